This design comes from an exercise in tuning for small area, a short achievable clock period and few clock cycles on the open sky130 flow, not from production work.
RTL that was checked went through simulation tests only; none was proved equivalent to the original.
The runs stand in the order in which they began. Some may have run side by side, so a run need not build on the results above it, and the first need not be the original design.
The series may have gaps, and a smaller design here may also do less where the tests do not look.
The RTL of runs 2, 4 to 11, 15, 16 and 19 to 27 was laid out without a check of its function.

### flow/design.v
module pzip_packer (
    input  wire       clk,
    input  wire       rst,
    input  wire       in_valid,
    output wire       in_ready,
    input  wire [7:0] in_data,
    input  wire       in_last,
    output wire       out_valid,
    input  wire       out_ready,
    output wire [7:0] out_data,
    output reg        done,
    output reg  [3:0] tlen
);
    localparam [3:0] S_FILL  = 4'd0,    
                     S_CLS   = 4'd1,    
                     S_RLE   = 4'd2,    
                     S_RUN   = 4'd3,    
                     S_RLE_C = 4'd4,    
                     S_RLE_B = 4'd5,    
                     S_RAW   = 4'd6,    
                     S_DTAG  = 4'd7,    
                     S_DFRST = 4'd8,    
                     S_DDLT  = 4'd9,    
                     S_DCODE = 4'd10,   
                     S_TERM  = 4'd11,   
                     S_FLUSH = 4'd12,   
                     S_TRAIL = 4'd13;   
    reg  [3:0]  state;
    reg  [7:0]  w [0:8];      
    reg  [3:0]  wc;           
    reg         last_seen;    
    reg  [3:0]  idx;
    reg  [7:0]  run;
    reg  [7:0]  srt [0:8];
    reg  [2:0]  bits;
    reg  [31:0] code;
    reg  [3:0]  rank [0:8];
    reg  [7:0]  srt_c [0:8];
    reg  [7:0]  dmax;
    reg  [3:0]  bits_c;
    reg  [31:0] code_c;
    reg  [31:0] pw;
    integer i, j;
    always @(*) begin
        for (i = 0; i < 9; i = i + 1) begin
            rank[i] = 4'd0;
            for (j = 0; j < 9; j = j + 1)
                if ((w[j] < w[i]) || ((w[j] == w[i]) && (j < i)))
                    rank[i] = rank[i] + 4'd1;
        end
        for (i = 0; i < 9; i = i + 1) begin
            srt_c[i] = 8'd0;
            for (j = 0; j < 9; j = j + 1)
                if (rank[j] == i)
                    srt_c[i] = w[j];
        end
        dmax = 8'd0;
        for (i = 1; i < 9; i = i + 1)
            if (srt_c[i] - srt_c[i-1] > dmax)
                dmax = srt_c[i] - srt_c[i-1];
        bits_c = dmax[7] ? 4'd8 : dmax[6] ? 4'd7 : dmax[5] ? 4'd6 : dmax[4] ? 4'd5 :
                 dmax[3] ? 4'd4 : dmax[2] ? 4'd3 : dmax[1] ? 4'd2 : dmax[0] ? 4'd1 : 4'd0;
        code_c = 32'd0;
        pw = 32'd1;
        for (i = 0; i < 9; i = i + 1) begin
            code_c = code_c + ({28'd0, rank[i]} + 32'd1) * pw;
            pw = pw * 32'd10;
        end
    end
    reg  [15:0] acc;
    reg  [4:0]  acnt;
    reg  [3:0]  fn;       
    reg  [7:0]  fv;       
    always @(*) begin
        fn = 4'd0;
        fv = 8'd0;
        case (state)
            S_RLE:   begin fn = 4'd3; fv = 8'd0; end
            S_RLE_C: begin fn = 4'd8; fv = run; end
            S_RLE_B: begin fn = 4'd8; fv = w[0]; end
            S_RAW:   begin fn = (idx == 4'd0) ? 4'd3 : 4'd8;
                           fv = (idx == 4'd0) ? 8'd1 : w[idx - 4'd1]; end
            S_DTAG:  begin fn = 4'd3; fv = {5'd0, bits + 3'd2}; end
            S_DFRST: begin fn = 4'd8; fv = srt[0]; end
            S_DDLT:  begin fn = {1'b0, bits}; fv = srt[idx] - srt[idx - 4'd1]; end
            S_DCODE: begin fn = 4'd8; fv = code[31:24]; end
            S_TERM:  begin fn = 4'd3; fv = 8'd7; end
            default: begin fn = 4'd0; fv = 8'd0; end
        endcase
    end
    wire        wr_out    = (state != S_TRAIL) && (acnt >= 5'd8);
    assign out_valid = wr_out || ((state == S_TRAIL) && (idx != wc));
    assign out_data  = (state == S_TRAIL) ? w[idx] : acc[15:8];
    wire        out_fire  = out_valid && out_ready;
    wire        pop       = wr_out && out_ready;
    wire [15:0] acc_pop   = pop ? {acc[7:0], 8'h00} : acc;
    wire [4:0]  cnt_pop   = pop ? (acnt - 5'd8) : acnt;
    wire        wr_ok     = (fn != 4'd0) && (cnt_pop <= 5'd8);
    wire [7:0]  fv_left   = fv << (4'd8 - fn);
    wire [15:0] ins       = {fv_left, 8'h00} >> cnt_pop;
    assign in_ready = !last_seen && (((state == S_FILL) && (wc != 4'd9)) ||
                                     ((state == S_RUN) && (run != 8'd255)));
    wire        accept  = in_valid && in_ready;
    always @(posedge clk) begin
        if (rst) begin
            state     <= S_FILL;
            wc        <= 4'd0;
            last_seen <= 1'b0;
            idx       <= 4'd0;
            acc       <= 16'd0;
            acnt      <= 5'd0;
            done      <= 1'b0;
            tlen      <= 4'd0;
        end else begin
            done <= 1'b0;
            if (wr_ok) begin
                acc  <= acc_pop | ins;
                acnt <= cnt_pop + {1'b0, fn};
            end else begin
                acc  <= acc_pop;
                acnt <= cnt_pop;
            end
            case (state)
                S_FILL: begin
                    if (accept) begin
                        w[wc] <= in_data;
                        wc    <= wc + 4'd1;
                        if (in_last)
                            last_seen <= 1'b1;
                    end
                    if (wc == 4'd9)
                        state <= S_CLS;
                    else if (last_seen)
                        state <= S_TERM;
                end
                S_CLS: begin
                    for (i = 0; i < 9; i = i + 1)
                        srt[i] <= srt_c[i];
                    bits <= bits_c[2:0];
                    code <= code_c;
                    idx  <= 4'd0;
                    if (dmax == 8'd0)
                        state <= S_RLE;
                    else if (bits_c > 4'd4)
                        state <= S_RAW;
                    else
                        state <= S_DTAG;
                end
                S_RLE: if (wr_ok) begin
                    run   <= 8'd9;
                    state <= S_RUN;
                end
                S_RUN: begin
                    if (run == 8'd255 || last_seen) begin
                        wc    <= 4'd0;
                        state <= S_RLE_C;
                    end else if (accept) begin
                        if (in_last)
                            last_seen <= 1'b1;
                        if (in_data == w[0]) begin
                            run <= run + 8'd1;
                        end else begin
                            w[1]  <= in_data;    
                            wc    <= 4'd1;
                            state <= S_RLE_C;
                        end
                    end
                end
                S_RLE_C: if (wr_ok) state <= S_RLE_B;
                S_RLE_B: if (wr_ok) begin
                    if (wc == 4'd1)
                        w[0] <= w[1];
                    state <= S_FILL;
                end
                S_RAW: if (wr_ok) begin
                    idx <= idx + 4'd1;
                    if (idx == 4'd9) begin
                        wc    <= 4'd0;
                        state <= S_FILL;
                    end
                end
                S_DTAG: if (wr_ok) state <= S_DFRST;
                S_DFRST: if (wr_ok) begin
                    idx   <= 4'd1;
                    state <= S_DDLT;
                end
                S_DDLT: if (wr_ok) begin
                    idx <= idx + 4'd1;
                    if (idx == 4'd8) begin
                        idx   <= 4'd0;
                        state <= S_DCODE;
                    end
                end
                S_DCODE: if (wr_ok) begin
                    code <= {code[23:0], 8'h00};
                    idx  <= idx + 4'd1;
                    if (idx == 4'd3) begin
                        wc    <= 4'd0;
                        state <= S_FILL;
                    end
                end
                S_TERM: if (wr_ok) state <= S_FLUSH;
                S_FLUSH: begin
                    if (cnt_pop == 5'd0) begin
                        idx   <= 4'd0;
                        state <= S_TRAIL;
                    end else if (cnt_pop < 5'd8) begin
                        acnt <= 5'd8;
                    end
                end
                S_TRAIL: begin
                    if (idx == wc) begin
                        done      <= 1'b1;
                        tlen      <= wc;
                        wc        <= 4'd0;
                        last_seen <= 1'b0;
                        acc       <= 16'd0;
                        acnt      <= 5'd0;
                        state     <= S_FILL;
                    end else if (out_fire)
                        idx <= idx + 4'd1;
                end
                default: state <= S_FILL;
            endcase
        end
    end
endmodule
### flow/run.sh
#!/bin/bash
# synth_recipe.tcl (not shown) runs the flow's synth.tcl, then flattens the netlist and writes it again
# the make line also repeats each setting of config.mk as NAME=value (left out here)
make -C /OpenROAD-flow-scripts/flow DESIGN_CONFIG=/design/flow/config.mk WORK_HOME=/design/flow/orfs CLKGATE_MAP_FILE= SYNTH_SCRIPT=/design/flow/synth_recipe.tcl finish
### flow/config.mk
export PLATFORM = sky130hd
export DESIGN_NAME = pzip_packer
export DESIGN_NICKNAME = pzip_packer
export VERILOG_FILES = /design/flow/design.v
export SDC_FILE = /design/flow/constraint.sdc
export NUM_CORES = 4
export LEC_CHECK = 0
export CAP_MARGIN = 20
export CORE_MARGIN = 2
export CORE_UTILIZATION = 40
export SLEW_MARGIN = 20
### flow/constraint.sdc
create_clock -name core_clock -period 23.0 [get_ports {clk}]
set_input_delay 4.6000 -clock core_clock [delete_from_list [all_inputs] [get_ports {clk}]]
set_output_delay 4.6000 -clock core_clock [all_outputs]
set_load 0.01 [all_outputs]
==> results of run 1 <==
layout make-up:
| cell class | instances | area, sq um | share of cell area |
|---|---|---|---|
| diodes | 6 | 15.0 | 0.000288 |
| inverters | 440 | 1670 | 0.0319 |
| multi-input cells | 4487 | 37100 | 0.711 |
| clock buffers | 43 | 940 | 0.0180 |
| flip-flops and latches | 286 | 8160 | 0.156 |
| repair buffers | 270 | 2110 | 0.0404 |
| clock inverters | 21 | 283 | 0.00542 |
| well taps | 1536 | 1920 | 0.0368 |
tightest hold or removal path: stages (launching register included):
cell and delay [ns]:
dfxtp_1 0.31, nand2_1 0.05, a21oi_1 0.05
registers in the layout, indices dropped and copies added (netlist names), 5 cells and up, named ones only:
name / cells
w: 128
srt: 72
code: 32
acc: 16
run: 8
acnt: 5
final timing paths:
path                    to  startpoint
setup / recovery  state[0]     w[6][7]
hold / removal      acc[0]      acc[0]
setup reg to reg  state[0]     w[6][7]
hold reg to reg     acc[0]      acc[0]
cell usage after synthesis, types with 27 or more instances:
| library cell | instances | area (sq um) |
|---|---|---|
| ha_1 | 799 | 10000 |
| a21oi_1 | 514 | 2570 |
| inv_1 | 435 | 1630 |
| nor2_1 | 410 | 1540 |
| nand2_1 | 389 | 1460 |
| edfxtp_1 | 243 | 7300 |
| o21ai_0 | 207 | 1040 |
| clkbuf_1 | 193 | 724 |
| xnor2_1 | 189 | 1660 |
| a21o_1 | 127 | 953 |
| fa_1 | 127 | 2540 |
| a211oi_1 | 109 | 818 |
| o211ai_1 | 99 | 743 |
| xor2_1 | 99 | 867 |
| nand3_1 | 96 | 480 |
| nand4_1 | 93 | 582 |
| mux2i_1 | 84 | 841 |
| nor2b_1 | 83 | 519 |
| mux4_2 | 79 | 1780 |
| mux2_2 | 70 | 788 |
| nor3_1 | 65 | 325 |
| o21a_1 | 61 | 458 |
| nand2b_1 | 60 | 375 |
| a221oi_1 | 51 | 447 |
| o21bai_1 | 50 | 375 |
| and3_1 | 43 | 269 |
| dfxtp_1 | 43 | 861 |
| a31oi_1 | 40 | 250 |
| a22oi_1 | 31 | 233 |
| or2_2 | 27 | 169 |
through the flow:
stage	cell area (sq um)	TNS [ns]	util	hold slack, ns	instances
final	52200	0	0.442	0.463	7089
after global routing	52200	-0.135	0.442	0.498	7083
after CTS	51700	0	0.438	0.462	7047
after detailed placement	50400	0	0.428	0.454	6983
after global placement	50400	0	0.428	0.446	6983
after floorplan	47500	0	-	0.437	5436
repair_timing:
action | 4_1_cts | 5_1_grt
setup buffers | 0 | 36
resized for setup | 0 | 61
endpoints found under the setup margin | 0 | 5
endpoints found under the hold margin | 0 | 0
routing by layer:
layer  track usage  wire length, um  share of wire  vias up
li1              -                -              -    20300
met4         0.140            10500          0.057        4
met2         0.462            80000           0.43     2228
met3        0.0453            17200          0.093      466
met5             0               31        0.00017        -
met1         0.394            76500           0.42    21200
logic make-up (layout without fill, tap and decap cells):
logic type	Yosys count	count (layout)	share of synthesized area
AOI/OAI and AO/OA	1574	1574	0.223
DFF	286	286	0.172
buffers and inverters	663	774	0.0529
and+or+nand+nor	1422	1422	0.147
muxes	233	233	0.0718
adders and majority gates	926	926	0.264
other	1	14	0.0000790
xor gates and xnor gates	324	324	0.0688
==> summary.md, run 1 <==
| Metric | Value |
|---|---|
| Max Buffers Root-to-Sink | `3` |
| Hold path cells | `2` |
| Row count | `around 130` |
| Ys Warns | `4` |
| FFs w/ async S/R, synth | `0` |
| CP required | `~23 ns` |
| Delay-heaviest family, CP | `simple AND/OR/NAND/NOR gates` |
| Post-synthesis sequential area ratio | `0.172` |
| Dpl ws | `~0.53 ns` |
| Antenna violations before repair | `4` |
| CP max stage cell | `or4_4` |
| Total CTS buffers | `35` |
| Min Tclk post-route | `between 20 and 25 ns` |
| Share of layout cells above drive strength 1 | `0.116` |
| Worst Reg-to-Reg Cells | `108` |
| Number of cells on the critical path | `between 100 and 150` |
| Class of the worst hold path | `flip-flop to flip-flop` |
| Outcome | `complete, no violations` |
| Fin Clk Skew | `between 0.02 and 0.03 ns` |
| Fin nets | `between 6000 and 7000` |
| Avg WL per Cell | `26.0 um` |
| Hold_buf cts | `0` |
| Core area | `between 100000 and 150000 sq um` |
| Yosys cell types | `137` |
| Tot GR Track Use | `0.294` |
| Crit path capture type | `flip-flop` |
| DR vias | `about 44000` |
| DIE WIDTH | `between 300 and 400 um` |
| DRC | `0` |
| Fmax | `approximately 46 MHz` |
| Netlist Area Pre-Place | `around 47000 sq um` |
| Clock latency (worst-skew pair) | `approximately 0.58 ns` |
| Max-slew violations | `0` |
| Clock sink count | `286` |
| Normalized max-slew margin | `0.274` |
| Area growth from synthesis to layout | `9.89%` |
| Die footprint | `between 100000 and 150000 sq um` |
| WP data arrival | `~22 ns` |
| Crit Path Category | `flip-flop to flip-flop` |
| I/O pins | `28` |
| Clock slew at reported path FFs | `roughly 0.07 ns` |
| Period utilisation layout | `0.946` |
| First-pass GRT wire length | `roughly 270000 um` |
| Routed wire length | `roughly 180000 um` |
| Drt pass-1 iters | `8` |
| Most frequent cells in the layout | `ha_1, a21oi_1, inv_1, nor2_1, nand2_1` |
| Congestion Overflow GR | `0` |
| Port bufs | `27` |
| Largest net degree at the start of global routing | `between 70 and 80` |
| CP startpoint kind | `flip-flop` |
| Root Driver | `clkbuf_16` |
| Mean area per synthesized cell | `roughly 9 sq um` |
| Synthesized flop and latch total | `286` |
| H-tree depth | `2` |
| Most common cell after layout, fill and taps aside | `ha_1` |
| Synth Instances | `around 5400` |
| Final ANT Viol Nets | `0` |
| Fillers | `approximately 12000` |
| Number of enable flip-flop cells after synthesis | `243` |
| Worst path bufs/invs | `10` |
| TritonCTS clock tree | `done` |
| Setup slack after layout | `approximately 1.2 ns` |
| Crit path top cell by count | `ha_1` |
| R2r setup slk | `1.25 ns` |
| CP peak stage delay | `approximately 0.55 ns` |
| Final setup viols | `0` |
| Tightest Pin Transition | `between 1 and 1.5 ns` |
| Gp weighted congestion | `1.03` |
| Via density | `slightly above 6` |
| Max-cap violations | `0` |
| Final HPWL DP | `~150000 um` |
| Initial Util | `0.403` |
| Final hold violation count | `0` |
| Number of global-route vias before repair | `a little over 40000` |
| Most common flop cell mapped by yosys | `edfxtp_1` |
| Starting DRT DRC Count | `around 5500` |
| Die span in y | `~350 um` |
| Maximum fanout along the worst path | `11` |
Testbench counts, summed over its fixed seeds: cycles 83,840.
Power of run 1 is left out: the tool's default activity adds up to more than one toggle a clock period on the data nets, which glitch-free logic cannot reach.
==> run 2, diff against run 1 <==
==> flow/design.v (replaced) <==
module pzip_packer (
    input  wire       clk,
    input  wire       rst,
    input  wire       in_valid,
    output wire       in_ready,
    input  wire [7:0] in_data,
    input  wire       in_last,
    output wire       out_valid,
    input  wire       out_ready,
    output wire [7:0] out_data,
    output reg        done,
    output reg  [3:0] tlen
);
    integer i;
    reg        ih_v, is_v;
    reg  [8:0] ih, is;
    wire       consume;
    assign in_ready = !is_v;
    wire       push_in = in_valid && !is_v;
    always @(posedge clk) begin
        if (rst) begin
            ih_v <= 1'b0;
            is_v <= 1'b0;
        end else if (!ih_v || consume) begin
            if (is_v) begin
                ih   <= is;
                ih_v <= 1'b1;
                is_v <= 1'b0;
            end else begin
                ih   <= {in_last, in_data};
                ih_v <= push_in;
            end
        end else if (push_in) begin
            is   <= {in_last, in_data};
            is_v <= 1'b1;
        end
    end
    wire [7:0] x  = ih[7:0];
    wire       xl = ih[8];
    reg        ov, sv;
    reg  [7:0] ob, sb;
    wire       wpush;
    wire [7:0] wbyte;
    assign out_valid = ov;
    assign out_data  = ob;
    wire       wr_ok = !sv;
    always @(posedge clk) begin
        if (rst) begin
            ov <= 1'b0;
            sv <= 1'b0;
        end else if (!ov || out_ready) begin
            if (sv) begin
                ob <= sb;
                ov <= 1'b1;
                sv <= 1'b0;
            end else begin
                ob <= wbyte;
                ov <= wpush;
            end
        end else if (wpush) begin
            sb <= wbyte;
            sv <= 1'b1;
        end
    end
    reg  [7:0] sa [0:8];      
    reg  [3:0] rk [0:8];      
    reg  [3:0] cnt;           
    reg        pkt_last;      
    reg        run_mode;
    reg  [7:0] rn;            
    reg  [7:0] m [0:8];
    reg  [3:0] wp, rp, mc;
    reg  [42:0] orr;          
    reg  [5:0]  on;           
    reg         orr_v;
    reg  [1:0]  ot;           
    localparam [1:0] T_RLE = 2'd0, T_RAW = 2'd1, T_PD = 2'd2;
    reg  [31:0] za;           
    reg  [31:0] zd;           
    reg  [2:0]  zs;           
    reg         zb;           
    reg  [1:0]  zc;           
    reg         end_p;        
    reg  [3:0]  el;           
    reg  [7:0] orv;
    reg  [7:0] g [1:8];
    always @(*) begin
        orv = 8'd0;
        for (i = 1; i < 9; i = i + 1) begin
            g[i] = sa[i] - sa[i-1];
            orv  = orv | g[i];
        end
    end
    wire       c_rle = (orv == 8'd0);
    wire       c_raw = |orv[7:4];
    wire [2:0] c_b   = orv[3] ? 3'd4 : orv[2] ? 3'd3 : orv[1] ? 3'd2 : 3'd1;
    reg  [31:0] pdl;
    always @(*) begin
        pdl = 32'd0;
        for (i = 1; i < 9; i = i + 1) begin
            case (c_b)
                3'd1: pdl[32-i]          = g[i][0];
                3'd2: pdl[33-2*i -: 2]   = g[i][1:0];
                3'd3: pdl[34-3*i -: 3]   = g[i][2:0];
                default: pdl[35-4*i -: 4] = g[i][3:0];
            endcase
        end
    end
    localparam [2:0] E_IDLE = 3'd0, E_ORR = 3'd1, E_Z = 3'd2, E_M = 3'd3,
                     E_ET = 3'd4, E_EP = 3'd5, E_EM = 3'd6, E_ED = 3'd7;
    reg  [2:0] ep;
    reg  [3:0] ec;            
    reg  [2:0] wn;            
    reg  [7:0] wl;            
    reg        ch_v;          
    reg  [7:0] ch;            
    reg  [3:0] ch_n;          
    reg        m_pop;
    always @(*) begin
        ch_v  = 1'b0;
        ch    = 8'd0;
        ch_n  = 4'd8;
        m_pop = 1'b0;
        case (ep)
            E_ORR: begin
                ch_v = wr_ok;
                ch   = orr[42:35];
                ch_n = (on < 6'd8) ? on[3:0] : 4'd8;
            end
            E_Z: begin
                ch_v = wr_ok && (zs == 3'd4);
                ch   = za[31:24];
            end
            E_M, E_EM: begin
                ch_v  = wr_ok;
                ch    = m[rp];
                m_pop = wr_ok;
            end
            E_ET: begin
                ch_v = wr_ok;
                ch   = 8'hE0;
                ch_n = (wn <= 3'd5) ? (4'd8 - {1'b0, wn}) : 4'd3;
            end
            E_EP: begin
                ch_v = wr_ok;
                ch   = 8'h00;
                ch_n = 4'd8 - {1'b0, wn};
            end
            default: ;
        endcase
    end
    wire [15:0] comb = {wl, 8'h00} | ({ch, 8'h00} >> wn);
    wire [4:0]  tot  = {2'b00, wn} + {1'b0, ch_n};
    assign wpush = ch_v && tot[3];
    assign wbyte = comb[15:8];
    wire eq   = (x == sa[0]);
    wire full = (cnt == 4'd9);
    wire hand = !run_mode && full && !end_p && !orr_v &&
                (c_rle ? 1'b1 : c_raw ? 1'b1 : !zb);
    wire disc = hand && !c_raw;                  
    wire [3:0] mc_b = disc ? 4'd0 : (mc - {3'd0, m_pop});
    wire m_space = (mc_b != 4'd9);
    wire r_ext  = run_mode && ih_v && eq && (rn != 8'd255);
    wire r_brk  = run_mode && ((ih_v && !(eq && (rn != 8'd255))) || (!ih_v && rn == 8'd255));
    wire r_free = !orr_v && !end_p;
    wire r_end  = (r_ext && xl && r_free) || (r_brk && r_free);
    assign consume = ih_v && (
        run_mode ? ((r_ext && (!xl || r_free)) || (r_brk && r_free)) :
        full     ? (hand && !pkt_last && !c_rle && m_space) :
                   (m_space && !(xl && end_p)));
    wire ins = consume && !(run_mode && r_ext);
    wire [3:0] cnt_e = (run_mode || full) ? 4'd0 : cnt;
    reg  [8:0] gt;
    reg  [3:0] q;
    always @(*) begin
        q = 4'd0;
        for (i = 0; i < 9; i = i + 1) begin
            gt[i] = (i >= cnt_e) || (sa[i] > x);
            if (!gt[i]) q = q + 4'd1;
        end
    end
    always @(posedge clk) begin
        if (ins) begin
            for (i = 0; i < 9; i = i + 1)
                if (gt[i])
                    sa[i] <= (i == 0 || !gt[i-1]) ? x : sa[i-1];
            for (i = 0; i < 8; i = i + 1)
                rk[i] <= rk[i+1] + {3'd0, (rk[i+1] > q)};
            rk[8] <= q + 4'd1;
            m[wp] <= x;
        end
    end
    always @(posedge clk) begin
        if (rst) begin
            cnt      <= 4'd0;
            pkt_last <= 1'b0;
            run_mode <= 1'b0;
            wp       <= 4'd0;
            rp       <= 4'd0;
            mc       <= 4'd0;
            orr_v    <= 1'b0;
            zb       <= 1'b0;
            zs       <= 3'd4;
            zc       <= 2'd0;
            end_p    <= 1'b0;
            el       <= 4'd0;
            ep       <= E_IDLE;
            ec       <= 4'd0;
            wn       <= 3'd0;
            wl       <= 8'd0;
            done     <= 1'b0;
            tlen     <= 4'd0;
        end else begin
            done <= 1'b0;
            if (ins)
                wp <= (wp == 4'd8) ? 4'd0 : wp + 4'd1;
            if (disc)
                rp <= wp;
            else if (m_pop)
                rp <= (rp == 4'd8) ? 4'd0 : rp + 4'd1;
            mc <= mc_b + {3'd0, ins};
            if (ins)
                cnt <= cnt_e + 4'd1;
            else if (hand || r_end)
                cnt <= 4'd0;
            if (ins && xl) begin
                if (cnt_e == 4'd8)
                    pkt_last <= 1'b1;
                else begin
                    end_p <= 1'b1;
                    el    <= cnt_e + 4'd1;
                    cnt   <= 4'd0;
                end
            end
            if (hand) begin
                pkt_last <= 1'b0;
                if (c_rle) begin
                    if (pkt_last) begin
                        orr   <= {3'b000, 8'd9, sa[0], 24'd0};
                        on    <= 6'd19;
                        ot    <= T_RLE;
                        orr_v <= 1'b1;
                        end_p <= 1'b1;
                        el    <= 4'd0;
                    end else begin
                        run_mode <= 1'b1;
                        rn       <= 8'd9;
                    end
                end else if (c_raw) begin
                    orr   <= {3'b001, 40'd0};
                    on    <= 6'd3;
                    ot    <= T_RAW;
                    orr_v <= 1'b1;
                    if (pkt_last) begin
                        end_p <= 1'b1;
                        el    <= 4'd0;
                    end
                end else begin
                    orr   <= {c_b + 3'd2, sa[0], pdl};
                    on    <= 6'd11 + {c_b, 3'd0};
                    ot    <= T_PD;
                    orr_v <= 1'b1;
                    za    <= {28'd0, rk[8]};
                    zd    <= {rk[7], rk[6], rk[5], rk[4], rk[3], rk[2], rk[1], rk[0]};
                    zs    <= 3'd0;
                    zb    <= 1'b1;
                    zc    <= 2'd0;
                    if (pkt_last) begin
                        end_p <= 1'b1;
                        el    <= 4'd0;
                    end
                end
            end
            if (run_mode) begin
                if (r_ext && !xl)
                    rn <= rn + 8'd1;
                if (r_end) begin
                    run_mode <= 1'b0;
                    orr      <= {3'b000, (r_ext ? rn + 8'd1 : rn), sa[0], 24'd0};
                    on       <= 6'd19;
                    ot       <= T_RLE;
                    orr_v    <= 1'b1;
                    if (r_ext) begin
                        end_p <= 1'b1;
                        el    <= 4'd0;
                    end
                end
            end
            if (zb && zs != 3'd4) begin
                za <= za * 32'd100 + {24'd0, zd[31:28], 3'd0} + {25'd0, zd[31:28], 1'b0}
                      + {28'd0, zd[27:24]};
                zd <= {zd[23:0], 8'd0};
                zs <= zs + 3'd1;
            end
            if (ch_v) begin
                if (tot[3]) begin
                    wl <= comb[7:0];
                    wn <= tot[2:0];
                end else begin
                    wl <= comb[15:8];
                    wn <= tot[2:0];
                end
            end
            case (ep)
                E_IDLE: begin
                    if (orr_v)
                        ep <= E_ORR;
                    else if (end_p)
                        ep <= E_ET;
                end
                E_ORR: if (ch_v) begin
                    orr <= {orr[34:0], 8'd0};
                    on  <= on - 6'd8;
                    if (on <= 6'd8) begin
                        orr_v <= 1'b0;
                        if (ot == T_PD)
                            ep <= E_Z;
                        else if (ot == T_RAW) begin
                            ep <= E_M;
                            ec <= 4'd9;
                        end else
                            ep <= end_p ? E_ET : E_IDLE;
                    end
                end
                E_Z: if (ch_v) begin
                    za <= {za[23:0], 8'd0};
                    zc <= zc + 2'd1;
                    if (zc == 2'd3) begin
                        zb <= 1'b0;
                        ep <= orr_v ? E_ORR : end_p ? E_ET : E_IDLE;
                    end
                end
                E_M: if (ch_v) begin
                    ec <= ec - 4'd1;
                    if (ec == 4'd1)
                        ep <= orr_v ? E_ORR : end_p ? E_ET : E_IDLE;
                end
                E_ET: if (ch_v) begin
                    if (wn <= 3'd5) begin
                        ep <= (el == 4'd0) ? E_ED : E_EM;
                        ec <= el;
                    end else
                        ep <= E_EP;
                end
                E_EP: if (ch_v) begin
                    ep <= (el == 4'd0) ? E_ED : E_EM;
                    ec <= el;
                end
                E_EM: if (ch_v) begin
                    ec <= ec - 4'd1;
                    if (ec == 4'd1)
                        ep <= E_ED;
                end
                E_ED: begin
                    if (!sv && (!ov || out_ready)) begin
                        done  <= 1'b1;
                        tlen  <= el;
                        end_p <= 1'b0;
                        ep    <= E_IDLE;
                    end
                end
                default: ep <= E_IDLE;
            endcase
        end
    end
endmodule
==> run 2 against run 1 <==
Compared with the run above: still clean on timing, DRC and antenna; global-route usage is 8.7 points lower; critical endpoint is now rk[3][2]; hold slack worse by 0.0080 ns; non-clock buffer count is 214 lower; setup slack better by 13 ns.
==> summary.md, run 2 <==
| Metric | Value |
|---|---|
| Outcome | `complete, no violations` |
| I/O pins | `28 (unchanged)` |
| Tightest Pin Transition | `1.15 ns (+0.0657 ns)` |
| Clock latency (worst-skew pair) | `0.62 ns (+0.04 ns)` |
| Row count | `97 (-23%)` |
| CP required | `23.34 ns (-0.10 ns)` |
| Total CTS buffers | `45 (+29%)` |
| Most common flop cell mapped by yosys | `edfxtp_1` |
| Final setup viols | `0 (unchanged)` |
| Final Instance Area | `31300 sq um (-40%)` |
| First-pass GRT wire length | `122000 um (-54%)` |
| CP max stage cell | `mux2i_2` |
| Top cells by count, synth | `edfxtp_1, ha_1, nand2_1` |
| Core area | `70400 sq um (-40%)` |
| Post-cts resize count | `0 (unchanged)` |
| RSZ-0062 raised after global routing | `false` |
| Diode count | `0 (-6)` |
| Post-placement cell area | `29800 sq um (-41%)` |
| Clock sink count | `398 (+39%)` |
| Fin nets | `3315 (-49%)` |
| Synth top area share | `0.354 (+0.144)` |
| Antenna violations before repair | `0 (-4)` |
| TritonCTS clock tree | `done` |
| Gp weighted congestion | `0.893 (-14%)` |
| Hold_buf cts | `0 (unchanged)` |
| Max Buffers Root-to-Sink | `3 (unchanged)` |
| Root Driver | `clkbuf_16` |
| CP peak stage delay | `0.60 ns (+0.05 ns)` |
| Post-synthesis sequential area ratio | `0.397 (+0.225)` |
| Synthesized flop and latch total | `398 (+39%)` |
| Number of enable flip-flop cells after synthesis | `337 (+39%)` |
| Setup TNS | `0 ns (unchanged)` |
| DIE WIDTH | `271 um (-22%)` |
| Tot GR Track Use | `0.207 (-0.0870)` |
| Crit path capture type | `flip-flop` |
| Port bufs | `27 (unchanged)` |
| Cell taking the most area after synthesis | `edfxtp_1` |
| Initial Util | `0.406 (+0.00307)` |
| Yosys cell types | `93 (-32%)` |
| Max-slew violations | `0 (unchanged)` |
| Routed wire length | `77500 um (-58%)` |
| Avg WL per Cell | `19.7 um (-24%)` |
| Starting DRT DRC Count | `1852 (-66%)` |
| Area growth from synthesis to layout | `9.48%` |
| Die span in y | `271 um (-22%)` |
| Top-count cell post-synth | `edfxtp_1` |
| Final ANT Viol Nets | `0 (unchanged)` |
| Congestion Overflow GR | `0 (unchanged)` |
| Share of layout cells above drive strength 1 | `0.0687 (-0.0471)` |
| Maximum fanout along the worst path | `17 (+6)` |
| CP startpoint kind | `flip-flop` |
| Fmax | `110 MHz (+140%)` |
| Largest net degree at the start of global routing | `80 (+3.9%)` |
| Most common cell after layout, fill and taps aside | `edfxtp_1` |
| Normalized max-slew margin | `0.225 (-0.0493)` |
| Crit Path Category | `flip-flop to flip-flop` |
| Final hold violation count | `0 (unchanged)` |
| Largest cells by area after synthesis | `edfxtp_1, ha_1, dfxtp_1, nand2_1, o21ai_0` |
| Post-CTS Setup Bufs | `0 (unchanged)` |
| Fin Clk Skew | `0.0515 ns (+0.0247 ns)` |
| Most frequent cells in the layout | `edfxtp_1, ha_1, nand2_1, inv_1, o21ai_0` |
| H-tree depth | `2 (unchanged)` |
| Clock slew at reported path FFs | `0.06 ns (about the same)` |
| Min Tclk post-route | `9.10 ns (-12.66 ns)` |
| Drt pass-1 iters | `5 (-3)` |
| Biggest regs | `m x72, sa x72, orr x43` |
| Synth Instances | `2958 (-46%)` |
| FFs w/ async S/R, synth | `0 (unchanged)` |
| Via density | `5.71 (-8.3%)` |
| Period utilisation layout | `0.396 (-0.550)` |
| DRC | `0 (unchanged)` |
| Max-cap violations | `0 (unchanged)` |
| Number of global-route vias before repair | `22000 (-47%)` |
| R2r setup slk | `13.90 ns (+12.66 ns)` |
| Crit path top cell by count | `ha_1` |
| Die footprint | `73500 sq um (-39%)` |
| DR vias | `22400 (-49%)` |
| Class of the worst hold path | `flip-flop to flip-flop` |
| Ys Warns | `5 (+1)` |
| Final HPWL DP | `57800 um (-60%)` |
| Netlist Area Pre-Place | `28600 sq um (-40%)` |
| Mean area per synthesized cell | `9.65 sq um (+10%)` |
| WP data arrival | `9.44 ns (-12.76 ns)` |
## run 2: cell count changes after synthesis, moves of 94 or more
cell / delta
nor2_1: -204
ha_1: -489
edfxtp_1: +94
xnor2_1: -122
inv_1: -152
a21o_1: -97
clkbuf_1: -108
a21oi_1: -324
## run 2: kinds of logic (layout without fill, tap and decap cells)
group,Yosys count,after routing,synth area share
buffers and inverters,392,420,0.0533
and+or+nand+nor,883,883,0.146
muxes,90,90,0.0403
adders and majority gates,348,348,0.162
AOI/OAI and AO/OA,724,724,0.161
xor gates and xnor gates,123,123,0.0394
DFF,398,398,0.397
## run 2: path summary, 6_finish.rpt
check,cells after the start,end,startpoint
min reg2reg,2,wl[6],wl[6]
min,2,wl[6],wl[6]
max,39,rk[3][2],ih[1]
max reg2reg,39,rk[3][2],ih[1]
## run 2: final cells by class
| cell class | count | area, sq um |
|---|---|---|
| flip-flops and latches | 398 | 11300 |
| multi-input cells | 2168 | 15800 |
| repair buffers | 56 | 483 |
| well taps | 940 | 1180 |
| clock buffers | 53 | 1180 |
| clock inverters | 26 | 243 |
| inverters | 285 | 1070 |
| fillers | 6759 | 39100 |
## run 2: metal layers
metal | track usage | routed length [um] | vias up
li1 | - | - | 10700
met1 | 0.292 | 35900 | 10900
met2 | 0.332 | 35500 | 658
met3 | 0.0289 | 4270 | 134
met4 | 0.0580 | 1900 | 0
met5 | 0 | 0 | -
## run 2: through the flow
step | worst slack, ns | instances | hold slack (ns) | util
floorplan | 15.05 | 2958 | 0.433 | -
global placement | 14.09 | 3847 | 0.440 | 0.424
detailed placement | 13.72 | 3847 | 0.449 | 0.424
CTS | 13.66 | 3926 | 0.457 | 0.444
global route | 13.41 | 3926 | 0.476 | 0.444
finish | 13.90 | 3926 | 0.455 | 0.444
## run 2: worst max-delay path: cells and delay by family, from the launching register on
family,cells,cell delay [ns]
muxes,5,1.67
DFF,1,0.56
adders and majority gates,11,3.20
xor gates and xnor gates,2,0.37
buffers and inverters,4,0.86
AOI/OAI and AO/OA,11,1.59
and+or+nand+nor,6,0.57
Power of run 2 is not shown: the default activity estimate is doubtful for this run.
==> run 3, diff against run 2 <==
--- a/flow/design.v
+++ b/flow/design.v
@@ -171,13 +171,26 @@
     wire ins = consume && !(run_mode && r_ext);
     wire [3:0] cnt_e = (run_mode || full) ? 4'd0 : cnt;
+    function automatic gtf(input [7:0] a, input [7:0] b);
+        integer k;
+        reg r;
+        begin
+            r = 1'b0;
+            for (k = 0; k < 8; k = k + 1)
+                r = (a[k] & ~b[k]) | (~(a[k] ^ b[k]) & r);
+            gtf = r;
+        end
+    endfunction
     reg  [8:0] gt;
-    reg  [3:0] q;
+    reg  [8:0] vld;
     always @(*) begin
-        q = 4'd0;
         for (i = 0; i < 9; i = i + 1) begin
-            gt[i] = (i >= cnt_e) || (sa[i] > x);
-            if (!gt[i]) q = q + 4'd1;
+            vld[i] = (cnt_e > i);
+            gt[i] = !vld[i] || gtf(sa[i], x);
         end
     end
+    wire [3:0] q = {!gt[7],
+                    !gt[3] & gt[7],
+                    (!gt[1] & gt[3]) | (!gt[5] & gt[7]),
+                    (!gt[0] & gt[1]) | (!gt[2] & gt[3]) | (!gt[4] & gt[5]) | (!gt[6] & gt[7]) | !gt[8]};
     always @(posedge clk) begin
         if (ins) begin
@@ -288,6 +301,6 @@
             end
             if (zb && zs != 3'd4) begin
-                za <= za * 32'd100 + {24'd0, zd[31:28], 3'd0} + {25'd0, zd[31:28], 1'b0}
-                      + {28'd0, zd[27:24]};
+                za <= {za[25:0], 6'd0} + {za[26:0], 5'd0} + {za[29:0], 2'd0}
+                      + {25'd0, zd[31:28], 3'd0} + {27'd0, zd[31:28], 1'b0} + {28'd0, zd[27:24]};
                 zd <= {zd[23:0], 8'd0};
                 zs <= zs + 3'd1;
==> run 3 against run 2 <==
Compared with the run above: area after synthesis is 6.4% lower; utilization rose by 0.25 points; setup slack better by 2.6 ns; hold slack gained 0.0076 ns; register-to-register slack gained 2.6 ns; critical path depth decreased by 24; fmax up 39%; critical path type unchanged; synthesized cell count down 11%; clock skew fell by 0.0052 ns; count of clock-buffer cells in the layout increased by 6.
==> summary.md, run 3 <==
| Metric | Value |
|---|---|
| Number of global-route vias before repair | `20200 (-8.0%)` |
| Class of the worst hold path | `flip-flop to flip-flop` |
| Cell taking the most area after synthesis | `edfxtp_1` |
| Min Tclk post-route | `6.52 ns (-2.57 ns)` |
| CP startpoint kind | `flip-flop` |
| Area growth from synthesis to layout | `10.3%` |
| Diode count | `0 (unchanged)` |
| CP required | `23.22 ns (-0.12 ns)` |
| Outcome | `complete, no violations` |
| Largest cells by area after synthesis | `edfxtp_1, ha_1, dfxtp_1, nand2_1, o21ai_0` |
| Hold_buf cts | `0 (unchanged)` |
| Multi-input combinational cell area | `14500 sq um (-8.2%)` |
| Initial Util | `0.405 (-0.000674)` |
| CP peak stage delay | `0.90 ns (+0.30 ns)` |
| Top cells by count, synth | `edfxtp_1, nand2_1, ha_1` |
| Max-cap violations | `0 (unchanged)` |
| Synth top area share | `0.379 (+0.0243)` |
| Core area | `66000 sq um (-6.3%)` |
| Mean area per synthesized cell | `10.1 sq um (+4.9%)` |
| First-pass GRT wire length | `116000 um (-4.9%)` |
| Synth Instances | `2639 (-11%)` |
| Via density | `5.82 (+1.9%)` |
| H-tree depth | `2 (unchanged)` |
| Crit path top cell by count | `buf_4` |
| Netlist Area Pre-Place | `26700 sq um (-6.4%)` |
| Fin nets | `2951 (-11%)` |
| FFs w/ async S/R, synth | `0 (unchanged)` |
| Starting DRT DRC Count | `2043 (+10%)` |
| Die footprint | `68900 sq um (-6.3%)` |
| Final HPWL DP | `53600 um (-7.2%)` |
| CP cell instances | `inv_1, ha_1, nand2b_1, a21oi_1, o32ai_1, a2111oi_0, nand4_1, nor4b_1, nand2_1, buf_4, o311ai_1, nand3_2, inv_2, buf_4, and2_1` |
| Drt pass-1 iters | `6 (+1)` |
| Normalized max-slew margin | `0.232 (+0.00699)` |
| Final hold violation count | `0 (unchanged)` |
| Port bufs | `27 (unchanged)` |
| Routed wire length | `73900 um (-4.6%)` |
| Fillers | `6146 (-9.1%)` |
| Crit Path Category | `flip-flop to flip-flop` |
| WP data arrival | `6.74 ns (-2.70 ns)` |
| Tot GR Track Use | `0.211 (+0.00391)` |
| TritonCTS clock tree | `done` |
| Total CTS buffers | `46 (+2.2%)` |
| Die span in y | `262 um (-3.2%)` |
| Number of enable flip-flop cells after synthesis | `337 (unchanged)` |
| Fin Clk Skew | `0.0463 ns (-0.00523 ns)` |
| Largest net degree at the start of global routing | `56 (-30%)` |
| CP max stage cell | `nor4b_1` |
| Root Driver | `clkbuf_16` |
| DIE WIDTH | `262 um (-3.2%)` |
| Most common cell after layout, fill and taps aside | `edfxtp_1` |
| Final setup viols | `0 (unchanged)` |
| Ys Warns | `5 (unchanged)` |
| Congestion Overflow GR | `0 (unchanged)` |
| Maximum fanout along the worst path | `42 (+25)` |
| RSZ-0062 raised after global routing | `false` |
| Clock latency (worst-skew pair) | `0.62 ns (about the same)` |
| Post-cts resize count | `0 (unchanged)` |
| Avg WL per Cell | `20.9 um (+5.8%)` |
| I/O pins | `28 (unchanged)` |
| Row count | `94 (-3.1%)` |
| Max Buffers Root-to-Sink | `3 (unchanged)` |
| Period utilisation layout | `0.284 (-0.112)` |
| FF+latch area | `11300 sq um (about the same)` |
| Synthesized flop and latch total | `398 (unchanged)` |
| Setup TNS | `0 ns (unchanged)` |
| Final ANT Viol Nets | `0 (unchanged)` |
| DR vias | `20600 (-8.2%)` |
| Gp weighted congestion | `0.942 (+5.6%)` |
| Tightest Pin Transition | `1.15 ns (-0.00133 ns)` |
| Fmax | `153 MHz (+39%)` |
| Clock slew at reported path FFs | `0.06 ns (about the same)` |
| Clock sink count | `398 (unchanged)` |
| Antenna violations before repair | `0 (unchanged)` |
| DRC | `0 (unchanged)` |
| Post-CTS Setup Bufs | `0 (unchanged)` |
| Most common flop cell mapped by yosys | `edfxtp_1` |
| Most frequent cells in the layout | `edfxtp_1, nand2_1, ha_1, nor2_1, o21ai_0` |
| Post-synthesis sequential area ratio | `0.424 (+0.0273)` |
| Biggest regs | `m x72, sa x72, orr x43` |
| Share of layout cells above drive strength 1 | `0.0714 (+0.00277)` |
| Max-slew violations | `0 (unchanged)` |
| Yosys cell types | `85 (-8.6%)` |
| Crit path capture type | `flip-flop` |
| Top-count cell post-synth | `edfxtp_1` |
run 3: stage by stage:
stage | hold slack, ns | std cells | worst slack, ns | area [sq um] | util
3_3_place_gp | 0.439 | 3453 | 16.25 | 27900 | 0.423
4_1_cts | 0.462 | 3538 | 16.58 | 29400 | 0.446
3_5_place_dp | 0.454 | 3453 | 16.21 | 27900 | 0.423
5_1_grt | 0.497 | 3538 | 15.93 | 29500 | 0.447
6_report | 0.462 | 3538 | 16.48 | 29500 | 0.447
2_1_floorplan | 0.432 | 2639 | 14.73 | 26700 | -
run 3: logic make-up after synthesis:
group                    count (synthesis)  share of synthesized area
flip-flops                             398                      0.424
AND/OR/NAND/NOR                        829                      0.148
XOR/XNOR                                90                     0.0295
buffers and inverters                  252                     0.0367
multiplexers                            82                     0.0392
adder cells (fa/ha/maj)                301                      0.152
AO/OA/AOI/OAI                          687                      0.170
run 3: layer usage:
metal | wire length (um) | share of wire | track usage | vias up
li1 | - | - | - | 9817
met1 | 33800 | 0.46 | 0.296 | 10000
met2 | 33900 | 0.46 | 0.342 | 630
met5 | 0 | 0 | 0 | -
met4 | 1840 | 0.025 | 0.0586 | 0
met3 | 4310 | 0.058 | 0.0270 | 128
run 3: area by class of cell:
class | instances | area share
tap | 864 | 0.0367
clock buffer | 59 | 0.0425
sequential | 398 | 0.385
timing repair buffer | 58 | 0.0169
clock inverter | 26 | 0.00955
inverter | 144 | 0.0184
multi-input combinational | 1989 | 0.491
run 3: final timing paths:
path         endpoint  cells after the start  startpoint  slack, ns
max          sa[5][5]                     15    sa[1][1]      16.48
min             wl[6]                      2       wl[6]       0.46
max reg2reg  sa[5][5]                     15    sa[1][1]      16.48
min reg2reg     wl[6]                      2       wl[6]       0.46
run 3: worst max-delay path, delay by kind of cell (launching register included):
| kind | cells | cell delay [ns] |
|---|---|---|
| flops | 1 | 0.51 |
| fa+ha+maj | 1 | 0.30 |
| simple gates | 6 | 2.38 |
| compound gates | 4 | 1.65 |
| buf+inv | 4 | 1.26 |
Testbench counts for the RTL of run 3, summed over its fixed seeds: cycles 42,684.
Power of run 3 is not shown: the default activity estimate is doubtful for this run.
==> run 4, diff against run 3 <==
--- a/flow/design.v
+++ b/flow/design.v
@@ -13,4 +13,14 @@
 );
     integer i;
+    function automatic gtf(input [7:0] a, input [7:0] b);
+        integer k;
+        reg r;
+        begin
+            r = 1'b0;
+            for (k = 0; k < 8; k = k + 1)
+                r = (a[k] & ~b[k]) | (~(a[k] ^ b[k]) & r);
+            gtf = r;
+        end
+    endfunction
     reg        ih_v, is_v;
     reg  [8:0] ih, is;
@@ -69,5 +79,5 @@
     reg        run_mode;
     reg  [7:0] rn;            
-    reg  [7:0] m [0:8];
+    reg  [7:0] m [0:9];       
     reg  [3:0] wp, rp, mc;
     reg  [42:0] orr;          
@@ -76,35 +86,45 @@
     reg  [1:0]  ot;           
     localparam [1:0] T_RLE = 2'd0, T_RAW = 2'd1, T_PD = 2'd2;
-    reg  [31:0] za;           
-    reg  [31:0] zd;           
-    reg  [2:0]  zs;           
+    reg  [29:0] za;           
+    reg  [23:0] zd;           
+    reg  [1:0]  zs;           
     reg         zb;           
     reg  [1:0]  zc;           
     reg         end_p;        
     reg  [3:0]  el;           
-    reg  [7:0] orv;
-    reg  [7:0] g [1:8];
+    wire       c_rle = (sa[0] == sa[8]);
+    reg        c_raw;
+    reg  [3:0] lo [1:8];      
+    reg  [3:0] orv;
+    reg        bw;
     always @(*) begin
-        orv = 8'd0;
+        c_raw = 1'b0;
+        orv   = 4'd0;
         for (i = 1; i < 9; i = i + 1) begin
-            g[i] = sa[i] - sa[i-1];
-            orv  = orv | g[i];
+            bw    = gtf({4'd0, sa[i-1][3:0]}, {4'd0, sa[i][3:0]});
+            c_raw = c_raw | (bw ? (sa[i][7:4] != sa[i-1][7:4] + 4'd1)
+                                : (sa[i][7:4] != sa[i-1][7:4]));
+            lo[i] = sa[i][3:0] - sa[i-1][3:0];
+            orv   = orv | lo[i];
         end
     end
-    wire       c_rle = (orv == 8'd0);
-    wire       c_raw = |orv[7:4];
-    wire [2:0] c_b   = orv[3] ? 3'd4 : orv[2] ? 3'd3 : orv[1] ? 3'd2 : 3'd1;
-    reg  [31:0] pdl;
+    wire [2:0] c_b = orv[3] ? 3'd4 : orv[2] ? 3'd3 : orv[1] ? 3'd2 : 3'd1;
+    reg  [31:0] pdl;          
     always @(*) begin
         pdl = 32'd0;
         for (i = 1; i < 9; i = i + 1) begin
             case (c_b)
-                3'd1: pdl[32-i]          = g[i][0];
-                3'd2: pdl[33-2*i -: 2]   = g[i][1:0];
-                3'd3: pdl[34-3*i -: 3]   = g[i][2:0];
-                default: pdl[35-4*i -: 4] = g[i][3:0];
+                3'd1: pdl[32-i]           = lo[i][0];
+                3'd2: pdl[33-2*i -: 2]    = lo[i][1:0];
+                3'd3: pdl[34-3*i -: 3]    = lo[i][2:0];
+                default: pdl[35-4*i -: 4] = lo[i][3:0];
             endcase
         end
     end
+    wire [9:0] zi = {rk[8], 6'd0} + {1'b0, rk[8], 5'd0} + {4'd0, rk[8], 2'd0}
+                  + {3'd0, rk[7], 3'd0} + {5'd0, rk[7], 1'b0} + {6'd0, rk[6]};
+    wire [6:0]  hv = {zd[23:20], 3'd0} + {2'd0, zd[23:20], 1'b0} + {3'd0, zd[19:16]};
+    wire [29:0] hz = {za[23:0], 6'd0} + {1'b0, za[23:0], 5'd0} + {4'd0, za[23:0], 2'd0}
+                   + {23'd0, hv};
     localparam [2:0] E_IDLE = 3'd0, E_ORR = 3'd1, E_Z = 3'd2, E_M = 3'd3,
                      E_ET = 3'd4, E_EP = 3'd5, E_EM = 3'd6, E_ED = 3'd7;
@@ -113,4 +133,5 @@
     reg  [2:0] wn;            
     reg  [7:0] wl;            
+    wire [2:0] ep_e = (ep != E_IDLE) ? ep : orr_v ? E_ORR : end_p ? E_ET : E_IDLE;
     reg        ch_v;          
     reg  [7:0] ch;            
@@ -122,5 +143,5 @@
         ch_n  = 4'd8;
         m_pop = 1'b0;
-        case (ep)
+        case (ep_e)
             E_ORR: begin
                 ch_v = wr_ok;
@@ -129,6 +150,6 @@
             end
             E_Z: begin
-                ch_v = wr_ok && (zs == 3'd4);
-                ch   = za[31:24];
+                ch_v = wr_ok && (zs == 2'd3);
+                ch   = (zc == 2'd0) ? {2'b00, za[29:24]} : za[29:22];
             end
             E_M, E_EM: begin
@@ -154,38 +175,27 @@
     assign wpush = ch_v && tot[3];
     assign wbyte = comb[15:8];
-    wire eq   = (x == sa[0]);
     wire full = (cnt == 4'd9);
-    wire hand = !run_mode && full && !end_p && !orr_v &&
-                (c_rle ? 1'b1 : c_raw ? 1'b1 : !zb);
+    wire eq   = (x == sa[0]);
+    wire hand = !run_mode && full && !end_p && !orr_v && !zb && (mc == 4'd9);
     wire disc = hand && !c_raw;                  
-    wire [3:0] mc_b = disc ? 4'd0 : (mc - {3'd0, m_pop});
-    wire m_space = (mc_b != 4'd9);
-    wire r_ext  = run_mode && ih_v && eq && (rn != 8'd255);
-    wire r_brk  = run_mode && ((ih_v && !(eq && (rn != 8'd255))) || (!ih_v && rn == 8'd255));
+    wire rle_go = hand && c_rle && !pkt_last;    
+    wire rm = run_mode || rle_go;
+    wire [7:0] rn_e = run_mode ? rn : 8'd9;
+    wire r_more = (rn_e != 8'd255);
+    wire r_ext  = rm && ih_v && eq && r_more;
     wire r_free = !orr_v && !end_p;
-    wire r_end  = (r_ext && xl && r_free) || (r_brk && r_free);
+    wire r_end  = r_free && ((r_ext && xl) || (ih_v && !(eq && r_more)) ||
+                             (!ih_v && !r_more));
+    wire m_space = m_pop || (mc != 4'd10);
     assign consume = ih_v && (
-        run_mode ? ((r_ext && (!xl || r_free)) || (r_brk && r_free)) :
-        full     ? (hand && !pkt_last && !c_rle && m_space) :
+        run_mode ? ((r_ext && !xl) || r_end) :
+        full     ? (hand && !pkt_last) :
                    (m_space && !(xl && end_p)));
-    wire ins = consume && !(run_mode && r_ext);
+    wire ins = consume && !r_ext;
     wire [3:0] cnt_e = (run_mode || full) ? 4'd0 : cnt;
-    function automatic gtf(input [7:0] a, input [7:0] b);
-        integer k;
-        reg r;
-        begin
-            r = 1'b0;
-            for (k = 0; k < 8; k = k + 1)
-                r = (a[k] & ~b[k]) | (~(a[k] ^ b[k]) & r);
-            gtf = r;
-        end
-    endfunction
     reg  [8:0] gt;
-    reg  [8:0] vld;
     always @(*) begin
-        for (i = 0; i < 9; i = i + 1) begin
-            vld[i] = (cnt_e > i);
-            gt[i] = !vld[i] || gtf(sa[i], x);
-        end
+        for (i = 0; i < 9; i = i + 1)
+            gt[i] = (i >= cnt_e) || gtf(sa[i], x);
     end
     wire [3:0] q = {!gt[7],
@@ -193,15 +203,22 @@
                     (!gt[1] & gt[3]) | (!gt[5] & gt[7]),
                     (!gt[0] & gt[1]) | (!gt[2] & gt[3]) | (!gt[4] & gt[5]) | (!gt[6] & gt[7]) | !gt[8]};
+    reg  [3:0] rk_n [1:8];
+    always @(*) begin
+        for (i = 1; i < 9; i = i + 1)
+            rk_n[i] = gt[rk[i] - 4'd1] ? rk[i] + 4'd1 : rk[i];
+    end
     always @(posedge clk) begin
         if (ins) begin
             for (i = 0; i < 9; i = i + 1)
                 if (gt[i])
-                    sa[i] <= (i == 0 || !gt[i-1]) ? x : sa[i-1];
+                    sa[i] <= (i == 0) ? x : (gt[i-1] ? sa[i-1] : x);
             for (i = 0; i < 8; i = i + 1)
-                rk[i] <= rk[i+1] + {3'd0, (rk[i+1] > q)};
+                rk[i] <= rk_n[i+1];
             rk[8] <= q + 4'd1;
             m[wp] <= x;
         end
     end
+    wire [3:0] mc_inc = mc + 4'd1;
+    wire [3:0] mc_dec = mc - 4'd1;
     always @(posedge clk) begin
         if (rst) begin
@@ -214,5 +231,5 @@
             orr_v    <= 1'b0;
             zb       <= 1'b0;
-            zs       <= 3'd4;
+            zs       <= 2'd3;
             zc       <= 2'd0;
             end_p    <= 1'b0;
@@ -227,13 +244,18 @@
             done <= 1'b0;
             if (ins)
-                wp <= (wp == 4'd8) ? 4'd0 : wp + 4'd1;
+                wp <= (wp == 4'd9) ? 4'd0 : wp + 4'd1;
             if (disc)
                 rp <= wp;
             else if (m_pop)
-                rp <= (rp == 4'd8) ? 4'd0 : rp + 4'd1;
-            mc <= mc_b + {3'd0, ins};
+                rp <= (rp == 4'd9) ? 4'd0 : rp + 4'd1;
+            if (disc)
+                mc <= {3'd0, ins};
+            else if (ins && !m_pop)
+                mc <= mc_inc;
+            else if (!ins && m_pop)
+                mc <= mc_dec;
             if (ins)
                 cnt <= cnt_e + 4'd1;
-            else if (hand || r_end)
+            else if (hand)
                 cnt <= 4'd0;
             if (ins && xl) begin
@@ -256,7 +278,4 @@
                         end_p <= 1'b1;
                         el    <= 4'd0;
-                    end else begin
-                        run_mode <= 1'b1;
-                        rn       <= 8'd9;
                     end
                 end else if (c_raw) begin
@@ -274,7 +293,7 @@
                     ot    <= T_PD;
                     orr_v <= 1'b1;
-                    za    <= {28'd0, rk[8]};
-                    zd    <= {rk[7], rk[6], rk[5], rk[4], rk[3], rk[2], rk[1], rk[0]};
-                    zs    <= 3'd0;
+                    za    <= {20'd0, zi};
+                    zd    <= {rk[5], rk[4], rk[3], rk[2], rk[1], rk[0]};
+                    zs    <= 2'd0;
                     zb    <= 1'b1;
                     zc    <= 2'd0;
@@ -285,13 +304,12 @@
                 end
             end
-            if (run_mode) begin
-                if (r_ext && !xl)
-                    rn <= rn + 8'd1;
+            if (rm) begin
+                rn       <= (r_ext && !xl) ? rn_e + 8'd1 : rn_e;
+                run_mode <= !r_end;
                 if (r_end) begin
-                    run_mode <= 1'b0;
-                    orr      <= {3'b000, (r_ext ? rn + 8'd1 : rn), sa[0], 24'd0};
-                    on       <= 6'd19;
-                    ot       <= T_RLE;
-                    orr_v    <= 1'b1;
+                    orr   <= {3'b000, (r_ext ? rn_e + 8'd1 : rn_e), sa[0], 24'd0};
+                    on    <= 6'd19;
+                    ot    <= T_RLE;
+                    orr_v <= 1'b1;
                     if (r_ext) begin
                         end_p <= 1'b1;
@@ -300,26 +318,14 @@
                 end
             end
-            if (zb && zs != 3'd4) begin
-                za <= {za[25:0], 6'd0} + {za[26:0], 5'd0} + {za[29:0], 2'd0}
-                      + {25'd0, zd[31:28], 3'd0} + {27'd0, zd[31:28], 1'b0} + {28'd0, zd[27:24]};
-                zd <= {zd[23:0], 8'd0};
-                zs <= zs + 3'd1;
+            if (zb && zs != 2'd3) begin
+                za <= hz;
+                zd <= {zd[15:0], 8'd0};
+                zs <= zs + 2'd1;
             end
             if (ch_v) begin
-                if (tot[3]) begin
-                    wl <= comb[7:0];
-                    wn <= tot[2:0];
-                end else begin
-                    wl <= comb[15:8];
-                    wn <= tot[2:0];
-                end
+                wn <= tot[2:0];
+                wl <= tot[3] ? comb[7:0] : comb[15:8];
             end
-            case (ep)
-                E_IDLE: begin
-                    if (orr_v)
-                        ep <= E_ORR;
-                    else if (end_p)
-                        ep <= E_ET;
-                end
+            case (ep_e)
                 E_ORR: if (ch_v) begin
                     orr <= {orr[34:0], 8'd0};
@@ -333,13 +339,14 @@
                             ec <= 4'd9;
                         end else
-                            ep <= end_p ? E_ET : E_IDLE;
-                    end
+                            ep <= E_IDLE;
+                    end else
+                        ep <= E_ORR;
                 end
                 E_Z: if (ch_v) begin
-                    za <= {za[23:0], 8'd0};
+                    za <= (zc == 2'd0) ? {za[23:0], 6'd0} : {za[21:0], 8'd0};
                     zc <= zc + 2'd1;
                     if (zc == 2'd3) begin
                         zb <= 1'b0;
-                        ep <= orr_v ? E_ORR : end_p ? E_ET : E_IDLE;
+                        ep <= E_IDLE;
                     end
                 end
@@ -347,16 +354,15 @@
                     ec <= ec - 4'd1;
                     if (ec == 4'd1)
-                        ep <= orr_v ? E_ORR : end_p ? E_ET : E_IDLE;
+                        ep <= E_IDLE;
                 end
                 E_ET: if (ch_v) begin
-                    if (wn <= 3'd5) begin
+                    ec <= el;
+                    if (wn <= 3'd5)
                         ep <= (el == 4'd0) ? E_ED : E_EM;
-                        ec <= el;
-                    end else
+                    else
                         ep <= E_EP;
                 end
                 E_EP: if (ch_v) begin
                     ep <= (el == 4'd0) ? E_ED : E_EM;
-                    ec <= el;
                 end
                 E_EM: if (ch_v) begin
@@ -373,5 +379,5 @@
                     end
                 end
-                default: ep <= E_IDLE;
+                default: ;
             endcase
         end
==> run 4 against run 3 <==
Compared with the run above: still clean; area after synthesis rose by 1.9%; utilization shrank 0.40 points; cell count is 0.34% lower; sequential cell count decreased by 3; synthesized cell count increased by 0.45%; critical path depth down 13; die area grew 1.8%; register-to-register slack better by 1.2 ns; count of clock-buffer cells in the layout down 5; clock skew is 0.014 ns lower; critical path type is now flip-flop to primary output; largest cell class unchanged.
==> summary.md, run 4 <==
| Metric | Value |
|---|---|
| Maximum fanout along the worst path | `12 (-71%)` |
| Post-CTS Setup Bufs | `0 (unchanged)` |
| Crit path capture type | `primary output` |
| Class of the worst hold path | `flip-flop to flip-flop` |
| Clock slew at reported path FFs | `0.06 ns (about the same)` |
| Fin nets | `2927 (-0.81%)` |
| Number of enable flip-flop cells after synthesis | `335 (-0.59%)` |
| Most frequent cells in the layout | `edfxtp_1, ha_1, nand2_1, o21ai_0, nor2_1` |
| Routed wire length | `74400 um (+0.63%)` |
| Final ANT Viol Nets | `0 (unchanged)` |
| Final hold violation count | `0 (unchanged)` |
| First-pass GRT wire length | `117000 um (+0.75%)` |
| CP required | `18.40 ns (-4.82 ns)` |
| Share of layout cells above drive strength 1 | `0.0765 (+0.00509)` |
| Tightest Pin Transition | `1.03 ns (-0.117 ns)` |
| Row count | `95 (+1.1%)` |
| FFs w/ async S/R, synth | `0 (unchanged)` |
| Cell taking the most area after synthesis | `edfxtp_1` |
| Congestion Overflow GR | `0 (unchanged)` |
| Synth top area share | `0.370 (-0.00915)` |
| Tot GR Track Use | `0.209 (-0.00150)` |
| Number of global-route vias before repair | `20400 (+0.88%)` |
| Most common cell after layout, fill and taps aside | `edfxtp_1` |
| Min Tclk post-route | `6.42 ns (-0.109 ns)` |
| Delay-heaviest family, CP | `flip-flops` |
| I/O pins | `28 (unchanged)` |
| Largest register FFs | `80` |
| Hold_buf cts | `0 (unchanged)` |
| Largest net degree at the start of global routing | `57 (+1.8%)` |
| Fmax | `156 MHz (+1.7%)` |
| Synthesized flop and latch total | `395 (-0.75%)` |
| Worst path bufs/invs | `2 (-2)` |
| Max-slew violations | `0 (unchanged)` |
| Netlist Area Pre-Place | `27200 sq um (+1.9%)` |
| Final HPWL DP | `54200 um (+1.0%)` |
| Drt pass-1 iters | `8 (+2)` |
| CP cell instances | `inv_1, clkdlybuf4s50_1` |
| Initial Util | `0.405 (about the same)` |
| Biggest regs | `m x80, sa x72, orr x43` |
| Top-count cell post-synth | `edfxtp_1` |
| RSZ-0062 raised after global routing | `false` |
| Ys Warns | `5 (unchanged)` |
| Avg WL per Cell | `21.1 um (+0.97%)` |
| CP startpoint kind | `flip-flop` |
| Via density | `5.95 (+2.2%)` |
| Root Driver | `clkbuf_16` |
| Most common flop cell mapped by yosys | `edfxtp_1` |
| H-tree depth | `2 (unchanged)` |
| Starting DRT DRC Count | `2013 (-1.5%)` |
| Post-synthesis sequential area ratio | `0.414 (-0.0107)` |
| Max Buffers Root-to-Sink | `3 (unchanged)` |
| Fin Clk Skew | `0.0327 ns (-0.0136 ns)` |
| Setup TNS | `0 ns (unchanged)` |
| Die footprint | `70200 sq um (+1.8%)` |
| DIE WIDTH | `265 um (+0.92%)` |
| Total CTS buffers | `43 (-6.5%)` |
| Gp weighted congestion | `0.873 (-7.4%)` |
| Crit Path Category | `flip-flop to primary output` |
| Post-placement cell area | `28400 sq um (+1.6%)` |
| Core Util, Final | `0.443 (-0.00396)` |
| Outcome | `complete, no violations` |
| Diode count | `0 (unchanged)` |
| Clock latency (worst-skew pair) | `0.58 ns (-0.04 ns)` |
| Period utilisation layout | `0.279 (-0.00473)` |
| Top cells by count, synth | `edfxtp_1, ha_1, nand2_1` |
| DR vias | `21000 (+1.8%)` |
| Post-cts resize count | `0 (unchanged)` |
| Area growth from synthesis to layout | `9.41%` |
| Synth Instances | `2651 (+0.45%)` |
| Largest cells by area after synthesis | `edfxtp_1, ha_1, dfxtp_1, o21ai_0, nand2_1` |
| Antenna violations before repair | `0 (unchanged)` |
| Clock sink count | `395 (-0.75%)` |
| CP max stage cell | `dfxtp_1` |
| WP data arrival | `1.82 ns (-4.92 ns)` |
| Die span in y | `265 um (+0.92%)` |
| Yosys cell types | `85 (unchanged)` |
| Normalized max-slew margin | `0.310 (+0.0788)` |
| Core area | `67300 sq um (+2.0%)` |
| Mean area per synthesized cell | `10.3 sq um (+1.4%)` |
| Max-cap violations | `0 (unchanged)` |
| Final setup viols | `0 (unchanged)` |
| Port bufs | `27 (unchanged)` |
| CP peak stage delay | `0.65 ns (-0.25 ns)` |
| Final Instance Area | `29800 sq um (+1.1%)` |
| Biggest register | `m` |
| TritonCTS clock tree | `done` |
| DRC | `0 (unchanged)` |
run 4: changes by cell type after synthesis, sizes merged, moves of 19 or more:
cell and change:
nand2 -69, nor2 -61, xnor2 +38, a21oi +37, mux2i +30, nand2b -22, a221oi -20, clkbuf +20
mux2 +19
run 4: cell type report:
class,count,area (sq um)
multi-input cells,1979,15000
well taps,873,1090
repair buffers,57,490
clock buffers,54,1120
clock inverters,21,278
fillers,6266,37500
flip-flops and latches,395,11300
inverters,147,553
run 4: path summary, 6_finish.rpt:
kind	from	endpoint	slack, ns	depth (start not counted)
setup / recovery	is_v	in_ready	16.58	2
hold / removal	zs[1]	zs[1]	0.48	2
setup reg to reg	ih[2]	mc[3]	17.66	16
hold reg to reg	zs[1]	zs[1]	0.48	2
run 4: logic make-up (layout without fill, tap and decap cells):
group / Yosys count / after routing / synth area share
simple gates: 709 / 709 / 0.125
compound gates: 697 / 697 / 0.165
flops: 395 / 395 / 0.414
fa+ha+maj: 291 / 291 / 0.145
buf+inv: 277 / 279 / 0.0387
mux: 143 / 143 / 0.0673
xor+xnor: 139 / 139 / 0.0447
run 4: metal layers:
metal / part of all wire / routed length (um) / track usage / vias up
li1: - / - / - / 9849
met1: 0.44 / 33100 / 0.289 / 10400
met2: 0.48 / 35500 / 0.347 / 647
met3: 0.054 / 4050 / 0.0257 / 97
met4: 0.024 / 1780 / 0.0580 / 0
met5: 0 / 0 / 0 / -
run 4: tightest hold or removal path, delay by kind of cell, from the launching register on:
kind	cells	cell delay, ns
buf+inv	1	0.05
flops	1	0.32
compound gates	1	0.06
run 4: per-stage QoR:
step           hold WS, ns  setup slack (ns)  instances
2_1_floorplan        0.445             15.32       2651
3_3_place_gp         0.456             16.21       3451
3_5_place_dp         0.477             16.20       3451
4_1_cts              0.489             16.56       3526
5_1_grt              0.506             16.52       3526
6_report             0.483             16.58       3526
Power of run 4 is not shown: the default activity estimate is doubtful for this run.
==> run 5, diff against run 4 <==
--- a/flow/design.v
+++ b/flow/design.v
@@ -26,24 +26,28 @@
     reg  [8:0] ih, is;
     wire       consume;
-    assign in_ready = !is_v;
-    wire       push_in = in_valid && !is_v;
+    wire       push_in = in_valid && in_rdy;
+    reg        in_rdy;        
+    assign in_ready = in_rdy;
+    wire       ih_ld = !ih_v || consume;
     always @(posedge clk) begin
         if (rst) begin
-            ih_v <= 1'b0;
-            is_v <= 1'b0;
-        end else if (!ih_v || consume) begin
-            if (is_v) begin
-                ih   <= is;
-                ih_v <= 1'b1;
-                is_v <= 1'b0;
-            end else begin
-                ih   <= {in_last, in_data};
-                ih_v <= push_in;
-            end
+            ih_v   <= 1'b0;
+            is_v   <= 1'b0;
+            in_rdy <= 1'b1;
+        end else if (ih_ld) begin
+            ih_v   <= is_v || push_in;
+            is_v   <= 1'b0;
+            in_rdy <= 1'b1;
         end else if (push_in) begin
-            is   <= {in_last, in_data};
-            is_v <= 1'b1;
+            is_v   <= 1'b1;
+            in_rdy <= 1'b0;
         end
     end
+    always @(posedge clk) begin
+        if (ih_ld)
+            ih <= is_v ? is : {in_last, in_data};
+        if (!ih_ld && push_in)
+            is <= {in_last, in_data};
+    end
     wire [7:0] x  = ih[7:0];
     wire       xl = ih[8];
@@ -55,22 +59,22 @@
     assign out_data  = ob;
     wire       wr_ok = !sv;
+    wire       ob_ld = !ov || out_ready;
     always @(posedge clk) begin
         if (rst) begin
             ov <= 1'b0;
             sv <= 1'b0;
-        end else if (!ov || out_ready) begin
-            if (sv) begin
-                ob <= sb;
-                ov <= 1'b1;
-                sv <= 1'b0;
-            end else begin
-                ob <= wbyte;
-                ov <= wpush;
-            end
+        end else if (ob_ld) begin
+            ov <= sv || wpush;
+            sv <= 1'b0;
         end else if (wpush) begin
-            sb <= wbyte;
             sv <= 1'b1;
         end
     end
+    always @(posedge clk) begin
+        if (ob_ld)
+            ob <= sv ? sb : wbyte;
+        if (!ob_ld && wpush)
+            sb <= wbyte;
+    end
     reg  [7:0] sa [0:8];      
     reg  [3:0] rk [0:8];      
@@ -231,14 +235,9 @@
             orr_v    <= 1'b0;
             zb       <= 1'b0;
-            zs       <= 2'd3;
-            zc       <= 2'd0;
             end_p    <= 1'b0;
-            el       <= 4'd0;
             ep       <= E_IDLE;
-            ec       <= 4'd0;
             wn       <= 3'd0;
             wl       <= 8'd0;
             done     <= 1'b0;
-            tlen     <= 4'd0;
         end else begin
             done <= 1'b0;
@@ -256,71 +255,27 @@
                 mc <= mc_dec;
             if (ins)
-                cnt <= cnt_e + 4'd1;
+                cnt <= (xl && cnt_e != 4'd8) ? 4'd0 : cnt_e + 4'd1;
             else if (hand)
                 cnt <= 4'd0;
-            if (ins && xl) begin
-                if (cnt_e == 4'd8)
-                    pkt_last <= 1'b1;
-                else begin
-                    end_p <= 1'b1;
-                    el    <= cnt_e + 4'd1;
-                    cnt   <= 4'd0;
-                end
-            end
-            if (hand) begin
+            if (ins && xl && cnt_e == 4'd8)
+                pkt_last <= 1'b1;
+            else if (hand)
                 pkt_last <= 1'b0;
-                if (c_rle) begin
-                    if (pkt_last) begin
-                        orr   <= {3'b000, 8'd9, sa[0], 24'd0};
-                        on    <= 6'd19;
-                        ot    <= T_RLE;
-                        orr_v <= 1'b1;
-                        end_p <= 1'b1;
-                        el    <= 4'd0;
-                    end
-                end else if (c_raw) begin
-                    orr   <= {3'b001, 40'd0};
-                    on    <= 6'd3;
-                    ot    <= T_RAW;
-                    orr_v <= 1'b1;
-                    if (pkt_last) begin
-                        end_p <= 1'b1;
-                        el    <= 4'd0;
-                    end
-                end else begin
-                    orr   <= {c_b + 3'd2, sa[0], pdl};
-                    on    <= 6'd11 + {c_b, 3'd0};
-                    ot    <= T_PD;
-                    orr_v <= 1'b1;
-                    za    <= {20'd0, zi};
-                    zd    <= {rk[5], rk[4], rk[3], rk[2], rk[1], rk[0]};
-                    zs    <= 2'd0;
-                    zb    <= 1'b1;
-                    zc    <= 2'd0;
-                    if (pkt_last) begin
-                        end_p <= 1'b1;
-                        el    <= 4'd0;
-                    end
-                end
-            end
-            if (rm) begin
-                rn       <= (r_ext && !xl) ? rn_e + 8'd1 : rn_e;
+            if (rm)
                 run_mode <= !r_end;
-                if (r_end) begin
-                    orr   <= {3'b000, (r_ext ? rn_e + 8'd1 : rn_e), sa[0], 24'd0};
-                    on    <= 6'd19;
-                    ot    <= T_RLE;
-                    orr_v <= 1'b1;
-                    if (r_ext) begin
-                        end_p <= 1'b1;
-                        el    <= 4'd0;
-                    end
-                end
-            end
-            if (zb && zs != 2'd3) begin
-                za <= hz;
-                zd <= {zd[15:0], 8'd0};
-                zs <= zs + 2'd1;
-            end
+            if ((hand && !(c_rle && !pkt_last)) || (rm && r_end))
+                orr_v <= 1'b1;
+            else if (ep_e == E_ORR && ch_v && on <= 6'd8)
+                orr_v <= 1'b0;
+            if (hand && !c_rle && !c_raw)
+                zb <= 1'b1;
+            else if (ep_e == E_Z && ch_v && zc == 2'd3)
+                zb <= 1'b0;
+            if ((ins && xl && cnt_e != 4'd8) || (hand && pkt_last) || (rm && r_end && r_ext))
+                end_p <= 1'b1;
+            else if (ep_e == E_ED && !sv && (!ov || out_ready))
+                end_p <= 1'b0;
+            if (ep_e == E_ED && !sv && (!ov || out_ready))
+                done <= 1'b1;
             if (ch_v) begin
                 wn <= tot[2:0];
@@ -329,57 +284,73 @@
             case (ep_e)
                 E_ORR: if (ch_v) begin
-                    orr <= {orr[34:0], 8'd0};
-                    on  <= on - 6'd8;
-                    if (on <= 6'd8) begin
-                        orr_v <= 1'b0;
-                        if (ot == T_PD)
-                            ep <= E_Z;
-                        else if (ot == T_RAW) begin
-                            ep <= E_M;
-                            ec <= 4'd9;
-                        end else
-                            ep <= E_IDLE;
-                    end else
-                        ep <= E_ORR;
-                end
-                E_Z: if (ch_v) begin
-                    za <= (zc == 2'd0) ? {za[23:0], 6'd0} : {za[21:0], 8'd0};
-                    zc <= zc + 2'd1;
-                    if (zc == 2'd3) begin
-                        zb <= 1'b0;
-                        ep <= E_IDLE;
-                    end
-                end
-                E_M: if (ch_v) begin
-                    ec <= ec - 4'd1;
-                    if (ec == 4'd1)
-                        ep <= E_IDLE;
-                end
-                E_ET: if (ch_v) begin
-                    ec <= el;
-                    if (wn <= 3'd5)
-                        ep <= (el == 4'd0) ? E_ED : E_EM;
+                    if (on <= 6'd8)
+                        ep <= (ot == T_PD) ? E_Z : (ot == T_RAW) ? E_M : E_IDLE;
                     else
-                        ep <= E_EP;
+                        ep <= E_ORR;
                 end
-                E_EP: if (ch_v) begin
+                E_Z: if (ch_v && zc == 2'd3)
+                    ep <= E_IDLE;
+                E_M: if (ch_v && ec == 4'd1)
+                    ep <= E_IDLE;
+                E_ET: if (ch_v)
+                    ep <= (wn > 3'd5) ? E_EP : (el == 4'd0) ? E_ED : E_EM;
+                E_EP: if (ch_v)
                     ep <= (el == 4'd0) ? E_ED : E_EM;
-                end
-                E_EM: if (ch_v) begin
-                    ec <= ec - 4'd1;
-                    if (ec == 4'd1)
-                        ep <= E_ED;
-                end
-                E_ED: begin
-                    if (!sv && (!ov || out_ready)) begin
-                        done  <= 1'b1;
-                        tlen  <= el;
-                        end_p <= 1'b0;
-                        ep    <= E_IDLE;
-                    end
-                end
+                E_EM: if (ch_v && ec == 4'd1)
+                    ep <= E_ED;
+                E_ED: if (!sv && (!ov || out_ready))
+                    ep <= E_IDLE;
                 default: ;
             endcase
         end
     end
+    always @(posedge clk) begin
+        if (ins && xl && cnt_e != 4'd8)
+            el <= cnt_e + 4'd1;
+        else if ((hand && pkt_last) || (rm && r_end && r_ext))
+            el <= 4'd0;
+        if (ep_e == E_ED)
+            tlen <= el;
+        if (rm)
+            rn <= (r_ext && !xl) ? rn_e + 8'd1 : rn_e;
+        if (rm && r_end) begin
+            orr <= {3'b000, (r_ext ? rn_e + 8'd1 : rn_e), sa[0], 24'd0};
+            on  <= 6'd19;
+            ot  <= T_RLE;
+        end else if (hand && c_rle) begin
+            orr <= {3'b000, 8'd9, sa[0], 24'd0};
+            on  <= 6'd19;
+            ot  <= T_RLE;
+        end else if (hand && c_raw) begin
+            orr <= {3'b001, 40'd0};
+            on  <= 6'd3;
+            ot  <= T_RAW;
+        end else if (hand) begin
+            orr <= {c_b + 3'd2, sa[0], pdl};
+            on  <= 6'd11 + {c_b, 3'd0};
+            ot  <= T_PD;
+        end else if (ep_e == E_ORR && ch_v) begin
+            orr <= {orr[34:0], 8'd0};
+            on  <= on - 6'd8;
+        end
+        if (hand) begin
+            za <= {20'd0, zi};
+            zd <= {rk[5], rk[4], rk[3], rk[2], rk[1], rk[0]};
+            zs <= 2'd0;
+            zc <= 2'd0;
+        end else if (zs != 2'd3) begin
+            za <= hz;
+            zd <= {zd[15:0], 8'd0};
+            zs <= zs + 2'd1;
+        end else if (ep_e == E_Z && ch_v) begin
+            za <= (zc == 2'd0) ? {za[23:0], 6'd0} : {za[21:0], 8'd0};
+            zc <= zc + 2'd1;
+        end
+        if (ep_e == E_ORR && ch_v && on <= 6'd8)
+            ec <= 4'd9;
+        else if (ep_e == E_ET || ep_e == E_EP)
+            ec <= el;
+        else if ((ep_e == E_M || ep_e == E_EM) && ch_v)
+            ec <= ec - 4'd1;
+    end
 endmodule
==> run 5 against run 4 <==
Compared with the run above: highest routed layer unchanged; still clean; hold slack lost 0.012 ns; non-clock buffer count up 6; clock skew about the same; count of clock-buffer cells in the layout up 5; wire length grew 2.2%.
==> summary.md, run 5 <==
| Metric | Value |
|---|---|
| Class of the worst hold path | `flip-flop to flip-flop` |
| Normalized max-slew margin | `0.276 (-0.0347)` |
| First-pass GRT wire length | `119000 um (+1.6%)` |
| Core area | `67000 sq um (-0.35%)` |
| Drt pass-1 iters | `5 (-3)` |
| Ys Warns | `5 (unchanged)` |
| Synth top area share | `0.320 (-0.0491)` |
| Largest register FFs | `80 (unchanged)` |
| Netlist Area Pre-Place | `27000 sq um (-0.85%)` |
| Via density | `5.93 (-0.26%)` |
| Period utilisation layout | `0.271 (-0.00821)` |
| Max-cap violations | `0 (unchanged)` |
| Fillers | `6416 (+2.4%)` |
| Die footprint | `69600 sq um (-0.83%)` |
| Fmax | `161 MHz (+3.0%)` |
| Final HPWL DP | `55500 um (+2.4%)` |
| Area growth from synthesis to layout | `9.82%` |
| Most common cell after layout, fill and taps aside | `nand2_1` |
| Biggest register | `m` |
| Setup TNS | `0 ns (unchanged)` |
| Hold_buf cts | `0 (unchanged)` |
| Biggest regs | `m x80, sa x72, orr x43` |
| Starting DRT DRC Count | `2038 (+1.2%)` |
| DIE WIDTH | `264 um (-0.42%)` |
| H-tree depth | `2 (unchanged)` |
| Clock sink count | `396 (+0.25%)` |
| Root Driver | `clkbuf_16` |
| Final ANT Viol Nets | `0 (unchanged)` |
| Row count | `95 (unchanged)` |
| Share of layout cells above drive strength 1 | `0.0798 (+0.00325)` |
| Diode count | `0 (unchanged)` |
| Fin nets | `3020 (+3.2%)` |
| Post-route insts no fill | `3631 (+3.0%)` |
| WP data arrival | `6.68 ns (+4.86 ns)` |
| Largest net degree at the start of global routing | `70 (+23%)` |
| Outcome | `complete, no violations` |
| Post-synthesis sequential area ratio | `0.401 (-0.0132)` |
| CP required | `23.46 ns (+5.06 ns)` |
| Fin Clk Skew | `0.0331 ns (+0.000441 ns)` |
| Largest cells by area after synthesis | `edfxtp_1, ha_1, dfxtp_1, nand2_1, fa_1` |
| Min Tclk post-route | `6.23 ns (-0.189 ns)` |
| Routed wire length | `76000 um (+2.2%)` |
| Crit Path Category | `input port to flip-flop` |
| DP Cell Count | `3548 (+2.8%)` |
| RSZ-0062 raised after global routing | `false` |
| Most common flop cell mapped by yosys | `edfxtp_1` |
| DRC | `0 (unchanged)` |
| DR vias | `21500 (+2.7%)` |
| Number of enable flip-flop cells after synthesis | `288 (-14%)` |
| Top-count cell post-synth | `nand2_1` |
| Initial Util | `0.403 (-0.00200)` |
| I/O pins | `28 (unchanged)` |
| Number of global-route vias before repair | `20800 (+1.9%)` |
| Maximum fanout along the worst path | `12 (unchanged)` |
| Tot GR Track Use | `0.214 (+0.00501)` |
| Yosys cell types | `95 (+12%)` |
| R2r setup slk | `17.27 ns (-0.39 ns)` |
| Most frequent cells in the layout | `nand2_1, edfxtp_1, ha_1, nor2_1, o21ai_0` |
| Max Buffers Root-to-Sink | `3 (unchanged)` |
| Synthesized flop and latch total | `396 (+0.25%)` |
| TritonCTS clock tree | `done` |
| Top cells by count, synth | `nand2_1, edfxtp_1, ha_1` |
| Cell taking the most area after synthesis | `edfxtp_1` |
| Total CTS buffers | `45 (+4.7%)` |
| Congestion Overflow GR | `0 (unchanged)` |
| FFs w/ async S/R, synth | `0 (unchanged)` |
| Tightest Pin Transition | `1.08 ns (+0.0477 ns)` |
| Crit path capture type | `flip-flop` |
| Final hold violation count | `0 (unchanged)` |
| Max-slew violations | `0 (unchanged)` |
| Synth Instances | `2740 (+3.4%)` |
| Die span in y | `264 um (-0.42%)` |
| Gp weighted congestion | `0.902 (+3.4%)` |
| Port bufs | `27 (unchanged)` |
| CP startpoint kind | `input port` |
| Post-cts resize count | `0 (unchanged)` |
| Final setup viols | `0 (unchanged)` |
| Avg WL per Cell | `20.9 um (-0.76%)` |
| Clock slew at reported path FFs | `0.06 ns (about the same)` |
| Post-CTS Setup Bufs | `0 (unchanged)` |
| Antenna violations before repair | `1 (+1)` |
| Mean area per synthesized cell | `9.85 sq um (-4.1%)` |
| Clock latency (worst-skew pair) | `0.61 ns (+0.03 ns)` |
## run 5: cell count changes after synthesis, sizes merged, moves of 19 or more
cell,delta
nand2,+60
dfxtp,+48
edfxtp,-47
o21ai,-39
nor2,+27
a21oi,+19
## run 5: metrics by stage
stage / cell area, sq um / setup WS (ns) / hold WS, ns / utilization
global placement: 28100 / 16.15 / 0.454 / 0.420
floorplan: 27000 / 16.91 / 0.434 / -
detailed placement: 28100 / 16.15 / 0.464 / 0.420
global route: 29600 / 16.60 / 0.491 / 0.442
finish: 29600 / 16.77 / 0.472 / 0.442
CTS: 29600 / 16.80 / 0.473 / 0.442
## run 5: layout make-up
type,instances,area [sq um],area share
multi-input combinational,2062,15100,0.510
sequential,396,10800,0.365
clock buffer,59,1260,0.0425
tap,873,1090,0.0368
inverter,154,578,0.0195
timing repair buffer,63,536,0.0181
clock inverter,24,255,0.00861
## run 5: logic make-up (layout without fill, tap and decap cells)
family,Yosys count,count (layout),synth area share
fa+ha+maj,285,285,0.144
buf+inv,282,300,0.0406
mux,129,129,0.0571
flops,396,396,0.401
xor+xnor,140,140,0.0454
simple gates,825,825,0.146
compound gates,683,683,0.167
## run 5: metal layers
metal,track usage,wire [um],vias up
li1,-,-,10100
met1,0.304,34800,10600
met2,0.337,34200,715
met3,0.0321,4910,123
met4,0.0670,2080,0
met5,0,0,-
## run 5: worst max-delay path, stage by stage
cell and delay [ns]:
clkdlybuf4s50_1 0.44, nand2b_1 0.44, nand2_1 0.10, a2111oi_1 0.78, mux2i_1 0.26, nor2_1 0.06
## run 5: worst paths after layout
kind                  start  endpoint  depth (start not counted)
setup / recovery  out_ready     ep[2]                          6
setup reg to reg      ih[6]     mc[3]                         18
hold / removal           zb        zb                          2
hold reg to reg          zb        zb                          2
Power of run 5 is not shown: the default activity estimate is doubtful for this run.
==> run 6, diff against run 5 <==
--- a/flow/design.v
+++ b/flow/design.v
@@ -89,5 +89,5 @@
     reg         orr_v;
     reg  [1:0]  ot;           
-    localparam [1:0] T_RLE = 2'd0, T_RAW = 2'd1, T_PD = 2'd2;
+    localparam [1:0] T_RLE = 2'd0, T_RAW = 2'd1, T_PD = 2'd2, T_RAW9 = 2'd3;
     reg  [29:0] za;           
     reg  [23:0] zd;           
@@ -137,12 +137,14 @@
     reg  [2:0] wn;            
     reg  [7:0] wl;            
+    wire [5:0] on_w = on + {3'd0, wn};
+    wire o_all = (on <= 6'd8) || (on <= 6'd11 && on_w <= 6'd15);
     wire [2:0] ep_e = (ep != E_IDLE) ? ep : orr_v ? E_ORR : end_p ? E_ET : E_IDLE;
     reg        ch_v;          
-    reg  [7:0] ch;            
+    reg  [10:0] ch;           
     reg  [3:0] ch_n;          
     reg        m_pop;
     always @(*) begin
         ch_v  = 1'b0;
-        ch    = 8'd0;
+        ch    = 11'd0;
         ch_n  = 4'd8;
         m_pop = 1'b0;
@@ -150,24 +152,24 @@
             E_ORR: begin
                 ch_v = wr_ok;
-                ch   = orr[42:35];
-                ch_n = (on < 6'd8) ? on[3:0] : 4'd8;
+                ch   = orr[42:32];
+                ch_n = o_all ? on[3:0] : 4'd8;
             end
             E_Z: begin
                 ch_v = wr_ok && (zs == 2'd3);
-                ch   = (zc == 2'd0) ? {2'b00, za[29:24]} : za[29:22];
+                ch   = {((zc == 2'd0) ? {2'b00, za[29:24]} : za[29:22]), 3'd0};
             end
             E_M, E_EM: begin
                 ch_v  = wr_ok;
-                ch    = m[rp];
+                ch    = {m[rp], 3'd0};
                 m_pop = wr_ok;
             end
             E_ET: begin
                 ch_v = wr_ok;
-                ch   = 8'hE0;
+                ch   = 11'h700;
                 ch_n = (wn <= 3'd5) ? (4'd8 - {1'b0, wn}) : 4'd3;
             end
             E_EP: begin
                 ch_v = wr_ok;
-                ch   = 8'h00;
+                ch   = 11'h000;
                 ch_n = 4'd8 - {1'b0, wn};
             end
@@ -175,12 +177,14 @@
         endcase
     end
-    wire [15:0] comb = {wl, 8'h00} | ({ch, 8'h00} >> wn);
+    wire [18:0] comb = {wl, 11'h000} | ({ch, 8'h00} >> wn);
     wire [4:0]  tot  = {2'b00, wn} + {1'b0, ch_n};
     assign wpush = ch_v && tot[3];
-    assign wbyte = comb[15:8];
+    assign wbyte = comb[18:11];
     wire full = (cnt == 4'd9);
     wire eq   = (x == sa[0]);
-    wire hand = !run_mode && full && !end_p && !orr_v && !zb && (mc == 4'd9);
+    wire early = (mc == 4'd10) && m_pop;
+    wire hand = !run_mode && full && !end_p && !orr_v && !zb && ((mc == 4'd9) || early);
     wire disc = hand && !c_raw;                  
+    wire h_raw = hand && c_raw && !early;        
     wire rle_go = hand && c_rle && !pkt_last;    
     wire rm = run_mode || rle_go;
@@ -210,5 +214,5 @@
     always @(*) begin
         for (i = 1; i < 9; i = i + 1)
-            rk_n[i] = gt[rk[i] - 4'd1] ? rk[i] + 4'd1 : rk[i];
+            rk_n[i] = rk[i] + {3'd0, (rk[i] > q)};
     end
     always @(posedge clk) begin
@@ -225,4 +229,6 @@
     wire [3:0] mc_inc = mc + 4'd1;
     wire [3:0] mc_dec = mc - 4'd1;
+    wire ed_w = (ep == E_ED) && !sv;
+    wire fire = ed_w && (!ov || out_ready);
     always @(posedge clk) begin
         if (rst) begin
@@ -241,16 +247,15 @@
             done     <= 1'b0;
         end else begin
-            done <= 1'b0;
             if (ins)
                 wp <= (wp == 4'd9) ? 4'd0 : wp + 4'd1;
             if (disc)
                 rp <= wp;
-            else if (m_pop)
+            else if (m_pop || h_raw)
                 rp <= (rp == 4'd9) ? 4'd0 : rp + 4'd1;
             if (disc)
                 mc <= {3'd0, ins};
-            else if (ins && !m_pop)
+            else if (ins && !(m_pop || h_raw))
                 mc <= mc_inc;
-            else if (!ins && m_pop)
+            else if (!ins && (m_pop || h_raw))
                 mc <= mc_dec;
             if (ins)
@@ -266,5 +271,5 @@
             if ((hand && !(c_rle && !pkt_last)) || (rm && r_end))
                 orr_v <= 1'b1;
-            else if (ep_e == E_ORR && ch_v && on <= 6'd8)
+            else if (ep_e == E_ORR && ch_v && o_all)
                 orr_v <= 1'b0;
             if (hand && !c_rle && !c_raw)
@@ -274,16 +279,15 @@
             if ((ins && xl && cnt_e != 4'd8) || (hand && pkt_last) || (rm && r_end && r_ext))
                 end_p <= 1'b1;
-            else if (ep_e == E_ED && !sv && (!ov || out_ready))
+            else if (fire)
                 end_p <= 1'b0;
-            if (ep_e == E_ED && !sv && (!ov || out_ready))
-                done <= 1'b1;
+            done <= fire;
             if (ch_v) begin
                 wn <= tot[2:0];
-                wl <= tot[3] ? comb[7:0] : comb[15:8];
+                wl <= tot[3] ? comb[10:3] : comb[18:11];
             end
             case (ep_e)
                 E_ORR: if (ch_v) begin
-                    if (on <= 6'd8)
-                        ep <= (ot == T_PD) ? E_Z : (ot == T_RAW) ? E_M : E_IDLE;
+                    if (o_all)
+                        ep <= (ot == T_PD) ? E_Z : (ot[0]) ? E_M : E_IDLE;
                     else
                         ep <= E_ORR;
@@ -299,5 +303,5 @@
                 E_EM: if (ch_v && ec == 4'd1)
                     ep <= E_ED;
-                E_ED: if (!sv && (!ov || out_ready))
+                E_ED: if (fire)
                     ep <= E_IDLE;
                 default: ;
@@ -323,7 +327,13 @@
             ot  <= T_RLE;
         end else if (hand && c_raw) begin
-            orr <= {3'b001, 40'd0};
-            on  <= 6'd3;
-            ot  <= T_RAW;
+            if (early) begin
+                orr <= {3'b001, 40'd0};
+                on  <= 6'd3;
+                ot  <= T_RAW9;
+            end else begin
+                orr <= {3'b001, m[rp], 32'd0};  
+                on  <= 6'd11;
+                ot  <= T_RAW;
+            end
         end else if (hand) begin
             orr <= {c_b + 3'd2, sa[0], pdl};
@@ -347,6 +357,6 @@
             zc <= zc + 2'd1;
         end
-        if (ep_e == E_ORR && ch_v && on <= 6'd8)
-            ec <= 4'd9;
+        if (ep_e == E_ORR && ch_v && o_all)
+            ec <= (ot == T_RAW9) ? 4'd9 : 4'd8;
         else if (ep_e == E_ET || ep_e == E_EP)
             ec <= el;
==> run 6 against run 5 <==
Compared with the run above: largest cell class unchanged; fmax is 1.9% lower; wire length shrank 4.9%; synthesized cell count shrank 5.8%; critical path depth is 1 higher; count of clock-buffer cells in the layout rose by 1; first-iteration DRC count down 17%; clock skew rose by 0.0016 ns; via count is 6.5% lower; non-clock buffer count is 1 higher; critical path type unchanged; cell area shrank 2.2%; global-route usage down 0.14 points.
==> summary.md, run 6 <==
| Metric | Value |
|---|---|
| WP data arrival | `6.86 ns (+0.18 ns)` |
| Drt pass-1 iters | `5 (unchanged)` |
| Crit Path Category | `input port to flip-flop` |
| TritonCTS clock tree | `done` |
| Initial Util | `0.406 (+0.00303)` |
| Share of layout cells above drive strength 1 | `0.0765 (-0.00323)` |
| Delay-heaviest family, CP | `simple AND/OR/NAND/NOR gates` |
| Row count | `93 (-2.1%)` |
| CP required | `23.51 ns (+0.05 ns)` |
| Synth top area share | `0.335 (+0.0143)` |
| Synth Instances | `2582 (-5.8%)` |
| Worst path bufs/invs | `1 (unchanged)` |
| Cell taking the most area after synthesis | `edfxtp_1` |
| Largest cells by area after synthesis | `edfxtp_1, ha_1, dfxtp_1, nand2_1, o21ai_0` |
| RSZ-0062 raised after global routing | `false` |
| Final HPWL DP | `52200 um (-6.0%)` |
| Die footprint | `67600 sq um (-2.9%)` |
| DP Cell Count | `3397 (-4.3%)` |
| Synthesized flop and latch total | `394 (-0.51%)` |
| Maximum fanout along the worst path | `11 (-1)` |
| Antenna violations before repair | `0 (-1)` |
| Fin nets | `2923 (-3.2%)` |
| Most frequent cells in the layout | `edfxtp_1, ha_1, nand2_1, o21ai_0, a21oi_1` |
| CP peak stage delay | `0.70 ns (-0.08 ns)` |
| Post-route insts no fill | `3481 (-4.1%)` |
| Clock latency (worst-skew pair) | `0.61 ns (about the same)` |
| Ys Warns | `5 (unchanged)` |
| Diode count | `0 (unchanged)` |
| DIE WIDTH | `260 um (-1.5%)` |
| Largest net degree at the start of global routing | `67 (-4.3%)` |
| Crit path capture type | `flip-flop` |
| Routed wire length | `72300 um (-4.9%)` |
| Final ANT Viol Nets | `0 (unchanged)` |
| Gp weighted congestion | `0.899 (-0.32%)` |
| Root Driver | `clkbuf_16` |
| Post-cts resize count | `0 (unchanged)` |
| Setup TNS | `0 ns (unchanged)` |
| Fin Clk Skew | `0.0347 ns (+0.00164 ns)` |
| Biggest register | `m` |
| Clock slew at reported path FFs | `0.06 ns (about the same)` |
| Period utilisation layout | `0.276 (+0.00538)` |
| Tot GR Track Use | `0.213 (-0.00138)` |
| Min Tclk post-route | `6.35 ns (+0.124 ns)` |
| CP cell instances | `clkdlybuf4s50_1, nand2b_1, and2_1, nor2_1, nor4_1, a31oi_1, a311oi_1` |
| CP startpoint kind | `input port` |
| Netlist Area Pre-Place | `26200 sq um (-2.9%)` |
| Most common flop cell mapped by yosys | `edfxtp_1` |
| Tightest Pin Transition | `1.11 ns (+0.0293 ns)` |
| DRC | `0 (unchanged)` |
| FFs w/ async S/R, synth | `0 (unchanged)` |
| Top-count cell post-synth | `edfxtp_1` |
| Fmax | `157 MHz (-1.9%)` |
| Max-cap violations | `0 (unchanged)` |
| Post-synthesis sequential area ratio | `0.413 (+0.0121)` |
| I/O pins | `28 (unchanged)` |
| Worst hold margin | `0.449 ns (-0.0222 ns)` |
| Outcome | `complete, no violations` |
| First-pass GRT wire length | `113000 um (-5.1%)` |
| Avg WL per Cell | `20.8 um (-0.77%)` |
| Biggest regs | `m x80, sa x72, orr x43` |
| Final setup viols | `0 (unchanged)` |
| Congestion Overflow GR | `0 (unchanged)` |
| Class of the worst hold path | `flip-flop to flip-flop` |
| Starting DRT DRC Count | `1683 (-17%)` |
| Total CTS buffers | `45 (unchanged)` |
| Top cells by count, synth | `edfxtp_1, ha_1, nand2_1` |
| Port bufs | `27 (unchanged)` |
| Largest register FFs | `80 (unchanged)` |
| Hold_buf cts | `0 (unchanged)` |
| Area growth from synthesis to layout | `10.7%` |
| Mean area per synthesized cell | `10.1 sq um (+3.0%)` |
| Die span in y | `260 um (-1.5%)` |
| Normalized max-slew margin | `0.261 (-0.0152)` |
| DR vias | `20100 (-6.5%)` |
| Number of enable flip-flop cells after synthesis | `292 (+1.4%)` |
| H-tree depth | `2 (unchanged)` |
| Via density | `5.79 (-2.5%)` |
| CP max stage cell | `nor4_1` |
| Final Instance Area | `29000 sq um (-2.2%)` |
| Post-placement cell area | `27500 sq um (-2.3%)` |
| Core area | `64600 sq um (-3.7%)` |
| Post-CTS Setup Bufs | `0 (unchanged)` |
| Yosys cell types | `76 (-20%)` |
| Max-slew violations | `0 (unchanged)` |
| Max Buffers Root-to-Sink | `3 (unchanged)` |
| Final hold violation count | `0 (unchanged)` |
| Clock sink count | `394 (-0.51%)` |
| Number of global-route vias before repair | `19900 (-4.3%)` |
| Most common cell after layout, fill and taps aside | `edfxtp_1` |
## run 6: layout make-up
type	instances	area [sq um]
inverter	133	499
clock inverter	24	297
multi-input combinational	1951	14600
sequential	394	10800
tap	855	1070
clock buffer	60	1210
timing repair buffer	64	543
fill	5997	35600
## run 6: worst reg2reg max path, delay by kind of cell, from the launching register on
family | cells | cell delay (ns)
simple gates | 6 | 1.97
fa+ha+maj | 3 | 1.00
compound gates | 8 | 0.97
flops | 1 | 0.79
buf+inv | 1 | 0.53
xor+xnor | 1 | 0.14
## run 6: worst paths after layout
check,slack [ns],end,start,cells past startpoint
max reg2reg,17.32,rk[4][3],ih[1],19
max,16.65,ep[1],out_ready,7
min reg2reg,0.45,orr[2],orr[2],2
min,0.45,orr[2],orr[2],2
## run 6: metrics by stage
stage	setup WS, ns	util
5_1_grt	16.33	0.449
3_3_place_gp	16.15	0.425
2_1_floorplan	16.82	-
3_5_place_dp	16.04	0.425
6_report	16.65	0.449
4_1_cts	16.67	0.449
## run 6: cells by family after synthesis
| group | synth area share |
|---|---|
| xor+xnor | 0.0425 |
| fa+ha+maj | 0.166 |
| simple gates | 0.135 |
| buf+inv | 0.0342 |
| mux | 0.0535 |
| flops | 0.413 |
| compound gates | 0.156 |
## run 6: routing by layer
metal  vias to the layer above  share of wire  track usage
li1                       9548              -            -
met1                      9884           0.45        0.293
met2                       578           0.46        0.344
met3                       135          0.054       0.0286
met4                         0          0.032       0.0754
met5                         -              0            0
Power of run 6 is not shown: the default activity estimate is doubtful for this run.
==> run 7, diff against run 6 <==
==> flow/flow/run.sh (new file) <==
#!/bin/bash
# The standard layout, with the port buffers made of buf_4 cells instead of
# the cell buffer_ports picks by itself (a slow delay buffer on sky130hd).
set -euo pipefail
bash standard.sh 'BUFFER_PORTS_ARGS=-buffer_cell sky130_fd_sc_hd__buf_4' finish > standard_flow.log 2>&1
==> flow/standard.sh (new file) <==
#!/bin/bash
# synth_recipe.tcl (not shown) runs the flow's synth.tcl, then flattens the netlist and writes it again
# the make line also repeats each setting of config.mk as NAME=value (left out here)
make -C /OpenROAD-flow-scripts/flow DESIGN_CONFIG=/design/flow/config.mk WORK_HOME=/design/flow/orfs CLKGATE_MAP_FILE= SYNTH_SCRIPT=/design/flow/synth_recipe.tcl "${@:-finish}"
removed: flow/run.sh
==> run 7 against run 6 <==
Compared with the run above: global-route usage decreased by 0.21 points; cell count about the same; non-clock buffer count decreased by 1; sequential share of layout area about the same; critical path depth unchanged; setup slack improved by 0.28 ns; area after synthesis unchanged; count of clock-buffer cells in the layout decreased by 13; clock skew decreased by 0.010 ns; register-to-register slack improved by 0.16 ns; cell area decreased by 0.13%; critical path type unchanged.
==> summary.md, run 7 <==
| Metric | Value |
|---|---|
| TritonCTS clock tree | `done` |
| Synthesized flop and latch total | `394 (unchanged)` |
| Clock slew at reported path FFs | `0.06 ns (about the same)` |
| Hold path cells | `2 (unchanged)` |
| Ys Warns | `5 (unchanged)` |
| Congestion Overflow GR | `0 (unchanged)` |
| Worst R2R Start | `zd[20]` |
| Die span in y | `260 um (unchanged)` |
| Number of global-route vias before repair | `20100 (+0.83%)` |
| Avg WL per Cell | `20.5 um (-1.4%)` |
| Largest net degree at the start of global routing | `67 (unchanged)` |
| Share of layout cells above drive strength 1 | `0.0854 (+0.00882)` |
| Fin nets | `2922 (-0.034%)` |
| Hold_buf cts | `0 (unchanged)` |
| Fmax | `165 MHz (+4.6%)` |
| Compound-Gate Fraction of Synth Area | `0.156 (unchanged)` |
| Antenna violations before repair | `0 (unchanged)` |
| Row count | `93 (unchanged)` |
| RSZ-0062 raised after global routing | `false` |
| Max-cap violations | `0 (unchanged)` |
| Yosys cell types | `76 (unchanged)` |
| Port bufs | `27 (unchanged)` |
| Post-synthesis sequential area ratio | `0.413 (unchanged)` |
| Root Driver | `clkbuf_16` |
| Worst Hold End | `orr[2]` |
| DIE WIDTH | `260 um (unchanged)` |
| Post-route insts no fill | `3480 (-0.029%)` |
| Min Tclk post-route | `6.07 ns (-0.279 ns)` |
| Drt pass-1 iters | `6 (+1)` |
| CP required | `23.51 ns (about the same)` |
| Top cells by count, synth | `edfxtp_1, ha_1, nand2_1` |
| Fillers | `6022 (+0.42%)` |
| Multiplexer area fraction after synthesis | `0.0535 (unchanged)` |
| Final setup viols | `0 (unchanged)` |
| Die footprint | `67600 sq um (unchanged)` |
| Netlist Area Pre-Place | `26200 sq um (unchanged)` |
| CP startpoint kind | `input port` |
| Post-synthesis simple-gate area fraction | `0.135 (unchanged)` |
| Crit path capture type | `flip-flop` |
| FF+latch area | `10800 sq um (unchanged)` |
| Most common cell after layout, fill and taps aside | `edfxtp_1` |
| Worst Reg-to-Reg Cells | `18 (-1)` |
| Max-slew violations | `0 (unchanged)` |
| Maximum fanout along the worst path | `11 (unchanged)` |
| Normalized max-slew margin | `0.263 (+0.00279)` |
| Tightest Pin Transition | `1.11 ns (-0.00419 ns)` |
| Routed wire length | `71300 um (-1.4%)` |
| Mean area per synthesized cell | `10.1 sq um (unchanged)` |
| Most common flop cell mapped by yosys | `edfxtp_1` |
| Biggest register | `m` |
| Fin Clk Skew | `0.0243 ns (-0.0104 ns)` |
| Cell taking the most area after synthesis | `edfxtp_1` |
| Total CTS buffers | `45 (unchanged)` |
| Final ANT Viol Nets | `0 (unchanged)` |
| Final HPWL DP | `52000 um (-0.32%)` |
| First-pass GRT wire length | `113000 um (-0.18%)` |
| Worst R2R End | `za[27]` |
| DR vias | `20200 (+0.21%)` |
| Starting DRT DRC Count | `1681 (-0.12%)` |
| Area growth from synthesis to layout | `10.5%` |
| Most frequent cells in the layout | `edfxtp_1, ha_1, nand2_1, o21ai_0, a21oi_1` |
| Final hold violation count | `0 (unchanged)` |
| H-tree depth | `2 (unchanged)` |
| DRC | `0 (unchanged)` |
| Largest register FFs | `80 (unchanged)` |
| Clock latency (worst-skew pair) | `0.60 ns (about the same)` |
| Via density | `5.80 (+0.24%)` |
| Max Buffers Root-to-Sink | `3 (unchanged)` |
| DP Cell Count | `3396 (-0.029%)` |
| Number of enable flip-flop cells after synthesis | `292 (unchanged)` |
| Hold Crit Start | `orr[2]` |
| Biggest regs | `m x80, sa x72, orr x43` |
| Adder-Cell Fraction of Synth Area | `0.166 (unchanged)` |
| Post-CTS Setup Bufs | `0 (unchanged)` |
| WP data arrival | `6.58 ns (-0.28 ns)` |
| Period utilisation layout | `0.264 (-0.0121)` |
| Initial Util | `0.406 (unchanged)` |
| Post-placement cell area | `27400 sq um (-0.24%)` |
| FFs w/ async S/R, synth | `0 (unchanged)` |
| Final Instance Area | `29000 sq um (-0.13%)` |
| XOR/XNOR Fraction of Synth Area | `0.0425 (unchanged)` |
| Gp weighted congestion | `0.929 (+3.3%)` |
| Largest cells by area after synthesis | `edfxtp_1, ha_1, dfxtp_1, nand2_1, o21ai_0` |
| Clock sink count | `394 (unchanged)` |
| Top-count cell post-synth | `edfxtp_1` |
| Setup TNS | `0 ns (unchanged)` |
| Outcome | `complete, no violations` |
| Post-cts resize count | `0 (unchanged)` |
| Class of the worst hold path | `flip-flop to flip-flop` |
| Main combinational cell family by area after synthesis | `adder cells` |
| R2r setup slk | `17.48 ns (+0.16 ns)` |
| Synth top area share | `0.335 (unchanged)` |
| Synth Instances | `2582 (unchanged)` |
| Multi-input combinational cell area | `14600 sq um (about the same)` |
| I/O pins | `28 (unchanged)` |
| Core area | `64600 sq um (unchanged)` |
| Crit Path Category | `input port to flip-flop` |
| Tot GR Track Use | `0.211 (-0.00208)` |
==> run 7: cell counts after synthesis <==
Identical to the previous run, type by type.
==> run 7: final cells by class <==
cell class,count,area share
tap,855,0.0370
antenna,1,0.0000864
clock buffer,47,0.0392
clock inverter,36,0.0137
sequential,394,0.373
timing repair buffer,63,0.0163
inverter,133,0.0172
multi-input combinational,1951,0.503
==> run 7: how the worst max path moves through the flow <==
stage | start | to | slack [ns] | depth (start not counted)
after floorplan | out_ready | ep[1] | 16.82 | 6
after global placement | out_ready | ep[1] | 16.47 | 7
after detailed placement | out_ready | ep[1] | 16.37 | 7
after CTS | out_ready | ep[1] | 17.00 | 7
after global routing | out_ready | ep[1] | 16.72 | 7
final | out_ready | ep[1] | 16.93 | 7
==> run 7: logic make-up after synthesis <==
logic type	after synthesis
XOR/XNOR	127
AO/OA/AOI/OAI	655
adder cells (fa/ha/maj)	321
buffers and inverters	237
AND/OR/NAND/NOR	733
flip-flops	394
multiplexers	115
==> run 7: stage by stage <==
stage	hold slack [ns]	util	setup slack, ns
global placement	0.438	0.424	16.47
floorplan	0.429	-	16.82
finish	0.449	0.448	16.93
detailed placement	0.442	0.424	16.37
global route	0.465	0.448	16.72
CTS	0.449	0.448	17.00
==> run 7: critical path, stage by stage <==
cell	delay, ns
buf_4	0.07
nand2b_1	0.41
and2_1	0.25
nor2_1	0.06
nor4_1	0.74
a31oi_1	0.18
a311oi_1	0.27
==> run 7: layer usage <==
layer,routed length [um],GRT usage
met1,31700,0.286
met2,33100,0.342
met3,4380,0.0348
met4,2060,0.0682
met5,0,0
Power of run 7 is not shown: the default activity estimate is doubtful for this run.
==> run 8, diff against run 7 <==
==> flow/run.sh (new file) <==
#!/bin/bash
# synth_recipe.tcl (not shown) runs the flow's synth.tcl, then flattens the netlist and writes it again
# the make line also repeats each setting of config.mk as NAME=value (left out here)
make -C /OpenROAD-flow-scripts/flow DESIGN_CONFIG=/design/flow/config.mk WORK_HOME=/design/flow/orfs CLKGATE_MAP_FILE= SYNTH_SCRIPT=/design/flow/synth_recipe.tcl finish
--- a/flow/config.mk
+++ b/flow/config.mk
@@ -8,4 +8,4 @@
 export CAP_MARGIN = 20
 export CORE_MARGIN = 2
-export CORE_UTILIZATION = 40
+export CORE_UTILIZATION = 65
 export SLEW_MARGIN = 20
removed: flow/flow/run.sh
removed: flow/standard.sh
==> run 8 against run 7 <==
Compared with the run above: still clean; wire length up 1.3%; synthesized cell count unchanged; setup slack worse by 0.38 ns; cell count down 9.5%; area after synthesis unchanged; fmax down 5.9%; count of clock-buffer cells in the layout up 9; first-iteration DRC count up 22%; via count up 1.2%; sequential share of layout area up 0.62 points; non-clock buffer count up 2; highest routed layer is now met5.
==> summary.md, run 8 <==
| Metric | Value |
|---|---|
| Via density | `6.49 (+12%)` |
| Largest net degree at the start of global routing | `47 (-30%)` |
| DIE WIDTH | `205 um (-21%)` |
| Synth Instances | `2582 (unchanged)` |
| First-pass GRT wire length | `113000 um (about the same)` |
| Hold_buf cts | `0 (unchanged)` |
| Final Instance Area | `28500 sq um (-1.6%)` |
| Normalized max-slew margin | `0.278 (+0.0148)` |
| Root Driver | `clkbuf_16` |
| Setup slack after layout | `16.54 ns (-0.384 ns)` |
| Yosys cell types | `76 (unchanged)` |
| Final setup viols | `0 (unchanged)` |
| Biggest register | `m` |
| Routed wire length | `72200 um (+1.3%)` |
| Clock latency (worst-skew pair) | `0.59 ns (about the same)` |
| Outcome | `complete, no violations` |
| H-tree depth | `2 (unchanged)` |
| Antenna violations before repair | `1 (+1)` |
| CP startpoint kind | `input port` |
| CP required | `23.49 ns (-0.02 ns)` |
| Top-count cell post-synth | `edfxtp_1` |
| Row count | `73 (-22%)` |
| Final ANT Viol Nets | `0 (unchanged)` |
| Post-synthesis sequential area ratio | `0.413 (unchanged)` |
| Number of global-route vias before repair | `20100 (+0.17%)` |
| Worst path bufs/invs | `1 (unchanged)` |
| Die span in y | `205 um (-21%)` |
| DRC | `0 (unchanged)` |
| Diode count | `0 (-1)` |
| Met2 WL | `33400 um (+0.79%)` |
| Synthesized flop and latch total | `394 (unchanged)` |
| Setup TNS | `0 ns (unchanged)` |
| Delay-heaviest family, CP | `simple AND/OR/NAND/NOR gates` |
| Tot GR Track Use | `0.351 (+0.140)` |
| Dpl ws | `16.01 ns (-0.366 ns)` |
| Final hold violation count | `0 (unchanged)` |
| Crit path capture type | `flip-flop` |
| Final HPWL DP | `52800 um (+1.7%)` |
| Congestion Overflow GR | `0 (unchanged)` |
| DR vias | `20400 (+1.2%)` |
| CP cell instances | `clkdlybuf4s50_1, nand2b_1, and2_1, nor2_1, nor4_1, a31oi_1, a311oi_1` |
| Total CTS buffers | `45 (unchanged)` |
| Clock sink count | `394 (unchanged)` |
| Biggest regs | `m x80, sa x72, orr x43` |
| Period utilisation layout | `0.281 (+0.0167)` |
| WP data arrival | `6.94 ns (+0.36 ns)` |
| Post-cts resize count | `0 (unchanged)` |
| Hold Crit Start | `orr[2]` |
| Fin Clk Skew | `0.0316 ns (+0.00729 ns)` |
| Top Metal Used | `met5` |
| Share of layout cells above drive strength 1 | `0.0765 (-0.00882)` |
| Drt pass-1 iters | `6 (unchanged)` |
| CP max stage cell | `nor4_1` |
| Maximum fanout along the worst path | `11 (unchanged)` |
| FFs w/ async S/R, synth | `0 (unchanged)` |
| Port bufs | `27 (unchanged)` |
| Core Util, Final | `0.717 (+0.268)` |
| Post-placement cell area | `27100 sq um (-1.2%)` |
| Area growth from synthesis to layout | `8.70%` |
| Top cells by count, synth | `edfxtp_1, ha_1, nand2_1` |
| Met1 WL | `29300 um (-7.8%)` |
| Largest register FFs | `80 (unchanged)` |
| Most common flop cell mapped by yosys | `edfxtp_1` |
| Max-cap violations | `0 (unchanged)` |
| Most frequent cells in the layout | `edfxtp_1, ha_1, nand2_1, o21ai_0, a21oi_1` |
| Post-CTS Setup Bufs | `0 (unchanged)` |
| CP Launch Point | `out_ready` |
| Ys Warns | `5 (unchanged)` |
| Fin nets | `2924 (+0.068%)` |
| Cell taking the most area after synthesis | `edfxtp_1` |
| Min Tclk post-route | `6.46 ns (+0.384 ns)` |
| Largest cells by area after synthesis | `edfxtp_1, ha_1, dfxtp_1, nand2_1, o21ai_0` |
| Die footprint | `41900 sq um (-38%)` |
| Clock slew at reported path FFs | `0.06 ns (about the same)` |
| Gp weighted congestion | `0.929 (about the same)` |
| TritonCTS clock tree | `done` |
| Max-slew violations | `0 (unchanged)` |
| I/O pins | `28 (unchanged)` |
| Netlist Area Pre-Place | `26200 sq um (unchanged)` |
| Avg WL per Cell | `22.9 um (+12%)` |
| Starting DRT DRC Count | `2054 (+22%)` |
| Class of the worst hold path | `flip-flop to flip-flop` |
| Number of enable flip-flop cells after synthesis | `292 (unchanged)` |
| Mean area per synthesized cell | `10.1 sq um (unchanged)` |
| Worst R2R Start | `cnt[2]` |
| Crit Path Category | `input port to flip-flop` |
| Max Buffers Root-to-Sink | `3 (unchanged)` |
| Met3 routed WL | `5630 um (+28%)` |
| Most common cell after layout, fill and taps aside | `edfxtp_1` |
| Fillers | `3003 (-50%)` |
| Synth top area share | `0.335 (unchanged)` |
| Fmax | `155 MHz (-5.9%)` |
| Tightest Pin Transition | `1.08 ns (-0.0261 ns)` |
| CP peak stage delay | `0.74 ns (about the same)` |
| RSZ-0062 raised after global routing | `false` |
| Initial Util | `0.659 (+0.254)` |
| Core area | `39700 sq um (-38%)` |
-- run 8: cell types whose count changed in the layout (fill, tap and decap cells not counted), sizes merged --
| cell | delta |
|---|---|
| buf | -24 |
| bufinv | -6 |
| clkinvlp | -1 |
| clkinv | -4 |
| inv | +2 |
| clkbuf | +9 |
| clkdlybuf4s50 | +26 |
| diode | -1 |
-- run 8: per-stage QoR --
step	instances	hold slack (ns)
after floorplan	2582	0.429
after global placement	3068	0.436
after detailed placement	3068	0.441
after CTS	3151	0.449
after global routing	3151	0.484
final	3151	0.450
-- run 8: layout make-up --
cell class	instances	area [sq um]	area share
Clock inverter	27	190	0.00668
Timing Repair Buffer	65	551	0.0193
Inverter	133	499	0.0175
Tap cell	525	657	0.0231
Multi-Input combinational cell	1951	14600	0.511
Clock buffer	56	1220	0.0428
Sequential cell	394	10800	0.380
-- run 8: worst reg2reg max path: cells and delay by family, from the launching register on --
kind / cells / cell delay [ns]
xor+xnor: 1 / 0.15
flops: 1 / 0.41
compound gates: 6 / 0.87
simple gates: 9 / 3.26
buf+inv: 1 / 0.11
fa+ha+maj: 3 / 0.80
-- run 8: path summary, 6_finish.rpt --
kind         cells after the start       end  slack, ns
max                              7     ep[1]      16.54
min                              2    orr[2]       0.45
max reg2reg                     20  rk[5][3]      17.16
min reg2reg                      2    orr[2]       0.45
-- run 8: logic make-up (layout without fill, tap and decap cells) --
family / count (synthesis) / after routing / share of synthesized area
AOI/OAI and AO/OA: 655 / 655 / 0.156
muxes: 115 / 115 / 0.0535
buffers and inverters: 237 / 281 / 0.0342
adders and majority gates: 321 / 321 / 0.166
and+or+nand+nor: 733 / 733 / 0.135
xor gates and xnor gates: 127 / 127 / 0.0425
DFF: 394 / 394 / 0.413
-- run 8: per-layer routing --
layer,up-vias,GRT usage
met5,-,0
met4,2,0.175
met3,193,0.0566
met2,817,0.569
met1,9871,0.459
li1,9554,-
Power of run 8 is not shown: the default activity estimate is doubtful for this run.
==> run 9, diff against run 8 <==
--- a/flow/design.v
+++ b/flow/design.v
@@ -132,5 +132,5 @@
                    + {23'd0, hv};
     localparam [2:0] E_IDLE = 3'd0, E_ORR = 3'd1, E_Z = 3'd2, E_M = 3'd3,
-                     E_ET = 3'd4, E_EP = 3'd5, E_EM = 3'd6, E_ED = 3'd7;
+                     E_ET = 3'd4, E_EP = 3'd5, E_EM = 3'd6;
     reg  [2:0] ep;
     reg  [3:0] ec;            
@@ -139,5 +139,6 @@
     wire [5:0] on_w = on + {3'd0, wn};
     wire o_all = (on <= 6'd8) || (on <= 6'd11 && on_w <= 6'd15);
-    wire [2:0] ep_e = (ep != E_IDLE) ? ep : orr_v ? E_ORR : end_p ? E_ET : E_IDLE;
+    reg        dw;            
+    wire [2:0] ep_e = (ep != E_IDLE) ? ep : orr_v ? E_ORR : (end_p && !dw) ? E_ET : E_IDLE;
     reg        ch_v;          
     reg  [10:0] ch;           
@@ -229,6 +230,5 @@
     wire [3:0] mc_inc = mc + 4'd1;
     wire [3:0] mc_dec = mc - 4'd1;
-    wire ed_w = (ep == E_ED) && !sv;
-    wire fire = ed_w && (!ov || out_ready);
+    wire fire = dw && !sv && (!ov || out_ready);
     always @(posedge clk) begin
         if (rst) begin
@@ -246,4 +246,5 @@
             wl       <= 8'd0;
             done     <= 1'b0;
+            dw       <= 1'b0;
         end else begin
             if (ins)
@@ -282,4 +283,10 @@
                 end_p <= 1'b0;
             done <= fire;
+            if (fire)
+                dw <= 1'b0;
+            else if (ch_v && ((ep_e == E_ET && wn <= 3'd5 && el == 4'd0) ||
+                              (ep_e == E_EP && el == 4'd0) ||
+                              (ep_e == E_EM && ec == 4'd1)))
+                dw <= 1'b1;
             if (ch_v) begin
                 wn <= tot[2:0];
@@ -298,10 +305,8 @@
                     ep <= E_IDLE;
                 E_ET: if (ch_v)
-                    ep <= (wn > 3'd5) ? E_EP : (el == 4'd0) ? E_ED : E_EM;
+                    ep <= (wn > 3'd5) ? E_EP : (el == 4'd0) ? E_IDLE : E_EM;
                 E_EP: if (ch_v)
-                    ep <= (el == 4'd0) ? E_ED : E_EM;
+                    ep <= (el == 4'd0) ? E_IDLE : E_EM;
                 E_EM: if (ch_v && ec == 4'd1)
-                    ep <= E_ED;
-                E_ED: if (fire)
                     ep <= E_IDLE;
                 default: ;
@@ -314,5 +319,5 @@
         else if ((hand && pkt_last) || (rm && r_end && r_ext))
             el <= 4'd0;
-        if (ep_e == E_ED)
+        if (dw)
             tlen <= el;
         if (rm)
==> flow/flow/run.sh (new file) <==
#!/bin/bash
# The standard layout, with the port buffers made of buf_4 cells instead of
# the cell buffer_ports picks by itself (a slow delay buffer on sky130hd).
set -euo pipefail
bash standard.sh 'BUFFER_PORTS_ARGS=-buffer_cell sky130_fd_sc_hd__buf_4' finish > standard_flow.log 2>&1
==> flow/standard.sh (new file) <==
#!/bin/bash
# synth_recipe.tcl (not shown) runs the flow's synth.tcl, then flattens the netlist and writes it again
# the make line also repeats each setting of config.mk as NAME=value (left out here)
make -C /OpenROAD-flow-scripts/flow DESIGN_CONFIG=/design/flow/config.mk WORK_HOME=/design/flow/orfs CLKGATE_MAP_FILE= SYNTH_SCRIPT=/design/flow/synth_recipe.tcl "${@:-finish}"
--- a/flow/config.mk
+++ b/flow/config.mk
@@ -8,4 +8,4 @@
 export CAP_MARGIN = 20
 export CORE_MARGIN = 2
-export CORE_UTILIZATION = 65
+export CORE_UTILIZATION = 40
 export SLEW_MARGIN = 20
removed: flow/run.sh
==> run 9 against run 8 <==
Compared with the run above: wire length is 3.8% higher; first-iteration DRC count shrank 7.1%; highest routed layer is now met4; hold slack better by 0.012 ns; still clean on timing, DRC and antenna.
==> summary.md, run 9 <==
| Metric | Value |
|---|---|
| Port bufs | `27 (unchanged)` |
| Avg WL per Cell | `21.2 um (-7.5%)` |
| Largest register FFs | `80 (unchanged)` |
| Fillers | `6146 (+100%)` |
| Outcome | `complete, no violations` |
| Post-cts resize count | `0 (unchanged)` |
| Row count | `94 (+29%)` |
| Area growth from synthesis to layout | `9.95%` |
| Final HPWL DP | `54300 um (+2.7%)` |
| Fin Clk Skew | `0.0212 ns (-0.0104 ns)` |
| Top-count cell post-synth | `edfxtp_1` |
| Synthesized flop and latch total | `395 (+0.25%)` |
| Fin nets | `2964 (+1.4%)` |
| CP peak stage delay | `0.38 ns (-0.36 ns)` |
| Tot GR Track Use | `0.214 (-0.137)` |
| RSZ-0062 raised after global routing | `false` |
| Most common flop cell mapped by yosys | `edfxtp_1` |
| Drt pass-1 iters | `5 (-1)` |
| Gp weighted congestion | `0.897 (-3.5%)` |
| Fmax | `174 MHz (+13%)` |
| Ys Warns | `5 (unchanged)` |
| Top cells by count, synth | `edfxtp_1, nand2_1, ha_1` |
| FFs w/ async S/R, synth | `0 (unchanged)` |
| Final ANT Viol Nets | `0 (unchanged)` |
| Mean area per synthesized cell | `10.1 sq um (-0.17%)` |
| Crit Path Category | `flip-flop to primary output` |
| Post-synthesis sequential area ratio | `0.405 (-0.00761)` |
| WP data arrival | `1.13 ns (-5.81 ns)` |
| Antenna violations before repair | `0 (-1)` |
| TritonCTS clock tree | `done` |
| DRC | `0 (unchanged)` |
| CP required | `18.40 ns (-5.09 ns)` |
| Most common cell after layout, fill and taps aside | `edfxtp_1` |
| R2r setup slk | `17.41 ns (+0.25 ns)` |
| Clock sink count | `395 (+0.25%)` |
| I/O pins | `28 (unchanged)` |
| Worst path bufs/invs | `1 (unchanged)` |
| Worst R2R End | `mc[3]` |
| Post-CTS Setup Bufs | `0 (unchanged)` |
| Final setup viols | `0 (unchanged)` |
| H-tree depth | `2 (unchanged)` |
| Diode count | `0 (unchanged)` |
| CP max stage cell | `edfxtp_1` |
| Netlist Area Pre-Place | `26700 sq um (+2.1%)` |
| Worst R2R Start | `sa[0][1]` |
| Biggest regs | `m x80, sa x72, orr x43` |
| Root Driver | `clkbuf_16` |
| CP startpoint kind | `flip-flop` |
| Congestion Overflow GR | `0 (unchanged)` |
| Share of layout cells above drive strength 1 | `0.0892 (+0.0126)` |
| Maximum fanout along the worst path | `1 (-10)` |
| Number of cells on the critical path | `1 (-6)` |
| Die footprint | `68900 sq um (+64%)` |
| Most frequent cells in the layout | `edfxtp_1, nand2_1, ha_1, o21ai_0, nor2_1` |
| CP Launch Point | `tlen[0]` |
| Starting DRT DRC Count | `1909 (-7.1%)` |
| End of the critical path | `tlen[0]` |
| Crit path capture type | `primary output` |
| Largest net degree at the start of global routing | `77 (+64%)` |
| Synth Instances | `2640 (+2.2%)` |
| Clock latency (worst-skew pair) | `0.60 ns (about the same)` |
| Die span in y | `263 um (+28%)` |
| Initial Util | `0.405 (-0.254)` |
| Total CTS buffers | `45 (unchanged)` |
| Period utilisation layout | `0.249 (-0.0315)` |
| Cell taking the most area after synthesis | `edfxtp_1` |
| Yosys cell types | `87 (+14%)` |
| Hold_buf cts | `0 (unchanged)` |
| Max-slew violations | `0 (unchanged)` |
| Largest cells by area after synthesis | `edfxtp_1, ha_1, dfxtp_1, nand2_1, fa_1` |
| Routed wire length | `75000 um (+3.8%)` |
| Tightest Pin Transition | `1.03 ns (-0.0491 ns)` |
| First-pass GRT wire length | `118000 um (+4.7%)` |
| Setup TNS | `0 ns (unchanged)` |
| Synth top area share | `0.328 (-0.00678)` |
| Final hold violation count | `0 (unchanged)` |
| Core area | `66000 sq um (+66%)` |
| Class of the worst hold path | `flip-flop to flip-flop` |
| Biggest register | `m` |
| Number of enable flip-flop cells after synthesis | `292 (unchanged)` |
| CP cell instances | `buf_4` |
| Number of global-route vias before repair | `20500 (+1.8%)` |
| DR vias | `20800 (+1.7%)` |
| DIE WIDTH | `263 um (+28%)` |
| Clock slew at reported path FFs | `0.06 ns (about the same)` |
| Max Buffers Root-to-Sink | `3 (unchanged)` |
| Worst Reg-to-Reg Cells | `20 (unchanged)` |
| Min Tclk post-route | `5.73 ns (-0.725 ns)` |
| Normalized max-slew margin | `0.312 (+0.0339)` |
| Via density | `5.88 (-9.3%)` |
| Delay-heaviest family, CP | `flip-flops` |
| Max-cap violations | `0 (unchanged)` |
## run 9: changes by cell type in the layout (fill, tap and decap cells not counted), moves of 17 or more
cell             before  now
buf_4                38   65
o21ai_0             196  168
a31oi_1              20   38
clkdlybuf4s50_1      26    0
nand2_1             263  280
a21oi_1             171  143
## run 9: cells by family after synthesis
group	Yosys count	share of synthesized area
AO/OA/AOI/OAI	656	0.162
XOR/XNOR	118	0.0392
adder cells (fa/ha/maj)	319	0.161
buffers and inverters	251	0.0365
flip-flops	395	0.405
multiplexers	119	0.0550
AND/OR/NAND/NOR	782	0.141
## run 9: per-layer routing
layer	wire length (um)	up-vias	GRT usage
met5	0	-	0
met4	2280	0	0.0725
met3	4710	119	0.0281
met2	33100	666	0.330
met1	34900	10200	0.310
li1	-	9787	-
## run 9: metrics by stage
| step | worst slack, ns | hold slack, ns | cell area [sq um] | util | cells |
|---|---|---|---|---|---|
| 3_3_place_gp | 17.04 | 0.448 | 27800 | 0.422 | 3446 |
| 4_1_cts | 17.22 | 0.467 | 29400 | 0.445 | 3530 |
| 3_5_place_dp | 16.96 | 0.460 | 27900 | 0.422 | 3446 |
| 5_1_grt | 17.20 | 0.490 | 29400 | 0.446 | 3533 |
| 2_1_floorplan | 17.30 | 0.432 | 26700 | - | 2640 |
| 6_report | 17.27 | 0.462 | 29400 | 0.446 | 3533 |
## run 9: cell type report
cell class	count	area (sq um)	area share
clock buffers	57	1200	0.0409
inverters	129	484	0.0165
flip-flops and latches	395	10800	0.368
multi-input cells	1994	15000	0.510
clock inverters	27	293	0.00996
well taps	864	1080	0.0368
repair buffers	67	514	0.0175
## run 9: worst min path at each step
stage / from / to / slack, ns / cells past startpoint
2_1_floorplan: zb / zb / 0.43 / 2
6_report: orr[3] / orr[3] / 0.46 / 2
3_5_place_dp: orr[3] / orr[3] / 0.46 / 2
3_3_place_gp: orr[3] / orr[3] / 0.45 / 2
4_1_cts: orr[3] / orr[3] / 0.47 / 2
5_1_grt: orr[3] / orr[3] / 0.49 / 2
Power of run 9 is not shown: the default activity estimate is doubtful for this run.
==> run 10, diff against run 9 <==
==> flow/flow/run.sh (replaced) <==
#!/bin/bash
set -euo pipefail
bash standard.sh 'BUFFER_PORTS_ARGS=-buffer_cell sky130_fd_sc_hd__buf_4' SETUP_SLACK_MARGIN=17.2 finish > standard_flow.log 2>&1
==> run 10 against run 9 <==
Compared with the run above: count of clock-buffer cells in the layout unchanged; fmax stayed put; utilization unchanged; wire length stayed put; register-to-register slack hardly changed; critical path type unchanged.
==> summary.md, run 10 <==
| Metric | Value |
|---|---|
| Cell taking the most area after synthesis | `edfxtp_1` |
| Top cells by count, synth | `edfxtp_1, nand2_1, ha_1` |
| Avg WL per Cell | `21.2 um (unchanged)` |
| Biggest regs | `m x80, sa x72, orr x43` |
| Post-placement cell area | `27900 sq um (unchanged)` |
| CP peak stage delay | `0.38 ns (about the same)` |
| DR vias | `20800 (unchanged)` |
| Initial Util | `0.405 (unchanged)` |
| Final hold violation count | `0 (unchanged)` |
| Worst R2R Start | `sa[0][1]` |
| CP required | `18.40 ns (about the same)` |
| Congestion Overflow GR | `0 (unchanged)` |
| Post-synthesis sequential area ratio | `0.405 (unchanged)` |
| Hold path cells | `2 (unchanged)` |
| FFs w/ async S/R, synth | `0 (unchanged)` |
| Share of layout cells above drive strength 1 | `0.0892 (unchanged)` |
| Area growth from synthesis to layout | `9.95% (unchanged)` |
| End of the critical path | `tlen[0]` |
| Port bufs | `27 (unchanged)` |
| Tightest Pin Transition | `1.03 ns (unchanged)` |
| Max-slew violations | `0 (unchanged)` |
| Delay-heaviest family, CP | `flip-flops` |
| Fin nets | `2964 (unchanged)` |
| Largest cells by area after synthesis | `edfxtp_1, ha_1, dfxtp_1, nand2_1, fa_1` |
| Drt pass-1 iters | `5 (unchanged)` |
| Antenna violations before repair | `0 (unchanged)` |
| Period utilisation layout | `0.249 (unchanged)` |
| Diode count | `0 (unchanged)` |
| Most frequent cells in the layout | `edfxtp_1, nand2_1, ha_1, o21ai_0, nor2_1` |
| TritonCTS clock tree | `done` |
| Worst Reg-to-Reg Cells | `20 (unchanged)` |
| Post-cts resize count | `0 (unchanged)` |
| Starting DRT DRC Count | `1909 (unchanged)` |
| Final setup viols | `0 (unchanged)` |
| Via density | `5.88 (unchanged)` |
| Min Tclk post-route | `5.73 ns (unchanged)` |
| Die footprint | `68900 sq um (unchanged)` |
| Worst path bufs/invs | `1 (unchanged)` |
| R2r setup slk | `17.41 ns (about the same)` |
| Hold_buf cts | `0 (unchanged)` |
| Max Buffers Root-to-Sink | `3 (unchanged)` |
| CP Launch Point | `tlen[0]` |
| Number of cells on the critical path | `1 (unchanged)` |
| Synthesized flop and latch total | `395 (unchanged)` |
| Biggest register | `m` |
| Clock slew at reported path FFs | `0.06 ns (about the same)` |
| Row count | `94 (unchanged)` |
| Largest register FFs | `80 (unchanged)` |
| Number of enable flip-flop cells after synthesis | `292 (unchanged)` |
| Fmax | `174 MHz (unchanged)` |
| Normalized max-slew margin | `0.312 (unchanged)` |
| Synth top area share | `0.328 (unchanged)` |
| Final ANT Viol Nets | `0 (unchanged)` |
| Synth Instances | `2640 (unchanged)` |
| Routed wire length | `75000 um (unchanged)` |
| Most common cell after layout, fill and taps aside | `edfxtp_1` |
| Post-CTS Setup Bufs | `0 (unchanged)` |
| Mean area per synthesized cell | `10.1 sq um (unchanged)` |
| RSZ-0062 raised after global routing | `false` |
| Number of global-route vias before repair | `20500 (unchanged)` |
| I/O pins | `28 (unchanged)` |
| Total CTS buffers | `45 (unchanged)` |
| CP max stage cell | `edfxtp_1` |
| Max-cap violations | `0 (unchanged)` |
| Class of the worst hold path | `flip-flop to flip-flop` |
| Fin Clk Skew | `0.0212 ns (unchanged)` |
| Gp weighted congestion | `0.897 (unchanged)` |
| Root Driver | `clkbuf_16` |
| Crit Path Category | `flip-flop to primary output` |
| Yosys cell types | `87 (unchanged)` |
| H-tree depth | `2 (unchanged)` |
| Maximum fanout along the worst path | `1 (unchanged)` |
| Netlist Area Pre-Place | `26700 sq um (unchanged)` |
| Tot GR Track Use | `0.214 (unchanged)` |
| DIE WIDTH | `263 um (unchanged)` |
| Outcome | `complete, no violations` |
| Setup TNS | `0 ns (unchanged)` |
| DRC | `0 (unchanged)` |
| Ys Warns | `5 (unchanged)` |
| Die span in y | `263 um (unchanged)` |
| Crit path capture type | `primary output` |
| First-pass GRT wire length | `118000 um (unchanged)` |
| Clock latency (worst-skew pair) | `0.60 ns (about the same)` |
| Final HPWL DP | `54300 um (unchanged)` |
| Final Instance Area | `29400 sq um (unchanged)` |
| Largest net degree at the start of global routing | `77 (unchanged)` |
| Clock sink count | `395 (unchanged)` |
| Worst R2R End | `mc[3]` |
| Core area | `66000 sq um (unchanged)` |
| CP cell instances | `buf_4` |
| Top-count cell post-synth | `edfxtp_1` |
| Most common flop cell mapped by yosys | `edfxtp_1` |
| CP startpoint kind | `flip-flop` |
| WP data arrival | `1.13 ns (about the same)` |
[run 10: cell counts after synthesis]
Identical to the previous run, type by type.
[run 10: cell type report]
| class | instances | area (sq um) |
|---|---|---|
| sequential | 395 | 10800 |
| tap | 864 | 1080 |
| timing repair buffer | 67 | 514 |
| inverter | 129 | 484 |
| fill | 6146 | 36600 |
| multi-input combinational | 1994 | 15000 |
| clock inverter | 27 | 293 |
| clock buffer | 57 | 1200 |
[run 10: layer usage]
metal / vias up / share of wire / GRT usage / wire (um)
li1: 9787 / - / - / -
met1: 10200 / 0.47 / 0.310 / 34900
met2: 666 / 0.44 / 0.330 / 33100
met3: 119 / 0.063 / 0.0281 / 4710
met4: 0 / 0.030 / 0.0725 / 2280
met5: - / 0 / 0 / 0
[run 10: worst min-delay path by stage]
stage	start	to	slack, ns
final	orr[3]	orr[3]	0.46
after global routing	orr[3]	orr[3]	0.49
after CTS	orr[3]	orr[3]	0.47
after detailed placement	orr[3]	orr[3]	0.46
after global placement	orr[3]	orr[3]	0.45
after floorplan	zb	zb	0.43
[run 10: through the flow]
step | setup WS, ns | hold WS (ns) | std cells | utilization
floorplan | 17.30 | 0.432 | 2640 | -
global route | 17.20 | 0.490 | 3533 | 0.446
global placement | 17.04 | 0.448 | 3446 | 0.422
detailed placement | 16.96 | 0.460 | 3446 | 0.422
finish | 17.27 | 0.462 | 3533 | 0.446
CTS | 17.22 | 0.467 | 3530 | 0.445
[run 10: logic make-up after synthesis]
logic type               count (synthesis)  share of synthesized area
XOR/XNOR                               118                     0.0392
AO/OA/AOI/OAI                          656                      0.162
buffers and inverters                  251                     0.0365
AND/OR/NAND/NOR                        782                      0.141
flip-flops                             395                      0.405
multiplexers                           119                     0.0550
adder cells (fa/ha/maj)                319                      0.161
[run 10: worst min-delay path: stages (launching register included)]
cell	delay, ns
dfxtp_1	0.30
nand3_1	0.06
a21oi_1	0.05
Power of run 10 is not shown: the default activity estimate is doubtful for this run.
==> run 11, diff against run 10 <==
--- a/flow/design.v
+++ b/flow/design.v
@@ -91,5 +91,5 @@
     localparam [1:0] T_RLE = 2'd0, T_RAW = 2'd1, T_PD = 2'd2, T_RAW9 = 2'd3;
     reg  [29:0] za;           
-    reg  [23:0] zd;           
+    reg  [20:0] zd;           
     reg  [1:0]  zs;           
     reg         zb;           
@@ -128,7 +128,9 @@
     wire [9:0] zi = {rk[8], 6'd0} + {1'b0, rk[8], 5'd0} + {4'd0, rk[8], 2'd0}
                   + {3'd0, rk[7], 3'd0} + {5'd0, rk[7], 1'b0} + {6'd0, rk[6]};
-    wire [6:0]  hv = {zd[23:20], 3'd0} + {2'd0, zd[23:20], 1'b0} + {3'd0, zd[19:16]};
+    function automatic [6:0] pair(input [3:0] h, input [3:0] l);
+        pair = {h, 3'd0} + {2'd0, h, 1'b0} + {3'd0, l};
+    endfunction
     wire [29:0] hz = {za[23:0], 6'd0} + {1'b0, za[23:0], 5'd0} + {4'd0, za[23:0], 2'd0}
-                   + {23'd0, hv};
+                   + {23'd0, zd[20:14]};
     localparam [2:0] E_IDLE = 3'd0, E_ORR = 3'd1, E_Z = 3'd2, E_M = 3'd3,
                      E_ET = 3'd4, E_EP = 3'd5, E_EM = 3'd6;
@@ -196,5 +198,6 @@
     wire r_end  = r_free && ((r_ext && xl) || (ih_v && !(eq && r_more)) ||
                              (!ih_v && !r_more));
-    wire m_space = m_pop || (mc != 4'd10);
+    reg  dd, dr;
+    wire m_space = m_pop || dd || dr || (mc != 4'd10);
     assign consume = ih_v && (
         run_mode ? ((r_ext && !xl) || r_end) :
@@ -228,6 +231,6 @@
         end
     end
-    wire [3:0] mc_inc = mc + 4'd1;
-    wire [3:0] mc_dec = mc - 4'd1;
+    wire [3:0] mc_b  = mc - (dd ? 4'd9 : {3'd0, m_pop || dr});
+    wire [3:0] mc_b1 = mc_b + 4'd1;
     wire fire = dw && !sv && (!ov || out_ready);
     always @(posedge clk) begin
@@ -246,18 +249,17 @@
             wl       <= 8'd0;
             done     <= 1'b0;
+            dd       <= 1'b0;
+            dr       <= 1'b0;
             dw       <= 1'b0;
         end else begin
             if (ins)
                 wp <= (wp == 4'd9) ? 4'd0 : wp + 4'd1;
-            if (disc)
-                rp <= wp;
-            else if (m_pop || h_raw)
+            dd <= disc;
+            dr <= h_raw;
+            if (dd)
+                rp <= (rp == 4'd0) ? 4'd9 : rp - 4'd1;
+            else if (m_pop || dr)
                 rp <= (rp == 4'd9) ? 4'd0 : rp + 4'd1;
-            if (disc)
-                mc <= {3'd0, ins};
-            else if (ins && !(m_pop || h_raw))
-                mc <= mc_inc;
-            else if (!ins && (m_pop || h_raw))
-                mc <= mc_dec;
+            mc <= ins ? mc_b1 : mc_b;
             if (ins)
                 cnt <= (xl && cnt_e != 4'd8) ? 4'd0 : cnt_e + 4'd1;
@@ -351,10 +353,10 @@
         if (hand) begin
             za <= {20'd0, zi};
-            zd <= {rk[5], rk[4], rk[3], rk[2], rk[1], rk[0]};
+            zd <= {pair(rk[5], rk[4]), pair(rk[3], rk[2]), pair(rk[1], rk[0])};
             zs <= 2'd0;
             zc <= 2'd0;
         end else if (zs != 2'd3) begin
             za <= hz;
-            zd <= {zd[15:0], 8'd0};
+            zd <= {zd[13:0], 7'd0};
             zs <= zs + 2'd1;
         end else if (ep_e == E_Z && ch_v) begin
==> flow/flow/run.sh (replaced) <==
#!/bin/bash
# The standard layout, with the port buffers made of buf_4 cells instead of
# the cell buffer_ports picks by itself (a slow delay buffer on sky130hd).
set -euo pipefail
bash standard.sh 'BUFFER_PORTS_ARGS=-buffer_cell sky130_fd_sc_hd__buf_4' finish > standard_flow.log 2>&1
==> run 11 against run 10 <==
Compared with the run above: area after synthesis is 0.29% lower; die area fell by 0.29%; sequential cell count decreased by 1; still clean on timing, DRC and antenna; largest cell class unchanged; cell count fell by 1.3%; highest routed layer unchanged.
==> summary.md, run 11 <==
| Metric | Value |
|---|---|
| Delay-heaviest family, CP | `flip-flops` |
| Gp weighted congestion | `0.875 (-2.4%)` |
| Outcome | `complete, no violations` |
| Diode count | `0 (unchanged)` |
| Starting DRT DRC Count | `1723 (-9.7%)` |
| Multiplexer area fraction after synthesis | `0.0539 (-0.00106)` |
| Period utilisation layout | `0.250 (+0.000365)` |
| WP data arrival | `1.14 ns (about the same)` |
| First-pass GRT wire length | `110000 um (-6.5%)` |
| Die footprint | `68700 sq um (-0.29%)` |
| Final setup viols | `0 (unchanged)` |
| Biggest register | `m` |
| Tightest Pin Transition | `1.06 ns (+0.0318 ns)` |
| Post-cts resize count | `0 (unchanged)` |
| Compound-Gate Fraction of Synth Area | `0.163 (+0.000753)` |
| Routed wire length | `70100 um (-6.4%)` |
| Synth Instances | `2592 (-1.8%)` |
| Class of the worst hold path | `flip-flop to flip-flop` |
| Clock latency (worst-skew pair) | `0.61 ns (about the same)` |
| Row count | `94 (unchanged)` |
| Clock slew at reported path FFs | `0.06 ns (about the same)` |
| Congestion Overflow GR | `0 (unchanged)` |
| DP Cell Count | `3403 (-1.2%)` |
| Dpl ws | `16.91 ns (-0.0592 ns)` |
| Largest net degree at the start of global routing | `81 (+5.2%)` |
| Post-route insts no fill | `3488 (-1.3%)` |
| CP required | `18.40 ns (about the same)` |
| Met1 Use GR | `0.285 (-0.0253)` |
| Normalized max-slew margin | `0.292 (-0.0197)` |
| CP peak stage delay | `0.37 ns (about the same)` |
| Max Buffers Root-to-Sink | `3 (unchanged)` |
| Final hold violation count | `0 (unchanged)` |
| Busiest grt layer | `met2` |
| Most common flop cell mapped by yosys | `edfxtp_1` |
| Fmax | `174 MHz (-0.15%)` |
| DIE WIDTH | `262 um (-0.14%)` |
| Netlist Area Pre-Place | `26700 sq um (-0.29%)` |
| Hold_buf cts | `0 (unchanged)` |
| H-tree depth | `2 (unchanged)` |
| Synthesized flop and latch total | `394 (-0.25%)` |
| Ys Warns | `5 (unchanged)` |
| Top-count cell post-synth | `ha_1` |
| Max-cap violations | `0 (unchanged)` |
| TritonCTS clock tree | `done` |
| Synth top area share | `0.325 (-0.00242)` |
| Drt pass-1 iters | `5 (unchanged)` |
| Top cells by count, synth | `ha_1, edfxtp_1, nand2_1` |
| Final HPWL DP | `51100 um (-5.8%)` |
| Number of global-route vias before repair | `20000 (-2.4%)` |
| Via density | `5.77 (-1.9%)` |
| Core Util, Final | `0.445 (-0.000515)` |
| CP max stage cell | `edfxtp_1` |
| Maximum fanout along the worst path | `1 (unchanged)` |
| Final ANT Viol Nets | `0 (unchanged)` |
| Post-synthesis simple-gate area fraction | `0.131 (-0.0105)` |
| Crit path capture type | `primary output` |
| Min Tclk post-route | `5.74 ns (+0.00840 ns)` |
| Post-synthesis sequential area ratio | `0.404 (-0.000699)` |
| FFs w/ async S/R, synth | `0 (unchanged)` |
| Crit Path Category | `flip-flop to primary output` |
| Global Route met2 Usage | `0.321 (-0.00878)` |
| Biggest regs | `m x80, sa x72, orr x43` |
| Clock sink count | `394 (-0.25%)` |
| Most frequent cells in the layout | `ha_1, edfxtp_1, nand2_1, a21oi_1, o21ai_0` |
| Port bufs | `27 (unchanged)` |
| Largest register FFs | `80 (unchanged)` |
| DRC | `0 (unchanged)` |
| Number of enable flip-flop cells after synthesis | `289 (-1.0%)` |
| Avg WL per Cell | `20.1 um (-5.2%)` |
| Area growth from synthesis to layout | `9.95% (about the same)` |
| Met3 Resource Use GR | `0.0376 (+0.00950)` |
| XOR/XNOR Fraction of Synth Area | `0.0430 (+0.00377)` |
| Share of layout cells above drive strength 1 | `0.0877 (-0.00152)` |
| Yosys cell types | `91 (+4.6%)` |
| Fin nets | `2936 (-0.94%)` |
| Setup slack after layout | `17.26 ns (-0.00840 ns)` |
| Post-CTS Setup Bufs | `0 (unchanged)` |
| RSZ-0062 raised after global routing | `false` |
| Main combinational cell family by area after synthesis | `adder cells` |
| Max-slew violations | `0 (unchanged)` |
| CP startpoint kind | `flip-flop` |
| Mean area per synthesized cell | `10.3 sq um (+1.6%)` |
| Tot GR Track Use | `0.203 (-0.0115)` |
| Initial Util | `0.405 (-0.000454)` |
| Fin Clk Skew | `0.0293 ns (+0.00809 ns)` |
| Adder-Cell Fraction of Synth Area | `0.171 (+0.00929)` |
| CP cell instances | `buf_4` |
| Cell taking the most area after synthesis | `edfxtp_1` |
| Core area | `65900 sq um (-0.18%)` |
| Antenna violations before repair | `0 (unchanged)` |
| Largest cells by area after synthesis | `edfxtp_1, ha_1, dfxtp_1, nand2_1, fa_1` |
| Total CTS buffers | `46 (+2.2%)` |
| Most common cell after layout, fill and taps aside | `ha_1` |
| Die span in y | `262 um (-0.14%)` |
| Root Driver | `clkbuf_16` |
| DR vias | `20100 (-3.2%)` |
| Worst path bufs/invs | `1 (unchanged)` |
| Setup TNS | `0 ns (unchanged)` |
| I/O pins | `28 (unchanged)` |
[run 11: cell count changes after synthesis, moves of 18 or more]
cell / change
nand2_1: -34
xnor2_1: +18
a31oi_1: -20
a21oi_1: +22
o21ai_0: -18
[run 11: through the flow]
stage | hold WS, ns | cell area [sq um]
floorplan | 0.436 | 26700
global placement | 0.458 | 27700
detailed placement | 0.457 | 27700
CTS | 0.469 | 29300
global route | 0.494 | 29300
finish | 0.474 | 29300
[run 11: layout make-up]
cell class	instances	area, sq um
multi-input cells	1960	15000
repair buffers	58	435
flip-flops and latches	394	10800
inverters	127	478
clock inverters	20	191
fillers	6145	36500
well taps	864	1080
clock buffers	65	1370
[run 11: path summary, 6_finish.rpt]
path / endpoint / from / cells after the start / slack, ns
worst max-delay path: out_data[5] / ob[5] / 1 / 17.26
worst min-delay path: orr[7] / orr[7] / 1 / 0.47
worst max register to register: rk[7][2] / ih[1] / 19 / 17.48
worst min register to register: orr[7] / orr[7] / 1 / 0.47
[run 11: layer usage]
layer	routed length [um]	part of all wire	up-vias
li1	-	-	9610
met3	4270	0.061	98
met1	32900	0.47	9881
met2	31600	0.45	538
met4	1360	0.019	0
met5	0	0	-
[run 11: cell families after synthesis]
| logic type | Yosys count |
|---|---|
| adders and majority gates | 336 |
| AOI/OAI and AO/OA | 661 |
| DFF | 394 |
| xor gates and xnor gates | 130 |
| and+or+nand+nor | 708 |
| muxes | 125 |
| buffers and inverters | 238 |
Power of run 11 is not shown: the default activity estimate is doubtful for this run.
==> run 12, diff against run 11 <==
--- a/flow/design.v
+++ b/flow/design.v
@@ -74,5 +74,5 @@
         if (ob_ld)
             ob <= sv ? sb : wbyte;
-        if (!ob_ld && wpush)
+        if (!sv)                  
             sb <= wbyte;
     end
@@ -216,7 +216,12 @@
                     (!gt[0] & gt[1]) | (!gt[2] & gt[3]) | (!gt[4] & gt[5]) | (!gt[6] & gt[7]) | !gt[8]};
     reg  [3:0] rk_n [1:8];
+    reg  [3:0] rk_p [1:8];
     always @(*) begin
         for (i = 1; i < 9; i = i + 1)
-            rk_n[i] = rk[i] + {3'd0, (rk[i] > q)};
+            rk_p[i] = rk[i] + 4'd1;
+    end
+    always @(*) begin
+        for (i = 1; i < 9; i = i + 1)
+            rk_n[i] = (rk[i] > q) ? rk_p[i] : rk[i];
     end
     always @(posedge clk) begin
==> run 12 against run 11 <==
Compared with the run above: cell area shrank 0.78%; register-to-register slack improved by 0.46 ns; global-route usage fell by 0.42 points; first-iteration DRC count down 20%; cell count decreased by 0.32%; critical endpoint is now tlen[2]; highest routed layer unchanged.
==> summary.md, run 12 <==
| Metric | Value |
|---|---|
| Worst Reg-to-Reg Cells | `14 (-5)` |
| Crit Path Category | `flip-flop to primary output` |
| Routed wire length | `67700 um (-3.5%)` |
| Fillers | `6101 (-0.72%)` |
| Row count | `94 (unchanged)` |
| Most frequent cells in the layout | `ha_1, edfxtp_1, nand2_1, nor2_1, a21oi_1` |
| TritonCTS clock tree | `done` |
| Final HPWL DP | `48600 um (-4.9%)` |
| DP Cell Count | `3391 (-0.35%)` |
| Antenna violations before repair | `0 (unchanged)` |
| Area growth from synthesis to layout | `10.3%` |
| DR vias | `19700 (-2.1%)` |
| Gp weighted congestion | `0.861 (-1.7%)` |
| FFs w/ async S/R, synth | `0 (unchanged)` |
| Share of layout cells above drive strength 1 | `0.0919 (+0.00423)` |
| Port bufs | `27 (unchanged)` |
| Hold Crit Start | `sb[4]` |
| Class of the worst hold path | `flip-flop to flip-flop` |
| Clock slew at reported path FFs | `0.06 ns (about the same)` |
| Number of enable flip-flop cells after synthesis | `281 (-2.8%)` |
| CP peak stage delay | `0.37 ns (about the same)` |
| Final ANT Viol Nets | `0 (unchanged)` |
| Synthesized flop and latch total | `394 (unchanged)` |
| Clock latency (worst-skew pair) | `0.61 ns (about the same)` |
| Setup TNS | `0 ns (unchanged)` |
| Synth Instances | `2575 (-0.66%)` |
| Post-synthesis sequential area ratio | `0.406 (+0.00141)` |
| Post-route insts no fill | `3477 (-0.32%)` |
| Netlist Area Pre-Place | `26400 sq um (-1.1%)` |
| Fin Clk Skew | `0.0429 ns (+0.0136 ns)` |
| Max-slew violations | `0 (unchanged)` |
| Starting DRT DRC Count | `1384 (-20%)` |
| Worst R2R End | `rk[7][1]` |
| Top cells by count, synth | `ha_1, edfxtp_1, nand2_1` |
| Normalized max-slew margin | `0.308 (+0.0160)` |
| Final hold violation count | `0 (unchanged)` |
| Outcome | `complete, no violations` |
| Largest register FFs | `80 (unchanged)` |
| Synth top area share | `0.320 (-0.00553)` |
| CP max stage cell | `edfxtp_1` |
| DIE WIDTH | `261 um (-0.54%)` |
| Min Tclk post-route | `5.73 ns (-0.0115 ns)` |
| Tightest Pin Transition | `1.04 ns (-0.0241 ns)` |
| Clock sink count | `394 (unchanged)` |
| Hold path cells | `2 (+1)` |
| Yosys cell types | `88 (-3.3%)` |
| Maximum fanout along the worst path | `1 (unchanged)` |
| Die span in y | `261 um (-0.54%)` |
| Number of global-route vias before repair | `19500 (-2.2%)` |
| WP data arrival | `1.13 ns (about the same)` |
| Hold_buf cts | `0 (unchanged)` |
| CP cell instances | `buf_4` |
| Biggest register | `m` |
| Root Driver | `clkbuf_16` |
| Most common flop cell mapped by yosys | `edfxtp_1` |
| Tot GR Track Use | `0.199 (-0.00419)` |
| Post-cts resize count | `0 (unchanged)` |
| Final setup viols | `0 (unchanged)` |
| First-pass GRT wire length | `108000 um (-1.8%)` |
| Ys Warns | `6 (+1)` |
| Cell taking the most area after synthesis | `edfxtp_1` |
| Avg WL per Cell | `19.5 um (-3.2%)` |
| Drt pass-1 iters | `6 (+1)` |
| Worst Hold End | `sb[4]` |
| Worst path bufs/invs | `1 (unchanged)` |
| CP required | `18.40 ns (about the same)` |
| Die footprint | `68000 sq um (-1.1%)` |
| DRC | `0 (unchanged)` |
| Largest net degree at the start of global routing | `91 (+12%)` |
| Delay-heaviest family, CP | `flip-flops` |
| I/O pins | `28 (unchanged)` |
| H-tree depth | `2 (unchanged)` |
| Core area | `65500 sq um (-0.54%)` |
| Largest cells by area after synthesis | `edfxtp_1, ha_1, dfxtp_1, fa_1, xnor2_1` |
| Fin nets | `2917 (-0.65%)` |
| R2r setup slk | `17.94 ns (+0.46 ns)` |
| CP startpoint kind | `flip-flop` |
| Via density | `5.67 (-1.8%)` |
| Period utilisation layout | `0.249 (-0.000500)` |
| Most common cell after layout, fill and taps aside | `ha_1` |
| FF+latch area | `10700 sq um (-0.74%)` |
| Crit path capture type | `primary output` |
| Fmax | `175 MHz (+0.20%)` |
| Top-count cell post-synth | `ha_1` |
| Multi-input combinational cell area | `14800 sq um (-0.92%)` |
| Initial Util | `0.403 (-0.00225)` |
| RSZ-0062 raised after global routing | `false` |
| Total CTS buffers | `45 (-2.2%)` |
| Mean area per synthesized cell | `10.2 sq um (-0.44%)` |
| Congestion Overflow GR | `0 (unchanged)` |
| Max-cap violations | `0 (unchanged)` |
| Biggest regs | `m x80, sa x72, orr x43` |
| Post-CTS Setup Bufs | `0 (unchanged)` |
| Max Buffers Root-to-Sink | `3 (unchanged)` |
| Worst R2R Start | `ih[1]` |
run 12: area by class of cell:
class | count | share of cell area
multi-input cells | 1953 | 0.510
flip-flops and latches | 394 | 0.368
clock buffers | 55 | 0.0404
well taps | 864 | 0.0372
inverters | 123 | 0.0159
repair buffers | 58 | 0.0157
clock inverters | 29 | 0.0129
diodes | 1 | 0.0000860
run 12: worst max path at each step:
stage | end | slack (ns) | startpoint | cells after the start
floorplan | is[0] | 17.57 | in_valid | 2
global placement | end_p | 17.28 | out_ready | 5
detailed placement | is[2] | 17.25 | in_valid | 3
CTS | out_data[0] | 17.23 | ob[0] | 1
global route | out_data[0] | 17.23 | ob[0] | 1
finish | tlen[2] | 17.27 | tlen[2] | 1
run 12: worst min-delay path, stage by stage, from the launching register on:
cell and delay (ns):
dfxtp_1 0.30, inv_1 0.04, a21oi_1 0.07
run 12: cells by family after synthesis:
group	count (synthesis)	share of synthesized area
AND/OR/NAND/NOR	709	0.127
AO/OA/AOI/OAI	607	0.145
flip-flops	394	0.406
adder cells (fa/ha/maj)	329	0.169
buffers and inverters	228	0.0331
multiplexers	157	0.0702
XOR/XNOR	151	0.0501
run 12: stage by stage:
step                 util  setup slack [ns]  hold slack (ns)  cell area [sq um]
floorplan               -             17.57            0.430              26400
global placement    0.420             17.28            0.439              27500
detailed placement  0.420             17.25            0.458              27500
CTS                 0.443             17.23            0.465              29100
global route        0.444             17.23            0.490              29100
finish              0.444             17.27            0.465              29100
run 12: per-layer routing:
metal,part of all wire,up-vias,GRT usage
met3,0.049,91,0.0246
met4,0.022,0,0.0516
met2,0.47,510,0.328
met5,0,-,0
met1,0.46,9626,0.276
li1,-,9484,-
Testbench counts for the RTL of run 12, summed over its fixed seeds: cycles 39,991.
Power of run 12 is not shown: the default activity estimate is doubtful for this run.
==> run 13, diff against run 12 <==
--- a/flow/config.mk
+++ b/flow/config.mk
@@ -9,3 +9,6 @@
 export CORE_MARGIN = 2
 export CORE_UTILIZATION = 40
+export CTS_BUF_LIST = sky130_fd_sc_hd__clkbuf_16
+export CTS_CLUSTER_DIAMETER = 80
+export CTS_CLUSTER_SIZE = 24
 export SLEW_MARGIN = 20
==> run 13 against run 12 <==
Compared with the run above: still clean; setup slack worse by 0.0070 ns; die area stayed put; count of clock-buffer cells in the layout is 28 lower; cell count is 1.1% lower; critical path depth stayed put; sequential cell count stayed put; first-iteration DRC count is 7.0% higher; sequential share of layout area is 0.77 points higher; area after synthesis stayed put; register-to-register slack worse by 0.13 ns; wire length is 0.74% lower; hold slack better by 0.0037 ns.
==> summary.md, run 13 <==
| Metric | Value |
|---|---|
| Outcome | `complete, no violations` |
| DR vias | `19500 (-0.96%)` |
| Area growth from synthesis to layout | `8.04%` |
| DIE WIDTH | `261 um (unchanged)` |
| Fillers | `6140 (+0.64%)` |
| Port bufs | `27 (unchanged)` |
| Row count | `94 (unchanged)` |
| Routed wire length | `67200 um (-0.74%)` |
| Crit path capture type | `primary output` |
| Yosys cell types | `88 (unchanged)` |
| Synth top area share | `0.320 (unchanged)` |
| Max Buffers Root-to-Sink | `3 (unchanged)` |
| Post-cts resize count | `0 (unchanged)` |
| Largest cells by area after synthesis | `edfxtp_1, ha_1, dfxtp_1, fa_1, xnor2_1` |
| Cell taking the most area after synthesis | `edfxtp_1` |
| TritonCTS clock tree | `done` |
| Share of layout cells above drive strength 1 | `0.0819 (-0.00994)` |
| Normalized max-slew margin | `0.277 (-0.0315)` |
| Root Driver | `clkbuf_16` |
| Die span in y | `261 um (unchanged)` |
| Final HPWL DP | `48600 um (unchanged)` |
| Fmax | `174 MHz (-0.12%)` |
| CP cell instances | `buf_4` |
| Min Tclk post-route | `5.73 ns (+0.00700 ns)` |
| Clock sink count | `394 (unchanged)` |
| Final hold violation count | `0 (unchanged)` |
| Most common cell after layout, fill and taps aside | `ha_1` |
| Delay-heaviest family, CP | `flip-flops` |
| Period utilisation layout | `0.249 (+0.000304)` |
| Class of the worst hold path | `flip-flop to flip-flop` |
| CP startpoint kind | `flip-flop` |
| Starting DRT DRC Count | `1481 (+7.0%)` |
| WP data arrival | `1.13 ns (about the same)` |
| CP max stage cell | `edfxtp_1` |
| Number of global-route vias before repair | `19400 (-0.71%)` |
| RSZ-0062 raised after global routing | `false` |
| Crit Path Category | `flip-flop to primary output` |
| Tightest Pin Transition | `1.08 ns (+0.0399 ns)` |
| CP required | `18.40 ns (about the same)` |
| Die footprint | `68000 sq um (unchanged)` |
| Max-cap violations | `0 (unchanged)` |
| DRC | `0 (unchanged)` |
| Congestion Overflow GR | `0 (unchanged)` |
| Top cells by count, synth | `ha_1, edfxtp_1, nand2_1` |
| I/O pins | `28 (unchanged)` |
| Initial Util | `0.403 (unchanged)` |
| Synth Instances | `2575 (unchanged)` |
| Final ANT Viol Nets | `0 (unchanged)` |
| Clock latency (worst-skew pair) | `0.62 ns (about the same)` |
| Maximum fanout along the worst path | `1 (unchanged)` |
| Worst path bufs/invs | `1 (unchanged)` |
| Hold_buf cts | `0 (unchanged)` |
| Via density | `5.67 (+0.10%)` |
| CP peak stage delay | `0.37 ns (about the same)` |
| Largest net degree at the start of global routing | `91 (unchanged)` |
| Clock slew at reported path FFs | `0.08 ns (+0.02 ns)` |
| Max-slew violations | `0 (unchanged)` |
| Ys Warns | `6 (unchanged)` |
| Mean area per synthesized cell | `10.2 sq um (unchanged)` |
| Most common flop cell mapped by yosys | `edfxtp_1` |
| Gp weighted congestion | `0.861 (unchanged)` |
| Largest register FFs | `80 (unchanged)` |
| Total CTS buffers | `27 (-40%)` |
| Final setup viols | `0 (unchanged)` |
| Tot GR Track Use | `0.196 (-0.00309)` |
| Synthesized flop and latch total | `394 (unchanged)` |
| Biggest regs | `m x80, sa x72, orr x43` |
| Fin nets | `2898 (-0.65%)` |
| Core area | `65500 sq um (unchanged)` |
| Number of enable flip-flop cells after synthesis | `281 (unchanged)` |
| Fin Clk Skew | `0.0478 ns (+0.00487 ns)` |
| Biggest register | `m` |
| Post-synthesis sequential area ratio | `0.406 (unchanged)` |
| Top-count cell post-synth | `ha_1` |
| FFs w/ async S/R, synth | `0 (unchanged)` |
| Setup TNS | `0 ns (unchanged)` |
| Antenna violations before repair | `0 (unchanged)` |
| H-tree depth | `1 (-1)` |
| Avg WL per Cell | `19.5 um (+0.32%)` |
| Most frequent cells in the layout | `ha_1, edfxtp_1, nand2_1, nor2_1, a21oi_1` |
| Drt pass-1 iters | `8 (+2)` |
| Post-CTS Setup Bufs | `0 (unchanged)` |
| First-pass GRT wire length | `107000 um (-1.1%)` |
| Netlist Area Pre-Place | `26400 sq um (unchanged)` |
## run 13: routing by layer
layer	share of wire	track usage
met5	0	0
met4	0.021	0.0494
met3	0.046	0.0195
met2	0.47	0.326
met1	0.46	0.273
## run 13: kinds of logic (layout without fill, tap and decap cells)
family | count (synthesis) | after routing | synth area share
xor gates and xnor gates | 151 | 151 | 0.0501
other | 0 | 1 | 0
buffers and inverters | 228 | 228 | 0.0331
adders and majority gates | 329 | 329 | 0.169
and+or+nand+nor | 709 | 709 | 0.127
muxes | 157 | 157 | 0.0702
DFF | 394 | 394 | 0.406
AOI/OAI and AO/OA | 607 | 607 | 0.145
## run 13: worst reg2reg max path, cell delays in order (launching register included)
cell and delay [ns]:
edfxtp_1 0.71, inv_1 0.45, ha_1 0.40, nor2b_1 0.13, o21ai_0 0.16, a21oi_1 0.09, o21ai_1 0.84, nand2b_1 0.27
o21a_1 0.35, ha_1 0.39, nor2b_1 0.14, o21ai_0 0.09, nand2b_1 0.08, a21oi_1 0.06, a41oi_1 0.37, mux2_2 0.38
## run 13: layout make-up
class	instances	area, sq um	share of cell area
multi-input combinational	1953	14800	0.521
sequential	394	10700	0.376
timing repair buffer	57	428	0.0150
clock inverter	21	310	0.0109
antenna	1	2.50	0.0000878
tap	864	1080	0.0379
clock buffer	27	676	0.0237
inverter	123	462	0.0162
## run 13: worst paths after layout
| path | start | endpoint | slack [ns] | cells after the start |
|---|---|---|---|---|
| worst max-delay path | tlen[3] | tlen[3] | 17.27 | 1 |
| worst min-delay path | sb[4] | sb[4] | 0.47 | 2 |
| worst max register to register | ih[2] | rk[7][1] | 17.81 | 15 |
| worst min register to register | sb[4] | sb[4] | 0.47 | 2 |
## run 13: per-stage QoR
step	setup slack (ns)	cells	util	hold slack (ns)	instance area (sq um)
2_1_floorplan	17.57	2575	-	0.430	26400
3_3_place_gp	17.28	3391	0.420	0.439	27500
3_5_place_dp	17.25	3391	0.420	0.458	27500
4_1_cts	17.22	3439	0.435	0.469	28500
5_1_grt	17.22	3439	0.435	0.501	28500
6_report	17.27	3440	0.435	0.469	28500
Power of run 13 is not shown: the default activity estimate is doubtful for this run.
==> run 14, diff against run 13 <==
--- a/flow/config.mk
+++ b/flow/config.mk
@@ -10,5 +10,5 @@
 export CORE_UTILIZATION = 40
 export CTS_BUF_LIST = sky130_fd_sc_hd__clkbuf_16
-export CTS_CLUSTER_DIAMETER = 80
-export CTS_CLUSTER_SIZE = 24
+export CTS_CLUSTER_DIAMETER = 100
+export CTS_CLUSTER_SIZE = 30
 export SLEW_MARGIN = 20
==> run 14 against run 13 <==
Compared with the run above: still clean; wire length barely moved; global-route usage about the same; register-to-register slack about the same.
==> summary.md, run 14 <==
| Metric | Value |
|---|---|
| Avg WL per Cell | `19.6 um (+0.19%)` |
| Normalized max-slew margin | `0.289 (+0.0124)` |
| Starting DRT DRC Count | `1431 (-3.4%)` |
| Netlist Area Pre-Place | `26400 sq um (unchanged)` |
| Clock slew at reported path FFs | `0.11 ns (+0.03 ns)` |
| Dpl ws | `17.25 ns (unchanged)` |
| WP data arrival | `1.13 ns (about the same)` |
| Congestion Overflow GR | `0 (unchanged)` |
| Setup TNS | `0 ns (unchanged)` |
| Clock latency (worst-skew pair) | `0.59 ns (-0.03 ns)` |
| Via density | `5.69 (+0.34%)` |
| Worst path bufs/invs | `1 (unchanged)` |
| First-pass GRT wire length | `107000 um (about the same)` |
| Drt pass-1 iters | `5 (-3)` |
| Die footprint | `68000 sq um (unchanged)` |
| Crit Path Category | `flip-flop to primary output` |
| Met3 Resource Use GR | `0.0186 (-0.000971)` |
| Period utilisation layout | `0.249 (about the same)` |
| Biggest register | `m` |
| Max-cap violations | `0 (unchanged)` |
| Final ANT Viol Nets | `0 (unchanged)` |
| Hold Crit Start | `orr[1]` |
| Post-CTS Setup Bufs | `0 (unchanged)` |
| Gp weighted congestion | `0.861 (unchanged)` |
| Port bufs | `27 (unchanged)` |
| Fmax | `174 MHz (about the same)` |
| Ys Warns | `6 (unchanged)` |
| Most frequent cells in the layout | `ha_1, edfxtp_1, nand2_1, nor2_1, a21oi_1` |
| Worst hold margin | `0.469 ns (+0.000148 ns)` |
| Total CTS buffers | `22 (-19%)` |
| Fin nets | `2893 (-0.17%)` |
| Crit path capture type | `primary output` |
| Tightest Pin Transition | `1.06 ns (-0.0184 ns)` |
| Share of layout cells above drive strength 1 | `0.0791 (-0.00286)` |
| Synth Instances | `2575 (unchanged)` |
| Initial Util | `0.403 (unchanged)` |
| Die span in y | `261 um (unchanged)` |
| R2r setup slk | `17.80 ns (about the same)` |
| Top-count cell post-synth | `ha_1` |
| Synth top area share | `0.320 (unchanged)` |
| Worst R2R End | `rk[7][1]` |
| CP cell instances | `buf_4` |
| TritonCTS clock tree | `done` |
| DIE WIDTH | `261 um (unchanged)` |
| DRC | `0 (unchanged)` |
| Fin Clk Skew | `0.0456 ns (-0.00219 ns)` |
| Number of enable flip-flop cells after synthesis | `281 (unchanged)` |
| Row count | `94 (unchanged)` |
| Most common cell after layout, fill and taps aside | `ha_1` |
| Post-synthesis sequential area ratio | `0.406 (unchanged)` |
| Hold path cells | `2 (unchanged)` |
| CP required | `18.40 ns (about the same)` |
| Biggest regs | `m x80, sa x72, orr x43` |
| H-tree depth | `1 (unchanged)` |
| Delay-heaviest family, CP | `flip-flops` |
| FFs w/ async S/R, synth | `0 (unchanged)` |
| Area growth from synthesis to layout | `7.21%` |
| Synthesized flop and latch total | `394 (unchanged)` |
| Cell taking the most area after synthesis | `edfxtp_1` |
| Mean area per synthesized cell | `10.2 sq um (unchanged)` |
| Max-slew violations | `0 (unchanged)` |
| Top cells by count, synth | `ha_1, edfxtp_1, nand2_1` |
| Final HPWL DP | `48600 um (unchanged)` |
| Root Driver | `clkbuf_16` |
| Global Route met2 Usage | `0.325 (-0.00103)` |
| CP max stage cell | `edfxtp_1` |
| Worst R2R Start | `ih[2]` |
| Routed wire length | `67200 um (about the same)` |
| CP peak stage delay | `0.39 ns (+0.02 ns)` |
| Busiest grt layer | `met2` |
| Maximum fanout along the worst path | `1 (unchanged)` |
| Met1 Use GR | `0.273 (+0.000742)` |
| Post-cts resize count | `0 (unchanged)` |
| Final setup viols | `0 (unchanged)` |
| Tot GR Track Use | `0.196 (about the same)` |
| Final hold violation count | `0 (unchanged)` |
| Yosys cell types | `88 (unchanged)` |
| Outcome | `complete, no violations` |
| Worst Reg-to-Reg Cells | `15 (unchanged)` |
| Worst Hold End | `orr[1]` |
| DR vias | `19500 (+0.11%)` |
| Class of the worst hold path | `flip-flop to flip-flop` |
| Setup slack after layout | `17.27 ns (+0.00260 ns)` |
| CP startpoint kind | `flip-flop` |
| Max Buffers Root-to-Sink | `3 (unchanged)` |
| Core area | `65500 sq um (unchanged)` |
| Min Tclk post-route | `5.73 ns (-0.00260 ns)` |
| Most common flop cell mapped by yosys | `edfxtp_1` |
| CP Launch Point | `tlen[3]` |
| Largest cells by area after synthesis | `edfxtp_1, ha_1, dfxtp_1, fa_1, xnor2_1` |
| Number of global-route vias before repair | `19300 (-0.12%)` |
| Largest register FFs | `80 (unchanged)` |
| Antenna violations before repair | `0 (unchanged)` |
| Hold_buf cts | `0 (unchanged)` |
| Clock sink count | `394 (unchanged)` |
| I/O pins | `28 (unchanged)` |
| RSZ-0062 raised after global routing | `false` |
| Core Util, Final | `0.432 (-0.00336)` |
| Largest net degree at the start of global routing | `91 (unchanged)` |
run 14: worst reg2reg max path, cell delays in order (launching register included):
cell and delay, ns:
edfxtp_1 0.72, inv_1 0.46, ha_1 0.40, nor2b_1 0.13
o21ai_0 0.16, a21oi_1 0.09, o21ai_1 0.83, nand2b_1 0.28
o21a_1 0.35, ha_1 0.39, nor2b_1 0.14, o21ai_0 0.09
nand2b_1 0.08, a21oi_1 0.06, a41oi_1 0.37, mux2_2 0.38
run 14: logic make-up after synthesis:
kind of cell / synth area share
and+or+nand+nor: 0.127
AOI/OAI and AO/OA: 0.145
buffers and inverters: 0.0331
muxes: 0.0702
adders and majority gates: 0.169
DFF: 0.406
xor gates and xnor gates: 0.0501
run 14: how the worst max path moves through the flow:
stage                     endpoint  slack [ns]  cells past startpoint
after floorplan              is[0]       17.57                      2
after detailed placement     is[2]       17.25                      3
after global placement       end_p       17.28                      5
after CTS                  tlen[2]       17.24                      1
final                      tlen[3]       17.27                      1
after global routing       tlen[0]       17.23                      1
run 14: cell type report:
cell class              count  area (sq um)
diodes                      1          2.50
clock buffers              23           576
clock inverters            17           190
fillers                  6162         37200
inverters                 123           462
multi-input cells        1953         14800
flip-flops and latches    394         10700
well taps                 864          1080
repair buffers             57           428
run 14: stage by stage:
step	area [sq um]	cells
floorplan	26400	2575
global placement	27500	3391
detailed placement	27500	3391
CTS	28300	3431
global route	28300	3431
finish	28300	3432
run 14: routing by layer:
layer	share of wire	wire (um)	up-vias
met2	0.47	31400	533
met3	0.048	3230	92
met4	0.023	1540	0
met5	0	0	-
met1	0.46	31000	9513
li1	-	-	9404
Power of run 14 is not shown: the default activity estimate is doubtful for this run.
==> run 15, diff against run 14 <==
--- a/flow/design.v
+++ b/flow/design.v
@@ -84,10 +84,8 @@
     reg  [7:0] rn;            
     reg  [7:0] m [0:9];       
-    reg  [3:0] wp, rp, mc;
-    reg  [42:0] orr;          
-    reg  [5:0]  on;           
-    reg         orr_v;
-    reg  [1:0]  ot;           
-    localparam [1:0] T_RLE = 2'd0, T_RAW = 2'd1, T_PD = 2'd2, T_RAW9 = 2'd3;
+    reg  [3:0] mc;            
+    reg  [2:0]  rt;           
+    reg  [3:0]  rc;           
+    reg         rz;           
     reg  [29:0] za;           
     reg  [20:0] zd;           
@@ -133,14 +131,13 @@
     wire [29:0] hz = {za[23:0], 6'd0} + {1'b0, za[23:0], 5'd0} + {4'd0, za[23:0], 2'd0}
                    + {23'd0, zd[20:14]};
-    localparam [2:0] E_IDLE = 3'd0, E_ORR = 3'd1, E_Z = 3'd2, E_M = 3'd3,
+    localparam [2:0] E_IDLE = 3'd0, E_TAG = 3'd1, E_Z = 3'd2, E_M = 3'd3,
                      E_ET = 3'd4, E_EP = 3'd5, E_EM = 3'd6;
     reg  [2:0] ep;
-    reg  [3:0] ec;            
     reg  [2:0] wn;            
     reg  [7:0] wl;            
-    wire [5:0] on_w = on + {3'd0, wn};
-    wire o_all = (on <= 6'd8) || (on <= 6'd11 && on_w <= 6'd15);
     reg        dw;            
-    wire [2:0] ep_e = (ep != E_IDLE) ? ep : orr_v ? E_ORR : (end_p && !dw) ? E_ET : E_IDLE;
+    wire [2:0] ep_e = (ep != E_IDLE) ? ep : (end_p && !dw) ? E_ET : E_IDLE;
+    wire       t_merge = !(wn[2] && (wn[1] || wn[0]));        
+    wire       wn_le5  = !(wn[2] && wn[1]);                    
     reg        ch_v;          
     reg  [10:0] ch;           
@@ -153,8 +150,9 @@
         m_pop = 1'b0;
         case (ep_e)
-            E_ORR: begin
-                ch_v = wr_ok;
-                ch   = orr[42:32];
-                ch_n = o_all ? on[3:0] : 4'd8;
+            E_TAG: begin
+                ch_v  = wr_ok;
+                ch    = t_merge ? {rt, m[0]} : {rt, 8'd0};
+                ch_n  = t_merge ? 4'd11 : 4'd3;
+                m_pop = wr_ok && t_merge;
             end
             E_Z: begin
@@ -164,5 +162,5 @@
             E_M, E_EM: begin
                 ch_v  = wr_ok;
-                ch    = {m[rp], 3'd0};
+                ch    = {m[0], 3'd0};
                 m_pop = wr_ok;
             end
@@ -170,5 +168,5 @@
                 ch_v = wr_ok;
                 ch   = 11'h700;
-                ch_n = (wn <= 3'd5) ? (4'd8 - {1'b0, wn}) : 4'd3;
+                ch_n = wn_le5 ? (4'd8 - {1'b0, wn}) : 4'd3;
             end
             E_EP: begin
@@ -187,7 +185,7 @@
     wire eq   = (x == sa[0]);
     wire early = (mc == 4'd10) && m_pop;
-    wire hand = !run_mode && full && !end_p && !orr_v && !zb && ((mc == 4'd9) || early);
-    wire disc = hand && !c_raw;                  
-    wire h_raw = hand && c_raw && !early;        
+    wire hand  = !run_mode && full && !end_p && !zb && ((mc == 4'd9) || early);
+    wire h_pd  = hand && !c_rle && !c_raw;
+    wire h_raw = hand && c_raw;
     wire rle_go = hand && c_rle && !pkt_last;    
     wire rm = run_mode || rle_go;
@@ -195,9 +193,10 @@
     wire r_more = (rn_e != 8'd255);
     wire r_ext  = rm && ih_v && eq && r_more;
-    wire r_free = !orr_v && !end_p;
+    wire r_free = !end_p;
     wire r_end  = r_free && ((r_ext && xl) || (ih_v && !(eq && r_more)) ||
                              (!ih_v && !r_more));
-    reg  dd, dr;
-    wire m_space = m_pop || dd || dr || (mc != 4'd10);
+    wire rle_w  = (rm && r_end) || (hand && c_rle && pkt_last);
+    wire [7:0] rle_n = (rm && r_ext) ? rn_e + 8'd1 : rn_e;
+    wire m_space = m_pop || (mc != 4'd10);
     assign consume = ih_v && (
         run_mode ? ((r_ext && !xl) || r_end) :
@@ -225,4 +224,8 @@
             rk_n[i] = (rk[i] > q) ? rk_p[i] : rk[i];
     end
+    wire [3:0] mc_p = mc - {3'd0, m_pop};
+    wire [3:0] mc_k = h_pd   ? {1'b0, c_b} + 4'd1 :
+                      rle_w  ? 4'd2 :
+                      rle_go ? 4'd0 : mc_p;
     always @(posedge clk) begin
         if (ins) begin
@@ -233,10 +236,18 @@
                 rk[i] <= rk_n[i+1];
             rk[8] <= q + 4'd1;
-            m[wp] <= x;
+        end
+        for (i = 0; i < 10; i = i + 1) begin
+            if (ins && mc_k == i)
+                m[i] <= x;
+            else if (h_pd && i < 5)
+                m[i] <= (i == 0) ? sa[0] : pdl[39-8*i -: 8];
+            else if (rle_w && i < 2)
+                m[i] <= (i == 0) ? rle_n : sa[0];
+            else if (m_pop && i < 9)
+                m[i] <= m[i+1];
         end
     end
-    wire [3:0] mc_b  = mc - (dd ? 4'd9 : {3'd0, m_pop || dr});
-    wire [3:0] mc_b1 = mc_b + 4'd1;
     wire fire = dw && !sv && (!ov || out_ready);
+    wire rec = h_pd || h_raw || rle_w;
     always @(posedge clk) begin
         if (rst) begin
@@ -244,8 +255,5 @@
             pkt_last <= 1'b0;
             run_mode <= 1'b0;
-            wp       <= 4'd0;
-            rp       <= 4'd0;
             mc       <= 4'd0;
-            orr_v    <= 1'b0;
             zb       <= 1'b0;
             end_p    <= 1'b0;
@@ -254,17 +262,7 @@
             wl       <= 8'd0;
             done     <= 1'b0;
-            dd       <= 1'b0;
-            dr       <= 1'b0;
             dw       <= 1'b0;
         end else begin
-            if (ins)
-                wp <= (wp == 4'd9) ? 4'd0 : wp + 4'd1;
-            dd <= disc;
-            dr <= h_raw;
-            if (dd)
-                rp <= (rp == 4'd0) ? 4'd9 : rp - 4'd1;
-            else if (m_pop || dr)
-                rp <= (rp == 4'd9) ? 4'd0 : rp + 4'd1;
-            mc <= ins ? mc_b1 : mc_b;
+            mc <= mc_k + {3'd0, ins};
             if (ins)
                 cnt <= (xl && cnt_e != 4'd8) ? 4'd0 : cnt_e + 4'd1;
@@ -277,9 +275,5 @@
             if (rm)
                 run_mode <= !r_end;
-            if ((hand && !(c_rle && !pkt_last)) || (rm && r_end))
-                orr_v <= 1'b1;
-            else if (ep_e == E_ORR && ch_v && o_all)
-                orr_v <= 1'b0;
-            if (hand && !c_rle && !c_raw)
+            if (h_pd)
                 zb <= 1'b1;
             else if (ep_e == E_Z && ch_v && zc == 2'd3)
@@ -292,7 +286,7 @@
             if (fire)
                 dw <= 1'b0;
-            else if (ch_v && ((ep_e == E_ET && wn <= 3'd5 && el == 4'd0) ||
+            else if (ch_v && ((ep_e == E_ET && wn_le5 && el == 4'd0) ||
                               (ep_e == E_EP && el == 4'd0) ||
-                              (ep_e == E_EM && ec == 4'd1)))
+                              (ep_e == E_EM && rc == 4'd1)))
                 dw <= 1'b1;
             if (ch_v) begin
@@ -300,20 +294,18 @@
                 wl <= tot[3] ? comb[10:3] : comb[18:11];
             end
-            case (ep_e)
-                E_ORR: if (ch_v) begin
-                    if (o_all)
-                        ep <= (ot == T_PD) ? E_Z : (ot[0]) ? E_M : E_IDLE;
-                    else
-                        ep <= E_ORR;
-                end
+            if (rec)
+                ep <= E_TAG;
+            else case (ep_e)
+                E_TAG: if (ch_v)
+                    ep <= E_M;
+                E_M: if (ch_v && rc == 4'd1)
+                    ep <= rz ? E_Z : E_IDLE;
                 E_Z: if (ch_v && zc == 2'd3)
                     ep <= E_IDLE;
-                E_M: if (ch_v && ec == 4'd1)
-                    ep <= E_IDLE;
                 E_ET: if (ch_v)
-                    ep <= (wn > 3'd5) ? E_EP : (el == 4'd0) ? E_IDLE : E_EM;
+                    ep <= !wn_le5 ? E_EP : (el == 4'd0) ? E_IDLE : E_EM;
                 E_EP: if (ch_v)
                     ep <= (el == 4'd0) ? E_IDLE : E_EM;
-                E_EM: if (ch_v && ec == 4'd1)
+                E_EM: if (ch_v && rc == 4'd1)
                     ep <= E_IDLE;
                 default: ;
@@ -330,31 +322,13 @@
         if (rm)
             rn <= (r_ext && !xl) ? rn_e + 8'd1 : rn_e;
-        if (rm && r_end) begin
-            orr <= {3'b000, (r_ext ? rn_e + 8'd1 : rn_e), sa[0], 24'd0};
-            on  <= 6'd19;
-            ot  <= T_RLE;
-        end else if (hand && c_rle) begin
-            orr <= {3'b000, 8'd9, sa[0], 24'd0};
-            on  <= 6'd19;
-            ot  <= T_RLE;
-        end else if (hand && c_raw) begin
-            if (early) begin
-                orr <= {3'b001, 40'd0};
-                on  <= 6'd3;
-                ot  <= T_RAW9;
-            end else begin
-                orr <= {3'b001, m[rp], 32'd0};  
-                on  <= 6'd11;
-                ot  <= T_RAW;
-            end
-        end else if (hand) begin
-            orr <= {c_b + 3'd2, sa[0], pdl};
-            on  <= 6'd11 + {c_b, 3'd0};
-            ot  <= T_PD;
-        end else if (ep_e == E_ORR && ch_v) begin
-            orr <= {orr[34:0], 8'd0};
-            on  <= on - 6'd8;
-        end
-        if (hand) begin
+        if (rec) begin
+            rt <= h_pd ? c_b + 3'd2 : h_raw ? 3'd1 : 3'd0;
+            rc <= h_pd ? {1'b0, c_b} + 4'd1 : h_raw ? 4'd9 : 4'd2;
+            rz <= h_pd;
+        end else if (ep_e == E_ET || ep_e == E_EP)
+            rc <= el;
+        else if (m_pop)
+            rc <= rc - 4'd1;
+        if (h_pd) begin
             za <= {20'd0, zi};
             zd <= {pair(rk[5], rk[4]), pair(rk[3], rk[2]), pair(rk[1], rk[0])};
@@ -369,10 +343,4 @@
             zc <= zc + 2'd1;
         end
-        if (ep_e == E_ORR && ch_v && o_all)
-            ec <= (ot == T_RAW9) ? 4'd9 : 4'd8;
-        else if (ep_e == E_ET || ep_e == E_EP)
-            ec <= el;
-        else if ((ep_e == E_M || ep_e == E_EM) && ch_v)
-            ec <= ec - 4'd1;
     end
 endmodule
==> run 15 against run 14 <==
Compared with the run above: still clean on timing, DRC and antenna; setup slack got worse by 0.62 ns; first-iteration DRC count increased by 9.2%; cell count decreased by 7.5%; cell area decreased by 6.9%; utilization decreased by 0.36 points; area after synthesis decreased by 6.0%; fmax decreased by 9.7%; global-route usage increased by 0.68 points; critical path type is now flip-flop to flip-flop; critical endpoint is now m[8][0].
==> summary.md, run 15 <==
| Metric | Value |
|---|---|
| CP required | `23.23 ns (+4.83 ns)` |
| Clock latency (worst-skew pair) | `0.56 ns (-0.03 ns)` |
| DRC | `0 (unchanged)` |
| Port bufs | `27 (unchanged)` |
| CP max stage cell | `clkinv_2` |
| Biggest regs | `m x80, sa x72, rk x36` |
| CP startpoint kind | `flip-flop` |
| Post-CTS Setup Bufs | `0 (unchanged)` |
| Via density | `5.77 (+1.3%)` |
| Tightest Pin Transition | `1.13 ns (+0.0670 ns)` |
| Initial Util | `0.403 (+0.000538)` |
| CP cell instances | `clkinv_1, ha_1, nand4_1, nor2_1, nand3_1, nor2_1, nand3b_1, clkinv_2, and3_1, nand3_1, nand2_1` |
| Clock slew at reported path FFs | `0.11 ns (about the same)` |
| Die span in y | `253 um (-3.0%)` |
| Most common flop cell mapped by yosys | `edfxtp_1` |
| Yosys cell types | `85 (-3.4%)` |
| Crit path capture type | `flip-flop` |
| First-pass GRT wire length | `102000 um (-4.3%)` |
| Drt pass-1 iters | `5 (unchanged)` |
| Min Tclk post-route | `6.35 ns (+0.617 ns)` |
| Fillers | `5875 (-4.7%)` |
| Congestion Overflow GR | `0 (unchanged)` |
| WP data arrival | `6.57 ns (+5.44 ns)` |
| Row count | `91 (-3.2%)` |
| Area growth from synthesis to layout | `6.16%` |
| Max-cap violations | `0 (unchanged)` |
| Maximum fanout along the worst path | `47 (+46)` |
| DIE WIDTH | `253 um (-3.0%)` |
| Antenna violations before repair | `0 (unchanged)` |
| Most frequent cells in the layout | `ha_1, edfxtp_1, nand2_1, o21ai_0, nor2_1` |
| FF+latch area | `9380 sq um (-12%)` |
| Starting DRT DRC Count | `1562 (+9.2%)` |
| Normalized max-slew margin | `0.248 (-0.0408)` |
| Multi-input combinational cell area | `14500 sq um (-1.9%)` |
| Netlist Area Pre-Place | `24800 sq um (-6.0%)` |
| Synthesized flop and latch total | `334 (-15%)` |
| Period utilisation layout | `0.276 (+0.0268)` |
| Hold_buf cts | `0 (unchanged)` |
| Largest cells by area after synthesis | `edfxtp_1, ha_1, dfxtp_1, mux2_2, mux2i_1` |
| Share of layout cells above drive strength 1 | `0.0964 (+0.0173)` |
| R2r setup slk | `16.65 ns (-1.15 ns)` |
| Root Driver | `clkbuf_16` |
| Largest register FFs | `80 (unchanged)` |
| Clock sink count | `334 (-15%)` |
| DR vias | `18300 (-6.3%)` |
| Gp weighted congestion | `0.925 (+7.4%)` |
| Most common cell after layout, fill and taps aside | `ha_1` |
| Ys Warns | `12 (+6)` |
| Cell taking the most area after synthesis | `edfxtp_1` |
| H-tree depth | `1 (unchanged)` |
| Avg WL per Cell | `20.5 um (+4.7%)` |
| Class of the worst hold path | `flip-flop to flip-flop` |
| Fin Clk Skew | `0.0285 ns (-0.0171 ns)` |
| Max-slew violations | `0 (unchanged)` |
| Fin nets | `2718 (-6.0%)` |
| Largest net degree at the start of global routing | `59 (-35%)` |
| Tot GR Track Use | `0.202 (+0.00679)` |
| Final hold violation count | `0 (unchanged)` |
| RSZ-0062 raised after global routing | `false` |
| Final setup viols | `0 (unchanged)` |
| CP peak stage delay | `1.02 ns (+0.63 ns)` |
| Synth top area share | `0.326 (+0.00596)` |
| Crit Path Category | `flip-flop to flip-flop` |
| Top cells by count, synth | `ha_1, edfxtp_1, nand2_1` |
| Post-cts resize count | `0 (unchanged)` |
| Mean area per synthesized cell | `10.3 sq um (+0.62%)` |
| Fmax | `158 MHz (-9.7%)` |
| Final HPWL DP | `48500 um (-0.19%)` |
| I/O pins | `28 (unchanged)` |
| Die footprint | `64000 sq um (-5.9%)` |
| Total CTS buffers | `16 (-27%)` |
| Synth Instances | `2405 (-6.6%)` |
| Routed wire length | `65100 um (-3.1%)` |
| Outcome | `complete, no violations` |
| Post-synthesis sequential area ratio | `0.378 (-0.0273)` |
| Number of global-route vias before repair | `18300 (-5.6%)` |
| Final ANT Viol Nets | `0 (unchanged)` |
| Biggest register | `m` |
| TritonCTS clock tree | `done` |
| Top-count cell post-synth | `ha_1` |
| FFs w/ async S/R, synth | `0 (unchanged)` |
| Number of enable flip-flop cells after synthesis | `269 (-4.3%)` |
| Core area | `61500 sq um (-6.1%)` |
| Diode count | `0 (-1)` |
| Max Buffers Root-to-Sink | `3 (unchanged)` |
| Setup TNS | `0 ns (unchanged)` |
[run 15: changes by cell type after synthesis, sizes merged, moves of 14 or more]
cell   delta
a21oi    -43
a31oi    -23
dfxtp    -48
mux2     +52
mux2i    +27
mux4     -14
nand2    -42
nor2     -60
nor3b    +14
xor2     -18
[run 15: final cells by class]
class / instances / area share
Clock inverter: 10 / 0.00304
Clock buffer: 17 / 0.0162
Multi-Input combinational cell: 1842 / 0.553
Inverter: 129 / 0.0185
Timing Repair Buffer: 54 / 0.0154
Tap cell: 790 / 0.0376
Sequential cell: 334 / 0.357
[run 15: worst max-delay path, delay by kind of cell (launching register included)]
kind,cells,cell delay (ns)
fa+ha+maj,1,0.55
buf+inv,2,1.67
simple gates,8,3.09
flops,1,0.69
[run 15: routing by layer]
layer / global-route usage / wire [um] / vias to the layer above
met5: 0 / 0 / -
met1: 0.281 / 29900 / 8959
li1: - / - / 8767
met4: 0.0641 / 2160 / 0
met2: 0.323 / 29300 / 471
met3: 0.0321 / 3810 / 120
[run 15: kinds of logic (layout without fill, tap and decap cells)]
family	after synthesis	count (layout)	synth area share
muxes	222	222	0.0971
and+or+nand+nor	615	615	0.123
AOI/OAI and AO/OA	542	542	0.139
buffers and inverters	229	210	0.0354
DFF	334	334	0.378
adders and majority gates	328	328	0.179
xor gates and xnor gates	135	135	0.0477
[run 15: final timing paths]
check	start	endpoint	cells after the start
min	sb[4]	sb[4]	2
min reg2reg	sb[4]	sb[4]	2
max	ih[2]	m[8][0]	11
max reg2reg	ih[2]	m[8][0]	11
[run 15: metrics by stage]
step	setup WS [ns]	std cells	cell area (sq um)	hold slack (ns)	util
after CTS	16.64	3175	26300	0.479	0.428
final	16.65	3176	26300	0.474	0.428
after global routing	16.13	3176	26300	0.497	0.428
after floorplan	17.52	2405	24800	0.430	-
after detailed placement	16.67	3148	25800	0.455	0.420
after global placement	16.74	3148	25800	0.440	0.420
Power of run 15 is not shown: the default activity estimate is doubtful for this run.
==> run 16, diff against run 15 <==
--- a/flow/design.v
+++ b/flow/design.v
@@ -138,5 +138,5 @@
     reg        dw;            
     wire [2:0] ep_e = (ep != E_IDLE) ? ep : (end_p && !dw) ? E_ET : E_IDLE;
-    wire       t_merge = !(wn[2] && (wn[1] || wn[0]));        
+    wire       t_merge = (wn <= 3'd4);
     wire       wn_le5  = !(wn[2] && wn[1]);                    
     reg        ch_v;          
==> run 16 against run 15 <==
Compared with the run above: area after synthesis shrank 1.2%; sequential cell count is the same; count of clock-buffer cells in the layout grew 2; via count shrank 1.5%; hold slack lost 0.011 ns; cell area shrank 0.70%; register-to-register slack gained 0.19 ns; fmax grew 3.2%; first-iteration DRC count shrank 6.1%; cell count shrank 1.3%; critical path type unchanged; highest routed layer is now met5.
==> summary.md, run 16 <==
| Metric | Value |
|---|---|
| Maximum fanout along the worst path | `19 (-60%)` |
| Die footprint | `63200 sq um (-1.2%)` |
| Final Instance Area | `26100 sq um (-0.70%)` |
| Fin Clk Skew | `0.0493 ns (+0.0208 ns)` |
| Tightest Pin Transition | `1.10 ns (-0.0278 ns)` |
| H-tree depth | `1 (unchanged)` |
| DRC | `0 (unchanged)` |
| Core area | `60500 sq um (-1.6%)` |
| Final ANT Viol Nets | `0 (unchanged)` |
| Setup TNS | `0 ns (unchanged)` |
| RSZ-0062 raised after global routing | `false` |
| Crit path capture type | `flip-flop` |
| Post-placement cell area | `25500 sq um (-1.1%)` |
| Top-count cell post-synth | `ha_1` |
| Ys Warns | `12 (unchanged)` |
| CP peak stage delay | `0.71 ns (-0.31 ns)` |
| Routed wire length | `64200 um (-1.4%)` |
| Yosys cell types | `82 (-3.5%)` |
| Post-CTS Setup Bufs | `0 (unchanged)` |
| Via density | `5.75 (-0.22%)` |
| Drt pass-1 iters | `6 (+1)` |
| CP required | `23.31 ns (+0.08 ns)` |
| Clock latency (worst-skew pair) | `0.58 ns (+0.02 ns)` |
| Area growth from synthesis to layout | `6.74%` |
| Avg WL per Cell | `20.5 um (-0.11%)` |
| DIE WIDTH | `251 um (-0.61%)` |
| Delay-heaviest family, CP | `simple AND/OR/NAND/NOR gates` |
| Die span in y | `251 um (-0.61%)` |
| Clock sink count | `334 (unchanged)` |
| Post-cts resize count | `0 (unchanged)` |
| Biggest register | `m` |
| Class of the worst hold path | `flip-flop to flip-flop` |
| Starting DRT DRC Count | `1467 (-6.1%)` |
| Initial Util | `0.405 (+0.00169)` |
| Root Driver | `clkbuf_16` |
| I/O pins | `28 (unchanged)` |
| Biggest regs | `m x80, sa x72, rk x36` |
| Fmax | `162 MHz (+3.2%)` |
| Synth top area share | `0.330 (+0.00408)` |
| Largest cells by area after synthesis | `edfxtp_1, ha_1, dfxtp_1, mux2i_1, mux2_2` |
| CP cell instances | `inv_1, ha_1, nor2b_1, o21ai_0, nor3b_1, o22ai_1, nor4_2, buf_4, o21ai_0, inv_1, ha_1, ha_1, clkinv_1, nand3_1, or2_2, o21ai_0, mux2_2` |
| Most common flop cell mapped by yosys | `edfxtp_1` |
| Tot GR Track Use | `0.201 (-0.00121)` |
| CP max stage cell | `clkinv_1` |
| Antenna violations before repair | `1 (+1)` |
| Final setup viols | `0 (unchanged)` |
| Netlist Area Pre-Place | `24500 sq um (-1.2%)` |
| Synthesized flop and latch total | `334 (unchanged)` |
| Max Buffers Root-to-Sink | `3 (unchanged)` |
| Min Tclk post-route | `6.15 ns (-0.194 ns)` |
| Final HPWL DP | `47700 um (-1.8%)` |
| Fillers | `5710 (-2.8%)` |
| Largest net degree at the start of global routing | `81 (+37%)` |
| Most common cell after layout, fill and taps aside | `ha_1` |
| Number of enable flip-flop cells after synthesis | `269 (unchanged)` |
| CP startpoint kind | `flip-flop` |
| Max-cap violations | `0 (unchanged)` |
| Period utilisation layout | `0.268 (-0.00845)` |
| Outcome | `complete, no violations` |
| Largest register FFs | `80 (unchanged)` |
| Diode count | `0 (unchanged)` |
| Top cells by count, synth | `ha_1, edfxtp_1, nand2_1` |
| Synth Instances | `2362 (-1.8%)` |
| Worst path bufs/invs | `4 (+2)` |
| Normalized max-slew margin | `0.260 (+0.0116)` |
| Post-synthesis sequential area ratio | `0.383 (+0.00474)` |
| Number of global-route vias before repair | `17800 (-2.5%)` |
| Share of layout cells above drive strength 1 | `0.0977 (+0.00131)` |
| Worst hold margin | `0.463 ns (-0.0114 ns)` |
| Hold_buf cts | `0 (unchanged)` |
| Cell taking the most area after synthesis | `edfxtp_1` |
| TritonCTS clock tree | `done` |
| Clock slew at reported path FFs | `0.11 ns (about the same)` |
| DR vias | `18000 (-1.5%)` |
| Port bufs | `27 (unchanged)` |
| First-pass GRT wire length | `101000 um (-1.2%)` |
| Total CTS buffers | `18 (+2)` |
| WP data arrival | `6.47 ns (-0.10 ns)` |
| Gp weighted congestion | `0.902 (-2.5%)` |
| FFs w/ async S/R, synth | `0 (unchanged)` |
| Row count | `90 (-1.1%)` |
| Fin nets | `2683 (-1.3%)` |
| Max-slew violations | `0 (unchanged)` |
| Most frequent cells in the layout | `ha_1, edfxtp_1, nand2_1, o21ai_0, nor2_1` |
| Congestion Overflow GR | `0 (unchanged)` |
| Mean area per synthesized cell | `10.4 sq um (+0.56%)` |
| Crit Path Category | `flip-flop to flip-flop` |
| Final hold violation count | `0 (unchanged)` |
==> run 16: cell count changes after synthesis, moves of 8 or more <==
| cell | change |
|---|---|
| nor3_1 | +11 |
| inv_1 | -12 |
| nand2b_1 | -14 |
| mux2_2 | -15 |
| or2_2 | +11 |
| xor2_1 | +14 |
| a21o_1 | +9 |
| and2_1 | -11 |
| xnor2_1 | -16 |
| nand2_1 | +8 |
| o21ai_0 | -9 |
==> run 16: through the flow <==
| stage | setup slack, ns | util | cells |
|---|---|---|---|
| 2_1_floorplan | 17.55 | - | 2362 |
| 3_3_place_gp | 16.96 | 0.422 | 3104 |
| 3_5_place_dp | 17.01 | 0.422 | 3104 |
| 4_1_cts | 16.95 | 0.432 | 3136 |
| 5_1_grt | 16.51 | 0.432 | 3136 |
| 6_report | 16.85 | 0.432 | 3136 |
==> run 16: path summary, 6_finish.rpt <==
check        startpoint       to  slack [ns]  cells past startpoint
max reg2reg    sa[5][1]  m[4][4]       16.85                     17
min reg2reg       sb[5]    sb[5]        0.46                      2
min               sb[5]    sb[5]        0.46                      2
max            sa[5][1]  m[4][4]       16.85                     17
==> run 16: area by class of cell <==
type | count | area, sq um | share of cell area
Inverter | 124 | 465 | 0.0178
Sequential cell | 334 | 9380 | 0.359
Multi-Input combinational cell | 1814 | 14300 | 0.548
Clock buffer | 19 | 475 | 0.0182
Clock inverter | 13 | 145 | 0.00556
Tap cell | 782 | 978 | 0.0374
Timing Repair Buffer | 50 | 375 | 0.0144
==> run 16: cells by family after synthesis <==
kind of cell	share of synthesized area
buf+inv	0.0330
flops	0.383
fa+ha+maj	0.181
simple gates	0.120
xor+xnor	0.0476
mux	0.0894
compound gates	0.145
==> run 16: metal layers <==
metal | wire, um | GRT usage | vias to the layer above | share of wire
li1 | - | - | 8661 | -
met2 | 29200 | 0.326 | 464 | 0.46
met3 | 3540 | 0.0293 | 79 | 0.055
met1 | 29900 | 0.285 | 8841 | 0.47
met5 | 12 | 0 | - | 0.00019
met4 | 1520 | 0.0429 | 2 | 0.024
==> run 16: tightest hold or removal path: stages (launching register included) <==
cell and delay, ns:
dfxtp_1 0.31, inv_1 0.04, a21oi_1 0.07
Power of run 16 is not shown: the default activity estimate is doubtful for this run.
==> run 17, diff against run 16 <==
--- a/flow/design.v
+++ b/flow/design.v
@@ -138,5 +138,5 @@
     reg        dw;            
     wire [2:0] ep_e = (ep != E_IDLE) ? ep : (end_p && !dw) ? E_ET : E_IDLE;
-    wire       t_merge = (wn <= 3'd4);
+    wire       t_merge = !(wn[2] && (wn[1] || wn[0]));        
     wire       wn_le5  = !(wn[2] && wn[1]);                    
     reg        ch_v;          
@@ -228,4 +228,12 @@
                       rle_w  ? 4'd2 :
                       rle_go ? 4'd0 : mc_p;
+    reg  [9:0] xs_p;
+    always @(*) begin
+        for (i = 0; i < 10; i = i + 1)
+            xs_p[i] = m_pop ? (mc == i + 1) : (mc == i);
+    end
+    wire [9:0] xs_d = {4'd0, orv[3], !orv[3] & orv[2], !orv[3] & !orv[2] & orv[1],
+                       !orv[3] & !orv[2] & !orv[1], 2'd0};
+    wire [9:0] xs = h_pd ? xs_d : rle_w ? 10'd4 : xs_p;
     always @(posedge clk) begin
         if (ins) begin
@@ -238,5 +246,5 @@
         end
         for (i = 0; i < 10; i = i + 1) begin
-            if (ins && mc_k == i)
+            if (ih_v && xs[i])
                 m[i] <= x;
             else if (h_pd && i < 5)
--- a/flow/config.mk
+++ b/flow/config.mk
@@ -10,5 +10,5 @@
 export CORE_UTILIZATION = 40
 export CTS_BUF_LIST = sky130_fd_sc_hd__clkbuf_16
-export CTS_CLUSTER_DIAMETER = 100
-export CTS_CLUSTER_SIZE = 30
+export CTS_CLUSTER_DIAMETER = 80
+export CTS_CLUSTER_SIZE = 22
 export SLEW_MARGIN = 20
==> run 17 against run 16 <==
Compared with the run above: first-iteration DRC count up 15%; sequential cell count unchanged; setup slack gained 0.46 ns; highest routed layer is now met4.
==> summary.md, run 17 <==
| Metric | Value |
|---|---|
| Hold_buf cts | `0 (unchanged)` |
| Final ANT Viol Nets | `0 (unchanged)` |
| Largest register FFs | `80 (unchanged)` |
| I/O pins | `28 (unchanged)` |
| Mean area per synthesized cell | `10.1 sq um (-2.1%)` |
| DIE WIDTH | `253 um (+0.54%)` |
| Synthesized flop and latch total | `334 (unchanged)` |
| Min Tclk post-route | `5.70 ns (-0.457 ns)` |
| Tightest Pin Transition | `1.06 ns (-0.0402 ns)` |
| First-pass GRT wire length | `105000 um (+4.1%)` |
| Initial Util | `0.402 (-0.00234)` |
| CP cell instances | `buf_4` |
| Post-CTS Setup Bufs | `0 (unchanged)` |
| Diode count | `0 (unchanged)` |
| WP data arrival | `1.10 ns (-5.37 ns)` |
| Fin nets | `2751 (+2.5%)` |
| Worst R2R End | `rk[2][1]` |
| Starting DRT DRC Count | `1680 (+15%)` |
| Via density | `5.88 (+2.1%)` |
| H-tree depth | `1 (unchanged)` |
| Maximum fanout along the worst path | `4 (-15)` |
| Die span in y | `253 um (+0.54%)` |
| Core Util, Final | `0.433 (+0.000509)` |
| Die footprint | `63900 sq um (+1.1%)` |
| Hold Crit Start | `sb[1]` |
| RSZ-0062 raised after global routing | `false` |
| Area growth from synthesis to layout | `7.49%` |
| Hold path cells | `1 (-1)` |
| Yosys cell types | `83 (+1.2%)` |
| Final HPWL DP | `49300 um (+3.5%)` |
| Final setup viols | `0 (unchanged)` |
| Avg WL per Cell | `20.7 um (+1.2%)` |
| Synth Instances | `2438 (+3.2%)` |
| Final Instance Area | `26600 sq um (+1.8%)` |
| Normalized max-slew margin | `0.287 (+0.0268)` |
| Post-placement cell area | `25800 sq um (+0.97%)` |
| CP Launch Point | `in_rdy` |
| Antenna violations before repair | `0 (-1)` |
| Largest net degree at the start of global routing | `57 (-30%)` |
| Crit Path Category | `flip-flop to primary output` |
| Most frequent cells in the layout | `ha_1, edfxtp_1, nand2_1, o21ai_0, a21oi_1` |
| Number of enable flip-flop cells after synthesis | `269 (unchanged)` |
| Worst Hold End | `sb[1]` |
| Worst path bufs/invs | `1 (-3)` |
| CP startpoint kind | `flip-flop` |
| Tot GR Track Use | `0.208 (+0.00650)` |
| Class of the worst hold path | `flip-flop to flip-flop` |
| Cell taking the most area after synthesis | `edfxtp_1` |
| Gp weighted congestion | `0.950 (+5.4%)` |
| Core area | `61500 sq um (+1.7%)` |
| Total CTS buffers | `24 (+6)` |
| Clock latency (worst-skew pair) | `0.59 ns (about the same)` |
| Biggest register | `m` |
| DR vias | `18900 (+4.9%)` |
| Biggest regs | `m x80, sa x72, rk x36` |
| Setup TNS | `0 ns (unchanged)` |
| Max-cap violations | `0 (unchanged)` |
| Clock slew at reported path FFs | `0.09 ns (-0.02 ns)` |
| Post-cts resize count | `0 (unchanged)` |
| Number of global-route vias before repair | `19000 (+6.4%)` |
| Root Driver | `clkbuf_16` |
| Period utilisation layout | `0.248 (-0.0199)` |
| Worst R2R Start | `ih[1]` |
| Row count | `91 (+1.1%)` |
| CP required | `18.40 ns (-4.91 ns)` |
| R2r setup slk | `17.36 ns (+0.51 ns)` |
| Crit path capture type | `primary output` |
| Routed wire length | `66800 um (+4.0%)` |
| DRC | `0 (unchanged)` |
| Netlist Area Pre-Place | `24700 sq um (+1.1%)` |
| Top-count cell post-synth | `ha_1` |
| Fmax | `176 MHz (+8.0%)` |
| Ys Warns | `12 (unchanged)` |
| TritonCTS clock tree | `done` |
| Worst Reg-to-Reg Cells | `18 (+1)` |
| Congestion Overflow GR | `0 (unchanged)` |
| Outcome | `complete, no violations` |
| Post-synthesis sequential area ratio | `0.379 (-0.00413)` |
| Most common cell after layout, fill and taps aside | `ha_1` |
| Final hold violation count | `0 (unchanged)` |
| Share of layout cells above drive strength 1 | `0.0909 (-0.00683)` |
| Top cells by count, synth | `ha_1, edfxtp_1, nand2_1` |
| Max-slew violations | `0 (unchanged)` |
| CP max stage cell | `dfxtp_1` |
| Clock sink count | `334 (unchanged)` |
| Delay-heaviest family, CP | `flip-flops` |
| FFs w/ async S/R, synth | `0 (unchanged)` |
| Most common flop cell mapped by yosys | `edfxtp_1` |
| CP peak stage delay | `0.38 ns (-0.33 ns)` |
| Largest cells by area after synthesis | `edfxtp_1, ha_1, dfxtp_1, mux2i_1, mux2_2` |
| Synth top area share | `0.326 (-0.00355)` |
| Max Buffers Root-to-Sink | `3 (unchanged)` |
| Fin Clk Skew | `0.0347 ns (-0.0146 ns)` |
| Port bufs | `27 (unchanged)` |
| Drt pass-1 iters | `5 (-1)` |
==> run 17: cell types whose count changed after synthesis, moves of 8 or more <==
cell and delta:
nand3_1 +19, a21o_1 +10, nand2_1 +18, a2bb2oi_1 +8, and3_1 +8, o21ai_0 +30, nor2_1 -8, o31ai_1 +8
o22ai_1 +10, clkinv_1 -8, mux2_2 -9, mux2i_1 -9, nor3_1 -11
==> run 17: cell type report <==
class                   instances  area, sq um
clock inverters                19          199
well taps                     790          988
flip-flops and latches        334         9380
clock buffers                  25          626
inverters                     120          452
repair buffers                 52          390
multi-input cells            1882        14600
fillers                      5855        34900
==> run 17: logic make-up after synthesis <==
logic type                 count (synthesis)  share of synthesized area
and+or+nand+nor                          640                      0.127
xor gates and xnor gates                 130                     0.0460
adders and majority gates                324                      0.177
buffers and inverters                    222                     0.0348
AOI/OAI and AO/OA                        597                      0.152
DFF                                      334                      0.379
muxes                                    191                     0.0833
==> run 17: layer usage <==
metal  part of all wire  global-route usage  wire length (um)
met4              0.033              0.0615              2200
met5                  0                   0                 0
met3              0.056              0.0240              3710
met1               0.44               0.280             29500
met2               0.47               0.351             31300
==> run 17: metrics by stage <==
stage	worst slack (ns)	hold slack, ns	cells
finish	17.30	0.457	3222
global placement	17.25	0.433	3178
global route	17.02	0.471	3222
floorplan	17.50	0.422	2438
detailed placement	17.23	0.444	3178
CTS	17.27	0.463	3222
==> run 17: worst max path at each step <==
stage,to,slack [ns],cells after the start
detailed placement,end_p,17.23,6
floorplan,end_p,17.50,5
global route,rk[3][1],17.02,18
finish,in_ready,17.30,1
CTS,in_ready,17.27,1
global placement,end_p,17.25,6
Testbench counts for the RTL of run 17, summed over its fixed seeds: cycles 39,820.
Power of run 17 is not shown: the default activity estimate is doubtful for this run.
==> run 18, diff against run 17 <==
--- a/flow/config.mk
+++ b/flow/config.mk
@@ -10,5 +10,5 @@
 export CORE_UTILIZATION = 40
 export CTS_BUF_LIST = sky130_fd_sc_hd__clkbuf_16
-export CTS_CLUSTER_DIAMETER = 80
-export CTS_CLUSTER_SIZE = 22
+export CTS_CLUSTER_DIAMETER = 100
+export CTS_CLUSTER_SIZE = 26
 export SLEW_MARGIN = 20
==> run 18 against run 17 <==
Compared with the run above: setup slack better by 0.018 ns; fmax rose by 0.32%; critical path type unchanged; register-to-register slack improved by 0.03 ns; sequential share of layout area is 0.35 points higher; count of clock-buffer cells in the layout is 6 lower; utilization is 0.42 points lower; global-route usage decreased by 0.069 points; critical endpoint is now out_data[2]; critical path depth unchanged; cell count is 0.40% lower; sequential cell count unchanged; die area is the same.
==> summary.md, run 18 <==
| Metric | Value |
|---|---|
| Setup TNS | `0 ns (unchanged)` |
| Core Util, Final | `0.428 (-0.00421)` |
| CP startpoint kind | `flip-flop` |
| First-pass GRT wire length | `105000 um (-0.45%)` |
| Final hold violation count | `0 (unchanged)` |
| Min Tclk post-route | `5.68 ns (-0.0183 ns)` |
| Total CTS buffers | `18 (-25%)` |
| Clock sink count | `334 (unchanged)` |
| Fmax | `176 MHz (+0.32%)` |
| Post-synthesis sequential area ratio | `0.379 (unchanged)` |
| CP cell instances | `buf_4` |
| Final ANT Viol Nets | `0 (unchanged)` |
| Ys Warns | `12 (unchanged)` |
| Largest register FFs | `80 (unchanged)` |
| Avg WL per Cell | `20.7 um (-0.17%)` |
| Yosys cell types | `83 (unchanged)` |
| DR vias | `18800 (-0.81%)` |
| Row count | `91 (unchanged)` |
| Top-count cell post-synth | `ha_1` |
| Largest cells by area after synthesis | `edfxtp_1, ha_1, dfxtp_1, mux2i_1, mux2_2` |
| CP peak stage delay | `0.39 ns (about the same)` |
| Synth Instances | `2438 (unchanged)` |
| Gp weighted congestion | `0.950 (unchanged)` |
| Fin Clk Skew | `0.0273 ns (-0.00743 ns)` |
| Synthesized flop and latch total | `334 (unchanged)` |
| Final setup viols | `0 (unchanged)` |
| Final Instance Area | `26300 sq um (-0.97%)` |
| Biggest register | `m` |
| Routed wire length | `66400 um (-0.58%)` |
| Antenna violations before repair | `0 (unchanged)` |
| Area growth from synthesis to layout | `6.44%` |
| Clock slew at reported path FFs | `0.10 ns (about the same)` |
| Max-slew violations | `0 (unchanged)` |
| Most common flop cell mapped by yosys | `edfxtp_1` |
| Mean area per synthesized cell | `10.1 sq um (unchanged)` |
| Share of layout cells above drive strength 1 | `0.0860 (-0.00489)` |
| Fin nets | `2745 (-0.22%)` |
| Netlist Area Pre-Place | `24700 sq um (unchanged)` |
| CP max stage cell | `edfxtp_1` |
| R2r setup slk | `17.39 ns (+0.03 ns)` |
| Top cells by count, synth | `ha_1, edfxtp_1, nand2_1` |
| Congestion Overflow GR | `0 (unchanged)` |
| Hold Crit Start | `sb[1]` |
| Multi-input combinational cell area | `14600 sq um (unchanged)` |
| DIE WIDTH | `253 um (unchanged)` |
| CP required | `18.40 ns (about the same)` |
| Maximum fanout along the worst path | `1 (-3)` |
| H-tree depth | `1 (unchanged)` |
| Core area | `61500 sq um (unchanged)` |
| Period utilisation layout | `0.247 (-0.000796)` |
| Most frequent cells in the layout | `ha_1, edfxtp_1, nand2_1, o21ai_0, a21oi_1` |
| Cell taking the most area after synthesis | `edfxtp_1` |
| Via density | `5.85 (-0.41%)` |
| Final HPWL DP | `49300 um (unchanged)` |
| DRC | `0 (unchanged)` |
| Class of the worst hold path | `flip-flop to flip-flop` |
| RSZ-0062 raised after global routing | `false` |
| Tightest Pin Transition | `1.06 ns (+0.00467 ns)` |
| Worst R2R End | `rk[2][1]` |
| Tot GR Track Use | `0.207 (-0.000690)` |
| Crit Path Category | `flip-flop to primary output` |
| Root Driver | `clkbuf_16` |
| Drt pass-1 iters | `6 (+1)` |
| Outcome | `complete, no violations` |
| Die span in y | `253 um (unchanged)` |
| TritonCTS clock tree | `done` |
| Number of global-route vias before repair | `18900 (-0.41%)` |
| Number of cells on the critical path | `1 (unchanged)` |
| WP data arrival | `1.08 ns (-0.02 ns)` |
| I/O pins | `28 (unchanged)` |
| Most common cell after layout, fill and taps aside | `ha_1` |
| Fillers | `5882 (+0.46%)` |
| Port bufs | `27 (unchanged)` |
| Biggest regs | `m x80, sa x72, rk x36` |
| Diode count | `0 (unchanged)` |
| Starting DRT DRC Count | `1612 (-4.0%)` |
| Normalized max-slew margin | `0.284 (-0.00315)` |
| Max Buffers Root-to-Sink | `3 (unchanged)` |
| Worst hold margin | `0.462 ns (+0.00482 ns)` |
| Post-CTS Setup Bufs | `0 (unchanged)` |
| Hold path cells | `1 (unchanged)` |
| Largest net degree at the start of global routing | `57 (unchanged)` |
| Number of enable flip-flop cells after synthesis | `269 (unchanged)` |
| Die footprint | `63900 sq um (unchanged)` |
| Worst path bufs/invs | `1 (unchanged)` |
| Synth top area share | `0.326 (unchanged)` |
| Initial Util | `0.402 (unchanged)` |
| Max-cap violations | `0 (unchanged)` |
| Delay-heaviest family, CP | `flip-flops` |
| Clock latency (worst-skew pair) | `0.55 ns (-0.04 ns)` |
| Crit path capture type | `primary output` |
| Post-placement cell area | `25800 sq um (unchanged)` |
| FFs w/ async S/R, synth | `0 (unchanged)` |
| Worst R2R Start | `ih[1]` |
| FF+latch area | `9380 sq um (unchanged)` |
| Post-cts resize count | `0 (unchanged)` |
| Worst Reg-to-Reg Cells | `18 (unchanged)` |
| Worst Hold End | `sb[1]` |
| Hold_buf cts | `0 (unchanged)` |
[run 18: cell types whose count changed in the layout (fill, tap and decap cells not counted)]
| cell | previous run | this run |
|---|---|---|
| bufinv_16 | 1 | 0 |
| clkbuf_16 | 25 | 19 |
| clkinv_4 | 0 | 1 |
| clkinv_8 | 2 | 1 |
| clkinvlp_4 | 1 | 0 |
| inv_12 | 2 | 0 |
| inv_2 | 2 | 3 |
| inv_4 | 1 | 0 |
| inv_6 | 3 | 1 |
| inv_8 | 4 | 3 |
[run 18: layout make-up]
| cell class | count | share of cell area |
|---|---|---|
| Inverter | 120 | 0.0171 |
| Multi-Input combinational cell | 1882 | 0.553 |
| Tap cell | 790 | 0.0375 |
| Timing Repair Buffer | 52 | 0.0148 |
| Sequential cell | 334 | 0.356 |
| Clock buffer | 19 | 0.0181 |
| Clock inverter | 12 | 0.00342 |
[run 18: routing by layer]
layer,up-vias,global-route usage,routed length (um)
met5,-,0,0
met4,0,0.0675,2150
li1,8923,-,-
met1,9166,0.281,29600
met3,115,0.0212,3610
met2,582,0.346,31000
[run 18: worst max path at each step]
| stage | startpoint | endpoint | slack [ns] |
|---|---|---|---|
| 4_1_cts | ob[2] | out_data[2] | 17.29 |
| 5_1_grt | ih[1] | rk[3][1] | 17.04 |
| 3_5_place_dp | out_ready | end_p | 17.23 |
| 2_1_floorplan | out_ready | end_p | 17.50 |
| 6_report | ob[2] | out_data[2] | 17.32 |
| 3_3_place_gp | out_ready | end_p | 17.25 |
[run 18: cell families after synthesis]
logic type	synth area share
and+or+nand+nor	0.127
AOI/OAI and AO/OA	0.152
DFF	0.379
adders and majority gates	0.177
buffers and inverters	0.0348
muxes	0.0833
xor gates and xnor gates	0.0460
[run 18: metrics by stage]
| step | setup WS (ns) | std cells |
|---|---|---|
| after CTS | 17.29 | 3209 |
| after global placement | 17.25 | 3178 |
| after floorplan | 17.50 | 2438 |
| after detailed placement | 17.23 | 3178 |
| final | 17.32 | 3209 |
| after global routing | 17.04 | 3209 |
Power of run 18 is not shown: the default activity estimate is doubtful for this run.
==> run 19, diff against run 18 <==
--- a/flow/design.v
+++ b/flow/design.v
@@ -137,5 +137,7 @@
     reg  [7:0] wl;            
     reg        dw;            
-    wire [2:0] ep_e = (ep != E_IDLE) ? ep : (end_p && !dw) ? E_ET : E_IDLE;
+    reg        rec_p;
+    wire [2:0] ep_e = (ep != E_IDLE) ? ep : (end_p && !dw) ? E_ET :
+                      (rec_p && !end_p) ? E_TAG : E_IDLE;
     wire       t_merge = !(wn[2] && (wn[1] || wn[0]));        
     wire       wn_le5  = !(wn[2] && wn[1]);                    
@@ -185,5 +187,5 @@
     wire eq   = (x == sa[0]);
     wire early = (mc == 4'd10) && m_pop;
-    wire hand  = !run_mode && full && !end_p && !zb && ((mc == 4'd9) || early);
+    wire hand  = !run_mode && full && !(end_p && pkt_last) && !zb && ((mc == 4'd9) || early);
     wire h_pd  = hand && !c_rle && !c_raw;
     wire h_raw = hand && c_raw;
@@ -193,7 +195,6 @@
     wire r_more = (rn_e != 8'd255);
     wire r_ext  = rm && ih_v && eq && r_more;
-    wire r_free = !end_p;
-    wire r_end  = r_free && ((r_ext && xl) || (ih_v && !(eq && r_more)) ||
-                             (!ih_v && !r_more));
+    wire r_end  = (r_ext && xl && !end_p) || (ih_v && !(eq && r_more) && !(xl && end_p)) ||
+                  (!ih_v && !r_more);
     wire rle_w  = (rm && r_end) || (hand && c_rle && pkt_last);
     wire [7:0] rle_n = (rm && r_ext) ? rn_e + 8'd1 : rn_e;
@@ -201,5 +202,5 @@
     assign consume = ih_v && (
         run_mode ? ((r_ext && !xl) || r_end) :
-        full     ? (hand && !pkt_last) :
+        full     ? (hand && !pkt_last && !(xl && end_p)) :
                    (m_space && !(xl && end_p)));
     wire ins = consume && !r_ext;
@@ -207,6 +208,7 @@
     reg  [8:0] gt;
     always @(*) begin
-        for (i = 0; i < 9; i = i + 1)
+        for (i = 0; i < 8; i = i + 1)
             gt[i] = (i >= cnt_e) || gtf(sa[i], x);
+        gt[8] = 1'b1;
     end
     wire [3:0] q = {!gt[7],
@@ -271,4 +273,5 @@
             done     <= 1'b0;
             dw       <= 1'b0;
+            rec_p    <= 1'b0;
         end else begin
             mc <= mc_k + {3'd0, ins};
@@ -298,9 +301,13 @@
                               (ep_e == E_EM && rc == 4'd1)))
                 dw <= 1'b1;
+            if (rec && end_p)
+                rec_p <= 1'b1;
+            else if (ep == E_IDLE && ep_e == E_TAG && ch_v)
+                rec_p <= 1'b0;
             if (ch_v) begin
                 wn <= tot[2:0];
                 wl <= tot[3] ? comb[10:3] : comb[18:11];
             end
-            if (rec)
+            if (rec && !end_p)
                 ep <= E_TAG;
             else case (ep_e)
@@ -334,5 +341,5 @@
             rc <= h_pd ? {1'b0, c_b} + 4'd1 : h_raw ? 4'd9 : 4'd2;
             rz <= h_pd;
-        end else if (ep_e == E_ET || ep_e == E_EP)
+        end else if ((ep_e == E_ET || ep_e == E_EP) && !rec_p)
             rc <= el;
         else if (m_pop)
==> run 19 against run 18 <==
Compared with the run above: critical path type is now flip-flop to flip-flop; utilization up 0.57 points; sequential cell count up 1; first-iteration DRC count up 5.6%; sequential share of layout area up 0.13 points; synthesized cell count up 0.33%; non-clock buffer count up 3; count of clock-buffer cells in the layout up 3; register-to-register slack worse by 0.30 ns; largest cell class unchanged; setup slack worse by 0.23 ns; cell area down 0.15%; still clean on timing, DRC and antenna.
==> summary.md, run 19 <==
| Metric | Value |
|---|---|
| Number of global-route vias before repair | `18200 (-3.5%)` |
| Antenna violations before repair | `0 (unchanged)` |
| Fin nets | `2757 (+0.44%)` |
| TritonCTS clock tree | `done` |
| Gp weighted congestion | `0.908 (-4.4%)` |
| Top-count cell post-synth | `ha_1` |
| Synth top area share | `0.329 (+0.00243)` |
| CP required | `23.28 ns (+4.88 ns)` |
| CP Launch Point | `sa[6][1]` |
| Fmax | `169 MHz (-3.9%)` |
| Cell taking the most area after synthesis | `edfxtp_1` |
| Starting DRT DRC Count | `1703 (+5.6%)` |
| Largest net degree at the start of global routing | `52 (-8.8%)` |
| Met3 routed WL | `3650 um (+1.1%)` |
| Fin Clk Skew | `0.0382 ns (+0.0109 ns)` |
| Final HPWL DP | `48300 um (-2.0%)` |
| Biggest register | `m` |
| Met1 WL | `29700 um (+0.48%)` |
| Yosys cell types | `90 (+8.4%)` |
| DRC | `0 (unchanged)` |
| Tot GR Track Use | `0.205 (-0.00236)` |
| Initial Util | `0.405 (+0.00297)` |
| Core area | `60600 sq um (-1.5%)` |
| Final setup viols | `0 (unchanged)` |
| Largest cells by area after synthesis | `edfxtp_1, ha_1, dfxtp_1, mux2i_1, fa_1` |
| Core Util, Final | `0.434 (+0.00571)` |
| WP data arrival | `6.19 ns (+5.11 ns)` |
| Worst R2R Start | `sa[6][1]` |
| Top Metal Used | `met4` |
| Normalized max-slew margin | `0.301 (+0.0171)` |
| Clock latency (worst-skew pair) | `0.57 ns (+0.02 ns)` |
| Tightest Pin Transition | `1.04 ns (-0.0228 ns)` |
| Mean area per synthesized cell | `10.0 sq um (-1.1%)` |
| Class of the worst hold path | `flip-flop to flip-flop` |
| Dpl ws | `17.19 ns (-0.0450 ns)` |
| Most frequent cells in the layout | `ha_1, edfxtp_1, nand2_1, o21ai_0, nor2_1` |
| Min Tclk post-route | `5.91 ns (+0.230 ns)` |
| Most common cell after layout, fill and taps aside | `ha_1` |
| Clock slew at reported path FFs | `0.11 ns (about the same)` |
| Die footprint | `63400 sq um (-0.73%)` |
| I/O pins | `28 (unchanged)` |
| Setup slack after layout | `17.09 ns (-0.230 ns)` |
| Area growth from synthesis to layout | `7.07%` |
| Post-synthesis sequential area ratio | `0.383 (+0.00363)` |
| Final ANT Viol Nets | `0 (unchanged)` |
| Ys Warns | `12 (unchanged)` |
| Worst Reg-to-Reg Cells | `16 (-2)` |
| Synth Instances | `2446 (+0.33%)` |
| CP startpoint kind | `flip-flop` |
| H-tree depth | `1 (unchanged)` |
| Drt pass-1 iters | `5 (-1)` |
| Row count | `90 (-1.1%)` |
| Synthesized flop and latch total | `335 (+0.30%)` |
| Outcome | `complete, no violations` |
| First-pass GRT wire length | `104000 um (-1.1%)` |
| Diode count | `0 (unchanged)` |
| Met2 WL | `30400 um (-1.9%)` |
| Via density | `5.80 (-0.89%)` |
| Number of enable flip-flop cells after synthesis | `269 (unchanged)` |
| FFs w/ async S/R, synth | `0 (unchanged)` |
| Routed wire length | `65700 um (-1.1%)` |
| Max Buffers Root-to-Sink | `3 (unchanged)` |
| End of the critical path | `m[3][5]` |
| Worst hold margin | `0.474 ns (+0.0128 ns)` |
| Clock sink count | `335 (+0.30%)` |
| Most common flop cell mapped by yosys | `edfxtp_1` |
| Netlist Area Pre-Place | `24600 sq um (-0.74%)` |
| Hold_buf cts | `0 (unchanged)` |
| Maximum fanout along the worst path | `22 (+21)` |
| Max-slew violations | `0 (unchanged)` |
| Top cells by count, synth | `ha_1, edfxtp_1, nand2_1` |
| Crit Path Category | `flip-flop to flip-flop` |
| Die span in y | `252 um (-0.36%)` |
| Post-cts resize count | `0 (unchanged)` |
| Avg WL per Cell | `20.4 um (-1.3%)` |
| Max-cap violations | `0 (unchanged)` |
| Total CTS buffers | `21 (+3)` |
| Post-CTS Setup Bufs | `0 (unchanged)` |
| R2r setup slk | `17.09 ns (-0.30 ns)` |
| DIE WIDTH | `252 um (-0.36%)` |
| Worst R2R End | `m[3][5]` |
| Congestion Overflow GR | `0 (unchanged)` |
| Root Driver | `clkbuf_16` |
| Biggest regs | `m x80, sa x72, rk x36` |
| Period utilisation layout | `0.257 (+0.0100)` |
| Port bufs | `27 (unchanged)` |
| Setup TNS | `0 ns (unchanged)` |
| Share of layout cells above drive strength 1 | `0.0809 (-0.00512)` |
| DR vias | `18700 (-0.61%)` |
| RSZ-0062 raised after global routing | `false` |
| Largest register FFs | `80 (unchanged)` |
| Final hold violation count | `0 (unchanged)` |
| Crit path capture type | `flip-flop` |
run 19: routing by layer:
metal	global-route usage	vias up
met5	0	-
met4	0.0551	0
met3	0.0293	116
met2	0.339	551
met1	0.280	9092
li1	-	8912
run 19: cell families after synthesis:
family | after synthesis | share of synthesized area
adder cells (fa/ha/maj) | 322 | 0.178
multiplexers | 178 | 0.0766
flip-flops | 335 | 0.383
AO/OA/AOI/OAI | 570 | 0.147
buffers and inverters | 230 | 0.0364
AND/OR/NAND/NOR | 687 | 0.135
XOR/XNOR | 124 | 0.0442
run 19: final cells by class:
cell class                      count  area [sq um]
Multi-Input combinational cell   1881         14300
Clock inverter                     15           175
Sequential cell                   335          9400
Tap cell                          782           978
Timing Repair Buffer               55           413
Clock buffer                       22           551
Inverter                          128           480
Fill cell                        5777         34300
run 19: worst min path at each step:
stage                     slack (ns)  depth (start not counted)  start  endpoint
after floorplan                 0.43                          2  sb[5]     sb[5]
after global placement          0.45                          2  wl[2]     wl[2]
after detailed placement        0.46                          2  wl[2]     wl[2]
after CTS                       0.48                          2  wl[2]     wl[2]
after global routing            0.49                          2  wl[2]     wl[2]
final                           0.47                          2  sb[5]     sb[5]
run 19: worst max-delay path: stages, from the launching register on:
cell and delay (ns):
edfxtp_1 0.53, inv_1 0.15, ha_1 0.33, nor2b_1 0.13, o21ai_0 0.22, nor3b_1 0.29
o22ai_1 0.13, nor4_2 0.92, nand2_1 0.25, inv_1 0.16, ha_1 0.16, ha_1 0.70
inv_1 0.59, nand2_1 0.61, o221ai_1 0.22, o21ai_0 0.12, mux2i_1 0.10
run 19: stage by stage:
stage,cells,cell area (sq um)
after floorplan,2446,24600
after global placement,3180,25600
after detailed placement,3181,25600
after CTS,3218,26300
after global routing,3218,26300
final,3218,26300
Power of run 19 is not shown: the default activity estimate is doubtful for this run.
==> run 20, diff against run 19 <==
--- a/flow/config.mk
+++ b/flow/config.mk
@@ -6,5 +6,5 @@
 export NUM_CORES = 4
 export LEC_CHECK = 0
-export CAP_MARGIN = 20
+export CAP_MARGIN = 5
 export CORE_MARGIN = 2
 export CORE_UTILIZATION = 40
@@ -12,3 +12,3 @@
 export CTS_CLUSTER_DIAMETER = 100
 export CTS_CLUSTER_SIZE = 26
-export SLEW_MARGIN = 20
+export SLEW_MARGIN = 5
==> run 20 against run 19 <==
Compared with the run above: critical endpoint is now m[3][1]; clock skew grew 0.0051 ns; synthesized cell count is the same; die area is the same; first-iteration DRC count grew 0.82%; area after synthesis is the same; sequential cell count is the same; register-to-register slack lost 0.05 ns; global-route usage grew 0.082 points; setup slack lost 0.049 ns; highest routed layer unchanged; non-clock buffer count is the same; hold slack lost 0.0053 ns; count of clock-buffer cells in the layout grew 1.
==> summary.md, run 20 <==
| Metric | Value |
|---|---|
| Outcome | `complete, no violations` |
| CP max stage cell | `nor4_2` |
| Number of cells on the critical path | `16 (unchanged)` |
| First-pass GRT wire length | `104000 um (+0.53%)` |
| Avg WL per Cell | `20.5 um (+0.61%)` |
| Biggest regs | `m x80, sa x72, rk x36` |
| Gp weighted congestion | `0.908 (unchanged)` |
| Die span in y | `252 um (unchanged)` |
| Drt pass-1 iters | `7 (+2)` |
| Max-slew violations | `0 (unchanged)` |
| Cell taking the most area after synthesis | `edfxtp_1` |
| DIE WIDTH | `252 um (unchanged)` |
| Synth Instances | `2446 (unchanged)` |
| Routed wire length | `66100 um (+0.68%)` |
| Root Driver | `clkbuf_16` |
| CP peak stage delay | `0.97 ns (+0.05 ns)` |
| Worst path bufs/invs | `3 (unchanged)` |
| Final ANT Viol Nets | `0 (unchanged)` |
| Top cells by count, synth | `ha_1, edfxtp_1, nand2_1` |
| Synthesized flop and latch total | `335 (unchanged)` |
| Synth top area share | `0.329 (unchanged)` |
| Congestion Overflow GR | `0 (unchanged)` |
| Antenna violations before repair | `1 (+1)` |
| Total CTS buffers | `22 (+4.8%)` |
| Dpl ws | `17.17 ns (-0.0137 ns)` |
| Crit path capture type | `flip-flop` |
| Die footprint | `63400 sq um (unchanged)` |
| Mean area per synthesized cell | `10.0 sq um (unchanged)` |
| Ys Warns | `12 (unchanged)` |
| Worst Reg-to-Reg Cells | `16 (unchanged)` |
| Via density | `5.76 (-0.68%)` |
| Fin Clk Skew | `0.0434 ns (+0.00513 ns)` |
| Maximum fanout along the worst path | `22 (unchanged)` |
| Tot GR Track Use | `0.205 (+0.000823)` |
| Final hold violation count | `0 (unchanged)` |
| Fin nets | `2758 (+0.036%)` |
| Largest net degree at the start of global routing | `52 (unchanged)` |
| Netlist Area Pre-Place | `24600 sq um (unchanged)` |
| CP required | `23.31 ns (+0.03 ns)` |
| Most common cell after layout, fill and taps aside | `ha_1` |
| Diode count | `0 (unchanged)` |
| Yosys cell types | `90 (unchanged)` |
| Post-synthesis sequential area ratio | `0.383 (unchanged)` |
| Hold path cells | `2 (unchanged)` |
| TritonCTS clock tree | `done` |
| RSZ-0062 raised after global routing | `false` |
| Final setup viols | `0 (unchanged)` |
| Hold_buf cts | `0 (unchanged)` |
| CP startpoint kind | `flip-flop` |
| FF+latch area | `9400 sq um (unchanged)` |
| I/O pins | `28 (unchanged)` |
| Max-cap violations | `0 (unchanged)` |
| Row count | `90 (unchanged)` |
| DRC | `0 (unchanged)` |
| Most common flop cell mapped by yosys | `edfxtp_1` |
| Most frequent cells in the layout | `ha_1, edfxtp_1, nand2_1, o21ai_0, nor2_1` |
| Largest cells by area after synthesis | `edfxtp_1, ha_1, dfxtp_1, mux2i_1, fa_1` |
| Final HPWL DP | `48300 um (-0.19%)` |
| Crit Path Category | `flip-flop to flip-flop` |
| Clock sink count | `335 (unchanged)` |
| Starting DRT DRC Count | `1717 (+0.82%)` |
| Setup slack after layout | `17.04 ns (-0.0489 ns)` |
| Port bufs | `27 (unchanged)` |
| Post-CTS Setup Bufs | `0 (unchanged)` |
| Biggest register | `m` |
| Normalized max-slew margin | `0.203 (-0.0979)` |
| Fillers | `5749 (-0.48%)` |
| Largest register FFs | `80 (unchanged)` |
| Setup TNS | `0 ns (unchanged)` |
| Initial Util | `0.405 (unchanged)` |
| Max Buffers Root-to-Sink | `3 (unchanged)` |
| Min Tclk post-route | `5.96 ns (+0.0489 ns)` |
| Number of global-route vias before repair | `18300 (+0.57%)` |
| DR vias | `18600 (-0.62%)` |
| CP cell instances | `inv_1, ha_1, nor2b_1, o21ai_0, nor3b_1, o22ai_1, nor4_2, nand2_1, inv_1, ha_1, ha_1, inv_1, nand2_1, o221ai_1, o21ai_0, mux2i_1` |
| Delay-heaviest family, CP | `simple AND/OR/NAND/NOR gates` |
| Area growth from synthesis to layout | `7.29%` |
| Share of layout cells above drive strength 1 | `0.0812 (+0.000344)` |
| Number of enable flip-flop cells after synthesis | `269 (unchanged)` |
| WP data arrival | `6.27 ns (+0.08 ns)` |
| Clock latency (worst-skew pair) | `0.58 ns (about the same)` |
| Post-cts resize count | `0 (unchanged)` |
| Core area | `60600 sq um (unchanged)` |
| Class of the worst hold path | `flip-flop to flip-flop` |
| Fmax | `168 MHz (-0.82%)` |
| Tightest Pin Transition | `1.19 ns (+0.147 ns)` |
| Period utilisation layout | `0.259 (+0.00213)` |
| H-tree depth | `1 (unchanged)` |
| FFs w/ async S/R, synth | `0 (unchanged)` |
| Top-count cell post-synth | `ha_1` |
| Clock slew at reported path FFs | `0.11 ns (about the same)` |
| Multi-input combinational cell area | `14300 sq um (about the same)` |
[run 20: path summary, 6_finish.rpt]
kind,from,endpoint,slack (ns)
max,sa[0][1],m[3][1],17.04
max reg2reg,sa[0][1],m[3][1],17.04
min,wl[2],wl[2],0.47
min reg2reg,wl[2],wl[2],0.47
[run 20: routing by layer]
layer  routed length, um  share of wire  up-vias  global-route usage
met4                1790          0.027        0              0.0538
met3                3550          0.054       90              0.0252
met5                   0              0        -                   0
met1               30200           0.46     9083               0.283
li1                    -              -     8901                   -
met2               30600           0.46      481               0.342
[run 20: cell families (layout without fill, tap and decap cells)]
family                     after synthesis  count (layout)  synth area share
buffers and inverters                  230             222            0.0364
AOI/OAI and AO/OA                      570             570             0.147
DFF                                    335             335             0.383
and+or+nand+nor                        687             687             0.135
xor gates and xnor gates               124             124            0.0442
adders and majority gates              322             322             0.178
muxes                                  178             178            0.0766
[run 20: worst reg2reg max path, stage by stage, from the launching register on]
cell and delay (ns):
edfxtp_1 0.55, inv_1 0.17, ha_1 0.33, nor2b_1 0.13
o21ai_0 0.22, nor3b_1 0.28, o22ai_1 0.14, nor4_2 0.97
nand2_1 0.26, inv_1 0.16, ha_1 0.17, ha_1 0.70
inv_1 0.58, nand2_1 0.59, o221ai_1 0.21, o21ai_0 0.14
mux2i_1 0.10
[run 20: layout make-up]
class | count | share of cell area
clock buffers | 23 | 0.0218
multi-input cells | 1881 | 0.542
repair buffers | 55 | 0.0157
inverters | 128 | 0.0182
clock inverters | 16 | 0.00802
well taps | 782 | 0.0371
flip-flops and latches | 335 | 0.357
[run 20: per-stage QoR]
step | util | instances | area [sq um] | hold slack [ns]
floorplan | - | 2446 | 24600 | 0.430
global placement | 0.422 | 3180 | 25600 | 0.445
detailed placement | 0.422 | 3180 | 25600 | 0.456
CTS | 0.435 | 3219 | 26300 | 0.474
global route | 0.435 | 3220 | 26400 | 0.496
finish | 0.435 | 3220 | 26400 | 0.469
Power of run 20 is not shown: the default activity estimate is doubtful for this run.
==> run 21, diff against run 20 <==
--- a/flow/design.v
+++ b/flow/design.v
@@ -111,17 +111,20 @@
         end
     end
-    wire [2:0] c_b = orv[3] ? 3'd4 : orv[2] ? 3'd3 : orv[1] ? 3'd2 : 3'd1;
-    reg  [31:0] pdl;          
+    wire [3:0] bb = {orv[3], !orv[3] & orv[2], !orv[3] & !orv[2] & orv[1],
+                     !orv[3] & !orv[2] & !orv[1]};
+    wire [3:0] b_p1 = {1'b0, bb[2] | bb[3], bb[0] | bb[1], bb[1] | bb[3]};   
+    wire [2:0] b_p2 = {!bb[0], bb[0] | bb[3], bb[0] | bb[2]};                
+    reg  [31:0] pk1, pk2, pk3, pk4;
     always @(*) begin
-        pdl = 32'd0;
+        pk1 = 32'd0; pk2 = 32'd0; pk3 = 32'd0; pk4 = 32'd0;
         for (i = 1; i < 9; i = i + 1) begin
-            case (c_b)
-                3'd1: pdl[32-i]           = lo[i][0];
-                3'd2: pdl[33-2*i -: 2]    = lo[i][1:0];
-                3'd3: pdl[34-3*i -: 3]    = lo[i][2:0];
-                default: pdl[35-4*i -: 4] = lo[i][3:0];
-            endcase
+            pk1[32-i]        = lo[i][0];
+            pk2[33-2*i -: 2] = lo[i][1:0];
+            pk3[34-3*i -: 3] = lo[i][2:0];
+            pk4[35-4*i -: 4] = lo[i][3:0];
         end
     end
+    wire [31:0] pdl = ({32{bb[0]}} & pk1) | ({32{bb[1]}} & pk2) |
+                      ({32{bb[2]}} & pk3) | ({32{bb[3]}} & pk4);
     wire [9:0] zi = {rk[8], 6'd0} + {1'b0, rk[8], 5'd0} + {4'd0, rk[8], 2'd0}
                   + {3'd0, rk[7], 3'd0} + {5'd0, rk[7], 1'b0} + {6'd0, rk[6]};
@@ -227,5 +230,5 @@
     end
     wire [3:0] mc_p = mc - {3'd0, m_pop};
-    wire [3:0] mc_k = h_pd   ? {1'b0, c_b} + 4'd1 :
+    wire [3:0] mc_k = h_pd   ? b_p1 :
                       rle_w  ? 4'd2 :
                       rle_go ? 4'd0 : mc_p;
@@ -338,6 +341,6 @@
             rn <= (r_ext && !xl) ? rn_e + 8'd1 : rn_e;
         if (rec) begin
-            rt <= h_pd ? c_b + 3'd2 : h_raw ? 3'd1 : 3'd0;
-            rc <= h_pd ? {1'b0, c_b} + 4'd1 : h_raw ? 4'd9 : 4'd2;
+            rt <= h_pd ? b_p2 : h_raw ? 3'd1 : 3'd0;
+            rc <= h_pd ? b_p1 : h_raw ? 4'd9 : 4'd2;
             rz <= h_pd;
         end else if ((ep_e == E_ET || ep_e == E_EP) && !rec_p)
--- a/flow/config.mk
+++ b/flow/config.mk
@@ -6,5 +6,5 @@
 export NUM_CORES = 4
 export LEC_CHECK = 0
-export CAP_MARGIN = 5
+export CAP_MARGIN = 20
 export CORE_MARGIN = 2
 export CORE_UTILIZATION = 40
@@ -12,3 +12,3 @@
 export CTS_CLUSTER_DIAMETER = 100
 export CTS_CLUSTER_SIZE = 26
-export SLEW_MARGIN = 5
+export SLEW_MARGIN = 20
==> run 21 against run 20 <==
Compared with the run above: fmax is 4.2% higher; die area is 1.5% higher; cell area is 0.83% higher; register-to-register slack better by 0.35 ns; cell count is 1.9% higher; setup slack better by 0.24 ns; via count hardly changed; global-route usage is 0.41 points lower; critical endpoint is now out_data[2]; highest routed layer unchanged.
==> summary.md, run 21 <==
| Metric | Value |
|---|---|
| Outcome | `complete, no violations` |
| Fmax | `175 MHz (+4.2%)` |
| Die span in y | `254 um (+0.72%)` |
| Routed wire length | `64800 um (-1.9%)` |
| First-pass GRT wire length | `104000 um (-0.69%)` |
| Adder-Cell Fraction of Synth Area | `0.173 (-0.00510)` |
| Ys Warns | `12 (unchanged)` |
| Tot GR Track Use | `0.201 (-0.00411)` |
| Largest register FFs | `80 (unchanged)` |
| TritonCTS clock tree | `done` |
| Compound-Gate Fraction of Synth Area | `0.156 (+0.00900)` |
| Crit path capture type | `primary output` |
| I/O pins | `28 (unchanged)` |
| Biggest regs | `m x80, sa x72, rk x36` |
| Most common cell after layout, fill and taps aside | `ha_1` |
| Netlist Area Pre-Place | `24900 sq um (+1.5%)` |
| Delay-heaviest family, CP | `flip-flops` |
| CP peak stage delay | `0.39 ns (-0.58 ns)` |
| Fillers | `5928 (+3.1%)` |
| Fin Clk Skew | `0.0414 ns (-0.00198 ns)` |
| CP startpoint kind | `flip-flop` |
| Synth top area share | `0.324 (-0.00479)` |
| Share of layout cells above drive strength 1 | `0.0835 (+0.00232)` |
| Max Buffers Root-to-Sink | `3 (unchanged)` |
| Final ANT Viol Nets | `0 (unchanged)` |
| Area growth from synthesis to layout | `6.61%` |
| Setup TNS | `0 ns (unchanged)` |
| CP cell instances | `buf_4` |
| Core area | `61700 sq um (+1.9%)` |
| Min Tclk post-route | `5.72 ns (-0.242 ns)` |
| Top cells by count, synth | `ha_1, edfxtp_1, nand2_1` |
| Top Metal Used | `met4` |
| Via density | `5.65 (-1.9%)` |
| Port bufs | `27 (unchanged)` |
| Number of global-route vias before repair | `18400 (+0.21%)` |
| Yosys cell types | `102 (+13%)` |
| Final setup viols | `0 (unchanged)` |
| DRC | `0 (unchanged)` |
| Main combinational cell family by area after synthesis | `adder cells` |
| Met3 routed WL | `3200 um (-9.9%)` |
| Synthesized flop and latch total | `335 (unchanged)` |
| Post-cts resize count | `0 (unchanged)` |
| Crit Path Category | `flip-flop to primary output` |
| Biggest register | `m` |
| Period utilisation layout | `0.248 (-0.0105)` |
| CP max stage cell | `edfxtp_1` |
| Number of cells on the critical path | `1 (-15)` |
| Final hold violation count | `0 (unchanged)` |
| Clock latency (worst-skew pair) | `0.57 ns (about the same)` |
| DIE WIDTH | `254 um (+0.72%)` |
| Worst Reg-to-Reg Cells | `19 (+3)` |
| Final HPWL DP | `48300 um (about the same)` |
| WP data arrival | `1.12 ns (-5.15 ns)` |
| Cell taking the most area after synthesis | `edfxtp_1` |
| Initial Util | `0.404 (-0.00153)` |
| Max-cap violations | `0 (unchanged)` |
| Total CTS buffers | `19 (-14%)` |
| Clock sink count | `335 (unchanged)` |
| Largest cells by area after synthesis | `edfxtp_1, ha_1, dfxtp_1, nand2_1, mux2i_1` |
| DR vias | `18500 (-0.059%)` |
| Tightest Pin Transition | `1.01 ns (-0.181 ns)` |
| Most frequent cells in the layout | `ha_1, edfxtp_1, nand2_1, o21ai_0, nor2_1` |
| Multiplexer area fraction after synthesis | `0.0733 (-0.00327)` |
| Worst R2R End | `rk[0][1]` |
| Met2 WL | `30400 um (-0.82%)` |
| Root Driver | `clkbuf_16` |
| Drt pass-1 iters | `6 (-1)` |
| Synth Instances | `2460 (+0.57%)` |
| Mean area per synthesized cell | `10.1 sq um (+0.90%)` |
| Fin nets | `2759 (+0.036%)` |
| Top-count cell post-synth | `ha_1` |
| CP Launch Point | `ob[2]` |
| Maximum fanout along the worst path | `1 (-95%)` |
| Most common flop cell mapped by yosys | `edfxtp_1` |
| RSZ-0062 raised after global routing | `false` |
| Starting DRT DRC Count | `1349 (-21%)` |
| FFs w/ async S/R, synth | `0 (unchanged)` |
| CP required | `18.40 ns (-4.91 ns)` |
| Post-synthesis simple-gate area fraction | `0.135 (about the same)` |
| Hold_buf cts | `0 (unchanged)` |
| H-tree depth | `1 (unchanged)` |
| XOR/XNOR Fraction of Synth Area | `0.0471 (+0.00287)` |
| Post-CTS Setup Bufs | `0 (unchanged)` |
| R2r setup slk | `17.39 ns (+0.35 ns)` |
| Largest net degree at the start of global routing | `76 (+46%)` |
| Row count | `91 (+1.1%)` |
| Post-synthesis sequential area ratio | `0.377 (-0.00557)` |
| Worst path bufs/invs | `1 (-2)` |
| Class of the worst hold path | `flip-flop to flip-flop` |
| Clock slew at reported path FFs | `0.10 ns (about the same)` |
| Worst R2R Start | `ih[1]` |
| Antenna violations before repair | `1 (unchanged)` |
| Number of enable flip-flop cells after synthesis | `269 (unchanged)` |
| Die footprint | `64300 sq um (+1.5%)` |
| Max-slew violations | `0 (unchanged)` |
| Gp weighted congestion | `0.898 (-1.1%)` |
| Avg WL per Cell | `19.8 um (-3.7%)` |
| Normalized max-slew margin | `0.323 (+0.120)` |
| End of the critical path | `out_data[2]` |
| Congestion Overflow GR | `0 (unchanged)` |
| Met1 WL | `29900 um (-0.97%)` |
[run 21: changes by cell type after synthesis, moves of 7 or more]
| cell | before | now |
|---|---|---|
| mux2_1 | 0 | 17 |
| xnor2_1 | 85 | 92 |
| clkbuf_1 | 80 | 70 |
| nand3_1 | 45 | 34 |
| nand3b_1 | 3 | 12 |
| a21o_1 | 32 | 49 |
| or3_1 | 17 | 10 |
| a21oi_1 | 142 | 124 |
| mux2i_1 | 108 | 94 |
| nor2_1 | 162 | 138 |
| mux2_2 | 67 | 49 |
| nand2_1 | 224 | 254 |
| o21ai_1 | 7 | 16 |
[run 21: cell type report]
| cell class | count | area (sq um) | area share |
|---|---|---|---|
| Multi-Input combinational cell | 1895 | 14600 | 0.550 |
| Sequential cell | 335 | 9400 | 0.354 |
| Tap cell | 837 | 1050 | 0.0394 |
| Clock buffer | 20 | 500 | 0.0188 |
| Inverter | 120 | 450 | 0.0170 |
| Timing Repair Buffer | 58 | 435 | 0.0164 |
| Clock inverter | 14 | 128 | 0.00480 |
| Antenna cell | 1 | 2.50 | 0.0000942 |
[run 21: routing by layer]
layer / track usage / vias to the layer above
met5: 0 / -
met4: 0.0506 / 0
met3: 0.0197 / 87
met2: 0.335 / 469
met1: 0.281 / 9046
li1: - / 8942
[run 21: how the worst min path moves through the flow]
stage / start / end / slack (ns) / cells past startpoint
final: sb[5] / sb[5] / 0.46 / 2
after global routing: sb[5] / sb[5] / 0.48 / 2
after CTS: sb[5] / sb[5] / 0.46 / 2
after detailed placement: sb[6] / sb[6] / 0.44 / 2
after global placement: sb[6] / sb[6] / 0.43 / 2
after floorplan: sb[6] / sb[6] / 0.41 / 2
[run 21: logic make-up after synthesis]
logic type | count (synthesis)
xor gates and xnor gates | 134
adders and majority gates | 317
muxes | 169
and+or+nand+nor | 677
buffers and inverters | 230
AOI/OAI and AO/OA | 598
DFF | 335
[run 21: tightest hold or removal path: stages (launching register included)]
cell and delay (ns):
dfxtp_1 0.31, inv_1 0.04, a21oi_1 0.06
[run 21: metrics by stage]
| stage | utilization | cells | hold slack, ns | cell area (sq um) | setup slack [ns] |
|---|---|---|---|---|---|
| 6_report | 0.431 | 3280 | 0.459 | 26600 | 17.28 |
| 5_1_grt | 0.431 | 3279 | 0.476 | 26600 | 17.23 |
| 4_1_cts | 0.430 | 3279 | 0.463 | 26600 | 17.25 |
| 3_5_place_dp | 0.420 | 3245 | 0.441 | 25900 | 17.19 |
| 3_3_place_gp | 0.420 | 3245 | 0.429 | 25900 | 17.19 |
| 2_1_floorplan | - | 2460 | 0.412 | 24900 | 17.52 |
Power of run 21 is not shown: the default activity estimate is doubtful for this run.
==> run 22, diff against run 21 <==
--- a/flow/design.v
+++ b/flow/design.v
@@ -230,7 +230,12 @@
     end
     wire [3:0] mc_p = mc - {3'd0, m_pop};
+    wire [3:0] mc_d = mc - 4'd1;
+    wire [3:0] mc_i = mc + 4'd1;
+    wire [3:0] mc_k1 = h_pd   ? b_p1 + 4'd1 :
+                       rle_w  ? 4'd3 :
+                       rle_go ? 4'd1 : (m_pop ? mc : mc_i);
     wire [3:0] mc_k = h_pd   ? b_p1 :
                       rle_w  ? 4'd2 :
-                      rle_go ? 4'd0 : mc_p;
+                      rle_go ? 4'd0 : (m_pop ? mc_d : mc);
     reg  [9:0] xs_p;
     always @(*) begin
@@ -278,5 +283,5 @@
             rec_p    <= 1'b0;
         end else begin
-            mc <= mc_k + {3'd0, ins};
+            mc <= ins ? mc_k1 : mc_k;
             if (ins)
                 cnt <= (xl && cnt_e != 4'd8) ? 4'd0 : cnt_e + 4'd1;
==> run 22 against run 21 <==
Compared with the run above: clock skew down 0.0082 ns; area after synthesis about the same; highest routed layer unchanged; register-to-register slack worse by 0.13 ns; first-iteration DRC count up 15%; still clean; via count up 1.3%; sequential share of layout area up 0.062 points; largest cell class unchanged; global-route usage about the same; utilization about the same; count of clock-buffer cells in the layout unchanged; cell area down 0.17%; cell count up 0.52%; non-clock buffer count down 1.
==> summary.md, run 22 <==
| Metric | Value |
|---|---|
| Number of cells on the critical path | `1 (unchanged)` |
| Largest net degree at the start of global routing | `73 (-3.9%)` |
| RSZ-0062 raised after global routing | `false` |
| Root Driver | `clkbuf_16` |
| FF+latch area | `9400 sq um (unchanged)` |
| I/O pins | `28 (unchanged)` |
| FFs w/ async S/R, synth | `0 (unchanged)` |
| Clock sink count | `335 (unchanged)` |
| WP data arrival | `1.18 ns (+0.06 ns)` |
| Most common flop cell mapped by yosys | `edfxtp_1` |
| Worst path bufs/invs | `1 (unchanged)` |
| Crit Path Category | `flip-flop to primary output` |
| Min Tclk post-route | `5.78 ns (+0.0654 ns)` |
| Maximum fanout along the worst path | `1 (unchanged)` |
| Largest register FFs | `80 (unchanged)` |
| Max-slew violations | `0 (unchanged)` |
| Setup TNS | `0 ns (unchanged)` |
| Met1 Use GR | `0.275 (-0.00616)` |
| Routed wire length | `65000 um (+0.29%)` |
| Max-cap violations | `0 (unchanged)` |
| Final HPWL DP | `48300 um (about the same)` |
| Most common cell after layout, fill and taps aside | `ha_1` |
| DIE WIDTH | `254 um (about the same)` |
| Biggest regs | `m x80, sa x72, rk x36` |
| Hold path cells | `2 (unchanged)` |
| Class of the worst hold path | `flip-flop to flip-flop` |
| Final setup viols | `0 (unchanged)` |
| DRC | `0 (unchanged)` |
| Die footprint | `64300 sq um (about the same)` |
| Biggest register | `m` |
| Gp weighted congestion | `0.892 (-0.62%)` |
| R2r setup slk | `17.26 ns (-0.13 ns)` |
| Cell taking the most area after synthesis | `edfxtp_1` |
| Tot GR Track Use | `0.202 (+0.000426)` |
| CP cell instances | `buf_4` |
| Clock slew at reported path FFs | `0.11 ns (about the same)` |
| Delay-heaviest family, CP | `flip-flops` |
| Antenna violations before repair | `0 (-1)` |
| Most frequent cells in the layout | `ha_1, edfxtp_1, nand2_1, o21ai_0, nor2_1` |
| Worst Reg-to-Reg Cells | `19 (unchanged)` |
| Area growth from synthesis to layout | `6.47%` |
| Starting DRT DRC Count | `1552 (+15%)` |
| Netlist Area Pre-Place | `24900 sq um (about the same)` |
| Multi-input combinational cell area | `14600 sq um (-0.26%)` |
| Outcome | `complete, no violations` |
| Port bufs | `27 (unchanged)` |
| CP required | `18.40 ns (about the same)` |
| Share of layout cells above drive strength 1 | `0.0821 (-0.00139)` |
| Row count | `91 (unchanged)` |
| Drt pass-1 iters | `5 (-1)` |
| Yosys cell types | `98 (-3.9%)` |
| Congestion Overflow GR | `0 (unchanged)` |
| CP startpoint kind | `flip-flop` |
| Avg WL per Cell | `19.7 um (-0.23%)` |
| Mean area per synthesized cell | `10.0 sq um (-1.2%)` |
| Fmax | `173 MHz (-1.1%)` |
| Number of enable flip-flop cells after synthesis | `269 (unchanged)` |
| Top-count cell post-synth | `ha_1` |
| Largest cells by area after synthesis | `edfxtp_1, ha_1, dfxtp_1, mux2i_1, fa_1` |
| Clock latency (worst-skew pair) | `0.56 ns (about the same)` |
| Synthesized flop and latch total | `335 (unchanged)` |
| Final hold violation count | `0 (unchanged)` |
| Initial Util | `0.404 (+0.000564)` |
| Die span in y | `254 um (about the same)` |
| Busiest grt layer | `met2` |
| Fin nets | `2783 (+0.87%)` |
| TritonCTS clock tree | `done` |
| Via density | `5.70 (+0.83%)` |
| Core Util, Final | `0.431 (about the same)` |
| CP peak stage delay | `0.45 ns (+0.06 ns)` |
| Synth top area share | `0.324 (about the same)` |
| Post-cts resize count | `0 (unchanged)` |
| Ys Warns | `12 (unchanged)` |
| Number of global-route vias before repair | `18700 (+1.9%)` |
| Top cells by count, synth | `ha_1, edfxtp_1, nand2_1` |
| DR vias | `18800 (+1.3%)` |
| Post-synthesis sequential area ratio | `0.377 (about the same)` |
| Final ANT Viol Nets | `0 (unchanged)` |
| Hold_buf cts | `0 (unchanged)` |
| First-pass GRT wire length | `104000 um (+0.19%)` |
| Period utilisation layout | `0.251 (+0.00284)` |
| Post-CTS Setup Bufs | `0 (unchanged)` |
| Fillers | `5838 (-1.5%)` |
| Core area | `61600 sq um (-0.18%)` |
| Tightest Pin Transition | `1.06 ns (+0.0593 ns)` |
| Global Route met2 Usage | `0.340 (+0.00509)` |
| Fin Clk Skew | `0.0332 ns (-0.00817 ns)` |
| Met3 Resource Use GR | `0.0233 (+0.00358)` |
| CP max stage cell | `edfxtp_1` |
| Total CTS buffers | `18 (-1)` |
| Crit path capture type | `primary output` |
| Synth Instances | `2490 (+1.2%)` |
| Normalized max-slew margin | `0.283 (-0.0409)` |
| H-tree depth | `1 (unchanged)` |
| Max Buffers Root-to-Sink | `3 (unchanged)` |
## run 22: cell count changes after synthesis, moves of 10 or more
cell | previous run | this run
clkbuf_1 | 70 | 87
a211oi_1 | 24 | 38
mux2_2 | 49 | 67
o21ai_1 | 16 | 5
inv_1 | 115 | 127
nor2_1 | 138 | 154
a21oi_1 | 124 | 134
mux2_1 | 17 | 0
nand3_1 | 34 | 44
a21boi_0 | 14 | 2
nand2_1 | 254 | 240
a21o_1 | 49 | 65
## run 22: final timing paths
check | startpoint | end
worst max-delay path | tlen[2] | tlen[2]
worst min-delay path | sb[0] | sb[0]
worst max register to register | ih[1] | rk[0][1]
worst min register to register | sb[0] | sb[0]
## run 22: kinds of logic (layout without fill, tap and decap cells)
family,after synthesis,count (layout),share of synthesized area
adder cells (fa/ha/maj),320,320,0.174
flip-flops,335,335,0.377
buffers and inverters,250,219,0.0390
other,0,1,0
AND/OR/NAND/NOR,673,673,0.130
XOR/XNOR,138,138,0.0485
multiplexers,171,171,0.0730
AO/OA/AOI/OAI,603,603,0.158
## run 22: per-layer routing
layer  part of all wire  wire length [um]
met2               0.47             30700
met1               0.45             29000
met5                  0                 0
met3              0.056              3650
met4              0.025              1650
## run 22: final cells by class
type	instances	area share
Sequential cell	335	0.354
Multi-Input combinational cell	1905	0.549
Tap cell	837	0.0395
Clock buffer	20	0.0189
Inverter	133	0.0188
Clock inverter	9	0.00292
Timing Repair Buffer	57	0.0161
Antenna cell	1	0.0000943
## run 22: worst reg2reg max path, delay by kind of cell, from the launching register on
kind	cells	cell delay [ns]
AOI/OAI and AO/OA	11	2.41
adders and majority gates	2	0.57
DFF	1	0.59
and+or+nand+nor	3	0.44
buffers and inverters	2	1.12
muxes	1	0.39
## run 22: through the flow
| step | hold WS, ns | worst slack (ns) | instances | area (sq um) |
|---|---|---|---|---|
| 2_1_floorplan | 0.427 | 17.52 | 2490 | 24900 |
| 3_3_place_gp | 0.445 | 17.20 | 3267 | 25900 |
| 3_5_place_dp | 0.457 | 17.19 | 3267 | 25900 |
| 4_1_cts | 0.475 | 17.20 | 3296 | 26500 |
| 5_1_grt | 0.495 | 16.87 | 3296 | 26500 |
| 6_report | 0.465 | 17.22 | 3297 | 26500 |
Power of run 22 is not shown: the default activity estimate is doubtful for this run.
==> run 23, diff against run 22 <==
--- a/flow/design.v
+++ b/flow/design.v
@@ -47,5 +47,5 @@
         if (ih_ld)
             ih <= is_v ? is : {in_last, in_data};
-        if (!ih_ld && push_in)
+        if (in_rdy)               
             is <= {in_last, in_data};
     end
@@ -341,8 +341,6 @@
         else if ((hand && pkt_last) || (rm && r_end && r_ext))
             el <= 4'd0;
-        if (dw)
-            tlen <= el;
-        if (rm)
-            rn <= (r_ext && !xl) ? rn_e + 8'd1 : rn_e;
+        tlen <= el;               
+        rn <= (r_ext && !xl) ? rn_e + 8'd1 : rn_e;    
         if (rec) begin
             rt <= h_pd ? b_p2 : h_raw ? 3'd1 : 3'd0;
@@ -353,12 +351,12 @@
         else if (m_pop)
             rc <= rc - 4'd1;
+        zd <= h_pd ? {pair(rk[5], rk[4]), pair(rk[3], rk[2]), pair(rk[1], rk[0])}
+                   : {zd[13:0], 7'd0};
         if (h_pd) begin
             za <= {20'd0, zi};
-            zd <= {pair(rk[5], rk[4]), pair(rk[3], rk[2]), pair(rk[1], rk[0])};
             zs <= 2'd0;
             zc <= 2'd0;
         end else if (zs != 2'd3) begin
             za <= hz;
-            zd <= {zd[13:0], 7'd0};
             zs <= zs + 2'd1;
         end else if (ep_e == E_Z && ch_v) begin
==> run 23 against run 22 <==
Compared with the run above: die area shrank 1.3%; via count hardly changed; area after synthesis decreased by 1.4%; count of clock-buffer cells in the layout down 1; critical path depth did not move; first-iteration DRC count up 6.1%; sequential share of layout area decreased by 0.79 points; global-route usage up 0.73 points; register-to-register slack better by 0.18 ns; hold slack worse by 0.057 ns; cell area fell by 1.3%; sequential cell count unchanged; critical path type unchanged.
==> summary.md, run 23 <==
| Metric | Value |
|---|---|
| Routed wire length | `67300 um (+3.5%)` |
| Clock latency (worst-skew pair) | `0.57 ns (about the same)` |
| Period utilisation layout | `0.264 (+0.0129)` |
| Congestion Overflow GR | `0 (unchanged)` |
| Post-CTS Setup Bufs | `0 (unchanged)` |
| Most common flop cell mapped by yosys | `edfxtp_1` |
| Antenna violations before repair | `2 (+2)` |
| Delay-heaviest family, CP | `flip-flops` |
| Cell taking the most area after synthesis | `edfxtp_1` |
| Biggest register | `m` |
| Via density | `5.82 (+2.0%)` |
| Synth Instances | `2467 (-0.92%)` |
| I/O pins | `28 (unchanged)` |
| Fmax | `165 MHz (-4.9%)` |
| Post-route insts no fill | `3233 (-1.9%)` |
| RSZ-0062 raised after global routing | `false` |
| Starting DRT DRC Count | `1646 (+6.1%)` |
| Yosys cell types | `86 (-12%)` |
| Max-cap violations | `0 (unchanged)` |
| Final ANT Viol Nets | `0 (unchanged)` |
| Crit path capture type | `primary output` |
| Top cells by count, synth | `ha_1, nand2_1, edfxtp_1` |
| Top-count cell post-synth | `ha_1` |
| Biggest regs | `m x80, sa x72, rk x36` |
| Row count | `90 (-1.1%)` |
| Max-slew violations | `0 (unchanged)` |
| TritonCTS clock tree | `done` |
| Worst path bufs/invs | `1 (unchanged)` |
| CP startpoint kind | `flip-flop` |
| Largest register FFs | `80 (unchanged)` |
| CP cell instances | `buf_4` |
| Post-cts resize count | `0 (unchanged)` |
| Gp weighted congestion | `0.963 (+7.9%)` |
| Number of enable flip-flop cells after synthesis | `236 (-12%)` |
| DR vias | `18800 (+0.059%)` |
| Die span in y | `252 um (-0.67%)` |
| Final setup viols | `0 (unchanged)` |
| Share of layout cells above drive strength 1 | `0.0911 (+0.00891)` |
| Ys Warns | `12 (unchanged)` |
| Synthesized flop and latch total | `335 (unchanged)` |
| Mean area per synthesized cell | `9.96 sq um (-0.43%)` |
| Root Driver | `clkbuf_16` |
| Class of the worst hold path | `flip-flop to flip-flop` |
| CP required | `18.40 ns (about the same)` |
| Clock sink count | `335 (unchanged)` |
| Total CTS buffers | `19 (+1)` |
| Synth top area share | `0.288 (-0.0359)` |
| CP peak stage delay | `0.69 ns (+0.24 ns)` |
| Clock slew at reported path FFs | `0.10 ns (about the same)` |
| First-pass GRT wire length | `106000 um (+2.4%)` |
| Tot GR Track Use | `0.209 (+0.00735)` |
| Crit Path Category | `flip-flop to primary output` |
| H-tree depth | `1 (unchanged)` |
| Final hold violation count | `0 (unchanged)` |
| DIE WIDTH | `252 um (-0.67%)` |
| Max Buffers Root-to-Sink | `3 (unchanged)` |
| DRC | `0 (unchanged)` |
| Drt pass-1 iters | `5 (unchanged)` |
| Post-synthesis sequential area ratio | `0.369 (-0.00827)` |
| Largest net degree at the start of global routing | `63 (-14%)` |
| Min Tclk post-route | `6.08 ns (+0.296 ns)` |
| FFs w/ async S/R, synth | `0 (unchanged)` |
| DP Cell Count | `3197 (-2.1%)` |
| Core area | `60600 sq um (-1.6%)` |
| Normalized max-slew margin | `0.282 (-0.000835)` |
| Largest cells by area after synthesis | `edfxtp_1, ha_1, dfxtp_1, mux2_2, nand2_1` |
| Initial Util | `0.406 (+0.00122)` |
| Avg WL per Cell | `20.8 um (+5.5%)` |
| Most common cell after layout, fill and taps aside | `ha_1` |
| Maximum fanout along the worst path | `12 (+11)` |
| Most frequent cells in the layout | `ha_1, nand2_1, edfxtp_1, o21ai_0, nor2_1` |
| CP max stage cell | `dfxtp_1` |
| Fin Clk Skew | `0.0526 ns (+0.0194 ns)` |
| Final HPWL DP | `49300 um (+2.0%)` |
| Fin nets | `2768 (-0.54%)` |
| Setup TNS | `0 ns (unchanged)` |
| Hold_buf cts | `0 (unchanged)` |
| Number of global-route vias before repair | `18700 (-0.16%)` |
| Die footprint | `63400 sq um (-1.3%)` |
| WP data arrival | `1.48 ns (+0.30 ns)` |
| Outcome | `complete, no violations` |
| Area growth from synthesis to layout | `6.52% (about the same)` |
| Tightest Pin Transition | `1.07 ns (+0.00871 ns)` |
| Port bufs | `27 (unchanged)` |
| Netlist Area Pre-Place | `24600 sq um (-1.4%)` |
==> run 23: metrics by stage <==
stage	setup slack [ns]	utilization	cell area, sq um	hold slack (ns)
final	16.92	0.432	26200	0.409
after global routing	16.85	0.432	26200	0.429
after CTS	16.89	0.432	26200	0.410
after detailed placement	17.23	0.422	25600	0.386
after global placement	17.28	0.422	25600	0.390
after floorplan	17.55	-	24600	0.371
==> run 23: cell families after synthesis <==
group                      Yosys count  synth area share
and+or+nand+nor                    661             0.130
xor gates and xnor gates           142            0.0506
muxes                              188            0.0820
DFF                                335             0.369
adders and majority gates          319             0.176
buffers and inverters              238            0.0396
AOI/OAI and AO/OA                  584             0.153
==> run 23: layout make-up <==
type,count,area [sq um]
multi-input combinational,1894,14600
sequential,335,9070
clock buffer,19,475
clock inverter,15,130
tap,782,978
fill,5823,34400
timing repair buffer,55,413
inverter,131,492
antenna,2,5.00
==> run 23: final timing paths <==
| check | startpoint | end | slack, ns | depth (start not counted) |
|---|---|---|---|---|
| setup / recovery | in_rdy | in_ready | 16.92 | 1 |
| hold / removal | el[1] | tlen[1] | 0.41 | 0 |
| setup reg to reg | sa[6][1] | m[1][1] | 17.44 | 14 |
| hold reg to reg | el[1] | tlen[1] | 0.41 | 0 |
==> run 23: worst reg2reg max path: stages (launching register included) <==
cell	delay, ns
edfxtp_1	0.50
inv_1	0.16
ha_1	0.34
a21oi_1	0.34
o21ai_0	0.24
or3_1	0.43
a2111oi_2	0.30
nand4_1	0.27
nor3_1	0.70
nand2_2	0.81
inv_2	0.21
buf_4	0.56
o21ai_0	0.20
a21oi_1	0.19
a21oi_1	0.05
==> run 23: metal layers <==
metal	part of all wire	vias to the layer above	track usage
li1	-	8935	-
met1	0.45	9203	0.289
met2	0.46	565	0.349
met3	0.060	98	0.0272
met4	0.022	4	0.0477
met5	0.00040	-	0
Power of run 23 is not shown: the default activity estimate is doubtful for this run.
==> run 24, diff against run 23 <==
--- a/flow/design.v
+++ b/flow/design.v
@@ -230,12 +230,7 @@
     end
     wire [3:0] mc_p = mc - {3'd0, m_pop};
-    wire [3:0] mc_d = mc - 4'd1;
-    wire [3:0] mc_i = mc + 4'd1;
-    wire [3:0] mc_k1 = h_pd   ? b_p1 + 4'd1 :
-                       rle_w  ? 4'd3 :
-                       rle_go ? 4'd1 : (m_pop ? mc : mc_i);
     wire [3:0] mc_k = h_pd   ? b_p1 :
                       rle_w  ? 4'd2 :
-                      rle_go ? 4'd0 : (m_pop ? mc_d : mc);
+                      rle_go ? 4'd0 : mc_p;
     reg  [9:0] xs_p;
     always @(*) begin
@@ -283,5 +278,5 @@
             rec_p    <= 1'b0;
         end else begin
-            mc <= ins ? mc_k1 : mc_k;
+            mc <= mc_k + {3'd0, ins};
             if (ins)
                 cnt <= (xl && cnt_e != 4'd8) ? 4'd0 : cnt_e + 4'd1;
==> run 24 against run 23 <==
Compared with the run above: setup slack worse by 0.10 ns; sequential cell count stayed put; synthesized cell count is 4.1% lower; cell count is 2.7% lower.
==> summary.md, run 24 <==
| Metric | Value |
|---|---|
| Outcome | `complete, no violations` |
| Busiest grt layer | `met2` |
| Port bufs | `27 (unchanged)` |
| Mean area per synthesized cell | `10.2 sq um (+2.6%)` |
| Biggest regs | `m x80, sa x72, rk x36` |
| CP startpoint kind | `flip-flop` |
| Clock latency (worst-skew pair) | `0.58 ns (about the same)` |
| Met1 Use GR | `0.283 (-0.00620)` |
| Post-cts resize count | `0 (unchanged)` |
| CP max stage cell | `or4_1` |
| Post-CTS Setup Bufs | `0 (unchanged)` |
| DP Cell Count | `3112 (-2.7%)` |
| Tightest Pin Transition | `1.08 ns (+0.00374 ns)` |
| Crit path capture type | `flip-flop` |
| Period utilisation layout | `0.269 (+0.00438)` |
| DR vias | `18200 (-3.2%)` |
| Fmax | `162 MHz (-1.6%)` |
| Worst Reg-to-Reg Cells | `17 (+3)` |
| Total CTS buffers | `19 (unchanged)` |
| DRC | `0 (unchanged)` |
| I/O pins | `28 (unchanged)` |
| Number of cells on the critical path | `17 (+16)` |
| Synth Instances | `2367 (-4.1%)` |
| Root Driver | `clkbuf_16` |
| Top cells by count, synth | `ha_1, edfxtp_1, nand2_1` |
| Drt pass-1 iters | `5 (unchanged)` |
| Number of global-route vias before repair | `17800 (-4.5%)` |
| H-tree depth | `1 (unchanged)` |
| Clock slew at reported path FFs | `0.11 ns (about the same)` |
| FFs w/ async S/R, synth | `0 (unchanged)` |
| Post-route insts no fill | `3147 (-2.7%)` |
| Die span in y | `250 um (-0.79%)` |
| FF+latch area | `9070 sq um (unchanged)` |
| Final HPWL DP | `47700 um (-3.3%)` |
| Row count | `90 (unchanged)` |
| Global Route met2 Usage | `0.316 (-0.0328)` |
| Cell taking the most area after synthesis | `edfxtp_1` |
| Met3 Resource Use GR | `0.0269 (-0.000328)` |
| TritonCTS clock tree | `done` |
| Antenna violations before repair | `1 (-1)` |
| Ys Warns | `12 (unchanged)` |
| Initial Util | `0.403 (-0.00274)` |
| Synth top area share | `0.293 (+0.00468)` |
| Largest cells by area after synthesis | `edfxtp_1, ha_1, dfxtp_1, mux2i_1, mux2_2` |
| Hold_buf cts | `0 (unchanged)` |
| Largest net degree at the start of global routing | `83 (+32%)` |
| Share of layout cells above drive strength 1 | `0.0977 (+0.00666)` |
| Final hold violation count | `0 (unchanged)` |
| Crit Path Category | `flip-flop to flip-flop` |
| CP cell instances | `clkinv_1, ha_1, a31o_2, a21o_1, a21o_1, a21o_1, a21o_1, a31oi_2, nor2b_1, or4_1, ha_1, nor2b_1, o21ai_0, nand2b_1, a21oi_1, a41oi_1, mux2_2` |
| Top-count cell post-synth | `ha_1` |
| Die footprint | `62400 sq um (-1.6%)` |
| Routed wire length | `64300 um (-4.4%)` |
| Class of the worst hold path | `flip-flop to flip-flop` |
| Via density | `5.79 (-0.51%)` |
| Setup TNS | `0 ns (unchanged)` |
| CP required | `23.31 ns (+4.91 ns)` |
| Most common flop cell mapped by yosys | `edfxtp_1` |
| Synthesized flop and latch total | `335 (unchanged)` |
| Area growth from synthesis to layout | `7.15%` |
| Largest register FFs | `80 (unchanged)` |
| Multi-input combinational cell area | `14300 sq um (-2.1%)` |
| Most frequent cells in the layout | `ha_1, edfxtp_1, nand2_1, a21oi_1, o21ai_0` |
| Yosys cell types | `88 (+2.3%)` |
| Starting DRT DRC Count | `1647 (+0.061%)` |
| Core area | `60000 sq um (-0.93%)` |
| Fillers | `5726 (-1.7%)` |
| Crit path top cell by count | `a21o_1` |
| Max-cap violations | `0 (unchanged)` |
| Fin nets | `2682 (-3.1%)` |
| Min Tclk post-route | `6.18 ns (+0.101 ns)` |
| Tot GR Track Use | `0.201 (-0.00792)` |
| CP peak stage delay | `0.80 ns (+0.11 ns)` |
| RSZ-0062 raised after global routing | `false` |
| Biggest register | `m` |
| Avg WL per Cell | `20.4 um (-1.8%)` |
| Delay-heaviest family, CP | `compound AO/OA/AOI/OAI gates` |
| Worst path bufs/invs | `1 (unchanged)` |
| Most common cell after layout, fill and taps aside | `ha_1` |
| First-pass GRT wire length | `101000 um (-5.1%)` |
| Hold path cells | `0 (unchanged)` |
| Post-synthesis sequential area ratio | `0.375 (+0.00599)` |
| Final ANT Viol Nets | `0 (unchanged)` |
| DIE WIDTH | `250 um (-0.79%)` |
| Netlist Area Pre-Place | `24200 sq um (-1.6%)` |
| Normalized max-slew margin | `0.277 (-0.00477)` |
| Clock sink count | `335 (unchanged)` |
| Final setup viols | `0 (unchanged)` |
| Maximum fanout along the worst path | `18 (+6)` |
| Max Buffers Root-to-Sink | `3 (unchanged)` |
| Gp weighted congestion | `0.898 (-6.7%)` |
| WP data arrival | `6.48 ns (+5.00 ns)` |
| Congestion Overflow GR | `0 (unchanged)` |
| Max-slew violations | `0 (unchanged)` |
| Fin Clk Skew | `0.0509 ns (-0.00166 ns)` |
| Number of enable flip-flop cells after synthesis | `236 (unchanged)` |
run 24: cell types whose count changed after synthesis, sizes merged, moves of 14 or more:
cell | before | now
a21oi | 119 | 146
nand2 | 250 | 198
xnor2 | 102 | 80
o21ai | 179 | 149
mux2i | 91 | 105
nor3 | 28 | 45
nor2 | 137 | 112
xor2 | 40 | 54
run 24: final timing paths:
path | slack, ns | end | start
hold reg to reg | 0.41 | tlen[2] | el[2]
setup / recovery | 16.82 | rk[4][1] | ih[1]
setup reg to reg | 16.82 | rk[4][1] | ih[1]
hold / removal | 0.41 | tlen[2] | el[2]
run 24: cell type report:
class | count | share of cell area
antenna | 1 | 0.0000966
sequential | 335 | 0.350
inverter | 129 | 0.0187
clock inverter | 15 | 0.00541
tap | 782 | 0.0378
timing repair buffer | 61 | 0.0176
multi-input combinational | 1805 | 0.552
clock buffer | 19 | 0.0183
run 24: through the flow:
| stage | utilization | area, sq um | hold slack, ns | worst slack [ns] |
|---|---|---|---|---|
| final | 0.432 | 25900 | 0.409 | 16.82 |
| after global routing | 0.432 | 25900 | 0.421 | 16.43 |
| after CTS | 0.431 | 25900 | 0.411 | 16.86 |
| after detailed placement | 0.421 | 25300 | 0.384 | 16.90 |
| after global placement | 0.421 | 25300 | 0.389 | 17.07 |
| after floorplan | - | 24200 | 0.362 | 17.46 |
run 24: kinds of logic after synthesis:
| family | Yosys count | synth area share |
|---|---|---|
| AND/OR/NAND/NOR | 598 | 0.124 |
| AO/OA/AOI/OAI | 561 | 0.152 |
| flip-flops | 335 | 0.375 |
| adder cells (fa/ha/maj) | 318 | 0.178 |
| buffers and inverters | 227 | 0.0361 |
| multiplexers | 194 | 0.0849 |
| XOR/XNOR | 134 | 0.0488 |
run 24: worst reg2reg max path, delay by kind of cell, from the launching register on:
kind                     cells  cell delay, ns
adder cells (fa/ha/maj)      2            0.82
flip-flops                   1            0.64
multiplexers                 1            0.40
AO/OA/AOI/OAI                9            2.25
AND/OR/NAND/NOR              4            1.15
buffers and inverters        1            0.66
run 24: routing by layer:
| metal | wire length (um) | vias to the layer above |
|---|---|---|
| li1 | - | 8723 |
| met5 | 0 | - |
| met2 | 28800 | 547 |
| met4 | 2210 | 0 |
| met1 | 29300 | 8836 |
| met3 | 4020 | 105 |
Power of run 24 is not shown: the default activity estimate is doubtful for this run.
==> run 25, diff against run 24 <==
--- a/flow/design.v
+++ b/flow/design.v
@@ -104,8 +104,7 @@
         orv   = 4'd0;
         for (i = 1; i < 9; i = i + 1) begin
-            bw    = gtf({4'd0, sa[i-1][3:0]}, {4'd0, sa[i][3:0]});
+            {bw, lo[i]} = {1'b0, sa[i][3:0]} - {1'b0, sa[i-1][3:0]};
             c_raw = c_raw | (bw ? (sa[i][7:4] != sa[i-1][7:4] + 4'd1)
                                 : (sa[i][7:4] != sa[i-1][7:4]));
-            lo[i] = sa[i][3:0] - sa[i-1][3:0];
             orv   = orv | lo[i];
         end
==> run 25 against run 24 <==
Compared with the run above: still clean; global-route usage is 0.063 points higher; register-to-register slack improved by 0.45 ns; cell area is 2.4% lower; utilization down 0.14 points; critical endpoint is now in_ready.
==> summary.md, run 25 <==
| Metric | Value |
|---|---|
| Top-count cell post-synth | `ha_1` |
| Tot GR Track Use | `0.202 (+0.000635)` |
| Port bufs | `27 (unchanged)` |
| Tightest Pin Transition | `1.13 ns (+0.0477 ns)` |
| DRC | `0 (unchanged)` |
| Congestion Overflow GR | `0 (unchanged)` |
| Crit Path Category | `flip-flop to primary output` |
| Delay-heaviest family, CP | `flip-flops` |
| Post-CTS Setup Bufs | `0 (unchanged)` |
| Drt pass-1 iters | `6 (+1)` |
| Hold_buf cts | `0 (unchanged)` |
| DIE WIDTH | `248 um (-0.93%)` |
| Initial Util | `0.404 (+0.000618)` |
| First-pass GRT wire length | `97700 um (-3.1%)` |
| Most frequent cells in the layout | `ha_1, nand2_1, edfxtp_1, o21ai_0, nor2_1` |
| Largest register FFs | `80 (unchanged)` |
| WP data arrival | `1.38 ns (-5.10 ns)` |
| Core area | `58800 sq um (-2.0%)` |
| Number of enable flip-flop cells after synthesis | `236 (unchanged)` |
| Biggest register | `m` |
| Normalized max-slew margin | `0.245 (-0.0320)` |
| Share of layout cells above drive strength 1 | `0.0908 (-0.00692)` |
| Ys Warns | `12 (unchanged)` |
| Final HPWL DP | `45800 um (-3.9%)` |
| Netlist Area Pre-Place | `23700 sq um (-1.9%)` |
| CP peak stage delay | `0.63 ns (-0.17 ns)` |
| Post-cts resize count | `0 (unchanged)` |
| Crit path capture type | `primary output` |
| Setup TNS | `0 ns (unchanged)` |
| Total CTS buffers | `19 (unchanged)` |
| I/O pins | `28 (unchanged)` |
| Cell taking the most area after synthesis | `edfxtp_1` |
| Most common flop cell mapped by yosys | `edfxtp_1` |
| Post-synthesis sequential area ratio | `0.382 (+0.00722)` |
| Die footprint | `61300 sq um (-1.9%)` |
| Area growth from synthesis to layout | `6.63%` |
| Fin Clk Skew | `0.0258 ns (-0.0251 ns)` |
| Outcome | `complete, no violations` |
| CP Launch Point | `in_rdy` |
| Worst path bufs/invs | `1 (unchanged)` |
| Fmax | `167 MHz (+3.3%)` |
| Die span in y | `248 um (-0.93%)` |
| Clock sink count | `335 (unchanged)` |
| RSZ-0062 raised after global routing | `false` |
| Final ANT Viol Nets | `0 (unchanged)` |
| Avg WL per Cell | `19.8 um (-2.9%)` |
| Max-cap violations | `0 (unchanged)` |
| Synth top area share | `0.299 (+0.00564)` |
| CP cell instances | `buf_4` |
| CP max stage cell | `dfxtp_1` |
| Largest cells by area after synthesis | `edfxtp_1, ha_1, dfxtp_1, nand2_1, fa_1` |
| Routed wire length | `62300 um (-3.1%)` |
| Maximum fanout along the worst path | `12 (-6)` |
| Row count | `89 (-1.1%)` |
| CP startpoint kind | `flip-flop` |
| TritonCTS clock tree | `done` |
| Antenna violations before repair | `0 (-1)` |
| Clock latency (worst-skew pair) | `0.56 ns (-0.02 ns)` |
| Via density | `5.67 (-1.9%)` |
| Period utilisation layout | `0.260 (-0.00856)` |
| Most common cell after layout, fill and taps aside | `ha_1` |
| Class of the worst hold path | `flip-flop to flip-flop` |
| Post-placement cell area | `24700 sq um (-2.3%)` |
| Diode count | `0 (-1)` |
| Max Buffers Root-to-Sink | `3 (unchanged)` |
| Root Driver | `clkbuf_16` |
| Clock slew at reported path FFs | `0.10 ns (about the same)` |
| Final hold violation count | `0 (unchanged)` |
| Yosys cell types | `91 (+3.4%)` |
| Final Instance Area | `25300 sq um (-2.4%)` |
| Mean area per synthesized cell | `9.94 sq um (-2.7%)` |
| Post-route insts no fill | `3141 (-0.19%)` |
| Final setup viols | `0 (unchanged)` |
| CP required | `18.40 ns (-4.91 ns)` |
| Biggest regs | `m x80, sa x72, rk x36` |
| Worst R2R Start | `ih[1]` |
| Gp weighted congestion | `0.890 (-0.96%)` |
| Hold Crit Start | `el[3]` |
| FFs w/ async S/R, synth | `0 (unchanged)` |
| Min Tclk post-route | `5.98 ns (-0.197 ns)` |
| Max-slew violations | `0 (unchanged)` |
| Starting DRT DRC Count | `1649 (+0.12%)` |
| DR vias | `17800 (-2.1%)` |
| Synthesized flop and latch total | `335 (unchanged)` |
| Fin nets | `2663 (-0.71%)` |
| H-tree depth | `1 (unchanged)` |
| Number of global-route vias before repair | `17400 (-2.3%)` |
| Largest net degree at the start of global routing | `77 (-7.2%)` |
| DP Cell Count | `3108 (-0.13%)` |
| Top cells by count, synth | `ha_1, nand2_1, edfxtp_1` |
| Synth Instances | `2386 (+0.80%)` |
## run 25: metrics by stage
step | setup WS [ns] | utilization | hold slack, ns
2_1_floorplan | 17.62 | - | 0.366
5_1_grt | 16.90 | 0.430 | 0.425
6_report | 17.02 | 0.430 | 0.412
3_3_place_gp | 17.35 | 0.420 | 0.390
3_5_place_dp | 17.29 | 0.420 | 0.393
4_1_cts | 16.98 | 0.430 | 0.417
## run 25: final timing paths
check	endpoint	slack, ns	cells past startpoint
worst min-delay path	tlen[3]	0.41	0
worst min register to register	tlen[3]	0.41	0
worst max-delay path	in_ready	17.02	1
worst max register to register	rk[2][1]	17.27	20
## run 25: routing by layer
metal,vias to the layer above,track usage,part of all wire
li1,8611,-,-
met1,8650,0.285,0.46
met2,468,0.321,0.45
met3,93,0.0249,0.052
met4,0,0.0650,0.031
met5,-,0,0
## run 25: final cells by class
cell class | instances | area, sq um
Clock buffer | 19 | 475
Clock inverter | 14 | 123
Fill cell | 5716 | 33500
Inverter | 106 | 398
Multi-Input combinational cell | 1844 | 13900
Sequential cell | 335 | 9070
Tap cell | 773 | 967
Timing Repair Buffer | 50 | 375
## run 25: logic make-up after synthesis
family | synth area share
multiplexers | 0.0800
buffers and inverters | 0.0340
XOR/XNOR | 0.0531
flip-flops | 0.382
AO/OA/AOI/OAI | 0.135
adder cells (fa/ha/maj) | 0.169
AND/OR/NAND/NOR | 0.146
Power of run 25 is not shown: the default activity estimate is doubtful for this run.
==> run 26, diff against run 25 <==
--- a/flow/design.v
+++ b/flow/design.v
@@ -79,4 +79,7 @@
     reg  [7:0] sa [0:8];      
     reg  [3:0] rk [0:8];      
+    reg  [3:0] rk_e [0:8];    
+    reg  [3:0] qq;            
+    reg        iq;            
     reg  [3:0] cnt;           
     reg        pkt_last;      
@@ -126,6 +129,6 @@
     wire [31:0] pdl = ({32{bb[0]}} & pk1) | ({32{bb[1]}} & pk2) |
                       ({32{bb[2]}} & pk3) | ({32{bb[3]}} & pk4);
-    wire [9:0] zi = {rk[8], 6'd0} + {1'b0, rk[8], 5'd0} + {4'd0, rk[8], 2'd0}
-                  + {3'd0, rk[7], 3'd0} + {5'd0, rk[7], 1'b0} + {6'd0, rk[6]};
+    wire [9:0] zi = {rk_e[8], 6'd0} + {1'b0, rk_e[8], 5'd0} + {4'd0, rk_e[8], 2'd0}
+                  + {3'd0, rk_e[7], 3'd0} + {5'd0, rk_e[7], 1'b0} + {6'd0, rk_e[6]};
     function automatic [6:0] pair(input [3:0] h, input [3:0] l);
         pair = {h, 3'd0} + {2'd0, h, 1'b0} + {3'd0, l};
@@ -226,5 +229,8 @@
     always @(*) begin
         for (i = 1; i < 9; i = i + 1)
-            rk_n[i] = (rk[i] > q) ? rk_p[i] : rk[i];
+            rk_n[i] = (rk[i] > qq) ? rk_p[i] : rk[i];
+        for (i = 0; i < 8; i = i + 1)
+            rk_e[i] = iq ? rk_n[i+1] : rk[i];
+        rk_e[8] = iq ? qq + 4'd1 : rk[8];
     end
     wire [3:0] mc_p = mc - {3'd0, m_pop};
@@ -245,8 +251,11 @@
                 if (gt[i])
                     sa[i] <= (i == 0) ? x : (gt[i-1] ? sa[i-1] : x);
+        end
+        if (iq) begin
             for (i = 0; i < 8; i = i + 1)
                 rk[i] <= rk_n[i+1];
-            rk[8] <= q + 4'd1;
+            rk[8] <= qq + 4'd1;
         end
+        qq <= q;
         for (i = 0; i < 10; i = i + 1) begin
             if (ih_v && xs[i])
@@ -275,6 +284,8 @@
             done     <= 1'b0;
             dw       <= 1'b0;
+            iq       <= 1'b0;
             rec_p    <= 1'b0;
         end else begin
+            iq <= ins;
             mc <= mc_k + {3'd0, ins};
             if (ins)
@@ -345,5 +356,5 @@
         else if (m_pop)
             rc <= rc - 4'd1;
-        zd <= h_pd ? {pair(rk[5], rk[4]), pair(rk[3], rk[2]), pair(rk[1], rk[0])}
+        zd <= h_pd ? {pair(rk_e[5], rk_e[4]), pair(rk_e[3], rk_e[2]), pair(rk_e[1], rk_e[0])}
                    : {zd[13:0], 7'd0};
         if (h_pd) begin
==> run 26 against run 25 <==
Compared with the run above: cell count rose by 1.8%; via count rose by 3.3%; die area rose by 1.3%; register-to-register slack got worse by 0.02 ns; synthesized cell count rose by 2.2%; clock skew rose by 0.0034 ns; first-iteration DRC count fell by 5.2%; cell area rose by 1.7%; fmax fell by 1.1%; critical path depth did not move; largest cell class unchanged; highest routed layer unchanged.
==> summary.md, run 26 <==
| Metric | Value |
|---|---|
| Final ANT Viol Nets | `0 (unchanged)` |
| Avg WL per Cell | `20.0 um (+0.97%)` |
| Congestion Overflow GR | `0 (unchanged)` |
| Top-count cell post-synth | `ha_1` |
| Row count | `89 (unchanged)` |
| Total CTS buffers | `19 (unchanged)` |
| Synthesized flop and latch total | `340 (+1.5%)` |
| Via density | `5.76 (+1.5%)` |
| Clock slew at reported path FFs | `0.11 ns (about the same)` |
| Gp weighted congestion | `0.935 (+5.0%)` |
| Area growth from synthesis to layout | `7.02%` |
| Clock latency (worst-skew pair) | `0.56 ns (about the same)` |
| Synth top area share | `0.250 (-0.0490)` |
| Die span in y | `249 um (+0.67%)` |
| Fmax | `165 MHz (-1.1%)` |
| Ys Warns | `13 (+1)` |
| Max-slew violations | `0 (unchanged)` |
| Netlist Area Pre-Place | `24100 sq um (+1.4%)` |
| Max-cap violations | `0 (unchanged)` |
| Final hold violation count | `0 (unchanged)` |
| Diode count | `0 (unchanged)` |
| RSZ-0062 raised after global routing | `false` |
| Delay-heaviest family, CP | `flip-flops` |
| Number of global-route vias before repair | `18200 (+4.4%)` |
| Top cells by count, synth | `ha_1, edfxtp_1, nor2_1` |
| Final setup viols | `0 (unchanged)` |
| Largest register FFs | `80 (unchanged)` |
| Biggest register | `m` |
| Largest net degree at the start of global routing | `71 (-7.8%)` |
| Dpl ws | `17.14 ns (-0.145 ns)` |
| Fin nets | `2720 (+2.1%)` |
| Setup slack after layout | `16.95 ns (-0.0661 ns)` |
| Hold_buf cts | `0 (unchanged)` |
| Worst path bufs/invs | `1 (unchanged)` |
| Most common flop cell mapped by yosys | `edfxtp_1` |
| Share of layout cells above drive strength 1 | `0.0874 (-0.00341)` |
| FFs w/ async S/R, synth | `0 (unchanged)` |
| CP required | `18.40 ns (about the same)` |
| Class of the worst hold path | `flip-flop to flip-flop` |
| Crit Path Category | `flip-flop to primary output` |
| Period utilisation layout | `0.263 (+0.00287)` |
| Core area | `59200 sq um (+0.76%)` |
| CP cell instances | `buf_4` |
| Cell taking the most area after synthesis | `edfxtp_1` |
| Starting DRT DRC Count | `1563 (-5.2%)` |
| DRC | `0 (unchanged)` |
| Port bufs | `27 (unchanged)` |
| Outcome | `complete, no violations` |
| Tightest Pin Transition | `1.00 ns (-0.121 ns)` |
| Fin Clk Skew | `0.0292 ns (+0.00343 ns)` |
| Yosys cell types | `85 (-6.6%)` |
| Initial Util | `0.406 (+0.00246)` |
| Routed wire length | `64100 um (+2.8%)` |
| Setup TNS | `0 ns (unchanged)` |
| H-tree depth | `1 (unchanged)` |
| Post-cts resize count | `0 (unchanged)` |
| CP max stage cell | `dfxtp_1` |
| DR vias | `18400 (+3.3%)` |
| Biggest regs | `m x80, sa x72, rk x36` |
| Die footprint | `62100 sq um (+1.3%)` |
| Number of enable flip-flop cells after synthesis | `200 (-15%)` |
| Drt pass-1 iters | `5 (-1)` |
| Worst hold margin | `0.424 ns (+0.0123 ns)` |
| Most common cell after layout, fill and taps aside | `ha_1` |
| DIE WIDTH | `249 um (+0.67%)` |
| Largest cells by area after synthesis | `edfxtp_1, ha_1, dfxtp_1, mux2i_1, a21oi_1` |
| TritonCTS clock tree | `done` |
| Maximum fanout along the worst path | `12 (unchanged)` |
| Tot GR Track Use | `0.203 (+0.000773)` |
| Clock sink count | `340 (+1.5%)` |
| CP startpoint kind | `flip-flop` |
| First-pass GRT wire length | `102000 um (+4.2%)` |
| Fillers | `5717 (+0.017%)` |
| Mean area per synthesized cell | `9.86 sq um (-0.83%)` |
| Synth Instances | `2439 (+2.2%)` |
| Max Buffers Root-to-Sink | `3 (unchanged)` |
| Min Tclk post-route | `6.05 ns (+0.0661 ns)` |
| Post-CTS Setup Bufs | `0 (unchanged)` |
| I/O pins | `28 (unchanged)` |
| WP data arrival | `1.45 ns (+0.07 ns)` |
| Post-synthesis sequential area ratio | `0.366 (-0.0160)` |
| CP peak stage delay | `0.67 ns (+0.04 ns)` |
| Root Driver | `clkbuf_16` |
| Final HPWL DP | `47800 um (+4.4%)` |
| Most frequent cells in the layout | `ha_1, edfxtp_1, nor2_1, a21oi_1, nand2_1` |
| Normalized max-slew margin | `0.330 (+0.0855)` |
| Crit path capture type | `primary output` |
| Antenna violations before repair | `0 (unchanged)` |
-- run 26: path summary, 6_finish.rpt --
kind                            slack [ns]  cells after the start   start        to
worst max-delay path                 16.95                      1  in_rdy  in_ready
worst min-delay path                  0.42                      2   zd[6]    zd[13]
worst max register to register       17.25                     14   wn[1]   m[8][0]
worst min register to register        0.42                      2   zd[6]    zd[13]
-- run 26: through the flow --
stage,cell area (sq um),instances,utilization
global placement,25100,3166,0.424
global route,25700,3199,0.434
detailed placement,25100,3166,0.424
floorplan,24100,2439,-
finish,25700,3199,0.434
CTS,25700,3199,0.434
-- run 26: area by class of cell --
cell class | instances | area [sq um] | area share
inverter | 127 | 477 | 0.0185
clock buffer | 19 | 475 | 0.0185
tap | 773 | 967 | 0.0376
clock inverter | 14 | 131 | 0.00510
multi-input combinational | 1865 | 14400 | 0.560
sequential | 340 | 8810 | 0.342
timing repair buffer | 61 | 458 | 0.0178
-- run 26: metal layers --
layer	part of all wire	global-route usage
met5	0	0
met4	0.034	0.0621
met3	0.050	0.0234
met2	0.47	0.341
met1	0.45	0.273
-- run 26: kinds of logic (layout without fill, tap and decap cells) --
group                    Yosys count  after routing  synth area share
buffers and inverters            234            221            0.0371
adder cells (fa/ha/maj)          293            293             0.166
AO/OA/AOI/OAI                    581            581             0.155
AND/OR/NAND/NOR                  635            635             0.130
XOR/XNOR                         138            138            0.0503
multiplexers                     218            218            0.0947
flip-flops                       340            340             0.366
-- run 26: worst reg2reg max path: cells and delay by family, from the launching register on --
family / cells / cell delay [ns]
muxes: 1 / 0.35
AOI/OAI and AO/OA: 2 / 0.51
and+or+nand+nor: 5 / 2.21
buffers and inverters: 4 / 1.18
adders and majority gates: 2 / 0.56
DFF: 1 / 0.72
Power of run 26 is not shown: the default activity estimate is doubtful for this run.
==> run 27, diff against run 26 <==
--- a/flow/design.v
+++ b/flow/design.v
@@ -47,5 +47,5 @@
         if (ih_ld)
             ih <= is_v ? is : {in_last, in_data};
-        if (in_rdy)               
+        if (!ih_ld && push_in)
             is <= {in_last, in_data};
     end
@@ -79,7 +79,4 @@
     reg  [7:0] sa [0:8];      
     reg  [3:0] rk [0:8];      
-    reg  [3:0] rk_e [0:8];    
-    reg  [3:0] qq;            
-    reg        iq;            
     reg  [3:0] cnt;           
     reg        pkt_last;      
@@ -129,6 +126,6 @@
     wire [31:0] pdl = ({32{bb[0]}} & pk1) | ({32{bb[1]}} & pk2) |
                       ({32{bb[2]}} & pk3) | ({32{bb[3]}} & pk4);
-    wire [9:0] zi = {rk_e[8], 6'd0} + {1'b0, rk_e[8], 5'd0} + {4'd0, rk_e[8], 2'd0}
-                  + {3'd0, rk_e[7], 3'd0} + {5'd0, rk_e[7], 1'b0} + {6'd0, rk_e[6]};
+    wire [9:0] zi = {rk[8], 6'd0} + {1'b0, rk[8], 5'd0} + {4'd0, rk[8], 2'd0}
+                  + {3'd0, rk[7], 3'd0} + {5'd0, rk[7], 1'b0} + {6'd0, rk[6]};
     function automatic [6:0] pair(input [3:0] h, input [3:0] l);
         pair = {h, 3'd0} + {2'd0, h, 1'b0} + {3'd0, l};
@@ -229,8 +226,5 @@
     always @(*) begin
         for (i = 1; i < 9; i = i + 1)
-            rk_n[i] = (rk[i] > qq) ? rk_p[i] : rk[i];
-        for (i = 0; i < 8; i = i + 1)
-            rk_e[i] = iq ? rk_n[i+1] : rk[i];
-        rk_e[8] = iq ? qq + 4'd1 : rk[8];
+            rk_n[i] = (rk[i] > q) ? rk_p[i] : rk[i];
     end
     wire [3:0] mc_p = mc - {3'd0, m_pop};
@@ -251,11 +245,8 @@
                 if (gt[i])
                     sa[i] <= (i == 0) ? x : (gt[i-1] ? sa[i-1] : x);
-        end
-        if (iq) begin
             for (i = 0; i < 8; i = i + 1)
                 rk[i] <= rk_n[i+1];
-            rk[8] <= qq + 4'd1;
+            rk[8] <= q + 4'd1;
         end
-        qq <= q;
         for (i = 0; i < 10; i = i + 1) begin
             if (ih_v && xs[i])
@@ -284,8 +275,6 @@
             done     <= 1'b0;
             dw       <= 1'b0;
-            iq       <= 1'b0;
             rec_p    <= 1'b0;
         end else begin
-            iq <= ins;
             mc <= mc_k + {3'd0, ins};
             if (ins)
@@ -356,5 +345,5 @@
         else if (m_pop)
             rc <= rc - 4'd1;
-        zd <= h_pd ? {pair(rk_e[5], rk_e[4]), pair(rk_e[3], rk_e[2]), pair(rk_e[1], rk_e[0])}
+        zd <= h_pd ? {pair(rk[5], rk[4]), pair(rk[3], rk[2]), pair(rk[1], rk[0])}
                    : {zd[13:0], 7'd0};
         if (h_pd) begin
==> run 27 against run 26 <==
Compared with the run above: clock skew fell by 0.0063 ns; sequential share of layout area is 0.91 points higher; register-to-register slack improved by 0.32 ns; critical endpoint is now out_data[4]; global-route usage fell by 0.24 points; area after synthesis rose by 0.80%.
==> summary.md, run 27 <==
| Metric | Value |
|---|---|
| Outcome | `complete, no violations` |
| RSZ-0062 raised after global routing | `false` |
| Final hold violation count | `0 (unchanged)` |
| Crit Path Category | `flip-flop to primary output` |
| Ys Warns | `12 (-1)` |
| Initial Util | `0.403 (-0.00283)` |
| Drt pass-1 iters | `8 (+3)` |
| CP peak stage delay | `0.38 ns (-0.29 ns)` |
| Die span in y | `250 um (+0.39%)` |
| Final setup viols | `0 (unchanged)` |
| Row count | `90 (+1.1%)` |
| Max-cap violations | `0 (unchanged)` |
| Post-cts resize count | `0 (unchanged)` |
| Final ANT Viol Nets | `0 (unchanged)` |
| Fillers | `5773 (+0.98%)` |
| Fmax | `176 MHz (+6.6%)` |
| Clock latency (worst-skew pair) | `0.55 ns (about the same)` |
| Cell taking the most area after synthesis | `edfxtp_1` |
| Worst path bufs/invs | `1 (unchanged)` |
| WP data arrival | `1.07 ns (-0.38 ns)` |
| First-pass GRT wire length | `100000 um (-1.7%)` |
| Antenna violations before repair | `0 (unchanged)` |
| Core area | `60100 sq um (+1.5%)` |
| Tot GR Track Use | `0.200 (-0.00243)` |
| Netlist Area Pre-Place | `24200 sq um (+0.80%)` |
| Core Util, Final | `0.429 (-0.00531)` |
| R2r setup slk | `17.57 ns (+0.32 ns)` |
| Most common flop cell mapped by yosys | `edfxtp_1` |
| DIE WIDTH | `250 um (+0.39%)` |
| Main combinational cell family by area after synthesis | `adder cells` |
| Class of the worst hold path | `flip-flop to flip-flop` |
| Gp weighted congestion | `0.891 (-4.7%)` |
| Post-CTS Setup Bufs | `0 (unchanged)` |
| Post-synthesis simple-gate area fraction | `0.138 (+0.00816)` |
| Hold path cells | `0 (-2)` |
| Tightest Pin Transition | `0.945 ns (-0.0597 ns)` |
| Synth Instances | `2397 (-1.7%)` |
| Biggest regs | `m x80, sa x72, rk x36` |
| CP cell instances | `buf_4` |
| Max-slew violations | `0 (unchanged)` |
| Hold_buf cts | `0 (unchanged)` |
| Mean area per synthesized cell | `10.1 sq um (+2.6%)` |
| Root Driver | `clkbuf_16` |
| Adder-Cell Fraction of Synth Area | `0.166 (-0.000798)` |
| CP max stage cell | `edfxtp_1` |
| CP required | `18.40 ns (about the same)` |
| Port bufs | `27 (unchanged)` |
| Compound-Gate Fraction of Synth Area | `0.136 (-0.0195)` |
| Maximum fanout along the worst path | `1 (-11)` |
| Worst R2R Start | `ih[1]` |
| Total CTS buffers | `17 (-2)` |
| Fin Clk Skew | `0.0229 ns (-0.00631 ns)` |
| H-tree depth | `1 (unchanged)` |
| Largest net degree at the start of global routing | `67 (-5.6%)` |
| Most common cell after layout, fill and taps aside | `ha_1` |
| Multiplexer area fraction after synthesis | `0.0992 (+0.00452)` |
| Die footprint | `62600 sq um (+0.78%)` |
| Crit path capture type | `primary output` |
| Number of global-route vias before repair | `17800 (-2.2%)` |
| Number of enable flip-flop cells after synthesis | `236 (+18%)` |
| Routed wire length | `63400 um (-1.1%)` |
| Worst Reg-to-Reg Cells | `19 (+5)` |
| Largest register FFs | `80 (unchanged)` |
| Most frequent cells in the layout | `ha_1, edfxtp_1, nand2_1, nor2_1, o21ai_0` |
| Top cells by count, synth | `ha_1, edfxtp_1, nand2_1` |
| FFs w/ async S/R, synth | `0 (unchanged)` |
| Min Tclk post-route | `5.67 ns (-0.374 ns)` |
| Largest cells by area after synthesis | `edfxtp_1, ha_1, dfxtp_1, mux2i_1, mux2_2` |
| TritonCTS clock tree | `done` |
| CP startpoint kind | `flip-flop` |
| Clock sink count | `335 (-1.5%)` |
| Delay-heaviest family, CP | `flip-flops` |
| Area growth from synthesis to layout | `6.45%` |
| Biggest register | `m` |
| Yosys cell types | `90 (+5.9%)` |
| Fin nets | `2686 (-1.3%)` |
| Setup TNS | `0 ns (unchanged)` |
| DR vias | `18000 (-2.4%)` |
| Top-count cell post-synth | `ha_1` |
| I/O pins | `28 (unchanged)` |
| XOR/XNOR Fraction of Synth Area | `0.0512 (+0.000997)` |
| Avg WL per Cell | `20.0 um (-0.32%)` |
| Starting DRT DRC Count | `1382 (-12%)` |
| DRC | `0 (unchanged)` |
| Via density | `5.67 (-1.6%)` |
| Final HPWL DP | `47300 um (-1.0%)` |
| Hold Crit Start | `el[1]` |
| Max Buffers Root-to-Sink | `3 (unchanged)` |
| Synthesized flop and latch total | `335 (-1.5%)` |
| Post-synthesis sequential area ratio | `0.374 (+0.00784)` |
| Synth top area share | `0.292 (+0.0426)` |
| Share of layout cells above drive strength 1 | `0.0958 (+0.00843)` |
| Worst R2R End | `rk[3][1]` |
| Clock slew at reported path FFs | `0.10 ns (about the same)` |
| Normalized max-slew margin | `0.366 (+0.0356)` |
| Worst Hold End | `tlen[1]` |
| Period utilisation layout | `0.247 (-0.0163)` |
| Congestion Overflow GR | `0 (unchanged)` |
## run 27: changes by cell type in the layout (fill, tap and decap cells not counted), moves of 16 or more
cell,previous run,this run
a21oi_1,183,122
dfxtp_1,139,99
nand2_1,166,206
edfxtp_1,200,236
nor2_1,189,160
o21ai_0,117,141
mux2_2,76,94
nand3b_1,22,6
## run 27: layer usage
layer | track usage | share of wire | wire length [um]
met1 | 0.278 | 0.45 | 28800
met2 | 0.332 | 0.46 | 29400
met3 | 0.0227 | 0.054 | 3450
met4 | 0.0518 | 0.028 | 1770
met5 | 0 | 0 | 0
## run 27: logic make-up after synthesis
| family | Yosys count |
|---|---|
| AO/OA/AOI/OAI | 513 |
| XOR/XNOR | 141 |
| adder cells (fa/ha/maj) | 294 |
| buffers and inverters | 218 |
| flip-flops | 335 |
| multiplexers | 228 |
| AND/OR/NAND/NOR | 668 |
## run 27: worst max path at each step
stage	startpoint	slack [ns]	depth (start not counted)	end
finish	ob[4]	17.33	1	out_data[4]
CTS	ob[4]	17.28	1	out_data[4]
global route	ih[1]	17.24	19	rk[5][1]
global placement	in_valid	17.27	3	is[4]
detailed placement	out_ready	17.24	5	end_p
floorplan	in_valid	17.57	2	is[0]
## run 27: through the flow
stage / std cells / setup WS, ns / hold WS (ns) / cell area (sq um)
6_report: 3173 / 17.33 / 0.412 / 25800
3_5_place_dp: 3142 / 17.24 / 0.400 / 25300
2_1_floorplan: 2397 / 17.57 / 0.366 / 24200
5_1_grt: 3172 / 17.24 / 0.424 / 25800
4_1_cts: 3172 / 17.28 / 0.417 / 25800
3_3_place_gp: 3142 / 17.27 / 0.397 / 25300
## run 27: final cells by class
type	instances	area, sq um	share of cell area
multi-input combinational	1844	14300	0.556
sequential	335	9070	0.351
tap	782	978	0.0379
inverter	124	465	0.0180
clock buffer	18	450	0.0175
timing repair buffer	57	428	0.0166
clock inverter	12	65.1	0.00252
antenna	1	2.50	0.0000970
Power of run 27 is not shown: the default activity estimate is doubtful for this run.
==> run 28, diff against run 27 <==
--- a/flow/design.v
+++ b/flow/design.v
@@ -79,4 +79,7 @@
     reg  [7:0] sa [0:8];      
     reg  [3:0] rk [0:8];      
+    reg  [3:0] rk_e [0:8];    
+    reg  [3:0] qq;            
+    reg        iq;            
     reg  [3:0] cnt;           
     reg        pkt_last;      
@@ -126,6 +129,6 @@
     wire [31:0] pdl = ({32{bb[0]}} & pk1) | ({32{bb[1]}} & pk2) |
                       ({32{bb[2]}} & pk3) | ({32{bb[3]}} & pk4);
-    wire [9:0] zi = {rk[8], 6'd0} + {1'b0, rk[8], 5'd0} + {4'd0, rk[8], 2'd0}
-                  + {3'd0, rk[7], 3'd0} + {5'd0, rk[7], 1'b0} + {6'd0, rk[6]};
+    wire [9:0] zi = {rk_e[8], 6'd0} + {1'b0, rk_e[8], 5'd0} + {4'd0, rk_e[8], 2'd0}
+                  + {3'd0, rk_e[7], 3'd0} + {5'd0, rk_e[7], 1'b0} + {6'd0, rk_e[6]};
     function automatic [6:0] pair(input [3:0] h, input [3:0] l);
         pair = {h, 3'd0} + {2'd0, h, 1'b0} + {3'd0, l};
@@ -226,5 +229,8 @@
     always @(*) begin
         for (i = 1; i < 9; i = i + 1)
-            rk_n[i] = (rk[i] > q) ? rk_p[i] : rk[i];
+            rk_n[i] = (rk[i] > qq) ? rk_p[i] : rk[i];
+        for (i = 0; i < 8; i = i + 1)
+            rk_e[i] = iq ? rk_n[i+1] : rk[i];
+        rk_e[8] = iq ? qq + 4'd1 : rk[8];
     end
     wire [3:0] mc_p = mc - {3'd0, m_pop};
@@ -232,9 +238,12 @@
                       rle_w  ? 4'd2 :
                       rle_go ? 4'd0 : mc_p;
-    reg  [9:0] xs_p;
+    reg  [9:0] xs_0, xs_1;
     always @(*) begin
-        for (i = 0; i < 10; i = i + 1)
-            xs_p[i] = m_pop ? (mc == i + 1) : (mc == i);
+        for (i = 0; i < 10; i = i + 1) begin
+            xs_0[i] = (mc == i);
+            xs_1[i] = (mc == i + 1);
+        end
     end
+    wire [9:0] xs_p = m_pop ? xs_1 : xs_0;
     wire [9:0] xs_d = {4'd0, orv[3], !orv[3] & orv[2], !orv[3] & !orv[2] & orv[1],
                        !orv[3] & !orv[2] & !orv[1], 2'd0};
@@ -245,8 +254,11 @@
                 if (gt[i])
                     sa[i] <= (i == 0) ? x : (gt[i-1] ? sa[i-1] : x);
+        end
+        if (iq) begin
             for (i = 0; i < 8; i = i + 1)
                 rk[i] <= rk_n[i+1];
-            rk[8] <= q + 4'd1;
+            rk[8] <= qq + 4'd1;
         end
+        qq <= q;
         for (i = 0; i < 10; i = i + 1) begin
             if (ih_v && xs[i])
@@ -275,6 +287,8 @@
             done     <= 1'b0;
             dw       <= 1'b0;
+            iq       <= 1'b0;
             rec_p    <= 1'b0;
         end else begin
+            iq <= ins;
             mc <= mc_k + {3'd0, ins};
             if (ins)
@@ -345,5 +359,5 @@
         else if (m_pop)
             rc <= rc - 4'd1;
-        zd <= h_pd ? {pair(rk[5], rk[4]), pair(rk[3], rk[2]), pair(rk[1], rk[0])}
+        zd <= h_pd ? {pair(rk_e[5], rk_e[4]), pair(rk_e[3], rk_e[2]), pair(rk_e[1], rk_e[0])}
                    : {zd[13:0], 7'd0};
         if (h_pd) begin
==> run 28 against run 27 <==
Compared with the run above: count of clock-buffer cells in the layout increased by 1; sequential cell count is 5 higher; fmax decreased by 0.24%; die area decreased by 2.1%; cell area decreased by 1.9%; cell count increased by 1.2%; still clean on timing, DRC and antenna; synthesized cell count grew 2.5%; setup slack worse by 0.013 ns; global-route usage rose by 0.35 points.
==> summary.md, run 28 <==
| Metric | Value |
|---|---|
| Setup slack after layout | `17.31 ns (-0.0134 ns)` |
| Min Tclk post-route | `5.69 ns (+0.0134 ns)` |
| TritonCTS clock tree | `done` |
| Core Util, Final | `0.430 (+0.00131)` |
| Top cells by count, synth | `ha_1, nand2_1, nor2_1` |
| Class of the worst hold path | `flip-flop to flip-flop` |
| Largest register FFs | `80 (unchanged)` |
| Most frequent cells in the layout | `ha_1, nand2_1, nor2_1, edfxtp_1, a21oi_1` |
| CP max stage cell | `edfxtp_1` |
| Area growth from synthesis to layout | `6.68%` |
| Crit path capture type | `primary output` |
| Diode count | `0 (-1)` |
| Via density | `5.64 (-0.40%)` |
| Clock latency (worst-skew pair) | `0.56 ns (about the same)` |
| DRC | `0 (unchanged)` |
| Worst hold margin | `0.433 ns (+0.0204 ns)` |
| Ys Warns | `13 (+1)` |
| Clock sink count | `340 (+1.5%)` |
| FFs w/ async S/R, synth | `0 (unchanged)` |
| Maximum fanout along the worst path | `1 (unchanged)` |
| Final ANT Viol Nets | `0 (unchanged)` |
| Netlist Area Pre-Place | `23700 sq um (-2.1%)` |
| Routed wire length | `62600 um (-1.3%)` |
| Fin Clk Skew | `0.0381 ns (+0.0152 ns)` |
| Mean area per synthesized cell | `9.66 sq um (-4.5%)` |
| Port bufs | `27 (unchanged)` |
| Fin nets | `2732 (+1.7%)` |
| Worst R2R End | `mc[2]` |
| CP required | `18.40 ns (about the same)` |
| Hold Crit Start | `zd[13]` |
| Cell taking the most area after synthesis | `edfxtp_1` |
| Final setup viols | `0 (unchanged)` |
| WP data arrival | `1.09 ns (+0.02 ns)` |
| Largest cells by area after synthesis | `edfxtp_1, ha_1, dfxtp_1, mux2i_1, nand2_1` |
| Post-CTS Setup Bufs | `0 (unchanged)` |
| Total CTS buffers | `18 (+1)` |
| First-pass GRT wire length | `99700 um (-0.43%)` |
| Fmax | `176 MHz (-0.24%)` |
| Top-count cell post-synth | `ha_1` |
| Number of enable flip-flop cells after synthesis | `200 (-15%)` |
| Synthesized flop and latch total | `340 (+1.5%)` |
| R2r setup slk | `17.50 ns (-0.07 ns)` |
| DR vias | `18100 (+0.76%)` |
| Worst path bufs/invs | `1 (unchanged)` |
| Die footprint | `61300 sq um (-2.1%)` |
| Normalized max-slew margin | `0.354 (-0.0118)` |
| H-tree depth | `1 (unchanged)` |
| Hold path cells | `2 (+2)` |
| Outcome | `complete, no violations` |
| Tot GR Track Use | `0.204 (+0.00352)` |
| Period utilisation layout | `0.247 (+0.000583)` |
| Max-slew violations | `0 (unchanged)` |
| Antenna violations before repair | `0 (unchanged)` |
| CP cell instances | `buf_4` |
| I/O pins | `28 (unchanged)` |
| Tightest Pin Transition | `0.966 ns (+0.0209 ns)` |
| Post-synthesis sequential area ratio | `0.371 (-0.00282)` |
| Synth Instances | `2456 (+2.5%)` |
| Avg WL per Cell | `19.5 um (-2.4%)` |
| Gp weighted congestion | `0.902 (+1.2%)` |
| Final hold violation count | `0 (unchanged)` |
| Delay-heaviest family, CP | `flip-flops` |
| Drt pass-1 iters | `6 (-2)` |
| Worst R2R Start | `sa[0][0]` |
| Root Driver | `clkbuf_16` |
| CP peak stage delay | `0.39 ns (about the same)` |
| Fillers | `5686 (-1.5%)` |
| Die span in y | `248 um (-1.1%)` |
| Setup TNS | `0 ns (unchanged)` |
| Most common cell after layout, fill and taps aside | `ha_1` |
| Yosys cell types | `85 (-5.6%)` |
| Initial Util | `0.404 (about the same)` |
| Worst Hold End | `zd[20]` |
| Congestion Overflow GR | `0 (unchanged)` |
| Dpl ws | `17.23 ns (-0.0162 ns)` |
| Max Buffers Root-to-Sink | `3 (unchanged)` |
| Crit Path Category | `flip-flop to primary output` |
| DIE WIDTH | `248 um (-1.1%)` |
| Core area | `58800 sq um (-2.2%)` |
| Worst Reg-to-Reg Cells | `17 (-2)` |
| Largest net degree at the start of global routing | `71 (+6.0%)` |
| Share of layout cells above drive strength 1 | `0.0837 (-0.0121)` |
| Hold_buf cts | `0 (unchanged)` |
| Biggest register | `m` |
| Max-cap violations | `0 (unchanged)` |
| Row count | `89 (-1.1%)` |
| RSZ-0062 raised after global routing | `false` |
| Post-cts resize count | `0 (unchanged)` |
| Clock slew at reported path FFs | `0.10 ns (about the same)` |
| Biggest regs | `m x80, sa x72, rk x36` |
| CP startpoint kind | `flip-flop` |
| Most common flop cell mapped by yosys | `edfxtp_1` |
| Synth top area share | `0.253 (-0.0392)` |
| Starting DRT DRC Count | `1356 (-1.9%)` |
| Final HPWL DP | `46500 um (-1.7%)` |
| Number of global-route vias before repair | `17900 (+0.88%)` |
==> run 28: cell type report <==
cell class	instances	area [sq um]	share of cell area
multi-input cells	1897	14100	0.558
flip-flops and latches	340	8810	0.348
well taps	773	967	0.0382
clock buffers	19	475	0.0188
repair buffers	57	428	0.0169
inverters	112	422	0.0167
clock inverters	12	88.8	0.00351
==> run 28: cells by family after synthesis <==
| kind of cell | Yosys count | synth area share |
|---|---|---|
| and+or+nand+nor | 740 | 0.145 |
| AOI/OAI and AO/OA | 535 | 0.141 |
| DFF | 340 | 0.371 |
| adders and majority gates | 293 | 0.169 |
| buffers and inverters | 219 | 0.0359 |
| muxes | 190 | 0.0848 |
| xor gates and xnor gates | 139 | 0.0528 |
==> run 28: metal layers <==
| metal | wire [um] | track usage | vias to the layer above | part of all wire |
|---|---|---|---|---|
| met3 | 2960 | 0.0215 | 98 | 0.047 |
| met5 | 0 | 0 | - | 0 |
| li1 | - | - | 8767 | - |
| met4 | 2260 | 0.0697 | 0 | 0.036 |
| met2 | 28800 | 0.335 | 495 | 0.46 |
| met1 | 28600 | 0.279 | 8755 | 0.46 |
==> run 28: how the worst max path moves through the flow <==
stage,start,endpoint,slack [ns],depth (start not counted)
after CTS,ob[0],out_data[0],17.29,1
after global routing,ob[6],out_data[6],17.26,1
after floorplan,in_valid,is[0],17.57,2
after global placement,in_valid,is[2],17.28,3
after detailed placement,in_valid,is[2],17.23,3
final,ob[0],out_data[0],17.31,1
==> run 28: per-stage QoR <==
step / std cells / cell area (sq um)
after floorplan: 2456 / 23700
after global placement: 3179 / 24700
after detailed placement: 3179 / 24700
after CTS: 3210 / 25300
after global routing: 3210 / 25300
final: 3210 / 25300
Testbench counts for the RTL of run 28, summed over its fixed seeds: cycles 39,539.
Power of run 28 is not shown: the default activity estimate is doubtful for this run.

-- separate check: timing with driven ports --
The results above use ideal ports. As a check the final layouts listed here were re-extracted and re-timed, cells and wires unchanged. Step 1 sets driving cells, clkbuf_16 on the clock port and buf_2 on the other inputs (assumed; they add their load-dependent delay and slew). Step 2 moves the port delays by t, midway between the first and last clock arrival at a register: inputs arrive t later, outputs are due t later. That takes back most of the time a late clock gives input paths. Three values: ideal ports, drivers, drivers and shift; two values: the first two.
run	t (ns)	slack for setup (ns)	worst setup path at the end	worst slew at a driven data input, ns
run 1	0.643	1.245 / 1.245 / 1.245	register to register	0.03
run 2	0.659	13.903 / 13.903 / 13.903	register to register	0.05
run 3	0.651	16.476 / 16.476 / 16.197	input to register	0.04
run 4	0.621	16.584 / 16.530 / 16.150	input to register	0.04
run 5	0.657	16.773 / 16.810 / 16.154	input to register	0.05
run 6	0.651	16.650 / 16.680 / 16.029	input to register	0.04
run 7	0.647	16.928 / 16.954 / 16.306	input to register	0.06
run 8	0.632	16.544 / 16.573 / 15.941	input to register	0.04
run 9	0.647	17.269 / 17.210 / 16.949	input to register	0.03
run 10	0.647	17.269 / 17.210 / 16.949	input to register	0.03
run 11	0.664	17.261 / 17.196 / 16.922	input to register	0.04
run 12	0.651	17.272 / 17.209 / 17.260	input to register	0.04
run 13	0.659	17.265 / 17.202 / 17.265	input to register	0.04
run 14	0.631	17.268 / 17.205 / 17.274	input to register	0.04
run 15	0.609	16.651 / 16.651 / 16.651	register to register	0.04
run 16	0.607	16.845 / 16.845 / 16.845	register to register	0.03
run 17	0.631	17.303 / 17.246 / 17.221	input to register	0.03
run 18	0.595	17.321 / 17.262 / 17.233	input to register	0.03
run 19	0.607	17.091 / 17.091 / 17.091	register to register	0.03
run 20	0.623	17.042 / 17.042 / 17.042	register to register	0.04
run 21	0.609	17.285 / 17.225 / 17.230	input to register	0.04
run 22	0.603	17.219 / 17.160 / 17.184	input to register	0.05
run 23	0.605	16.923 / 16.865 / 17.219	input to register	0.04
run 24	0.615	16.822 / 16.822 / 16.822	register to register	0.04
run 25	0.603	17.019 / 16.961 / 17.257	input to register	0.05
run 26	0.595	16.953 / 16.895 / 17.162	input to register	0.04
run 27	0.592	17.326 / 17.270 / 17.236	input to register	0.03
run 28	0.604	17.313 / 17.254 / 17.235	input to register	0.04
After both steps setup and hold are still met in every run listed. The setup slack of run 7, which loses most, moves by +0.026 ns with the drivers and by -0.622 ns with both steps.
